Source: an optimization exercise on an open RTL-to-GDS flow (aim: small area, a short achievable clock period and few clock cycles per item). Production flows keep margins and buffers that such runs may drop.
RTL that was checked went through simulation tests only; none was proved equivalent to the original.
Order is by start time. A run may have started before the one above it ended, and the first run may already hold edits.
The series may have gaps, and a smaller design here may also do less where the tests do not look.
For runs 2 to 7, 11, 13 to 15, 25, 28, 32 and 35, only the layout was checked, not whether the RTL still works.
Power is estimated from default activity; no workload was simulated.

`design/flow/run.sh`:
```
#!/bin/bash
# synth_recipe.tcl (not shown) runs the flow's synth.tcl, then flattens the netlist and writes it again
# the make line also repeats each setting of config.mk as NAME=value (left out here)
make -C /OpenROAD-flow-scripts/flow DESIGN_CONFIG=/design/flow/config.mk WORK_HOME=/design/flow/orfs CLKGATE_MAP_FILE= SYNTH_SCRIPT=/design/flow/synth_recipe.tcl finish
```
`design/flow/config.mk`:
```
export PLATFORM = sky130hd
export DESIGN_NAME = echo_engine
export DESIGN_NICKNAME = echo_engine
export VERILOG_FILES = /design/flow/design.v
export SDC_FILE = /design/flow/constraint.sdc
export NUM_CORES = 4
export LEC_CHECK = 0
export CAP_MARGIN = 20
export CORE_MARGIN = 2
export CORE_UTILIZATION = 40
export PLACE_DENSITY = 0.6
export SLEW_MARGIN = 20
```
`design/flow/constraint.sdc`:
```
create_clock -name core_clock -period 10.5 [get_ports {clk}]
set_input_delay 2.1000 -clock core_clock [delete_from_list [all_inputs] [get_ports {clk}]]
set_output_delay 2.1000 -clock core_clock [all_outputs]
set_load 0.01 [all_outputs]
```
`design/flow/design.v`:
```
module echo_engine (
    input  wire        clk,
    input  wire        rst,         
    input  wire        cfg_we,
    input  wire [4:0]  cfg_addr,
    input  wire [31:0] cfg_wdata,
    output reg         cfg_err,     
    input  wire        in_valid,
    output wire        in_ready,
    input  wire [1:0]  in_op,       
    input  wire [15:0] in_data,
    output reg         out_valid,
    input  wire        out_ready,
    output reg  [15:0] out_data
);
    localparam RING_DEPTH  = 64;
    localparam TABLE_DEPTH = 16;
    localparam OP_DELAY = 2'd0;
    localparam OP_TABLE = 2'd1;
    localparam OP_PRBS  = 2'd2;
    localparam OP_NOISE = 2'd3;
    localparam A_CAPACITY    = 5'd0;
    localparam A_NOISE_LEVEL = 5'd1;
    localparam A_LFSR        = 5'd2;
    localparam A_LCG_SEED    = 5'd3;
    localparam A_TABLE_LEN   = 5'd4;
    localparam A_RESTART     = 5'd5;
    localparam A_LCGSTEP     = 5'd6;
    reg [6:0]  cap;            
    reg [5:0]  cursor;         
    wire [15:0] ring [0:RING_DEPTH-1];   
    reg [14:0] noise_level;    
    reg [15:0] lfsr;           
    reg [30:0] lcg;            
    reg [4:0]  tlen;           
    reg [3:0]  tidx;           
    wire [15:0] table_mem [0:TABLE_DEPTH-1];
    function [30:0] lcg_next;
        input [30:0] s;
        reg [31:0] lo;
        reg [31:0] hi;
        begin
            lo = 32'd16807 * {16'd0, s[15:0]};
            hi = 32'd16807 * {17'd0, s[30:16]};
            lo = lo + {1'b0, hi[14:0], 16'd0};
            lo = lo + {15'd0, hi[31:15]};
            if (lo > 32'h7FFF_FFFF)
                lo = lo - 32'h7FFF_FFFF;
            lcg_next = lo[30:0];
        end
    endfunction
    wire        fire = in_valid && in_ready;
    assign in_ready = !out_valid || out_ready;
    wire [15:0] ring_old  = ring[cursor];
    wire [16:0] delay_sum = {in_data[15], in_data} + {ring_old[15], ring_old};
    reg  [15:0] delay_out;
    always @(*) begin
        if (delay_sum[16] == delay_sum[15])
            delay_out = delay_sum[15:0];
        else if (delay_sum[16])
            delay_out = 16'h8000;
        else
            delay_out = 16'h7FFF;
    end
    wire [5:0] cursor_next = ({1'b0, cursor} + 7'd1 == cap) ? 6'd0 : cursor + 6'd1;
    wire [15:0] table_out = table_mem[tidx];
    wire [3:0]  tidx_next = ({1'b0, tidx} + 5'd1 == tlen) ? 4'd0 : tidx + 4'd1;
    wire        prbs_fb   = lfsr[15] ^ lfsr[14] ^ lfsr[3] ^ lfsr[1];
    wire [15:0] lfsr_next = {lfsr[14:0], prbs_fb};
    wire [15:0] prbs_out  = prbs_fb ? {1'b0, noise_level} : -{1'b0, noise_level};
    wire [30:0] lcg_step  = lcg_next(lcg);
    wire [15:0] noise_out = {{4{~lcg_step[30]}}, lcg_step[29:18]};
    reg [15:0] result;
    always @(*) begin
        case (in_op)
            OP_DELAY: result = delay_out;
            OP_TABLE: result = table_out;
            OP_PRBS:  result = prbs_out;
            default:  result = noise_out;
        endcase
    end
    reg cfg_ok;
    always @(*) begin
        cfg_ok = 1'b0;
        if (cfg_addr[4])
            cfg_ok = 1'b1;                                     
        else case (cfg_addr)
            A_CAPACITY:    cfg_ok = cfg_wdata >= 32'd1 && cfg_wdata <= RING_DEPTH;
            A_NOISE_LEVEL: cfg_ok = cfg_wdata >= 32'd1 && cfg_wdata <= 32'd32767;
            A_LFSR:        cfg_ok = cfg_wdata[15:0] != 16'd0;
            A_LCG_SEED:    cfg_ok = cfg_wdata >= 32'd1 && cfg_wdata <= 32'd2147483646;
            A_TABLE_LEN:   cfg_ok = cfg_wdata >= 32'd1 && cfg_wdata <= TABLE_DEPTH;
            A_RESTART:     cfg_ok = 1'b1;
            A_LCGSTEP:     cfg_ok = 1'b1;
            default:       cfg_ok = 1'b0;
        endcase
    end
    wire cfg_do = cfg_we && cfg_ok;
    wire ring_clear  = cfg_do && (cfg_addr == A_CAPACITY ||
                                  (cfg_addr == A_RESTART && cfg_wdata[0]));
    wire tidx_clear  = cfg_do && (cfg_addr == A_TABLE_LEN ||
                                  (cfg_addr == A_RESTART && cfg_wdata[2]));
    wire ring_we = fire && in_op == OP_DELAY;
    genvar g;
    generate
        for (g = 0; g < RING_DEPTH; g = g + 1) begin : g_ring
            reg [15:0] q;
            always @(posedge clk) begin
                if (rst || ring_clear)
                    q <= 16'd0;
                else if (ring_we && cursor == g)
                    q <= in_data;
            end
            assign ring[g] = q;
        end
        for (g = 0; g < TABLE_DEPTH; g = g + 1) begin : g_table
            reg [15:0] q;
            always @(posedge clk) begin
                if (rst)
                    q <= 16'd0;
                else if (cfg_do && cfg_addr == 5'd16 + g)
                    q <= cfg_wdata[15:0];
            end
            assign table_mem[g] = q;
        end
    endgenerate
    always @(posedge clk) begin
        if (rst) begin
            cap         <= 7'd1;
            cursor      <= 6'd0;
            noise_level <= 15'd1;
            lfsr        <= 16'h0001;
            lcg         <= 31'd1;
            tlen        <= 5'd1;
            tidx        <= 4'd0;
            cfg_err     <= 1'b0;
            out_valid   <= 1'b0;
            out_data    <= 16'd0;
        end else begin
            cfg_err <= cfg_we && !cfg_ok;
            if (fire) begin
                out_valid <= 1'b1;
                out_data  <= result;
                case (in_op)
                    OP_DELAY: cursor <= cursor_next;
                    OP_TABLE: tidx <= tidx_next;
                    OP_PRBS:  lfsr <= lfsr_next;
                    default:  lcg  <= lcg_step;
                endcase
            end else if (out_ready) begin
                out_valid <= 1'b0;
            end
            if (cfg_do) begin
                case (cfg_addr)
                    A_CAPACITY:    cap         <= cfg_wdata[6:0];
                    A_NOISE_LEVEL: noise_level <= cfg_wdata[14:0];
                    A_LFSR:        lfsr        <= cfg_wdata[15:0];
                    A_LCG_SEED:    lcg         <= cfg_wdata[30:0];
                    A_TABLE_LEN:   tlen        <= cfg_wdata[4:0];
                    A_LCGSTEP:     lcg         <= lcg_step;
                    default: ;
                endcase
            end
            if (ring_clear)
                cursor <= 6'd0;
            if (tidx_clear)
                tidx <= 4'd0;
        end
    end
endmodule
```
==> flow_results.xml, run 1 <==
<?xml version="1.0" encoding="UTF-8"?>
<metrics>
  <group name="status">
    <metric name="outcome" unit="">timing/DRC/antenna clean</metric>
  </group>
  <group name="setup_path">
    <metric name="critical_path.max_stage_delay" unit="ns">0.56</metric>
    <metric name="buffers_and_inverters_on_the_worst_path" unit="">5</metric>
    <metric name="critical_path_class" unit="">flop to flop</metric>
    <metric name="start_kind" unit="">flop</metric>
    <metric name="worstReg2RegStart" unit="">lcg[30]$_SDFF_PP0_</metric>
    <metric name="family_with_the_most_delay_on_the_worst_path" unit="">adder cells</metric>
    <metric name="timing.critical_path.to_type" unit="">flop</metric>
    <metric name="reg2regPathDepth" unit="">34</metric>
    <metric name="worst_ep_required_time" unit="ns">11.21</metric>
    <metric name="crit_slowest_cell" unit="">sky130_fd_sc_hd__fa_1</metric>
    <metric name="critical_path.max_fanout" unit="">7</metric>
    <metric name="rrSetupSlack" unit="ns">0.41</metric>
    <metric name="worst-endpoint-arrival" unit="ns">10.80</metric>
    <metric name="most_common_cell_type_on_the_critical_path" unit="">sky130_fd_sc_hd__fa_1</metric>
    <metric name="r2r_end" unit="">out_data[14]$_SDFFE_PP0P_</metric>
  </group>
  <group name="global_route">
    <metric name="grt_remaining_overflow" unit="">0</metric>
    <metric name="grt_first_pass_wirelength" unit="mm">466</metric>
    <metric name="global_route.usage.total" unit="%">37.3</metric>
    <metric name="largest_net_degree_at_the_start_of_global_routing" unit="">207</metric>
    <metric name="via_count_of_the_first_global_routing_pass" unit="">63100</metric>
    <metric name="antenna_found_initial" unit="">34</metric>
  </group>
  <group name="floorplan">
    <metric name="floorplan.die_area" unit="mm2">0.172</metric>
    <metric name="core-area" unit="mm2">0.168</metric>
    <metric name="ios" unit="">79</metric>
    <metric name="die-width" unit="um">415</metric>
    <metric name="initial_utilization" unit="%">40.4</metric>
    <metric name="chipHeight" unit="um">415</metric>
    <metric name="rows" unit="">150</metric>
  </group>
  <group name="cells_and_area">
    <metric name="layout.cell_area.non_filler" unit="mm2">0.0771</metric>
    <metric name="nets" unit="">9099</metric>
    <metric name="area_delta_synth_final" unit="%">13.9</metric>
    <metric name="multiInputGateArea" unit="mm2">0.0373</metric>
    <metric name="layout.filler_cells" unit="">16400</metric>
    <metric name="layout-drive-gt1-share" unit="%">8.58</metric>
    <metric name="sequential_cell_area" unit="mm2">0.0277</metric>
    <metric name="finish.utilization" unit="%">46.0</metric>
  </group>
  <group name="synthesis">
    <metric name="postSynthRegisterBits" unit="">1382</metric>
    <metric name="ys.warnings.count" unit="">1</metric>
    <metric name="synth_sequential_area_ratio" unit="%">40.9</metric>
    <metric name="syn_nets" unit="">9244</metric>
    <metric name="synthMostInstantiatedCell" unit="">sky130_fd_sc_hd__nand2_1</metric>
    <metric name="dominantRegCellSynth" unit="">sky130_fd_sc_hd__dfxtp_1</metric>
    <metric name="synth_area_leader_cell" unit="">sky130_fd_sc_hd__dfxtp_1</metric>
    <metric name="synth.top_cell.area_share" unit="%">40.9</metric>
    <metric name="yosys.cell_types.count" unit="">94</metric>
    <metric name="synthesis.instances" unit="">8777</metric>
    <metric name="ys_top_cells_by_count" unit="">sky130_fd_sc_hd__nand2_1 (2814), sky130_fd_sc_hd__a21oi_1 (1411), sky130_fd_sc_hd__dfxtp_1 (1382), sky130_fd_sc_hd__clkbuf_1 (534), sky130_fd_sc_hd__inv_1 (299)</metric>
    <metric name="ys_async_sr_fraction" unit="%">0</metric>
    <metric name="synth_area_per_cell" unit="um2">7.71</metric>
    <metric name="number_of_enable_type_register_cells_in_the_synthesized_netlist" unit="">0</metric>
    <metric name="netlist_area_before_placement" unit="mm2">0.0676</metric>
    <metric name="synth_area_leaders" unit="">sky130_fd_sc_hd__dfxtp_1 (41%), sky130_fd_sc_hd__nand2_1 (16%), sky130_fd_sc_hd__a21oi_1 (10%)</metric>
  </group>
  <group name="sta">
    <metric name="finalHoldViolCount" unit="">0</metric>
    <metric name="setup_viol" unit="">0</metric>
    <metric name="finalClockSkew" unit="ns">0.0787</metric>
    <metric name="maximum_operating_frequency" unit="GHz">0.0992</metric>
    <metric name="maxSlewViolCount" unit="">0</metric>
    <metric name="fin_crit_sh" unit="%">96.1</metric>
    <metric name="setup-tns-final" unit="ns">0</metric>
    <metric name="finalWorstPathRequiredPeriod" unit="ns">10.09</metric>
    <metric name="max-slew-margin-rel" unit="%">10.3</metric>
    <metric name="timing_worst_slew_pin_value" unit="ns">1.34</metric>
  </group>
  <group name="power_and_ir_drop">
    <metric name="internal-power" unit="uW">11300</metric>
    <metric name="power.share.sequential" unit="%">29.5</metric>
    <metric name="power_density" unit="mW/mm2">241</metric>
    <metric name="sw_frac_of_total" unit="%">39.4</metric>
    <metric name="power.combinational.fraction" unit="%">40.4</metric>
    <metric name="p_leak" unit="uW">0.0274</metric>
    <metric name="irDropWorstVdd" unit="uV">326</metric>
    <metric name="power.net_switching" unit="uW">7320</metric>
    <metric name="clock_power_share" unit="%">30.1</metric>
  </group>
  <group name="routing">
    <metric name="antenna_violating_nets_post_route" unit="">0</metric>
    <metric name="route.final.wire_length" unit="mm">333</metric>
    <metric name="detail_route.first_pass.iterations" unit="">9</metric>
    <metric name="first_iter_violations" unit="">11700</metric>
    <metric name="vias" unit="">69700</metric>
    <metric name="route.detailed.vias_per_inst" unit="">6.35</metric>
    <metric name="wl_per_cell" unit="um">30.3</metric>
    <metric name="drc_errors" unit="">0</metric>
  </group>
  <group name="place">
    <metric name="place.gp.congestion" unit="">1.05</metric>
    <metric name="placed_cell_area" unit="mm2">0.0716</metric>
    <metric name="buffer_ports.inserted" unit="">78</metric>
    <metric name="place.detailed.hpwl" unit="mm">214</metric>
  </group>
  <group name="job">
    <metric name="drv_cap" unit="">0</metric>
  </group>
  <group name="cts">
    <metric name="tritoncts_num_sinks" unit="">1382</metric>
    <metric name="clk-insertion-delay-late" unit="ns">0.87</metric>
    <metric name="tritoncts_clock_tree" unit="">done</metric>
    <metric name="cts-htree-levels" unit="">4</metric>
    <metric name="cts_root_buffer" unit="">sky130_fd_sc_hd__clkbuf_16</metric>
    <metric name="numCtsBuffers" unit="">151</metric>
    <metric name="clkTransAtPathRegs" unit="ns">0.06</metric>
    <metric name="cts-hold-fix-buffers" unit="">0</metric>
    <metric name="cts_buffer_depth" unit="">3</metric>
  </group>
  <group name="hold_path">
    <metric name="critical_hold_path_startpoint" unit="">g_table[2].q[3]$_SDFFE_PP0P_</metric>
    <metric name="holdPathStages" unit="">2</metric>
    <metric name="worst_hold_path_type" unit="">flop to flop</metric>
    <metric name="hold-path-endpoint" unit="">g_table[2].q[3]$_SDFFE_PP0P_</metric>
  </group>
</metrics>
-- worst min-delay path: stages, from the launching register on --
cell                      delay [ns]
sky130_fd_sc_hd__dfxtp_1        0.30
sky130_fd_sc_hd__nand2_1        0.05
sky130_fd_sc_hd__a21oi_1        0.05
-- per-stage QoR --
step                      std cells  total power (uW)  setup slack [ns]  hold slack [ns]
final                         11000             18600             0.414            0.452
after CTS                     10900             18400            0.0752            0.453
after global routing          11000             19600           -0.0278            0.466
after global placement        10700             12800             0.214            0.440
after detailed placement      10700             12800             0.112            0.445
after floorplan                8777             10600             0.335            0.432
-- power groups by stage --
stage	clock network (uW)	registers (uW)	logic [uW]
after CTS	5580	5470	7320
after global routing	5770	5480	8310
after detailed placement	0	5590	7240
after floorplan	0	5510	5050
final	5600	5470	7510
after global placement	0	5590	7210
-- final cells by class --
| class | instances | area share, % |
|---|---|---|
| Tap cell | 2204 | 3.58 |
| Clock inverter | 43 | 0.815 |
| Sequential cell | 1382 | 35.9 |
| Multi-Input combinational cell | 6444 | 48.4 |
| Inverter | 300 | 1.46 |
| Timing Repair Buffer | 353 | 3.94 |
| Clock buffer | 229 | 5.86 |
| Antenna cell | 22 | 0.0714 |
-- how the worst max path moves through the flow --
| stage | start | to | slack (ns) | cells after the start |
|---|---|---|---|---|
| after CTS | lcg[23]$_SDFF_PP0_ | out_data[14]$_SDFFE_PP0P_ | 0.08 | 36 |
| after floorplan | lcg[28]$_SDFF_PP0_ | out_data[14]$_SDFFE_PP0P_ | 0.33 | 39 |
| final | lcg[30]$_SDFF_PP0_ | out_data[14]$_SDFFE_PP0P_ | 0.41 | 34 |
| after global routing | lcg[29]$_SDFF_PP0_ | out_data[7]$_SDFFE_PP0P_ | -0.03 | 38 |
| after detailed placement | lcg[23]$_SDFF_PP0_ | out_data[14]$_SDFFE_PP0P_ | 0.11 | 36 |
| after global placement | lcg[23]$_SDFF_PP0_ | out_data[14]$_SDFFE_PP0P_ | 0.21 | 39 |
-- per-layer routing --
layer | routed length [um] | global-route usage [%] | vias to the layer above
met4 | 25700 | 24.0 | 22
met5 | 246 | 0.583 | -
met3 | 50300 | 14.4 | 1369
met1 | 125000 | 48.2 | 33300
met2 | 131000 | 51.3 | 5265
li1 | - | - | 29700
-- sequential cells by signal, summed over array words and instances (netlist names), 4 cells and up --
| signal | cells |
|---|---|
| g_ring.q | 1024 |
| tidx | 4 |
| g_table.q | 256 |
| lcg | 31 |
| cursor | 6 |
| lfsr | 16 |
| cap | 7 |
| noise_level | 15 |
| out_data | 16 |
| tlen | 5 |
-- logic make-up after synthesis --
| group | synth area share [%] |
|---|---|
| adder cells (fa/ha/maj) | 9.03 |
| XOR/XNOR | 1.48 |
| AND/OR/NAND/NOR | 21.5 |
| AO/OA/AOI/OAI | 21.0 |
| flip-flops | 40.9 |
| multiplexers | 0.653 |
| buffers and inverters | 5.48 |
-- layout by cell type (no fill, tap or decap), types with 39 or more instances in the layout --
cell                                 n
sky130_fd_sc_hd__a21oi_1          1407
sky130_fd_sc_hd__a221oi_1          155
sky130_fd_sc_hd__a22o_1            151
sky130_fd_sc_hd__a22oi_1           281
sky130_fd_sc_hd__buf_4             263
sky130_fd_sc_hd__clkbuf_16         153
sky130_fd_sc_hd__clkbuf_8           41
sky130_fd_sc_hd__clkdlybuf4s50_1    60
sky130_fd_sc_hd__dfxtp_1          1378
sky130_fd_sc_hd__fa_1              135
sky130_fd_sc_hd__ha_1              271
sky130_fd_sc_hd__inv_1             299
sky130_fd_sc_hd__nand2_1          2807
sky130_fd_sc_hd__nand3_1           114
sky130_fd_sc_hd__nand4_1           103
sky130_fd_sc_hd__nor2_1            147
sky130_fd_sc_hd__nor2_2             54
sky130_fd_sc_hd__nor3_1             51
sky130_fd_sc_hd__o21ai_0            94
sky130_fd_sc_hd__xnor2_1            73
sky130_fd_sc_hd__xor2_1             39
-- repair_timing --
action	CTS	global route
endpoints found under the hold margin	0	0
setup buffers	0	5
resized for setup	0	30
endpoints found under the setup margin	0	38
Testbench counts, summed over its fixed seeds: cycles 32,968, items 32,000.
==> run 2, diff against run 1 <==
==> design/flow/design.v (replaced) <==
module echo_engine (
    input  wire        clk,
    input  wire        rst,         
    input  wire        cfg_we,
    input  wire [4:0]  cfg_addr,
    input  wire [31:0] cfg_wdata,
    output reg         cfg_err,     
    input  wire        in_valid,
    output wire        in_ready,
    input  wire [1:0]  in_op,       
    input  wire [15:0] in_data,
    output wire        out_valid,
    input  wire        out_ready,
    output wire [15:0] out_data
);
    localparam RING_DEPTH  = 64;
    localparam TABLE_DEPTH = 16;
    localparam OP_DELAY = 2'd0;
    localparam OP_TABLE = 2'd1;
    localparam OP_PRBS  = 2'd2;
    localparam OP_NOISE = 2'd3;
    localparam A_CAPACITY    = 5'd0;
    localparam A_NOISE_LEVEL = 5'd1;
    localparam A_LFSR        = 5'd2;
    localparam A_LCG_SEED    = 5'd3;
    localparam A_TABLE_LEN   = 5'd4;
    localparam A_RESTART     = 5'd5;
    localparam A_LCGSTEP     = 5'd6;
    function [30:0] rotl;
        input [30:0] v;
        input integer k;
        begin
            rotl = (v << k) | (v >> (31 - k));
        end
    endfunction
    function [61:0] csa;     
        input [30:0] x, y, z;
        reg [30:0] c;
        begin
            c   = (x & y) | (x & z) | (y & z);
            csa = {x ^ y ^ z, c[29:0], c[30]};
        end
    endfunction
    function [30:0] lcg_next;
        input [30:0] s;
        reg [61:0] l1a, l1b, l2, l3, l4;
        reg [31:0] s0, s1;
        begin
            l1a = csa(rotl(s, 14), rotl(s, 8), rotl(s, 7));
            l1b = csa(rotl(s, 5),  rotl(s, 2), rotl(s, 1));
            l2  = csa(l1a[61:31], l1a[30:0], l1b[61:31]);
            l3  = csa(l2[61:31],  l2[30:0],  l1b[30:0]);
            l4  = csa(l3[61:31],  l3[30:0],  s);
            s0  = {1'b0, l4[61:31]} + {1'b0, l4[30:0]};
            s1  = {1'b0, l4[61:31]} + {1'b0, l4[30:0]} + 32'd1;
            lcg_next = s0[31] ? s1[30:0] : s0[30:0];
        end
    endfunction
    reg cfg_ok;
    always @(*) begin
        cfg_ok = 1'b0;
        if (cfg_addr[4])
            cfg_ok = 1'b1;                                     
        else case (cfg_addr)
            A_CAPACITY:    cfg_ok = cfg_wdata >= 32'd1 && cfg_wdata <= RING_DEPTH;
            A_NOISE_LEVEL: cfg_ok = cfg_wdata >= 32'd1 && cfg_wdata <= 32'd32767;
            A_LFSR:        cfg_ok = cfg_wdata[15:0] != 16'd0;
            A_LCG_SEED:    cfg_ok = cfg_wdata >= 32'd1 && cfg_wdata <= 32'd2147483646;
            A_TABLE_LEN:   cfg_ok = cfg_wdata >= 32'd1 && cfg_wdata <= TABLE_DEPTH;
            A_RESTART:     cfg_ok = 1'b1;
            A_LCGSTEP:     cfg_ok = 1'b1;
            default:       cfg_ok = 1'b0;
        endcase
    end
    wire cfg_do = cfg_we && cfg_ok;
    wire wr_cap     = cfg_do && cfg_addr == A_CAPACITY;
    wire wr_nl      = cfg_do && cfg_addr == A_NOISE_LEVEL;
    wire wr_lfsr    = cfg_do && cfg_addr == A_LFSR;
    wire wr_seed    = cfg_do && cfg_addr == A_LCG_SEED;
    wire wr_tlen    = cfg_do && cfg_addr == A_TABLE_LEN;
    wire wr_lcgstep = cfg_do && cfg_addr == A_LCGSTEP;
    wire ring_clear = cfg_do && (cfg_addr == A_CAPACITY ||
                                 (cfg_addr == A_RESTART && cfg_wdata[0]));
    wire tidx_clear = cfg_do && (cfg_addr == A_TABLE_LEN ||
                                 (cfg_addr == A_RESTART && cfg_wdata[2]));
    reg        rdy;
    reg        a_valid;
    reg [1:0]  a_op;
    reg [15:0] a_x;
    reg        v0, v1, v2;
    reg [15:0] q0, q1, q2;
    assign in_ready  = rdy;
    assign out_valid = v0;
    assign out_data  = q0;
    wire fire = in_valid && rdy;
    wire take = v0 && out_ready;
    wire push = a_valid;
    wire v0_n = take ? (v1 | push)        : (v0 | push);
    wire v1_n = take ? (v2 | (v1 & push)) : (v1 | (v0 & push));
    wire v2_n = take ? (v2 & push)        : (v2 | (v1 & push));
    reg [5:0]  last;           
    reg [5:0]  cursor;         
    reg [5:0]  nxt;            
    reg        full;           
    reg [15:0] rd;             
    reg [15:0] ring [0:RING_DEPTH-1];
    reg [3:0]  tlast;          
    reg [3:0]  tidx;
    reg [15:0] tab [0:TABLE_DEPTH-1];
    reg [TABLE_DEPTH-1:0] tvalid;    
    reg [14:0] noise_level;
    reg [15:0] lfsr;
    reg [30:0] lcg_t;          
    reg        lcg_owed;       
    wire a_delay = a_valid && a_op == OP_DELAY;
    wire a_table = a_valid && a_op == OP_TABLE;
    wire a_prbs  = a_valid && a_op == OP_PRBS;
    wire a_noise = a_valid && a_op == OP_NOISE;
    wire [16:0] delay_sum = {a_x[15], a_x} + {rd[15], rd};
    reg  [15:0] delay_out;
    always @(*) begin
        if (delay_sum[16] == delay_sum[15])
            delay_out = delay_sum[15:0];
        else if (delay_sum[16])
            delay_out = 16'h8000;
        else
            delay_out = 16'h7FFF;
    end
    wire [5:0] nxt_next  = (nxt == last) ? 6'd0 : nxt + 6'd1;
    wire       full_next = full || nxt == 6'd0;
    wire [15:0] table_out = tvalid[tidx] ? tab[tidx] : 16'd0;
    wire [3:0]  tidx_next = (tidx == tlast) ? 4'd0 : tidx + 4'd1;
    wire        prbs_fb   = lfsr[15] ^ lfsr[14] ^ lfsr[3] ^ lfsr[1];
    wire [15:0] lfsr_next = {lfsr[14:0], prbs_fb};
    wire [15:0] prbs_out  = prbs_fb ? {1'b0, noise_level} : -{1'b0, noise_level};
    wire [30:0] lcg_step  = lcg_next(lcg_t);
    wire [15:0] noise_out = {{4{~lcg_t[30]}}, lcg_t[29:18]};
    reg [15:0] result;
    always @(*) begin
        case (a_op)
            OP_DELAY: result = delay_out;
            OP_TABLE: result = table_out;
            OP_PRBS:  result = prbs_out;
            default:  result = noise_out;
        endcase
    end
    integer i;
    always @(posedge clk) begin
        a_op <= in_op;
        a_x  <= in_data;
        q0 <= take ? (v1 ? q1 : result) : (v0 ? q0 : result);
        q1 <= take ? (v2 ? q2 : result) : (v1 ? q1 : result);
        q2 <= (v2 && !take) ? q2 : result;
        if (a_delay)
            ring[cursor] <= a_x;
        for (i = 0; i < TABLE_DEPTH; i = i + 1)
            if (cfg_do && cfg_addr == 5'd16 + i)
                tab[i] <= cfg_wdata[15:0];
    end
    always @(posedge clk) begin
        if (rst) begin
            rdy         <= 1'b1;
            a_valid     <= 1'b0;
            v0          <= 1'b0;
            v1          <= 1'b0;
            v2          <= 1'b0;
            cfg_err     <= 1'b0;
            last        <= 6'd0;
            cursor      <= 6'd0;
            nxt         <= 6'd0;
            full        <= 1'b0;
            rd          <= 16'd0;
            tlast       <= 4'd0;
            tidx        <= 4'd0;
            tvalid      <= {TABLE_DEPTH{1'b0}};
            noise_level <= 15'd1;
            lfsr        <= 16'h0001;
            lcg_t       <= 31'd16807;
            lcg_owed    <= 1'b0;
        end else begin
            cfg_err <= cfg_we && !cfg_ok;
            a_valid <= fire;
            v0 <= v0_n;
            v1 <= v1_n;
            v2 <= v2_n;
            rdy <= fire ? !v1_n : !v2_n;
            if (a_delay) begin
                cursor <= nxt;
                nxt    <= nxt_next;
                full   <= full_next;
                if (last == 6'd0)
                    rd <= a_x;
                else if (full_next)
                    rd <= ring[nxt];
                else
                    rd <= 16'd0;
            end
            if (a_table)
                tidx <= tidx_next;
            if (a_prbs)
                lfsr <= lfsr_next;
            if (wr_seed) begin
                lcg_t    <= cfg_wdata[30:0];
                lcg_owed <= 1'b1;
            end else begin
                if (a_noise || lcg_owed || wr_lcgstep)
                    lcg_t <= lcg_step;
                lcg_owed <= wr_lcgstep && (a_noise || lcg_owed);
            end
            if (wr_cap)
                last <= cfg_wdata[5:0] - 6'd1;
            if (wr_nl)
                noise_level <= cfg_wdata[14:0];
            if (wr_lfsr)
                lfsr <= cfg_wdata[15:0];
            if (wr_tlen)
                tlast <= cfg_wdata[3:0] - 4'd1;
            if (ring_clear) begin
                cursor <= 6'd0;
                nxt    <= (wr_cap ? cfg_wdata[5:0] == 6'd1 : last == 6'd0) ? 6'd0 : 6'd1;
                full   <= 1'b0;
                rd     <= 16'd0;
            end
            if (tidx_clear)
                tidx <= 4'd0;
            for (i = 0; i < TABLE_DEPTH; i = i + 1)
                if (cfg_do && cfg_addr == 5'd16 + i)
                    tvalid[i] <= 1'b1;
        end
    end
endmodule
==> run 2 against run 1 <==
Sequential power up 21%; hold slack better by 0.014 ns; first-iteration DRC count down 63%; register-to-register slack improved by 3.4 ns; critical path depth shrank 16; largest cell class is now flip-flops and latches.
==> flow_results.xml, run 2 <==
<?xml version="1.0" encoding="UTF-8"?>
<metrics>
  <group name="synthesis">
    <metric name="number_of_enable_type_register_cells_in_the_synthesized_netlist" unit="">1312</metric>
    <metric name="synthMostInstantiatedCell" unit="">sky130_fd_sc_hd__edfxtp_1</metric>
    <metric name="synth_area_per_cell" unit="um2">17.0</metric>
    <metric name="ys_top_cells_by_count" unit="">sky130_fd_sc_hd__edfxtp_1 (1312), sky130_fd_sc_hd__mux4_2 (341), sky130_fd_sc_hd__nor2_1 (296), sky130_fd_sc_hd__dfxtp_1 (168), sky130_fd_sc_hd__fa_1 (157)</metric>
    <metric name="synth_area_leader_cell" unit="">sky130_fd_sc_hd__edfxtp_1</metric>
    <metric name="ys.warnings.count" unit="">2</metric>
    <metric name="synth_area_leaders" unit="">sky130_fd_sc_hd__edfxtp_1 (61%), sky130_fd_sc_hd__mux4_2 (12%), sky130_fd_sc_hd__dfxtp_1 (5.2%)</metric>
    <metric name="postSynthRegisterBits" unit="">1480</metric>
    <metric name="netlist_area_before_placement" unit="mm2">0.0644</metric>
    <metric name="ys_async_sr_fraction" unit="%">0</metric>
    <metric name="syn_nets" unit="">4072</metric>
    <metric name="synth_sequential_area_ratio" unit="%">66.4</metric>
    <metric name="synthesis.instances" unit="">3797</metric>
    <metric name="dominantRegCellSynth" unit="">sky130_fd_sc_hd__edfxtp_1</metric>
    <metric name="yosys.cell_types.count" unit="">90</metric>
    <metric name="synth.top_cell.area_share" unit="%">61.2</metric>
  </group>
  <group name="place">
    <metric name="place.gp.congestion" unit="">0.892</metric>
    <metric name="placed_cell_area" unit="mm2">0.0683</metric>
    <metric name="buffer_ports.inserted" unit="">78</metric>
    <metric name="place.detailed.hpwl" unit="mm">107</metric>
  </group>
  <group name="power_and_ir_drop">
    <metric name="power.share.sequential" unit="%">31.6</metric>
    <metric name="clock_power_share" unit="%">23.6</metric>
    <metric name="p_leak" unit="uW">0.0236</metric>
    <metric name="power.combinational.fraction" unit="%">44.8</metric>
    <metric name="sw_frac_of_total" unit="%">40.0</metric>
    <metric name="power.net_switching" unit="uW">8400</metric>
    <metric name="power_density" unit="mW/mm2">288</metric>
    <metric name="irDropWorstVdd" unit="uV">540</metric>
    <metric name="internal-power" unit="uW">12600</metric>
  </group>
  <group name="cells_and_area">
    <metric name="multiInputGateArea" unit="mm2">0.0205</metric>
    <metric name="nets" unit="">4241</metric>
    <metric name="layout.cell_area.non_filler" unit="mm2">0.0728</metric>
    <metric name="layout-drive-gt1-share" unit="%">19.0</metric>
    <metric name="largest_register_ffs" unit="">1024</metric>
    <metric name="reg_with_most_ffs" unit="">ring</metric>
    <metric name="layout_common_cells" unit="">sky130_fd_sc_hd__edfxtp_1 (1312), sky130_fd_sc_hd__mux4_2 (341), sky130_fd_sc_hd__nor2_1 (284)</metric>
    <metric name="sequential_cell_area" unit="mm2">0.0428</metric>
    <metric name="layout.cells.most_common" unit="">sky130_fd_sc_hd__edfxtp_1</metric>
    <metric name="area_delta_synth_final" unit="%">13.0</metric>
    <metric name="layout.filler_cells" unit="">13700</metric>
    <metric name="largestRegisters" unit="">ring x1024, tab x256, lcg_t x31</metric>
  </group>
  <group name="setup_path">
    <metric name="timing.critical_path.to_type" unit="">flop</metric>
    <metric name="buffers_and_inverters_on_the_worst_path" unit="">2</metric>
    <metric name="most_common_cell_type_on_the_critical_path" unit="">sky130_fd_sc_hd__fa_1</metric>
    <metric name="family_with_the_most_delay_on_the_worst_path" unit="">adder cells</metric>
    <metric name="worst_ep_required_time" unit="ns">11.13</metric>
    <metric name="critical_path.max_stage_delay" unit="ns">0.75</metric>
    <metric name="critical_path.max_fanout" unit="">7</metric>
    <metric name="critical_path_class" unit="">flop to flop</metric>
    <metric name="worst-endpoint-arrival" unit="ns">7.33</metric>
    <metric name="worstPathCellList" unit="">inv_1 &gt; fa_1 &gt; fa_1 &gt; inv_1 &gt; fa_1 &gt; fa_1 &gt; ha_1 &gt; fa_1 &gt; a21o_1 &gt; a221oi_1 &gt; a2bb2oi_1 &gt; nand4bb_1 &gt; and4bb_1 &gt; nand4_1 &gt; nor2_1 &gt; a31oi_1 &gt; o21ai_0 &gt; a31oi_1</metric>
    <metric name="start_kind" unit="">flop</metric>
    <metric name="crit_slowest_cell" unit="">sky130_fd_sc_hd__dfxtp_1</metric>
  </group>
  <group name="cts">
    <metric name="cts.repair.resized" unit="">0</metric>
    <metric name="cts_root_buffer" unit="">sky130_fd_sc_hd__clkbuf_16</metric>
    <metric name="tritoncts_num_sinks" unit="">1480</metric>
    <metric name="numCtsBuffers" unit="">147</metric>
    <metric name="cts-hold-fix-buffers" unit="">0</metric>
    <metric name="cts.repair_timing.setup_buffer_count" unit="">0</metric>
    <metric name="clk-insertion-delay-late" unit="ns">0.79</metric>
    <metric name="clkTransAtPathRegs" unit="ns">0.06</metric>
    <metric name="tritoncts_clock_tree" unit="">done</metric>
    <metric name="cts_buffer_depth" unit="">3</metric>
    <metric name="cts-htree-levels" unit="">4</metric>
  </group>
  <group name="sta">
    <metric name="finalWorstPathRequiredPeriod" unit="ns">6.70</metric>
    <metric name="maximum_operating_frequency" unit="GHz">0.149</metric>
    <metric name="finalHoldViolCount" unit="">0</metric>
    <metric name="max-slew-margin-rel" unit="%">24.3</metric>
    <metric name="setup_viol" unit="">0</metric>
    <metric name="unrepaired_setup_endpoints_after_global_routing" unit="">false</metric>
    <metric name="fin_crit_sh" unit="%">63.8</metric>
    <metric name="maxSlewViolCount" unit="">0</metric>
    <metric name="finalClockSkew" unit="ns">0.0370</metric>
    <metric name="setup-tns-final" unit="ns">0</metric>
    <metric name="timing_worst_slew_pin_value" unit="ns">1.13</metric>
  </group>
  <group name="routing">
    <metric name="drc_errors" unit="">0</metric>
    <metric name="wl_per_cell" unit="um">27.1</metric>
    <metric name="route.final.wire_length" unit="mm">169</metric>
    <metric name="vias" unit="">35800</metric>
    <metric name="route.detailed.vias_per_inst" unit="">5.74</metric>
    <metric name="first_iter_violations" unit="">4314</metric>
    <metric name="detail_route.first_pass.iterations" unit="">6</metric>
    <metric name="antenna_violating_nets_post_route" unit="">0</metric>
  </group>
  <group name="hold_path">
    <metric name="worst_hold_path_type" unit="">flop to flop</metric>
  </group>
  <group name="global_route">
    <metric name="global_route.usage.total" unit="%">20.6</metric>
    <metric name="grt_first_pass_wirelength" unit="mm">247</metric>
    <metric name="grt_remaining_overflow" unit="">0</metric>
    <metric name="antenna_found_initial" unit="">6</metric>
    <metric name="via_count_of_the_first_global_routing_pass" unit="">35100</metric>
    <metric name="largest_net_degree_at_the_start_of_global_routing" unit="">139</metric>
  </group>
  <group name="floorplan">
    <metric name="chipHeight" unit="um">405</metric>
    <metric name="die-width" unit="um">405</metric>
    <metric name="core-area" unit="mm2">0.160</metric>
    <metric name="initial_utilization" unit="%">40.2</metric>
    <metric name="ios" unit="">79</metric>
    <metric name="rows" unit="">147</metric>
    <metric name="floorplan.die_area" unit="mm2">0.164</metric>
  </group>
  <group name="status">
    <metric name="outcome" unit="">timing/DRC/antenna clean</metric>
  </group>
  <group name="job">
    <metric name="drv_cap" unit="">0</metric>
  </group>
</metrics>
[run 2: tightest hold or removal path: stages, from the launching register on]
cell and delay, ns:
sky130_fd_sc_hd__dfxtp_1 0.32, sky130_fd_sc_hd__nor2_1 0.04, sky130_fd_sc_hd__nor2_1 0.07
[run 2: path summary, 6_finish.rpt]
kind                                                end  slack [ns]  cells past startpoint                     from
worst max register to register   lcg_t[23]$_SDFFE_PP0P_        3.80                     18   lcg_t[22]$_SDFFE_PP0P_
worst min register to register  tvalid[10]$_SDFFE_PP0P_        0.47                      2  tvalid[10]$_SDFFE_PP0P_
worst max-delay path             lcg_t[23]$_SDFFE_PP0P_        3.80                     18   lcg_t[22]$_SDFFE_PP0P_
worst min-delay path            tvalid[10]$_SDFFE_PP0P_        0.47                      2  tvalid[10]$_SDFFE_PP0P_
[run 2: final cells by class]
type	count	share of cell area (%)
sequential	1480	58.8
multi-input combinational	2007	28.2
clock buffer	195	5.40
tap	2160	3.71
timing repair buffer	223	2.62
clock inverter	69	0.727
inverter	107	0.552
antenna	2	0.00687
[run 2: power groups by stage]
stage | clock, uW | combinational, uW | sequential, uW
after global placement | 0 | 9310 | 6750
after floorplan | 0 | 6520 | 6730
after global routing | 5270 | 10200 | 6640
after CTS | 5060 | 9350 | 6630
final | 4960 | 9400 | 6630
after detailed placement | 0 | 9300 | 6750
[run 2: stage by stage]
step | std cells | setup WS, ns | hold slack, ns | utilization (%) | power [uW]
6_report | 6243 | 3.80 | 0.466 | 45.4 | 21000
5_1_grt | 6241 | 3.33 | 0.494 | 45.4 | 22100
4_1_cts | 6241 | 3.84 | 0.469 | 45.4 | 21000
3_5_place_dp | 5977 | 3.80 | 0.455 | 42.6 | 16100
3_3_place_gp | 5977 | 3.89 | 0.445 | 42.6 | 16100
2_1_floorplan | 3797 | 4.75 | 0.435 | - | 13300
[run 2: cell families after synthesis]
logic type / synth area share (%)
AOI/OAI and AO/OA: 6.09
xor gates and xnor gates: 1.20
adders and majority gates: 6.10
buffers and inverters: 1.84
DFF: 66.4
muxes: 13.0
and+or+nand+nor: 5.36
[run 2: routing by layer]
metal / track usage [%] / vias to the layer above / wire, um
li1: - / 15400 / -
met1: 29.8 / 18700 / 73000
met2: 32.2 / 1472 / 79300
met3: 3.53 / 220 / 12700
met4: 5.98 / 2 / 4140
met5: 0 / - / 19
==> run 3, diff against run 2 <==
==> design/flow/flow/run.sh (new file) <==
#!/bin/bash
set -euo pipefail
MARGIN=$(cat flow/margin.txt)
bash standard.sh SETUP_SLACK_MARGIN=$MARGIN finish > flow_make.log 2>&1
==> design/flow/flow/margin.txt (new file) <==
7
==> design/flow/standard.sh (new file) <==
#!/bin/bash
# synth_recipe.tcl (not shown) runs the flow's synth.tcl, then flattens the netlist and writes it again
# the make line also repeats each setting of config.mk as NAME=value (left out here)
make -C /OpenROAD-flow-scripts/flow DESIGN_CONFIG=/design/flow/config.mk WORK_HOME=/design/flow/orfs CLKGATE_MAP_FILE= SYNTH_SCRIPT=/design/flow/synth_recipe.tcl "${@:-finish}"
--- a/design/flow/config.mk
+++ b/design/flow/config.mk
@@ -5,6 +5,7 @@
 export SDC_FILE = /design/flow/constraint.sdc
 export NUM_CORES = 4
 export LEC_CHECK = 0
+export ABC_CLOCK_PERIOD_IN_PS = 3500
 export CAP_MARGIN = 20
 export CORE_MARGIN = 2
 export CORE_UTILIZATION = 40
removed: design/flow/run.sh
==> run 3 against run 2 <==
Setup slack better by 1.0 ns; register-to-register slack better by 1.0 ns; via count up 3.8%; global-route usage up 1.0 points; critical path type unchanged; die area unchanged; hold slack better by 0.00082 ns; cell area up 7.6%; synthesized cell count unchanged; count of clock-buffer cells in the layout up 7; maximum frequency up 18%; non-clock buffer count up 230; still clean; first-iteration DRC count up 0.32%; critical endpoint unchanged.
==> flow_results.xml, run 3 <==
<?xml version="1.0" encoding="UTF-8"?>
<metrics>
  <group name="cells_and_area">
    <metric name="layout_common_cells" unit="">sky130_fd_sc_hd__edfxtp_1 (1312), sky130_fd_sc_hd__mux4_2 (341), sky130_fd_sc_hd__buf_4 (273)</metric>
    <metric name="area_delta_synth_final" unit="%">21.6</metric>
    <metric name="layout.filler_cells" unit="">13200</metric>
    <metric name="nets" unit="">4473</metric>
    <metric name="layout-drive-gt1-share" unit="%">32.5</metric>
    <metric name="layout.cells.most_common" unit="">sky130_fd_sc_hd__edfxtp_1</metric>
    <metric name="multiInputGateArea" unit="mm2">0.0228</metric>
    <metric name="reg_with_most_ffs" unit="">ring</metric>
    <metric name="largestRegisters" unit="">ring x1024, tab x256, lcg_t x31</metric>
    <metric name="largest_register_ffs" unit="">1024</metric>
    <metric name="sequential_cell_area" unit="mm2">0.0429</metric>
  </group>
  <group name="setup_path">
    <metric name="start_kind" unit="">flop</metric>
    <metric name="worstReg2RegStart" unit="">lcg_t[23]$_SDFFE_PP0P_</metric>
    <metric name="rrSetupSlack" unit="ns">4.81</metric>
    <metric name="worst_ep_required_time" unit="ns">11.16</metric>
    <metric name="timing.critical_path.to_type" unit="">flop</metric>
    <metric name="startpoint_of_the_worst_setup_timing_path" unit="">lcg_t[23]$_SDFFE_PP0P_</metric>
    <metric name="critical_path.max_fanout" unit="">5</metric>
    <metric name="r2r_end" unit="">lcg_t[23]$_SDFFE_PP0P_</metric>
    <metric name="reg2regPathDepth" unit="">20</metric>
    <metric name="critPathCapture" unit="">lcg_t[23]$_SDFFE_PP0P_</metric>
    <metric name="worst-endpoint-arrival" unit="ns">6.35</metric>
    <metric name="critical_path_class" unit="">flop to flop</metric>
  </group>
  <group name="cts">
    <metric name="cts-htree-levels" unit="">4</metric>
    <metric name="tritoncts_num_sinks" unit="">1480</metric>
    <metric name="cts_buffer_depth" unit="">3</metric>
    <metric name="clkTransAtPathRegs" unit="ns">0.06</metric>
    <metric name="tritoncts_clock_tree" unit="">done</metric>
    <metric name="numCtsBuffers" unit="">147</metric>
    <metric name="cts_root_buffer" unit="">sky130_fd_sc_hd__clkbuf_16</metric>
    <metric name="clk-insertion-delay-late" unit="ns">0.78</metric>
  </group>
  <group name="floorplan">
    <metric name="ios" unit="">79</metric>
    <metric name="chipHeight" unit="um">405</metric>
    <metric name="floorplan.die_area" unit="mm2">0.164</metric>
    <metric name="die-width" unit="um">405</metric>
    <metric name="initial_utilization" unit="%">40.2</metric>
    <metric name="core-area" unit="mm2">0.160</metric>
    <metric name="rows" unit="">147</metric>
  </group>
  <group name="synthesis">
    <metric name="ys_top_cells_by_count" unit="">sky130_fd_sc_hd__edfxtp_1 (1312), sky130_fd_sc_hd__mux4_2 (341), sky130_fd_sc_hd__nor2_1 (296), sky130_fd_sc_hd__dfxtp_1 (168), sky130_fd_sc_hd__fa_1 (157)</metric>
    <metric name="synthesis.instances" unit="">3797</metric>
    <metric name="synth_area_per_cell" unit="um2">17.0</metric>
    <metric name="yosys.cell_types.count" unit="">90</metric>
    <metric name="synth_sequential_area_ratio" unit="%">66.4</metric>
    <metric name="ys_async_sr_fraction" unit="%">0</metric>
    <metric name="synth.top_cell.area_share" unit="%">61.2</metric>
    <metric name="synth_compound_gate_area_share" unit="%">6.09</metric>
    <metric name="synth_area_leaders" unit="">sky130_fd_sc_hd__edfxtp_1 (61%), sky130_fd_sc_hd__mux4_2 (12%), sky130_fd_sc_hd__dfxtp_1 (5.2%)</metric>
    <metric name="number_of_enable_type_register_cells_in_the_synthesized_netlist" unit="">1312</metric>
    <metric name="synth_mux_area_share" unit="%">13.0</metric>
    <metric name="synthMostInstantiatedCell" unit="">sky130_fd_sc_hd__edfxtp_1</metric>
    <metric name="dominantRegCellSynth" unit="">sky130_fd_sc_hd__edfxtp_1</metric>
    <metric name="synth_comb_area_leader" unit="">multiplexers</metric>
    <metric name="synth_area_leader_cell" unit="">sky130_fd_sc_hd__edfxtp_1</metric>
    <metric name="ys.warnings.count" unit="">2</metric>
    <metric name="postSynthRegisterBits" unit="">1480</metric>
    <metric name="synthSimpleGateAreaFrac" unit="%">5.36</metric>
    <metric name="synth_xor_area_share" unit="%">1.20</metric>
    <metric name="netlist_area_before_placement" unit="mm2">0.0644</metric>
    <metric name="synth_adder_area_share" unit="%">6.10</metric>
    <metric name="syn_nets" unit="">4072</metric>
  </group>
  <group name="routing">
    <metric name="first_iter_violations" unit="">4328</metric>
    <metric name="drc_errors" unit="">0</metric>
    <metric name="route.final.wire_length" unit="mm">180</metric>
    <metric name="antenna_violating_nets_post_route" unit="">0</metric>
    <metric name="detailroute.wirelength.met2" unit="mm">84.4</metric>
    <metric name="route.detailed.vias_per_inst" unit="">5.74</metric>
    <metric name="total_routed_wire_length_on_the_met1_layer" unit="mm">74.4</metric>
    <metric name="wl_per_cell" unit="um">27.8</metric>
    <metric name="detail_route.first_pass.iterations" unit="">8</metric>
    <metric name="met3_wire_length" unit="mm">15.6</metric>
    <metric name="top_layer" unit="">met5</metric>
    <metric name="vias" unit="">37200</metric>
  </group>
  <group name="sta">
    <metric name="maxSlewViolCount" unit="">0</metric>
    <metric name="fin_crit_sh" unit="%">54.2</metric>
    <metric name="max-slew-margin-rel" unit="%">28.7</metric>
    <metric name="unrepaired_setup_endpoints_after_global_routing" unit="">true</metric>
    <metric name="maximum_operating_frequency" unit="GHz">0.176</metric>
    <metric name="setup-tns-final" unit="ns">0</metric>
    <metric name="finalWorstPathRequiredPeriod" unit="ns">5.69</metric>
    <metric name="final.hold.worst_slack" unit="ns">0.467</metric>
    <metric name="setup_viol" unit="">0</metric>
    <metric name="finalHoldViolCount" unit="">0</metric>
    <metric name="finalClockSkew" unit="ns">0.0343</metric>
    <metric name="timing_worst_slew_pin_value" unit="ns">1.07</metric>
  </group>
  <group name="job">
    <metric name="drv_cap" unit="">0</metric>
  </group>
  <group name="global_route">
    <metric name="via_count_of_the_first_global_routing_pass" unit="">36100</metric>
    <metric name="grt_first_pass_wirelength" unit="mm">256</metric>
    <metric name="global_route.usage.total" unit="%">21.6</metric>
    <metric name="antenna_found_initial" unit="">13</metric>
    <metric name="largest_net_degree_at_the_start_of_global_routing" unit="">131</metric>
    <metric name="grt_remaining_overflow" unit="">0</metric>
  </group>
  <group name="status">
    <metric name="outcome" unit="">timing/DRC/antenna clean</metric>
  </group>
  <group name="place">
    <metric name="buffer_ports.inserted" unit="">78</metric>
    <metric name="place.gp.congestion" unit="">0.866</metric>
    <metric name="place.detailed.hpwl" unit="mm">106</metric>
  </group>
  <group name="hold_path">
    <metric name="holdPathStages" unit="">2</metric>
    <metric name="worst_hold_path_type" unit="">flop to flop</metric>
  </group>
</metrics>
## run 3: cell type report
cell class / instances / share of cell area, %
diodes: 1 / 0.00320
clock buffers: 202 / 5.25
clock inverters: 66 / 0.923
inverters: 107 / 0.537
multi-input cells: 2009 / 29.2
flip-flops and latches: 1480 / 54.8
well taps: 2160 / 3.45
repair buffers: 453 / 5.85
## run 3: how the worst min path moves through the flow
stage,startpoint,endpoint
global route,q2[4]$_DFFE_PN_,q1[4]$_DFF_P_
finish,tvalid[11]$_SDFFE_PP0P_,tvalid[11]$_SDFFE_PP0P_
global placement,tvalid[6]$_SDFFE_PP0P_,tvalid[6]$_SDFFE_PP0P_
floorplan,tvalid[10]$_SDFFE_PP0P_,tvalid[10]$_SDFFE_PP0P_
CTS,tvalid[14]$_SDFFE_PP0P_,tvalid[14]$_SDFFE_PP0P_
detailed placement,tvalid[14]$_SDFFE_PP0P_,tvalid[14]$_SDFFE_PP0P_
## run 3: repair_timing
action / CTS / global route
setup buffers: 127 / 86
gates resized for setup: 444 / 175
pin swaps: 106 / 102
hold buffers: 0 / 0
setup endpoints to repair: 358 / 280
cloned: 18 / 5
## run 3: kinds of logic after synthesis
| logic type | count (synthesis) |
|---|---|
| AOI/OAI and AO/OA | 563 |
| xor gates and xnor gates | 88 |
| adders and majority gates | 221 |
| buffers and inverters | 310 |
| DFF | 1480 |
| muxes | 409 |
| and+or+nand+nor | 726 |
## run 3: worst max-delay path, cell delays in order (launching register included)
cell and delay, ns:
sky130_fd_sc_hd__dfxtp_4 0.39, sky130_fd_sc_hd__inv_4 0.05, sky130_fd_sc_hd__fa_1 0.50, sky130_fd_sc_hd__fa_1 0.55, sky130_fd_sc_hd__inv_1 0.05, sky130_fd_sc_hd__fa_1 0.45
sky130_fd_sc_hd__fa_1 0.51, sky130_fd_sc_hd__ha_4 0.20, sky130_fd_sc_hd__fa_2 0.39, sky130_fd_sc_hd__a21o_4 0.26, sky130_fd_sc_hd__a31oi_1 0.19, sky130_fd_sc_hd__o221a_2 0.34
sky130_fd_sc_hd__mux2i_2 0.11, sky130_fd_sc_hd__nor4b_2 0.25, sky130_fd_sc_hd__buf_4 0.17, sky130_fd_sc_hd__nand4_1 0.18, sky130_fd_sc_hd__buf_4 0.21, sky130_fd_sc_hd__nor3_2 0.16
sky130_fd_sc_hd__and4_1 0.26, sky130_fd_sc_hd__o21ai_1 0.12, sky130_fd_sc_hd__a31oi_1 0.24
## run 3: per-layer routing
layer,vias up,GRT usage (%)
li1,15900,-
met1,19400,30.6
met2,1654,33.3
met3,287,4.64
met4,8,7.33
met5,-,0
## run 3: metrics by stage
stage	instances	instance area, um2	utilization (%)	setup slack (ns)
after detailed placement	5973	69100	43.1	4.34
after global routing	6477	78300	48.9	4.63
after floorplan	3797	65400	-	5.11
after global placement	5973	69100	43.1	4.42
final	6478	78300	48.9	4.81
after CTS	6386	76700	47.9	4.91
Power of run 3 is not shown: the default activity estimate is doubtful for this run.
==> run 4, diff against run 3 <==
==> design/flow/run.sh (new file) <==
#!/bin/bash
# synth_recipe.tcl (not shown) runs the flow's synth.tcl, then flattens the netlist and writes it again
# the make line also repeats each setting of config.mk as NAME=value (left out here)
make -C /OpenROAD-flow-scripts/flow DESIGN_CONFIG=/design/flow/config.mk WORK_HOME=/design/flow/orfs CLKGATE_MAP_FILE= SYNTH_SCRIPT=/design/flow/synth_recipe.tcl finish
--- a/design/flow/config.mk
+++ b/design/flow/config.mk
@@ -10,4 +10,5 @@
 export CORE_MARGIN = 2
 export CORE_UTILIZATION = 40
 export PLACE_DENSITY = 0.6
+export SETUP_SLACK_MARGIN = 5
 export SLEW_MARGIN = 20
removed: design/flow/flow/run.sh
removed: design/flow/flow/margin.txt
removed: design/flow/standard.sh
==> run 4 against run 3 <==
Via count fell by 3.0%; non-clock buffer count down 166; first-iteration DRC count shrank 15%; routed wire length is 5.6% lower; utilization shrank 2.2 points; count of clock-buffer cells in the layout shrank 6; die area stayed put; synthesized area stayed put; sequential share of layout area rose by 2.6 points; global-route usage decreased by 0.95 points; final cell count fell by 2.5%; flip-flop and latch count is the same; highest routed layer is now met4.
==> flow_results.xml, run 4 <==
<?xml version="1.0" encoding="UTF-8"?>
<metrics>
  <group name="status">
    <metric name="outcome" unit="">timing/DRC/antenna clean</metric>
  </group>
  <group name="global_route">
    <metric name="via_count_of_the_first_global_routing_pass" unit="">35900</metric>
    <metric name="grt_first_pass_wirelength" unit="mm">248</metric>
    <metric name="grt_remaining_overflow" unit="">0</metric>
    <metric name="global_route.usage.total" unit="%">20.7</metric>
    <metric name="largest_net_degree_at_the_start_of_global_routing" unit="">121</metric>
    <metric name="antenna_found_initial" unit="">2</metric>
  </group>
  <group name="routing">
    <metric name="first_iter_violations" unit="">3668</metric>
    <metric name="drc_errors" unit="">0</metric>
    <metric name="antenna_violating_nets_post_route" unit="">0</metric>
    <metric name="route.final.wire_length" unit="mm">170</metric>
    <metric name="detail_route.first_pass.iterations" unit="">6</metric>
    <metric name="route.detailed.vias_per_inst" unit="">5.71</metric>
    <metric name="wl_per_cell" unit="um">26.9</metric>
    <metric name="vias" unit="">36100</metric>
  </group>
  <group name="cts">
    <metric name="cts_buffer_depth" unit="">3</metric>
    <metric name="tritoncts_num_sinks" unit="">1480</metric>
    <metric name="numCtsBuffers" unit="">149</metric>
    <metric name="clkTransAtPathRegs" unit="ns">0.06</metric>
    <metric name="clk-insertion-delay-late" unit="ns">0.80</metric>
    <metric name="cts-hold-fix-buffers" unit="">0</metric>
    <metric name="tritoncts_clock_tree" unit="">done</metric>
    <metric name="cts-htree-levels" unit="">4</metric>
    <metric name="cts_root_buffer" unit="">sky130_fd_sc_hd__clkbuf_16</metric>
  </group>
  <group name="synthesis">
    <metric name="syn_nets" unit="">4072</metric>
    <metric name="ys_top_cells_by_count" unit="">sky130_fd_sc_hd__edfxtp_1 (1312), sky130_fd_sc_hd__mux4_2 (341), sky130_fd_sc_hd__nor2_1 (296), sky130_fd_sc_hd__dfxtp_1 (168), sky130_fd_sc_hd__fa_1 (157)</metric>
    <metric name="synth_area_leader_cell" unit="">sky130_fd_sc_hd__edfxtp_1</metric>
    <metric name="synth_sequential_area_ratio" unit="%">66.4</metric>
    <metric name="synth_area_per_cell" unit="um2">17.0</metric>
    <metric name="netlist_area_before_placement" unit="mm2">0.0644</metric>
    <metric name="dominantRegCellSynth" unit="">sky130_fd_sc_hd__edfxtp_1</metric>
    <metric name="yosys.cell_types.count" unit="">90</metric>
    <metric name="synthMostInstantiatedCell" unit="">sky130_fd_sc_hd__edfxtp_1</metric>
    <metric name="ys.warnings.count" unit="">2</metric>
    <metric name="synthesis.instances" unit="">3797</metric>
    <metric name="ys_async_sr_fraction" unit="%">0</metric>
    <metric name="synth_area_leaders" unit="">sky130_fd_sc_hd__edfxtp_1 (61%), sky130_fd_sc_hd__mux4_2 (12%), sky130_fd_sc_hd__dfxtp_1 (5.2%)</metric>
    <metric name="number_of_enable_type_register_cells_in_the_synthesized_netlist" unit="">1312</metric>
    <metric name="synth.top_cell.area_share" unit="%">61.2</metric>
    <metric name="postSynthRegisterBits" unit="">1480</metric>
  </group>
  <group name="setup_path">
    <metric name="start_kind" unit="">flop</metric>
    <metric name="startpoint_of_the_worst_setup_timing_path" unit="">lcg_t[25]$_SDFFE_PP0P_</metric>
    <metric name="timing.critical_path.to_type" unit="">flop</metric>
    <metric name="worstReg2RegStart" unit="">lcg_t[25]$_SDFFE_PP0P_</metric>
    <metric name="critical_path_class" unit="">flop to flop</metric>
    <metric name="worst_ep_required_time" unit="ns">11.12</metric>
    <metric name="worst-endpoint-arrival" unit="ns">6.39</metric>
    <metric name="critical_path.max_fanout" unit="">5</metric>
  </group>
  <group name="cells_and_area">
    <metric name="layout_common_cells" unit="">sky130_fd_sc_hd__edfxtp_1 (1312), sky130_fd_sc_hd__mux4_2 (341), sky130_fd_sc_hd__nor2_1 (276)</metric>
    <metric name="nets" unit="">4307</metric>
    <metric name="area_delta_synth_final" unit="%">16.1</metric>
    <metric name="largestRegisters" unit="">ring x1024, tab x256, lcg_t x31</metric>
    <metric name="layout.cells.most_common" unit="">sky130_fd_sc_hd__edfxtp_1</metric>
    <metric name="layout-drive-gt1-share" unit="%">24.3</metric>
    <metric name="layout.filler_cells" unit="">13600</metric>
    <metric name="largest_register_ffs" unit="">1024</metric>
    <metric name="reg_with_most_ffs" unit="">ring</metric>
  </group>
  <group name="floorplan">
    <metric name="ios" unit="">79</metric>
    <metric name="chipHeight" unit="um">405</metric>
    <metric name="rows" unit="">147</metric>
    <metric name="core-area" unit="mm2">0.160</metric>
    <metric name="die-width" unit="um">405</metric>
    <metric name="initial_utilization" unit="%">40.2</metric>
    <metric name="floorplan.die_area" unit="mm2">0.164</metric>
  </group>
  <group name="sta">
    <metric name="setup-tns-final" unit="ns">0</metric>
    <metric name="max-slew-margin-rel" unit="%">25.6</metric>
    <metric name="timing_worst_slew_pin_value" unit="ns">1.12</metric>
    <metric name="setup_viol" unit="">0</metric>
    <metric name="maxSlewViolCount" unit="">0</metric>
    <metric name="unrepaired_setup_endpoints_after_global_routing" unit="">true</metric>
    <metric name="fin_crit_sh" unit="%">54.9</metric>
    <metric name="finalClockSkew" unit="ns">0.0622</metric>
    <metric name="finalHoldViolCount" unit="">0</metric>
    <metric name="maximum_operating_frequency" unit="GHz">0.173</metric>
    <metric name="finalWorstPathRequiredPeriod" unit="ns">5.77</metric>
  </group>
  <group name="place">
    <metric name="place.gp.congestion" unit="">0.881</metric>
    <metric name="buffer_ports.inserted" unit="">78</metric>
    <metric name="place.detailed.hpwl" unit="mm">107</metric>
  </group>
  <group name="job">
    <metric name="drv_cap" unit="">0</metric>
  </group>
  <group name="hold_path">
    <metric name="critical_hold_path_startpoint" unit="">tvalid[15]$_SDFFE_PP0P_</metric>
    <metric name="worst_hold_path_type" unit="">flop to flop</metric>
  </group>
</metrics>
-- run 4: cell counts after synthesis --
Identical to the previous run, type by type.
-- run 4: repair_timing --
action | in CTS | in global routing
resized for setup | 109 | 79
endpoints found under the setup margin | 31 | 43
pin swaps | 40 | 62
gates cloned | 0 | 0
setup buffers | 41 | 22
-- run 4: worst max-delay path: stages, from the launching register on --
cell and delay (ns):
sky130_fd_sc_hd__dfxtp_4 0.38, sky130_fd_sc_hd__buf_4 0.14, sky130_fd_sc_hd__fa_1 0.53, sky130_fd_sc_hd__inv_1 0.05, sky130_fd_sc_hd__fa_1 0.48, sky130_fd_sc_hd__inv_1 0.06
sky130_fd_sc_hd__fa_2 0.38, sky130_fd_sc_hd__fa_1 0.49, sky130_fd_sc_hd__ha_4 0.20, sky130_fd_sc_hd__fa_2 0.40, sky130_fd_sc_hd__a21o_4 0.27, sky130_fd_sc_hd__a221oi_4 0.26
sky130_fd_sc_hd__a2bb2oi_2 0.21, sky130_fd_sc_hd__nand4bb_1 0.16, sky130_fd_sc_hd__and4bb_2 0.37, sky130_fd_sc_hd__nand4_1 0.21, sky130_fd_sc_hd__or2_4 0.34, sky130_fd_sc_hd__nor3_4 0.26
sky130_fd_sc_hd__a311oi_2 0.13, sky130_fd_sc_hd__or3_1 0.31
-- run 4: cell families (layout without fill, tap and decap cells) --
logic type                 count (synthesis)  after routing  share of synthesized area [%]
DFF                                     1480           1480                           66.4
AOI/OAI and AO/OA                        563            563                           6.09
xor gates and xnor gates                  88             88                           1.20
adders and majority gates                221            221                           6.10
muxes                                    409            409                           13.0
other                                      0              1                              0
buffers and inverters                    310            668                           1.84
and+or+nand+nor                          726            726                           5.36
-- run 4: area by class of cell --
type | instances | area [um2] | share of cell area, %
multi-input cells | 2007 | 21300 | 28.4
clock inverters | 78 | 933 | 1.25
clock buffers | 196 | 4140 | 5.54
diodes | 1 | 2.50 | 0.00335
flip-flops and latches | 1480 | 42900 | 57.4
repair buffers | 287 | 2410 | 3.22
inverters | 107 | 418 | 0.559
well taps | 2160 | 2700 | 3.61
-- run 4: final timing paths --
check        slack (ns)                      end  depth (start not counted)
max                4.73   lcg_t[29]$_SDFFE_PP0P_                         19
min                0.47  tvalid[15]$_SDFFE_PP0P_                          2
max reg2reg        4.73   lcg_t[29]$_SDFFE_PP0P_                         19
min reg2reg        0.47  tvalid[15]$_SDFFE_PP0P_                          2
-- run 4: through the flow --
| stage | hold WS [ns] | utilization, % | area, um2 | setup slack, ns | std cells |
|---|---|---|---|---|---|
| after floorplan | 0.435 | - | 64500 | 5.01 | 3797 |
| after detailed placement | 0.453 | 42.7 | 68400 | 4.05 | 5978 |
| after global routing | 0.489 | 46.7 | 74800 | 4.57 | 6315 |
| final | 0.465 | 46.7 | 74800 | 4.73 | 6316 |
| after CTS | 0.470 | 46.3 | 74200 | 4.87 | 6293 |
| after global placement | 0.446 | 42.7 | 68400 | 4.12 | 5978 |
-- run 4: per-layer routing --
metal | wire, um | GRT usage [%]
met1 | 73900 | 29.6
met2 | 80000 | 32.6
met3 | 11700 | 3.78
met4 | 4200 | 5.62
met5 | 0 | 0
Power of run 4 is not shown: the default activity estimate is doubtful for this run.
==> run 5, diff against run 4 <==
--- a/design/flow/design.v
+++ b/design/flow/design.v
@@ -41,19 +41,40 @@
             csa = {x ^ y ^ z, c[29:0], c[30]};
         end
     endfunction
+    function [30:0] add_eac;
+        input [30:0] x, y;
+        reg [30:0] p, g, gp, pp, gn, pn, c;
+        integer k, d;
+        begin
+            p  = x ^ y;
+            g  = x & y;
+            gp = g;
+            pp = p;
+            for (d = 1; d < 31; d = d * 2) begin
+                gn = gp;
+                pn = pp;
+                for (k = d; k < 31; k = k + 1) begin
+                    gn[k] = gp[k] | (pp[k] & gp[k-d]);
+                    pn[k] = pp[k] & pp[k-d];
+                end
+                gp = gn;
+                pp = pn;
+            end
+            c[0] = gp[30];
+            for (k = 1; k < 31; k = k + 1)
+                c[k] = gp[k-1] | (pp[k-1] & gp[30]);
+            add_eac = p ^ c;
+        end
+    endfunction
     function [30:0] lcg_next;
         input [30:0] s;
-        reg [61:0] l1a, l1b, l2, l3, l4;
-        reg [31:0] s0, s1;
-        begin
-            l1a = csa(rotl(s, 14), rotl(s, 8), rotl(s, 7));
-            l1b = csa(rotl(s, 5),  rotl(s, 2), rotl(s, 1));
+        reg [61:0] l1a, l1b, l2, l3;
+        begin
+            l1a = csa(rotl(s, 14), rotl(s, 9), ~rotl(s, 7));
+            l1b = csa(rotl(s, 5),  rotl(s, 3), ~s);
             l2  = csa(l1a[61:31], l1a[30:0], l1b[61:31]);
             l3  = csa(l2[61:31],  l2[30:0],  l1b[30:0]);
-            l4  = csa(l3[61:31],  l3[30:0],  s);
-            s0  = {1'b0, l4[61:31]} + {1'b0, l4[30:0]};
-            s1  = {1'b0, l4[61:31]} + {1'b0, l4[30:0]} + 32'd1;
-            lcg_next = s0[31] ? s1[30:0] : s0[30:0];
+            lcg_next = add_eac(l3[61:31], l3[30:0]);
         end
     endfunction
     reg cfg_ok;
@@ -99,11 +120,15 @@
     wire v1_n = take ? (v2 | (v1 & push)) : (v1 | (v0 & push));
     wire v2_n = take ? (v2 & push)        : (v2 | (v1 & push));
     reg [5:0]  last;           
-    reg [5:0]  cursor;         
-    reg [5:0]  nxt;            
+    reg [5:0]  cnt;            
     reg        full;           
-    reg [15:0] rd;             
-    reg [15:0] ring [0:RING_DEPTH-1];
+    reg [15:0] s32 [0:31];
+    reg [15:0] s16 [0:15];
+    reg [15:0] s8  [0:7];
+    reg [15:0] s4  [0:3];
+    reg [15:0] s2  [0:1];
+    reg [15:0] s1;
+    reg [15:0] dl;
     reg [3:0]  tlast;          
     reg [3:0]  tidx;
     reg [15:0] tab [0:TABLE_DEPTH-1];
@@ -116,6 +141,7 @@
     wire a_table = a_valid && a_op == OP_TABLE;
     wire a_prbs  = a_valid && a_op == OP_PRBS;
     wire a_noise = a_valid && a_op == OP_NOISE;
+    wire [15:0] rd = full ? dl : 16'd0;
     wire [16:0] delay_sum = {a_x[15], a_x} + {rd[15], rd};
     reg  [15:0] delay_out;
     always @(*) begin
@@ -126,8 +152,12 @@
         else
             delay_out = 16'h7FFF;
     end
-    wire [5:0] nxt_next  = (nxt == last) ? 6'd0 : nxt + 6'd1;
-    wire       full_next = full || nxt == 6'd0;
+    wire [15:0] c5 = last[5] ? s32[31] : a_x;
+    wire [15:0] c4 = last[4] ? s16[15] : c5;
+    wire [15:0] c3 = last[3] ? s8[7]   : c4;
+    wire [15:0] c2 = last[2] ? s4[3]   : c3;
+    wire [15:0] c1 = last[1] ? s2[1]   : c2;
+    wire [15:0] c0 = last[0] ? s1      : c1;
     wire [15:0] table_out = tvalid[tidx] ? tab[tidx] : 16'd0;
     wire [3:0]  tidx_next = (tidx == tlast) ? 4'd0 : tidx + 4'd1;
     wire        prbs_fb   = lfsr[15] ^ lfsr[14] ^ lfsr[3] ^ lfsr[1];
@@ -151,8 +181,20 @@
         q0 <= take ? (v1 ? q1 : result) : (v0 ? q0 : result);
         q1 <= take ? (v2 ? q2 : result) : (v1 ? q1 : result);
         q2 <= (v2 && !take) ? q2 : result;
-        if (a_delay)
-            ring[cursor] <= a_x;
+        if (a_delay) begin
+            s32[0] <= a_x;
+            for (i = 1; i < 32; i = i + 1) s32[i] <= s32[i-1];
+            s16[0] <= c5;
+            for (i = 1; i < 16; i = i + 1) s16[i] <= s16[i-1];
+            s8[0] <= c4;
+            for (i = 1; i < 8; i = i + 1) s8[i] <= s8[i-1];
+            s4[0] <= c3;
+            for (i = 1; i < 4; i = i + 1) s4[i] <= s4[i-1];
+            s2[0] <= c2;
+            s2[1] <= s2[0];
+            s1 <= c1;
+            dl <= c0;
+        end
         for (i = 0; i < TABLE_DEPTH; i = i + 1)
             if (cfg_do && cfg_addr == 5'd16 + i)
                 tab[i] <= cfg_wdata[15:0];
@@ -166,10 +208,8 @@
             v2          <= 1'b0;
             cfg_err     <= 1'b0;
             last        <= 6'd0;
-            cursor      <= 6'd0;
-            nxt         <= 6'd0;
+            cnt         <= 6'd0;
             full        <= 1'b0;
-            rd          <= 16'd0;
             tlast       <= 4'd0;
             tidx        <= 4'd0;
             tvalid      <= {TABLE_DEPTH{1'b0}};
@@ -184,16 +224,10 @@
             v1 <= v1_n;
             v2 <= v2_n;
             rdy <= fire ? !v1_n : !v2_n;
-            if (a_delay) begin
-                cursor <= nxt;
-                nxt    <= nxt_next;
-                full   <= full_next;
-                if (last == 6'd0)
-                    rd <= a_x;
-                else if (full_next)
-                    rd <= ring[nxt];
-                else
-                    rd <= 16'd0;
+            if (a_delay && !full) begin
+                if (cnt == last)
+                    full <= 1'b1;
+                cnt <= cnt + 6'd1;
             end
             if (a_table)
                 tidx <= tidx_next;
@@ -216,10 +250,8 @@
             if (wr_tlen)
                 tlast <= cfg_wdata[3:0] - 4'd1;
             if (ring_clear) begin
-                cursor <= 6'd0;
-                nxt    <= (wr_cap ? cfg_wdata[5:0] == 6'd1 : last == 6'd0) ? 6'd0 : 6'd1;
-                full   <= 1'b0;
-                rd     <= 16'd0;
+                cnt  <= 6'd0;
+                full <= 1'b0;
             end
             if (tidx_clear)
                 tidx <= 4'd0;
--- a/design/flow/config.mk
+++ b/design/flow/config.mk
@@ -5,7 +5,7 @@
 export SDC_FILE = /design/flow/constraint.sdc
 export NUM_CORES = 4
 export LEC_CHECK = 0
-export ABC_CLOCK_PERIOD_IN_PS = 3500
+export ABC_CLOCK_PERIOD_IN_PS = 3000
 export CAP_MARGIN = 20
 export CORE_MARGIN = 2
 export CORE_UTILIZATION = 40
==> run 5 against run 4 <==
Still clean on timing, DRC and antenna; register-to-register slack improved by 0.26 ns; clock skew grew 0.0026 ns; cell area is 16% lower; largest cell class unchanged.
==> flow_results.xml, run 5 <==
<?xml version="1.0" encoding="UTF-8"?>
<metrics>
  <group name="sta">
    <metric name="unrepaired_setup_endpoints_after_global_routing" unit="">true</metric>
    <metric name="fin_crit_sh" unit="%">52.5</metric>
    <metric name="finalClockSkew" unit="ns">0.0648</metric>
    <metric name="timing_worst_slew_pin_value" unit="ns">1.07</metric>
    <metric name="setup_viol" unit="">0</metric>
    <metric name="finalWorstPathRequiredPeriod" unit="ns">5.51</metric>
    <metric name="setup-tns-final" unit="ns">0</metric>
    <metric name="maxSlewViolCount" unit="">0</metric>
    <metric name="max-slew-margin-rel" unit="%">28.2</metric>
    <metric name="finalHoldViolCount" unit="">0</metric>
    <metric name="maximum_operating_frequency" unit="GHz">0.182</metric>
  </group>
  <group name="synthesis">
    <metric name="netlist_area_before_placement" unit="mm2">0.0549</metric>
    <metric name="synth_area_leaders" unit="">sky130_fd_sc_hd__edfxtp_1 (72%), sky130_fd_sc_hd__dfxtp_1 (5.1%), sky130_fd_sc_hd__fa_1 (4.6%)</metric>
    <metric name="postSynthRegisterBits" unit="">1452</metric>
    <metric name="synthesis.instances" unit="">3178</metric>
    <metric name="ys_top_cells_by_count" unit="">sky130_fd_sc_hd__edfxtp_1 (1312), sky130_fd_sc_hd__nor2_1 (199), sky130_fd_sc_hd__inv_1 (152), sky130_fd_sc_hd__dfxtp_1 (140)</metric>
    <metric name="dominantRegCellSynth" unit="">sky130_fd_sc_hd__edfxtp_1</metric>
    <metric name="synth.top_cell.area_share" unit="%">71.8</metric>
    <metric name="ys_async_sr_fraction" unit="%">0</metric>
    <metric name="synthMostInstantiatedCell" unit="">sky130_fd_sc_hd__edfxtp_1</metric>
    <metric name="ys.warnings.count" unit="">7</metric>
    <metric name="syn_nets" unit="">3419</metric>
    <metric name="synth_area_per_cell" unit="um2">17.3</metric>
    <metric name="yosys.cell_types.count" unit="">80</metric>
    <metric name="synth_area_leader_cell" unit="">sky130_fd_sc_hd__edfxtp_1</metric>
    <metric name="number_of_enable_type_register_cells_in_the_synthesized_netlist" unit="">1312</metric>
    <metric name="synth_sequential_area_ratio" unit="%">76.9</metric>
  </group>
  <group name="cts">
    <metric name="cts-htree-levels" unit="">4</metric>
    <metric name="tritoncts_clock_tree" unit="">done</metric>
    <metric name="tritoncts_num_sinks" unit="">1452</metric>
    <metric name="numCtsBuffers" unit="">146</metric>
    <metric name="cts-hold-fix-buffers" unit="">0</metric>
    <metric name="clk-insertion-delay-late" unit="ns">0.78</metric>
    <metric name="clkTransAtPathRegs" unit="ns">0.07</metric>
    <metric name="cts_buffer_depth" unit="">3</metric>
    <metric name="cts_root_buffer" unit="">sky130_fd_sc_hd__clkbuf_16</metric>
  </group>
  <group name="routing">
    <metric name="first_iter_violations" unit="">2972</metric>
    <metric name="detail_route.first_pass.iterations" unit="">5</metric>
    <metric name="antenna_violating_nets_post_route" unit="">0</metric>
    <metric name="drc_errors" unit="">0</metric>
    <metric name="route.final.wire_length" unit="mm">118</metric>
    <metric name="wl_per_cell" unit="um">22.3</metric>
    <metric name="route.detailed.vias_per_inst" unit="">5.28</metric>
    <metric name="vias" unit="">27900</metric>
  </group>
  <group name="setup_path">
    <metric name="critical_path.max_fanout" unit="">7</metric>
    <metric name="worstReg2RegStart" unit="">lcg_t[27]$_SDFFE_PP0P_</metric>
    <metric name="worst_ep_required_time" unit="ns">11.14</metric>
    <metric name="crit_slowest_cell" unit="">sky130_fd_sc_hd__fa_1</metric>
    <metric name="startpoint_of_the_worst_setup_timing_path" unit="">lcg_t[27]$_SDFFE_PP0P_</metric>
    <metric name="critPathCapture" unit="">lcg_t[26]$_SDFFE_PP0P_</metric>
    <metric name="reg2regPathDepth" unit="">18</metric>
    <metric name="critical_path_class" unit="">flop to flop</metric>
    <metric name="start_kind" unit="">flop</metric>
    <metric name="worstSetupPathDepth" unit="">18</metric>
    <metric name="worstPathCellList" unit="">buf_4 &gt; fa_1 &gt; inv_1 &gt; fa_1 &gt; inv_1 &gt; fa_1 &gt; inv_1 &gt; ha_4 &gt; nand4_1 &gt; a21o_1 &gt; a211o_1 &gt; a2111o_1 &gt; a31o_1 &gt; o41a_1 &gt; o211ai_2 &gt; o221ai_2 &gt; or2_0 &gt; a311oi_2</metric>
    <metric name="worst-endpoint-arrival" unit="ns">6.15</metric>
    <metric name="family_with_the_most_delay_on_the_worst_path" unit="">compound AO/OA/AOI/OAI gates</metric>
    <metric name="r2r_end" unit="">lcg_t[26]$_SDFFE_PP0P_</metric>
    <metric name="buffers_and_inverters_on_the_worst_path" unit="">4</metric>
    <metric name="rrSetupSlack" unit="ns">4.99</metric>
    <metric name="critical_path.max_stage_delay" unit="ns">0.56</metric>
    <metric name="timing.critical_path.to_type" unit="">flop</metric>
  </group>
  <group name="cells_and_area">
    <metric name="largest_register_ffs" unit="">512</metric>
    <metric name="area_delta_synth_final" unit="%">15.1</metric>
    <metric name="layout.cells.most_common" unit="">sky130_fd_sc_hd__edfxtp_1</metric>
    <metric name="layout-drive-gt1-share" unit="%">15.0</metric>
    <metric name="largestRegisters" unit="">s32 x512, s16 x256, tab x256</metric>
    <metric name="multiInputGateArea" unit="mm2">0.0120</metric>
    <metric name="nets" unit="">3619</metric>
    <metric name="layout_common_cells" unit="">sky130_fd_sc_hd__edfxtp_1 (1312), sky130_fd_sc_hd__nor2_1 (197), sky130_fd_sc_hd__clkbuf_16 (150)</metric>
    <metric name="layout.filler_cells" unit="">11600</metric>
    <metric name="reg_with_most_ffs" unit="">s32</metric>
    <metric name="sequential_cell_area" unit="mm2">0.0423</metric>
  </group>
  <group name="floorplan">
    <metric name="floorplan.die_area" unit="mm2">0.140</metric>
    <metric name="ios" unit="">79</metric>
    <metric name="initial_utilization" unit="%">40.4</metric>
    <metric name="chipHeight" unit="um">374</metric>
    <metric name="core-area" unit="mm2">0.136</metric>
    <metric name="rows" unit="">135</metric>
    <metric name="die-width" unit="um">374</metric>
  </group>
  <group name="global_route">
    <metric name="via_count_of_the_first_global_routing_pass" unit="">27500</metric>
    <metric name="grt_first_pass_wirelength" unit="mm">176</metric>
    <metric name="antenna_found_initial" unit="">5</metric>
    <metric name="largest_net_degree_at_the_start_of_global_routing" unit="">204</metric>
    <metric name="grt_remaining_overflow" unit="">0</metric>
    <metric name="global_route.usage.total" unit="%">16.8</metric>
  </group>
  <group name="place">
    <metric name="place.detailed.hpwl" unit="mm">72.5</metric>
    <metric name="place.gp.congestion" unit="">0.932</metric>
    <metric name="buffer_ports.inserted" unit="">78</metric>
  </group>
  <group name="hold_path">
    <metric name="worst_hold_path_type" unit="">flop to flop</metric>
    <metric name="holdPathStages" unit="">0</metric>
  </group>
  <group name="status">
    <metric name="outcome" unit="">timing/DRC/antenna clean</metric>
  </group>
  <group name="job">
    <metric name="drv_cap" unit="">0</metric>
  </group>
</metrics>
[run 5: stage by stage]
step | util, % | std cells | hold slack (ns) | area [um2] | worst slack [ns]
6_report | 46.5 | 5281 | 0.385 | 63200 | 4.99
5_1_grt | 46.5 | 5280 | 0.396 | 63200 | 4.87
4_1_cts | 46.4 | 5272 | 0.384 | 63000 | 5.02
3_5_place_dp | 42.7 | 4988 | 0.405 | 58000 | 4.36
3_3_place_gp | 42.7 | 4988 | 0.400 | 58000 | 4.38
2_1_floorplan | - | 3178 | 0.400 | 54900 | 1.76
[run 5: cell families after synthesis]
family | Yosys count | share of synthesized area [%]
flip-flops | 1452 | 76.9
AND/OR/NAND/NOR | 543 | 4.63
buffers and inverters | 266 | 1.88
AO/OA/AOI/OAI | 508 | 6.43
multiplexers | 153 | 3.14
adder cells (fa/ha/maj) | 181 | 5.85
XOR/XNOR | 75 | 1.20
[run 5: cell type report]
class                      instances  area share (%)
antenna                            1         0.00396
clock buffer                     185            6.16
clock inverter                    84            1.15
inverter                         152           0.939
multi-input combinational       1460            18.9
sequential                      1452            66.9
tap                             1781            3.53
timing repair buffer             166            2.39
[run 5: worst min path at each step]
stage / start / slack, ns / to
after global placement: s16[12][11]$_DFFE_PP_ / 0.40 / s16[13][11]$_DFFE_PP_
final: s32[5][15]$_DFFE_PP_ / 0.38 / s32[6][15]$_DFFE_PP_
after CTS: s32[14][15]$_DFFE_PP_ / 0.38 / s32[15][15]$_DFFE_PP_
after detailed placement: s16[9][15]$_DFFE_PP_ / 0.40 / s16[10][15]$_DFFE_PP_
after floorplan: s16[9][0]$_DFFE_PP_ / 0.40 / s16[10][0]$_DFFE_PP_
after global routing: s32[5][15]$_DFFE_PP_ / 0.40 / s32[6][15]$_DFFE_PP_
[run 5: repair_timing]
item	in CTS	in global routing
setup buffers	15	7
endpoints found under the setup margin	15	14
gates resized for setup	90	34
pin swaps	10	13
[run 5: per-layer routing]
| metal | vias up | GRT usage [%] | part of all wire [%] |
|---|---|---|---|
| met3 | 213 | 4.15 | 7.7 |
| met5 | - | 0 | 0.036 |
| met4 | 6 | 5.74 | 2.7 |
| met1 | 14200 | 24.8 | 46 |
| li1 | 12500 | - | - |
| met2 | 955 | 24.1 | 43 |
[run 5: worst register-to-register path, cell delays in order, from the launching register on]
cell and delay [ns]:
sky130_fd_sc_hd__dfxtp_4 0.38, sky130_fd_sc_hd__buf_4 0.18, sky130_fd_sc_hd__fa_1 0.48, sky130_fd_sc_hd__inv_1 0.06
sky130_fd_sc_hd__fa_1 0.53, sky130_fd_sc_hd__inv_1 0.06, sky130_fd_sc_hd__fa_1 0.56, sky130_fd_sc_hd__inv_1 0.07
sky130_fd_sc_hd__ha_4 0.31, sky130_fd_sc_hd__nand4_1 0.15, sky130_fd_sc_hd__a21o_1 0.20, sky130_fd_sc_hd__a211o_1 0.28
sky130_fd_sc_hd__a2111o_1 0.45, sky130_fd_sc_hd__a31o_1 0.28, sky130_fd_sc_hd__o41a_1 0.38, sky130_fd_sc_hd__o211ai_2 0.29
sky130_fd_sc_hd__o221ai_2 0.13, sky130_fd_sc_hd__or2_0 0.22, sky130_fd_sc_hd__a311oi_2 0.34
Power of run 5 is not shown: the default activity estimate is doubtful for this run.
==> run 6, diff against run 5 <==
==> design/flow/flow/run.sh (new file) <==
#!/bin/bash
set -euo pipefail
MARGIN=$(cat flow/margin.txt)
bash standard.sh SETUP_SLACK_MARGIN=$MARGIN finish > flow_make.log 2>&1
==> design/flow/flow/margin.txt (new file) <==
7.2
==> design/flow/standard.sh (new file) <==
#!/bin/bash
# synth_recipe.tcl (not shown) runs the flow's synth.tcl, then flattens the netlist and writes it again
# the make line also repeats each setting of config.mk as NAME=value (left out here)
make -C /OpenROAD-flow-scripts/flow DESIGN_CONFIG=/design/flow/config.mk WORK_HOME=/design/flow/orfs CLKGATE_MAP_FILE= SYNTH_SCRIPT=/design/flow/synth_recipe.tcl "${@:-finish}"
--- a/design/flow/config.mk
+++ b/design/flow/config.mk
@@ -10,5 +10,4 @@
 export CORE_MARGIN = 2
 export CORE_UTILIZATION = 40
 export PLACE_DENSITY = 0.6
-export SETUP_SLACK_MARGIN = 5
 export SLEW_MARGIN = 20
removed: design/flow/run.sh
==> run 6 against run 5 <==
Via count up 4.8%; die area unchanged; highest routed layer unchanged; utilization up 2.8 points; flip-flop and latch count unchanged; critical endpoint unchanged; final cell count up 3.3%; first-iteration DRC count up 1.8%; hold slack better by 0.0054 ns; critical path depth down 2; setup slack better by 0.38 ns.
==> flow_results.xml, run 6 <==
<?xml version="1.0" encoding="UTF-8"?>
<metrics>
  <group name="status">
    <metric name="outcome" unit="">timing/DRC/antenna clean</metric>
  </group>
  <group name="cts">
    <metric name="tritoncts_num_sinks" unit="">1452</metric>
    <metric name="tritoncts_clock_tree" unit="">done</metric>
    <metric name="clkTransAtPathRegs" unit="ns">0.07</metric>
    <metric name="numCtsBuffers" unit="">150</metric>
    <metric name="clk-insertion-delay-late" unit="ns">0.77</metric>
    <metric name="cts-htree-levels" unit="">4</metric>
    <metric name="cts_root_buffer" unit="">sky130_fd_sc_hd__clkbuf_16</metric>
    <metric name="cts_buffer_depth" unit="">3</metric>
    <metric name="cts-hold-fix-buffers" unit="">0</metric>
  </group>
  <group name="place">
    <metric name="place.detailed.hpwl" unit="mm">73.2</metric>
    <metric name="placed_cells_incl_taps" unit="">4990</metric>
    <metric name="place.gp.congestion" unit="">0.912</metric>
    <metric name="buffer_ports.inserted" unit="">78</metric>
  </group>
  <group name="sta">
    <metric name="timing_worst_slew_pin_value" unit="ns">0.976</metric>
    <metric name="finalClockSkew" unit="ns">0.0407</metric>
    <metric name="fin_crit_sh" unit="%">48.8</metric>
    <metric name="maxSlewViolCount" unit="">0</metric>
    <metric name="maximum_operating_frequency" unit="GHz">0.195</metric>
    <metric name="final.hold.worst_slack" unit="ns">0.390</metric>
    <metric name="max-slew-margin-rel" unit="%">34.9</metric>
    <metric name="unrepaired_setup_endpoints_after_global_routing" unit="">true</metric>
    <metric name="finalHoldViolCount" unit="">0</metric>
    <metric name="setup-tns-final" unit="ns">0</metric>
    <metric name="finalWorstPathRequiredPeriod" unit="ns">5.13</metric>
    <metric name="setup_viol" unit="">0</metric>
  </group>
  <group name="hold_path">
    <metric name="hold-path-endpoint" unit="">s32[12][1]$_DFFE_PP_</metric>
    <metric name="worst_hold_path_type" unit="">flop to flop</metric>
    <metric name="critical_hold_path_startpoint" unit="">s32[11][1]$_DFFE_PP_</metric>
    <metric name="holdPathStages" unit="">0</metric>
  </group>
  <group name="cells_and_area">
    <metric name="largestRegisters" unit="">s32 x512, s16 x256, tab x256</metric>
    <metric name="largest_register_ffs" unit="">512</metric>
    <metric name="layout_common_cells" unit="">sky130_fd_sc_hd__edfxtp_1 (1312), sky130_fd_sc_hd__nor2_1 (180), sky130_fd_sc_hd__clkbuf_16 (152), sky130_fd_sc_hd__buf_4 (152), sky130_fd_sc_hd__fa_1 (115)</metric>
    <metric name="nets" unit="">3781</metric>
    <metric name="layout.cells.most_common" unit="">sky130_fd_sc_hd__edfxtp_1</metric>
    <metric name="reg_with_most_ffs" unit="">s32</metric>
    <metric name="layout-drive-gt1-share" unit="%">25.1</metric>
    <metric name="layout.filler_cells" unit="">11100</metric>
    <metric name="layout.cells.non_filler" unit="">5453</metric>
    <metric name="area_delta_synth_final" unit="%">21.9</metric>
  </group>
  <group name="synthesis">
    <metric name="postSynthRegisterBits" unit="">1452</metric>
    <metric name="synthesis.instances" unit="">3178</metric>
    <metric name="ys.warnings.count" unit="">7</metric>
    <metric name="synth_area_leaders" unit="">sky130_fd_sc_hd__edfxtp_1 (72%), sky130_fd_sc_hd__dfxtp_1 (5.1%), sky130_fd_sc_hd__fa_1 (4.6%)</metric>
    <metric name="ys_async_sr_fraction" unit="%">0</metric>
    <metric name="dominantRegCellSynth" unit="">sky130_fd_sc_hd__edfxtp_1</metric>
    <metric name="synth_area_per_cell" unit="um2">17.3</metric>
    <metric name="netlist_area_before_placement" unit="mm2">0.0549</metric>
    <metric name="yosys.cell_types.count" unit="">80</metric>
    <metric name="synth.top_cell.area_share" unit="%">71.8</metric>
    <metric name="synth_area_leader_cell" unit="">sky130_fd_sc_hd__edfxtp_1</metric>
    <metric name="ys_top_cells_by_count" unit="">sky130_fd_sc_hd__edfxtp_1 (1312), sky130_fd_sc_hd__nor2_1 (199), sky130_fd_sc_hd__inv_1 (152), sky130_fd_sc_hd__dfxtp_1 (140)</metric>
    <metric name="syn_nets" unit="">3419</metric>
    <metric name="number_of_enable_type_register_cells_in_the_synthesized_netlist" unit="">1312</metric>
    <metric name="synthMostInstantiatedCell" unit="">sky130_fd_sc_hd__edfxtp_1</metric>
    <metric name="synth_sequential_area_ratio" unit="%">76.9</metric>
  </group>
  <group name="global_route">
    <metric name="via_count_of_the_first_global_routing_pass" unit="">28600</metric>
    <metric name="grt_remaining_overflow" unit="">0</metric>
    <metric name="grt_first_pass_wirelength" unit="mm">185</metric>
    <metric name="global_route.usage.total" unit="%">17.7</metric>
    <metric name="antenna_found_initial" unit="">8</metric>
    <metric name="largest_net_degree_at_the_start_of_global_routing" unit="">182</metric>
  </group>
  <group name="setup_path">
    <metric name="r2r_end" unit="">lcg_t[26]$_SDFFE_PP0P_</metric>
    <metric name="critical_path.max_fanout" unit="">9</metric>
    <metric name="crit_slowest_cell" unit="">sky130_fd_sc_hd__fa_1</metric>
    <metric name="worstReg2RegStart" unit="">lcg_t[14]$_SDFFE_PP1P_</metric>
    <metric name="start_kind" unit="">flop</metric>
    <metric name="timing.critical_path.to_type" unit="">flop</metric>
    <metric name="reg2regPathDepth" unit="">16</metric>
    <metric name="critical_path_class" unit="">flop to flop</metric>
    <metric name="worstPathCellList" unit="">buf_4 &gt; fa_1 &gt; fa_1 &gt; fa_1 &gt; inv_1 &gt; ha_2 &gt; nand2_1 &gt; nor2_2 &gt; nand2_2 &gt; a2111o_1 &gt; a31o_1 &gt; o41a_1 &gt; o211ai_2 &gt; o221ai_2 &gt; or2_0 &gt; a311oi_2</metric>
    <metric name="worst-endpoint-arrival" unit="ns">5.82</metric>
    <metric name="most_common_cell_type_on_the_critical_path" unit="">sky130_fd_sc_hd__fa_1</metric>
    <metric name="worst_ep_required_time" unit="ns">11.19</metric>
    <metric name="rrSetupSlack" unit="ns">5.37</metric>
    <metric name="critical_path.max_stage_delay" unit="ns">0.56</metric>
  </group>
  <group name="floorplan">
    <metric name="chipHeight" unit="um">374</metric>
    <metric name="rows" unit="">135</metric>
    <metric name="ios" unit="">79</metric>
    <metric name="initial_utilization" unit="%">40.4</metric>
    <metric name="die-width" unit="um">374</metric>
    <metric name="core-area" unit="mm2">0.136</metric>
    <metric name="floorplan.die_area" unit="mm2">0.140</metric>
  </group>
  <group name="routing">
    <metric name="drc_errors" unit="">0</metric>
    <metric name="antenna_violating_nets_post_route" unit="">0</metric>
    <metric name="detail_route.first_pass.iterations" unit="">5</metric>
    <metric name="wl_per_cell" unit="um">23.0</metric>
    <metric name="route.detailed.vias_per_inst" unit="">5.36</metric>
    <metric name="route.final.wire_length" unit="mm">126</metric>
    <metric name="first_iter_violations" unit="">3026</metric>
    <metric name="vias" unit="">29300</metric>
  </group>
  <group name="job">
    <metric name="drv_cap" unit="">0</metric>
  </group>
</metrics>
run 6: critical path, delay by kind of cell (launching register included):
family / cells / cell delay (ns)
compound gates: 6 / 1.64
simple gates: 4 / 0.75
fa+ha+maj: 4 / 2.02
flops: 1 / 0.37
buf+inv: 2 / 0.22
run 6: cell families (layout without fill, tap and decap cells):
group                    Yosys count  count (layout)  synth area share (%)
other                              0               8                     0
AO/OA/AOI/OAI                    508             508                  6.43
multiplexers                     153             153                  3.14
AND/OR/NAND/NOR                  543             547                  4.63
adder cells (fa/ha/maj)          181             181                  5.85
XOR/XNOR                          75              75                  1.20
flip-flops                      1452            1452                  76.9
buffers and inverters            266             748                  1.88
run 6: worst max-delay path by stage:
stage                           startpoint                      to  slack, ns  cells past startpoint
floorplan                  a_op[1]$_DFF_P_     cnt[5]$_SDFFE_PP0P_       1.76                      8
global placement              cfg_wdata[6]  lcg_t[30]$_SDFFE_PP0P_       4.68                     12
detailed placement            cfg_wdata[6]  lcg_t[30]$_SDFFE_PP0P_       4.65                     12
CTS                 lcg_t[25]$_SDFFE_PP0P_  lcg_t[26]$_SDFFE_PP0P_       5.36                     18
global route        lcg_t[24]$_SDFFE_PP0P_  lcg_t[26]$_SDFFE_PP0P_       5.26                     17
finish              lcg_t[14]$_SDFFE_PP1P_  lcg_t[26]$_SDFFE_PP0P_       5.37                     16
run 6: metrics by stage:
stage | util (%) | setup slack, ns | instance area [um2]
floorplan | - | 1.76 | 55000
global placement | 42.8 | 4.68 | 58100
detailed placement | 42.8 | 4.65 | 58100
CTS | 48.6 | 5.36 | 66000
global route | 49.3 | 5.26 | 66900
finish | 49.3 | 5.37 | 66900
run 6: cell type report:
class / instances / area, um2 / share of cell area [%]
sequential: 1452 / 42300 / 63.3
clock buffer: 192 / 4020 / 6.01
tap: 1781 / 2230 / 3.33
timing repair buffer: 320 / 3450 / 5.15
clock inverter: 84 / 1020 / 1.52
antenna: 8 / 20.0 / 0.0299
multi-input combinational: 1464 / 13200 / 19.7
inverter: 152 / 638 / 0.953
run 6: per-layer routing:
metal | track usage (%) | routed length [um] | up-vias | share of wire [%]
li1 | - | - | 12900 | -
met1 | 26.3 | 58000 | 15000 | 46
met2 | 25.3 | 54500 | 1112 | 43
met3 | 4.15 | 9490 | 235 | 7.5
met4 | 5.98 | 3670 | 6 | 2.9
met5 | 0 | 36 | - | 0.029
run 6: what timing repair did:
item                       4_1_cts  5_1_grt
pin swaps                      110      108
setup buffers                  118       35
setup endpoints to repair      753      674
hold endpoints to repair         0        0
cloned                          24        2
gates resized for setup        534      144
Power of run 6 is not shown: the default activity estimate is doubtful for this run.
==> run 7, diff against run 6 <==
--- a/design/flow/design.v
+++ b/design/flow/design.v
@@ -106,6 +106,7 @@
                                  (cfg_addr == A_RESTART && cfg_wdata[2]));
     reg        rdy;
     reg        a_valid;
+    reg        a_delay;        
     reg [1:0]  a_op;
     reg [15:0] a_x;
     reg        v0, v1, v2;
@@ -137,7 +138,6 @@
     reg [15:0] lfsr;
     reg [30:0] lcg_t;          
     reg        lcg_owed;       
-    wire a_delay = a_valid && a_op == OP_DELAY;
     wire a_table = a_valid && a_op == OP_TABLE;
     wire a_prbs  = a_valid && a_op == OP_PRBS;
     wire a_noise = a_valid && a_op == OP_NOISE;
@@ -203,6 +203,7 @@
         if (rst) begin
             rdy         <= 1'b1;
             a_valid     <= 1'b0;
+            a_delay     <= 1'b0;
             v0          <= 1'b0;
             v1          <= 1'b0;
             v2          <= 1'b0;
@@ -220,6 +221,7 @@
         end else begin
             cfg_err <= cfg_we && !cfg_ok;
             a_valid <= fire;
+            a_delay <= fire && in_op == OP_DELAY;
             v0 <= v0_n;
             v1 <= v1_n;
             v2 <= v2_n;
--- a/design/flow/config.mk
+++ b/design/flow/config.mk
@@ -5,7 +5,6 @@
 export SDC_FILE = /design/flow/constraint.sdc
 export NUM_CORES = 4
 export LEC_CHECK = 0
-export ABC_CLOCK_PERIOD_IN_PS = 3000
 export CAP_MARGIN = 20
 export CORE_MARGIN = 2
 export CORE_UTILIZATION = 40
==> run 7 against run 6 <==
Cell area increased by 0.28%; flip-flop and latch count grew 1; setup slack better by 0.21 ns; critical endpoint is now lcg_t[12]$_SDFFE_PP0P_; largest cell class unchanged.
==> flow_results.xml, run 7 <==
<?xml version="1.0" encoding="UTF-8"?>
<metrics>
  <group name="floorplan">
    <metric name="floorplan.die_area" unit="mm2">0.140</metric>
    <metric name="ios" unit="">79</metric>
    <metric name="die-width" unit="um">374</metric>
    <metric name="initial_utilization" unit="%">40.3</metric>
    <metric name="core-area" unit="mm2">0.135</metric>
    <metric name="chipHeight" unit="um">374</metric>
    <metric name="rows" unit="">135</metric>
  </group>
  <group name="setup_path">
    <metric name="worstReg2RegStart" unit="">lcg_t[1]$_SDFFE_PP1P_</metric>
    <metric name="reg2regPathDepth" unit="">17</metric>
    <metric name="timing.critical_path.to_type" unit="">flop</metric>
    <metric name="critical_path_class" unit="">flop to flop</metric>
    <metric name="worst_ep_required_time" unit="ns">11.18</metric>
    <metric name="r2r_end" unit="">lcg_t[12]$_SDFFE_PP0P_</metric>
    <metric name="start_kind" unit="">flop</metric>
    <metric name="rrSetupSlack" unit="ns">5.58</metric>
    <metric name="critical_path.max_fanout" unit="">6</metric>
    <metric name="worst-endpoint-arrival" unit="ns">5.59</metric>
  </group>
  <group name="synthesis">
    <metric name="synthMostInstantiatedCell" unit="">sky130_fd_sc_hd__edfxtp_1</metric>
    <metric name="postSynthRegisterBits" unit="">1453</metric>
    <metric name="ys.warnings.count" unit="">7</metric>
    <metric name="syn_nets" unit="">3342</metric>
    <metric name="synth.top_cell.area_share" unit="%">72.1</metric>
    <metric name="synth_area_per_cell" unit="um2">17.6</metric>
    <metric name="dominantRegCellSynth" unit="">sky130_fd_sc_hd__edfxtp_1</metric>
    <metric name="synth_area_leaders" unit="">sky130_fd_sc_hd__edfxtp_1 (72%), sky130_fd_sc_hd__dfxtp_1 (5.2%), sky130_fd_sc_hd__fa_1 (4.6%)</metric>
    <metric name="yosys.cell_types.count" unit="">79</metric>
    <metric name="synthesis.instances" unit="">3101</metric>
    <metric name="synth_area_leader_cell" unit="">sky130_fd_sc_hd__edfxtp_1</metric>
    <metric name="netlist_area_before_placement" unit="mm2">0.0546</metric>
    <metric name="number_of_enable_type_register_cells_in_the_synthesized_netlist" unit="">1312</metric>
    <metric name="ys_async_sr_fraction" unit="%">0</metric>
    <metric name="synth_sequential_area_ratio" unit="%">77.3</metric>
    <metric name="ys_top_cells_by_count" unit="">sky130_fd_sc_hd__edfxtp_1 (1312), sky130_fd_sc_hd__nor2_1 (190), sky130_fd_sc_hd__inv_1 (154), sky130_fd_sc_hd__dfxtp_1 (141), sky130_fd_sc_hd__fa_1 (126)</metric>
  </group>
  <group name="cts">
    <metric name="cts_buffer_depth" unit="">3</metric>
    <metric name="cts-hold-fix-buffers" unit="">0</metric>
    <metric name="clk-insertion-delay-late" unit="ns">0.77</metric>
    <metric name="tritoncts_clock_tree" unit="">done</metric>
    <metric name="numCtsBuffers" unit="">146</metric>
    <metric name="cts_root_buffer" unit="">sky130_fd_sc_hd__clkbuf_16</metric>
    <metric name="tritoncts_num_sinks" unit="">1453</metric>
    <metric name="cts-htree-levels" unit="">4</metric>
    <metric name="clkTransAtPathRegs" unit="ns">0.07</metric>
  </group>
  <group name="cells_and_area">
    <metric name="layout.cells.most_common" unit="">sky130_fd_sc_hd__edfxtp_1</metric>
    <metric name="reg_with_most_ffs" unit="">s32</metric>
    <metric name="layout-drive-gt1-share" unit="%">28.1</metric>
    <metric name="nets" unit="">3731</metric>
    <metric name="largestRegisters" unit="">s32 x512, s16 x256, tab x256</metric>
    <metric name="largest_register_ffs" unit="">512</metric>
    <metric name="layout_common_cells" unit="">sky130_fd_sc_hd__edfxtp_1 (1312), sky130_fd_sc_hd__buf_4 (182), sky130_fd_sc_hd__nor2_1 (161)</metric>
    <metric name="area_delta_synth_final" unit="%">22.9</metric>
  </group>
  <group name="sta">
    <metric name="unrepaired_setup_endpoints_after_global_routing" unit="">true</metric>
    <metric name="maximum_operating_frequency" unit="GHz">0.203</metric>
    <metric name="timing_worst_slew_pin_value" unit="ns">1.06</metric>
    <metric name="fin_crit_sh" unit="%">46.8</metric>
    <metric name="setup-tns-final" unit="ns">0</metric>
    <metric name="maxSlewViolCount" unit="">0</metric>
    <metric name="finalClockSkew" unit="ns">0.0387</metric>
    <metric name="timing.final.ws_setup" unit="ns">5.58</metric>
    <metric name="finalWorstPathRequiredPeriod" unit="ns">4.92</metric>
    <metric name="finalHoldViolCount" unit="">0</metric>
    <metric name="setup_viol" unit="">0</metric>
    <metric name="max-slew-margin-rel" unit="%">29.0</metric>
  </group>
  <group name="global_route">
    <metric name="via_count_of_the_first_global_routing_pass" unit="">28000</metric>
    <metric name="grt_first_pass_wirelength" unit="mm">181</metric>
    <metric name="largest_net_degree_at_the_start_of_global_routing" unit="">205</metric>
    <metric name="global_route.usage.total" unit="%">17.5</metric>
    <metric name="antenna_found_initial" unit="">14</metric>
    <metric name="grt_remaining_overflow" unit="">0</metric>
  </group>
  <group name="hold_path">
    <metric name="hold-path-endpoint" unit="">s32[23][15]$_DFFE_PP_</metric>
    <metric name="critical_hold_path_startpoint" unit="">s32[22][15]$_DFFE_PP_</metric>
    <metric name="worst_hold_path_type" unit="">flop to flop</metric>
    <metric name="holdPathStages" unit="">0</metric>
  </group>
  <group name="routing">
    <metric name="route.final.wire_length" unit="mm">123</metric>
    <metric name="vias" unit="">28700</metric>
    <metric name="route.detailed.vias_per_inst" unit="">5.31</metric>
    <metric name="first_iter_violations" unit="">3153</metric>
    <metric name="detail_route.first_pass.iterations" unit="">7</metric>
    <metric name="wl_per_cell" unit="um">22.8</metric>
    <metric name="antenna_violating_nets_post_route" unit="">0</metric>
    <metric name="drc_errors" unit="">0</metric>
  </group>
  <group name="place">
    <metric name="place.gp.congestion" unit="">0.897</metric>
    <metric name="place.detailed.hpwl" unit="mm">71.1</metric>
    <metric name="detailedPlace.worstSlack" unit="ns">4.66</metric>
    <metric name="buffer_ports.inserted" unit="">78</metric>
  </group>
  <group name="status">
    <metric name="outcome" unit="">timing/DRC/antenna clean</metric>
  </group>
  <group name="job">
    <metric name="drv_cap" unit="">0</metric>
  </group>
</metrics>
-- run 7: cell types whose count changed in the layout (fill, tap and decap cells not counted), moves of 8 or more --
cell                              delta
sky130_fd_sc_hd__a211oi_2           +19
sky130_fd_sc_hd__a21oi_1            -43
sky130_fd_sc_hd__a21oi_4            +11
sky130_fd_sc_hd__a22o_1              -8
sky130_fd_sc_hd__a22oi_1            +15
sky130_fd_sc_hd__and2_1             -10
sky130_fd_sc_hd__buf_4              +30
sky130_fd_sc_hd__clkbuf_8            -9
sky130_fd_sc_hd__clkdlybuf4s15_2    +14
sky130_fd_sc_hd__clkinv_2            +9
sky130_fd_sc_hd__dlygate4sd2_1      -16
sky130_fd_sc_hd__mux2_4              +8
sky130_fd_sc_hd__nand2_1            -24
sky130_fd_sc_hd__nor2_1             -19
-- run 7: layout make-up --
| type | count | area [um2] |
|---|---|---|
| fillers | 11100 | 68400 |
| inverters | 154 | 663 |
| flip-flops and latches | 1453 | 42400 |
| well taps | 1781 | 2230 |
| clock inverters | 82 | 893 |
| repair buffers | 348 | 3760 |
| clock buffers | 183 | 3870 |
| diodes | 5 | 12.5 |
| multi-input cells | 1387 | 13300 |
-- run 7: critical path, stage by stage, from the launching register on --
cell	delay, ns
sky130_fd_sc_hd__dfxtp_4	0.39
sky130_fd_sc_hd__inv_2	0.10
sky130_fd_sc_hd__fa_1	0.59
sky130_fd_sc_hd__fa_1	0.45
sky130_fd_sc_hd__fa_1	0.55
sky130_fd_sc_hd__inv_1	0.07
sky130_fd_sc_hd__ha_4	0.33
sky130_fd_sc_hd__nand4_1	0.21
sky130_fd_sc_hd__a21oi_4	0.22
sky130_fd_sc_hd__o21ai_2	0.10
sky130_fd_sc_hd__a2111oi_4	0.38
sky130_fd_sc_hd__buf_4	0.22
sky130_fd_sc_hd__nor2_4	0.06
sky130_fd_sc_hd__o311ai_4	0.42
sky130_fd_sc_hd__o211a_1	0.19
sky130_fd_sc_hd__nor2_1	0.05
sky130_fd_sc_hd__xor2_1	0.19
sky130_fd_sc_hd__a2111oi_2	0.29
-- run 7: cells by family after synthesis --
family / after synthesis / synth area share, %
AOI/OAI and AO/OA: 466 / 6.11
xor gates and xnor gates: 68 / 1.09
adders and majority gates: 181 / 5.88
buffers and inverters: 265 / 1.91
DFF: 1453 / 77.3
muxes: 161 / 3.33
and+or+nand+nor: 507 / 4.40
-- run 7: worst max path at each step --
stage,from,endpoint,cells after the start
3_5_place_dp,cfg_wdata[15],lcg_t[26]$_SDFFE_PP0P_,12
5_1_grt,lcg_t[29]$_SDFFE_PP0P_,lcg_t[12]$_SDFFE_PP0P_,19
2_1_floorplan,a_delay$_SDFF_PP0_,cnt[5]$_SDFFE_PP0P_,5
6_report,lcg_t[1]$_SDFFE_PP1P_,lcg_t[12]$_SDFFE_PP0P_,17
3_3_place_gp,cfg_wdata[15],lcg_t[14]$_SDFFE_PP1P_,13
4_1_cts,lcg_t[29]$_SDFFE_PP0P_,lcg_t[12]$_SDFFE_PP0P_,17
-- run 7: metal layers --
layer / GRT usage (%) / wire, um / vias to the layer above
met2: 25.0 / 53200 / 1052
met4: 6.50 / 3990 / 12
met1: 25.6 / 56400 / 14700
met5: 0 / 71 / -
met3: 4.45 / 9610 / 252
li1: - / - / 12700
-- run 7: repair_timing --
item / CTS / global route
gates cloned: 26 / 0
setup endpoints to repair: 352 / 276
pin swaps: 145 / 89
gates resized for setup: 583 / 144
setup buffers: 138 / 45
-- run 7: stage by stage --
step	std cells	hold WS, ns	utilization, %	instance area, um2
final	5393	0.382	49.5	67100
after floorplan	3101	0.400	-	54800
after global placement	4913	0.401	42.8	57900
after global routing	5388	0.385	49.5	67100
after detailed placement	4913	0.405	42.8	57900
after CTS	5342	0.382	48.8	66100
Power of run 7 is not shown: the default activity estimate is doubtful for this run.
==> run 8, diff against run 7 <==
--- a/design/flow/design.v
+++ b/design/flow/design.v
@@ -28,9 +28,9 @@
     localparam A_LCGSTEP     = 5'd6;
     function [30:0] rotl;
         input [30:0] v;
-        input integer k;
-        begin
-            rotl = (v << k) | (v >> (31 - k));
+        input integer n;
+        begin
+            rotl = (v << n) | (v >> (31 - n));
         end
     endfunction
     function [61:0] csa;     
@@ -41,10 +41,40 @@
             csa = {x ^ y ^ z, c[29:0], c[30]};
         end
     endfunction
+    function [38:0] lcg_next;    
+        input [30:0] t;
+        input [7:0]  k;
+        reg [30:0] sp0, sp1, sp2, s, c, tn;
+        reg [61:0] l1a, l1b, l1c, l2a, l2b, l3;
+        reg [7:0]  kn;
+        reg [4:0]  blk;
+        integer j;
+        begin
+            sp0 = {k[4], k[6], k[5], k[5], k[3], k[5], k[4], k[4], k[2], k[4], k[3], k[3], k[1], k[3], k[2], k[2], k[0], k[2], k[1], k[7], k[2], k[1], k[0], k[6], k[1], k[7], k[7], k[5], k[7], k[6], k[6]};
+            sp1 = {k[7], k[7], k[7], 1'b0, k[6], k[6], k[6], 1'b0, k[5], k[5], k[5], 1'b0, k[4], k[4], k[4], 1'b0, k[3], k[3], k[3], k[1], 1'b0, k[2], k[2], k[0], 1'b0, k[0], k[1], 1'b0, k[0], k[0], k[0]};
+            sp2 = {1'b0, 1'b0, 1'b0, 1'b0, 1'b0, 1'b0, 1'b0, 1'b0, 1'b0, 1'b0, 1'b0, 1'b0, 1'b0, 1'b0, 1'b0, 1'b0, 1'b0, 1'b0, 1'b0, 1'b0, 1'b0, 1'b0, 1'b0, 1'b0, 1'b0, k[1], 1'b0, 1'b0, 1'b0, 1'b0, 1'b0};
+            l1a = csa(rotl(t, 14), rotl(t, 9), ~rotl(t, 7));
+            l1b = csa(rotl(t, 5),  rotl(t, 3), ~t);
+            l1c = csa(sp0, sp1, sp2);
+            l2a = csa(l1a[61:31], l1a[30:0], l1b[61:31]);
+            l2b = csa(l1b[30:0],  l1c[61:31], l1c[30:0]);
+            l3  = csa(l2a[61:31], l2a[30:0], l2b[61:31]);
+            {s, c} = csa(l3[61:31], l3[30:0], l2b[30:0]);
+            for (j = 0; j < 7; j = j + 1) begin
+                blk = {1'b0, s[4*j +: 4]} + {1'b0, c[4*j +: 4]};
+                tn[4*j +: 4] = blk[3:0];
+                kn[j + 1] = blk[4];
+            end
+            blk = {2'b0, s[30:28]} + {2'b0, c[30:28]};
+            tn[30:28] = blk[2:0];
+            kn[0] = blk[3];
+            lcg_next = {tn, kn};
+        end
+    endfunction
     function [30:0] add_eac;
         input [30:0] x, y;
         reg [30:0] p, g, gp, pp, gn, pn, c;
-        integer k, d;
+        integer n, d;
         begin
             p  = x ^ y;
             g  = x & y;
@@ -53,28 +83,26 @@
             for (d = 1; d < 31; d = d * 2) begin
                 gn = gp;
                 pn = pp;
-                for (k = d; k < 31; k = k + 1) begin
-                    gn[k] = gp[k] | (pp[k] & gp[k-d]);
-                    pn[k] = pp[k] & pp[k-d];
+                for (n = d; n < 31; n = n + 1) begin
+                    gn[n] = gp[n] | (pp[n] & gp[n-d]);
+                    pn[n] = pp[n] & pp[n-d];
                 end
                 gp = gn;
                 pp = pn;
             end
             c[0] = gp[30];
-            for (k = 1; k < 31; k = k + 1)
-                c[k] = gp[k-1] | (pp[k-1] & gp[30]);
+            for (n = 1; n < 31; n = n + 1)
+                c[n] = gp[n-1] | (pp[n-1] & gp[30]);
             add_eac = p ^ c;
         end
     endfunction
-    function [30:0] lcg_next;
-        input [30:0] s;
-        reg [61:0] l1a, l1b, l2, l3;
-        begin
-            l1a = csa(rotl(s, 14), rotl(s, 9), ~rotl(s, 7));
-            l1b = csa(rotl(s, 5),  rotl(s, 3), ~s);
-            l2  = csa(l1a[61:31], l1a[30:0], l1b[61:31]);
-            l3  = csa(l2[61:31],  l2[30:0],  l1b[30:0]);
-            lcg_next = add_eac(l3[61:31], l3[30:0]);
+    function [30:0] kvec;    
+        input [7:0] k;
+        integer j;
+        begin
+            kvec = 31'd0;
+            for (j = 0; j < 8; j = j + 1)
+                kvec[4*j] = k[j];
         end
     endfunction
     reg cfg_ok;
@@ -137,6 +165,7 @@
     reg [14:0] noise_level;
     reg [15:0] lfsr;
     reg [30:0] lcg_t;          
+    reg [7:0]  lcg_k;          
     reg        lcg_owed;       
     wire a_table = a_valid && a_op == OP_TABLE;
     wire a_prbs  = a_valid && a_op == OP_PRBS;
@@ -163,8 +192,9 @@
     wire        prbs_fb   = lfsr[15] ^ lfsr[14] ^ lfsr[3] ^ lfsr[1];
     wire [15:0] lfsr_next = {lfsr[14:0], prbs_fb};
     wire [15:0] prbs_out  = prbs_fb ? {1'b0, noise_level} : -{1'b0, noise_level};
-    wire [30:0] lcg_step  = lcg_next(lcg_t);
-    wire [15:0] noise_out = {{4{~lcg_t[30]}}, lcg_t[29:18]};
+    wire [38:0] lcg_step  = lcg_next(lcg_t, lcg_k);
+    wire [30:0] lcg_val   = add_eac(lcg_t, kvec(lcg_k));
+    wire [15:0] noise_out = {{4{~lcg_val[30]}}, lcg_val[29:18]};
     reg [15:0] result;
     always @(*) begin
         case (a_op)
@@ -217,6 +247,7 @@
             noise_level <= 15'd1;
             lfsr        <= 16'h0001;
             lcg_t       <= 31'd16807;
+            lcg_k       <= 8'd0;
             lcg_owed    <= 1'b0;
         end else begin
             cfg_err <= cfg_we && !cfg_ok;
@@ -237,10 +268,11 @@
                 lfsr <= lfsr_next;
             if (wr_seed) begin
                 lcg_t    <= cfg_wdata[30:0];
+                lcg_k    <= 8'd0;
                 lcg_owed <= 1'b1;
             end else begin
                 if (a_noise || lcg_owed || wr_lcgstep)
-                    lcg_t <= lcg_step;
+                    {lcg_t, lcg_k} <= lcg_step;
                 lcg_owed <= wr_lcgstep && (a_noise || lcg_owed);
             end
             if (wr_cap)
==> run 8 against run 7 <==
Via count grew 9.3%; clock skew shrank 0.0024 ns; utilization grew 0.42 points.
==> flow_results.xml, run 8 <==
<?xml version="1.0" encoding="UTF-8"?>
<metrics>
  <group name="global_route">
    <metric name="global_route.usage.total" unit="%">18.2</metric>
    <metric name="largest_net_degree_at_the_start_of_global_routing" unit="">212</metric>
    <metric name="antenna_found_initial" unit="">10</metric>
    <metric name="grt_remaining_overflow" unit="">0</metric>
    <metric name="via_count_of_the_first_global_routing_pass" unit="">30400</metric>
    <metric name="grt_first_pass_wirelength" unit="mm">199</metric>
  </group>
  <group name="power_and_ir_drop">
    <metric name="p_leak" unit="uW">0.0250</metric>
    <metric name="irDropWorstVdd" unit="uV">509</metric>
    <metric name="power_density" unit="mW/mm2">286</metric>
  </group>
  <group name="synthesis">
    <metric name="synth.top_cell.area_share" unit="%">68.9</metric>
    <metric name="synth_sequential_area_ratio" unit="%">74.1</metric>
    <metric name="synthMostInstantiatedCell" unit="">sky130_fd_sc_hd__edfxtp_1</metric>
    <metric name="postSynthRegisterBits" unit="">1461</metric>
    <metric name="ys.warnings.count" unit="">7</metric>
    <metric name="synth_area_leaders" unit="">sky130_fd_sc_hd__edfxtp_1 (69%), sky130_fd_sc_hd__fa_1 (6.6%), sky130_fd_sc_hd__dfxtp_1 (5.2%)</metric>
    <metric name="netlist_area_before_placement" unit="mm2">0.0572</metric>
    <metric name="synth_area_leader_cell" unit="">sky130_fd_sc_hd__edfxtp_1</metric>
    <metric name="synthesis.instances" unit="">3382</metric>
    <metric name="synth_area_per_cell" unit="um2">16.9</metric>
    <metric name="yosys.cell_types.count" unit="">77</metric>
    <metric name="dominantRegCellSynth" unit="">sky130_fd_sc_hd__edfxtp_1</metric>
    <metric name="number_of_enable_type_register_cells_in_the_synthesized_netlist" unit="">1312</metric>
    <metric name="ys_async_sr_fraction" unit="%">0</metric>
    <metric name="syn_nets" unit="">3724</metric>
    <metric name="ys_top_cells_by_count" unit="">sky130_fd_sc_hd__edfxtp_1 (1312), sky130_fd_sc_hd__inv_1 (318), sky130_fd_sc_hd__fa_1 (188), sky130_fd_sc_hd__nor2_1 (178), sky130_fd_sc_hd__dfxtp_1 (149)</metric>
  </group>
  <group name="setup_path">
    <metric name="worstSetupPathDepth" unit="">14</metric>
    <metric name="startpoint_of_the_worst_setup_timing_path" unit="">cfg_wdata[27]</metric>
    <metric name="r2r_end" unit="">q0[9]$_DFFE_PP_</metric>
    <metric name="worstPathCellList" unit="">buf_8 &gt; nor4_4 &gt; nand4_1 &gt; buf_6 &gt; or4_4 &gt; a211o_1 &gt; o22ai_4 &gt; buf_6 &gt; a21o_4 &gt; buf_12 &gt; buf_12 &gt; buf_16 &gt; nand2_1 &gt; a311oi_1</metric>
    <metric name="rrSetupSlack" unit="ns">6.28</metric>
    <metric name="timing.critical_path.to_type" unit="">flop</metric>
    <metric name="worst_ep_required_time" unit="ns">11.16</metric>
    <metric name="reg2regPathDepth" unit="">18</metric>
    <metric name="critical_path.max_fanout" unit="">5</metric>
    <metric name="crit_slowest_cell" unit="">sky130_fd_sc_hd__or4_4</metric>
    <metric name="critPathCapture" unit="">lcg_t[15]$_SDFFE_PP0P_</metric>
    <metric name="start_kind" unit="">input pin</metric>
    <metric name="worst-endpoint-arrival" unit="ns">5.01</metric>
    <metric name="family_with_the_most_delay_on_the_worst_path" unit="">compound AO/OA/AOI/OAI gates</metric>
    <metric name="critical_path.max_stage_delay" unit="ns">0.56</metric>
    <metric name="buffers_and_inverters_on_the_worst_path" unit="">6</metric>
    <metric name="critical_path_class" unit="">input pin to flop</metric>
    <metric name="worstReg2RegStart" unit="">full$_SDFFE_PP0P_</metric>
  </group>
  <group name="cells_and_area">
    <metric name="layout.cells.most_common" unit="">sky130_fd_sc_hd__edfxtp_1</metric>
    <metric name="nets" unit="">4201</metric>
    <metric name="layout.filler_cells" unit="">11400</metric>
    <metric name="reg_with_most_ffs" unit="">s32</metric>
    <metric name="layout_common_cells" unit="">sky130_fd_sc_hd__edfxtp_1 (1312), sky130_fd_sc_hd__inv_1 (259), sky130_fd_sc_hd__buf_4 (224)</metric>
    <metric name="largestRegisters" unit="">s32 x512, s16 x256, tab x256</metric>
    <metric name="area_delta_synth_final" unit="%">23.9</metric>
    <metric name="largest_register_ffs" unit="">512</metric>
    <metric name="layout-drive-gt1-share" unit="%">28.4</metric>
  </group>
  <group name="routing">
    <metric name="drc_errors" unit="">0</metric>
    <metric name="route.detailed.vias_per_inst" unit="">5.33</metric>
    <metric name="wl_per_cell" unit="um">23.0</metric>
    <metric name="antenna_violating_nets_post_route" unit="">0</metric>
    <metric name="vias" unit="">31300</metric>
    <metric name="first_iter_violations" unit="">3457</metric>
    <metric name="detail_route.first_pass.iterations" unit="">6</metric>
    <metric name="route.final.wire_length" unit="mm">135</metric>
  </group>
  <group name="place">
    <metric name="detailedPlace.worstSlack" unit="ns">4.10</metric>
    <metric name="place.gp.congestion" unit="">0.901</metric>
    <metric name="place.detailed.hpwl" unit="mm">75.3</metric>
    <metric name="buffer_ports.inserted" unit="">78</metric>
  </group>
  <group name="cts">
    <metric name="cts-htree-levels" unit="">4</metric>
    <metric name="numCtsBuffers" unit="">150</metric>
    <metric name="clk-insertion-delay-late" unit="ns">0.79</metric>
    <metric name="tritoncts_clock_tree" unit="">done</metric>
    <metric name="cts_root_buffer" unit="">sky130_fd_sc_hd__clkbuf_16</metric>
    <metric name="clkTransAtPathRegs" unit="ns">0.06</metric>
    <metric name="cts-hold-fix-buffers" unit="">0</metric>
    <metric name="cts_buffer_depth" unit="">3</metric>
    <metric name="tritoncts_num_sinks" unit="">1461</metric>
  </group>
  <group name="sta">
    <metric name="timing_worst_slew_pin_value" unit="ns">1.14</metric>
    <metric name="maximum_operating_frequency" unit="GHz">0.230</metric>
    <metric name="finalHoldViolCount" unit="">0</metric>
    <metric name="unrepaired_setup_endpoints_after_global_routing" unit="">true</metric>
    <metric name="maxSlewViolCount" unit="">0</metric>
    <metric name="finalClockSkew" unit="ns">0.0363</metric>
    <metric name="timing.final.ws_setup" unit="ns">6.15</metric>
    <metric name="fin_crit_sh" unit="%">41.4</metric>
    <metric name="setup_viol" unit="">0</metric>
    <metric name="setup-tns-final" unit="ns">0</metric>
    <metric name="max-slew-margin-rel" unit="%">24.1</metric>
    <metric name="finalWorstPathRequiredPeriod" unit="ns">4.35</metric>
  </group>
  <group name="floorplan">
    <metric name="die-width" unit="um">382</metric>
    <metric name="initial_utilization" unit="%">40.3</metric>
    <metric name="ios" unit="">79</metric>
    <metric name="rows" unit="">138</metric>
    <metric name="chipHeight" unit="um">382</metric>
    <metric name="floorplan.die_area" unit="mm2">0.146</metric>
    <metric name="core-area" unit="mm2">0.142</metric>
  </group>
  <group name="job">
    <metric name="drv_cap" unit="">0</metric>
  </group>
  <group name="status">
    <metric name="outcome" unit="">timing/DRC/antenna clean</metric>
  </group>
  <group name="hold_path">
    <metric name="critical_hold_path_startpoint" unit="">s16[11][13]$_DFFE_PP_</metric>
    <metric name="worst_hold_path_type" unit="">flop to flop</metric>
  </group>
</metrics>
[run 8: power breakdown]
part | internal [uW] | leakage [uW] | switching, uW
clock network | 3090 | 0.00241 | 2210
logic | 3920 | 0.00938 | 4410
registers | 6470 | 0.0132 | 143
[run 8: worst min-delay path by stage]
stage,to,slack (ns),depth (start not counted)
finish,s16[12][13]$_DFFE_PP_,0.41,0
global placement,s32[2][2]$_DFFE_PP_,0.40,0
floorplan,s16[10][0]$_DFFE_PP_,0.40,0
global route,s32[5][8]$_DFFE_PP_,0.42,0
detailed placement,s16[10][10]$_DFFE_PP_,0.40,0
CTS,s32[5][8]$_DFFE_PP_,0.40,0
[run 8: logic make-up after synthesis]
kind of cell / count (synthesis) / share of synthesized area, %
muxes: 164 / 3.23
DFF: 1461 / 74.1
AOI/OAI and AO/OA: 407 / 5.30
buffers and inverters: 434 / 2.94
and+or+nand+nor: 571 / 4.81
xor gates and xnor gates: 63 / 0.965
adders and majority gates: 282 / 8.64
[run 8: stage by stage]
stage | power, uW | utilization [%] | hold WS, ns | cell area, um2 | instances
after floorplan | 10900 | - | 0.400 | 57300 | 3382
after global placement | 13000 | 42.7 | 0.401 | 60500 | 5294
after detailed placement | 12900 | 42.7 | 0.405 | 60500 | 5294
after CTS | 20000 | 49.4 | 0.397 | 70000 | 5837
after global routing | 21500 | 50.0 | 0.418 | 70800 | 5872
final | 20300 | 50.0 | 0.407 | 70800 | 5874
[run 8: area by class of cell]
type	count	area, um2	share of cell area [%]
antenna	2	5.00	0.00707
inverter	318	1270	1.80
clock inverter	80	897	1.27
multi-input combinational	1492	14900	21.1
clock buffer	195	4060	5.73
tap	1890	2360	3.34
timing repair buffer	436	4780	6.75
sequential	1461	42500	60.0
[run 8: repair_timing]
action                     in CTS  in global routing
setup endpoints to repair     430                250
pin swaps                     250                 81
setup buffers                 237                 31
resized for setup             760                130
gates cloned                   31                  3
[run 8: routing by layer]
layer / wire length (um) / GRT usage [%] / share of wire (%)
met5: 38 / 0 / 0.028
met4: 6050 / 7.37 / 4.5
met3: 12300 / 4.59 / 9.1
met2: 58400 / 26.3 / 43
met1: 58600 / 26.3 / 43
Testbench counts for the RTL of run 8, summed over its fixed seeds: cycles 32,976, items 32,000.
==> run 9, diff against run 8 <==
--- a/design/flow/config.mk
+++ b/design/flow/config.mk
@@ -8,5 +8,7 @@
 export CAP_MARGIN = 20
 export CORE_MARGIN = 2
 export CORE_UTILIZATION = 40
+export CTS_CLUSTER_DIAMETER = 70
+export CTS_CLUSTER_SIZE = 24
 export PLACE_DENSITY = 0.6
 export SLEW_MARGIN = 20
==> run 9 against run 8 <==
Total power fell by 6.5%; global-route usage fell by 0.44 points; non-clock buffer count fell by 25; still clean; clock skew rose by 0.0086 ns; final cell count fell by 2.6%; highest routed layer is now met4; routed wire length fell by 1.8%; utilization fell by 1.6 points; critical path depth rose by 8; cell area fell by 3.1%; largest power group unchanged; largest cell class unchanged; sequential share of layout area rose by 1.9 points.
==> flow_results.xml, run 9 <==
<?xml version="1.0" encoding="UTF-8"?>
<metrics>
  <group name="status">
    <metric name="outcome" unit="">timing/DRC/antenna clean</metric>
  </group>
  <group name="cells_and_area">
    <metric name="reg_with_most_ffs" unit="">s32</metric>
    <metric name="layout_common_cells" unit="">sky130_fd_sc_hd__edfxtp_1 (1312), sky130_fd_sc_hd__inv_1 (263), sky130_fd_sc_hd__buf_4 (197)</metric>
    <metric name="layout.filler_cells" unit="">11600</metric>
    <metric name="nets" unit="">4114</metric>
    <metric name="layout-drive-gt1-share" unit="%">26.8</metric>
    <metric name="area_delta_synth_final" unit="%">20.0</metric>
    <metric name="largest_register_ffs" unit="">512</metric>
    <metric name="layout.cells.non_filler" unit="">5724</metric>
    <metric name="n_antenna_cell" unit="">0</metric>
    <metric name="layout.cells.most_common" unit="">sky130_fd_sc_hd__edfxtp_1</metric>
    <metric name="largestRegisters" unit="">s32 x512, s16 x256, tab x256</metric>
  </group>
  <group name="power_and_ir_drop">
    <metric name="power.share.sequential" unit="%">34.8</metric>
    <metric name="power.combinational.fraction" unit="%">44.6</metric>
    <metric name="irDropWorstVdd" unit="uV">475</metric>
    <metric name="sw_frac_of_total" unit="%">35.3</metric>
    <metric name="internal-power" unit="uW">12300</metric>
    <metric name="power.net_switching" unit="uW">6680</metric>
    <metric name="clock_power_share" unit="%">20.5</metric>
    <metric name="p_leak" unit="uW">0.0238</metric>
    <metric name="power_density" unit="mW/mm2">276</metric>
  </group>
  <group name="sta">
    <metric name="max-slew-margin-rel" unit="%">24.0</metric>
    <metric name="finalHoldViolCount" unit="">0</metric>
    <metric name="setup-tns-final" unit="ns">0</metric>
    <metric name="maximum_operating_frequency" unit="GHz">0.240</metric>
    <metric name="unrepaired_setup_endpoints_after_global_routing" unit="">true</metric>
    <metric name="finalClockSkew" unit="ns">0.0448</metric>
    <metric name="setup_viol" unit="">0</metric>
    <metric name="fin_crit_sh" unit="%">39.7</metric>
    <metric name="maxSlewViolCount" unit="">0</metric>
    <metric name="timing_worst_slew_pin_value" unit="ns">1.14</metric>
    <metric name="finalWorstPathRequiredPeriod" unit="ns">4.17</metric>
  </group>
  <group name="global_route">
    <metric name="via_count_of_the_first_global_routing_pass" unit="">29400</metric>
    <metric name="grt_remaining_overflow" unit="">0</metric>
    <metric name="grt_first_pass_wirelength" unit="mm">194</metric>
    <metric name="largest_net_degree_at_the_start_of_global_routing" unit="">212</metric>
    <metric name="antenna_found_initial" unit="">7</metric>
    <metric name="global_route.usage.total" unit="%">17.8</metric>
  </group>
  <group name="setup_path">
    <metric name="critical_path.max_stage_delay" unit="ns">0.43</metric>
    <metric name="worst-endpoint-arrival" unit="ns">4.66</metric>
    <metric name="start_kind" unit="">flop</metric>
    <metric name="rrSetupSlack" unit="ns">6.33</metric>
    <metric name="timing.critical_path.to_type" unit="">flop</metric>
    <metric name="worst_ep_required_time" unit="ns">10.99</metric>
    <metric name="reg2regPathDepth" unit="">22</metric>
    <metric name="r2r_end" unit="">q0[11]$_DFFE_PP_</metric>
    <metric name="family_with_the_most_delay_on_the_worst_path" unit="">compound AO/OA/AOI/OAI gates</metric>
    <metric name="critical_path_class" unit="">flop to flop</metric>
    <metric name="critical_path.max_fanout" unit="">8</metric>
    <metric name="crit_slowest_cell" unit="">sky130_fd_sc_hd__dfxtp_4</metric>
    <metric name="worstReg2RegStart" unit="">full$_SDFFE_PP0P_</metric>
    <metric name="worstPathCellList" unit="">buf_8 &gt; nand2_4 &gt; inv_2 &gt; ha_4 &gt; a21oi_4 &gt; o21ai_2 &gt; o2111ai_2 &gt; nand2_2 &gt; a311oi_4 &gt; o21bai_2 &gt; mux2i_1 &gt; a2111o_1 &gt; ha_4 &gt; buf_6 &gt; buf_6 &gt; buf_8 &gt; nor4_2 &gt; a31oi_1 &gt; o21ai_0 &gt; or3_4 &gt; nand2_4 &gt; mux2_4</metric>
    <metric name="buffers_and_inverters_on_the_worst_path" unit="">5</metric>
  </group>
  <group name="synthesis">
    <metric name="dominantRegCellSynth" unit="">sky130_fd_sc_hd__edfxtp_1</metric>
    <metric name="synth_area_leader_cell" unit="">sky130_fd_sc_hd__edfxtp_1</metric>
    <metric name="synthesis.instances" unit="">3382</metric>
    <metric name="syn_nets" unit="">3724</metric>
    <metric name="synthMostInstantiatedCell" unit="">sky130_fd_sc_hd__edfxtp_1</metric>
    <metric name="ys_top_cells_by_count" unit="">sky130_fd_sc_hd__edfxtp_1 (1312), sky130_fd_sc_hd__inv_1 (318), sky130_fd_sc_hd__fa_1 (188), sky130_fd_sc_hd__nor2_1 (178), sky130_fd_sc_hd__dfxtp_1 (149)</metric>
    <metric name="synth_area_per_cell" unit="um2">16.9</metric>
    <metric name="ys_async_sr_fraction" unit="%">0</metric>
    <metric name="ys.warnings.count" unit="">7</metric>
    <metric name="synth.top_cell.area_share" unit="%">68.9</metric>
    <metric name="synth_area_leaders" unit="">sky130_fd_sc_hd__edfxtp_1 (69%), sky130_fd_sc_hd__fa_1 (6.6%), sky130_fd_sc_hd__dfxtp_1 (5.2%)</metric>
    <metric name="yosys.cell_types.count" unit="">77</metric>
    <metric name="postSynthRegisterBits" unit="">1461</metric>
    <metric name="synth_sequential_area_ratio" unit="%">74.1</metric>
    <metric name="number_of_enable_type_register_cells_in_the_synthesized_netlist" unit="">1312</metric>
    <metric name="netlist_area_before_placement" unit="mm2">0.0572</metric>
  </group>
  <group name="floorplan">
    <metric name="initial_utilization" unit="%">40.3</metric>
    <metric name="chipHeight" unit="um">382</metric>
    <metric name="rows" unit="">138</metric>
    <metric name="die-width" unit="um">382</metric>
    <metric name="floorplan.die_area" unit="mm2">0.146</metric>
    <metric name="core-area" unit="mm2">0.142</metric>
    <metric name="ios" unit="">79</metric>
  </group>
  <group name="routing">
    <metric name="detail_route.first_pass.iterations" unit="">6</metric>
    <metric name="first_iter_violations" unit="">3300</metric>
    <metric name="drc_errors" unit="">0</metric>
    <metric name="route.final.wire_length" unit="mm">133</metric>
    <metric name="route.detailed.vias_per_inst" unit="">5.34</metric>
    <metric name="vias" unit="">30600</metric>
    <metric name="antenna_violating_nets_post_route" unit="">0</metric>
    <metric name="wl_per_cell" unit="um">23.2</metric>
  </group>
  <group name="cts">
    <metric name="clkTransAtPathRegs" unit="ns">0.09</metric>
    <metric name="numCtsBuffers" unit="">89</metric>
    <metric name="tritoncts_num_sinks" unit="">1461</metric>
    <metric name="cts-hold-fix-buffers" unit="">0</metric>
    <metric name="cts_buffer_depth" unit="">3</metric>
    <metric name="cts_root_buffer" unit="">sky130_fd_sc_hd__clkbuf_16</metric>
    <metric name="tritoncts_clock_tree" unit="">done</metric>
    <metric name="clk-insertion-delay-late" unit="ns">0.74</metric>
    <metric name="cts-htree-levels" unit="">3</metric>
  </group>
  <group name="hold_path">
    <metric name="holdPathStages" unit="">0</metric>
    <metric name="hold-path-endpoint" unit="">s16[14][0]$_DFFE_PP_</metric>
    <metric name="critical_hold_path_startpoint" unit="">s16[13][0]$_DFFE_PP_</metric>
    <metric name="worst_hold_path_type" unit="">flop to flop</metric>
  </group>
  <group name="place">
    <metric name="buffer_ports.inserted" unit="">78</metric>
    <metric name="placed_cells_incl_taps" unit="">5294</metric>
    <metric name="place.gp.congestion" unit="">0.901</metric>
    <metric name="place.detailed.hpwl" unit="mm">75.3</metric>
  </group>
  <group name="job">
    <metric name="drv_cap" unit="">0</metric>
  </group>
</metrics>
[run 9: cell counts after synthesis]
No cell type changed its count.
[run 9: power groups by stage]
stage	Combinational, uW	Clock, uW	Sequential, uW
detailed placement	6140	0	6750
global route	9300	4200	6610
CTS	7410	4010	6600
floorplan	4220	0	6720
finish	8450	3890	6600
global placement	6220	0	6750
[run 9: worst register-to-register path, stage by stage (launching register included)]
cell and delay (ns):
sky130_fd_sc_hd__dfxtp_4 0.43, sky130_fd_sc_hd__buf_8 0.15, sky130_fd_sc_hd__nand2_4 0.06, sky130_fd_sc_hd__inv_2 0.06, sky130_fd_sc_hd__ha_4 0.20, sky130_fd_sc_hd__a21oi_4 0.15, sky130_fd_sc_hd__o21ai_2 0.08, sky130_fd_sc_hd__o2111ai_2 0.10
sky130_fd_sc_hd__nand2_2 0.12, sky130_fd_sc_hd__a311oi_4 0.32, sky130_fd_sc_hd__o21bai_2 0.13, sky130_fd_sc_hd__mux2i_1 0.14, sky130_fd_sc_hd__a2111o_1 0.34, sky130_fd_sc_hd__ha_4 0.28, sky130_fd_sc_hd__buf_6 0.12, sky130_fd_sc_hd__buf_6 0.11
sky130_fd_sc_hd__buf_8 0.13, sky130_fd_sc_hd__nor4_2 0.20, sky130_fd_sc_hd__a31oi_1 0.12, sky130_fd_sc_hd__o21ai_0 0.17, sky130_fd_sc_hd__or3_4 0.22, sky130_fd_sc_hd__nand2_4 0.06, sky130_fd_sc_hd__mux2_4 0.26
[run 9: per-stage QoR]
step | cell area (um2) | utilization, % | hold slack, ns | setup slack, ns | power, uW
final | 68600 | 48.4 | 0.397 | 6.33 | 18900
after global routing | 68600 | 48.4 | 0.406 | 6.19 | 20100
after CTS | 67400 | 47.6 | 0.386 | 6.36 | 18000
after detailed placement | 60500 | 42.7 | 0.405 | 4.10 | 12900
after global placement | 60500 | 42.7 | 0.401 | 4.09 | 13000
after floorplan | 57300 | - | 0.400 | 2.16 | 10900
[run 9: per-layer routing]
metal  routed length [um]  global-route usage, %
met1                58200                   25.9
met2                58100                   25.9
met3                11300                   4.03
met4                 5350                   6.77
met5                    0                      0
[run 9: worst max path at each step]
| stage | from | endpoint | slack (ns) | depth (start not counted) |
|---|---|---|---|---|
| global placement | cfg_wdata[5] | lcg_t[14]$_SDFFE_PP1P_ | 4.09 | 10 |
| detailed placement | cfg_wdata[5] | lcg_t[14]$_SDFFE_PP1P_ | 4.10 | 10 |
| global route | full$_SDFFE_PP0P_ | q0[11]$_DFFE_PP_ | 6.19 | 22 |
| floorplan | a_delay$_SDFF_PP0_ | cnt[5]$_SDFFE_PP0P_ | 2.16 | 5 |
| CTS | lcg_t[10]$_SDFFE_PP0P_ | lcg_t[19]$_SDFFE_PP0P_ | 6.36 | 13 |
| finish | full$_SDFFE_PP0P_ | q0[11]$_DFFE_PP_ | 6.33 | 22 |
[run 9: repair_timing]
item                       CTS  global route
resized for setup          674           164
gates cloned                29             1
setup endpoints to repair  431           243
setup buffers              183            63
pin swaps                  191           148
[run 9: cell families (layout without fill, tap and decap cells)]
logic type	after synthesis	after routing	share of synthesized area (%)
xor gates and xnor gates	63	63	0.965
adders and majority gates	282	282	8.64
muxes	164	164	3.23
DFF	1461	1461	74.1
and+or+nand+nor	571	575	4.81
AOI/OAI and AO/OA	407	407	5.30
buffers and inverters	434	882	2.94
[run 9: cell type report]
cell class / count / area (um2) / area share, %
well taps: 1890 / 2360 / 3.45
clock buffers: 100 / 2320 / 3.38
repair buffers: 411 / 4450 / 6.48
clock inverters: 53 / 802 / 1.17
multi-input cells: 1491 / 14900 / 21.7
inverters: 318 / 1290 / 1.88
flip-flops and latches: 1461 / 42500 / 62.0
==> run 10, diff against run 9 <==
--- a/design/flow/config.mk
+++ b/design/flow/config.mk
@@ -7,8 +7,8 @@
 export LEC_CHECK = 0
 export CAP_MARGIN = 20
 export CORE_MARGIN = 2
-export CORE_UTILIZATION = 40
+export CORE_UTILIZATION = 55
 export CTS_CLUSTER_DIAMETER = 70
 export CTS_CLUSTER_SIZE = 24
-export PLACE_DENSITY = 0.6
+export PLACE_DENSITY = 0.7
 export SLEW_MARGIN = 20
==> run 10 against run 9 <==
Synthesized cell count is the same; clock power fell by 13%; setup slack got worse by 0.10 ns; critical path depth decreased by 6; maximum frequency is 2.3% lower; register-to-register slack got worse by 0.10 ns; utilization grew 16 points; routed wire length fell by 5.3%; clock skew decreased by 0.015 ns; first-iteration DRC count increased by 11%; combinational power fell by 2%; critical path type unchanged; largest power group unchanged.
==> flow_results.xml, run 10 <==
<?xml version="1.0" encoding="UTF-8"?>
<metrics>
  <group name="power_and_ir_drop">
    <metric name="power_density" unit="mW/mm2">274</metric>
    <metric name="irDropWorstVdd" unit="uV">494</metric>
    <metric name="p_leak" unit="uW">0.0232</metric>
  </group>
  <group name="setup_path">
    <metric name="start_kind" unit="">flop</metric>
    <metric name="reg2regPathDepth" unit="">16</metric>
    <metric name="timing.critical_path.to_type" unit="">flop</metric>
    <metric name="critical_path_class" unit="">flop to flop</metric>
    <metric name="worst_ep_required_time" unit="ns">10.93</metric>
    <metric name="critical_path.max_fanout" unit="">8</metric>
    <metric name="r2r_end" unit="">q0[10]$_DFFE_PP_</metric>
    <metric name="worst-endpoint-arrival" unit="ns">4.70</metric>
    <metric name="rrSetupSlack" unit="ns">6.23</metric>
    <metric name="worstReg2RegStart" unit="">full$_SDFFE_PP0P_</metric>
  </group>
  <group name="place">
    <metric name="buffer_ports.inserted" unit="">78</metric>
    <metric name="placed_cell_area" unit="mm2">0.0598</metric>
    <metric name="place.gp.congestion" unit="">0.910</metric>
    <metric name="place.detailed.hpwl" unit="mm">70.7</metric>
  </group>
  <group name="floorplan">
    <metric name="core-area" unit="mm2">0.103</metric>
    <metric name="rows" unit="">118</metric>
    <metric name="chipHeight" unit="um">326</metric>
    <metric name="ios" unit="">79</metric>
    <metric name="floorplan.die_area" unit="mm2">0.107</metric>
    <metric name="initial_utilization" unit="%">55.3</metric>
    <metric name="die-width" unit="um">326</metric>
  </group>
  <group name="synthesis">
    <metric name="dominantRegCellSynth" unit="">sky130_fd_sc_hd__edfxtp_1</metric>
    <metric name="synthesis.instances" unit="">3382</metric>
    <metric name="synth_area_leader_cell" unit="">sky130_fd_sc_hd__edfxtp_1</metric>
    <metric name="synthMostInstantiatedCell" unit="">sky130_fd_sc_hd__edfxtp_1</metric>
    <metric name="ys_async_sr_fraction" unit="%">0</metric>
    <metric name="ys_top_cells_by_count" unit="">sky130_fd_sc_hd__edfxtp_1 (1312), sky130_fd_sc_hd__inv_1 (318), sky130_fd_sc_hd__fa_1 (188), sky130_fd_sc_hd__nor2_1 (178), sky130_fd_sc_hd__dfxtp_1 (149)</metric>
    <metric name="ys.warnings.count" unit="">7</metric>
    <metric name="synth_area_leaders" unit="">sky130_fd_sc_hd__edfxtp_1 (69%), sky130_fd_sc_hd__fa_1 (6.6%), sky130_fd_sc_hd__dfxtp_1 (5.2%)</metric>
    <metric name="yosys.cell_types.count" unit="">77</metric>
    <metric name="synth_area_per_cell" unit="um2">16.9</metric>
    <metric name="synth.top_cell.area_share" unit="%">68.9</metric>
    <metric name="number_of_enable_type_register_cells_in_the_synthesized_netlist" unit="">1312</metric>
    <metric name="syn_nets" unit="">3724</metric>
    <metric name="postSynthRegisterBits" unit="">1461</metric>
    <metric name="netlist_area_before_placement" unit="mm2">0.0572</metric>
    <metric name="synth_sequential_area_ratio" unit="%">74.1</metric>
  </group>
  <group name="hold_path">
    <metric name="hold-path-endpoint" unit="">s16[6][0]$_DFFE_PP_</metric>
    <metric name="worst_hold_path_type" unit="">flop to flop</metric>
    <metric name="holdPathStages" unit="">0</metric>
    <metric name="critical_hold_path_startpoint" unit="">s16[5][0]$_DFFE_PP_</metric>
  </group>
  <group name="sta">
    <metric name="finalHoldViolCount" unit="">0</metric>
    <metric name="setup_viol" unit="">0</metric>
    <metric name="maxSlewViolCount" unit="">0</metric>
    <metric name="timing_worst_slew_pin_value" unit="ns">1.10</metric>
    <metric name="max-slew-margin-rel" unit="%">26.7</metric>
    <metric name="maximum_operating_frequency" unit="GHz">0.234</metric>
    <metric name="unrepaired_setup_endpoints_after_global_routing" unit="">true</metric>
    <metric name="finalClockSkew" unit="ns">0.0295</metric>
    <metric name="fin_crit_sh" unit="%">40.7</metric>
    <metric name="setup-tns-final" unit="ns">0</metric>
    <metric name="finalWorstPathRequiredPeriod" unit="ns">4.27</metric>
  </group>
  <group name="cts">
    <metric name="clk-insertion-delay-late" unit="ns">0.70</metric>
    <metric name="cts-hold-fix-buffers" unit="">0</metric>
    <metric name="cts-htree-levels" unit="">3</metric>
    <metric name="numCtsBuffers" unit="">79</metric>
    <metric name="tritoncts_num_sinks" unit="">1461</metric>
    <metric name="cts_buffer_depth" unit="">3</metric>
    <metric name="tritoncts_clock_tree" unit="">done</metric>
    <metric name="clkTransAtPathRegs" unit="ns">0.09</metric>
    <metric name="cts_root_buffer" unit="">sky130_fd_sc_hd__clkbuf_16</metric>
  </group>
  <group name="routing">
    <metric name="antenna_violating_nets_post_route" unit="">0</metric>
    <metric name="detail_route.first_pass.iterations" unit="">9</metric>
    <metric name="vias" unit="">30500</metric>
    <metric name="route.detailed.vias_per_inst" unit="">5.92</metric>
    <metric name="route.final.wire_length" unit="mm">126</metric>
    <metric name="first_iter_violations" unit="">3669</metric>
    <metric name="drc_errors" unit="">0</metric>
    <metric name="wl_per_cell" unit="um">24.4</metric>
  </group>
  <group name="cells_and_area">
    <metric name="layout.cell_area.non_filler" unit="mm2">0.0667</metric>
    <metric name="finish.utilization" unit="%">64.6</metric>
    <metric name="area_delta_synth_final" unit="%">16.7</metric>
    <metric name="layout_common_cells" unit="">sky130_fd_sc_hd__edfxtp_1 (1312), sky130_fd_sc_hd__inv_1 (264), sky130_fd_sc_hd__buf_4 (171)</metric>
    <metric name="layout-drive-gt1-share" unit="%">24.7</metric>
    <metric name="largestRegisters" unit="">s32 x512, s16 x256, tab x256</metric>
    <metric name="layout.filler_cells" unit="">7024</metric>
    <metric name="layout.cells.most_common" unit="">sky130_fd_sc_hd__edfxtp_1</metric>
    <metric name="nets" unit="">4047</metric>
    <metric name="largest_register_ffs" unit="">512</metric>
    <metric name="reg_with_most_ffs" unit="">s32</metric>
  </group>
  <group name="status">
    <metric name="outcome" unit="">timing/DRC/antenna clean</metric>
  </group>
  <group name="global_route">
    <metric name="grt_remaining_overflow" unit="">0</metric>
    <metric name="antenna_found_initial" unit="">5</metric>
    <metric name="via_count_of_the_first_global_routing_pass" unit="">28900</metric>
    <metric name="global_route.usage.total" unit="%">23.1</metric>
    <metric name="grt_first_pass_wirelength" unit="mm">183</metric>
    <metric name="largest_net_degree_at_the_start_of_global_routing" unit="">224</metric>
  </group>
  <group name="job">
    <metric name="drv_cap" unit="">0</metric>
  </group>
</metrics>
-- run 10: cell counts after synthesis --
No cell type changed its count.
-- run 10: how the worst max path moves through the flow --
stage,from,to,slack (ns)
global placement,cfg_wdata[6],lcg_t[14]$_SDFFE_PP1P_,4.12
global route,full$_SDFFE_PP0P_,q0[10]$_DFFE_PP_,6.12
floorplan,a_delay$_SDFF_PP0_,cnt[5]$_SDFFE_PP0P_,2.16
detailed placement,cfg_wdata[6],lcg_t[2]$_SDFFE_PP1P_,4.17
CTS,dl[7]$_DFFE_PP_,q0[10]$_DFFE_PP_,6.37
finish,full$_SDFFE_PP0P_,q0[10]$_DFFE_PP_,6.23
-- run 10: metrics by stage --
stage / power [uW] / hold slack, ns / worst slack [ns] / std cells
finish: 18300 / 0.406 / 6.23 / 5152
floorplan: 10900 / 0.400 / 2.16 / 3382
detailed placement: 12600 / 0.405 / 4.17 / 4769
global placement: 12600 / 0.400 / 4.12 / 4769
CTS: 17400 / 0.387 / 6.37 / 5094
global route: 19300 / 0.394 / 6.12 / 5152
-- run 10: kinds of logic (layout without fill, tap and decap cells) --
family | Yosys count | after routing | share of synthesized area (%)
mux | 164 | 164 | 3.23
flops | 1461 | 1461 | 74.1
buf+inv | 434 | 819 | 2.94
fa+ha+maj | 282 | 282 | 8.64
simple gates | 571 | 575 | 4.81
compound gates | 407 | 407 | 5.30
xor+xnor | 63 | 63 | 0.965
other cells | 0 | 1 | 0
-- run 10: critical path, stage by stage, from the launching register on --
cell                       delay (ns)
sky130_fd_sc_hd__dfxtp_4         0.40
sky130_fd_sc_hd__buf_6           0.15
sky130_fd_sc_hd__buf_4           0.14
sky130_fd_sc_hd__buf_4           0.12
sky130_fd_sc_hd__and2_1          0.13
sky130_fd_sc_hd__ha_1            0.41
sky130_fd_sc_hd__nand4_1         0.25
sky130_fd_sc_hd__o22ai_1         0.51
sky130_fd_sc_hd__nor2_1          0.19
sky130_fd_sc_hd__ha_4            0.35
sky130_fd_sc_hd__inv_6           0.03
sky130_fd_sc_hd__or2_4           0.22
sky130_fd_sc_hd__o21bai_1        0.17
sky130_fd_sc_hd__buf_4           0.18
sky130_fd_sc_hd__o211ai_1        0.13
sky130_fd_sc_hd__a311o_1         0.35
sky130_fd_sc_hd__mux2_4          0.27
-- run 10: layout make-up --
class                           instances  area (um2)  share of cell area (%)
Tap cell                             1380        1730                    2.59
Inverter                              318        1290                    1.94
Timing Repair Buffer                  354        3790                    5.68
Clock buffer                          119        2220                    3.33
Sequential cell                      1461       42500                    63.7
Multi-Input combinational cell       1491       14800                    22.2
Antenna cell                            1        2.50                 0.00375
Clock inverter                         28         348                   0.521
-- run 10: what timing repair did --
item	CTS	global route
cloned	20	3
pin swaps	198	121
gates resized for setup	636	180
setup buffers	158	53
endpoints found under the setup margin	733	403
-- run 10: per-layer routing --
layer	GRT usage [%]	share of wire [%]	up-vias
met1	35.1	43	15500
met3	4.27	9.0	340
met4	8.66	4.2	2
met5	0	0.0087	-
li1	-	-	13200
met2	33.5	44	1493
-- run 10: power breakdown --
| part | internal (uW) | switching, uW |
|---|---|---|
| Combinational | 3870 | 4430 |
| Clock | 1560 | 1850 |
| Sequential | 6460 | 140 |
==> run 11, diff against run 10 <==
--- a/design/flow/design.v
+++ b/design/flow/design.v
@@ -135,7 +135,9 @@
     reg        rdy;
     reg        a_valid;
     reg        a_delay;        
-    reg [1:0]  a_op;
+    reg        a_table;        
+    reg        a_prbs;         
+    reg        a_noise;        
     reg [15:0] a_x;
     reg        v0, v1, v2;
     reg [15:0] q0, q1, q2;
@@ -167,10 +169,7 @@
     reg [30:0] lcg_t;          
     reg [7:0]  lcg_k;          
     reg        lcg_owed;       
-    wire a_table = a_valid && a_op == OP_TABLE;
-    wire a_prbs  = a_valid && a_op == OP_PRBS;
-    wire a_noise = a_valid && a_op == OP_NOISE;
-    wire [15:0] rd = full ? dl : 16'd0;
+    wire [15:0] rd = dl;
     wire [16:0] delay_sum = {a_x[15], a_x} + {rd[15], rd};
     reg  [15:0] delay_out;
     always @(*) begin
@@ -187,6 +186,7 @@
     wire [15:0] c2 = last[2] ? s4[3]   : c3;
     wire [15:0] c1 = last[1] ? s2[1]   : c2;
     wire [15:0] c0 = last[0] ? s1      : c1;
+    wire        full_next = full || cnt == last;
     wire [15:0] table_out = tvalid[tidx] ? tab[tidx] : 16'd0;
     wire [3:0]  tidx_next = (tidx == tlast) ? 4'd0 : tidx + 4'd1;
     wire        prbs_fb   = lfsr[15] ^ lfsr[14] ^ lfsr[3] ^ lfsr[1];
@@ -197,16 +197,17 @@
     wire [15:0] noise_out = {{4{~lcg_val[30]}}, lcg_val[29:18]};
     reg [15:0] result;
     always @(*) begin
-        case (a_op)
-            OP_DELAY: result = delay_out;
-            OP_TABLE: result = table_out;
-            OP_PRBS:  result = prbs_out;
-            default:  result = noise_out;
-        endcase
+        if (a_table)
+            result = table_out;
+        else if (a_prbs)
+            result = prbs_out;
+        else if (a_noise)
+            result = noise_out;
+        else
+            result = delay_out;
     end
     integer i;
     always @(posedge clk) begin
-        a_op <= in_op;
         a_x  <= in_data;
         q0 <= take ? (v1 ? q1 : result) : (v0 ? q0 : result);
         q1 <= take ? (v2 ? q2 : result) : (v1 ? q1 : result);
@@ -223,7 +224,6 @@
             s2[0] <= c2;
             s2[1] <= s2[0];
             s1 <= c1;
-            dl <= c0;
         end
         for (i = 0; i < TABLE_DEPTH; i = i + 1)
             if (cfg_do && cfg_addr == 5'd16 + i)
@@ -234,6 +234,9 @@
             rdy         <= 1'b1;
             a_valid     <= 1'b0;
             a_delay     <= 1'b0;
+            a_table     <= 1'b0;
+            a_prbs      <= 1'b0;
+            a_noise     <= 1'b0;
             v0          <= 1'b0;
             v1          <= 1'b0;
             v2          <= 1'b0;
@@ -241,6 +244,7 @@
             last        <= 6'd0;
             cnt         <= 6'd0;
             full        <= 1'b0;
+            dl          <= 16'd0;
             tlast       <= 4'd0;
             tidx        <= 4'd0;
             tvalid      <= {TABLE_DEPTH{1'b0}};
@@ -253,14 +257,18 @@
             cfg_err <= cfg_we && !cfg_ok;
             a_valid <= fire;
             a_delay <= fire && in_op == OP_DELAY;
+            a_table <= fire && in_op == OP_TABLE;
+            a_prbs  <= fire && in_op == OP_PRBS;
+            a_noise <= fire && in_op == OP_NOISE;
             v0 <= v0_n;
             v1 <= v1_n;
             v2 <= v2_n;
             rdy <= fire ? !v1_n : !v2_n;
-            if (a_delay && !full) begin
-                if (cnt == last)
-                    full <= 1'b1;
-                cnt <= cnt + 6'd1;
+            if (a_delay) begin
+                full <= full_next;
+                dl   <= full_next ? c0 : 16'd0;
+                if (!full)
+                    cnt <= cnt + 6'd1;
             end
             if (a_table)
                 tidx <= tidx_next;
@@ -286,6 +294,7 @@
             if (ring_clear) begin
                 cnt  <= 6'd0;
                 full <= 1'b0;
+                dl   <= 16'd0;
             end
             if (tidx_clear)
                 tidx <= 4'd0;
==> design/flow/run.sh (new file) <==
#!/bin/bash
# synth_recipe.tcl (not shown) runs the flow's synth.tcl, then flattens the netlist and writes it again
# the make line also repeats each setting of config.mk as NAME=value (left out here)
make -C /OpenROAD-flow-scripts/flow DESIGN_CONFIG=/design/flow/config.mk WORK_HOME=/design/flow/orfs CLKGATE_MAP_FILE= SYNTH_SCRIPT=/design/flow/synth_recipe.tcl finish
--- a/design/flow/config.mk
+++ b/design/flow/config.mk
@@ -7,8 +7,9 @@
 export LEC_CHECK = 0
 export CAP_MARGIN = 20
 export CORE_MARGIN = 2
-export CORE_UTILIZATION = 55
+export CORE_UTILIZATION = 40
 export CTS_CLUSTER_DIAMETER = 70
 export CTS_CLUSTER_SIZE = 24
-export PLACE_DENSITY = 0.7
+export PLACE_DENSITY = 0.6
+export SETUP_SLACK_MARGIN = 5
 export SLEW_MARGIN = 20
removed: design/flow/flow/run.sh
removed: design/flow/flow/margin.txt
removed: design/flow/standard.sh
==> run 11 against run 10 <==
Clock power increased by 12%; via count decreased by 5.6%; non-clock buffer count decreased by 204; cell area decreased by 4.5%; register-to-register slack got worse by 0.55 ns; setup slack got worse by 1.0 ns; largest power group is now sequential cells; still clean on timing, DRC and antenna; first-iteration DRC count decreased by 22%; combinational power decreased by 47%; hold slack got worse by 0.0054 ns.
==> flow_results.xml, run 11 <==
<?xml version="1.0" encoding="UTF-8"?>
<metrics>
  <group name="status">
    <metric name="outcome" unit="">timing/DRC/antenna clean</metric>
  </group>
  <group name="power_and_ir_drop">
    <metric name="irDropWorstVdd" unit="uV">196</metric>
    <metric name="p_leak" unit="uW">0.0216</metric>
    <metric name="power_density" unit="mW/mm2">231</metric>
  </group>
  <group name="cells_and_area">
    <metric name="nets" unit="">3904</metric>
    <metric name="layout.cells.most_common" unit="">sky130_fd_sc_hd__edfxtp_1</metric>
    <metric name="reg_with_most_ffs" unit="">s32</metric>
    <metric name="sequential_cell_area" unit="mm2">0.0422</metric>
    <metric name="area_delta_synth_final" unit="%">11.1</metric>
    <metric name="largestRegisters" unit="">s32 x512, s16 x256, tab x256</metric>
    <metric name="layout_common_cells" unit="">sky130_fd_sc_hd__edfxtp_1 (1296), sky130_fd_sc_hd__inv_1 (328), sky130_fd_sc_hd__nor2_1 (197)</metric>
    <metric name="multiInputGateArea" unit="mm2">0.0134</metric>
    <metric name="largest_register_ffs" unit="">512</metric>
    <metric name="layout.filler_cells" unit="">12400</metric>
    <metric name="layout-drive-gt1-share" unit="%">9.45</metric>
  </group>
  <group name="setup_path">
    <metric name="r2r_end" unit="">lcg_t[2]$_SDFFE_PP1P_</metric>
    <metric name="reg2regPathDepth" unit="">15</metric>
    <metric name="worstReg2RegStart" unit="">lcg_t[17]$_SDFFE_PP0P_</metric>
    <metric name="critical_path.max_fanout" unit="">21</metric>
    <metric name="buffers_and_inverters_on_the_worst_path" unit="">1</metric>
    <metric name="worstPathCellList" unit="">clkdlybuf4s50_1 &gt; nor4_1 &gt; nand4_1 &gt; nor4b_4 &gt; a31oi_4 &gt; a2111oi_4 &gt; and2b_1 &gt; mux2i_1 &gt; nor2_1</metric>
    <metric name="critical_path_class" unit="">input pin to flop</metric>
    <metric name="crit_slowest_cell" unit="">sky130_fd_sc_hd__clkdlybuf4s50_1</metric>
    <metric name="critical_path.max_stage_delay" unit="ns">1.21</metric>
    <metric name="family_with_the_most_delay_on_the_worst_path" unit="">simple AND/OR/NAND/NOR gates</metric>
    <metric name="worst_ep_required_time" unit="ns">11.06</metric>
    <metric name="start_kind" unit="">input pin</metric>
    <metric name="worst-endpoint-arrival" unit="ns">5.87</metric>
    <metric name="rrSetupSlack" unit="ns">5.68</metric>
    <metric name="timing.critical_path.to_type" unit="">flop</metric>
  </group>
  <group name="cts">
    <metric name="tritoncts_clock_tree" unit="">done</metric>
    <metric name="tritoncts_num_sinks" unit="">1462</metric>
    <metric name="numCtsBuffers" unit="">90</metric>
    <metric name="clk-insertion-delay-late" unit="ns">0.75</metric>
    <metric name="cts-hold-fix-buffers" unit="">0</metric>
    <metric name="clkTransAtPathRegs" unit="ns">0.09</metric>
    <metric name="cts-htree-levels" unit="">3</metric>
    <metric name="cts.repair_timing.setup_buffer_count" unit="">0</metric>
    <metric name="cts.repair.resized" unit="">0</metric>
    <metric name="cts_buffer_depth" unit="">3</metric>
    <metric name="cts_root_buffer" unit="">sky130_fd_sc_hd__clkbuf_16</metric>
  </group>
  <group name="synthesis">
    <metric name="synth_adder_area_share" unit="%">8.59</metric>
    <metric name="synth.top_cell.area_share" unit="%">67.8</metric>
    <metric name="synth_sequential_area_ratio" unit="%">73.6</metric>
    <metric name="synthMostInstantiatedCell" unit="">sky130_fd_sc_hd__edfxtp_1</metric>
    <metric name="synth_area_per_cell" unit="um2">16.7</metric>
    <metric name="synth_comb_area_leader" unit="">adder cells</metric>
    <metric name="synth_area_leaders" unit="">sky130_fd_sc_hd__edfxtp_1 (68%), sky130_fd_sc_hd__fa_1 (6.6%), sky130_fd_sc_hd__dfxtp_1 (5.8%)</metric>
    <metric name="synth_mux_area_share" unit="%">2.80</metric>
    <metric name="synth_compound_gate_area_share" unit="%">6.20</metric>
    <metric name="synth_area_leader_cell" unit="">sky130_fd_sc_hd__edfxtp_1</metric>
    <metric name="netlist_area_before_placement" unit="mm2">0.0574</metric>
    <metric name="synthesis.instances" unit="">3442</metric>
    <metric name="yosys.cell_types.count" unit="">97</metric>
    <metric name="syn_nets" unit="">3782</metric>
    <metric name="postSynthRegisterBits" unit="">1462</metric>
    <metric name="synthSimpleGateAreaFrac" unit="%">4.89</metric>
    <metric name="ys_async_sr_fraction" unit="%">0</metric>
    <metric name="synth_xor_area_share" unit="%">0.824</metric>
    <metric name="ys.warnings.count" unit="">7</metric>
    <metric name="ys_top_cells_by_count" unit="">sky130_fd_sc_hd__edfxtp_1 (1296), sky130_fd_sc_hd__inv_1 (328), sky130_fd_sc_hd__nor2_1 (203), sky130_fd_sc_hd__fa_1 (188), sky130_fd_sc_hd__dfxtp_1 (166)</metric>
    <metric name="dominantRegCellSynth" unit="">sky130_fd_sc_hd__edfxtp_1</metric>
    <metric name="number_of_enable_type_register_cells_in_the_synthesized_netlist" unit="">1296</metric>
  </group>
  <group name="place">
    <metric name="place.detailed.hpwl" unit="mm">74.8</metric>
    <metric name="buffer_ports.inserted" unit="">78</metric>
    <metric name="place.gp.congestion" unit="">0.863</metric>
  </group>
  <group name="floorplan">
    <metric name="rows" unit="">138</metric>
    <metric name="initial_utilization" unit="%">40.4</metric>
    <metric name="die-width" unit="um">383</metric>
    <metric name="ios" unit="">79</metric>
    <metric name="core-area" unit="mm2">0.142</metric>
    <metric name="chipHeight" unit="um">383</metric>
    <metric name="floorplan.die_area" unit="mm2">0.146</metric>
  </group>
  <group name="sta">
    <metric name="setup_viol" unit="">0</metric>
    <metric name="maxSlewViolCount" unit="">0</metric>
    <metric name="fin_crit_sh" unit="%">50.5</metric>
    <metric name="final.hold.worst_slack" unit="ns">0.401</metric>
    <metric name="finalHoldViolCount" unit="">0</metric>
    <metric name="finalClockSkew" unit="ns">0.0601</metric>
    <metric name="timing_worst_slew_pin_value" unit="ns">1.12</metric>
    <metric name="unrepaired_setup_endpoints_after_global_routing" unit="">false</metric>
    <metric name="setup-tns-final" unit="ns">0</metric>
    <metric name="max-slew-margin-rel" unit="%">25.0</metric>
    <metric name="maximum_operating_frequency" unit="GHz">0.188</metric>
    <metric name="finalWorstPathRequiredPeriod" unit="ns">5.31</metric>
  </group>
  <group name="routing">
    <metric name="wl_per_cell" unit="um">21.7</metric>
    <metric name="route.final.wire_length" unit="mm">120</metric>
    <metric name="drc_errors" unit="">0</metric>
    <metric name="detail_route.first_pass.iterations" unit="">7</metric>
    <metric name="route.detailed.vias_per_inst" unit="">5.22</metric>
    <metric name="first_iter_violations" unit="">2873</metric>
    <metric name="vias" unit="">28800</metric>
    <metric name="antenna_violating_nets_post_route" unit="">0</metric>
  </group>
  <group name="hold_path">
    <metric name="worst_hold_path_type" unit="">flop to flop</metric>
    <metric name="hold-path-endpoint" unit="">s32[5][9]$_DFFE_PP_</metric>
    <metric name="holdPathStages" unit="">0</metric>
    <metric name="critical_hold_path_startpoint" unit="">s32[4][9]$_DFFE_PP_</metric>
  </group>
  <group name="job">
    <metric name="drv_cap" unit="">0</metric>
  </group>
  <group name="global_route">
    <metric name="antenna_found_initial" unit="">11</metric>
    <metric name="grt_first_pass_wirelength" unit="mm">180</metric>
    <metric name="global_route.usage.total" unit="%">16.2</metric>
    <metric name="largest_net_degree_at_the_start_of_global_routing" unit="">214</metric>
    <metric name="via_count_of_the_first_global_routing_pass" unit="">28200</metric>
    <metric name="grt_remaining_overflow" unit="">0</metric>
  </group>
</metrics>
[run 11: cell count changes in the layout (fill, tap and decap cells not counted), moves of 27 or more]
cell                              previous run  this run
sky130_fd_sc_hd__buf_4                     171        67
sky130_fd_sc_hd__nor2_1                    150       197
sky130_fd_sc_hd__clkdlybuf4s50_1            20        77
sky130_fd_sc_hd__a211oi_1                    6        49
sky130_fd_sc_hd__dfxtp_1                    99       164
sky130_fd_sc_hd__mux2_2                    120        86
sky130_fd_sc_hd__inv_2                      27         0
sky130_fd_sc_hd__nor3_1                     14        64
sky130_fd_sc_hd__buf_6                      77         2
sky130_fd_sc_hd__inv_1                     264       328
sky130_fd_sc_hd__dfxtp_4                    32         1
sky130_fd_sc_hd__a21oi_1                    39        76
[run 11: where the power goes]
part	leakage [uW]	switching, uW	internal [uW]
combinational	0.00699	2470	1890
clock	0.00146	2030	1770
sequential	0.0131	144	6430
[run 11: cell families (layout without fill, tap and decap cells)]
family                   Yosys count  count (layout)
buffers and inverters            451             640
AND/OR/NAND/NOR                  564             564
adder cells (fa/ha/maj)          281             281
AO/OA/AOI/OAI                    484             484
flip-flops                      1462            1462
XOR/XNOR                          54              54
multiplexers                     146             146
other                              0               2
[run 11: worst max path at each step]
stage	slack, ns	startpoint	cells after the start	to
floorplan	0.33	a_delay$_SDFF_PP0_	6	cnt[5]$_SDFFE_PP0P_
global placement	4.53	cfg_wdata[15]	9	lfsr[0]$_SDFFE_PP1P_
detailed placement	4.44	cfg_wdata[15]	9	lfsr[0]$_SDFFE_PP1P_
CTS	5.21	cfg_wdata[15]	9	lfsr[0]$_SDFFE_PP1P_
global route	5.01	cfg_wdata[8]	9	lfsr[0]$_SDFFE_PP1P_
finish	5.19	cfg_wdata[8]	9	noise_level[8]$_SDFFE_PP0P_
[run 11: layout make-up]
class / count / share of cell area, %
Tap cell: 1890 / 3.71
Timing Repair Buffer: 150 / 2.18
Sequential cell: 1462 / 66.3
Clock buffer: 103 / 3.66
Multi-Input combinational cell: 1529 / 21.1
Antenna cell: 2 / 0.00786
Inverter: 331 / 1.95
Clock inverter: 56 / 1.13
[run 11: layer usage]
| metal | track usage [%] | share of wire, % | vias to the layer above |
|---|---|---|---|
| met3 | 2.83 | 6.5 | 185 |
| met4 | 4.40 | 2.3 | 14 |
| li1 | - | - | 13000 |
| met1 | 24.1 | 46 | 14800 |
| met2 | 24.7 | 45 | 814 |
| met5 | 0 | 0.080 | - |
[run 11: stage by stage]
| step | instances | cell area, um2 | setup slack [ns] | utilization [%] | total power, uW |
|---|---|---|---|---|---|
| 4_1_cts | 5518 | 63600 | 5.21 | 44.8 | 14900 |
| 5_1_grt | 5521 | 63700 | 5.01 | 44.9 | 15900 |
| 3_5_place_dp | 5359 | 60600 | 4.44 | 42.7 | 11100 |
| 3_3_place_gp | 5359 | 60600 | 4.53 | 42.7 | 11000 |
| 2_1_floorplan | 3442 | 57400 | 0.328 | - | 9790 |
| 6_report | 5523 | 63700 | 5.19 | 44.9 | 14700 |
==> run 12, diff against run 11 <==
==> design/flow/design.v: back to that of run 8 <==
==> design/flow/flow/run.sh (new file) <==
#!/bin/bash
set -euo pipefail
MARGIN=$(cat flow/margin.txt)
bash standard.sh SETUP_SLACK_MARGIN=$MARGIN finish > flow_make.log 2>&1
==> design/flow/flow/margin.txt (new file) <==
6.3
==> design/flow/standard.sh (new file) <==
#!/bin/bash
# synth_recipe.tcl (not shown) runs the flow's synth.tcl, then flattens the netlist and writes it again
# the make line also repeats each setting of config.mk as NAME=value (left out here)
make -C /OpenROAD-flow-scripts/flow DESIGN_CONFIG=/design/flow/config.mk WORK_HOME=/design/flow/orfs CLKGATE_MAP_FILE= SYNTH_SCRIPT=/design/flow/synth_recipe.tcl "${@:-finish}"
--- a/design/flow/config.mk
+++ b/design/flow/config.mk
@@ -11,5 +11,4 @@
 export CTS_CLUSTER_DIAMETER = 70
 export CTS_CLUSTER_SIZE = 24
 export PLACE_DENSITY = 0.6
-export SETUP_SLACK_MARGIN = 5
 export SLEW_MARGIN = 20
removed: design/flow/run.sh
==> run 12 against run 11 <==
Maximum frequency increased by 27%; sequential power about the same; highest routed layer unchanged; flip-flop and latch count decreased by 1; count of clock-buffer cells in the layout increased by 7; still clean on timing, DRC and antenna; synthesized cell count decreased by 1.7%; cell area increased by 3.5%; sequential share of layout area decreased by 1.9 points; clock skew decreased by 0.017 ns; global-route usage increased by 0.51 points; clock power decreased by 3%; total power increased by 18%; routed wire length increased by 4.2%.
==> flow_results.xml, run 12 <==
<?xml version="1.0" encoding="UTF-8"?>
<metrics>
  <group name="power_and_ir_drop">
    <metric name="irDropWorstVdd" unit="uV">288</metric>
    <metric name="finalPower" unit="uW">17400</metric>
    <metric name="power.net_switching" unit="uW">6020</metric>
    <metric name="power.share.sequential" unit="%">37.9</metric>
    <metric name="p_leak" unit="uW">0.0228</metric>
    <metric name="internal-power" unit="uW">11400</metric>
    <metric name="power.combinational.fraction" unit="%">40.8</metric>
    <metric name="power_density" unit="mW/mm2">264</metric>
    <metric name="sw_frac_of_total" unit="%">34.6</metric>
    <metric name="clock_power_share" unit="%">21.2</metric>
  </group>
  <group name="setup_path">
    <metric name="critical_path.max_stage_delay" unit="ns">0.52</metric>
    <metric name="most_common_cell_type_on_the_critical_path" unit="">sky130_fd_sc_hd__buf_4</metric>
    <metric name="critical_path_class" unit="">input pin to flop</metric>
    <metric name="startpoint_of_the_worst_setup_timing_path" unit="">cfg_wdata[17]</metric>
    <metric name="r2r_end" unit="">lcg_t[1]$_SDFFE_PP1P_</metric>
    <metric name="start_kind" unit="">input pin</metric>
    <metric name="reg2regPathDepth" unit="">15</metric>
    <metric name="critical_path.max_fanout" unit="">9</metric>
    <metric name="critPathCapture" unit="">lcg_t[11]$_SDFFE_PP0P_</metric>
    <metric name="rrSetupSlack" unit="ns">6.33</metric>
    <metric name="worstPathCellList" unit="">clkdlybuf4s50_1 &gt; nand4_1 &gt; nor4_4 &gt; a211oi_2 &gt; nor3_2 &gt; buf_4 &gt; o22ai_4 &gt; buf_6 &gt; a21oi_4 &gt; buf_4 &gt; bufbuf_16 &gt; nand2_1 &gt; a311oi_1</metric>
    <metric name="worst_ep_required_time" unit="ns">11.12</metric>
    <metric name="crit_slowest_cell" unit="">sky130_fd_sc_hd__clkdlybuf4s50_1</metric>
    <metric name="worstReg2RegStart" unit="">lcg_t[27]$_SDFFE_PP0P_</metric>
    <metric name="family_with_the_most_delay_on_the_worst_path" unit="">buffers and inverters</metric>
    <metric name="worstSetupPathDepth" unit="">13</metric>
    <metric name="buffers_and_inverters_on_the_worst_path" unit="">5</metric>
    <metric name="worst-endpoint-arrival" unit="ns">4.81</metric>
    <metric name="timing.critical_path.to_type" unit="">flop</metric>
  </group>
  <group name="cts">
    <metric name="clk-insertion-delay-late" unit="ns">0.73</metric>
    <metric name="tritoncts_clock_tree" unit="">done</metric>
    <metric name="tritoncts_num_sinks" unit="">1461</metric>
    <metric name="cts_buffer_depth" unit="">3</metric>
    <metric name="clkTransAtPathRegs" unit="ns">0.09</metric>
    <metric name="numCtsBuffers" unit="">84</metric>
    <metric name="cts_root_buffer" unit="">sky130_fd_sc_hd__clkbuf_16</metric>
    <metric name="cts-hold-fix-buffers" unit="">0</metric>
    <metric name="cts-htree-levels" unit="">3</metric>
  </group>
  <group name="global_route">
    <metric name="grt_first_pass_wirelength" unit="mm">184</metric>
    <metric name="grt_remaining_overflow" unit="">0</metric>
    <metric name="via_count_of_the_first_global_routing_pass" unit="">28200</metric>
    <metric name="antenna_found_initial" unit="">5</metric>
    <metric name="largest_net_degree_at_the_start_of_global_routing" unit="">211</metric>
    <metric name="global_route.usage.total" unit="%">16.7</metric>
  </group>
  <group name="cells_and_area">
    <metric name="multiInputGateArea" unit="mm2">0.0140</metric>
    <metric name="largest_register_ffs" unit="">512</metric>
    <metric name="area_delta_synth_final" unit="%">15.3</metric>
    <metric name="largestRegisters" unit="">s32 x512, s16 x256, tab x256</metric>
    <metric name="layout_common_cells" unit="">sky130_fd_sc_hd__edfxtp_1 (1312), sky130_fd_sc_hd__inv_1 (291), sky130_fd_sc_hd__fa_1 (174)</metric>
    <metric name="layout.cells.most_common" unit="">sky130_fd_sc_hd__edfxtp_1</metric>
    <metric name="layout-drive-gt1-share" unit="%">18.5</metric>
    <metric name="reg_with_most_ffs" unit="">s32</metric>
    <metric name="layout.cells.non_filler" unit="">5591</metric>
    <metric name="layout.filler_cells" unit="">12100</metric>
    <metric name="nets" unit="">3977</metric>
    <metric name="sequential_cell_area" unit="mm2">0.0425</metric>
  </group>
  <group name="hold_path">
    <metric name="worst_hold_path_type" unit="">flop to flop</metric>
    <metric name="holdPathStages" unit="">0</metric>
  </group>
  <group name="floorplan">
    <metric name="core-area" unit="mm2">0.142</metric>
    <metric name="die-width" unit="um">382</metric>
    <metric name="floorplan.die_area" unit="mm2">0.146</metric>
    <metric name="chipHeight" unit="um">382</metric>
    <metric name="ios" unit="">79</metric>
    <metric name="initial_utilization" unit="%">40.3</metric>
    <metric name="rows" unit="">138</metric>
  </group>
  <group name="place">
    <metric name="buffer_ports.inserted" unit="">78</metric>
    <metric name="placed_cells_incl_taps" unit="">5297</metric>
    <metric name="detailedPlace.worstSlack" unit="ns">4.45</metric>
    <metric name="place.detailed.hpwl" unit="mm">75.0</metric>
    <metric name="place.gp.congestion" unit="">0.887</metric>
  </group>
  <group name="synthesis">
    <metric name="synth.top_cell.area_share" unit="%">68.9</metric>
    <metric name="synth_sequential_area_ratio" unit="%">74.1</metric>
    <metric name="yosys.cell_types.count" unit="">77</metric>
    <metric name="dominantRegCellSynth" unit="">sky130_fd_sc_hd__edfxtp_1</metric>
    <metric name="synthesis.instances" unit="">3382</metric>
    <metric name="ys.warnings.count" unit="">7</metric>
    <metric name="ys_top_cells_by_count" unit="">sky130_fd_sc_hd__edfxtp_1 (1312), sky130_fd_sc_hd__inv_1 (318), sky130_fd_sc_hd__fa_1 (188), sky130_fd_sc_hd__nor2_1 (178), sky130_fd_sc_hd__dfxtp_1 (149)</metric>
    <metric name="netlist_area_before_placement" unit="mm2">0.0572</metric>
    <metric name="syn_nets" unit="">3724</metric>
    <metric name="synthMostInstantiatedCell" unit="">sky130_fd_sc_hd__edfxtp_1</metric>
    <metric name="postSynthRegisterBits" unit="">1461</metric>
    <metric name="synth_area_per_cell" unit="um2">16.9</metric>
    <metric name="synth_area_leaders" unit="">sky130_fd_sc_hd__edfxtp_1 (69%), sky130_fd_sc_hd__fa_1 (6.6%), sky130_fd_sc_hd__dfxtp_1 (5.2%)</metric>
    <metric name="ys_async_sr_fraction" unit="%">0</metric>
    <metric name="number_of_enable_type_register_cells_in_the_synthesized_netlist" unit="">1312</metric>
    <metric name="synth_area_leader_cell" unit="">sky130_fd_sc_hd__edfxtp_1</metric>
  </group>
  <group name="sta">
    <metric name="maximum_operating_frequency" unit="GHz">0.239</metric>
    <metric name="fin_crit_sh" unit="%">39.9</metric>
    <metric name="unrepaired_setup_endpoints_after_global_routing" unit="">true</metric>
    <metric name="max-slew-margin-rel" unit="%">20.6</metric>
    <metric name="setup-tns-final" unit="ns">0</metric>
    <metric name="maxSlewViolCount" unit="">0</metric>
    <metric name="finalHoldViolCount" unit="">0</metric>
    <metric name="timing.final.ws_setup" unit="ns">6.31</metric>
    <metric name="finalWorstPathRequiredPeriod" unit="ns">4.19</metric>
    <metric name="timing_worst_slew_pin_value" unit="ns">1.19</metric>
    <metric name="setup_viol" unit="">0</metric>
    <metric name="finalClockSkew" unit="ns">0.0433</metric>
  </group>
  <group name="routing">
    <metric name="first_iter_violations" unit="">3120</metric>
    <metric name="top_layer" unit="">met5</metric>
    <metric name="route.final.wire_length" unit="mm">125</metric>
    <metric name="vias" unit="">29500</metric>
    <metric name="detailroute.wirelength.met2" unit="mm">55.7</metric>
    <metric name="drc_errors" unit="">0</metric>
    <metric name="wl_per_cell" unit="um">22.3</metric>
    <metric name="detail_route.first_pass.iterations" unit="">8</metric>
    <metric name="met3_wire_length" unit="mm">8.84</metric>
    <metric name="antenna_violating_nets_post_route" unit="">0</metric>
    <metric name="total_routed_wire_length_on_the_met1_layer" unit="mm">56.8</metric>
    <metric name="route.detailed.vias_per_inst" unit="">5.27</metric>
  </group>
  <group name="job">
    <metric name="drv_cap" unit="">0</metric>
  </group>
  <group name="status">
    <metric name="outcome" unit="">timing/DRC/antenna clean</metric>
  </group>
</metrics>
==> run 12: changes by cell type in the layout (fill, tap and decap cells not counted), moves of 25 or more <==
cell and delta:
sky130_fd_sc_hd__a21oi_1 -25, sky130_fd_sc_hd__a211oi_1 -39, sky130_fd_sc_hd__mux2_2 +35, sky130_fd_sc_hd__inv_1 -37, sky130_fd_sc_hd__nand2_1 +39, sky130_fd_sc_hd__nor3_1 -45
sky130_fd_sc_hd__dfxtp_1 -58, sky130_fd_sc_hd__clkdlybuf4s50_1 -35, sky130_fd_sc_hd__buf_4 +87, sky130_fd_sc_hd__a311oi_1 +35, sky130_fd_sc_hd__nor2_1 -30
==> run 12: metal layers <==
metal | vias up | GRT usage (%)
li1 | 13000 | -
met1 | 15200 | 24.9
met2 | 1007 | 24.9
met3 | 199 | 3.35
met4 | 2 | 4.99
met5 | - | 0
==> run 12: layout make-up <==
class,instances,share of cell area [%]
clock inverters,41,0.909
diodes,1,0.00379
well taps,1890,3.59
flip-flops and latches,1461,64.4
multi-input cells,1488,21.2
clock buffers,110,3.46
repair buffers,282,4.49
inverters,318,1.94
==> run 12: power by group through the flow <==
stage          logic (uW)  registers (uW)  clock network (uW)
3_3_place_gp         6270            6740                   0
2_1_floorplan        4210            6720                   0
4_1_cts              6490            6620                3820
6_report             7100            6600                3700
3_5_place_dp         6160            6740                   0
5_1_grt              7970            6620                4000
==> run 12: timing repair <==
action | 4_1_cts | 5_1_grt
gates resized for setup | 198 | 163
endpoints found under the setup margin | 168 | 153
pin swaps | 28 | 75
cloned | 10 | 6
setup buffers | 57 | 69
==> run 12: logic make-up (layout without fill, tap and decap cells) <==
group / count (synthesis) / in the layout / share of synthesized area (%)
fa+ha+maj: 282 / 282 / 8.64
xor+xnor: 63 / 63 / 0.965
mux: 164 / 164 / 3.23
flops: 1461 / 1461 / 74.1
other cells: 0 / 1 / 0
simple gates: 571 / 572 / 4.81
buf+inv: 434 / 751 / 2.94
compound gates: 407 / 407 / 5.30
==> run 12: how the worst min path moves through the flow <==
stage / startpoint / end / slack, ns
2_1_floorplan: s16[9][0]$_DFFE_PP_ / s16[10][0]$_DFFE_PP_ / 0.40
3_3_place_gp: s32[3][6]$_DFFE_PP_ / s32[4][6]$_DFFE_PP_ / 0.40
3_5_place_dp: s16[10][10]$_DFFE_PP_ / s16[11][10]$_DFFE_PP_ / 0.40
4_1_cts: s32[0][4]$_DFFE_PP_ / s32[1][4]$_DFFE_PP_ / 0.39
5_1_grt: s32[3][15]$_DFFE_PP_ / s32[4][15]$_DFFE_PP_ / 0.42
6_report: s32[0][4]$_DFFE_PP_ / s32[1][4]$_DFFE_PP_ / 0.41
==> run 12: through the flow <==
stage | util, % | cell area [um2] | hold slack (ns)
3_3_place_gp | 42.7 | 60500 | 0.401
2_1_floorplan | - | 57300 | 0.400
6_report | 46.5 | 65900 | 0.405
3_5_place_dp | 42.7 | 60500 | 0.405
4_1_cts | 45.7 | 64700 | 0.394
5_1_grt | 46.5 | 65900 | 0.418
Testbench counts for the RTL of run 12, summed over its fixed seeds: cycles 32,976, items 32,000.
==> run 13, diff against run 12 <==
==> design/flow/design.v: back to that of run 11 <==
==> design/flow/flow/margin.txt (replaced) <==
6.0
==> run 13 against run 12 <==
Routed wire length is 3.7% lower; synthesized area up 0.32%; sequential power hardly changed; global-route usage is 0.50 points lower; critical path type is now flop to flop; largest cell class unchanged.
==> flow_results.xml, run 13 <==
<?xml version="1.0" encoding="UTF-8"?>
<metrics>
  <group name="status">
    <metric name="outcome" unit="">timing/DRC/antenna clean</metric>
  </group>
  <group name="hold_path">
    <metric name="worst_hold_path_type" unit="">flop to flop</metric>
    <metric name="critical_hold_path_startpoint" unit="">s32[4][9]$_DFFE_PP_</metric>
  </group>
  <group name="cts">
    <metric name="clkTransAtPathRegs" unit="ns">0.09</metric>
    <metric name="cts_buffer_depth" unit="">3</metric>
    <metric name="cts-hold-fix-buffers" unit="">0</metric>
    <metric name="tritoncts_num_sinks" unit="">1462</metric>
    <metric name="cts-htree-levels" unit="">3</metric>
    <metric name="cts_root_buffer" unit="">sky130_fd_sc_hd__clkbuf_16</metric>
    <metric name="clk-insertion-delay-late" unit="ns">0.75</metric>
    <metric name="tritoncts_clock_tree" unit="">done</metric>
    <metric name="numCtsBuffers" unit="">90</metric>
  </group>
  <group name="setup_path">
    <metric name="worst_ep_required_time" unit="ns">11.13</metric>
    <metric name="timing.critical_path.to_type" unit="">flop</metric>
    <metric name="start_kind" unit="">flop</metric>
    <metric name="worst-endpoint-arrival" unit="ns">5.01</metric>
    <metric name="worstReg2RegStart" unit="">lcg_t[19]$_SDFFE_PP0P_</metric>
    <metric name="startpoint_of_the_worst_setup_timing_path" unit="">lcg_t[19]$_SDFFE_PP0P_</metric>
    <metric name="worstPathCellList" unit="">buf_4 &gt; inv_1 &gt; fa_1 &gt; inv_1 &gt; fa_1 &gt; inv_1 &gt; fa_1 &gt; inv_1 &gt; fa_1 &gt; ha_1 &gt; inv_1 &gt; fa_1 &gt; xor2_1 &gt; nor2_1 &gt; a211oi_1 &gt; nor3_1</metric>
    <metric name="critical_path.max_fanout" unit="">14</metric>
    <metric name="buffers_and_inverters_on_the_worst_path" unit="">6</metric>
    <metric name="crit_slowest_cell" unit="">sky130_fd_sc_hd__fa_1</metric>
    <metric name="critical_path_class" unit="">flop to flop</metric>
    <metric name="rrSetupSlack" unit="ns">6.11</metric>
    <metric name="critical_path.max_stage_delay" unit="ns">0.53</metric>
    <metric name="family_with_the_most_delay_on_the_worst_path" unit="">adder cells</metric>
  </group>
  <group name="power_and_ir_drop">
    <metric name="internal-power" unit="uW">10100</metric>
    <metric name="irDropWorstVdd" unit="uV">198</metric>
    <metric name="finalPower" unit="uW">14800</metric>
    <metric name="power.combinational.fraction" unit="%">29.9</metric>
    <metric name="power_density" unit="mW/mm2">231</metric>
    <metric name="power.share.sequential" unit="%">44.4</metric>
    <metric name="p_leak" unit="uW">0.0218</metric>
    <metric name="clock_power_share" unit="%">25.7</metric>
    <metric name="power.net_switching" unit="uW">4680</metric>
    <metric name="sw_frac_of_total" unit="%">31.6</metric>
  </group>
  <group name="global_route">
    <metric name="largest_net_degree_at_the_start_of_global_routing" unit="">214</metric>
    <metric name="antenna_found_initial" unit="">12</metric>
    <metric name="via_count_of_the_first_global_routing_pass" unit="">28300</metric>
    <metric name="global_route.usage.total" unit="%">16.2</metric>
    <metric name="grt_remaining_overflow" unit="">0</metric>
    <metric name="grt_first_pass_wirelength" unit="mm">180</metric>
  </group>
  <group name="synthesis">
    <metric name="yosys.cell_types.count" unit="">97</metric>
    <metric name="synthMostInstantiatedCell" unit="">sky130_fd_sc_hd__edfxtp_1</metric>
    <metric name="synth_area_per_cell" unit="um2">16.7</metric>
    <metric name="ys.warnings.count" unit="">7</metric>
    <metric name="synth_area_leaders" unit="">sky130_fd_sc_hd__edfxtp_1 (68%), sky130_fd_sc_hd__fa_1 (6.6%), sky130_fd_sc_hd__dfxtp_1 (5.8%)</metric>
    <metric name="synth.top_cell.area_share" unit="%">67.8</metric>
    <metric name="ys_top_cells_by_count" unit="">sky130_fd_sc_hd__edfxtp_1 (1296), sky130_fd_sc_hd__inv_1 (328), sky130_fd_sc_hd__nor2_1 (203), sky130_fd_sc_hd__fa_1 (188), sky130_fd_sc_hd__dfxtp_1 (166)</metric>
    <metric name="synth_area_leader_cell" unit="">sky130_fd_sc_hd__edfxtp_1</metric>
    <metric name="synthesis.instances" unit="">3442</metric>
    <metric name="dominantRegCellSynth" unit="">sky130_fd_sc_hd__edfxtp_1</metric>
    <metric name="postSynthRegisterBits" unit="">1462</metric>
    <metric name="syn_nets" unit="">3782</metric>
    <metric name="netlist_area_before_placement" unit="mm2">0.0574</metric>
    <metric name="ys_async_sr_fraction" unit="%">0</metric>
    <metric name="number_of_enable_type_register_cells_in_the_synthesized_netlist" unit="">1296</metric>
    <metric name="synth_sequential_area_ratio" unit="%">73.6</metric>
  </group>
  <group name="floorplan">
    <metric name="core-area" unit="mm2">0.142</metric>
    <metric name="ios" unit="">79</metric>
    <metric name="rows" unit="">138</metric>
    <metric name="die-width" unit="um">383</metric>
    <metric name="floorplan.die_area" unit="mm2">0.146</metric>
    <metric name="chipHeight" unit="um">383</metric>
    <metric name="initial_utilization" unit="%">40.4</metric>
  </group>
  <group name="sta">
    <metric name="finalClockSkew" unit="ns">0.0590</metric>
    <metric name="timing_worst_slew_pin_value" unit="ns">1.07</metric>
    <metric name="final.hold.worst_slack" unit="ns">0.400</metric>
    <metric name="maximum_operating_frequency" unit="GHz">0.228</metric>
    <metric name="finalHoldViolCount" unit="">0</metric>
    <metric name="setup_viol" unit="">0</metric>
    <metric name="unrepaired_setup_endpoints_after_global_routing" unit="">true</metric>
    <metric name="setup-tns-final" unit="ns">0</metric>
    <metric name="maxSlewViolCount" unit="">0</metric>
    <metric name="max-slew-margin-rel" unit="%">28.4</metric>
    <metric name="fin_crit_sh" unit="%">41.8</metric>
    <metric name="finalWorstPathRequiredPeriod" unit="ns">4.39</metric>
  </group>
  <group name="routing">
    <metric name="route.final.wire_length" unit="mm">120</metric>
    <metric name="antenna_violating_nets_post_route" unit="">0</metric>
    <metric name="route.detailed.vias_per_inst" unit="">5.23</metric>
    <metric name="vias" unit="">29100</metric>
    <metric name="wl_per_cell" unit="um">21.6</metric>
    <metric name="first_iter_violations" unit="">2943</metric>
    <metric name="drc_errors" unit="">0</metric>
    <metric name="detail_route.first_pass.iterations" unit="">5</metric>
  </group>
  <group name="cells_and_area">
    <metric name="nets" unit="">3937</metric>
    <metric name="largest_register_ffs" unit="">512</metric>
    <metric name="layout-drive-gt1-share" unit="%">11.5</metric>
    <metric name="reg_with_most_ffs" unit="">s32</metric>
    <metric name="layout_common_cells" unit="">sky130_fd_sc_hd__edfxtp_1 (1296), sky130_fd_sc_hd__inv_1 (318), sky130_fd_sc_hd__nor2_1 (197)</metric>
    <metric name="layout.cells.non_filler" unit="">5556</metric>
    <metric name="largestRegisters" unit="">s32 x512, s16 x256, tab x256</metric>
    <metric name="layout.cells.most_common" unit="">sky130_fd_sc_hd__edfxtp_1</metric>
    <metric name="area_delta_synth_final" unit="%">11.9</metric>
  </group>
  <group name="job">
    <metric name="drv_cap" unit="">0</metric>
  </group>
  <group name="place">
    <metric name="place.gp.congestion" unit="">0.863</metric>
    <metric name="buffer_ports.inserted" unit="">78</metric>
    <metric name="placed_cells_incl_taps" unit="">5359</metric>
    <metric name="place.detailed.hpwl" unit="mm">74.8</metric>
  </group>
</metrics>
==> run 13: cells by family (layout without fill, tap and decap cells) <==
family	count (synthesis)	after routing	synth area share [%]
DFF	1462	1462	73.6
and+or+nand+nor	564	564	4.89
AOI/OAI and AO/OA	484	484	6.20
buffers and inverters	451	673	3.06
adders and majority gates	281	281	8.59
muxes	146	146	2.80
xor gates and xnor gates	54	54	0.824
other	0	2	0
==> run 13: cell type report <==
| type | count | area (um2) |
|---|---|---|
| diodes | 2 | 5.00 |
| well taps | 1890 | 2360 |
| fillers | 12400 | 77700 |
| inverters | 331 | 1280 |
| clock buffers | 103 | 2330 |
| clock inverters | 56 | 717 |
| multi-input cells | 1529 | 13500 |
| flip-flops and latches | 1462 | 42300 |
| repair buffers | 183 | 1760 |
==> run 13: worst reg2reg max path, stage by stage (launching register included) <==
cell and delay [ns]:
sky130_fd_sc_hd__dfxtp_1 0.32, sky130_fd_sc_hd__buf_4 0.26, sky130_fd_sc_hd__inv_1 0.16, sky130_fd_sc_hd__fa_1 0.51
sky130_fd_sc_hd__inv_1 0.05, sky130_fd_sc_hd__fa_1 0.52, sky130_fd_sc_hd__inv_1 0.05, sky130_fd_sc_hd__fa_1 0.52
sky130_fd_sc_hd__inv_1 0.05, sky130_fd_sc_hd__fa_1 0.53, sky130_fd_sc_hd__ha_1 0.16, sky130_fd_sc_hd__inv_1 0.05
sky130_fd_sc_hd__fa_1 0.37, sky130_fd_sc_hd__xor2_1 0.15, sky130_fd_sc_hd__nor2_1 0.29, sky130_fd_sc_hd__a211oi_1 0.11
sky130_fd_sc_hd__nor3_1 0.18
==> run 13: path summary, 6_finish.rpt <==
| check | end | cells past startpoint |
|---|---|---|
| max | lcg_t[30]$_SDFFE_PP0P_ | 16 |
| min reg2reg | s32[5][9]$_DFFE_PP_ | 0 |
| min | s32[5][9]$_DFFE_PP_ | 0 |
| max reg2reg | lcg_t[30]$_SDFFE_PP0P_ | 16 |
==> run 13: power groups by stage <==
stage	registers, uW	logic (uW)	clock network [uW]
after floorplan	6690	3100	0
final	6580	4430	3800
after detailed placement	6710	4360	0
after global placement	6710	4330	0
after CTS	6580	4430	3940
after global routing	6600	5210	4130
==> run 13: repair_timing <==
item,4_1_cts,5_1_grt
setup endpoints to repair,99,87
setup buffers,6,25
gates cloned,0,2
gates resized for setup,27,53
hold endpoints to repair,0,0
pin swaps,1,6
==> run 13: routing by layer <==
layer	routed length, um	track usage (%)	vias up
met5	102	0	-
met4	2920	4.44	16
met3	7400	2.86	207
met2	54300	24.7	842
met1	55500	24.0	14900
li1	-	-	13100
==> run 13: stage by stage <==
stage          util (%)  setup slack, ns  cell area, um2
4_1_cts            44.9             5.95           63700
3_5_place_dp       42.7             4.44           60600
6_report           45.2             6.11           64200
5_1_grt            45.2             5.85           64200
2_1_floorplan         -            0.328           57400
3_3_place_gp       42.7             4.53           60600
==> run 14, diff against run 13 <==
==> design/flow/flow/margin.txt (replaced) <==
6.6
==> run 14 against run 13 <==
Maximum frequency up 6.0%; cell area rose by 3.2%; count of clock-buffer cells in the layout rose by 22; clock power shrank 4%; synthesized area unchanged; register-to-register slack better by 0.25 ns; largest cell class unchanged.
==> flow_results.xml, run 14 <==
<?xml version="1.0" encoding="UTF-8"?>
<metrics>
  <group name="global_route">
    <metric name="grt_remaining_overflow" unit="">0</metric>
    <metric name="global_route.usage.total" unit="%">17.1</metric>
    <metric name="via_count_of_the_first_global_routing_pass" unit="">29000</metric>
    <metric name="antenna_found_initial" unit="">6</metric>
    <metric name="grt_first_pass_wirelength" unit="mm">188</metric>
    <metric name="largest_net_degree_at_the_start_of_global_routing" unit="">188</metric>
  </group>
  <group name="setup_path">
    <metric name="worst_ep_required_time" unit="ns">11.06</metric>
    <metric name="worstPathCellList" unit="">buf_6 &gt; buf_4 &gt; buf_6 &gt; fa_1 &gt; inv_1 &gt; fa_1 &gt; fa_1 &gt; fa_1 &gt; inv_1 &gt; ha_1 &gt; a21o_1 &gt; a21oi_2 &gt; xor2_2 &gt; nor2_2 &gt; a211oi_2 &gt; nor3_1</metric>
    <metric name="most_common_cell_type_on_the_critical_path" unit="">sky130_fd_sc_hd__fa_1</metric>
    <metric name="timing.critical_path.to_type" unit="">flop</metric>
    <metric name="family_with_the_most_delay_on_the_worst_path" unit="">adder cells</metric>
    <metric name="start_kind" unit="">flop</metric>
    <metric name="crit_slowest_cell" unit="">sky130_fd_sc_hd__fa_1</metric>
    <metric name="worst-endpoint-arrival" unit="ns">4.70</metric>
    <metric name="buffers_and_inverters_on_the_worst_path" unit="">5</metric>
    <metric name="critical_path_class" unit="">flop to flop</metric>
    <metric name="critical_path.max_stage_delay" unit="ns">0.55</metric>
    <metric name="critical_path.max_fanout" unit="">3</metric>
  </group>
  <group name="synthesis">
    <metric name="synth.top_cell.area_share" unit="%">67.8</metric>
    <metric name="synth_area_leader_cell" unit="">sky130_fd_sc_hd__edfxtp_1</metric>
    <metric name="synth_area_per_cell" unit="um2">16.7</metric>
    <metric name="synth_area_leaders" unit="">sky130_fd_sc_hd__edfxtp_1 (68%), sky130_fd_sc_hd__fa_1 (6.6%), sky130_fd_sc_hd__dfxtp_1 (5.8%)</metric>
    <metric name="ys_top_cells_by_count" unit="">sky130_fd_sc_hd__edfxtp_1 (1296), sky130_fd_sc_hd__inv_1 (328), sky130_fd_sc_hd__nor2_1 (203), sky130_fd_sc_hd__fa_1 (188), sky130_fd_sc_hd__dfxtp_1 (166)</metric>
    <metric name="synthMostInstantiatedCell" unit="">sky130_fd_sc_hd__edfxtp_1</metric>
    <metric name="synth_sequential_area_ratio" unit="%">73.6</metric>
    <metric name="ys_async_sr_fraction" unit="%">0</metric>
    <metric name="netlist_area_before_placement" unit="mm2">0.0574</metric>
    <metric name="postSynthRegisterBits" unit="">1462</metric>
    <metric name="ys.warnings.count" unit="">7</metric>
    <metric name="dominantRegCellSynth" unit="">sky130_fd_sc_hd__edfxtp_1</metric>
    <metric name="syn_nets" unit="">3782</metric>
    <metric name="yosys.cell_types.count" unit="">97</metric>
    <metric name="synthesis.instances" unit="">3442</metric>
    <metric name="number_of_enable_type_register_cells_in_the_synthesized_netlist" unit="">1296</metric>
  </group>
  <group name="sta">
    <metric name="maxSlewViolCount" unit="">0</metric>
    <metric name="finalWorstPathRequiredPeriod" unit="ns">4.14</metric>
    <metric name="finalClockSkew" unit="ns">0.0437</metric>
    <metric name="timing_worst_slew_pin_value" unit="ns">1.31</metric>
    <metric name="finalHoldViolCount" unit="">0</metric>
    <metric name="max-slew-margin-rel" unit="%">11.6</metric>
    <metric name="setup-tns-final" unit="ns">0</metric>
    <metric name="timing.final.ws_setup" unit="ns">6.36</metric>
    <metric name="maximum_operating_frequency" unit="GHz">0.242</metric>
    <metric name="final.hold.worst_slack" unit="ns">0.395</metric>
    <metric name="setup_viol" unit="">0</metric>
    <metric name="fin_crit_sh" unit="%">39.4</metric>
    <metric name="unrepaired_setup_endpoints_after_global_routing" unit="">true</metric>
  </group>
  <group name="power_and_ir_drop">
    <metric name="power.net_switching" unit="uW">5200</metric>
    <metric name="p_leak" unit="uW">0.0227</metric>
    <metric name="clock_power_share" unit="%">22.6</metric>
    <metric name="internal-power" unit="uW">10900</metric>
    <metric name="power.share.sequential" unit="%">40.7</metric>
    <metric name="power.combinational.fraction" unit="%">36.7</metric>
    <metric name="sw_frac_of_total" unit="%">32.3</metric>
    <metric name="power_density" unit="mW/mm2">243</metric>
    <metric name="irDropWorstVdd" unit="uV">579</metric>
  </group>
  <group name="place">
    <metric name="place.detailed.hpwl" unit="mm">76.2</metric>
    <metric name="place.gp.congestion" unit="">0.857</metric>
    <metric name="placed_cell_area" unit="mm2">0.0607</metric>
    <metric name="detailedPlace.worstSlack" unit="ns">4.12</metric>
    <metric name="buffer_ports.inserted" unit="">78</metric>
  </group>
  <group name="cts">
    <metric name="clkTransAtPathRegs" unit="ns">0.09</metric>
    <metric name="cts_root_buffer" unit="">sky130_fd_sc_hd__clkbuf_16</metric>
    <metric name="clk-insertion-delay-late" unit="ns">0.73</metric>
    <metric name="cts-htree-levels" unit="">3</metric>
    <metric name="cts-hold-fix-buffers" unit="">0</metric>
    <metric name="tritoncts_num_sinks" unit="">1462</metric>
    <metric name="tritoncts_clock_tree" unit="">done</metric>
    <metric name="cts_buffer_depth" unit="">3</metric>
    <metric name="numCtsBuffers" unit="">85</metric>
  </group>
  <group name="floorplan">
    <metric name="die-width" unit="um">383</metric>
    <metric name="ios" unit="">79</metric>
    <metric name="initial_utilization" unit="%">40.4</metric>
    <metric name="core-area" unit="mm2">0.142</metric>
    <metric name="rows" unit="">138</metric>
    <metric name="chipHeight" unit="um">383</metric>
    <metric name="floorplan.die_area" unit="mm2">0.146</metric>
  </group>
  <group name="cells_and_area">
    <metric name="reg_with_most_ffs" unit="">s32</metric>
    <metric name="layout_common_cells" unit="">sky130_fd_sc_hd__edfxtp_1 (1296), sky130_fd_sc_hd__inv_1 (266), sky130_fd_sc_hd__nor2_1 (197)</metric>
    <metric name="layout.cells.most_common" unit="">sky130_fd_sc_hd__edfxtp_1</metric>
    <metric name="largest_register_ffs" unit="">512</metric>
    <metric name="layout.cell_area.non_filler" unit="mm2">0.0663</metric>
    <metric name="layout.filler_cells" unit="">12200</metric>
    <metric name="largestRegisters" unit="">s32 x512, s16 x256, tab x256</metric>
    <metric name="nets" unit="">4051</metric>
    <metric name="area_delta_synth_final" unit="%">15.5</metric>
    <metric name="finish.utilization" unit="%">46.7</metric>
    <metric name="layout-drive-gt1-share" unit="%">18.5</metric>
  </group>
  <group name="routing">
    <metric name="first_iter_violations" unit="">3049</metric>
    <metric name="wl_per_cell" unit="um">22.3</metric>
    <metric name="antenna_violating_nets_post_route" unit="">0</metric>
    <metric name="drc_errors" unit="">0</metric>
    <metric name="detail_route.first_pass.iterations" unit="">5</metric>
    <metric name="route.final.wire_length" unit="mm">127</metric>
    <metric name="vias" unit="">29800</metric>
    <metric name="route.detailed.vias_per_inst" unit="">5.25</metric>
  </group>
  <group name="status">
    <metric name="outcome" unit="">timing/DRC/antenna clean</metric>
  </group>
  <group name="job">
    <metric name="drv_cap" unit="">0</metric>
  </group>
  <group name="hold_path">
    <metric name="worst_hold_path_type" unit="">flop to flop</metric>
  </group>
</metrics>
run 14: area by class of cell:
cell class	count	area [um2]	area share [%]
clock buffer	125	2380	3.59
sequential	1462	42400	63.9
clock inverter	34	473	0.714
tap	1890	2360	3.57
multi-input combinational	1533	14200	21.4
timing repair buffer	298	3160	4.77
inverter	331	1320	2.00
antenna	6	15.0	0.0227
run 14: what timing repair did:
action,in CTS,in global routing
setup endpoints to repair,131,128
hold endpoints to repair,0,0
gates cloned,12,4
resized for setup,382,101
setup buffers,105,29
pin swaps,140,83
run 14: power by group through the flow:
stage | Clock [uW] | Sequential, uW | Combinational (uW)
2_1_floorplan | 0 | 6690 | 3100
3_3_place_gp | 0 | 6720 | 4330
3_5_place_dp | 0 | 6720 | 4360
4_1_cts | 3780 | 6560 | 5570
5_1_grt | 3970 | 6570 | 6670
6_report | 3650 | 6560 | 5920
run 14: worst paths after layout:
kind,from,slack (ns),depth (start not counted),end
min reg2reg,s32[6][14]$_DFFE_PP_,0.40,0,s32[7][14]$_DFFE_PP_
max,lcg_t[12]$_SDFFE_PP0P_,6.36,16,lcg_t[23]$_SDFFE_PP0P_
min,s32[6][14]$_DFFE_PP_,0.40,0,s32[7][14]$_DFFE_PP_
max reg2reg,lcg_t[12]$_SDFFE_PP0P_,6.36,16,lcg_t[23]$_SDFFE_PP0P_
run 14: per-layer routing:
| metal | GRT usage (%) | share of wire, % | vias up |
|---|---|---|---|
| li1 | - | - | 13400 |
| met1 | 25.5 | 46 | 15400 |
| met2 | 25.8 | 45 | 871 |
| met3 | 2.72 | 6.0 | 209 |
| met4 | 5.19 | 3.1 | 2 |
| met5 | 0 | 0.013 | - |
run 14: cells by family after synthesis:
| family | Yosys count | synth area share (%) |
|---|---|---|
| and+or+nand+nor | 564 | 4.89 |
| buffers and inverters | 451 | 3.06 |
| DFF | 1462 | 73.6 |
| xor gates and xnor gates | 54 | 0.824 |
| adders and majority gates | 281 | 8.59 |
| muxes | 146 | 2.80 |
| AOI/OAI and AO/OA | 484 | 6.20 |
run 14: through the flow:
stage / total power, uW / instances
final: 16100 / 5679
after global routing: 17200 / 5673
after CTS: 15900 / 5638
after detailed placement: 11100 / 5362
after global placement: 11000 / 5362
after floorplan: 9790 / 3442
==> run 15, diff against run 14 <==
--- a/design/flow/config.mk
+++ b/design/flow/config.mk
@@ -8,7 +8,7 @@
 export CAP_MARGIN = 20
 export CORE_MARGIN = 2
 export CORE_UTILIZATION = 40
-export CTS_CLUSTER_DIAMETER = 70
-export CTS_CLUSTER_SIZE = 24
+export CTS_CLUSTER_DIAMETER = 60
+export CTS_CLUSTER_SIZE = 32
 export PLACE_DENSITY = 0.6
 export SLEW_MARGIN = 20
==> run 15 against run 14 <==
Maximum frequency down 0.78%; first-iteration DRC count grew 7.7%; die area unchanged; register-to-register slack worse by 0.03 ns; routed wire length about the same; largest cell class unchanged; largest power group unchanged.
==> flow_results.xml, run 15 <==
<?xml version="1.0" encoding="UTF-8"?>
<metrics>
  <group name="sta">
    <metric name="unrepaired_setup_endpoints_after_global_routing" unit="">true</metric>
    <metric name="fin_crit_sh" unit="%">39.7</metric>
    <metric name="setup-tns-final" unit="ns">0</metric>
    <metric name="maxSlewViolCount" unit="">0</metric>
    <metric name="setup_viol" unit="">0</metric>
    <metric name="finalHoldViolCount" unit="">0</metric>
    <metric name="timing_worst_slew_pin_value" unit="ns">1.05</metric>
    <metric name="finalClockSkew" unit="ns">0.0328</metric>
    <metric name="maximum_operating_frequency" unit="GHz">0.240</metric>
    <metric name="finalWorstPathRequiredPeriod" unit="ns">4.17</metric>
    <metric name="max-slew-margin-rel" unit="%">29.9</metric>
  </group>
  <group name="routing">
    <metric name="route.detailed.vias_per_inst" unit="">5.23</metric>
    <metric name="antenna_violating_nets_post_route" unit="">0</metric>
    <metric name="wl_per_cell" unit="um">22.3</metric>
    <metric name="first_iter_violations" unit="">3283</metric>
    <metric name="drc_errors" unit="">0</metric>
    <metric name="detail_route.first_pass.iterations" unit="">6</metric>
    <metric name="route.final.wire_length" unit="mm">127</metric>
    <metric name="vias" unit="">29700</metric>
  </group>
  <group name="setup_path">
    <metric name="critical_path.max_fanout" unit="">2</metric>
    <metric name="start_kind" unit="">flop</metric>
    <metric name="reg2regPathDepth" unit="">16</metric>
    <metric name="worst-endpoint-arrival" unit="ns">4.76</metric>
    <metric name="worst_ep_required_time" unit="ns">11.09</metric>
    <metric name="critical_path_class" unit="">flop to flop</metric>
    <metric name="timing.critical_path.to_type" unit="">flop</metric>
  </group>
  <group name="synthesis">
    <metric name="yosys.cell_types.count" unit="">97</metric>
    <metric name="syn_nets" unit="">3782</metric>
    <metric name="synth.top_cell.area_share" unit="%">67.8</metric>
    <metric name="synth_area_leader_cell" unit="">sky130_fd_sc_hd__edfxtp_1</metric>
    <metric name="synth_area_per_cell" unit="um2">16.7</metric>
    <metric name="ys.warnings.count" unit="">7</metric>
    <metric name="number_of_enable_type_register_cells_in_the_synthesized_netlist" unit="">1296</metric>
    <metric name="netlist_area_before_placement" unit="mm2">0.0574</metric>
    <metric name="ys_top_cells_by_count" unit="">sky130_fd_sc_hd__edfxtp_1 (1296), sky130_fd_sc_hd__inv_1 (328), sky130_fd_sc_hd__nor2_1 (203), sky130_fd_sc_hd__fa_1 (188), sky130_fd_sc_hd__dfxtp_1 (166)</metric>
    <metric name="dominantRegCellSynth" unit="">sky130_fd_sc_hd__edfxtp_1</metric>
    <metric name="synth_area_leaders" unit="">sky130_fd_sc_hd__edfxtp_1 (68%), sky130_fd_sc_hd__fa_1 (6.6%), sky130_fd_sc_hd__dfxtp_1 (5.8%)</metric>
    <metric name="synth_sequential_area_ratio" unit="%">73.6</metric>
    <metric name="postSynthRegisterBits" unit="">1462</metric>
    <metric name="synthesis.instances" unit="">3442</metric>
    <metric name="synthMostInstantiatedCell" unit="">sky130_fd_sc_hd__edfxtp_1</metric>
    <metric name="ys_async_sr_fraction" unit="%">0</metric>
  </group>
  <group name="cts">
    <metric name="cts-htree-levels" unit="">3</metric>
    <metric name="cts_root_buffer" unit="">sky130_fd_sc_hd__clkbuf_16</metric>
    <metric name="tritoncts_clock_tree" unit="">done</metric>
    <metric name="cts_buffer_depth" unit="">3</metric>
    <metric name="tritoncts_num_sinks" unit="">1462</metric>
    <metric name="clkTransAtPathRegs" unit="ns">0.09</metric>
    <metric name="cts-hold-fix-buffers" unit="">0</metric>
    <metric name="clk-insertion-delay-late" unit="ns">0.73</metric>
    <metric name="numCtsBuffers" unit="">100</metric>
  </group>
  <group name="hold_path">
    <metric name="worst_hold_path_type" unit="">flop to flop</metric>
    <metric name="holdPathStages" unit="">0</metric>
  </group>
  <group name="cells_and_area">
    <metric name="largest_register_ffs" unit="">512</metric>
    <metric name="layout.cells.most_common" unit="">sky130_fd_sc_hd__edfxtp_1</metric>
    <metric name="largestRegisters" unit="">s32 x512, s16 x256, tab x256</metric>
    <metric name="layout-drive-gt1-share" unit="%">19.5</metric>
    <metric name="nets" unit="">4049</metric>
    <metric name="layout_common_cells" unit="">sky130_fd_sc_hd__edfxtp_1 (1296), sky130_fd_sc_hd__inv_1 (271), sky130_fd_sc_hd__nor2_1 (198)</metric>
    <metric name="finish.utilization" unit="%">47.2</metric>
    <metric name="reg_with_most_ffs" unit="">s32</metric>
    <metric name="area_delta_synth_final" unit="%">16.7</metric>
  </group>
  <group name="floorplan">
    <metric name="initial_utilization" unit="%">40.4</metric>
    <metric name="die-width" unit="um">383</metric>
    <metric name="chipHeight" unit="um">383</metric>
    <metric name="core-area" unit="mm2">0.142</metric>
    <metric name="floorplan.die_area" unit="mm2">0.146</metric>
    <metric name="ios" unit="">79</metric>
    <metric name="rows" unit="">138</metric>
  </group>
  <group name="power_and_ir_drop">
    <metric name="p_leak" unit="uW">0.0230</metric>
    <metric name="irDropWorstVdd" unit="uV">631</metric>
    <metric name="power_density" unit="mW/mm2">254</metric>
  </group>
  <group name="job">
    <metric name="drv_cap" unit="">0</metric>
  </group>
  <group name="place">
    <metric name="place.gp.congestion" unit="">0.857</metric>
    <metric name="buffer_ports.inserted" unit="">78</metric>
    <metric name="place.detailed.hpwl" unit="mm">76.2</metric>
  </group>
  <group name="global_route">
    <metric name="global_route.usage.total" unit="%">17.1</metric>
    <metric name="grt_first_pass_wirelength" unit="mm">188</metric>
    <metric name="antenna_found_initial" unit="">6</metric>
    <metric name="grt_remaining_overflow" unit="">0</metric>
    <metric name="largest_net_degree_at_the_start_of_global_routing" unit="">188</metric>
    <metric name="via_count_of_the_first_global_routing_pass" unit="">29000</metric>
  </group>
  <group name="status">
    <metric name="outcome" unit="">timing/DRC/antenna clean</metric>
  </group>
</metrics>
-- run 15: stage by stage --
step	power [uW]	instance area [um2]	setup WS [ns]	cells	hold WS, ns
finish	17000	67000	6.33	5689	0.402
detailed placement	11100	60700	4.12	5362	0.405
global route	18100	67000	6.22	5686	0.398
global placement	11000	60700	4.17	5362	0.401
CTS	16700	66300	6.37	5656	0.393
floorplan	9790	57400	0.328	3442	0.400
-- run 15: area by class of cell --
class	count	area, um2
diodes	3	7.51
clock buffers	106	2600
inverters	331	1320
repair buffers	282	2930
flip-flops and latches	1462	42400
fillers	12100	75000
well taps	1890	2360
clock inverters	83	1220
multi-input cells	1532	14200
-- run 15: cells by family after synthesis --
family | synth area share, %
AND/OR/NAND/NOR | 4.89
adder cells (fa/ha/maj) | 8.59
XOR/XNOR | 0.824
flip-flops | 73.6
buffers and inverters | 3.06
AO/OA/AOI/OAI | 6.20
multiplexers | 2.80
-- run 15: per-layer routing --
layer  share of wire (%)  vias to the layer above  global-route usage [%]
met3                 7.0                      233                    3.58
li1                    -                    13400                       -
met2                  45                      944                    25.7
met4                 3.1                        2                    5.47
met5               0.013                        -                       0
met1                  45                    15200                    25.0
-- run 15: power breakdown --
group | switching [uW] | leakage (uW) | internal [uW]
Sequential | 120 | 0.0132 | 6440
Clock | 2210 | 0.00183 | 2200
Combinational | 3150 | 0.00803 | 2870
Total | 5480 | 0.0230 | 11500
-- run 15: what timing repair did --
item | 4_1_cts | 5_1_grt
setup buffers | 97 | 25
gates resized for setup | 360 | 110
endpoints found under the setup margin | 132 | 128
pin swaps | 125 | 85
gates cloned | 8 | 5
-- run 15: path summary, 6_finish.rpt --
| check | from | slack (ns) | endpoint |
|---|---|---|---|
| max | lcg_t[16]$_SDFFE_PP0P_ | 6.33 | lcg_t[27]$_SDFFE_PP0P_ |
| min | s32[6][14]$_DFFE_PP_ | 0.40 | s32[7][14]$_DFFE_PP_ |
| min reg2reg | s32[6][14]$_DFFE_PP_ | 0.40 | s32[7][14]$_DFFE_PP_ |
| max reg2reg | lcg_t[16]$_SDFFE_PP0P_ | 6.33 | lcg_t[27]$_SDFFE_PP0P_ |
-- run 15: critical path, cell delays in order, from the launching register on --
cell,delay (ns)
sky130_fd_sc_hd__dfxtp_4,0.38
sky130_fd_sc_hd__clkinvlp_4,0.11
sky130_fd_sc_hd__buf_6,0.13
sky130_fd_sc_hd__fa_1,0.54
sky130_fd_sc_hd__inv_2,0.04
sky130_fd_sc_hd__fa_1,0.55
sky130_fd_sc_hd__inv_2,0.04
sky130_fd_sc_hd__fa_1,0.47
sky130_fd_sc_hd__fa_1,0.54
sky130_fd_sc_hd__inv_1,0.05
sky130_fd_sc_hd__ha_1,0.26
sky130_fd_sc_hd__a21o_1,0.19
sky130_fd_sc_hd__a21oi_4,0.21
sky130_fd_sc_hd__xor2_4,0.23
sky130_fd_sc_hd__nor2_4,0.07
sky130_fd_sc_hd__a211oi_2,0.16
sky130_fd_sc_hd__nor3_1,0.07
==> run 16, diff against run 15 <==
--- a/design/flow/design.v
+++ b/design/flow/design.v
@@ -121,17 +121,30 @@
             default:       cfg_ok = 1'b0;
         endcase
     end
-    wire cfg_do = cfg_we && cfg_ok;
-    wire wr_cap     = cfg_do && cfg_addr == A_CAPACITY;
-    wire wr_nl      = cfg_do && cfg_addr == A_NOISE_LEVEL;
-    wire wr_lfsr    = cfg_do && cfg_addr == A_LFSR;
-    wire wr_seed    = cfg_do && cfg_addr == A_LCG_SEED;
-    wire wr_tlen    = cfg_do && cfg_addr == A_TABLE_LEN;
-    wire wr_lcgstep = cfg_do && cfg_addr == A_LCGSTEP;
-    wire ring_clear = cfg_do && (cfg_addr == A_CAPACITY ||
-                                 (cfg_addr == A_RESTART && cfg_wdata[0]));
-    wire tidx_clear = cfg_do && (cfg_addr == A_TABLE_LEN ||
-                                 (cfg_addr == A_RESTART && cfg_wdata[2]));
+    wire seed_ok    = !cfg_wdata[31] && cfg_wdata[30:0] != 31'd0 &&
+                      cfg_wdata[30:0] != 31'h7FFF_FFFF;                  
+    wire wr_seed    = cfg_we && cfg_addr == A_LCG_SEED && seed_ok;
+    wire wr_lcgstep = cfg_we && cfg_addr == A_LCGSTEP;
+    reg        d_we;
+    reg [4:0]  d_addr;
+    reg [15:0] d_wdata;
+    reg        d_z31_16;       
+    reg        d_z15_7;        
+    wire d_nz6_0  = d_wdata[6:0] != 7'd0;
+    wire d_ok_cap = d_z31_16 && d_z15_7 && d_nz6_0 &&
+                    !(d_wdata[6] && d_wdata[5:0] != 6'd0);             
+    wire d_ok_nl  = d_z31_16 && !d_wdata[15] && d_wdata[14:0] != 15'd0;  
+    wire d_ok_lfsr = d_wdata != 16'd0;
+    wire d_ok_tlen = d_z31_16 && d_z15_7 && d_wdata[6:5] == 2'd0 &&
+                     d_wdata[4:0] != 5'd0 && !(d_wdata[4] && d_wdata[3:0] != 4'd0);  
+    wire d_cfg   = d_we && !d_addr[4];
+    wire d_wr_cap     = d_cfg && d_addr[3:0] == 4'd0 && d_ok_cap;
+    wire d_wr_nl      = d_cfg && d_addr[3:0] == 4'd1 && d_ok_nl;
+    wire d_wr_lfsr    = d_cfg && d_addr[3:0] == 4'd2 && d_ok_lfsr;
+    wire d_wr_tlen    = d_cfg && d_addr[3:0] == 4'd4 && d_ok_tlen;
+    wire d_ring_clear = d_wr_cap || (d_cfg && d_addr[3:0] == 4'd5 && d_wdata[0]);
+    wire d_tidx_clear = d_wr_tlen || (d_cfg && d_addr[3:0] == 4'd5 && d_wdata[2]);
+    wire d_wr_table   = d_we && d_addr[4];
     reg        rdy;
     reg        a_valid;
     reg        a_delay;        
@@ -225,9 +238,13 @@
             s2[1] <= s2[0];
             s1 <= c1;
         end
+        d_addr   <= cfg_addr;
+        d_wdata  <= cfg_wdata[15:0];
+        d_z31_16 <= cfg_wdata[31:16] == 16'd0;
+        d_z15_7  <= cfg_wdata[15:7] == 9'd0;
         for (i = 0; i < TABLE_DEPTH; i = i + 1)
-            if (cfg_do && cfg_addr == 5'd16 + i)
-                tab[i] <= cfg_wdata[15:0];
+            if (d_wr_table && d_addr[3:0] == i)
+                tab[i] <= d_wdata;
     end
     always @(posedge clk) begin
         if (rst) begin
@@ -241,6 +258,7 @@
             v1          <= 1'b0;
             v2          <= 1'b0;
             cfg_err     <= 1'b0;
+            d_we        <= 1'b0;
             last        <= 6'd0;
             cnt         <= 6'd0;
             full        <= 1'b0;
@@ -255,6 +273,7 @@
             lcg_owed    <= 1'b0;
         end else begin
             cfg_err <= cfg_we && !cfg_ok;
+            d_we    <= cfg_we;
             a_valid <= fire;
             a_delay <= fire && in_op == OP_DELAY;
             a_table <= fire && in_op == OP_TABLE;
@@ -283,23 +302,23 @@
                     {lcg_t, lcg_k} <= lcg_step;
                 lcg_owed <= wr_lcgstep && (a_noise || lcg_owed);
             end
-            if (wr_cap)
-                last <= cfg_wdata[5:0] - 6'd1;
-            if (wr_nl)
-                noise_level <= cfg_wdata[14:0];
-            if (wr_lfsr)
-                lfsr <= cfg_wdata[15:0];
-            if (wr_tlen)
-                tlast <= cfg_wdata[3:0] - 4'd1;
-            if (ring_clear) begin
+            if (d_wr_cap)
+                last <= d_wdata[5:0] - 6'd1;
+            if (d_wr_nl)
+                noise_level <= d_wdata[14:0];
+            if (d_wr_lfsr)
+                lfsr <= d_wdata;
+            if (d_wr_tlen)
+                tlast <= d_wdata[3:0] - 4'd1;
+            if (d_ring_clear) begin
                 cnt  <= 6'd0;
                 full <= 1'b0;
                 dl   <= 16'd0;
             end
-            if (tidx_clear)
+            if (d_tidx_clear)
                 tidx <= 4'd0;
             for (i = 0; i < TABLE_DEPTH; i = i + 1)
-                if (cfg_do && cfg_addr == 5'd16 + i)
+                if (d_wr_table && d_addr[3:0] == i)
                     tvalid[i] <= 1'b1;
         end
     end
--- a/design/flow/config.mk
+++ b/design/flow/config.mk
@@ -8,7 +8,7 @@
 export CAP_MARGIN = 20
 export CORE_MARGIN = 2
 export CORE_UTILIZATION = 40
-export CTS_CLUSTER_DIAMETER = 60
-export CTS_CLUSTER_SIZE = 32
+export CTS_CLUSTER_DIAMETER = 70
+export CTS_CLUSTER_SIZE = 24
 export PLACE_DENSITY = 0.6
 export SLEW_MARGIN = 20
==> run 16 against run 15 <==
Still clean; count of clock-buffer cells in the layout shrank 1; clock power decreased by 13%; setup slack better by 0.14 ns; die area up 1.1%; maximum frequency rose by 3.5%; via count is 0.28% lower; routed wire length down 6.0%; hold slack lost 0.016 ns; clock skew up 0.0034 ns; utilization decreased by 1.3 points; global-route usage fell by 1.2 points.
==> flow_results.xml, run 16 <==
<?xml version="1.0" encoding="UTF-8"?>
<metrics>
  <group name="floorplan">
    <metric name="rows" unit="">139</metric>
    <metric name="chipHeight" unit="um">385</metric>
    <metric name="initial_utilization" unit="%">40.3</metric>
    <metric name="floorplan.die_area" unit="mm2">0.148</metric>
    <metric name="ios" unit="">79</metric>
    <metric name="core-area" unit="mm2">0.144</metric>
    <metric name="die-width" unit="um">385</metric>
  </group>
  <group name="setup_path">
    <metric name="critical_path_class" unit="">flop to flop</metric>
    <metric name="critical_path.max_fanout" unit="">3</metric>
    <metric name="worst-endpoint-arrival" unit="ns">4.63</metric>
    <metric name="timing.critical_path.to_type" unit="">flop</metric>
    <metric name="worst_ep_required_time" unit="ns">11.10</metric>
    <metric name="start_kind" unit="">flop</metric>
  </group>
  <group name="sta">
    <metric name="fin_crit_sh" unit="%">38.4</metric>
    <metric name="setup-tns-final" unit="ns">0</metric>
    <metric name="timing_worst_slew_pin_value" unit="ns">1.10</metric>
    <metric name="unrepaired_setup_endpoints_after_global_routing" unit="">true</metric>
    <metric name="finalWorstPathRequiredPeriod" unit="ns">4.03</metric>
    <metric name="maxSlewViolCount" unit="">0</metric>
    <metric name="max-slew-margin-rel" unit="%">26.6</metric>
    <metric name="setup_viol" unit="">0</metric>
    <metric name="maximum_operating_frequency" unit="GHz">0.248</metric>
    <metric name="finalHoldViolCount" unit="">0</metric>
    <metric name="finalClockSkew" unit="ns">0.0362</metric>
  </group>
  <group name="synthesis">
    <metric name="synth_area_leaders" unit="">sky130_fd_sc_hd__edfxtp_1 (67%), sky130_fd_sc_hd__dfxtp_1 (6.6%), sky130_fd_sc_hd__fa_1 (6.5%)</metric>
    <metric name="synth.top_cell.area_share" unit="%">67.1</metric>
    <metric name="ys_async_sr_fraction" unit="%">0</metric>
    <metric name="ys.warnings.count" unit="">7</metric>
    <metric name="postSynthRegisterBits" unit="">1486</metric>
    <metric name="synth_area_per_cell" unit="um2">16.5</metric>
    <metric name="yosys.cell_types.count" unit="">93</metric>
    <metric name="syn_nets" unit="">3863</metric>
    <metric name="ys_top_cells_by_count" unit="">sky130_fd_sc_hd__edfxtp_1 (1296), sky130_fd_sc_hd__inv_1 (336), sky130_fd_sc_hd__nor2_1 (240), sky130_fd_sc_hd__dfxtp_1 (190), sky130_fd_sc_hd__fa_1 (188)</metric>
    <metric name="synthesis.instances" unit="">3525</metric>
    <metric name="synth_area_leader_cell" unit="">sky130_fd_sc_hd__edfxtp_1</metric>
    <metric name="synthMostInstantiatedCell" unit="">sky130_fd_sc_hd__edfxtp_1</metric>
    <metric name="dominantRegCellSynth" unit="">sky130_fd_sc_hd__edfxtp_1</metric>
    <metric name="netlist_area_before_placement" unit="mm2">0.0580</metric>
    <metric name="synth_sequential_area_ratio" unit="%">73.7</metric>
    <metric name="number_of_enable_type_register_cells_in_the_synthesized_netlist" unit="">1296</metric>
  </group>
  <group name="cells_and_area">
    <metric name="nets" unit="">4078</metric>
    <metric name="layout.cells.non_filler" unit="">5711</metric>
    <metric name="layout.cell_area.non_filler" unit="mm2">0.0660</metric>
    <metric name="layout-drive-gt1-share" unit="%">17.2</metric>
    <metric name="reg_with_most_ffs" unit="">s32</metric>
    <metric name="layout.cells.most_common" unit="">sky130_fd_sc_hd__edfxtp_1</metric>
    <metric name="area_delta_synth_final" unit="%">13.9</metric>
    <metric name="layout.filler_cells" unit="">12400</metric>
    <metric name="largestRegisters" unit="">s32 x512, s16 x256, tab x256</metric>
    <metric name="finish.utilization" unit="%">45.9</metric>
    <metric name="largest_register_ffs" unit="">512</metric>
    <metric name="layout_common_cells" unit="">sky130_fd_sc_hd__edfxtp_1 (1296), sky130_fd_sc_hd__inv_1 (270), sky130_fd_sc_hd__nor2_1 (240)</metric>
  </group>
  <group name="place">
    <metric name="place.detailed.hpwl" unit="mm">71.2</metric>
    <metric name="place.gp.congestion" unit="">0.870</metric>
    <metric name="buffer_ports.inserted" unit="">78</metric>
    <metric name="placed_cell_area" unit="mm2">0.0612</metric>
    <metric name="placed_cells_incl_taps" unit="">5445</metric>
  </group>
  <group name="routing">
    <metric name="wl_per_cell" unit="um">20.9</metric>
    <metric name="detail_route.first_pass.iterations" unit="">6</metric>
    <metric name="top_layer" unit="">met4</metric>
    <metric name="detailroute.wirelength.met2" unit="mm">52.6</metric>
    <metric name="antenna_violating_nets_post_route" unit="">0</metric>
    <metric name="met3_wire_length" unit="mm">6.31</metric>
    <metric name="first_iter_violations" unit="">2761</metric>
    <metric name="total_routed_wire_length_on_the_met1_layer" unit="mm">57.3</metric>
    <metric name="vias" unit="">29700</metric>
    <metric name="drc_errors" unit="">0</metric>
    <metric name="route.detailed.vias_per_inst" unit="">5.19</metric>
    <metric name="route.final.wire_length" unit="mm">119</metric>
  </group>
  <group name="power_and_ir_drop">
    <metric name="sw_frac_of_total" unit="%">32.5</metric>
    <metric name="clock_power_share" unit="%">22.7</metric>
    <metric name="internal-power" unit="uW">11400</metric>
    <metric name="power.net_switching" unit="uW">5500</metric>
    <metric name="power_density" unit="mW/mm2">256</metric>
    <metric name="irDropWorstVdd" unit="uV">798</metric>
    <metric name="power.share.sequential" unit="%">39.4</metric>
    <metric name="p_leak" unit="uW">0.0226</metric>
    <metric name="power.combinational.fraction" unit="%">37.9</metric>
  </group>
  <group name="cts">
    <metric name="tritoncts_clock_tree" unit="">done</metric>
    <metric name="clkTransAtPathRegs" unit="ns">0.09</metric>
    <metric name="cts-htree-levels" unit="">3</metric>
    <metric name="tritoncts_num_sinks" unit="">1486</metric>
    <metric name="clk-insertion-delay-late" unit="ns">0.73</metric>
    <metric name="cts_buffer_depth" unit="">3</metric>
    <metric name="cts_root_buffer" unit="">sky130_fd_sc_hd__clkbuf_16</metric>
    <metric name="numCtsBuffers" unit="">89</metric>
  </group>
  <group name="global_route">
    <metric name="largest_net_degree_at_the_start_of_global_routing" unit="">202</metric>
    <metric name="grt_first_pass_wirelength" unit="mm">180</metric>
    <metric name="grt_remaining_overflow" unit="">0</metric>
    <metric name="via_count_of_the_first_global_routing_pass" unit="">28600</metric>
    <metric name="global_route.usage.total" unit="%">16.0</metric>
    <metric name="antenna_found_initial" unit="">3</metric>
  </group>
  <group name="job">
    <metric name="drv_cap" unit="">0</metric>
  </group>
  <group name="status">
    <metric name="outcome" unit="">timing/DRC/antenna clean</metric>
  </group>
  <group name="hold_path">
    <metric name="worst_hold_path_type" unit="">flop to flop</metric>
  </group>
</metrics>
-- run 16: cell count changes in the layout (fill, tap and decap cells not counted), sizes merged, moves of 27 or more --
| cell | previous run | this run |
|---|---|---|
| a22oi | 48 | 21 |
| buf | 205 | 160 |
| o21ai | 56 | 85 |
| nor2 | 203 | 242 |
| nand2 | 102 | 139 |
| clkdlybuf4s50 | 24 | 75 |
| a21oi | 76 | 111 |
| dlygate4sd2 | 31 | 1 |
-- run 16: metrics by stage --
stage / hold slack (ns) / power [uW] / setup slack (ns)
6_report: 0.387 / 16900 / 6.47
3_3_place_gp: 0.400 / 11600 / 5.21
2_1_floorplan: 0.400 / 10400 / 0.332
4_1_cts: 0.373 / 16400 / 6.43
3_5_place_dp: 0.405 / 11700 / 5.11
5_1_grt: 0.387 / 18100 / 6.33
-- run 16: layout make-up --
type	instances	area, um2	share of cell area (%)
Sequential cell	1486	42900	64.9
Inverter	339	1350	2.04
Clock inverter	53	744	1.13
Multi-Input combinational cell	1586	14100	21.4
Antenna cell	1	2.50	0.00379
Tap cell	1903	2380	3.61
Clock buffer	105	2320	3.51
Timing Repair Buffer	238	2250	3.41
-- run 16: power by group through the flow --
stage          registers, uW  logic (uW)  clock network, uW
2_1_floorplan           6810        3570                  0
3_3_place_gp            6850        4790                  0
3_5_place_dp            6850        4850                  0
4_1_cts                 6670        5740               3970
5_1_grt                 6690        7250               4160
6_report                6670        6420               3830
-- run 16: final timing paths --
kind                                               end                   start  slack (ns)  depth (start not counted)
worst max-delay path            lcg_t[29]$_SDFFE_PP0P_  lcg_t[20]$_SDFFE_PP0P_        6.47                         13
worst min-delay path               s32[7][7]$_DFFE_PP_     s32[6][7]$_DFFE_PP_        0.39                          0
worst max register to register  lcg_t[29]$_SDFFE_PP0P_  lcg_t[20]$_SDFFE_PP0P_        6.47                         13
worst min register to register     s32[7][7]$_DFFE_PP_     s32[6][7]$_DFFE_PP_        0.39                          0
-- run 16: repair_timing --
action,CTS,global route
setup buffers,77,29
pin swaps,97,84
resized for setup,193,118
endpoints found under the setup margin,61,64
gates cloned,0,1
hold buffers,0,0
-- run 16: metal layers --
layer | GRT usage, % | vias to the layer above
li1 | - | 13400
met1 | 24.4 | 15300
met2 | 23.5 | 821
met3 | 2.84 | 178
met4 | 4.26 | 0
met5 | 0 | -
-- run 16: cell families after synthesis --
kind of cell               share of synthesized area [%]
muxes                                               3.45
AOI/OAI and AO/OA                                   5.85
DFF                                                 73.7
buffers and inverters                               3.00
xor gates and xnor gates                           0.936
adders and majority gates                           8.46
and+or+nand+nor                                     4.64
-- run 16: worst max-delay path, stage by stage (launching register included) --
cell                         delay, ns
sky130_fd_sc_hd__dfxtp_4          0.37
sky130_fd_sc_hd__clkinvlp_4       0.15
sky130_fd_sc_hd__buf_4            0.17
sky130_fd_sc_hd__buf_6            0.10
sky130_fd_sc_hd__fa_1             0.47
sky130_fd_sc_hd__inv_1            0.05
sky130_fd_sc_hd__fa_2             0.45
sky130_fd_sc_hd__fa_1             0.56
sky130_fd_sc_hd__inv_1            0.06
sky130_fd_sc_hd__fa_1             0.41
sky130_fd_sc_hd__ha_2             0.20
sky130_fd_sc_hd__fa_2             0.55
sky130_fd_sc_hd__nand2_1          0.09
sky130_fd_sc_hd__a311oi_2         0.29
Testbench counts for the RTL of run 16, summed over its fixed seeds: cycles 32,976, items 32,000.
==> run 17, diff against run 16 <==
==> design/flow/flow/run.sh (replaced) <==
#!/bin/bash
set -euo pipefail
MARGIN=$(cat flow/margin.txt)
bash standard.sh SETUP_SLACK_MARGIN=$MARGIN \
  "CTS_ARGS=-sink_clustering_enable -repair_clock_nets -sink_clustering_size 24 -sink_clustering_max_diameter 70 -dont_use_dummy_load" \
  finish > flow_make.log 2>&1
==> run 17 against run 16 <==
Combinational power is 3% lower; count of clock-buffer cells in the layout is 16 lower; maximum frequency hardly changed; critical path type unchanged; routed wire length is 0.98% lower; register-to-register slack hardly changed; synthesized area stayed put; sequential share of layout area is 1.0 points higher; highest routed layer unchanged; total power is 4.4% lower; die area stayed put.
==> flow_results.xml, run 17 <==
<?xml version="1.0" encoding="UTF-8"?>
<metrics>
  <group name="cts">
    <metric name="numCtsBuffers" unit="">89</metric>
    <metric name="clk-insertion-delay-late" unit="ns">0.72</metric>
    <metric name="cts_buffer_depth" unit="">3</metric>
    <metric name="tritoncts_num_sinks" unit="">1486</metric>
    <metric name="clkTransAtPathRegs" unit="ns">0.09</metric>
    <metric name="tritoncts_clock_tree" unit="">done</metric>
    <metric name="cts_root_buffer" unit="">sky130_fd_sc_hd__clkbuf_16</metric>
    <metric name="cts-htree-levels" unit="">3</metric>
  </group>
  <group name="sta">
    <metric name="final.hold.worst_slack" unit="ns">0.331</metric>
    <metric name="maxSlewViolCount" unit="">0</metric>
    <metric name="unrepaired_setup_endpoints_after_global_routing" unit="">true</metric>
    <metric name="setup_viol" unit="">0</metric>
    <metric name="maximum_operating_frequency" unit="GHz">0.248</metric>
    <metric name="finalClockSkew" unit="ns">0.0967</metric>
    <metric name="fin_crit_sh" unit="%">38.3</metric>
    <metric name="timing_worst_slew_pin_value" unit="ns">1.07</metric>
    <metric name="finalHoldViolCount" unit="">0</metric>
    <metric name="finalWorstPathRequiredPeriod" unit="ns">4.03</metric>
    <metric name="setup-tns-final" unit="ns">0</metric>
    <metric name="max-slew-margin-rel" unit="%">29.0</metric>
  </group>
  <group name="global_route">
    <metric name="antenna_found_initial" unit="">2</metric>
    <metric name="global_route.usage.total" unit="%">15.9</metric>
    <metric name="largest_net_degree_at_the_start_of_global_routing" unit="">202</metric>
    <metric name="grt_first_pass_wirelength" unit="mm">179</metric>
    <metric name="via_count_of_the_first_global_routing_pass" unit="">28600</metric>
    <metric name="grt_remaining_overflow" unit="">0</metric>
  </group>
  <group name="routing">
    <metric name="wl_per_cell" unit="um">21.0</metric>
    <metric name="vias" unit="">29300</metric>
    <metric name="route.final.wire_length" unit="mm">118</metric>
    <metric name="route.detailed.vias_per_inst" unit="">5.20</metric>
    <metric name="drc_errors" unit="">0</metric>
    <metric name="first_iter_violations" unit="">2730</metric>
    <metric name="detail_route.first_pass.iterations" unit="">6</metric>
    <metric name="antenna_violating_nets_post_route" unit="">0</metric>
  </group>
  <group name="setup_path">
    <metric name="timing.critical_path.to_type" unit="">flop</metric>
    <metric name="critical_path.max_fanout" unit="">4</metric>
    <metric name="start_kind" unit="">flop</metric>
    <metric name="worst-endpoint-arrival" unit="ns">4.55</metric>
    <metric name="reg2regPathDepth" unit="">17</metric>
    <metric name="worst_ep_required_time" unit="ns">11.02</metric>
    <metric name="critical_path_class" unit="">flop to flop</metric>
  </group>
  <group name="synthesis">
    <metric name="syn_nets" unit="">3863</metric>
    <metric name="netlist_area_before_placement" unit="mm2">0.0580</metric>
    <metric name="number_of_enable_type_register_cells_in_the_synthesized_netlist" unit="">1296</metric>
    <metric name="synth_area_leader_cell" unit="">sky130_fd_sc_hd__edfxtp_1</metric>
    <metric name="dominantRegCellSynth" unit="">sky130_fd_sc_hd__edfxtp_1</metric>
    <metric name="synth_area_per_cell" unit="um2">16.5</metric>
    <metric name="synthesis.instances" unit="">3525</metric>
    <metric name="synthMostInstantiatedCell" unit="">sky130_fd_sc_hd__edfxtp_1</metric>
    <metric name="ys_async_sr_fraction" unit="%">0</metric>
    <metric name="yosys.cell_types.count" unit="">93</metric>
    <metric name="synth_sequential_area_ratio" unit="%">73.7</metric>
    <metric name="ys.warnings.count" unit="">7</metric>
    <metric name="ys_top_cells_by_count" unit="">sky130_fd_sc_hd__edfxtp_1 (1296), sky130_fd_sc_hd__inv_1 (336), sky130_fd_sc_hd__nor2_1 (240), sky130_fd_sc_hd__dfxtp_1 (190), sky130_fd_sc_hd__fa_1 (188)</metric>
    <metric name="postSynthRegisterBits" unit="">1486</metric>
    <metric name="synth_area_leaders" unit="">sky130_fd_sc_hd__edfxtp_1 (67%), sky130_fd_sc_hd__dfxtp_1 (6.6%), sky130_fd_sc_hd__fa_1 (6.5%)</metric>
    <metric name="synth.top_cell.area_share" unit="%">67.1</metric>
  </group>
  <group name="floorplan">
    <metric name="die-width" unit="um">385</metric>
    <metric name="chipHeight" unit="um">385</metric>
    <metric name="ios" unit="">79</metric>
    <metric name="core-area" unit="mm2">0.144</metric>
    <metric name="initial_utilization" unit="%">40.3</metric>
    <metric name="floorplan.die_area" unit="mm2">0.148</metric>
    <metric name="rows" unit="">139</metric>
  </group>
  <group name="cells_and_area">
    <metric name="finish.utilization" unit="%">45.2</metric>
    <metric name="layout.cells.most_common" unit="">sky130_fd_sc_hd__edfxtp_1</metric>
    <metric name="layout-drive-gt1-share" unit="%">15.4</metric>
    <metric name="reg_with_most_ffs" unit="">s32</metric>
    <metric name="largest_register_ffs" unit="">512</metric>
    <metric name="sequential_cell_area" unit="mm2">0.0429</metric>
    <metric name="layout.filler_cells" unit="">12400</metric>
    <metric name="multiInputGateArea" unit="mm2">0.0141</metric>
    <metric name="layout_common_cells" unit="">sky130_fd_sc_hd__edfxtp_1 (1296), sky130_fd_sc_hd__inv_1 (279), sky130_fd_sc_hd__nor2_1 (240)</metric>
    <metric name="largestRegisters" unit="">s32 x512, s16 x256, tab x256</metric>
    <metric name="area_delta_synth_final" unit="%">12.2</metric>
    <metric name="nets" unit="">4069</metric>
  </group>
  <group name="place">
    <metric name="place.detailed.hpwl" unit="mm">71.2</metric>
    <metric name="buffer_ports.inserted" unit="">78</metric>
    <metric name="place.gp.congestion" unit="">0.870</metric>
  </group>
  <group name="hold_path">
    <metric name="worst_hold_path_type" unit="">flop to flop</metric>
    <metric name="holdPathStages" unit="">0</metric>
  </group>
  <group name="power_and_ir_drop">
    <metric name="p_leak" unit="uW">0.0222</metric>
    <metric name="power_density" unit="mW/mm2">249</metric>
    <metric name="irDropWorstVdd" unit="uV">813</metric>
  </group>
  <group name="status">
    <metric name="outcome" unit="">timing/DRC/antenna clean</metric>
  </group>
  <group name="job">
    <metric name="drv_cap" unit="">0</metric>
  </group>
</metrics>
## run 17: cell types whose count changed in the layout (fill, tap and decap cells not counted), sizes merged
cell | previous run | this run
buf | 160 | 151
bufinv | 5 | 0
clkbuf | 107 | 91
clkinv | 27 | 2
clkinvlp | 14 | 8
inv | 346 | 329
## run 17: routing by layer
layer | GRT usage, % | wire length [um] | vias up
met3 | 2.80 | 6730 | 193
met5 | 0 | 0 | -
met2 | 23.3 | 51300 | 798
met4 | 4.46 | 3430 | 0
met1 | 24.4 | 56700 | 15000
li1 | - | - | 13300
## run 17: timing repair
action                                  in CTS  in global routing
cloned                                       0                  0
pin swaps                                   73                 90
hold buffers                                 0                  0
setup buffers                               74                 23
endpoints found under the setup margin      59                 62
resized for setup                          144                136
## run 17: final cells by class
| type | count | area share [%] |
|---|---|---|
| repair buffers | 229 | 3.29 |
| well taps | 1903 | 3.66 |
| flip-flops and latches | 1486 | 65.9 |
| inverters | 339 | 2.07 |
| multi-input cells | 1586 | 21.7 |
| diodes | 1 | 0.00385 |
| clock buffers | 89 | 3.42 |
## run 17: worst max-delay path: stages (launching register included)
cell and delay, ns:
sky130_fd_sc_hd__dfxtp_4 0.37, sky130_fd_sc_hd__clkinvlp_4 0.15, sky130_fd_sc_hd__buf_4 0.17, sky130_fd_sc_hd__fa_1 0.52, sky130_fd_sc_hd__inv_2 0.05, sky130_fd_sc_hd__fa_2 0.54
sky130_fd_sc_hd__inv_2 0.04, sky130_fd_sc_hd__fa_2 0.51, sky130_fd_sc_hd__inv_1 0.06, sky130_fd_sc_hd__fa_2 0.38, sky130_fd_sc_hd__ha_2 0.20, sky130_fd_sc_hd__buf_4 0.13
sky130_fd_sc_hd__a21o_1 0.16, sky130_fd_sc_hd__a21oi_1 0.17, sky130_fd_sc_hd__xor2_1 0.16, sky130_fd_sc_hd__nand2_1 0.08, sky130_fd_sc_hd__o21ai_0 0.11, sky130_fd_sc_hd__a211oi_1 0.10
## run 17: worst paths after layout
check                            to              startpoint  slack, ns
max          lcg_t[11]$_SDFFE_PP0P_  lcg_t[24]$_SDFFE_PP0P_       6.47
min             s32[7][7]$_DFFE_PP_     s32[6][7]$_DFFE_PP_       0.33
max reg2reg  lcg_t[11]$_SDFFE_PP0P_  lcg_t[24]$_SDFFE_PP0P_       6.47
min reg2reg     s32[7][7]$_DFFE_PP_     s32[6][7]$_DFFE_PP_       0.33
## run 17: cell families (layout without fill, tap and decap cells)
group                      Yosys count  after routing  share of synthesized area (%)
DFF                               1486           1486                           73.7
other                                0              1                              0
and+or+nand+nor                    585            585                           4.64
adders and majority gates          280            280                           8.46
xor gates and xnor gates            62             62                          0.936
buffers and inverters              453            657                           3.00
AOI/OAI and AO/OA                  486            486                           5.85
muxes                              173            173                           3.45
## run 17: metrics by stage
step	setup slack [ns]	power, uW	cells	area (um2)
6_report	6.47	16200	5633	65100
5_1_grt	6.34	17400	5632	65000
4_1_cts	6.41	15500	5608	64400
3_5_place_dp	5.11	11700	5445	61200
3_3_place_gp	5.21	11600	5445	61200
2_1_floorplan	0.332	10400	3525	58100
## run 17: power breakdown
| part | switching, uW | leakage [uW] | internal (uW) |
|---|---|---|---|
| registers | 137 | 0.0134 | 6540 |
| logic | 3230 | 0.00773 | 3010 |
| clock network | 1750 | 0.00110 | 1500 |
==> run 18, diff against run 17 <==
--- a/design/flow/design.v
+++ b/design/flow/design.v
@@ -47,7 +47,7 @@
         reg [30:0] sp0, sp1, sp2, s, c, tn;
         reg [61:0] l1a, l1b, l1c, l2a, l2b, l3;
         reg [7:0]  kn;
-        reg [4:0]  blk;
+        reg [30:0] bg, bp, bc;
         integer j;
         begin
             sp0 = {k[4], k[6], k[5], k[5], k[3], k[5], k[4], k[4], k[2], k[4], k[3], k[3], k[1], k[3], k[2], k[2], k[0], k[2], k[1], k[7], k[2], k[1], k[0], k[6], k[1], k[7], k[7], k[5], k[7], k[6], k[6]};
@@ -60,14 +60,24 @@
             l2b = csa(l1b[30:0],  l1c[61:31], l1c[30:0]);
             l3  = csa(l2a[61:31], l2a[30:0], l2b[61:31]);
             {s, c} = csa(l3[61:31], l3[30:0], l2b[30:0]);
-            for (j = 0; j < 7; j = j + 1) begin
-                blk = {1'b0, s[4*j +: 4]} + {1'b0, c[4*j +: 4]};
-                tn[4*j +: 4] = blk[3:0];
-                kn[j + 1] = blk[4];
+            bg = s & c;
+            bp = s ^ c;
+            for (j = 0; j < 8; j = j + 1) begin
+                bc[4*j] = 1'b0;
+                if (4*j + 1 < 31)
+                    bc[4*j+1] = bg[4*j];
+                if (4*j + 2 < 31)
+                    bc[4*j+2] = bg[4*j+1] | (bp[4*j+1] & bg[4*j]);
+                if (4*j + 3 < 31)
+                    bc[4*j+3] = bg[4*j+2] | (bp[4*j+2] & bg[4*j+1]) |
+                                (bp[4*j+2] & bp[4*j+1] & bg[4*j]);
             end
-            blk = {2'b0, s[30:28]} + {2'b0, c[30:28]};
-            tn[30:28] = blk[2:0];
-            kn[0] = blk[3];
+            for (j = 0; j < 7; j = j + 1)
+                kn[j + 1] = bg[4*j+3] | (bp[4*j+3] & bg[4*j+2]) |
+                            (bp[4*j+3] & bp[4*j+2] & bg[4*j+1]) |
+                            (bp[4*j+3] & bp[4*j+2] & bp[4*j+1] & bg[4*j]);
+            kn[0] = bg[30] | (bp[30] & bg[29]) | (bp[30] & bp[29] & bg[28]);
+            tn = bp ^ bc;
             lcg_next = {tn, kn};
         end
     endfunction
@@ -123,7 +133,7 @@
     end
     wire seed_ok    = !cfg_wdata[31] && cfg_wdata[30:0] != 31'd0 &&
                       cfg_wdata[30:0] != 31'h7FFF_FFFF;                  
-    wire wr_seed    = cfg_we && cfg_addr == A_LCG_SEED && seed_ok;
+    wire wr_seed_addr = cfg_we && cfg_addr == A_LCG_SEED;
     wire wr_lcgstep = cfg_we && cfg_addr == A_LCGSTEP;
     reg        d_we;
     reg [4:0]  d_addr;
@@ -221,6 +231,20 @@
     end
     integer i;
     always @(posedge clk) begin
+        if (rst || wr_seed_addr) begin
+            if (rst || seed_ok) begin
+                lcg_t    <= rst ? 31'd1 : cfg_wdata[30:0];
+                lcg_k    <= 8'd0;
+                lcg_owed <= 1'b1;
+            end else
+                lcg_owed <= lcg_owed || a_noise;
+        end else begin
+            if (a_noise || lcg_owed || wr_lcgstep)
+                {lcg_t, lcg_k} <= lcg_step;
+            lcg_owed <= wr_lcgstep && (a_noise || lcg_owed);
+        end
+    end
+    always @(posedge clk) begin
         a_x  <= in_data;
         q0 <= take ? (v1 ? q1 : result) : (v0 ? q0 : result);
         q1 <= take ? (v2 ? q2 : result) : (v1 ? q1 : result);
@@ -268,9 +292,6 @@
             tvalid      <= {TABLE_DEPTH{1'b0}};
             noise_level <= 15'd1;
             lfsr        <= 16'h0001;
-            lcg_t       <= 31'd16807;
-            lcg_k       <= 8'd0;
-            lcg_owed    <= 1'b0;
         end else begin
             cfg_err <= cfg_we && !cfg_ok;
             d_we    <= cfg_we;
@@ -293,15 +314,6 @@
                 tidx <= tidx_next;
             if (a_prbs)
                 lfsr <= lfsr_next;
-            if (wr_seed) begin
-                lcg_t    <= cfg_wdata[30:0];
-                lcg_k    <= 8'd0;
-                lcg_owed <= 1'b1;
-            end else begin
-                if (a_noise || lcg_owed || wr_lcgstep)
-                    {lcg_t, lcg_k} <= lcg_step;
-                lcg_owed <= wr_lcgstep && (a_noise || lcg_owed);
-            end
             if (d_wr_cap)
                 last <= d_wdata[5:0] - 6'd1;
             if (d_wr_nl)
==> design/flow/flow/run.sh (replaced) <==
#!/bin/bash
set -euo pipefail
MARGIN=$(cat flow/margin.txt)
bash standard.sh SETUP_SLACK_MARGIN=$MARGIN finish > flow_make.log 2>&1
==> run 18 against run 17 <==
Setup slack worse by 0.065 ns; via count shrank 3.7%; routed wire length shrank 1.4%; highest routed layer is now met5.
==> flow_results.xml, run 18 <==
<?xml version="1.0" encoding="UTF-8"?>
<metrics>
  <group name="synthesis">
    <metric name="synth_area_per_cell" unit="um2">17.5</metric>
    <metric name="netlist_area_before_placement" unit="mm2">0.0575</metric>
    <metric name="yosys.cell_types.count" unit="">98</metric>
    <metric name="number_of_enable_type_register_cells_in_the_synthesized_netlist" unit="">1335</metric>
    <metric name="ys_top_cells_by_count" unit="">sky130_fd_sc_hd__edfxtp_1 (1335), sky130_fd_sc_hd__inv_1 (310), sky130_fd_sc_hd__nor2_1 (199), sky130_fd_sc_hd__fa_1 (188), sky130_fd_sc_hd__dfxtp_1 (151)</metric>
    <metric name="synth.top_cell.area_share" unit="%">69.7</metric>
    <metric name="syn_nets" unit="">3619</metric>
    <metric name="synth_area_leaders" unit="">sky130_fd_sc_hd__edfxtp_1 (70%), sky130_fd_sc_hd__fa_1 (6.5%), sky130_fd_sc_hd__dfxtp_1 (5.3%)</metric>
    <metric name="ys.warnings.count" unit="">7</metric>
    <metric name="dominantRegCellSynth" unit="">sky130_fd_sc_hd__edfxtp_1</metric>
    <metric name="synthesis.instances" unit="">3281</metric>
    <metric name="postSynthRegisterBits" unit="">1486</metric>
    <metric name="ys_async_sr_fraction" unit="%">0</metric>
    <metric name="synth_sequential_area_ratio" unit="%">75.0</metric>
    <metric name="synth_area_leader_cell" unit="">sky130_fd_sc_hd__edfxtp_1</metric>
    <metric name="synthMostInstantiatedCell" unit="">sky130_fd_sc_hd__edfxtp_1</metric>
  </group>
  <group name="cells_and_area">
    <metric name="reg_with_most_ffs" unit="">s32</metric>
    <metric name="area_delta_synth_final" unit="%">14.2</metric>
    <metric name="largest_register_ffs" unit="">512</metric>
    <metric name="layout_common_cells" unit="">sky130_fd_sc_hd__edfxtp_1 (1335), sky130_fd_sc_hd__inv_1 (256), sky130_fd_sc_hd__nor2_1 (195)</metric>
    <metric name="layout.cells.most_common" unit="">sky130_fd_sc_hd__edfxtp_1</metric>
    <metric name="nets" unit="">3873</metric>
    <metric name="n_antenna_cell" unit="">0</metric>
    <metric name="multiInputGateArea" unit="mm2">0.0134</metric>
    <metric name="layout-drive-gt1-share" unit="%">17.0</metric>
    <metric name="layout.filler_cells" unit="">12100</metric>
    <metric name="sequential_cell_area" unit="mm2">0.0431</metric>
    <metric name="largestRegisters" unit="">s32 x512, s16 x256, tab x256</metric>
  </group>
  <group name="global_route">
    <metric name="global_route.usage.total" unit="%">15.7</metric>
    <metric name="largest_net_degree_at_the_start_of_global_routing" unit="">224</metric>
    <metric name="antenna_found_initial" unit="">1</metric>
    <metric name="grt_first_pass_wirelength" unit="mm">174</metric>
    <metric name="via_count_of_the_first_global_routing_pass" unit="">27300</metric>
    <metric name="grt_remaining_overflow" unit="">0</metric>
  </group>
  <group name="sta">
    <metric name="timing_worst_slew_pin_value" unit="ns">1.13</metric>
    <metric name="setup_viol" unit="">0</metric>
    <metric name="fin_crit_sh" unit="%">39.0</metric>
    <metric name="max-slew-margin-rel" unit="%">24.6</metric>
    <metric name="finalWorstPathRequiredPeriod" unit="ns">4.09</metric>
    <metric name="maxSlewViolCount" unit="">0</metric>
    <metric name="maximum_operating_frequency" unit="GHz">0.244</metric>
    <metric name="finalClockSkew" unit="ns">0.0288</metric>
    <metric name="finalHoldViolCount" unit="">0</metric>
    <metric name="setup-tns-final" unit="ns">0</metric>
    <metric name="unrepaired_setup_endpoints_after_global_routing" unit="">true</metric>
  </group>
  <group name="routing">
    <metric name="antenna_violating_nets_post_route" unit="">0</metric>
    <metric name="first_iter_violations" unit="">2829</metric>
    <metric name="vias" unit="">28200</metric>
    <metric name="route.final.wire_length" unit="mm">116</metric>
    <metric name="wl_per_cell" unit="um">21.1</metric>
    <metric name="drc_errors" unit="">0</metric>
    <metric name="detail_route.first_pass.iterations" unit="">6</metric>
    <metric name="route.detailed.vias_per_inst" unit="">5.13</metric>
  </group>
  <group name="cts">
    <metric name="clk-insertion-delay-late" unit="ns">0.72</metric>
    <metric name="tritoncts_num_sinks" unit="">1486</metric>
    <metric name="clkTransAtPathRegs" unit="ns">0.08</metric>
    <metric name="tritoncts_clock_tree" unit="">done</metric>
    <metric name="cts_root_buffer" unit="">sky130_fd_sc_hd__clkbuf_16</metric>
    <metric name="numCtsBuffers" unit="">90</metric>
    <metric name="cts-hold-fix-buffers" unit="">0</metric>
    <metric name="cts_buffer_depth" unit="">3</metric>
    <metric name="cts-htree-levels" unit="">3</metric>
  </group>
  <group name="setup_path">
    <metric name="critPathCapture" unit="">lcg_t[2]$_DFFE_PP_</metric>
    <metric name="worst_ep_required_time" unit="ns">10.96</metric>
    <metric name="critical_path.max_fanout" unit="">4</metric>
    <metric name="r2r_end" unit="">lcg_t[2]$_DFFE_PP_</metric>
    <metric name="worstReg2RegStart" unit="">lcg_t[25]$_DFFE_PP_</metric>
    <metric name="start_kind" unit="">flop</metric>
    <metric name="startpoint_of_the_worst_setup_timing_path" unit="">lcg_t[25]$_DFFE_PP_</metric>
    <metric name="worst-endpoint-arrival" unit="ns">4.55</metric>
    <metric name="rrSetupSlack" unit="ns">6.41</metric>
    <metric name="timing.critical_path.to_type" unit="">flop</metric>
    <metric name="critical_path_class" unit="">flop to flop</metric>
    <metric name="reg2regPathDepth" unit="">12</metric>
  </group>
  <group name="job">
    <metric name="drv_cap" unit="">0</metric>
  </group>
  <group name="hold_path">
    <metric name="worst_hold_path_type" unit="">flop to flop</metric>
  </group>
  <group name="place">
    <metric name="place.gp.congestion" unit="">0.852</metric>
    <metric name="buffer_ports.inserted" unit="">78</metric>
    <metric name="place.detailed.hpwl" unit="mm">71.0</metric>
  </group>
  <group name="floorplan">
    <metric name="chipHeight" unit="um">383</metric>
    <metric name="core-area" unit="mm2">0.143</metric>
    <metric name="die-width" unit="um">383</metric>
    <metric name="rows" unit="">139</metric>
    <metric name="floorplan.die_area" unit="mm2">0.147</metric>
    <metric name="ios" unit="">79</metric>
    <metric name="initial_utilization" unit="%">40.2</metric>
  </group>
  <group name="status">
    <metric name="outcome" unit="">timing/DRC/antenna clean</metric>
  </group>
</metrics>
run 18: cell count changes after synthesis, moves of 22 or more:
cell,change
sky130_fd_sc_hd__mux2_2,-38
sky130_fd_sc_hd__o21ai_0,-46
sky130_fd_sc_hd__a211oi_1,-22
sky130_fd_sc_hd__edfxtp_1,+39
sky130_fd_sc_hd__dfxtp_1,-39
sky130_fd_sc_hd__nor2_1,-41
sky130_fd_sc_hd__nand2_1,-64
sky130_fd_sc_hd__buf_1,-22
sky130_fd_sc_hd__mux2_4,+34
sky130_fd_sc_hd__nand3_1,-30
sky130_fd_sc_hd__inv_1,-26
sky130_fd_sc_hd__a22o_1,+48
run 18: layout make-up:
type,count,share of cell area (%)
Clock inverter,51,1.07
Sequential cell,1486,65.7
Multi-Input combinational cell,1393,20.5
Inverter,312,1.83
Timing Repair Buffer,252,3.61
Clock buffer,112,3.73
Tap cell,1903,3.63
run 18: stage by stage:
stage | utilization (%) | std cells | cell area [um2] | setup WS (ns) | hold slack, ns
after floorplan | - | 3281 | 57600 | 0.332 | 0.400
after global placement | 42.5 | 5220 | 60800 | 5.51 | 0.400
after detailed placement | 42.5 | 5220 | 60800 | 5.52 | 0.405
after CTS | 45.6 | 5483 | 65200 | 6.40 | 0.406
after global routing | 45.9 | 5509 | 65700 | 6.33 | 0.408
final | 45.9 | 5509 | 65700 | 6.41 | 0.405
run 18: timing repair:
item                       in CTS  in global routing
setup buffers                  97                 24
pin swaps                     108                 74
gates resized for setup       140                 79
hold endpoints to repair        0                  0
cloned                          3                  0
setup endpoints to repair     105                 89
run 18: kinds of logic (layout without fill, tap and decap cells):
logic type                 Yosys count  count (layout)  synth area share (%)
AOI/OAI and AO/OA                  461             461                  6.04
xor gates and xnor gates            73              73                  1.11
adders and majority gates          280             280                  8.54
buffers and inverters              402             727                  2.71
DFF                               1486            1486                  75.0
muxes                              151             151                  3.16
and+or+nand+nor                    428             428                  3.48
run 18: how the worst min path moves through the flow:
stage	to	start	cells past startpoint
2_1_floorplan	s16[10][0]$_DFFE_PP_	s16[9][0]$_DFFE_PP_	0
3_3_place_gp	s8[6][0]$_DFFE_PP_	s8[5][0]$_DFFE_PP_	0
3_5_place_dp	s16[10][14]$_DFFE_PP_	s16[9][14]$_DFFE_PP_	0
4_1_cts	s16[4][1]$_DFFE_PP_	s16[3][1]$_DFFE_PP_	0
5_1_grt	s32[12][8]$_DFFE_PP_	s32[11][8]$_DFFE_PP_	0
6_report	s16[2][8]$_DFFE_PP_	s16[1][8]$_DFFE_PP_	0
run 18: layer usage:
layer | track usage (%) | wire length, um | vias up
li1 | - | - | 12700
met1 | 23.7 | 54800 | 14600
met2 | 23.5 | 51800 | 788
met3 | 3.05 | 7430 | 160
met4 | 3.53 | 2420 | 2
met5 | 0 | 9 | -
run 18: critical path, stage by stage, from the launching register on:
cell and delay, ns:
sky130_fd_sc_hd__edfxtp_1 0.47, sky130_fd_sc_hd__clkinvlp_4 0.13, sky130_fd_sc_hd__buf_6 0.15, sky130_fd_sc_hd__buf_4 0.15, sky130_fd_sc_hd__fa_1 0.55, sky130_fd_sc_hd__fa_1 0.45
sky130_fd_sc_hd__fa_2 0.57, sky130_fd_sc_hd__inv_1 0.05, sky130_fd_sc_hd__fa_2 0.38, sky130_fd_sc_hd__ha_4 0.19, sky130_fd_sc_hd__fa_2 0.40, sky130_fd_sc_hd__xor2_2 0.17
sky130_fd_sc_hd__a22o_1 0.18
Testbench counts for the RTL of run 18, summed over its fixed seeds: cycles 32,976, items 32,000.
Power of run 18 is left out: the tool's default activity adds up to more than one toggle a clock period on the data nets, which glitch-free logic cannot reach.
==> run 19, diff against run 18 <==
==> design/flow/flow/run.sh (replaced) <==
#!/bin/bash
set -euo pipefail
MARGIN=$(cat flow/margin.txt)
bash standard.sh SETUP_SLACK_MARGIN=$MARGIN \
  "CTS_ARGS=-sink_clustering_enable -repair_clock_nets -sink_clustering_size 24 -sink_clustering_max_diameter 70 -dont_use_dummy_load" \
  finish > flow_make.log 2>&1
==> design/flow/flow/margin.txt (replaced) <==
7.0
==> run 19 against run 18 <==
Global-route usage increased by 0.28 points; maximum frequency increased by 0.29%; final cell count decreased by 0.71%; critical path depth increased by 1; synthesized area unchanged; register-to-register slack about the same; sequential share of layout area about the same; hold slack got worse by 0.034 ns; routed wire length increased by 1.2%; first-iteration DRC count decreased by 1.3%.
==> flow_results.xml, run 19 <==
<?xml version="1.0" encoding="UTF-8"?>
<metrics>
  <group name="status">
    <metric name="outcome" unit="">timing/DRC/antenna clean</metric>
  </group>
  <group name="sta">
    <metric name="finalHoldViolCount" unit="">0</metric>
    <metric name="fin_crit_sh" unit="%">38.9</metric>
    <metric name="max-slew-margin-rel" unit="%">23.8</metric>
    <metric name="finalClockSkew" unit="ns">0.0789</metric>
    <metric name="maximum_operating_frequency" unit="GHz">0.245</metric>
    <metric name="setup_viol" unit="">0</metric>
    <metric name="setup-tns-final" unit="ns">0</metric>
    <metric name="unrepaired_setup_endpoints_after_global_routing" unit="">true</metric>
    <metric name="timing_worst_slew_pin_value" unit="ns">1.14</metric>
    <metric name="finalWorstPathRequiredPeriod" unit="ns">4.08</metric>
    <metric name="maxSlewViolCount" unit="">0</metric>
  </group>
  <group name="routing">
    <metric name="met3_wire_length" unit="mm">6.72</metric>
    <metric name="detailroute.wirelength.met2" unit="mm">52.9</metric>
    <metric name="top_layer" unit="">met5</metric>
    <metric name="drc_errors" unit="">0</metric>
    <metric name="antenna_violating_nets_post_route" unit="">0</metric>
    <metric name="vias" unit="">28100</metric>
    <metric name="route.final.wire_length" unit="mm">118</metric>
    <metric name="first_iter_violations" unit="">2792</metric>
    <metric name="wl_per_cell" unit="um">21.5</metric>
    <metric name="total_routed_wire_length_on_the_met1_layer" unit="mm">54.8</metric>
    <metric name="route.detailed.vias_per_inst" unit="">5.14</metric>
    <metric name="detail_route.first_pass.iterations" unit="">5</metric>
  </group>
  <group name="synthesis">
    <metric name="postSynthRegisterBits" unit="">1486</metric>
    <metric name="ys.warnings.count" unit="">7</metric>
    <metric name="synth.top_cell.area_share" unit="%">69.7</metric>
    <metric name="ys_top_cells_by_count" unit="">sky130_fd_sc_hd__edfxtp_1 (1335), sky130_fd_sc_hd__inv_1 (310), sky130_fd_sc_hd__nor2_1 (199), sky130_fd_sc_hd__fa_1 (188), sky130_fd_sc_hd__dfxtp_1 (151)</metric>
    <metric name="synth_area_leader_cell" unit="">sky130_fd_sc_hd__edfxtp_1</metric>
    <metric name="number_of_enable_type_register_cells_in_the_synthesized_netlist" unit="">1335</metric>
    <metric name="netlist_area_before_placement" unit="mm2">0.0575</metric>
    <metric name="synth_area_per_cell" unit="um2">17.5</metric>
    <metric name="yosys.cell_types.count" unit="">98</metric>
    <metric name="synth_sequential_area_ratio" unit="%">75.0</metric>
    <metric name="synthMostInstantiatedCell" unit="">sky130_fd_sc_hd__edfxtp_1</metric>
    <metric name="synthesis.instances" unit="">3281</metric>
    <metric name="synth_area_leaders" unit="">sky130_fd_sc_hd__edfxtp_1 (70%), sky130_fd_sc_hd__fa_1 (6.5%), sky130_fd_sc_hd__dfxtp_1 (5.3%)</metric>
    <metric name="syn_nets" unit="">3619</metric>
    <metric name="ys_async_sr_fraction" unit="%">0</metric>
    <metric name="dominantRegCellSynth" unit="">sky130_fd_sc_hd__edfxtp_1</metric>
  </group>
  <group name="cts">
    <metric name="cts_buffer_depth" unit="">3</metric>
    <metric name="tritoncts_clock_tree" unit="">done</metric>
    <metric name="tritoncts_num_sinks" unit="">1486</metric>
    <metric name="cts_root_buffer" unit="">sky130_fd_sc_hd__clkbuf_16</metric>
    <metric name="clk-insertion-delay-late" unit="ns">0.72</metric>
    <metric name="numCtsBuffers" unit="">91</metric>
    <metric name="clkTransAtPathRegs" unit="ns">0.09</metric>
    <metric name="cts-htree-levels" unit="">3</metric>
  </group>
  <group name="cells_and_area">
    <metric name="layout-drive-gt1-share" unit="%">19.1</metric>
    <metric name="largestRegisters" unit="">s32 x512, s16 x256, tab x256</metric>
    <metric name="nets" unit="">3906</metric>
    <metric name="area_delta_synth_final" unit="%">14.3</metric>
    <metric name="layout_common_cells" unit="">sky130_fd_sc_hd__edfxtp_1 (1335), sky130_fd_sc_hd__inv_1 (251), sky130_fd_sc_hd__nor2_1 (192)</metric>
    <metric name="layout.cells.most_common" unit="">sky130_fd_sc_hd__edfxtp_1</metric>
    <metric name="largest_register_ffs" unit="">512</metric>
    <metric name="reg_with_most_ffs" unit="">s32</metric>
  </group>
  <group name="place">
    <metric name="place.gp.congestion" unit="">0.852</metric>
    <metric name="buffer_ports.inserted" unit="">78</metric>
    <metric name="place.detailed.hpwl" unit="mm">71.3</metric>
  </group>
  <group name="floorplan">
    <metric name="die-width" unit="um">383</metric>
    <metric name="initial_utilization" unit="%">40.2</metric>
    <metric name="core-area" unit="mm2">0.143</metric>
    <metric name="floorplan.die_area" unit="mm2">0.147</metric>
    <metric name="ios" unit="">79</metric>
    <metric name="rows" unit="">139</metric>
    <metric name="chipHeight" unit="um">383</metric>
  </group>
  <group name="global_route">
    <metric name="grt_remaining_overflow" unit="">0</metric>
    <metric name="global_route.usage.total" unit="%">16.0</metric>
    <metric name="largest_net_degree_at_the_start_of_global_routing" unit="">204</metric>
    <metric name="grt_first_pass_wirelength" unit="mm">177</metric>
    <metric name="antenna_found_initial" unit="">2</metric>
    <metric name="via_count_of_the_first_global_routing_pass" unit="">28000</metric>
  </group>
  <group name="setup_path">
    <metric name="worst_ep_required_time" unit="ns">10.91</metric>
    <metric name="critical_path_class" unit="">flop to flop</metric>
    <metric name="rrSetupSlack" unit="ns">6.42</metric>
    <metric name="timing.critical_path.to_type" unit="">flop</metric>
    <metric name="start_kind" unit="">flop</metric>
    <metric name="critical_path.max_fanout" unit="">3</metric>
    <metric name="worst-endpoint-arrival" unit="ns">4.49</metric>
  </group>
  <group name="hold_path">
    <metric name="worst_hold_path_type" unit="">flop to flop</metric>
  </group>
  <group name="job">
    <metric name="drv_cap" unit="">0</metric>
  </group>
</metrics>
==> run 19: changes by cell type in the layout (fill, tap and decap cells not counted), moves of 8 or more <==
| cell | change |
|---|---|
| sky130_fd_sc_hd__buf_2 | +14 |
| sky130_fd_sc_hd__a21oi_1 | -12 |
| sky130_fd_sc_hd__nand2_2 | +8 |
| sky130_fd_sc_hd__clkdlybuf4s50_1 | -19 |
| sky130_fd_sc_hd__buf_6 | +19 |
| sky130_fd_sc_hd__nand2_1 | -8 |
| sky130_fd_sc_hd__ha_1 | -8 |
| sky130_fd_sc_hd__buf_4 | +14 |
| sky130_fd_sc_hd__inv_6 | -10 |
| sky130_fd_sc_hd__clkbuf_1 | -15 |
==> run 19: critical path: stages, from the launching register on <==
cell and delay (ns):
sky130_fd_sc_hd__edfxtp_1 0.47, sky130_fd_sc_hd__clkinvlp_4 0.17, sky130_fd_sc_hd__buf_6 0.15, sky130_fd_sc_hd__fa_1 0.46, sky130_fd_sc_hd__fa_1 0.57, sky130_fd_sc_hd__inv_2 0.05
sky130_fd_sc_hd__fa_1 0.53, sky130_fd_sc_hd__inv_1 0.05, sky130_fd_sc_hd__fa_1 0.46, sky130_fd_sc_hd__ha_1 0.29, sky130_fd_sc_hd__a21o_1 0.17, sky130_fd_sc_hd__a21oi_2 0.16
sky130_fd_sc_hd__xnor2_1 0.12, sky130_fd_sc_hd__a22o_1 0.18
==> run 19: layer usage <==
layer	vias to the layer above	track usage, %
li1	12700	-
met1	14500	23.5
met2	719	24.0
met3	196	3.35
met4	4	4.61
met5	-	0
==> run 19: worst paths after layout <==
path                    startpoint                    end  cells after the start
max            lcg_t[21]$_DFFE_PP_    lcg_t[23]$_DFFE_PP_                     13
min          s32[23][12]$_DFFE_PP_  s32[24][12]$_DFFE_PP_                      0
max reg2reg    lcg_t[21]$_DFFE_PP_    lcg_t[23]$_DFFE_PP_                     13
min reg2reg  s32[23][12]$_DFFE_PP_  s32[24][12]$_DFFE_PP_                      0
==> run 19: cell type report <==
class                           instances  area, um2
Inverter                              312       1200
Clock buffer                           91       2280
Fill cell                           12200      77400
Sequential cell                      1486      43100
Tap cell                             1903       2380
Antenna cell                            1       2.50
Multi-Input combinational cell       1393      14000
Timing Repair Buffer                  284       2730
==> run 19: stage by stage <==
stage	util (%)	instances	worst slack [ns]	cell area [um2]	hold slack, ns
4_1_cts	45.4	5445	6.43	64900	0.371
3_3_place_gp	42.5	5229	5.52	60900	0.400
6_report	45.9	5470	6.42	65700	0.371
3_5_place_dp	42.5	5229	5.54	60900	0.405
2_1_floorplan	-	3281	0.332	57600	0.400
5_1_grt	45.9	5469	6.30	65700	0.379
==> run 19: kinds of logic (layout without fill, tap and decap cells) <==
| family | count (synthesis) | count (layout) | synth area share [%] |
|---|---|---|---|
| flops | 1486 | 1486 | 75.0 |
| compound gates | 461 | 461 | 6.04 |
| simple gates | 428 | 428 | 3.48 |
| buf+inv | 402 | 687 | 2.71 |
| fa+ha+maj | 280 | 280 | 8.54 |
| mux | 151 | 151 | 3.16 |
| xor+xnor | 73 | 73 | 1.11 |
| other cells | 0 | 1 | 0 |
==> run 19: timing repair <==
action | in CTS | in global routing
gates cloned | 8 | 0
setup buffers | 117 | 24
hold buffers | 0 | 0
gates resized for setup | 306 | 134
pin swaps | 140 | 104
endpoints found under the setup margin | 230 | 143
Power of run 19 is left out for the same reason.
==> run 20, diff against run 19 <==
==> design/flow/flow/margin.txt (replaced) <==
6.6
==> run 20 against run 19 <==
Setup slack improved by 0.011 ns; die area unchanged; still clean on timing, DRC and antenna; synthesized area unchanged; critical path type unchanged; via count decreased by 0.27%; final cell count decreased by 0.42%.
==> flow_results.xml, run 20 <==
<?xml version="1.0" encoding="UTF-8"?>
<metrics>
  <group name="cells_and_area">
    <metric name="layout-drive-gt1-share" unit="%">15.7</metric>
    <metric name="reg_with_most_ffs" unit="">s32</metric>
    <metric name="layout.filler_cells" unit="">12200</metric>
    <metric name="area_delta_synth_final" unit="%">13.0</metric>
    <metric name="layout.cells.most_common" unit="">sky130_fd_sc_hd__edfxtp_1</metric>
    <metric name="sequential_cell_area" unit="mm2">0.0431</metric>
    <metric name="multiInputGateArea" unit="mm2">0.0135</metric>
    <metric name="largestRegisters" unit="">s32 x512, s16 x256, tab x256</metric>
    <metric name="layout.cell_area.non_filler" unit="mm2">0.0650</metric>
    <metric name="n_antenna_cell" unit="">0</metric>
    <metric name="nets" unit="">3884</metric>
    <metric name="largest_register_ffs" unit="">512</metric>
    <metric name="layout_common_cells" unit="">sky130_fd_sc_hd__edfxtp_1 (1335), sky130_fd_sc_hd__inv_1 (264), sky130_fd_sc_hd__nor2_1 (195)</metric>
  </group>
  <group name="synthesis">
    <metric name="ys_top_cells_by_count" unit="">sky130_fd_sc_hd__edfxtp_1 (1335), sky130_fd_sc_hd__inv_1 (310), sky130_fd_sc_hd__nor2_1 (199), sky130_fd_sc_hd__fa_1 (188), sky130_fd_sc_hd__dfxtp_1 (151)</metric>
    <metric name="synth_adder_area_share" unit="%">8.54</metric>
    <metric name="synth_sequential_area_ratio" unit="%">75.0</metric>
    <metric name="synth.top_cell.area_share" unit="%">69.7</metric>
    <metric name="synth_area_per_cell" unit="um2">17.5</metric>
    <metric name="synth_area_leaders" unit="">sky130_fd_sc_hd__edfxtp_1 (70%), sky130_fd_sc_hd__fa_1 (6.5%), sky130_fd_sc_hd__dfxtp_1 (5.3%)</metric>
    <metric name="synth_compound_gate_area_share" unit="%">6.04</metric>
    <metric name="yosys.cell_types.count" unit="">98</metric>
    <metric name="synth_mux_area_share" unit="%">3.16</metric>
    <metric name="synthMostInstantiatedCell" unit="">sky130_fd_sc_hd__edfxtp_1</metric>
    <metric name="synth_comb_area_leader" unit="">adder cells</metric>
    <metric name="synth_area_leader_cell" unit="">sky130_fd_sc_hd__edfxtp_1</metric>
    <metric name="synthSimpleGateAreaFrac" unit="%">3.48</metric>
    <metric name="dominantRegCellSynth" unit="">sky130_fd_sc_hd__edfxtp_1</metric>
    <metric name="synthesis.instances" unit="">3281</metric>
    <metric name="netlist_area_before_placement" unit="mm2">0.0575</metric>
    <metric name="postSynthRegisterBits" unit="">1486</metric>
    <metric name="syn_nets" unit="">3619</metric>
    <metric name="ys_async_sr_fraction" unit="%">0</metric>
    <metric name="synth_xor_area_share" unit="%">1.11</metric>
    <metric name="number_of_enable_type_register_cells_in_the_synthesized_netlist" unit="">1335</metric>
    <metric name="ys.warnings.count" unit="">7</metric>
  </group>
  <group name="global_route">
    <metric name="antenna_found_initial" unit="">1</metric>
    <metric name="grt_first_pass_wirelength" unit="mm">173</metric>
    <metric name="global_route.usage.total" unit="%">15.7</metric>
    <metric name="largest_net_degree_at_the_start_of_global_routing" unit="">224</metric>
    <metric name="via_count_of_the_first_global_routing_pass" unit="">27300</metric>
    <metric name="grt_remaining_overflow" unit="">0</metric>
  </group>
  <group name="floorplan">
    <metric name="rows" unit="">139</metric>
    <metric name="ios" unit="">79</metric>
    <metric name="core-area" unit="mm2">0.143</metric>
    <metric name="chipHeight" unit="um">383</metric>
    <metric name="floorplan.die_area" unit="mm2">0.147</metric>
    <metric name="die-width" unit="um">383</metric>
    <metric name="initial_utilization" unit="%">40.2</metric>
  </group>
  <group name="sta">
    <metric name="fin_crit_sh" unit="%">38.7</metric>
    <metric name="maximum_operating_frequency" unit="GHz">0.246</metric>
    <metric name="timing_worst_slew_pin_value" unit="ns">1.14</metric>
    <metric name="setup-tns-final" unit="ns">0</metric>
    <metric name="finalClockSkew" unit="ns">0.0804</metric>
    <metric name="setup_viol" unit="">0</metric>
    <metric name="unrepaired_setup_endpoints_after_global_routing" unit="">true</metric>
    <metric name="max-slew-margin-rel" unit="%">24.3</metric>
    <metric name="maxSlewViolCount" unit="">0</metric>
    <metric name="finalWorstPathRequiredPeriod" unit="ns">4.07</metric>
    <metric name="finalHoldViolCount" unit="">0</metric>
  </group>
  <group name="place">
    <metric name="place.detailed.hpwl" unit="mm">71.0</metric>
    <metric name="place.gp.congestion" unit="">0.852</metric>
    <metric name="buffer_ports.inserted" unit="">78</metric>
    <metric name="placed_cell_area" unit="mm2">0.0608</metric>
  </group>
  <group name="job">
    <metric name="drv_cap" unit="">0</metric>
  </group>
  <group name="routing">
    <metric name="antenna_violating_nets_post_route" unit="">0</metric>
    <metric name="vias" unit="">28100</metric>
    <metric name="route.detailed.vias_per_inst" unit="">5.15</metric>
    <metric name="drc_errors" unit="">0</metric>
    <metric name="detail_route.first_pass.iterations" unit="">5</metric>
    <metric name="first_iter_violations" unit="">2843</metric>
    <metric name="route.final.wire_length" unit="mm">117</metric>
    <metric name="wl_per_cell" unit="um">21.5</metric>
  </group>
  <group name="cts">
    <metric name="tritoncts_num_sinks" unit="">1486</metric>
    <metric name="cts_buffer_depth" unit="">3</metric>
    <metric name="clk-insertion-delay-late" unit="ns">0.71</metric>
    <metric name="cts_root_buffer" unit="">sky130_fd_sc_hd__clkbuf_16</metric>
    <metric name="clkTransAtPathRegs" unit="ns">0.09</metric>
    <metric name="tritoncts_clock_tree" unit="">done</metric>
    <metric name="numCtsBuffers" unit="">90</metric>
    <metric name="cts-htree-levels" unit="">3</metric>
    <metric name="cts-hold-fix-buffers" unit="">0</metric>
  </group>
  <group name="setup_path">
    <metric name="worst_ep_required_time" unit="ns">10.89</metric>
    <metric name="critical_path.max_fanout" unit="">3</metric>
    <metric name="worst-endpoint-arrival" unit="ns">4.46</metric>
    <metric name="start_kind" unit="">flop</metric>
    <metric name="timing.critical_path.to_type" unit="">flop</metric>
    <metric name="critical_path_class" unit="">flop to flop</metric>
    <metric name="rrSetupSlack" unit="ns">6.43</metric>
  </group>
  <group name="hold_path">
    <metric name="worst_hold_path_type" unit="">flop to flop</metric>
  </group>
  <group name="status">
    <metric name="outcome" unit="">timing/DRC/antenna clean</metric>
  </group>
</metrics>
-- run 20: changes by cell type in the layout (fill, tap and decap cells not counted), moves of 12 or more --
| cell | delta |
|---|---|
| sky130_fd_sc_hd__a21oi_1 | +12 |
| sky130_fd_sc_hd__buf_6 | -16 |
| sky130_fd_sc_hd__inv_1 | +13 |
| sky130_fd_sc_hd__clkdlybuf4s50_1 | +26 |
| sky130_fd_sc_hd__buf_2 | -14 |
| sky130_fd_sc_hd__buf_4 | -13 |
| sky130_fd_sc_hd__inv_2 | -15 |
-- run 20: per-layer routing --
metal  GRT usage [%]  vias to the layer above  routed length (um)
met1            23.2                    14400               54100
met3            3.75                      177                8220
met2            23.0                      809               51400
met4            4.68                        2                3340
met5               0                        -                   9
li1                -                    12700                   -
-- run 20: cells by family after synthesis --
logic type / count (synthesis)
xor gates and xnor gates: 73
buffers and inverters: 402
AOI/OAI and AO/OA: 461
adders and majority gates: 280
and+or+nand+nor: 428
muxes: 151
DFF: 1486
-- run 20: path summary, 6_finish.rpt --
path,to,start,cells past startpoint
hold reg to reg,s32[12][8]$_DFFE_PP_,s32[11][8]$_DFFE_PP_,0
setup / recovery,lcg_t[19]$_DFFE_PP_,lcg_t[11]$_DFFE_PP_,12
setup reg to reg,lcg_t[19]$_DFFE_PP_,lcg_t[11]$_DFFE_PP_,12
hold / removal,s32[12][8]$_DFFE_PP_,s32[11][8]$_DFFE_PP_,0
-- run 20: metrics by stage --
step / std cells / hold WS, ns / setup slack, ns / util [%]
2_1_floorplan: 3281 / 0.400 / 0.332 / -
3_3_place_gp: 5220 / 0.400 / 5.51 / 42.5
3_5_place_dp: 5220 / 0.405 / 5.52 / 42.5
4_1_cts: 5408 / 0.362 / 6.41 / 44.9
5_1_grt: 5447 / 0.355 / 6.29 / 45.4
6_report: 5447 / 0.365 / 6.43 / 45.4
-- run 20: worst max-delay path, stage by stage, from the launching register on --
cell and delay, ns:
sky130_fd_sc_hd__edfxtp_1 0.54, sky130_fd_sc_hd__buf_6 0.19, sky130_fd_sc_hd__fa_1 0.50, sky130_fd_sc_hd__inv_1 0.07
sky130_fd_sc_hd__fa_1 0.54, sky130_fd_sc_hd__inv_1 0.06, sky130_fd_sc_hd__fa_2 0.56, sky130_fd_sc_hd__inv_1 0.06
sky130_fd_sc_hd__fa_1 0.60, sky130_fd_sc_hd__ha_4 0.24, sky130_fd_sc_hd__a21oi_4 0.18, sky130_fd_sc_hd__xnor2_2 0.09
sky130_fd_sc_hd__a22o_1 0.17
-- run 20: layout make-up --
cell class                      count  area share, %
Timing Repair Buffer              263           3.96
Clock buffer                       90           3.46
Inverter                          312           1.87
Sequential cell                  1486           66.3
Tap cell                         1903           3.66
Multi-Input combinational cell   1393           20.7
-- run 20: what timing repair did --
| action | in CTS | in global routing |
|---|---|---|
| setup buffers | 95 | 33 |
| gates cloned | 3 | 4 |
| setup endpoints to repair | 98 | 95 |
| hold endpoints to repair | 0 | 0 |
| pin swaps | 92 | 89 |
| resized for setup | 109 | 100 |
Power of run 20 is left out for the same reason.
==> run 21, diff against run 20 <==
==> design/flow/flow/run.sh (replaced) <==
#!/bin/bash
set -euo pipefail
MARGIN=$(cat flow/margin.txt)
bash standard.sh SETUP_SLACK_MARGIN=$MARGIN \
  "CTS_ARGS=-sink_clustering_enable -repair_clock_nets -sink_clustering_size 24 -sink_clustering_max_diameter 70 -dont_use_dummy_load" \
  "BUFFER_PORTS_ARGS=-buffer_cell sky130_fd_sc_hd__buf_2" \
  finish > flow_make.log 2>&1
==> run 21 against run 20 <==
Still clean; count of clock-buffer cells in the layout is 1 higher; non-clock buffer count is 30 lower; clock skew is 0.0088 ns lower; utilization is 0.64 points lower; routed wire length is 1.4% lower; hold slack better by 0.0061 ns; register-to-register slack worse by 0.02 ns; maximum frequency is 0.58% lower; highest routed layer unchanged.
==> flow_results.xml, run 21 <==
<?xml version="1.0" encoding="UTF-8"?>
<metrics>
  <group name="status">
    <metric name="outcome" unit="">timing/DRC/antenna clean</metric>
  </group>
  <group name="cells_and_area">
    <metric name="area_delta_synth_final" unit="%">11.4</metric>
    <metric name="reg_with_most_ffs" unit="">s32</metric>
    <metric name="layout_common_cells" unit="">sky130_fd_sc_hd__edfxtp_1 (1335), sky130_fd_sc_hd__inv_1 (255), sky130_fd_sc_hd__nor2_1 (199)</metric>
    <metric name="nets" unit="">3855</metric>
    <metric name="n_antenna_cell" unit="">0</metric>
    <metric name="layout-drive-gt1-share" unit="%">16.8</metric>
    <metric name="largestRegisters" unit="">s32 x512, s16 x256, tab x256</metric>
    <metric name="layout.cells.most_common" unit="">sky130_fd_sc_hd__edfxtp_1</metric>
    <metric name="largest_register_ffs" unit="">512</metric>
  </group>
  <group name="synthesis">
    <metric name="synth_area_leader_cell" unit="">sky130_fd_sc_hd__edfxtp_1</metric>
    <metric name="synthesis.instances" unit="">3281</metric>
    <metric name="ys.warnings.count" unit="">7</metric>
    <metric name="postSynthRegisterBits" unit="">1486</metric>
    <metric name="dominantRegCellSynth" unit="">sky130_fd_sc_hd__edfxtp_1</metric>
    <metric name="ys_async_sr_fraction" unit="%">0</metric>
    <metric name="netlist_area_before_placement" unit="mm2">0.0575</metric>
    <metric name="synth_area_leaders" unit="">sky130_fd_sc_hd__edfxtp_1 (70%), sky130_fd_sc_hd__fa_1 (6.5%), sky130_fd_sc_hd__dfxtp_1 (5.3%)</metric>
    <metric name="synth.top_cell.area_share" unit="%">69.7</metric>
    <metric name="yosys.cell_types.count" unit="">98</metric>
    <metric name="ys_top_cells_by_count" unit="">sky130_fd_sc_hd__edfxtp_1 (1335), sky130_fd_sc_hd__inv_1 (310), sky130_fd_sc_hd__nor2_1 (199), sky130_fd_sc_hd__fa_1 (188), sky130_fd_sc_hd__dfxtp_1 (151)</metric>
    <metric name="synth_sequential_area_ratio" unit="%">75.0</metric>
    <metric name="synthMostInstantiatedCell" unit="">sky130_fd_sc_hd__edfxtp_1</metric>
    <metric name="number_of_enable_type_register_cells_in_the_synthesized_netlist" unit="">1335</metric>
    <metric name="synth_area_per_cell" unit="um2">17.5</metric>
    <metric name="syn_nets" unit="">3619</metric>
  </group>
  <group name="floorplan">
    <metric name="chipHeight" unit="um">383</metric>
    <metric name="initial_utilization" unit="%">40.2</metric>
    <metric name="core-area" unit="mm2">0.143</metric>
    <metric name="ios" unit="">79</metric>
    <metric name="rows" unit="">139</metric>
    <metric name="die-width" unit="um">383</metric>
    <metric name="floorplan.die_area" unit="mm2">0.147</metric>
  </group>
  <group name="routing">
    <metric name="drc_errors" unit="">0</metric>
    <metric name="vias" unit="">27800</metric>
    <metric name="first_iter_violations" unit="">2720</metric>
    <metric name="route.final.wire_length" unit="mm">115</metric>
    <metric name="antenna_violating_nets_post_route" unit="">0</metric>
    <metric name="wl_per_cell" unit="um">21.3</metric>
    <metric name="detail_route.first_pass.iterations" unit="">5</metric>
    <metric name="route.detailed.vias_per_inst" unit="">5.14</metric>
  </group>
  <group name="place">
    <metric name="place.detailed.hpwl" unit="mm">71.3</metric>
    <metric name="buffer_ports.inserted" unit="">78</metric>
    <metric name="place.gp.congestion" unit="">0.861</metric>
  </group>
  <group name="cts">
    <metric name="clk-insertion-delay-late" unit="ns">0.72</metric>
    <metric name="cts_buffer_depth" unit="">3</metric>
    <metric name="tritoncts_num_sinks" unit="">1486</metric>
    <metric name="clkTransAtPathRegs" unit="ns">0.08</metric>
    <metric name="tritoncts_clock_tree" unit="">done</metric>
    <metric name="cts-hold-fix-buffers" unit="">0</metric>
    <metric name="numCtsBuffers" unit="">91</metric>
    <metric name="cts-htree-levels" unit="">3</metric>
    <metric name="cts_root_buffer" unit="">sky130_fd_sc_hd__clkbuf_16</metric>
  </group>
  <group name="sta">
    <metric name="finalHoldViolCount" unit="">0</metric>
    <metric name="finalWorstPathRequiredPeriod" unit="ns">4.09</metric>
    <metric name="setup_viol" unit="">0</metric>
    <metric name="unrepaired_setup_endpoints_after_global_routing" unit="">true</metric>
    <metric name="fin_crit_sh" unit="%">39.0</metric>
    <metric name="finalClockSkew" unit="ns">0.0716</metric>
    <metric name="timing_worst_slew_pin_value" unit="ns">1.01</metric>
    <metric name="setup-tns-final" unit="ns">0</metric>
    <metric name="maxSlewViolCount" unit="">0</metric>
    <metric name="max-slew-margin-rel" unit="%">32.5</metric>
    <metric name="maximum_operating_frequency" unit="GHz">0.244</metric>
  </group>
  <group name="setup_path">
    <metric name="critical_path_class" unit="">flop to flop</metric>
    <metric name="worst-endpoint-arrival" unit="ns">4.52</metric>
    <metric name="critical_path.max_fanout" unit="">3</metric>
    <metric name="start_kind" unit="">flop</metric>
    <metric name="worst_ep_required_time" unit="ns">10.93</metric>
    <metric name="timing.critical_path.to_type" unit="">flop</metric>
  </group>
  <group name="global_route">
    <metric name="busiest_layer_in_global_routing" unit="">met1</metric>
    <metric name="grt.met3_usage" unit="%">2.62</metric>
    <metric name="antenna_found_initial" unit="">6</metric>
    <metric name="via_count_of_the_first_global_routing_pass" unit="">27000</metric>
    <metric name="global_route.usage.met1" unit="%">23.4</metric>
    <metric name="grt.met2_usage" unit="%">23.2</metric>
    <metric name="grt_first_pass_wirelength" unit="mm">172</metric>
    <metric name="grt_remaining_overflow" unit="">0</metric>
    <metric name="global_route.usage.total" unit="%">15.5</metric>
    <metric name="largest_net_degree_at_the_start_of_global_routing" unit="">212</metric>
  </group>
  <group name="job">
    <metric name="drv_cap" unit="">0</metric>
  </group>
  <group name="hold_path">
    <metric name="worst_hold_path_type" unit="">flop to flop</metric>
  </group>
</metrics>
[run 21: cell counts after synthesis]
Identical to the previous run, type by type.
[run 21: kinds of logic after synthesis]
logic type | after synthesis | share of synthesized area, %
flops | 1486 | 75.0
xor+xnor | 73 | 1.11
simple gates | 428 | 3.48
buf+inv | 402 | 2.71
fa+ha+maj | 280 | 8.54
compound gates | 461 | 6.04
mux | 151 | 3.16
[run 21: area by class of cell]
| cell class | instances | area (um2) |
|---|---|---|
| sequential | 1486 | 43100 |
| timing repair buffer | 233 | 1760 |
| inverter | 312 | 1200 |
| clock buffer | 91 | 2280 |
| tap | 1903 | 2380 |
| multi-input combinational | 1393 | 13300 |
| fill | 12300 | 79100 |
[run 21: worst paths after layout]
| check | from | endpoint | slack (ns) | cells past startpoint |
|---|---|---|---|---|
| worst max register to register | lcg_t[25]$_DFFE_PP_ | lcg_t[9]$_DFFE_PP_ | 6.41 | 14 |
| worst max-delay path | lcg_t[25]$_DFFE_PP_ | lcg_t[9]$_DFFE_PP_ | 6.41 | 14 |
| worst min register to register | s32[0][15]$_DFFE_PP_ | s32[1][15]$_DFFE_PP_ | 0.37 | 0 |
| worst min-delay path | s32[0][15]$_DFFE_PP_ | s32[1][15]$_DFFE_PP_ | 0.37 | 0 |
[run 21: routing by layer]
| layer | vias to the layer above | part of all wire [%] |
|---|---|---|
| met1 | 14300 | 47 |
| met2 | 742 | 44 |
| met5 | - | 0.023 |
| met3 | 152 | 5.9 |
| met4 | 4 | 2.4 |
| li1 | 12600 | - |
[run 21: metrics by stage]
stage	hold slack, ns	util (%)	area (um2)	setup slack (ns)	instances
6_report	0.371	44.8	64100	6.41	5418
5_1_grt	0.366	44.8	64100	6.32	5418
4_1_cts	0.361	44.5	63600	6.40	5390
3_5_place_dp	0.405	42.2	60400	5.91	5219
3_3_place_gp	0.401	42.2	60400	5.92	5219
2_1_floorplan	0.400	-	57600	0.332	3281
[run 21: what timing repair did]
item,in CTS,in global routing
resized for setup,104,55
setup buffers,80,26
setup endpoints to repair,125,107
cloned,0,0
pin swaps,89,65
[run 21: critical path, stage by stage, from the launching register on]
cell and delay [ns]:
sky130_fd_sc_hd__edfxtp_1 0.39, sky130_fd_sc_hd__buf_6 0.13, sky130_fd_sc_hd__clkinvlp_4 0.09, sky130_fd_sc_hd__buf_4 0.16, sky130_fd_sc_hd__buf_6 0.12, sky130_fd_sc_hd__fa_1 0.52
sky130_fd_sc_hd__inv_1 0.05, sky130_fd_sc_hd__fa_1 0.50, sky130_fd_sc_hd__inv_1 0.05, sky130_fd_sc_hd__fa_1 0.47, sky130_fd_sc_hd__inv_1 0.05, sky130_fd_sc_hd__fa_2 0.54
sky130_fd_sc_hd__ha_4 0.15, sky130_fd_sc_hd__fa_2 0.43, sky130_fd_sc_hd__a22o_1 0.21
Power of run 21 is left out for the same reason.
==> run 22, diff against run 21 <==
==> design/flow/flow/run.sh (replaced) <==
#!/bin/bash
set -euo pipefail
MARGIN=$(cat flow/margin.txt)
bash standard.sh SETUP_SLACK_MARGIN=$MARGIN \
  "CTS_ARGS=-sink_clustering_enable -repair_clock_nets -sink_clustering_size 24 -sink_clustering_max_diameter 70 -dont_use_dummy_load" \
  "BUFFER_PORTS_ARGS=-buffer_cell sky130_fd_sc_hd__buf_4" \
  finish > flow_make.log 2>&1
==> run 22 against run 21 <==
Still clean; die area stayed put; routed wire length hardly changed; synthesized cell count is the same; setup slack gained 0.058 ns; first-iteration DRC count rose by 1.8%; cell area grew 0.42%; count of clock-buffer cells in the layout increased by 2; clock skew is 0.041 ns higher; hold slack worse by 0.017 ns; synthesized area did not move; register-to-register slack improved by 0.06 ns; utilization is 0.19 points higher; critical path type unchanged; largest cell class unchanged.
==> flow_results.xml, run 22 <==
<?xml version="1.0" encoding="UTF-8"?>
<metrics>
  <group name="status">
    <metric name="outcome" unit="">timing/DRC/antenna clean</metric>
  </group>
  <group name="synthesis">
    <metric name="ys_async_sr_fraction" unit="%">0</metric>
    <metric name="synthesis.instances" unit="">3281</metric>
    <metric name="syn_nets" unit="">3619</metric>
    <metric name="yosys.cell_types.count" unit="">98</metric>
    <metric name="ys.warnings.count" unit="">7</metric>
    <metric name="synth.top_cell.area_share" unit="%">69.7</metric>
    <metric name="netlist_area_before_placement" unit="mm2">0.0575</metric>
    <metric name="synth_area_leader_cell" unit="">sky130_fd_sc_hd__edfxtp_1</metric>
    <metric name="postSynthRegisterBits" unit="">1486</metric>
    <metric name="dominantRegCellSynth" unit="">sky130_fd_sc_hd__edfxtp_1</metric>
    <metric name="ys_top_cells_by_count" unit="">sky130_fd_sc_hd__edfxtp_1 (1335), sky130_fd_sc_hd__inv_1 (310), sky130_fd_sc_hd__nor2_1 (199), sky130_fd_sc_hd__fa_1 (188), sky130_fd_sc_hd__dfxtp_1 (151)</metric>
    <metric name="synth_area_per_cell" unit="um2">17.5</metric>
    <metric name="number_of_enable_type_register_cells_in_the_synthesized_netlist" unit="">1335</metric>
    <metric name="synthMostInstantiatedCell" unit="">sky130_fd_sc_hd__edfxtp_1</metric>
    <metric name="synth_sequential_area_ratio" unit="%">75.0</metric>
    <metric name="synth_area_leaders" unit="">sky130_fd_sc_hd__edfxtp_1 (70%), sky130_fd_sc_hd__fa_1 (6.5%), sky130_fd_sc_hd__dfxtp_1 (5.3%)</metric>
  </group>
  <group name="sta">
    <metric name="fin_crit_sh" unit="%">38.4</metric>
    <metric name="setup_viol" unit="">0</metric>
    <metric name="maxSlewViolCount" unit="">0</metric>
    <metric name="setup-tns-final" unit="ns">0</metric>
    <metric name="finalClockSkew" unit="ns">0.113</metric>
    <metric name="finalWorstPathRequiredPeriod" unit="ns">4.03</metric>
    <metric name="finalHoldViolCount" unit="">0</metric>
    <metric name="maximum_operating_frequency" unit="GHz">0.248</metric>
    <metric name="max-slew-margin-rel" unit="%">29.5</metric>
    <metric name="timing_worst_slew_pin_value" unit="ns">1.06</metric>
    <metric name="unrepaired_setup_endpoints_after_global_routing" unit="">true</metric>
  </group>
  <group name="cts">
    <metric name="tritoncts_num_sinks" unit="">1486</metric>
    <metric name="numCtsBuffers" unit="">93</metric>
    <metric name="clkTransAtPathRegs" unit="ns">0.08</metric>
    <metric name="cts-htree-levels" unit="">3</metric>
    <metric name="tritoncts_clock_tree" unit="">done</metric>
    <metric name="cts_root_buffer" unit="">sky130_fd_sc_hd__clkbuf_16</metric>
    <metric name="cts-hold-fix-buffers" unit="">0</metric>
    <metric name="cts_buffer_depth" unit="">3</metric>
    <metric name="clk-insertion-delay-late" unit="ns">0.75</metric>
  </group>
  <group name="hold_path">
    <metric name="worst_hold_path_type" unit="">flop to flop</metric>
  </group>
  <group name="cells_and_area">
    <metric name="n_antenna_cell" unit="">0</metric>
    <metric name="layout-drive-gt1-share" unit="%">17.1</metric>
    <metric name="largest_register_ffs" unit="">512</metric>
    <metric name="layout.cells.non_filler" unit="">5414</metric>
    <metric name="layout.cells.most_common" unit="">sky130_fd_sc_hd__edfxtp_1</metric>
    <metric name="nets" unit="">3851</metric>
    <metric name="area_delta_synth_final" unit="%">11.9</metric>
    <metric name="layout_common_cells" unit="">sky130_fd_sc_hd__edfxtp_1 (1335), sky130_fd_sc_hd__inv_1 (250), sky130_fd_sc_hd__nor2_1 (198)</metric>
    <metric name="reg_with_most_ffs" unit="">s32</metric>
    <metric name="largestRegisters" unit="">s32 x512, s16 x256, tab x256</metric>
    <metric name="layout.cell_area.non_filler" unit="mm2">0.0644</metric>
    <metric name="finish.utilization" unit="%">45.0</metric>
  </group>
  <group name="setup_path">
    <metric name="critical_path_class" unit="">flop to flop</metric>
    <metric name="worst-endpoint-arrival" unit="ns">4.42</metric>
    <metric name="worst_ep_required_time" unit="ns">10.88</metric>
    <metric name="start_kind" unit="">flop</metric>
    <metric name="critical_path.max_fanout" unit="">4</metric>
    <metric name="timing.critical_path.to_type" unit="">flop</metric>
  </group>
  <group name="floorplan">
    <metric name="ios" unit="">79</metric>
    <metric name="floorplan.die_area" unit="mm2">0.147</metric>
    <metric name="die-width" unit="um">383</metric>
    <metric name="rows" unit="">139</metric>
    <metric name="chipHeight" unit="um">383</metric>
    <metric name="core-area" unit="mm2">0.143</metric>
    <metric name="initial_utilization" unit="%">40.2</metric>
  </group>
  <group name="place">
    <metric name="buffer_ports.inserted" unit="">78</metric>
    <metric name="place.detailed.hpwl" unit="mm">71.0</metric>
    <metric name="place.gp.congestion" unit="">0.852</metric>
    <metric name="placed_cells_incl_taps" unit="">5215</metric>
    <metric name="placed_cell_area" unit="mm2">0.0606</metric>
  </group>
  <group name="routing">
    <metric name="route.detailed.vias_per_inst" unit="">5.13</metric>
    <metric name="route.final.wire_length" unit="mm">115</metric>
    <metric name="first_iter_violations" unit="">2769</metric>
    <metric name="antenna_violating_nets_post_route" unit="">0</metric>
    <metric name="detail_route.first_pass.iterations" unit="">6</metric>
    <metric name="vias" unit="">27800</metric>
    <metric name="wl_per_cell" unit="um">21.3</metric>
    <metric name="drc_errors" unit="">0</metric>
  </group>
  <group name="global_route">
    <metric name="grt_remaining_overflow" unit="">0</metric>
    <metric name="largest_net_degree_at_the_start_of_global_routing" unit="">220</metric>
    <metric name="antenna_found_initial" unit="">2</metric>
    <metric name="grt_first_pass_wirelength" unit="mm">173</metric>
    <metric name="global_route.usage.total" unit="%">15.6</metric>
    <metric name="via_count_of_the_first_global_routing_pass" unit="">27500</metric>
  </group>
  <group name="job">
    <metric name="drv_cap" unit="">0</metric>
  </group>
</metrics>
[run 22: cell count changes in the layout (fill, tap and decap cells not counted), sizes merged]
cell      change
inv           +1
clkbuf        +2
buf           -6
clkinvlp      -1
[run 22: worst max-delay path, stage by stage, from the launching register on]
cell and delay, ns:
sky130_fd_sc_hd__edfxtp_1 0.50, sky130_fd_sc_hd__clkinvlp_4 0.18, sky130_fd_sc_hd__buf_6 0.16, sky130_fd_sc_hd__fa_1 0.52
sky130_fd_sc_hd__inv_2 0.05, sky130_fd_sc_hd__fa_2 0.52, sky130_fd_sc_hd__inv_2 0.04, sky130_fd_sc_hd__fa_2 0.55
sky130_fd_sc_hd__inv_1 0.05, sky130_fd_sc_hd__fa_1 0.55, sky130_fd_sc_hd__ha_4 0.24, sky130_fd_sc_hd__a21oi_4 0.17
sky130_fd_sc_hd__xnor2_1 0.08, sky130_fd_sc_hd__a22o_1 0.17
[run 22: layout make-up]
| type | instances | area [um2] |
|---|---|---|
| inverters | 312 | 1210 |
| repair buffers | 227 | 1970 |
| fillers | 12400 | 78800 |
| flip-flops and latches | 1486 | 43100 |
| multi-input cells | 1393 | 13300 |
| well taps | 1903 | 2380 |
| clock buffers | 93 | 2330 |
[run 22: stage by stage]
stage | worst slack, ns | hold WS (ns)
floorplan | 0.332 | 0.400
global placement | 5.89 | 0.400
detailed placement | 5.96 | 0.405
CTS | 6.42 | 0.353
global route | 6.35 | 0.363
finish | 6.47 | 0.354
[run 22: cells by family after synthesis]
logic type	Yosys count	synth area share [%]
AOI/OAI and AO/OA	461	6.04
and+or+nand+nor	428	3.48
adders and majority gates	280	8.54
muxes	151	3.16
buffers and inverters	402	2.71
xor gates and xnor gates	73	1.11
DFF	1486	75.0
[run 22: repair_timing]
| action | in CTS | in global routing |
|---|---|---|
| setup endpoints to repair | 66 | 103 |
| setup buffers | 78 | 26 |
| resized for setup | 87 | 92 |
| endpoints found under the hold margin | 0 | 0 |
| gates cloned | 0 | 0 |
| pin swaps | 86 | 92 |
[run 22: final timing paths]
| check | startpoint | end | slack (ns) | cells after the start |
|---|---|---|---|---|
| hold reg to reg | s16[11][15]$_DFFE_PP_ | s16[12][15]$_DFFE_PP_ | 0.35 | 0 |
| hold / removal | s16[11][15]$_DFFE_PP_ | s16[12][15]$_DFFE_PP_ | 0.35 | 0 |
| setup / recovery | lcg_t[28]$_DFFE_PP_ | lcg_t[7]$_DFFE_PP_ | 6.47 | 13 |
| setup reg to reg | lcg_t[28]$_DFFE_PP_ | lcg_t[7]$_DFFE_PP_ | 6.47 | 13 |
[run 22: per-layer routing]
metal  part of all wire (%)  vias to the layer above  GRT usage [%]
met5                      0                        -              0
met4                    2.2                        0           4.41
met3                    5.9                      145           3.03
met2                     45                      719           23.2
met1                     47                    14300           23.4
li1                       -                    12600              -
Power of run 22 is left out for the same reason.
==> run 23, diff against run 22 <==
==> design/flow/flow/margin.txt (replaced) <==
7.0
==> run 23 against run 22 <==
Final cell count up 1.4%; largest cell class unchanged; first-iteration DRC count down 4.6%; die area unchanged; highest routed layer unchanged; clock skew down 0.048 ns; global-route usage is 0.19 points higher; critical path depth is 1 lower; synthesized cell count is the same; sequential share of layout area is 1.3 points lower; cell area grew 2.0%; count of clock-buffer cells in the layout is 2 lower.
==> flow_results.xml, run 23 <==
<?xml version="1.0" encoding="UTF-8"?>
<metrics>
  <group name="status">
    <metric name="outcome" unit="">timing/DRC/antenna clean</metric>
  </group>
  <group name="setup_path">
    <metric name="crit_slowest_cell" unit="">sky130_fd_sc_hd__fa_1</metric>
    <metric name="start_kind" unit="">flop</metric>
    <metric name="critical_path_class" unit="">flop to flop</metric>
    <metric name="worst_ep_required_time" unit="ns">10.88</metric>
    <metric name="timing.critical_path.to_type" unit="">flop</metric>
    <metric name="critical_path.max_fanout" unit="">2</metric>
    <metric name="worstPathCellList" unit="">clkinvlp_4 &gt; buf_6 &gt; fa_1 &gt; inv_2 &gt; fa_1 &gt; inv_2 &gt; fa_2 &gt; inv_2 &gt; fa_2 &gt; ha_4 &gt; fa_2 &gt; a22o_1</metric>
    <metric name="worst-endpoint-arrival" unit="ns">4.52</metric>
    <metric name="critical_path.max_stage_delay" unit="ns">0.56</metric>
    <metric name="reg2regPathDepth" unit="">12</metric>
  </group>
  <group name="synthesis">
    <metric name="number_of_enable_type_register_cells_in_the_synthesized_netlist" unit="">1335</metric>
    <metric name="synth_area_leaders" unit="">sky130_fd_sc_hd__edfxtp_1 (70%), sky130_fd_sc_hd__fa_1 (6.5%), sky130_fd_sc_hd__dfxtp_1 (5.3%)</metric>
    <metric name="netlist_area_before_placement" unit="mm2">0.0575</metric>
    <metric name="ys_top_cells_by_count" unit="">sky130_fd_sc_hd__edfxtp_1 (1335), sky130_fd_sc_hd__inv_1 (310), sky130_fd_sc_hd__nor2_1 (199), sky130_fd_sc_hd__fa_1 (188), sky130_fd_sc_hd__dfxtp_1 (151)</metric>
    <metric name="ys_async_sr_fraction" unit="%">0</metric>
    <metric name="synthMostInstantiatedCell" unit="">sky130_fd_sc_hd__edfxtp_1</metric>
    <metric name="synthesis.instances" unit="">3281</metric>
    <metric name="dominantRegCellSynth" unit="">sky130_fd_sc_hd__edfxtp_1</metric>
    <metric name="synth_sequential_area_ratio" unit="%">75.0</metric>
    <metric name="synth_area_leader_cell" unit="">sky130_fd_sc_hd__edfxtp_1</metric>
    <metric name="ys.warnings.count" unit="">7</metric>
    <metric name="synth.top_cell.area_share" unit="%">69.7</metric>
    <metric name="synth_area_per_cell" unit="um2">17.5</metric>
    <metric name="postSynthRegisterBits" unit="">1486</metric>
    <metric name="yosys.cell_types.count" unit="">98</metric>
    <metric name="syn_nets" unit="">3619</metric>
  </group>
  <group name="sta">
    <metric name="finalWorstPathRequiredPeriod" unit="ns">4.14</metric>
    <metric name="timing_worst_slew_pin_value" unit="ns">1.13</metric>
    <metric name="maxSlewViolCount" unit="">0</metric>
    <metric name="setup_viol" unit="">0</metric>
    <metric name="max-slew-margin-rel" unit="%">24.3</metric>
    <metric name="unrepaired_setup_endpoints_after_global_routing" unit="">true</metric>
    <metric name="setup-tns-final" unit="ns">0</metric>
    <metric name="finalClockSkew" unit="ns">0.0648</metric>
    <metric name="finalHoldViolCount" unit="">0</metric>
    <metric name="maximum_operating_frequency" unit="GHz">0.242</metric>
    <metric name="fin_crit_sh" unit="%">39.4</metric>
  </group>
  <group name="cts">
    <metric name="cts-hold-fix-buffers" unit="">0</metric>
    <metric name="tritoncts_clock_tree" unit="">done</metric>
    <metric name="cts_buffer_depth" unit="">3</metric>
    <metric name="numCtsBuffers" unit="">91</metric>
    <metric name="clk-insertion-delay-late" unit="ns">0.71</metric>
    <metric name="cts-htree-levels" unit="">3</metric>
    <metric name="cts_root_buffer" unit="">sky130_fd_sc_hd__clkbuf_16</metric>
    <metric name="clkTransAtPathRegs" unit="ns">0.09</metric>
    <metric name="tritoncts_num_sinks" unit="">1486</metric>
  </group>
  <group name="routing">
    <metric name="vias" unit="">28300</metric>
    <metric name="first_iter_violations" unit="">2642</metric>
    <metric name="wl_per_cell" unit="um">21.4</metric>
    <metric name="route.detailed.vias_per_inst" unit="">5.16</metric>
    <metric name="detail_route.first_pass.iterations" unit="">6</metric>
    <metric name="drc_errors" unit="">0</metric>
    <metric name="antenna_violating_nets_post_route" unit="">0</metric>
    <metric name="route.final.wire_length" unit="mm">117</metric>
  </group>
  <group name="hold_path">
    <metric name="worst_hold_path_type" unit="">flop to flop</metric>
    <metric name="holdPathStages" unit="">0</metric>
  </group>
  <group name="floorplan">
    <metric name="rows" unit="">139</metric>
    <metric name="chipHeight" unit="um">383</metric>
    <metric name="die-width" unit="um">383</metric>
    <metric name="ios" unit="">79</metric>
    <metric name="core-area" unit="mm2">0.143</metric>
    <metric name="floorplan.die_area" unit="mm2">0.147</metric>
    <metric name="initial_utilization" unit="%">40.2</metric>
  </group>
  <group name="cells_and_area">
    <metric name="reg_with_most_ffs" unit="">s32</metric>
    <metric name="area_delta_synth_final" unit="%">14.1</metric>
    <metric name="largestRegisters" unit="">s32 x512, s16 x256, tab x256</metric>
    <metric name="layout.cells.most_common" unit="">sky130_fd_sc_hd__edfxtp_1</metric>
    <metric name="largest_register_ffs" unit="">512</metric>
    <metric name="sequential_cell_area" unit="mm2">0.0431</metric>
    <metric name="layout_common_cells" unit="">sky130_fd_sc_hd__edfxtp_1 (1335), sky130_fd_sc_hd__inv_1 (250), sky130_fd_sc_hd__buf_4 (224)</metric>
    <metric name="layout-drive-gt1-share" unit="%">20.6</metric>
    <metric name="layout.filler_cells" unit="">12100</metric>
    <metric name="n_antenna_cell" unit="">0</metric>
    <metric name="nets" unit="">3929</metric>
    <metric name="multiInputGateArea" unit="mm2">0.0138</metric>
  </group>
  <group name="global_route">
    <metric name="global_route.usage.total" unit="%">15.8</metric>
    <metric name="antenna_found_initial" unit="">2</metric>
    <metric name="largest_net_degree_at_the_start_of_global_routing" unit="">90</metric>
    <metric name="via_count_of_the_first_global_routing_pass" unit="">27600</metric>
    <metric name="grt_first_pass_wirelength" unit="mm">176</metric>
    <metric name="grt_remaining_overflow" unit="">0</metric>
  </group>
  <group name="place">
    <metric name="buffer_ports.inserted" unit="">78</metric>
    <metric name="place.gp.congestion" unit="">0.861</metric>
    <metric name="place.detailed.hpwl" unit="mm">71.9</metric>
  </group>
  <group name="job">
    <metric name="drv_cap" unit="">0</metric>
  </group>
</metrics>
run 23: routing by layer:
| metal | GRT usage [%] | part of all wire, % | vias to the layer above | wire, um |
|---|---|---|---|---|
| met4 | 4.23 | 2.8 | 0 | 3250 |
| li1 | - | - | 12800 | - |
| met1 | 24.2 | 48 | 14600 | 55800 |
| met3 | 2.46 | 5.3 | 189 | 6280 |
| met2 | 23.5 | 44 | 748 | 52100 |
| met5 | 0 | 0 | - | 0 |
run 23: worst paths after layout:
kind,start,to,slack (ns)
hold reg to reg,s16[3][10]$_DFFE_PP_,s16[4][10]$_DFFE_PP_,0.36
setup / recovery,lcg_t[29]$_DFFE_PP_,lcg_t[13]$_DFFE_PP_,6.36
hold / removal,s16[3][10]$_DFFE_PP_,s16[4][10]$_DFFE_PP_,0.36
setup reg to reg,lcg_t[29]$_DFFE_PP_,lcg_t[13]$_DFFE_PP_,6.36
run 23: final cells by class:
class | count | share of cell area, %
sequential | 1486 | 65.7
tap | 1903 | 3.63
timing repair buffer | 306 | 4.28
multi-input combinational | 1394 | 21.1
clock buffer | 91 | 3.47
inverter | 312 | 1.82
run 23: logic make-up (layout without fill, tap and decap cells):
family	count (synthesis)	after routing	synth area share, %
AO/OA/AOI/OAI	461	462	6.04
buffers and inverters	402	709	2.71
AND/OR/NAND/NOR	428	428	3.48
adder cells (fa/ha/maj)	280	280	8.54
multiplexers	151	151	3.16
flip-flops	1486	1486	75.0
XOR/XNOR	73	73	1.11
run 23: repair_timing:
| action | in CTS | in global routing |
|---|---|---|
| endpoints found under the setup margin | 483 | 417 |
| gates cloned | 8 | 0 |
| setup buffers | 130 | 33 |
| resized for setup | 202 | 102 |
| pin swaps | 124 | 90 |
run 23: through the flow:
step / instance area [um2] / util (%) / worst slack [ns] / hold slack (ns) / std cells
2_1_floorplan: 57600 / - / 0.332 / 0.400 / 3281
3_3_place_gp: 60600 / 42.4 / 5.94 / 0.400 / 5229
3_5_place_dp: 60600 / 42.4 / 5.94 / 0.405 / 5229
4_1_cts: 64900 / 45.3 / 6.41 / 0.365 / 5458
5_1_grt: 65600 / 45.8 / 6.30 / 0.364 / 5492
6_report: 65600 / 45.8 / 6.36 / 0.362 / 5492
run 23: critical path, delay by kind of cell, from the launching register on:
| family | cells | cell delay (ns) |
|---|---|---|
| AO/OA/AOI/OAI | 1 | 0.21 |
| adder cells (fa/ha/maj) | 6 | 2.72 |
| buffers and inverters | 5 | 0.44 |
| flip-flops | 1 | 0.51 |
Power of run 23 is left out for the same reason.
==> run 24, diff against run 23 <==
==> design/flow/flow/run.sh (replaced) <==
#!/bin/bash
set -euo pipefail
MARGIN=$(cat flow/margin.txt)
bash standard.sh SETUP_SLACK_MARGIN=$MARGIN \
  "CTS_ARGS=-sink_clustering_enable -repair_clock_nets -sink_clustering_size 24 -sink_clustering_max_diameter 70 -dont_use_dummy_load" \
  "BUFFER_PORTS_ARGS=-buffer_cell sky130_fd_sc_hd__buf_4" \
  ADDER_MAP_FILE= \
  finish > flow_make.log 2>&1
==> design/flow/flow/margin.txt (replaced) <==
6.6
==> run 24 against run 23 <==
Global-route usage is 0.90 points higher; synthesized area is 2.4% higher; still clean on timing, DRC and antenna; register-to-register slack better by 0.36 ns; non-clock buffer count decreased by 61.
==> flow_results.xml, run 24 <==
<?xml version="1.0" encoding="UTF-8"?>
<metrics>
  <group name="synthesis">
    <metric name="yosys.cell_types.count" unit="">99</metric>
    <metric name="synthesis.instances" unit="">3725</metric>
    <metric name="synth_area_per_cell" unit="um2">15.8</metric>
    <metric name="synth_compound_gate_area_share" unit="%">6.91</metric>
    <metric name="synth_area_leaders" unit="">sky130_fd_sc_hd__edfxtp_1 (68%), sky130_fd_sc_hd__dfxtp_1 (5.1%), sky130_fd_sc_hd__xnor2_1 (4.0%)</metric>
    <metric name="synthSimpleGateAreaFrac" unit="%">5.80</metric>
    <metric name="synth_adder_area_share" unit="%">1.88</metric>
    <metric name="synthMostInstantiatedCell" unit="">sky130_fd_sc_hd__edfxtp_1</metric>
    <metric name="ys.warnings.count" unit="">7</metric>
    <metric name="synth_sequential_area_ratio" unit="%">73.2</metric>
    <metric name="number_of_enable_type_register_cells_in_the_synthesized_netlist" unit="">1335</metric>
    <metric name="postSynthRegisterBits" unit="">1486</metric>
    <metric name="synth_area_leader_cell" unit="">sky130_fd_sc_hd__edfxtp_1</metric>
    <metric name="netlist_area_before_placement" unit="mm2">0.0589</metric>
    <metric name="ys_top_cells_by_count" unit="">sky130_fd_sc_hd__edfxtp_1 (1335), sky130_fd_sc_hd__nor2_1 (297), sky130_fd_sc_hd__xnor2_1 (270), sky130_fd_sc_hd__nand2_1 (196), sky130_fd_sc_hd__dfxtp_1 (151)</metric>
    <metric name="synth_mux_area_share" unit="%">2.79</metric>
    <metric name="synth_comb_area_leader" unit="">XOR/XNOR gates</metric>
    <metric name="synth_xor_area_share" unit="%">7.75</metric>
    <metric name="synth.top_cell.area_share" unit="%">68.1</metric>
    <metric name="dominantRegCellSynth" unit="">sky130_fd_sc_hd__edfxtp_1</metric>
    <metric name="syn_nets" unit="">3785</metric>
    <metric name="ys_async_sr_fraction" unit="%">0</metric>
  </group>
  <group name="hold_path">
    <metric name="worst_hold_path_type" unit="">flop to flop</metric>
  </group>
  <group name="sta">
    <metric name="maxSlewViolCount" unit="">0</metric>
    <metric name="max-slew-margin-rel" unit="%">25.4</metric>
    <metric name="unrepaired_setup_endpoints_after_global_routing" unit="">true</metric>
    <metric name="finalWorstPathRequiredPeriod" unit="ns">3.78</metric>
    <metric name="final.hold.worst_slack" unit="ns">0.360</metric>
    <metric name="setup_viol" unit="">0</metric>
    <metric name="timing_worst_slew_pin_value" unit="ns">1.12</metric>
    <metric name="setup-tns-final" unit="ns">0</metric>
    <metric name="finalHoldViolCount" unit="">0</metric>
    <metric name="timing.final.ws_setup" unit="ns">6.72</metric>
    <metric name="maximum_operating_frequency" unit="GHz">0.264</metric>
    <metric name="finalClockSkew" unit="ns">0.111</metric>
    <metric name="fin_crit_sh" unit="%">36.0</metric>
  </group>
  <group name="place">
    <metric name="place.gp.congestion" unit="">0.852</metric>
    <metric name="place.detailed.hpwl" unit="mm">79.5</metric>
    <metric name="placed_cell_area" unit="mm2">0.0619</metric>
    <metric name="detailedPlace.worstSlack" unit="ns">5.82</metric>
    <metric name="buffer_ports.inserted" unit="">78</metric>
  </group>
  <group name="cts">
    <metric name="numCtsBuffers" unit="">91</metric>
    <metric name="clkTransAtPathRegs" unit="ns">0.09</metric>
    <metric name="cts_buffer_depth" unit="">3</metric>
    <metric name="cts-htree-levels" unit="">3</metric>
    <metric name="clk-insertion-delay-late" unit="ns">0.73</metric>
    <metric name="tritoncts_num_sinks" unit="">1486</metric>
    <metric name="cts_root_buffer" unit="">sky130_fd_sc_hd__clkbuf_16</metric>
    <metric name="tritoncts_clock_tree" unit="">done</metric>
    <metric name="cts-hold-fix-buffers" unit="">0</metric>
  </group>
  <group name="floorplan">
    <metric name="chipHeight" unit="um">388</metric>
    <metric name="core-area" unit="mm2">0.146</metric>
    <metric name="floorplan.die_area" unit="mm2">0.150</metric>
    <metric name="rows" unit="">140</metric>
    <metric name="initial_utilization" unit="%">40.3</metric>
    <metric name="die-width" unit="um">388</metric>
    <metric name="ios" unit="">79</metric>
  </group>
  <group name="cells_and_area">
    <metric name="largest_register_ffs" unit="">512</metric>
    <metric name="nets" unit="">3970</metric>
    <metric name="layout.cells.most_common" unit="">sky130_fd_sc_hd__edfxtp_1</metric>
    <metric name="reg_with_most_ffs" unit="">s32</metric>
    <metric name="area_delta_synth_final" unit="%">10.8</metric>
    <metric name="layout_common_cells" unit="">sky130_fd_sc_hd__edfxtp_1 (1335), sky130_fd_sc_hd__nor2_1 (286), sky130_fd_sc_hd__xnor2_1 (263)</metric>
    <metric name="layout-drive-gt1-share" unit="%">14.8</metric>
    <metric name="largestRegisters" unit="">s32 x512, s16 x256, tab x256</metric>
    <metric name="layout.cell_area.non_filler" unit="mm2">0.0652</metric>
  </group>
  <group name="setup_path">
    <metric name="worstPathCellList" unit="">xnor2_1 &gt; nor4_2 &gt; nor4b_1 &gt; nor3_2 &gt; o21ai_4 &gt; a21oi_4 &gt; a211oi_2 &gt; a221oi_1 &gt; a221o_1 &gt; mux2_2</metric>
    <metric name="worst_ep_required_time" unit="ns">10.89</metric>
    <metric name="critical_path.max_fanout" unit="">16</metric>
    <metric name="family_with_the_most_delay_on_the_worst_path" unit="">compound AO/OA/AOI/OAI gates</metric>
    <metric name="crit_slowest_cell" unit="">sky130_fd_sc_hd__dfxtp_1</metric>
    <metric name="timing.critical_path.to_type" unit="">flop</metric>
    <metric name="critical_path_class" unit="">flop to flop</metric>
    <metric name="buffers_and_inverters_on_the_worst_path" unit="">0</metric>
    <metric name="worst-endpoint-arrival" unit="ns">4.17</metric>
    <metric name="critical_path.max_stage_delay" unit="ns">0.61</metric>
    <metric name="start_kind" unit="">flop</metric>
  </group>
  <group name="routing">
    <metric name="route.detailed.vias_per_inst" unit="">5.36</metric>
    <metric name="antenna_violating_nets_post_route" unit="">0</metric>
    <metric name="route.final.wire_length" unit="mm">129</metric>
    <metric name="vias" unit="">31200</metric>
    <metric name="detail_route.first_pass.iterations" unit="">5</metric>
    <metric name="first_iter_violations" unit="">3273</metric>
    <metric name="drc_errors" unit="">0</metric>
    <metric name="wl_per_cell" unit="um">22.2</metric>
  </group>
  <group name="status">
    <metric name="outcome" unit="">timing/DRC/antenna clean</metric>
  </group>
  <group name="job">
    <metric name="drv_cap" unit="">0</metric>
  </group>
  <group name="global_route">
    <metric name="grt_first_pass_wirelength" unit="mm">190</metric>
    <metric name="global_route.usage.total" unit="%">16.7</metric>
    <metric name="via_count_of_the_first_global_routing_pass" unit="">29800</metric>
    <metric name="antenna_found_initial" unit="">12</metric>
    <metric name="largest_net_degree_at_the_start_of_global_routing" unit="">218</metric>
    <metric name="grt_remaining_overflow" unit="">0</metric>
  </group>
</metrics>
run 24: cell types whose count changed in the layout (fill, tap and decap cells not counted), sizes merged, moves of 70 or more:
cell,previous run,this run
inv,306,60
nor2,200,297
ha,90,0
o21ai,34,104
nand2,75,196
fa,188,0
maj3,2,108
xor2,29,103
xnor2,44,286
run 24: metrics by stage:
stage                     utilization (%)  std cells
final                                44.7       5828
after CTS                            44.3       5780
after floorplan                         -       3725
after global routing                 44.7       5825
after detailed placement             42.4       5644
after global placement               42.4       5644
run 24: worst paths after layout:
kind	depth (start not counted)	slack, ns	start	to
worst max-delay path	10	6.72	a_x[12]$_DFF_P_	q0[5]$_DFFE_PP_
worst min-delay path	0	0.36	s32[27][0]$_DFFE_PP_	s32[28][0]$_DFFE_PP_
worst max register to register	10	6.72	a_x[12]$_DFF_P_	q0[5]$_DFFE_PP_
worst min register to register	0	0.36	s32[27][0]$_DFFE_PP_	s32[28][0]$_DFFE_PP_
run 24: cell type report:
type	count	area (um2)
Timing Repair Buffer	245	2060
Sequential cell	1486	43100
Inverter	62	236
Tap cell	1917	2400
Fill cell	12700	80700
Antenna cell	3	7.51
Multi-Input combinational cell	2024	15100
Clock buffer	91	2280
run 24: cell families (layout without fill, tap and decap cells):
kind of cell / count (synthesis) / count (layout)
fa+ha+maj: 108 / 108
flops: 1486 / 1486
compound gates: 589 / 589
buf+inv: 215 / 398
xor+xnor: 432 / 432
other cells: 0 / 3
mux: 147 / 147
simple gates: 748 / 748
run 24: timing repair:
item,4_1_cts,5_1_grt
cloned,0,0
resized for setup,12,32
setup endpoints to repair,272,263
setup buffers,45,44
pin swaps,0,3
run 24: worst register-to-register path, cell delays in order (launching register included):
cell,delay [ns]
sky130_fd_sc_hd__dfxtp_1,0.61
sky130_fd_sc_hd__xnor2_1,0.24
sky130_fd_sc_hd__nor4_2,0.40
sky130_fd_sc_hd__nor4b_1,0.42
sky130_fd_sc_hd__nor3_2,0.15
sky130_fd_sc_hd__o21ai_4,0.21
sky130_fd_sc_hd__a21oi_4,0.17
sky130_fd_sc_hd__a211oi_2,0.41
sky130_fd_sc_hd__a221oi_1,0.19
sky130_fd_sc_hd__a221o_1,0.42
sky130_fd_sc_hd__mux2_2,0.29
run 24: routing by layer:
metal | GRT usage [%] | vias to the layer above | wire [um]
li1 | - | 14300 | -
met1 | 24.6 | 15800 | 60700
met2 | 25.7 | 898 | 57900
met3 | 2.89 | 172 | 7860
met4 | 4.35 | 12 | 2830
met5 | 0 | - | 75
Power of run 24 is left out for the same reason.
==> run 25, diff against run 24 <==
--- a/design/flow/design.v
+++ b/design/flow/design.v
@@ -231,9 +231,13 @@
     end
     integer i;
     always @(posedge clk) begin
-        if (rst || wr_seed_addr) begin
-            if (rst || seed_ok) begin
-                lcg_t    <= rst ? 31'd1 : cfg_wdata[30:0];
+        if (rst) begin
+            lcg_t    <= 31'd1;
+            lcg_k    <= 8'd0;
+            lcg_owed <= 1'b1;
+        end else if (wr_seed_addr) begin
+            if (seed_ok) begin
+                lcg_t    <= cfg_wdata[30:0];
                 lcg_k    <= 8'd0;
                 lcg_owed <= 1'b1;
             end else
==> design/flow/flow/run.sh (replaced) <==
#!/bin/bash
set -euo pipefail
MARGIN=$(cat flow/margin.txt)
bash standard.sh SETUP_SLACK_MARGIN=$MARGIN \
  "CTS_ARGS=-sink_clustering_enable -repair_clock_nets -sink_clustering_size 24 -sink_clustering_max_diameter 70 -dont_use_dummy_load" \
  "BUFFER_PORTS_ARGS=-buffer_cell sky130_fd_sc_hd__buf_4" \
  finish > flow_make.log 2>&1
==> run 25 against run 24 <==
Synthesized area down 2.6%; non-clock buffer count decreased by 43; final cell count fell by 5.8%; utilization rose by 0.32 points; critical path depth is 5 higher; setup slack worse by 0.29 ns; flip-flop and latch count did not move; largest cell class unchanged; global-route usage down 0.84 points; via count fell by 9.0%; sequential share of layout area increased by 0.93 points; clock skew increased by 0.0076 ns; first-iteration DRC count is 17% lower.
==> flow_results.xml, run 25 <==
<?xml version="1.0" encoding="UTF-8"?>
<metrics>
  <group name="status">
    <metric name="outcome" unit="">timing/DRC/antenna clean</metric>
  </group>
  <group name="setup_path">
    <metric name="reg2regPathDepth" unit="">15</metric>
    <metric name="critical_path_class" unit="">flop to flop</metric>
    <metric name="worstReg2RegStart" unit="">lcg_t[22]$_SDFFE_PP0P_</metric>
    <metric name="start_kind" unit="">flop</metric>
    <metric name="worst_ep_required_time" unit="ns">11.12</metric>
    <metric name="worst-endpoint-arrival" unit="ns">4.69</metric>
    <metric name="critical_path.max_fanout" unit="">4</metric>
    <metric name="rrSetupSlack" unit="ns">6.42</metric>
    <metric name="r2r_end" unit="">lcg_t[7]$_SDFFE_PP0P_</metric>
    <metric name="timing.critical_path.to_type" unit="">flop</metric>
  </group>
  <group name="synthesis">
    <metric name="synth_sequential_area_ratio" unit="%">74.5</metric>
    <metric name="ys_top_cells_by_count" unit="">sky130_fd_sc_hd__edfxtp_1 (1296), sky130_fd_sc_hd__inv_1 (323), sky130_fd_sc_hd__nor2_1 (254), sky130_fd_sc_hd__dfxtp_1 (190), sky130_fd_sc_hd__fa_1 (188)</metric>
    <metric name="dominantRegCellSynth" unit="">sky130_fd_sc_hd__edfxtp_1</metric>
    <metric name="synthesis.instances" unit="">3408</metric>
    <metric name="synth_area_leader_cell" unit="">sky130_fd_sc_hd__edfxtp_1</metric>
    <metric name="synth.top_cell.area_share" unit="%">67.9</metric>
    <metric name="netlist_area_before_placement" unit="mm2">0.0573</metric>
    <metric name="syn_nets" unit="">3746</metric>
    <metric name="ys.warnings.count" unit="">7</metric>
    <metric name="ys_async_sr_fraction" unit="%">0</metric>
    <metric name="synth_area_per_cell" unit="um2">16.8</metric>
    <metric name="synthMostInstantiatedCell" unit="">sky130_fd_sc_hd__edfxtp_1</metric>
    <metric name="postSynthRegisterBits" unit="">1486</metric>
    <metric name="synth_area_leaders" unit="">sky130_fd_sc_hd__edfxtp_1 (68%), sky130_fd_sc_hd__dfxtp_1 (6.6%), sky130_fd_sc_hd__fa_1 (6.6%)</metric>
    <metric name="yosys.cell_types.count" unit="">88</metric>
    <metric name="number_of_enable_type_register_cells_in_the_synthesized_netlist" unit="">1296</metric>
  </group>
  <group name="floorplan">
    <metric name="die-width" unit="um">383</metric>
    <metric name="floorplan.die_area" unit="mm2">0.146</metric>
    <metric name="ios" unit="">79</metric>
    <metric name="initial_utilization" unit="%">40.4</metric>
    <metric name="core-area" unit="mm2">0.142</metric>
    <metric name="rows" unit="">138</metric>
    <metric name="chipHeight" unit="um">383</metric>
  </group>
  <group name="cells_and_area">
    <metric name="layout-drive-gt1-share" unit="%">17.3</metric>
    <metric name="layout.cells.non_filler" unit="">5490</metric>
    <metric name="layout.cells.most_common" unit="">sky130_fd_sc_hd__edfxtp_1</metric>
    <metric name="nets" unit="">3940</metric>
    <metric name="finish.utilization" unit="%">45.0</metric>
    <metric name="largest_register_ffs" unit="">512</metric>
    <metric name="layout_common_cells" unit="">sky130_fd_sc_hd__edfxtp_1 (1296), sky130_fd_sc_hd__inv_1 (273), sky130_fd_sc_hd__nor2_1 (247)</metric>
    <metric name="area_delta_synth_final" unit="%">11.4</metric>
    <metric name="layout.filler_cells" unit="">12300</metric>
    <metric name="reg_with_most_ffs" unit="">s32</metric>
    <metric name="largestRegisters" unit="">s32 x512, s16 x256, tab x256</metric>
    <metric name="n_antenna_cell" unit="">0</metric>
  </group>
  <group name="hold_path">
    <metric name="hold-path-endpoint" unit="">s16[8][5]$_DFFE_PP_</metric>
    <metric name="critical_hold_path_startpoint" unit="">s16[7][5]$_DFFE_PP_</metric>
    <metric name="worst_hold_path_type" unit="">flop to flop</metric>
    <metric name="holdPathStages" unit="">0</metric>
  </group>
  <group name="global_route">
    <metric name="grt_first_pass_wirelength" unit="mm">176</metric>
    <metric name="via_count_of_the_first_global_routing_pass" unit="">28000</metric>
    <metric name="grt_remaining_overflow" unit="">0</metric>
    <metric name="largest_net_degree_at_the_start_of_global_routing" unit="">197</metric>
    <metric name="antenna_found_initial" unit="">7</metric>
    <metric name="global_route.usage.total" unit="%">15.9</metric>
  </group>
  <group name="cts">
    <metric name="numCtsBuffers" unit="">89</metric>
    <metric name="clk-insertion-delay-late" unit="ns">0.73</metric>
    <metric name="cts_root_buffer" unit="">sky130_fd_sc_hd__clkbuf_16</metric>
    <metric name="cts_buffer_depth" unit="">3</metric>
    <metric name="tritoncts_num_sinks" unit="">1486</metric>
    <metric name="tritoncts_clock_tree" unit="">done</metric>
    <metric name="clkTransAtPathRegs" unit="ns">0.09</metric>
    <metric name="cts-hold-fix-buffers" unit="">0</metric>
    <metric name="cts-htree-levels" unit="">3</metric>
  </group>
  <group name="place">
    <metric name="placed_cells_incl_taps" unit="">5322</metric>
    <metric name="buffer_ports.inserted" unit="">78</metric>
    <metric name="place.detailed.hpwl" unit="mm">73.3</metric>
    <metric name="detailedPlace.worstSlack" unit="ns">5.18</metric>
    <metric name="place.gp.congestion" unit="">0.863</metric>
  </group>
  <group name="routing">
    <metric name="route.final.wire_length" unit="mm">117</metric>
    <metric name="route.detailed.vias_per_inst" unit="">5.18</metric>
    <metric name="drc_errors" unit="">0</metric>
    <metric name="wl_per_cell" unit="um">21.3</metric>
    <metric name="detail_route.first_pass.iterations" unit="">6</metric>
    <metric name="antenna_violating_nets_post_route" unit="">0</metric>
    <metric name="first_iter_violations" unit="">2708</metric>
    <metric name="vias" unit="">28400</metric>
  </group>
  <group name="sta">
    <metric name="maxSlewViolCount" unit="">0</metric>
    <metric name="max-slew-margin-rel" unit="%">27.1</metric>
    <metric name="finalHoldViolCount" unit="">0</metric>
    <metric name="finalClockSkew" unit="ns">0.119</metric>
    <metric name="unrepaired_setup_endpoints_after_global_routing" unit="">true</metric>
    <metric name="timing_worst_slew_pin_value" unit="ns">1.08</metric>
    <metric name="fin_crit_sh" unit="%">38.8</metric>
    <metric name="finalWorstPathRequiredPeriod" unit="ns">4.08</metric>
    <metric name="timing.final.ws_setup" unit="ns">6.42</metric>
    <metric name="maximum_operating_frequency" unit="GHz">0.245</metric>
    <metric name="setup_viol" unit="">0</metric>
    <metric name="setup-tns-final" unit="ns">0</metric>
  </group>
  <group name="job">
    <metric name="drv_cap" unit="">0</metric>
  </group>
</metrics>
## run 25: cell types whose count changed after synthesis, moves of 28 or more
cell,delta
sky130_fd_sc_hd__maj3_1,-85
sky130_fd_sc_hd__nand2_1,-115
sky130_fd_sc_hd__inv_1,+267
sky130_fd_sc_hd__edfxtp_1,-39
sky130_fd_sc_hd__o21ai_0,-51
sky130_fd_sc_hd__fa_1,+188
sky130_fd_sc_hd__a211oi_1,+29
sky130_fd_sc_hd__nor2_1,-43
sky130_fd_sc_hd__dfxtp_1,+39
sky130_fd_sc_hd__xnor2_1,-245
sky130_fd_sc_hd__xor2_1,-63
sky130_fd_sc_hd__ha_1,+90
sky130_fd_sc_hd__xnor3_1,-28
## run 25: stage by stage
stage	hold WS [ns]	cell area, um2
global placement	0.401	60300
floorplan	0.400	57400
finish	0.347	63900
detailed placement	0.405	60300
CTS	0.336	63600
global route	0.362	63900
## run 25: how the worst max path moves through the flow
| stage | slack (ns) | to | start | depth (start not counted) |
|---|---|---|---|---|
| after floorplan | 0.33 | cnt[5]$_SDFFE_PP0P_ | a_delay$_SDFF_PP0_ | 6 |
| after global placement | 5.20 | lcg_t[0]$_SDFFE_PP1P_ | cfg_wdata[26] | 7 |
| after detailed placement | 5.18 | lcg_k[4]$_SDFFE_PP0P_ | cfg_wdata[26] | 8 |
| after CTS | 6.42 | lcg_t[23]$_SDFFE_PP0P_ | lcg_t[21]$_SDFFE_PP0P_ | 15 |
| after global routing | 6.29 | lcg_t[29]$_SDFFE_PP0P_ | lcg_t[20]$_SDFFE_PP0P_ | 15 |
| final | 6.42 | lcg_t[7]$_SDFFE_PP0P_ | lcg_t[22]$_SDFFE_PP0P_ | 15 |
## run 25: timing repair
action | in CTS | in global routing
endpoints found under the setup margin | 49 | 62
pin swaps | 124 | 53
gates resized for setup | 189 | 50
setup buffers | 70 | 8
## run 25: critical path, cell delays in order (launching register included)
cell and delay [ns]:
sky130_fd_sc_hd__dfxtp_4 0.41, sky130_fd_sc_hd__clkinvlp_4 0.15, sky130_fd_sc_hd__fa_1 0.58, sky130_fd_sc_hd__inv_2 0.05, sky130_fd_sc_hd__fa_1 0.50, sky130_fd_sc_hd__inv_2 0.04
sky130_fd_sc_hd__fa_1 0.49, sky130_fd_sc_hd__inv_1 0.05, sky130_fd_sc_hd__fa_1 0.48, sky130_fd_sc_hd__ha_1 0.31, sky130_fd_sc_hd__a21o_1 0.19, sky130_fd_sc_hd__a21oi_2 0.19
sky130_fd_sc_hd__nor2b_2 0.07, sky130_fd_sc_hd__nor3_2 0.18, sky130_fd_sc_hd__a21oi_2 0.06, sky130_fd_sc_hd__a211oi_1 0.24
## run 25: metal layers
metal / wire length (um) / share of wire (%) / GRT usage [%]
met3: 7650 / 6.5 / 2.80
met1: 54600 / 47 / 24.0
met5: 0 / 0 / 0
met2: 52200 / 45 / 23.7
met4: 2530 / 2.2 / 4.06
## run 25: logic make-up after synthesis
kind of cell | count (synthesis) | synth area share (%)
muxes | 161 | 3.11
adders and majority gates | 279 | 8.54
AOI/OAI and AO/OA | 454 | 5.61
and+or+nand+nor | 542 | 4.46
DFF | 1486 | 74.5
xor gates and xnor gates | 62 | 0.947
buffers and inverters | 424 | 2.83
## run 25: cell type report
type                    instances  area [um2]  area share [%]
flip-flops and latches       1486       42800            67.1
clock buffers                  89        2230            3.49
repair buffers                202        1660            2.59
multi-input cells            1498       13500            21.2
well taps                    1890        2360            3.70
inverters                     325        1280            2.00
Power of run 25 is left out for the same reason.
==> run 26, diff against run 25 <==
--- a/design/flow/design.v
+++ b/design/flow/design.v
@@ -231,13 +231,9 @@
     end
     integer i;
     always @(posedge clk) begin
-        if (rst) begin
-            lcg_t    <= 31'd1;
-            lcg_k    <= 8'd0;
-            lcg_owed <= 1'b1;
-        end else if (wr_seed_addr) begin
-            if (seed_ok) begin
-                lcg_t    <= cfg_wdata[30:0];
+        if (rst || wr_seed_addr) begin
+            if (rst || seed_ok) begin
+                lcg_t    <= rst ? 31'd1 : cfg_wdata[30:0];
                 lcg_k    <= 8'd0;
                 lcg_owed <= 1'b1;
             end else
==> design/flow/flow/run.sh (replaced) <==
#!/bin/bash
set -euo pipefail
MARGIN=$(cat flow/margin.txt)
bash standard.sh SETUP_SLACK_MARGIN=$MARGIN \
  "CTS_ARGS=-sink_clustering_enable -repair_clock_nets -sink_clustering_size 24 -sink_clustering_max_diameter 70 -dont_use_dummy_load" \
  "BUFFER_PORTS_ARGS=-buffer_cell sky130_fd_sc_hd__buf_4" \
  ADDER_MAP_FILE= \
  finish > flow_make.log 2>&1
==> design/flow/flow/margin.txt (replaced) <==
7.2
==> run 26 against run 25 <==
Highest routed layer is now met5; first-iteration DRC count rose by 12%; count of clock-buffer cells in the layout rose by 4; die area rose by 2.6%; hold slack got worse by 0.033 ns; register-to-register slack improved by 0.56 ns; critical path depth fell by 14; non-clock buffer count rose by 236; final cell count rose by 9.7%; critical path type is now flop to primary output; synthesized cell count rose by 9.3%; sequential share of layout area fell by 4.9 points; via count rose by 13%.
==> flow_results.xml, run 26 <==
<?xml version="1.0" encoding="UTF-8"?>
<metrics>
  <group name="status">
    <metric name="outcome" unit="">timing/DRC/antenna clean</metric>
  </group>
  <group name="sta">
    <metric name="maxSlewViolCount" unit="">0</metric>
    <metric name="setup-tns-final" unit="ns">0</metric>
    <metric name="finalWorstPathRequiredPeriod" unit="ns">3.54</metric>
    <metric name="finalHoldViolCount" unit="">0</metric>
    <metric name="maximum_operating_frequency" unit="GHz">0.282</metric>
    <metric name="final.hold.worst_slack" unit="ns">0.314</metric>
    <metric name="unrepaired_setup_endpoints_after_global_routing" unit="">true</metric>
    <metric name="setup_viol" unit="">0</metric>
    <metric name="fin_crit_sh" unit="%">33.7</metric>
    <metric name="timing_worst_slew_pin_value" unit="ns">1.08</metric>
    <metric name="finalClockSkew" unit="ns">0.142</metric>
    <metric name="max-slew-margin-rel" unit="%">27.7</metric>
  </group>
  <group name="floorplan">
    <metric name="die-width" unit="um">388</metric>
    <metric name="chipHeight" unit="um">388</metric>
    <metric name="initial_utilization" unit="%">40.3</metric>
    <metric name="floorplan.die_area" unit="mm2">0.150</metric>
    <metric name="core-area" unit="mm2">0.146</metric>
    <metric name="rows" unit="">140</metric>
    <metric name="ios" unit="">79</metric>
  </group>
  <group name="cells_and_area">
    <metric name="layout-drive-gt1-share" unit="%">27.0</metric>
    <metric name="layout.cells.most_common" unit="">sky130_fd_sc_hd__edfxtp_1</metric>
    <metric name="nets" unit="">4165</metric>
    <metric name="reg_with_most_ffs" unit="">s32</metric>
    <metric name="layout_common_cells" unit="">sky130_fd_sc_hd__edfxtp_1 (1335), sky130_fd_sc_hd__buf_4 (329), sky130_fd_sc_hd__nor2_1 (270)</metric>
    <metric name="area_delta_synth_final" unit="%">18.0</metric>
    <metric name="n_antenna_cell" unit="">0</metric>
    <metric name="largest_register_ffs" unit="">512</metric>
    <metric name="largestRegisters" unit="">s32 x512, s16 x256, tab x256</metric>
    <metric name="layout.filler_cells" unit="">12300</metric>
  </group>
  <group name="setup_path">
    <metric name="critical_path.max_stage_delay" unit="ns">0.53</metric>
    <metric name="timing.critical_path.to_type" unit="">primary output</metric>
    <metric name="critical_path_class" unit="">flop to primary output</metric>
    <metric name="worst_ep_required_time" unit="ns">8.40</metric>
    <metric name="reg2regPathDepth" unit="">13</metric>
    <metric name="start_kind" unit="">flop</metric>
    <metric name="worstSetupPathDepth" unit="">1</metric>
    <metric name="buffers_and_inverters_on_the_worst_path" unit="">1</metric>
    <metric name="crit_slowest_cell" unit="">sky130_fd_sc_hd__edfxtp_1</metric>
    <metric name="worst-endpoint-arrival" unit="ns">1.44</metric>
    <metric name="worstPathCellList" unit="">buf_6</metric>
    <metric name="family_with_the_most_delay_on_the_worst_path" unit="">flip-flops</metric>
    <metric name="critical_path.max_fanout" unit="">1</metric>
  </group>
  <group name="synthesis">
    <metric name="postSynthRegisterBits" unit="">1486</metric>
    <metric name="yosys.cell_types.count" unit="">99</metric>
    <metric name="ys.warnings.count" unit="">7</metric>
    <metric name="synthMostInstantiatedCell" unit="">sky130_fd_sc_hd__edfxtp_1</metric>
    <metric name="number_of_enable_type_register_cells_in_the_synthesized_netlist" unit="">1335</metric>
    <metric name="synth.top_cell.area_share" unit="%">68.1</metric>
    <metric name="netlist_area_before_placement" unit="mm2">0.0589</metric>
    <metric name="synthesis.instances" unit="">3725</metric>
    <metric name="syn_nets" unit="">3785</metric>
    <metric name="synth_area_per_cell" unit="um2">15.8</metric>
    <metric name="ys_async_sr_fraction" unit="%">0</metric>
    <metric name="synth_sequential_area_ratio" unit="%">73.2</metric>
    <metric name="ys_top_cells_by_count" unit="">sky130_fd_sc_hd__edfxtp_1 (1335), sky130_fd_sc_hd__nor2_1 (297), sky130_fd_sc_hd__xnor2_1 (270), sky130_fd_sc_hd__nand2_1 (196), sky130_fd_sc_hd__dfxtp_1 (151)</metric>
    <metric name="synth_area_leader_cell" unit="">sky130_fd_sc_hd__edfxtp_1</metric>
    <metric name="synth_area_leaders" unit="">sky130_fd_sc_hd__edfxtp_1 (68%), sky130_fd_sc_hd__dfxtp_1 (5.1%), sky130_fd_sc_hd__xnor2_1 (4.0%)</metric>
    <metric name="dominantRegCellSynth" unit="">sky130_fd_sc_hd__edfxtp_1</metric>
  </group>
  <group name="global_route">
    <metric name="largest_net_degree_at_the_start_of_global_routing" unit="">197</metric>
    <metric name="grt_remaining_overflow" unit="">0</metric>
    <metric name="antenna_found_initial" unit="">5</metric>
    <metric name="global_route.usage.total" unit="%">17.0</metric>
    <metric name="via_count_of_the_first_global_routing_pass" unit="">31000</metric>
    <metric name="grt_first_pass_wirelength" unit="mm">194</metric>
  </group>
  <group name="hold_path">
    <metric name="holdPathStages" unit="">0</metric>
    <metric name="worst_hold_path_type" unit="">flop to flop</metric>
  </group>
  <group name="place">
    <metric name="buffer_ports.inserted" unit="">78</metric>
    <metric name="place.detailed.hpwl" unit="mm">77.0</metric>
    <metric name="place.gp.congestion" unit="">0.842</metric>
  </group>
  <group name="routing">
    <metric name="drc_errors" unit="">0</metric>
    <metric name="route.detailed.vias_per_inst" unit="">5.35</metric>
    <metric name="antenna_violating_nets_post_route" unit="">0</metric>
    <metric name="detail_route.first_pass.iterations" unit="">5</metric>
    <metric name="wl_per_cell" unit="um">22.0</metric>
    <metric name="first_iter_violations" unit="">3044</metric>
    <metric name="vias" unit="">32200</metric>
    <metric name="route.final.wire_length" unit="mm">132</metric>
  </group>
  <group name="cts">
    <metric name="cts_buffer_depth" unit="">3</metric>
    <metric name="numCtsBuffers" unit="">93</metric>
    <metric name="clk-insertion-delay-late" unit="ns">0.75</metric>
    <metric name="clkTransAtPathRegs" unit="ns">0.08</metric>
    <metric name="tritoncts_num_sinks" unit="">1486</metric>
    <metric name="cts-hold-fix-buffers" unit="">0</metric>
    <metric name="cts-htree-levels" unit="">3</metric>
    <metric name="tritoncts_clock_tree" unit="">done</metric>
    <metric name="cts_root_buffer" unit="">sky130_fd_sc_hd__clkbuf_16</metric>
  </group>
  <group name="job">
    <metric name="drv_cap" unit="">0</metric>
  </group>
</metrics>
==> run 26: cell count changes in the layout (fill, tap and decap cells not counted), sizes merged, moves of 43 or more <==
cell | before | now
nand2 | 82 | 196
buf | 202 | 435
xor2 | 37 | 103
ha | 90 | 0
inv | 309 | 59
nor2 | 254 | 297
o21ai | 42 | 104
xnor2 | 25 | 286
maj3 | 1 | 108
fa | 188 | 0
==> run 26: cell type report <==
cell class | instances | area (um2) | area share (%)
sequential | 1486 | 43200 | 62.2
multi-input combinational | 2024 | 17200 | 24.8
timing repair buffer | 438 | 4060 | 5.85
tap | 1917 | 2400 | 3.45
clock buffer | 93 | 2330 | 3.35
inverter | 62 | 240 | 0.346
==> run 26: logic make-up (layout without fill, tap and decap cells) <==
kind of cell | after synthesis | count (layout) | synth area share, %
xor gates and xnor gates | 432 | 432 | 7.75
DFF | 1486 | 1486 | 73.2
AOI/OAI and AO/OA | 589 | 589 | 6.91
buffers and inverters | 215 | 593 | 1.64
and+or+nand+nor | 748 | 748 | 5.80
adders and majority gates | 108 | 108 | 1.88
muxes | 147 | 147 | 2.79
==> run 26: worst paths after layout <==
| path | from | slack, ns | end |
|---|---|---|---|
| max reg2reg | lcg_t[23]$_DFFE_PP_ | 6.98 | lcg_t[27]$_DFFE_PP_ |
| min reg2reg | s32[1][1]$_DFFE_PP_ | 0.31 | s32[2][1]$_DFFE_PP_ |
| min | s32[1][1]$_DFFE_PP_ | 0.31 | s32[2][1]$_DFFE_PP_ |
| max | q0[1]$_DFFE_PP_ | 6.96 | out_data[1] |
==> run 26: per-stage QoR <==
step	cells	util (%)	cell area [um2]	setup slack [ns]
global placement	5643	42.4	61900	6.01
finish	6020	47.6	69500	6.96
detailed placement	5643	42.4	61900	6.02
CTS	5949	46.3	67500	6.87
global route	6020	47.6	69500	6.87
floorplan	3725	-	58900	0.364
==> run 26: repair_timing <==
action                                  4_1_cts  5_1_grt
endpoints found under the setup margin      380      132
gates cloned                                  5        3
pin swaps                                   134      174
endpoints found under the hold margin         0        0
setup buffers                               208       68
resized for setup                           315      285
==> run 26: per-layer routing <==
| metal | track usage (%) | vias to the layer above | part of all wire (%) |
|---|---|---|---|
| li1 | - | 14700 | - |
| met1 | 24.8 | 16400 | 47 |
| met2 | 25.8 | 837 | 45 |
| met3 | 2.75 | 238 | 5.5 |
| met4 | 5.47 | 2 | 3.1 |
| met5 | 0 | - | 0.0091 |
Testbench counts for the RTL of run 26, summed over its fixed seeds: cycles 32,976, items 32,000.
Power of run 26 is left out for the same reason.
==> run 27, diff against run 26 <==
==> design/flow/flow/margin.txt (replaced) <==
6.9
==> run 27 against run 26 <==
Utilization shrank 2.0 points; non-clock buffer count shrank 136; synthesized cell count did not move; register-to-register slack got worse by 0.05 ns; final cell count is 2.2% lower; global-route usage fell by 0.56 points; routed wire length shrank 3.6%; count of clock-buffer cells in the layout stayed put.
==> flow_results.xml, run 27 <==
<?xml version="1.0" encoding="UTF-8"?>
<metrics>
  <group name="setup_path">
    <metric name="timing.critical_path.to_type" unit="">flop</metric>
    <metric name="rrSetupSlack" unit="ns">6.93</metric>
    <metric name="r2r_end" unit="">q1[15]$_DFF_P_</metric>
    <metric name="worstReg2RegStart" unit="">noise_level[0]$_SDFFE_PP1P_</metric>
    <metric name="reg2regPathDepth" unit="">10</metric>
    <metric name="critical_path.max_fanout" unit="">6</metric>
    <metric name="start_kind" unit="">flop</metric>
    <metric name="worst-endpoint-arrival" unit="ns">4.14</metric>
    <metric name="worst_ep_required_time" unit="ns">11.07</metric>
    <metric name="critical_path_class" unit="">flop to flop</metric>
  </group>
  <group name="place">
    <metric name="detailedPlace.worstSlack" unit="ns">6.02</metric>
    <metric name="placed_cells_incl_taps" unit="">5643</metric>
    <metric name="buffer_ports.inserted" unit="">78</metric>
    <metric name="place.gp.congestion" unit="">0.842</metric>
    <metric name="place.detailed.hpwl" unit="mm">77.0</metric>
  </group>
  <group name="cts">
    <metric name="clk-insertion-delay-late" unit="ns">0.75</metric>
    <metric name="clkTransAtPathRegs" unit="ns">0.09</metric>
    <metric name="cts_buffer_depth" unit="">3</metric>
    <metric name="tritoncts_num_sinks" unit="">1486</metric>
    <metric name="cts-htree-levels" unit="">3</metric>
    <metric name="numCtsBuffers" unit="">93</metric>
    <metric name="tritoncts_clock_tree" unit="">done</metric>
    <metric name="cts_root_buffer" unit="">sky130_fd_sc_hd__clkbuf_16</metric>
    <metric name="cts-hold-fix-buffers" unit="">0</metric>
  </group>
  <group name="sta">
    <metric name="max-slew-margin-rel" unit="%">15.0</metric>
    <metric name="setup_viol" unit="">0</metric>
    <metric name="fin_crit_sh" unit="%">34.0</metric>
    <metric name="final.hold.worst_slack" unit="ns">0.310</metric>
    <metric name="finalWorstPathRequiredPeriod" unit="ns">3.57</metric>
    <metric name="finalClockSkew" unit="ns">0.141</metric>
    <metric name="unrepaired_setup_endpoints_after_global_routing" unit="">true</metric>
    <metric name="timing_worst_slew_pin_value" unit="ns">1.27</metric>
    <metric name="maximum_operating_frequency" unit="GHz">0.280</metric>
    <metric name="timing.final.ws_setup" unit="ns">6.93</metric>
    <metric name="setup-tns-final" unit="ns">0</metric>
    <metric name="finalHoldViolCount" unit="">0</metric>
    <metric name="maxSlewViolCount" unit="">0</metric>
  </group>
  <group name="hold_path">
    <metric name="holdPathStages" unit="">0</metric>
    <metric name="hold-path-endpoint" unit="">s32[2][1]$_DFFE_PP_</metric>
    <metric name="worst_hold_path_type" unit="">flop to flop</metric>
    <metric name="critical_hold_path_startpoint" unit="">s32[1][1]$_DFFE_PP_</metric>
  </group>
  <group name="synthesis">
    <metric name="synth_area_per_cell" unit="um2">15.8</metric>
    <metric name="synthMostInstantiatedCell" unit="">sky130_fd_sc_hd__edfxtp_1</metric>
    <metric name="postSynthRegisterBits" unit="">1486</metric>
    <metric name="ys.warnings.count" unit="">7</metric>
    <metric name="synth_sequential_area_ratio" unit="%">73.2</metric>
    <metric name="number_of_enable_type_register_cells_in_the_synthesized_netlist" unit="">1335</metric>
    <metric name="ys_top_cells_by_count" unit="">sky130_fd_sc_hd__edfxtp_1 (1335), sky130_fd_sc_hd__nor2_1 (297), sky130_fd_sc_hd__xnor2_1 (270), sky130_fd_sc_hd__nand2_1 (196), sky130_fd_sc_hd__dfxtp_1 (151)</metric>
    <metric name="yosys.cell_types.count" unit="">99</metric>
    <metric name="syn_nets" unit="">3785</metric>
    <metric name="ys_async_sr_fraction" unit="%">0</metric>
    <metric name="synth_area_leaders" unit="">sky130_fd_sc_hd__edfxtp_1 (68%), sky130_fd_sc_hd__dfxtp_1 (5.1%), sky130_fd_sc_hd__xnor2_1 (4.0%)</metric>
    <metric name="synthesis.instances" unit="">3725</metric>
    <metric name="dominantRegCellSynth" unit="">sky130_fd_sc_hd__edfxtp_1</metric>
    <metric name="synth_area_leader_cell" unit="">sky130_fd_sc_hd__edfxtp_1</metric>
    <metric name="synth.top_cell.area_share" unit="%">68.1</metric>
    <metric name="netlist_area_before_placement" unit="mm2">0.0589</metric>
  </group>
  <group name="cells_and_area">
    <metric name="layout.filler_cells" unit="">12600</metric>
    <metric name="layout.cells.non_filler" unit="">5886</metric>
    <metric name="layout_common_cells" unit="">sky130_fd_sc_hd__edfxtp_1 (1335), sky130_fd_sc_hd__nor2_1 (275), sky130_fd_sc_hd__buf_4 (260)</metric>
    <metric name="nets" unit="">4029</metric>
    <metric name="largest_register_ffs" unit="">512</metric>
    <metric name="layout-drive-gt1-share" unit="%">18.6</metric>
    <metric name="area_delta_synth_final" unit="%">12.9</metric>
    <metric name="layout.cells.most_common" unit="">sky130_fd_sc_hd__edfxtp_1</metric>
    <metric name="multiInputGateArea" unit="mm2">0.0157</metric>
    <metric name="sequential_cell_area" unit="mm2">0.0431</metric>
    <metric name="reg_with_most_ffs" unit="">s32</metric>
    <metric name="largestRegisters" unit="">s32 x512, s16 x256, tab x256</metric>
  </group>
  <group name="routing">
    <metric name="drc_errors" unit="">0</metric>
    <metric name="wl_per_cell" unit="um">21.6</metric>
    <metric name="first_iter_violations" unit="">2890</metric>
    <metric name="detail_route.first_pass.iterations" unit="">5</metric>
    <metric name="route.detailed.vias_per_inst" unit="">5.35</metric>
    <metric name="route.final.wire_length" unit="mm">127</metric>
    <metric name="vias" unit="">31500</metric>
    <metric name="antenna_violating_nets_post_route" unit="">0</metric>
  </group>
  <group name="floorplan">
    <metric name="rows" unit="">140</metric>
    <metric name="core-area" unit="mm2">0.146</metric>
    <metric name="chipHeight" unit="um">388</metric>
    <metric name="ios" unit="">79</metric>
    <metric name="floorplan.die_area" unit="mm2">0.150</metric>
    <metric name="die-width" unit="um">388</metric>
    <metric name="initial_utilization" unit="%">40.3</metric>
  </group>
  <group name="global_route">
    <metric name="largest_net_degree_at_the_start_of_global_routing" unit="">197</metric>
    <metric name="antenna_found_initial" unit="">6</metric>
    <metric name="via_count_of_the_first_global_routing_pass" unit="">29800</metric>
    <metric name="grt_first_pass_wirelength" unit="mm">187</metric>
    <metric name="global_route.usage.total" unit="%">16.4</metric>
    <metric name="grt_remaining_overflow" unit="">0</metric>
  </group>
  <group name="status">
    <metric name="outcome" unit="">timing/DRC/antenna clean</metric>
  </group>
  <group name="job">
    <metric name="drv_cap" unit="">0</metric>
  </group>
</metrics>
[run 27: cell types whose count changed in the layout (fill, tap and decap cells not counted), sizes merged]
cell and delta:
buf -135, bufbuf -1, diode +2
[run 27: cell families after synthesis]
group	Yosys count	share of synthesized area [%]
compound gates	589	6.91
xor+xnor	432	7.75
fa+ha+maj	108	1.88
buf+inv	215	1.64
flops	1486	73.2
mux	147	2.79
simple gates	748	5.80
[run 27: routing by layer]
layer | track usage [%] | up-vias | wire [um]
met5 | 0 | - | 12
met1 | 24.2 | 16000 | 60400
li1 | - | 14400 | -
met3 | 2.75 | 205 | 6770
met2 | 24.9 | 784 | 56900
met4 | 4.64 | 2 | 3260
[run 27: repair_timing]
item / 4_1_cts / 5_1_grt
cloned: 0 / 1
setup buffers: 85 / 62
pin swaps: 6 / 67
endpoints found under the setup margin: 347 / 237
gates resized for setup: 41 / 148
[run 27: layout make-up]
| type | count | share of cell area (%) |
|---|---|---|
| Sequential cell | 1486 | 64.9 |
| Multi-Input combinational cell | 2024 | 23.7 |
| Timing Repair Buffer | 302 | 3.95 |
| Tap cell | 1917 | 3.61 |
| Clock buffer | 93 | 3.50 |
| Inverter | 62 | 0.358 |
| Antenna cell | 2 | 0.00753 |
[run 27: critical path: stages, from the launching register on]
cell and delay [ns]:
sky130_fd_sc_hd__dfxtp_1 0.36, sky130_fd_sc_hd__or4_1 0.59, sky130_fd_sc_hd__or3_1 0.39, sky130_fd_sc_hd__or4_1 0.49, sky130_fd_sc_hd__nor4_1 0.36, sky130_fd_sc_hd__nand2b_1 0.15, sky130_fd_sc_hd__o31ai_1 0.25, sky130_fd_sc_hd__a21oi_1 0.13
sky130_fd_sc_hd__a21oi_2 0.37, sky130_fd_sc_hd__o21ai_0 0.13, sky130_fd_sc_hd__a31o_1 0.22
[run 27: worst max path at each step]
stage | start | end | slack [ns] | cells past startpoint
2_1_floorplan | a_delay$_SDFF_PP0_ | cnt[5]$_SDFFE_PP0P_ | 0.36 | 7
3_3_place_gp | cfg_wdata[26] | lcg_t[24]$_DFFE_PP_ | 6.01 | 8
4_1_cts | a_x[12]$_DFF_P_ | q0[5]$_DFFE_PP_ | 6.72 | 11
5_1_grt | lcg_t[2]$_DFFE_PP_ | lcg_t[15]$_DFFE_PP_ | 6.81 | 12
6_report | noise_level[0]$_SDFFE_PP1P_ | q1[15]$_DFF_P_ | 6.93 | 10
3_5_place_dp | cfg_wdata[25] | lcg_t[24]$_DFFE_PP_ | 6.02 | 7
[run 27: through the flow]
stage | util, % | instance area [um2]
after floorplan | - | 58900
after CTS | 44.7 | 65200
after global placement | 42.4 | 61900
after detailed placement | 42.4 | 61900
final | 45.6 | 66500
after global routing | 45.6 | 66500
Power of run 27 is left out for the same reason.
==> run 28, diff against run 27 <==
--- a/design/flow/design.v
+++ b/design/flow/design.v
@@ -231,9 +231,13 @@
     end
     integer i;
     always @(posedge clk) begin
-        if (rst || wr_seed_addr) begin
-            if (rst || seed_ok) begin
-                lcg_t    <= rst ? 31'd1 : cfg_wdata[30:0];
+        if (rst) begin
+            lcg_t    <= 31'd1;
+            lcg_k    <= 8'd0;
+            lcg_owed <= 1'b1;
+        end else if (wr_seed_addr) begin
+            if (seed_ok) begin
+                lcg_t    <= cfg_wdata[30:0];
                 lcg_k    <= 8'd0;
                 lcg_owed <= 1'b1;
             end else
--- a/design/flow/flow/run.sh
+++ b/design/flow/flow/run.sh
@@ -1,4 +1,9 @@
 #!/bin/bash
+# Standard ORFS layout through standard.sh (the standard synthesis script, so
+# the same registers), with these changes to how the layout is made:
+#  - clock tree synthesis without dummy loads;
+#  - buf_4 cells as the port buffers;
+#  - no full or half adder cells from synthesis (abc maps the adders as plain gates).
 set -euo pipefail
 MARGIN=$(cat flow/margin.txt)
 bash standard.sh SETUP_SLACK_MARGIN=$MARGIN \
==> design/flow/flow/margin.txt (replaced) <==
6.6
==> run 28 against run 27 <==
Hold slack gained 0.069 ns; cell area shrank 3.6%; flip-flop and latch count is the same; non-clock buffer count shrank 106; global-route usage grew 0.90 points; sequential share of layout area grew 1.9 points; synthesized cell count shrank 1.9%; die area shrank 1.6%; utilization shrank 0.94 points; count of clock-buffer cells in the layout is the same; register-to-register slack lost 0.29 ns; final cell count shrank 3.0%; highest routed layer unchanged.
==> flow_results.xml, run 28 <==
<?xml version="1.0" encoding="UTF-8"?>
<metrics>
  <group name="synthesis">
    <metric name="ys_async_sr_fraction" unit="%">0</metric>
    <metric name="synth_comb_area_leader" unit="">XOR/XNOR gates</metric>
    <metric name="synth_compound_gate_area_share" unit="%">6.63</metric>
    <metric name="synthMostInstantiatedCell" unit="">sky130_fd_sc_hd__edfxtp_1</metric>
    <metric name="synthSimpleGateAreaFrac" unit="%">4.99</metric>
    <metric name="synth_xor_area_share" unit="%">7.52</metric>
    <metric name="synth_adder_area_share" unit="%">2.57</metric>
    <metric name="postSynthRegisterBits" unit="">1486</metric>
    <metric name="syn_nets" unit="">3715</metric>
    <metric name="yosys.cell_types.count" unit="">79</metric>
    <metric name="synth_area_leader_cell" unit="">sky130_fd_sc_hd__edfxtp_1</metric>
    <metric name="synthesis.instances" unit="">3655</metric>
    <metric name="synth_mux_area_share" unit="%">2.82</metric>
    <metric name="number_of_enable_type_register_cells_in_the_synthesized_netlist" unit="">1296</metric>
    <metric name="ys.warnings.count" unit="">7</metric>
    <metric name="synth_area_per_cell" unit="um2">15.8</metric>
    <metric name="ys_top_cells_by_count" unit="">sky130_fd_sc_hd__edfxtp_1 (1296), sky130_fd_sc_hd__xnor2_1 (299), sky130_fd_sc_hd__nor2_1 (259), sky130_fd_sc_hd__dfxtp_1 (190), sky130_fd_sc_hd__a21oi_1 (143)</metric>
    <metric name="synth.top_cell.area_share" unit="%">67.2</metric>
    <metric name="synth_area_leaders" unit="">sky130_fd_sc_hd__edfxtp_1 (67%), sky130_fd_sc_hd__dfxtp_1 (6.6%), sky130_fd_sc_hd__xnor2_1 (4.5%)</metric>
    <metric name="netlist_area_before_placement" unit="mm2">0.0579</metric>
    <metric name="synth_sequential_area_ratio" unit="%">73.8</metric>
    <metric name="dominantRegCellSynth" unit="">sky130_fd_sc_hd__edfxtp_1</metric>
  </group>
  <group name="floorplan">
    <metric name="die-width" unit="um">384</metric>
    <metric name="initial_utilization" unit="%">40.3</metric>
    <metric name="rows" unit="">139</metric>
    <metric name="core-area" unit="mm2">0.144</metric>
    <metric name="floorplan.die_area" unit="mm2">0.148</metric>
    <metric name="chipHeight" unit="um">384</metric>
    <metric name="ios" unit="">79</metric>
  </group>
  <group name="cells_and_area">
    <metric name="layout.cells.most_common" unit="">sky130_fd_sc_hd__edfxtp_1</metric>
    <metric name="reg_with_most_ffs" unit="">s32</metric>
    <metric name="largestRegisters" unit="">s32 x512, s16 x256, tab x256</metric>
    <metric name="nets" unit="">3864</metric>
    <metric name="layout_common_cells" unit="">sky130_fd_sc_hd__edfxtp_1 (1296), sky130_fd_sc_hd__xnor2_1 (288), sky130_fd_sc_hd__nor2_1 (238)</metric>
    <metric name="area_delta_synth_final" unit="%">10.7</metric>
    <metric name="largest_register_ffs" unit="">512</metric>
    <metric name="layout-drive-gt1-share" unit="%">13.9</metric>
  </group>
  <group name="sta">
    <metric name="timing_worst_slew_pin_value" unit="ns">1.10</metric>
    <metric name="max-slew-margin-rel" unit="%">26.5</metric>
    <metric name="maximum_operating_frequency" unit="GHz">0.259</metric>
    <metric name="finalClockSkew" unit="ns">0.0783</metric>
    <metric name="finalWorstPathRequiredPeriod" unit="ns">3.86</metric>
    <metric name="maxSlewViolCount" unit="">0</metric>
    <metric name="unrepaired_setup_endpoints_after_global_routing" unit="">true</metric>
    <metric name="setup_viol" unit="">0</metric>
    <metric name="setup-tns-final" unit="ns">0</metric>
    <metric name="finalHoldViolCount" unit="">0</metric>
    <metric name="fin_crit_sh" unit="%">36.8</metric>
    <metric name="final.hold.worst_slack" unit="ns">0.379</metric>
  </group>
  <group name="setup_path">
    <metric name="critical_path.max_fanout" unit="">12</metric>
    <metric name="worst-endpoint-arrival" unit="ns">4.46</metric>
    <metric name="worst_ep_required_time" unit="ns">11.10</metric>
    <metric name="start_kind" unit="">flop</metric>
    <metric name="timing.critical_path.to_type" unit="">flop</metric>
    <metric name="critical_path_class" unit="">flop to flop</metric>
  </group>
  <group name="cts">
    <metric name="clkTransAtPathRegs" unit="ns">0.10</metric>
    <metric name="cts_root_buffer" unit="">sky130_fd_sc_hd__clkbuf_16</metric>
    <metric name="numCtsBuffers" unit="">93</metric>
    <metric name="tritoncts_num_sinks" unit="">1486</metric>
    <metric name="clk-insertion-delay-late" unit="ns">0.70</metric>
    <metric name="cts-htree-levels" unit="">3</metric>
    <metric name="cts_buffer_depth" unit="">3</metric>
    <metric name="tritoncts_clock_tree" unit="">done</metric>
  </group>
  <group name="global_route">
    <metric name="largest_net_degree_at_the_start_of_global_routing" unit="">185</metric>
    <metric name="antenna_found_initial" unit="">6</metric>
    <metric name="via_count_of_the_first_global_routing_pass" unit="">29200</metric>
    <metric name="global_route.usage.total" unit="%">17.3</metric>
    <metric name="grt_first_pass_wirelength" unit="mm">191</metric>
    <metric name="grt_remaining_overflow" unit="">0</metric>
  </group>
  <group name="routing">
    <metric name="route.final.wire_length" unit="mm">131</metric>
    <metric name="vias" unit="">30700</metric>
    <metric name="first_iter_violations" unit="">3152</metric>
    <metric name="wl_per_cell" unit="um">22.9</metric>
    <metric name="route.detailed.vias_per_inst" unit="">5.38</metric>
    <metric name="detail_route.first_pass.iterations" unit="">16</metric>
    <metric name="antenna_violating_nets_post_route" unit="">0</metric>
    <metric name="drc_errors" unit="">0</metric>
  </group>
  <group name="place">
    <metric name="place.gp.congestion" unit="">0.887</metric>
    <metric name="buffer_ports.inserted" unit="">78</metric>
    <metric name="place.detailed.hpwl" unit="mm">81.8</metric>
  </group>
  <group name="job">
    <metric name="drv_cap" unit="">0</metric>
  </group>
  <group name="hold_path">
    <metric name="worst_hold_path_type" unit="">flop to flop</metric>
  </group>
  <group name="status">
    <metric name="outcome" unit="">timing/DRC/antenna clean</metric>
  </group>
</metrics>
-- run 28: final cells by class --
cell class / count / area (um2)
Multi-Input combinational cell: 1930 / 14600
Fill cell: 12700 / 79500
Timing Repair Buffer: 196 / 1550
Tap cell: 1903 / 2380
Sequential cell: 1486 / 42800
Antenna cell: 2 / 5.00
Clock buffer: 93 / 2330
Inverter: 97 / 403
-- run 28: cell families (layout without fill, tap and decap cells) --
kind of cell	after synthesis	in the layout
buffers and inverters	240	386
XOR/XNOR	434	434
adder cells (fa/ha/maj)	147	147
AND/OR/NAND/NOR	625	626
AO/OA/AOI/OAI	576	576
flip-flops	1486	1486
other	0	2
multiplexers	147	147
-- run 28: metal layers --
| layer | vias up | track usage (%) | routed length (um) |
|---|---|---|---|
| li1 | 14000 | - | - |
| met1 | 15600 | 26.1 | 62200 |
| met2 | 933 | 25.4 | 56500 |
| met3 | 222 | 2.86 | 7970 |
| met4 | 6 | 5.64 | 4190 |
| met5 | - | 0 | 38 |
-- run 28: worst max-delay path: stages, from the launching register on --
cell and delay [ns]:
sky130_fd_sc_hd__dfxtp_2 0.60, sky130_fd_sc_hd__inv_1 0.24, sky130_fd_sc_hd__xnor2_1 0.31, sky130_fd_sc_hd__xor3_1 0.41, sky130_fd_sc_hd__maj3_2 0.34, sky130_fd_sc_hd__nor2_2 0.13, sky130_fd_sc_hd__o21ai_2 0.12, sky130_fd_sc_hd__maj3_2 0.34
sky130_fd_sc_hd__a221o_1 0.41, sky130_fd_sc_hd__maj3_2 0.34, sky130_fd_sc_hd__maj3_2 0.33, sky130_fd_sc_hd__a22o_1 0.20
-- run 28: path summary, 6_finish.rpt --
kind	slack [ns]	cells after the start	end	from
min	0.38	0	s32[16][14]$_DFFE_PP_	s32[15][14]$_DFFE_PP_
min reg2reg	0.38	0	s32[16][14]$_DFFE_PP_	s32[15][14]$_DFFE_PP_
max	6.64	11	lcg_k[6]$_SDFFE_PP0P_	lcg_t[11]$_SDFFE_PP0P_
max reg2reg	6.64	11	lcg_k[6]$_SDFFE_PP0P_	lcg_t[11]$_SDFFE_PP0P_
-- run 28: through the flow --
step	cells	util [%]	area (um2)	setup slack [ns]
detailed placement	5581	42.6	61100	5.35
global route	5705	44.6	64100	6.51
global placement	5581	42.6	61100	5.33
finish	5707	44.6	64100	6.64
CTS	5679	44.3	63600	6.59
floorplan	3655	-	58100	0.365
-- run 28: what timing repair did --
action                     4_1_cts  5_1_grt
setup endpoints to repair       43      359
cloned                           1        0
hold endpoints to repair         0        0
pin swaps                        1        6
gates resized for setup         40       68
hold buffers                     0        0
setup buffers                    4       26
Power of run 28 is not shown: the default activity estimate is doubtful for this run.
==> run 29, diff against run 28 <==
--- a/design/flow/design.v
+++ b/design/flow/design.v
@@ -231,13 +231,9 @@
     end
     integer i;
     always @(posedge clk) begin
-        if (rst) begin
-            lcg_t    <= 31'd1;
-            lcg_k    <= 8'd0;
-            lcg_owed <= 1'b1;
-        end else if (wr_seed_addr) begin
-            if (seed_ok) begin
-                lcg_t    <= cfg_wdata[30:0];
+        if (rst || wr_seed_addr) begin
+            if (rst || seed_ok) begin
+                lcg_t    <= rst ? 31'd1 : cfg_wdata[30:0];
                 lcg_k    <= 8'd0;
                 lcg_owed <= 1'b1;
             end else
==> design/flow/flow/margin.txt (replaced) <==
6.9
==> run 29 against run 28 <==
Still clean; maximum frequency grew 8.2%; count of clock-buffer cells in the layout unchanged; setup slack gained 0.29 ns; utilization up 0.94 points; register-to-register slack gained 0.29 ns; non-clock buffer count grew 106; hold slack got worse by 0.069 ns; routed wire length decreased by 2.7%; cell area is 3.7% higher; critical path depth shrank 1; critical path type unchanged.
==> flow_results.xml, run 29 <==
<?xml version="1.0" encoding="UTF-8"?>
<metrics>
  <group name="sta">
    <metric name="timing_worst_slew_pin_value" unit="ns">1.27</metric>
    <metric name="setup_viol" unit="">0</metric>
    <metric name="finalClockSkew" unit="ns">0.141</metric>
    <metric name="finalHoldViolCount" unit="">0</metric>
    <metric name="fin_crit_sh" unit="%">34.0</metric>
    <metric name="maxSlewViolCount" unit="">0</metric>
    <metric name="finalWorstPathRequiredPeriod" unit="ns">3.57</metric>
    <metric name="max-slew-margin-rel" unit="%">15.0</metric>
    <metric name="final.hold.worst_slack" unit="ns">0.310</metric>
    <metric name="setup-tns-final" unit="ns">0</metric>
    <metric name="unrepaired_setup_endpoints_after_global_routing" unit="">true</metric>
    <metric name="maximum_operating_frequency" unit="GHz">0.280</metric>
  </group>
  <group name="setup_path">
    <metric name="worst_ep_required_time" unit="ns">11.07</metric>
    <metric name="worst-endpoint-arrival" unit="ns">4.14</metric>
    <metric name="family_with_the_most_delay_on_the_worst_path" unit="">simple AND/OR/NAND/NOR gates</metric>
    <metric name="critical_path.max_stage_delay" unit="ns">0.59</metric>
    <metric name="timing.critical_path.to_type" unit="">flop</metric>
    <metric name="critical_path.max_fanout" unit="">6</metric>
    <metric name="crit_slowest_cell" unit="">sky130_fd_sc_hd__or4_1</metric>
    <metric name="buffers_and_inverters_on_the_worst_path" unit="">0</metric>
    <metric name="worstPathCellList" unit="">or4_1 &gt; or3_1 &gt; or4_1 &gt; nor4_1 &gt; nand2b_1 &gt; o31ai_1 &gt; a21oi_1 &gt; a21oi_2 &gt; o21ai_0 &gt; a31o_1</metric>
    <metric name="most_common_cell_type_on_the_critical_path" unit="">sky130_fd_sc_hd__or4_1</metric>
    <metric name="critical_path_class" unit="">flop to flop</metric>
    <metric name="start_kind" unit="">flop</metric>
  </group>
  <group name="cells_and_area">
    <metric name="layout-drive-gt1-share" unit="%">18.6</metric>
    <metric name="layout.cells.most_common" unit="">sky130_fd_sc_hd__edfxtp_1</metric>
    <metric name="layout.cells.non_filler" unit="">5886</metric>
    <metric name="layout.filler_cells" unit="">12600</metric>
    <metric name="largest_register_ffs" unit="">512</metric>
    <metric name="area_delta_synth_final" unit="%">12.9</metric>
    <metric name="layout_common_cells" unit="">sky130_fd_sc_hd__edfxtp_1 (1335), sky130_fd_sc_hd__nor2_1 (275), sky130_fd_sc_hd__buf_4 (260)</metric>
    <metric name="finish.utilization" unit="%">45.6</metric>
    <metric name="nets" unit="">4029</metric>
    <metric name="reg_with_most_ffs" unit="">s32</metric>
    <metric name="largestRegisters" unit="">s32 x512, s16 x256, tab x256</metric>
  </group>
  <group name="global_route">
    <metric name="largest_net_degree_at_the_start_of_global_routing" unit="">197</metric>
    <metric name="via_count_of_the_first_global_routing_pass" unit="">29800</metric>
    <metric name="global_route.usage.total" unit="%">16.4</metric>
    <metric name="antenna_found_initial" unit="">6</metric>
    <metric name="grt.met2_usage" unit="%">24.9</metric>
    <metric name="global_route.usage.met1" unit="%">24.2</metric>
    <metric name="grt.met3_usage" unit="%">2.75</metric>
    <metric name="grt_remaining_overflow" unit="">0</metric>
    <metric name="busiest_layer_in_global_routing" unit="">met2</metric>
    <metric name="grt_first_pass_wirelength" unit="mm">187</metric>
  </group>
  <group name="status">
    <metric name="outcome" unit="">timing/DRC/antenna clean</metric>
  </group>
  <group name="cts">
    <metric name="clk-insertion-delay-late" unit="ns">0.75</metric>
    <metric name="numCtsBuffers" unit="">93</metric>
    <metric name="tritoncts_clock_tree" unit="">done</metric>
    <metric name="tritoncts_num_sinks" unit="">1486</metric>
    <metric name="cts_root_buffer" unit="">sky130_fd_sc_hd__clkbuf_16</metric>
    <metric name="cts_buffer_depth" unit="">3</metric>
    <metric name="clkTransAtPathRegs" unit="ns">0.09</metric>
    <metric name="cts-htree-levels" unit="">3</metric>
  </group>
  <group name="routing">
    <metric name="route.final.wire_length" unit="mm">127</metric>
    <metric name="antenna_violating_nets_post_route" unit="">0</metric>
    <metric name="first_iter_violations" unit="">2890</metric>
    <metric name="wl_per_cell" unit="um">21.6</metric>
    <metric name="vias" unit="">31500</metric>
    <metric name="detail_route.first_pass.iterations" unit="">5</metric>
    <metric name="drc_errors" unit="">0</metric>
    <metric name="route.detailed.vias_per_inst" unit="">5.35</metric>
  </group>
  <group name="synthesis">
    <metric name="ys_top_cells_by_count" unit="">sky130_fd_sc_hd__edfxtp_1 (1335), sky130_fd_sc_hd__nor2_1 (297), sky130_fd_sc_hd__xnor2_1 (270), sky130_fd_sc_hd__nand2_1 (196), sky130_fd_sc_hd__dfxtp_1 (151)</metric>
    <metric name="synth_sequential_area_ratio" unit="%">73.2</metric>
    <metric name="synthesis.instances" unit="">3725</metric>
    <metric name="number_of_enable_type_register_cells_in_the_synthesized_netlist" unit="">1335</metric>
    <metric name="synth_area_leaders" unit="">sky130_fd_sc_hd__edfxtp_1 (68%), sky130_fd_sc_hd__dfxtp_1 (5.1%), sky130_fd_sc_hd__xnor2_1 (4.0%)</metric>
    <metric name="netlist_area_before_placement" unit="mm2">0.0589</metric>
    <metric name="synth_area_per_cell" unit="um2">15.8</metric>
    <metric name="synth_area_leader_cell" unit="">sky130_fd_sc_hd__edfxtp_1</metric>
    <metric name="yosys.cell_types.count" unit="">99</metric>
    <metric name="postSynthRegisterBits" unit="">1486</metric>
    <metric name="dominantRegCellSynth" unit="">sky130_fd_sc_hd__edfxtp_1</metric>
    <metric name="ys.warnings.count" unit="">7</metric>
    <metric name="synthMostInstantiatedCell" unit="">sky130_fd_sc_hd__edfxtp_1</metric>
    <metric name="synth.top_cell.area_share" unit="%">68.1</metric>
    <metric name="ys_async_sr_fraction" unit="%">0</metric>
    <metric name="syn_nets" unit="">3785</metric>
  </group>
  <group name="place">
    <metric name="placed_cells_incl_taps" unit="">5643</metric>
    <metric name="place.gp.congestion" unit="">0.842</metric>
    <metric name="place.detailed.hpwl" unit="mm">77.0</metric>
    <metric name="buffer_ports.inserted" unit="">78</metric>
  </group>
  <group name="floorplan">
    <metric name="core-area" unit="mm2">0.146</metric>
    <metric name="ios" unit="">79</metric>
    <metric name="die-width" unit="um">388</metric>
    <metric name="initial_utilization" unit="%">40.3</metric>
    <metric name="rows" unit="">140</metric>
    <metric name="floorplan.die_area" unit="mm2">0.150</metric>
    <metric name="chipHeight" unit="um">388</metric>
  </group>
  <group name="job">
    <metric name="drv_cap" unit="">0</metric>
  </group>
  <group name="hold_path">
    <metric name="worst_hold_path_type" unit="">flop to flop</metric>
  </group>
</metrics>
run 29: changes by cell type in the layout (fill, tap and decap cells not counted), moves of 31 or more:
cell,before,now
sky130_fd_sc_hd__buf_4,182,260
sky130_fd_sc_hd__nand2_1,123,192
sky130_fd_sc_hd__maj3_1,132,80
sky130_fd_sc_hd__xnor2_1,288,240
sky130_fd_sc_hd__edfxtp_1,1296,1335
sky130_fd_sc_hd__dfxtp_1,167,130
sky130_fd_sc_hd__nor2_1,238,275
sky130_fd_sc_hd__a22oi_1,87,56
run 29: kinds of logic after synthesis:
kind of cell	share of synthesized area, %
and+or+nand+nor	5.80
AOI/OAI and AO/OA	6.91
DFF	73.2
buffers and inverters	1.64
adders and majority gates	1.88
xor gates and xnor gates	7.75
muxes	2.79
run 29: through the flow:
stage / worst slack, ns / cell area, um2
2_1_floorplan: 0.364 / 58900
3_3_place_gp: 6.01 / 61900
3_5_place_dp: 6.02 / 61900
4_1_cts: 6.72 / 65200
5_1_grt: 6.81 / 66500
6_report: 6.93 / 66500
run 29: cell type report:
type | instances | area [um2] | share of cell area (%)
flip-flops and latches | 1486 | 43100 | 64.9
multi-input cells | 2024 | 15700 | 23.7
repair buffers | 302 | 2630 | 3.95
well taps | 1917 | 2400 | 3.61
clock buffers | 93 | 2330 | 3.50
inverters | 62 | 238 | 0.358
diodes | 2 | 5.00 | 0.00753
run 29: layer usage:
layer,vias to the layer above,share of wire (%)
met5,-,0.0094
met1,16000,47
met3,205,5.3
li1,14400,-
met2,784,45
met4,2,2.6
run 29: path summary, 6_finish.rpt:
path	start	to	slack, ns	cells past startpoint
worst max-delay path	noise_level[0]$_SDFFE_PP1P_	q1[15]$_DFF_P_	6.93	10
worst min-delay path	s32[1][1]$_DFFE_PP_	s32[2][1]$_DFFE_PP_	0.31	0
worst max register to register	noise_level[0]$_SDFFE_PP1P_	q1[15]$_DFF_P_	6.93	10
worst min register to register	s32[1][1]$_DFFE_PP_	s32[2][1]$_DFFE_PP_	0.31	0
run 29: repair_timing:
item,in CTS,in global routing
endpoints found under the setup margin,347,237
gates resized for setup,41,148
hold buffers,0,0
setup buffers,85,62
pin swaps,6,67
gates cloned,0,1
run 29: worst reg2reg max path, stage by stage, from the launching register on:
cell	delay, ns
sky130_fd_sc_hd__dfxtp_1	0.36
sky130_fd_sc_hd__or4_1	0.60
sky130_fd_sc_hd__or3_1	0.39
sky130_fd_sc_hd__or4_1	0.49
sky130_fd_sc_hd__nor4_1	0.36
sky130_fd_sc_hd__nand2b_1	0.16
sky130_fd_sc_hd__o31ai_1	0.25
sky130_fd_sc_hd__a21oi_1	0.13
sky130_fd_sc_hd__a21oi_2	0.37
sky130_fd_sc_hd__o21ai_0	0.13
sky130_fd_sc_hd__a31o_1	0.22
Testbench counts for the RTL of run 29, summed over its fixed seeds: cycles 32,976, items 32,000.
Power of run 29 is not shown: default switching activity piles up to over one toggle a cycle in this logic, so the estimate is an artifact.
==> run 30, diff against run 29 <==
==> design/flow/flow/margin.txt (replaced) <==
6.75
==> run 30 against run 29 <==
Hold slack got worse by 0.0015 ns; flip-flop and latch count unchanged; still clean on timing, DRC and antenna; routed wire length decreased by 1.3%; count of clock-buffer cells in the layout unchanged; synthesized area unchanged; critical path depth increased by 2; critical path type unchanged; utilization decreased by 0.76 points; via count decreased by 1.4%; final cell count decreased by 0.99%.
==> flow_results.xml, run 30 <==
<?xml version="1.0" encoding="UTF-8"?>
<metrics>
  <group name="status">
    <metric name="outcome" unit="">timing/DRC/antenna clean</metric>
  </group>
  <group name="cts">
    <metric name="cts-htree-levels" unit="">3</metric>
    <metric name="cts_buffer_depth" unit="">3</metric>
    <metric name="tritoncts_clock_tree" unit="">done</metric>
    <metric name="cts_root_buffer" unit="">sky130_fd_sc_hd__clkbuf_16</metric>
    <metric name="cts-hold-fix-buffers" unit="">0</metric>
    <metric name="numCtsBuffers" unit="">93</metric>
    <metric name="clkTransAtPathRegs" unit="ns">0.08</metric>
    <metric name="clk-insertion-delay-late" unit="ns">0.75</metric>
    <metric name="tritoncts_num_sinks" unit="">1486</metric>
  </group>
  <group name="synthesis">
    <metric name="synthesis.instances" unit="">3725</metric>
    <metric name="synthSimpleGateAreaFrac" unit="%">5.80</metric>
    <metric name="synth_area_leader_cell" unit="">sky130_fd_sc_hd__edfxtp_1</metric>
    <metric name="dominantRegCellSynth" unit="">sky130_fd_sc_hd__edfxtp_1</metric>
    <metric name="synth_compound_gate_area_share" unit="%">6.91</metric>
    <metric name="synth_adder_area_share" unit="%">1.88</metric>
    <metric name="ys_async_sr_fraction" unit="%">0</metric>
    <metric name="ys_top_cells_by_count" unit="">sky130_fd_sc_hd__edfxtp_1 (1335), sky130_fd_sc_hd__nor2_1 (297), sky130_fd_sc_hd__xnor2_1 (270), sky130_fd_sc_hd__nand2_1 (196), sky130_fd_sc_hd__dfxtp_1 (151)</metric>
    <metric name="netlist_area_before_placement" unit="mm2">0.0589</metric>
    <metric name="synth_xor_area_share" unit="%">7.75</metric>
    <metric name="synth.top_cell.area_share" unit="%">68.1</metric>
    <metric name="synth_area_per_cell" unit="um2">15.8</metric>
    <metric name="number_of_enable_type_register_cells_in_the_synthesized_netlist" unit="">1335</metric>
    <metric name="synth_comb_area_leader" unit="">XOR/XNOR gates</metric>
    <metric name="synth_sequential_area_ratio" unit="%">73.2</metric>
    <metric name="yosys.cell_types.count" unit="">99</metric>
    <metric name="synth_area_leaders" unit="">sky130_fd_sc_hd__edfxtp_1 (68%), sky130_fd_sc_hd__dfxtp_1 (5.1%), sky130_fd_sc_hd__xnor2_1 (4.0%)</metric>
    <metric name="synth_mux_area_share" unit="%">2.79</metric>
    <metric name="ys.warnings.count" unit="">7</metric>
    <metric name="syn_nets" unit="">3785</metric>
    <metric name="synthMostInstantiatedCell" unit="">sky130_fd_sc_hd__edfxtp_1</metric>
    <metric name="postSynthRegisterBits" unit="">1486</metric>
  </group>
  <group name="cells_and_area">
    <metric name="layout.cells.most_common" unit="">sky130_fd_sc_hd__edfxtp_1</metric>
    <metric name="layout-drive-gt1-share" unit="%">15.3</metric>
    <metric name="largest_register_ffs" unit="">512</metric>
    <metric name="finish.utilization" unit="%">44.8</metric>
    <metric name="reg_with_most_ffs" unit="">s32</metric>
    <metric name="nets" unit="">3971</metric>
    <metric name="layout_common_cells" unit="">sky130_fd_sc_hd__edfxtp_1 (1335), sky130_fd_sc_hd__nor2_1 (282), sky130_fd_sc_hd__xnor2_1 (264)</metric>
    <metric name="area_delta_synth_final" unit="%">11.0</metric>
    <metric name="layout.filler_cells" unit="">12700</metric>
    <metric name="largestRegisters" unit="">s32 x512, s16 x256, tab x256</metric>
  </group>
  <group name="hold_path">
    <metric name="holdPathStages" unit="">0</metric>
    <metric name="worst_hold_path_type" unit="">flop to flop</metric>
    <metric name="critical_hold_path_startpoint" unit="">s32[1][1]$_DFFE_PP_</metric>
    <metric name="hold-path-endpoint" unit="">s32[2][1]$_DFFE_PP_</metric>
  </group>
  <group name="routing">
    <metric name="drc_errors" unit="">0</metric>
    <metric name="vias" unit="">31000</metric>
    <metric name="route.final.wire_length" unit="mm">126</metric>
    <metric name="wl_per_cell" unit="um">21.6</metric>
    <metric name="first_iter_violations" unit="">2992</metric>
    <metric name="antenna_violating_nets_post_route" unit="">0</metric>
    <metric name="detail_route.first_pass.iterations" unit="">5</metric>
    <metric name="route.detailed.vias_per_inst" unit="">5.32</metric>
  </group>
  <group name="floorplan">
    <metric name="chipHeight" unit="um">388</metric>
    <metric name="initial_utilization" unit="%">40.3</metric>
    <metric name="floorplan.die_area" unit="mm2">0.150</metric>
    <metric name="rows" unit="">140</metric>
    <metric name="ios" unit="">79</metric>
    <metric name="die-width" unit="um">388</metric>
    <metric name="core-area" unit="mm2">0.146</metric>
  </group>
  <group name="sta">
    <metric name="setup-tns-final" unit="ns">0</metric>
    <metric name="fin_crit_sh" unit="%">35.8</metric>
    <metric name="unrepaired_setup_endpoints_after_global_routing" unit="">true</metric>
    <metric name="maximum_operating_frequency" unit="GHz">0.266</metric>
    <metric name="setup_viol" unit="">0</metric>
    <metric name="finalHoldViolCount" unit="">0</metric>
    <metric name="finalClockSkew" unit="ns">0.143</metric>
    <metric name="max-slew-margin-rel" unit="%">22.1</metric>
    <metric name="timing_worst_slew_pin_value" unit="ns">1.17</metric>
    <metric name="maxSlewViolCount" unit="">0</metric>
    <metric name="finalWorstPathRequiredPeriod" unit="ns">3.76</metric>
  </group>
  <group name="place">
    <metric name="place.detailed.hpwl" unit="mm">77.0</metric>
    <metric name="buffer_ports.inserted" unit="">78</metric>
    <metric name="place.gp.congestion" unit="">0.842</metric>
  </group>
  <group name="setup_path">
    <metric name="r2r_end" unit="">q0[9]$_DFFE_PP_</metric>
    <metric name="worst_ep_required_time" unit="ns">10.93</metric>
    <metric name="worst-endpoint-arrival" unit="ns">4.19</metric>
    <metric name="critical_path_class" unit="">flop to flop</metric>
    <metric name="critical_path.max_fanout" unit="">23</metric>
    <metric name="start_kind" unit="">flop</metric>
    <metric name="reg2regPathDepth" unit="">12</metric>
    <metric name="rrSetupSlack" unit="ns">6.74</metric>
    <metric name="worstReg2RegStart" unit="">lcg_k[3]$_SDFFCE_PN0P_</metric>
    <metric name="timing.critical_path.to_type" unit="">flop</metric>
  </group>
  <group name="global_route">
    <metric name="via_count_of_the_first_global_routing_pass" unit="">29800</metric>
    <metric name="antenna_found_initial" unit="">6</metric>
    <metric name="grt_remaining_overflow" unit="">0</metric>
    <metric name="largest_net_degree_at_the_start_of_global_routing" unit="">197</metric>
    <metric name="global_route.usage.total" unit="%">16.4</metric>
    <metric name="grt_first_pass_wirelength" unit="mm">187</metric>
  </group>
  <group name="job">
    <metric name="drv_cap" unit="">0</metric>
  </group>
</metrics>
[run 30: cell count changes in the layout (fill, tap and decap cells not counted), sizes merged]
cell    delta
clkinv     -1
buf       -56
inv        +1
clkbuf     -2
[run 30: worst max-delay path by stage]
stage,from,endpoint,slack (ns),cells past startpoint
finish,lcg_k[3]$_SDFFCE_PN0P_,q0[9]$_DFFE_PP_,6.74,12
global route,dl[0]$_SDFFE_PP0P_,q0[9]$_DFFE_PP_,6.64,11
CTS,a_x[12]$_DFF_P_,q0[9]$_DFFE_PP_,6.64,12
detailed placement,cfg_wdata[25],lcg_t[24]$_DFFE_PP_,6.02,7
global placement,cfg_wdata[26],lcg_t[24]$_DFFE_PP_,6.01,8
floorplan,a_delay$_SDFF_PP0_,cnt[5]$_SDFFE_PP0P_,0.36,7
[run 30: logic make-up after synthesis]
family          Yosys count
flops                  1486
fa+ha+maj               108
buf+inv                 215
mux                     147
compound gates          589
xor+xnor                432
simple gates            748
[run 30: area by class of cell]
| cell class | count | area, um2 | share of cell area (%) |
|---|---|---|---|
| Clock buffer | 93 | 2330 | 3.56 |
| Antenna cell | 2 | 5.00 | 0.00766 |
| Multi-Input combinational cell | 2024 | 15200 | 23.3 |
| Timing Repair Buffer | 244 | 2070 | 3.17 |
| Sequential cell | 1486 | 43100 | 66.0 |
| Tap cell | 1917 | 2400 | 3.67 |
| Inverter | 62 | 236 | 0.362 |
[run 30: repair_timing]
action | CTS | global route
setup buffers | 79 | 11
pin swaps | 1 | 7
endpoints found under the setup margin | 174 | 203
gates resized for setup | 19 | 45
[run 30: routing by layer]
| layer | vias to the layer above | wire [um] | global-route usage (%) |
|---|---|---|---|
| met3 | 207 | 6870 | 2.75 |
| met5 | - | 12 | 0 |
| li1 | 14300 | - | - |
| met1 | 15700 | 59800 | 24.2 |
| met4 | 2 | 3550 | 4.80 |
| met2 | 806 | 55500 | 24.8 |
[run 30: critical path: stages (launching register included)]
cell and delay (ns):
sky130_fd_sc_hd__edfxtp_1 0.35, sky130_fd_sc_hd__buf_4 0.25, sky130_fd_sc_hd__xnor2_1 0.16, sky130_fd_sc_hd__or3_1 0.40, sky130_fd_sc_hd__nor4_1 0.52, sky130_fd_sc_hd__nand4_1 0.18, sky130_fd_sc_hd__a21oi_1 0.26, sky130_fd_sc_hd__a21oi_2 0.13
sky130_fd_sc_hd__o21ai_0 0.18, sky130_fd_sc_hd__a211oi_1 0.11, sky130_fd_sc_hd__a2111oi_2 0.54, sky130_fd_sc_hd__nor2_1 0.18, sky130_fd_sc_hd__o22ai_1 0.23
[run 30: stage by stage]
stage / hold WS (ns) / setup slack [ns] / cell area, um2 / std cells
2_1_floorplan: 0.400 / 0.364 / 58900 / 3725
5_1_grt: 0.317 / 6.64 / 65400 / 5826
3_5_place_dp: 0.405 / 6.02 / 61900 / 5643
3_3_place_gp: 0.400 / 6.01 / 61900 / 5643
6_report: 0.309 / 6.74 / 65400 / 5828
4_1_cts: 0.299 / 6.64 / 65100 / 5815
Power of run 30 is left out for the same reason.
==> run 31, diff against run 30 <==
==> design/flow/flow/margin.txt (replaced) <==
7.05
==> run 31 against run 30 <==
Via count grew 2.4%; first-iteration DRC count shrank 2.3%; synthesized cell count is the same.
==> flow_results.xml, run 31 <==
<?xml version="1.0" encoding="UTF-8"?>
<metrics>
  <group name="setup_path">
    <metric name="worstPathCellList" unit="">buf_6</metric>
    <metric name="critical_path_class" unit="">flop to primary output</metric>
    <metric name="timing.critical_path.to_type" unit="">primary output</metric>
    <metric name="critical_path.max_stage_delay" unit="ns">0.53</metric>
    <metric name="worstReg2RegStart" unit="">lcg_t[14]$_DFFE_PP_</metric>
    <metric name="worst-endpoint-arrival" unit="ns">1.44</metric>
    <metric name="rrSetupSlack" unit="ns">6.96</metric>
    <metric name="r2r_end" unit="">lcg_t[27]$_DFFE_PP_</metric>
    <metric name="critical_path.max_fanout" unit="">1</metric>
    <metric name="worst_ep_required_time" unit="ns">8.40</metric>
    <metric name="family_with_the_most_delay_on_the_worst_path" unit="">flip-flops</metric>
    <metric name="buffers_and_inverters_on_the_worst_path" unit="">1</metric>
    <metric name="reg2regPathDepth" unit="">11</metric>
    <metric name="start_kind" unit="">flop</metric>
    <metric name="crit_slowest_cell" unit="">sky130_fd_sc_hd__edfxtp_1</metric>
  </group>
  <group name="routing">
    <metric name="wl_per_cell" unit="um">21.6</metric>
    <metric name="route.final.wire_length" unit="mm">129</metric>
    <metric name="first_iter_violations" unit="">2923</metric>
    <metric name="vias" unit="">31800</metric>
    <metric name="detail_route.first_pass.iterations" unit="">5</metric>
    <metric name="antenna_violating_nets_post_route" unit="">0</metric>
    <metric name="route.detailed.vias_per_inst" unit="">5.33</metric>
    <metric name="drc_errors" unit="">0</metric>
  </group>
  <group name="sta">
    <metric name="maximum_operating_frequency" unit="GHz">0.282</metric>
    <metric name="finalHoldViolCount" unit="">0</metric>
    <metric name="unrepaired_setup_endpoints_after_global_routing" unit="">true</metric>
    <metric name="finalClockSkew" unit="ns">0.142</metric>
    <metric name="fin_crit_sh" unit="%">33.7</metric>
    <metric name="maxSlewViolCount" unit="">0</metric>
    <metric name="max-slew-margin-rel" unit="%">29.7</metric>
    <metric name="timing_worst_slew_pin_value" unit="ns">1.05</metric>
    <metric name="finalWorstPathRequiredPeriod" unit="ns">3.54</metric>
    <metric name="setup_viol" unit="">0</metric>
    <metric name="setup-tns-final" unit="ns">0</metric>
  </group>
  <group name="cts">
    <metric name="cts_buffer_depth" unit="">3</metric>
    <metric name="clkTransAtPathRegs" unit="ns">0.08</metric>
    <metric name="cts_root_buffer" unit="">sky130_fd_sc_hd__clkbuf_16</metric>
    <metric name="clk-insertion-delay-late" unit="ns">0.75</metric>
    <metric name="tritoncts_num_sinks" unit="">1486</metric>
    <metric name="tritoncts_clock_tree" unit="">done</metric>
    <metric name="cts-hold-fix-buffers" unit="">0</metric>
    <metric name="cts-htree-levels" unit="">3</metric>
    <metric name="numCtsBuffers" unit="">93</metric>
  </group>
  <group name="global_route">
    <metric name="antenna_found_initial" unit="">6</metric>
    <metric name="global_route.usage.total" unit="%">16.5</metric>
    <metric name="largest_net_degree_at_the_start_of_global_routing" unit="">197</metric>
    <metric name="grt_first_pass_wirelength" unit="mm">189</metric>
    <metric name="grt_remaining_overflow" unit="">0</metric>
    <metric name="via_count_of_the_first_global_routing_pass" unit="">30200</metric>
  </group>
  <group name="synthesis">
    <metric name="synth.top_cell.area_share" unit="%">68.1</metric>
    <metric name="ys_async_sr_fraction" unit="%">0</metric>
    <metric name="synth_sequential_area_ratio" unit="%">73.2</metric>
    <metric name="number_of_enable_type_register_cells_in_the_synthesized_netlist" unit="">1335</metric>
    <metric name="syn_nets" unit="">3785</metric>
    <metric name="ys.warnings.count" unit="">7</metric>
    <metric name="postSynthRegisterBits" unit="">1486</metric>
    <metric name="synth_area_per_cell" unit="um2">15.8</metric>
    <metric name="synth_area_leader_cell" unit="">sky130_fd_sc_hd__edfxtp_1</metric>
    <metric name="synth_area_leaders" unit="">sky130_fd_sc_hd__edfxtp_1 (68%), sky130_fd_sc_hd__dfxtp_1 (5.1%), sky130_fd_sc_hd__xnor2_1 (4.0%)</metric>
    <metric name="dominantRegCellSynth" unit="">sky130_fd_sc_hd__edfxtp_1</metric>
    <metric name="synthMostInstantiatedCell" unit="">sky130_fd_sc_hd__edfxtp_1</metric>
    <metric name="yosys.cell_types.count" unit="">99</metric>
    <metric name="ys_top_cells_by_count" unit="">sky130_fd_sc_hd__edfxtp_1 (1335), sky130_fd_sc_hd__nor2_1 (297), sky130_fd_sc_hd__xnor2_1 (270), sky130_fd_sc_hd__nand2_1 (196), sky130_fd_sc_hd__dfxtp_1 (151)</metric>
    <metric name="synthesis.instances" unit="">3725</metric>
    <metric name="netlist_area_before_placement" unit="mm2">0.0589</metric>
  </group>
  <group name="cells_and_area">
    <metric name="nets" unit="">4102</metric>
    <metric name="multiInputGateArea" unit="mm2">0.0164</metric>
    <metric name="sequential_cell_area" unit="mm2">0.0432</metric>
    <metric name="layout.filler_cells" unit="">12500</metric>
    <metric name="largestRegisters" unit="">s32 x512, s16 x256, tab x256</metric>
    <metric name="layout_common_cells" unit="">sky130_fd_sc_hd__edfxtp_1 (1335), sky130_fd_sc_hd__buf_4 (303), sky130_fd_sc_hd__nor2_1 (273)</metric>
    <metric name="layout-drive-gt1-share" unit="%">22.6</metric>
    <metric name="reg_with_most_ffs" unit="">s32</metric>
    <metric name="layout.cells.most_common" unit="">sky130_fd_sc_hd__edfxtp_1</metric>
    <metric name="area_delta_synth_final" unit="%">15.2</metric>
    <metric name="largest_register_ffs" unit="">512</metric>
  </group>
  <group name="hold_path">
    <metric name="hold-path-endpoint" unit="">s32[2][1]$_DFFE_PP_</metric>
    <metric name="worst_hold_path_type" unit="">flop to flop</metric>
    <metric name="critical_hold_path_startpoint" unit="">s32[1][1]$_DFFE_PP_</metric>
    <metric name="holdPathStages" unit="">0</metric>
  </group>
  <group name="floorplan">
    <metric name="ios" unit="">79</metric>
    <metric name="floorplan.die_area" unit="mm2">0.150</metric>
    <metric name="rows" unit="">140</metric>
    <metric name="die-width" unit="um">388</metric>
    <metric name="initial_utilization" unit="%">40.3</metric>
    <metric name="core-area" unit="mm2">0.146</metric>
    <metric name="chipHeight" unit="um">388</metric>
  </group>
  <group name="place">
    <metric name="place.detailed.hpwl" unit="mm">77.0</metric>
    <metric name="place.gp.congestion" unit="">0.842</metric>
    <metric name="buffer_ports.inserted" unit="">78</metric>
  </group>
  <group name="status">
    <metric name="outcome" unit="">timing/DRC/antenna clean</metric>
  </group>
  <group name="job">
    <metric name="drv_cap" unit="">0</metric>
  </group>
</metrics>
==> run 31: cell counts after synthesis <==
No cell type changed its count.
==> run 31: worst max-delay path by stage <==
stage | slack [ns] | from | end | cells after the start
after global routing | 6.86 | lcg_t[10]$_DFFE_PP_ | lcg_t[27]$_DFFE_PP_ | 13
after detailed placement | 6.02 | cfg_wdata[25] | lcg_t[24]$_DFFE_PP_ | 7
after floorplan | 0.36 | a_delay$_SDFF_PP0_ | cnt[5]$_SDFFE_PP0P_ | 7
after CTS | 6.87 | q0[8]$_DFFE_PP_ | out_data[8] | 1
after global placement | 6.01 | cfg_wdata[26] | lcg_t[24]$_DFFE_PP_ | 8
final | 6.96 | q0[1]$_DFFE_PP_ | out_data[1] | 1
==> run 31: per-layer routing <==
metal / routed length, um / track usage [%] / vias up / part of all wire (%)
met4: 3650 / 5.13 / 2 / 2.8
met2: 57800 / 25.1 / 796 / 45
met1: 60800 / 24.3 / 16100 / 47
met3: 6600 / 2.70 / 231 / 5.1
li1: - / - / 14600 / -
met5: 12 / 0 / - / 0.0093
==> run 31: what timing repair did <==
action                     in CTS  in global routing
pin swaps                      50                135
cloned                          1                  3
setup endpoints to repair     368                368
gates resized for setup       162                209
setup buffers                 127                 89
==> run 31: stage by stage <==
| stage | cells | util [%] | instance area (um2) | setup WS [ns] | hold slack, ns |
|---|---|---|---|---|---|
| 2_1_floorplan | 3725 | - | 58900 | 0.364 | 0.400 |
| 3_3_place_gp | 5643 | 42.4 | 61900 | 6.01 | 0.400 |
| 3_5_place_dp | 5643 | 42.4 | 61900 | 6.02 | 0.405 |
| 4_1_cts | 5864 | 45.3 | 66100 | 6.87 | 0.299 |
| 5_1_grt | 5957 | 46.5 | 67800 | 6.86 | 0.317 |
| 6_report | 5959 | 46.5 | 67900 | 6.96 | 0.308 |
==> run 31: area by class of cell <==
| type | count | area share, % |
|---|---|---|
| timing repair buffer | 375 | 4.93 |
| sequential | 1486 | 63.6 |
| inverter | 62 | 0.350 |
| clock buffer | 93 | 3.43 |
| multi-input combinational | 2024 | 24.1 |
| tap | 1917 | 3.54 |
| antenna | 2 | 0.00738 |
==> run 31: logic make-up (layout without fill, tap and decap cells) <==
family | after synthesis | count (layout) | share of synthesized area [%]
xor+xnor | 432 | 432 | 7.75
buf+inv | 215 | 530 | 1.64
other cells | 0 | 2 | 0
fa+ha+maj | 108 | 108 | 1.88
simple gates | 748 | 748 | 5.80
flops | 1486 | 1486 | 73.2
compound gates | 589 | 589 | 6.91
mux | 147 | 147 | 2.79
Power of run 31 is left out for the same reason.
==> run 32, diff against run 31 <==
--- a/design/flow/design.v
+++ b/design/flow/design.v
@@ -231,9 +231,13 @@
     end
     integer i;
     always @(posedge clk) begin
-        if (rst || wr_seed_addr) begin
-            if (rst || seed_ok) begin
-                lcg_t    <= rst ? 31'd1 : cfg_wdata[30:0];
+        if (rst) begin
+            lcg_t    <= 31'd1;
+            lcg_k    <= 8'd0;
+            lcg_owed <= 1'b1;
+        end else if (wr_seed_addr) begin
+            if (seed_ok) begin
+                lcg_t    <= cfg_wdata[30:0];
                 lcg_k    <= 8'd0;
                 lcg_owed <= 1'b1;
             end else
==> design/flow/flow/margin.txt (replaced) <==
6.9
==> run 32 against run 31 <==
Clock skew fell by 0.063 ns; sequential share of layout area rose by 1.9 points; cell area fell by 3.6%; register-to-register slack got worse by 0.08 ns; count of clock-buffer cells in the layout fell by 5; highest routed layer unchanged; non-clock buffer count fell by 106; still clean on timing, DRC and antenna.
==> flow_results.xml, run 32 <==
<?xml version="1.0" encoding="UTF-8"?>
<metrics>
  <group name="status">
    <metric name="outcome" unit="">timing/DRC/antenna clean</metric>
  </group>
  <group name="sta">
    <metric name="maxSlewViolCount" unit="">0</metric>
    <metric name="finalHoldViolCount" unit="">0</metric>
    <metric name="max-slew-margin-rel" unit="%">24.8</metric>
    <metric name="final.hold.worst_slack" unit="ns">0.357</metric>
    <metric name="finalWorstPathRequiredPeriod" unit="ns">3.76</metric>
    <metric name="setup-tns-final" unit="ns">0</metric>
    <metric name="maximum_operating_frequency" unit="GHz">0.266</metric>
    <metric name="fin_crit_sh" unit="%">35.8</metric>
    <metric name="unrepaired_setup_endpoints_after_global_routing" unit="">true</metric>
    <metric name="timing_worst_slew_pin_value" unit="ns">1.13</metric>
    <metric name="setup_viol" unit="">0</metric>
    <metric name="finalClockSkew" unit="ns">0.0788</metric>
  </group>
  <group name="setup_path">
    <metric name="most_common_cell_type_on_the_critical_path" unit="">sky130_fd_sc_hd__buf_6</metric>
    <metric name="start_kind" unit="">input pin</metric>
    <metric name="timing.critical_path.to_type" unit="">flop</metric>
    <metric name="critical_path_class" unit="">input pin to flop</metric>
    <metric name="worst-endpoint-arrival" unit="ns">4.33</metric>
    <metric name="reg2regPathDepth" unit="">12</metric>
    <metric name="worstReg2RegStart" unit="">lcg_t[20]$_SDFFE_PP0P_</metric>
    <metric name="critical_path.max_fanout" unit="">6</metric>
    <metric name="r2r_end" unit="">lcg_k[6]$_SDFFE_PP0P_</metric>
    <metric name="worst_ep_required_time" unit="ns">11.07</metric>
    <metric name="rrSetupSlack" unit="ns">6.88</metric>
    <metric name="worstPathCellList" unit="">buf_6 &gt; or4_4 &gt; nor4_4 &gt; nand2_1 &gt; o211ai_1 &gt; buf_6 &gt; clkinvlp_4 &gt; buf_6 &gt; nor2_4 &gt; a21oi_1 &gt; o221a_2</metric>
    <metric name="crit_slowest_cell" unit="">sky130_fd_sc_hd__or4_4</metric>
    <metric name="critical_path.max_stage_delay" unit="ns">0.56</metric>
  </group>
  <group name="place">
    <metric name="place.gp.congestion" unit="">0.883</metric>
    <metric name="place.detailed.hpwl" unit="mm">82.1</metric>
    <metric name="placed_cell_area" unit="mm2">0.0611</metric>
    <metric name="buffer_ports.inserted" unit="">78</metric>
  </group>
  <group name="cts">
    <metric name="numCtsBuffers" unit="">88</metric>
    <metric name="cts-htree-levels" unit="">3</metric>
    <metric name="tritoncts_clock_tree" unit="">done</metric>
    <metric name="cts-hold-fix-buffers" unit="">0</metric>
    <metric name="cts_root_buffer" unit="">sky130_fd_sc_hd__clkbuf_16</metric>
    <metric name="tritoncts_num_sinks" unit="">1486</metric>
    <metric name="clk-insertion-delay-late" unit="ns">0.72</metric>
    <metric name="clkTransAtPathRegs" unit="ns">0.09</metric>
    <metric name="cts_buffer_depth" unit="">3</metric>
  </group>
  <group name="floorplan">
    <metric name="chipHeight" unit="um">384</metric>
    <metric name="floorplan.die_area" unit="mm2">0.148</metric>
    <metric name="core-area" unit="mm2">0.144</metric>
    <metric name="die-width" unit="um">384</metric>
    <metric name="rows" unit="">139</metric>
    <metric name="ios" unit="">79</metric>
    <metric name="initial_utilization" unit="%">40.3</metric>
  </group>
  <group name="synthesis">
    <metric name="synth_area_leaders" unit="">sky130_fd_sc_hd__edfxtp_1 (67%), sky130_fd_sc_hd__dfxtp_1 (6.6%), sky130_fd_sc_hd__xnor2_1 (4.5%)</metric>
    <metric name="number_of_enable_type_register_cells_in_the_synthesized_netlist" unit="">1296</metric>
    <metric name="ys_top_cells_by_count" unit="">sky130_fd_sc_hd__edfxtp_1 (1296), sky130_fd_sc_hd__xnor2_1 (299), sky130_fd_sc_hd__nor2_1 (259), sky130_fd_sc_hd__dfxtp_1 (190), sky130_fd_sc_hd__a21oi_1 (143)</metric>
    <metric name="synth_area_per_cell" unit="um2">15.8</metric>
    <metric name="postSynthRegisterBits" unit="">1486</metric>
    <metric name="syn_nets" unit="">3715</metric>
    <metric name="ys.warnings.count" unit="">7</metric>
    <metric name="synthMostInstantiatedCell" unit="">sky130_fd_sc_hd__edfxtp_1</metric>
    <metric name="synth_sequential_area_ratio" unit="%">73.8</metric>
    <metric name="ys_async_sr_fraction" unit="%">0</metric>
    <metric name="dominantRegCellSynth" unit="">sky130_fd_sc_hd__edfxtp_1</metric>
    <metric name="yosys.cell_types.count" unit="">79</metric>
    <metric name="synthesis.instances" unit="">3655</metric>
    <metric name="netlist_area_before_placement" unit="mm2">0.0579</metric>
    <metric name="synth.top_cell.area_share" unit="%">67.2</metric>
    <metric name="synth_area_leader_cell" unit="">sky130_fd_sc_hd__edfxtp_1</metric>
  </group>
  <group name="routing">
    <metric name="route.detailed.vias_per_inst" unit="">5.41</metric>
    <metric name="first_iter_violations" unit="">3236</metric>
    <metric name="route.final.wire_length" unit="mm">131</metric>
    <metric name="wl_per_cell" unit="um">22.7</metric>
    <metric name="antenna_violating_nets_post_route" unit="">0</metric>
    <metric name="drc_errors" unit="">0</metric>
    <metric name="detail_route.first_pass.iterations" unit="">18</metric>
    <metric name="vias" unit="">31200</metric>
  </group>
  <group name="cells_and_area">
    <metric name="largestRegisters" unit="">s32 x512, s16 x256, tab x256</metric>
    <metric name="area_delta_synth_final" unit="%">12.9</metric>
    <metric name="layout.cells.most_common" unit="">sky130_fd_sc_hd__edfxtp_1</metric>
    <metric name="layout_common_cells" unit="">sky130_fd_sc_hd__edfxtp_1 (1296), sky130_fd_sc_hd__xnor2_1 (256), sky130_fd_sc_hd__nor2_1 (232)</metric>
    <metric name="layout.filler_cells" unit="">12600</metric>
    <metric name="n_antenna_cell" unit="">0</metric>
    <metric name="layout.cell_area.non_filler" unit="mm2">0.0654</metric>
    <metric name="nets" unit="">3933</metric>
    <metric name="reg_with_most_ffs" unit="">s32</metric>
    <metric name="layout-drive-gt1-share" unit="%">18.6</metric>
    <metric name="multiInputGateArea" unit="mm2">0.0153</metric>
    <metric name="sequential_cell_area" unit="mm2">0.0428</metric>
    <metric name="largest_register_ffs" unit="">512</metric>
  </group>
  <group name="hold_path">
    <metric name="hold-path-endpoint" unit="">s32[2][10]$_DFFE_PP_</metric>
    <metric name="worst_hold_path_type" unit="">flop to flop</metric>
    <metric name="critical_hold_path_startpoint" unit="">s32[1][10]$_DFFE_PP_</metric>
    <metric name="holdPathStages" unit="">0</metric>
  </group>
  <group name="global_route">
    <metric name="grt_first_pass_wirelength" unit="mm">191</metric>
    <metric name="global_route.usage.total" unit="%">17.3</metric>
    <metric name="antenna_found_initial" unit="">8</metric>
    <metric name="largest_net_degree_at_the_start_of_global_routing" unit="">222</metric>
    <metric name="grt_remaining_overflow" unit="">0</metric>
    <metric name="via_count_of_the_first_global_routing_pass" unit="">29400</metric>
  </group>
  <group name="job">
    <metric name="drv_cap" unit="">0</metric>
  </group>
</metrics>
## run 32: cell types whose count changed in the layout (fill, tap and decap cells not counted), moves of 29 or more
cell | before | now
sky130_fd_sc_hd__maj3_1 | 57 | 111
sky130_fd_sc_hd__dfxtp_1 | 124 | 160
sky130_fd_sc_hd__a22oi_1 | 56 | 85
sky130_fd_sc_hd__xnor2_1 | 215 | 256
sky130_fd_sc_hd__buf_4 | 303 | 230
sky130_fd_sc_hd__o22ai_1 | 21 | 51
sky130_fd_sc_hd__edfxtp_1 | 1335 | 1296
sky130_fd_sc_hd__nor2_1 | 273 | 232
sky130_fd_sc_hd__nand2_1 | 189 | 120
## run 32: area by class of cell
class / count / area share, %
clock buffers: 88 / 3.37
inverters: 97 / 0.651
well taps: 1903 / 3.64
flip-flops and latches: 1486 / 65.5
repair buffers: 269 / 3.48
multi-input cells: 1931 / 23.4
## run 32: critical path, delay by kind of cell
family | cells | cell delay, ns
buffers and inverters | 4 | 0.67
AND/OR/NAND/NOR | 4 | 1.00
AO/OA/AOI/OAI | 3 | 0.56
## run 32: per-layer routing
metal  routed length, um  GRT usage [%]  share of wire [%]  vias to the layer above
li1                    -              -                  -                    14100
met1               59300           25.0                 45                    15800
met2               56500           25.1                 43                     1012
met3               10800           4.47                8.2                      221
met4                4650           6.68                3.5                        8
met5                  46              0              0.035                        -
## run 32: logic make-up after synthesis
family / Yosys count / share of synthesized area [%]
AOI/OAI and AO/OA: 576 / 6.63
xor gates and xnor gates: 434 / 7.52
adders and majority gates: 147 / 2.57
buffers and inverters: 240 / 1.68
DFF: 1486 / 73.8
muxes: 147 / 2.82
and+or+nand+nor: 625 / 4.99
## run 32: how the worst max path moves through the flow
stage                           startpoint                    end  slack (ns)  cells past startpoint
finish                        cfg_wdata[3]  lcg_t[1]$_SDFFE_PP0P_        6.74                     11
global route                  cfg_wdata[7]  lcg_k[4]$_SDFFE_PP0P_        6.73                     11
CTS                 lcg_t[22]$_SDFFE_PP0P_  lcg_k[3]$_SDFFE_PP0P_        6.89                     12
detailed placement           cfg_wdata[10]  lcg_k[4]$_SDFFE_PP0P_        5.24                     11
global placement             cfg_wdata[10]  lcg_k[4]$_SDFFE_PP0P_        5.27                     11
floorplan               a_delay$_SDFF_PP0_    cnt[5]$_SDFFE_PP0P_        0.36                      7
## run 32: timing repair
action,CTS,global route
resized for setup,159,127
cloned,3,0
endpoints found under the setup margin,70,85
pin swaps,24,39
setup buffers,72,43
## run 32: per-stage QoR
step | util (%) | worst slack (ns) | cells
floorplan | - | 0.365 | 3655
global placement | 42.5 | 5.27 | 5567
detailed placement | 42.5 | 5.24 | 5567
CTS | 44.9 | 6.89 | 5730
global route | 45.5 | 6.73 | 5774
finish | 45.5 | 6.74 | 5774
Power of run 32 is not shown: the default activity estimate is doubtful for this run.
==> run 33, diff against run 32 <==
--- a/design/flow/design.v
+++ b/design/flow/design.v
@@ -231,13 +231,9 @@
     end
     integer i;
     always @(posedge clk) begin
-        if (rst) begin
-            lcg_t    <= 31'd1;
-            lcg_k    <= 8'd0;
-            lcg_owed <= 1'b1;
-        end else if (wr_seed_addr) begin
-            if (seed_ok) begin
-                lcg_t    <= cfg_wdata[30:0];
+        if (rst || wr_seed_addr) begin
+            if (rst || seed_ok) begin
+                lcg_t    <= rst ? 31'd1 : cfg_wdata[30:0];
                 lcg_k    <= 8'd0;
                 lcg_owed <= 1'b1;
             end else
--- a/design/flow/flow/run.sh
+++ b/design/flow/flow/run.sh
@@ -7,7 +7,7 @@
 set -euo pipefail
 MARGIN=$(cat flow/margin.txt)
 bash standard.sh SETUP_SLACK_MARGIN=$MARGIN \
-  "CTS_ARGS=-sink_clustering_enable -repair_clock_nets -sink_clustering_size 24 -sink_clustering_max_diameter 70 -dont_use_dummy_load" \
+  "CTS_ARGS=-sink_clustering_enable -repair_clock_nets -sink_clustering_size 30 -sink_clustering_max_diameter 70 -dont_use_dummy_load" \
   "BUFFER_PORTS_ARGS=-buffer_cell sky130_fd_sc_hd__buf_4" \
   ADDER_MAP_FILE= \
   finish > flow_make.log 2>&1
==> run 33 against run 32 <==
Die area increased by 1.7%; utilization down 0.12 points; count of clock-buffer cells in the layout grew 2; clock skew up 0.040 ns; critical path type is now flop to flop; largest cell class unchanged.
==> flow_results.xml, run 33 <==
<?xml version="1.0" encoding="UTF-8"?>
<metrics>
  <group name="setup_path">
    <metric name="rrSetupSlack" unit="ns">6.92</metric>
    <metric name="worstPathCellList" unit="">buf_12 &gt; xnor3_2 &gt; xor2_2 &gt; xnor2_2 &gt; buf_4 &gt; xnor2_1 &gt; xnor2_1 &gt; maj3_2 &gt; and2_4 &gt; maj3_2 &gt; maj3_2 &gt; xnor2_1 &gt; a22o_1</metric>
    <metric name="start_kind" unit="">flop</metric>
    <metric name="critical_path.max_fanout" unit="">11</metric>
    <metric name="critical_path_class" unit="">flop to flop</metric>
    <metric name="worst-endpoint-arrival" unit="ns">3.97</metric>
    <metric name="worst_ep_required_time" unit="ns">10.89</metric>
    <metric name="timing.critical_path.to_type" unit="">flop</metric>
    <metric name="crit_slowest_cell" unit="">sky130_fd_sc_hd__xnor3_2</metric>
    <metric name="critical_path.max_stage_delay" unit="ns">0.42</metric>
  </group>
  <group name="sta">
    <metric name="finalHoldViolCount" unit="">0</metric>
    <metric name="finalWorstPathRequiredPeriod" unit="ns">3.58</metric>
    <metric name="setup-tns-final" unit="ns">0</metric>
    <metric name="finalClockSkew" unit="ns">0.119</metric>
    <metric name="maximum_operating_frequency" unit="GHz">0.279</metric>
    <metric name="max-slew-margin-rel" unit="%">23.7</metric>
    <metric name="setup_viol" unit="">0</metric>
    <metric name="maxSlewViolCount" unit="">0</metric>
    <metric name="timing_worst_slew_pin_value" unit="ns">1.14</metric>
    <metric name="unrepaired_setup_endpoints_after_global_routing" unit="">true</metric>
    <metric name="fin_crit_sh" unit="%">34.1</metric>
  </group>
  <group name="place">
    <metric name="buffer_ports.inserted" unit="">78</metric>
    <metric name="place.gp.congestion" unit="">0.842</metric>
    <metric name="place.detailed.hpwl" unit="mm">77.0</metric>
  </group>
  <group name="hold_path">
    <metric name="worst_hold_path_type" unit="">flop to flop</metric>
  </group>
  <group name="synthesis">
    <metric name="synth_mux_area_share" unit="%">2.79</metric>
    <metric name="ys_top_cells_by_count" unit="">sky130_fd_sc_hd__edfxtp_1 (1335), sky130_fd_sc_hd__nor2_1 (297), sky130_fd_sc_hd__xnor2_1 (270), sky130_fd_sc_hd__nand2_1 (196), sky130_fd_sc_hd__dfxtp_1 (151)</metric>
    <metric name="synth_area_leader_cell" unit="">sky130_fd_sc_hd__edfxtp_1</metric>
    <metric name="syn_nets" unit="">3785</metric>
    <metric name="synth_sequential_area_ratio" unit="%">73.2</metric>
    <metric name="postSynthRegisterBits" unit="">1486</metric>
    <metric name="dominantRegCellSynth" unit="">sky130_fd_sc_hd__edfxtp_1</metric>
    <metric name="netlist_area_before_placement" unit="mm2">0.0589</metric>
    <metric name="yosys.cell_types.count" unit="">99</metric>
    <metric name="synth_comb_area_leader" unit="">XOR/XNOR gates</metric>
    <metric name="synthMostInstantiatedCell" unit="">sky130_fd_sc_hd__edfxtp_1</metric>
    <metric name="synthSimpleGateAreaFrac" unit="%">5.80</metric>
    <metric name="number_of_enable_type_register_cells_in_the_synthesized_netlist" unit="">1335</metric>
    <metric name="synth_compound_gate_area_share" unit="%">6.91</metric>
    <metric name="ys.warnings.count" unit="">7</metric>
    <metric name="synth_area_leaders" unit="">sky130_fd_sc_hd__edfxtp_1 (68%), sky130_fd_sc_hd__dfxtp_1 (5.1%), sky130_fd_sc_hd__xnor2_1 (4.0%)</metric>
    <metric name="synthesis.instances" unit="">3725</metric>
    <metric name="synth_area_per_cell" unit="um2">15.8</metric>
    <metric name="synth_xor_area_share" unit="%">7.75</metric>
    <metric name="synth_adder_area_share" unit="%">1.88</metric>
    <metric name="synth.top_cell.area_share" unit="%">68.1</metric>
    <metric name="ys_async_sr_fraction" unit="%">0</metric>
  </group>
  <group name="global_route">
    <metric name="via_count_of_the_first_global_routing_pass" unit="">29800</metric>
    <metric name="largest_net_degree_at_the_start_of_global_routing" unit="">197</metric>
    <metric name="global_route.usage.total" unit="%">16.4</metric>
    <metric name="grt_first_pass_wirelength" unit="mm">187</metric>
    <metric name="antenna_found_initial" unit="">6</metric>
    <metric name="grt_remaining_overflow" unit="">0</metric>
  </group>
  <group name="cells_and_area">
    <metric name="sequential_cell_area" unit="mm2">0.0431</metric>
    <metric name="reg_with_most_ffs" unit="">s32</metric>
    <metric name="largest_register_ffs" unit="">512</metric>
    <metric name="layout.filler_cells" unit="">12600</metric>
    <metric name="largestRegisters" unit="">s32 x512, s16 x256, tab x256</metric>
    <metric name="layout-drive-gt1-share" unit="%">18.1</metric>
    <metric name="multiInputGateArea" unit="mm2">0.0157</metric>
    <metric name="layout.cells.most_common" unit="">sky130_fd_sc_hd__edfxtp_1</metric>
    <metric name="layout_common_cells" unit="">sky130_fd_sc_hd__edfxtp_1 (1335), sky130_fd_sc_hd__nor2_1 (277), sky130_fd_sc_hd__xnor2_1 (243), sky130_fd_sc_hd__buf_4 (243), sky130_fd_sc_hd__nand2_1 (193)</metric>
    <metric name="nets" unit="">4010</metric>
    <metric name="area_delta_synth_final" unit="%">12.5</metric>
  </group>
  <group name="routing">
    <metric name="vias" unit="">31300</metric>
    <metric name="first_iter_violations" unit="">2956</metric>
    <metric name="route.final.wire_length" unit="mm">127</metric>
    <metric name="antenna_violating_nets_post_route" unit="">0</metric>
    <metric name="drc_errors" unit="">0</metric>
    <metric name="detail_route.first_pass.iterations" unit="">8</metric>
    <metric name="route.detailed.vias_per_inst" unit="">5.34</metric>
    <metric name="wl_per_cell" unit="um">21.6</metric>
  </group>
  <group name="floorplan">
    <metric name="chipHeight" unit="um">388</metric>
    <metric name="floorplan.die_area" unit="mm2">0.150</metric>
    <metric name="ios" unit="">79</metric>
    <metric name="die-width" unit="um">388</metric>
    <metric name="core-area" unit="mm2">0.146</metric>
    <metric name="initial_utilization" unit="%">40.3</metric>
    <metric name="rows" unit="">140</metric>
  </group>
  <group name="job">
    <metric name="drv_cap" unit="">0</metric>
  </group>
  <group name="cts">
    <metric name="cts_root_buffer" unit="">sky130_fd_sc_hd__clkbuf_16</metric>
    <metric name="cts-htree-levels" unit="">3</metric>
    <metric name="cts-hold-fix-buffers" unit="">0</metric>
    <metric name="clkTransAtPathRegs" unit="ns">0.10</metric>
    <metric name="numCtsBuffers" unit="">90</metric>
    <metric name="clk-insertion-delay-late" unit="ns">0.74</metric>
    <metric name="cts_buffer_depth" unit="">3</metric>
    <metric name="tritoncts_clock_tree" unit="">done</metric>
    <metric name="tritoncts_num_sinks" unit="">1486</metric>
  </group>
  <group name="status">
    <metric name="outcome" unit="">timing/DRC/antenna clean</metric>
  </group>
</metrics>
-- run 33: cell count changes after synthesis, moves of 21 or more --
cell	delta
sky130_fd_sc_hd__a22oi_1	-33
sky130_fd_sc_hd__edfxtp_1	+39
sky130_fd_sc_hd__a22o_1	+21
sky130_fd_sc_hd__nor2_1	+38
sky130_fd_sc_hd__nand2_1	+70
sky130_fd_sc_hd__maj3_1	-48
sky130_fd_sc_hd__o22ai_1	-28
sky130_fd_sc_hd__dfxtp_1	-39
sky130_fd_sc_hd__inv_1	-34
sky130_fd_sc_hd__xnor2_1	-29
-- run 33: path summary, 6_finish.rpt --
check | start | end | cells past startpoint
worst max register to register | lcg_t[18]$_DFFE_PP_ | lcg_t[27]$_DFFE_PP_ | 13
worst min register to register | s32[5][14]$_DFFE_PP_ | s32[6][14]$_DFFE_PP_ | 0
worst min-delay path | s32[5][14]$_DFFE_PP_ | s32[6][14]$_DFFE_PP_ | 0
worst max-delay path | lcg_t[18]$_DFFE_PP_ | lcg_t[27]$_DFFE_PP_ | 13
-- run 33: critical path, delay by kind of cell, from the launching register on --
| kind | cells | cell delay, ns |
|---|---|---|
| compound gates | 1 | 0.22 |
| xor+xnor | 6 | 1.23 |
| fa+ha+maj | 3 | 0.97 |
| buf+inv | 2 | 0.33 |
| flops | 1 | 0.41 |
| simple gates | 1 | 0.15 |
-- run 33: kinds of logic after synthesis --
| group | count (synthesis) |
|---|---|
| buf+inv | 215 |
| compound gates | 589 |
| flops | 1486 |
| fa+ha+maj | 108 |
| mux | 147 |
| simple gates | 748 |
| xor+xnor | 432 |
-- run 33: timing repair --
action,in CTS,in global routing
setup endpoints to repair,347,328
setup buffers,85,46
resized for setup,54,130
pin swaps,7,49
gates cloned,0,1
-- run 33: layout make-up --
class,count,area share (%)
diodes,1,0.00378
clock buffers,90,3.40
multi-input cells,2024,23.7
flip-flops and latches,1486,65.1
inverters,62,0.359
repair buffers,286,3.79
well taps,1917,3.62
-- run 33: through the flow --
stage	setup slack (ns)	util [%]	instances	hold slack [ns]	cell area [um2]
2_1_floorplan	0.364	-	3725	0.400	58900
3_3_place_gp	6.01	42.4	5643	0.400	61900
3_5_place_dp	6.02	42.4	5643	0.405	61900
4_1_cts	6.77	44.7	5818	0.366	65200
5_1_grt	6.81	45.4	5865	0.374	66200
6_report	6.92	45.4	5866	0.368	66200
-- run 33: routing by layer --
layer | part of all wire, % | routed length (um) | vias to the layer above | track usage, %
met5 | 0.0095 | 12 | - | 0
met4 | 2.6 | 3360 | 2 | 5.36
met3 | 5.5 | 7040 | 181 | 2.65
met2 | 44 | 56200 | 812 | 24.8
met1 | 48 | 60300 | 15900 | 24.1
li1 | - | - | 14400 | -
Testbench counts for the RTL of run 33, summed over its fixed seeds: cycles 32,976, items 32,000.
Power of run 33 is left out: the tool's default activity adds up to more than one toggle a clock period on the data nets, which glitch-free logic cannot reach.
==> run 34, diff against run 33 <==
--- a/design/flow/flow/run.sh
+++ b/design/flow/flow/run.sh
@@ -7,7 +7,7 @@
 set -euo pipefail
 MARGIN=$(cat flow/margin.txt)
 bash standard.sh SETUP_SLACK_MARGIN=$MARGIN \
-  "CTS_ARGS=-sink_clustering_enable -repair_clock_nets -sink_clustering_size 30 -sink_clustering_max_diameter 70 -dont_use_dummy_load" \
+  "CTS_ARGS=-sink_clustering_enable -repair_clock_nets -sink_clustering_size 20 -sink_clustering_max_diameter 70 -dont_use_dummy_load" \
   "BUFFER_PORTS_ARGS=-buffer_cell sky130_fd_sc_hd__buf_4" \
   ADDER_MAP_FILE= \
   finish > flow_make.log 2>&1
==> run 34 against run 33 <==
Utilization grew 0.23 points; first-iteration DRC count decreased by 2.7%; critical path type is now flop to primary output; flip-flop and latch count unchanged; clock skew up 0.016 ns; cell area increased by 0.51%; synthesized cell count is the same; setup slack about the same; register-to-register slack gained 0.04 ns.
==> flow_results.xml, run 34 <==
<?xml version="1.0" encoding="UTF-8"?>
<metrics>
  <group name="status">
    <metric name="outcome" unit="">timing/DRC/antenna clean</metric>
  </group>
  <group name="cells_and_area">
    <metric name="layout.filler_cells" unit="">12600</metric>
    <metric name="layout.cells.most_common" unit="">sky130_fd_sc_hd__edfxtp_1</metric>
    <metric name="largestRegisters" unit="">s32 x512, s16 x256, tab x256</metric>
    <metric name="layout-drive-gt1-share" unit="%">18.5</metric>
    <metric name="finish.utilization" unit="%">45.6</metric>
    <metric name="area_delta_synth_final" unit="%">13.1</metric>
    <metric name="reg_with_most_ffs" unit="">s32</metric>
    <metric name="layout_common_cells" unit="">sky130_fd_sc_hd__edfxtp_1 (1335), sky130_fd_sc_hd__nor2_1 (276), sky130_fd_sc_hd__buf_4 (245)</metric>
    <metric name="layout.cells.non_filler" unit="">5878</metric>
    <metric name="nets" unit="">4021</metric>
    <metric name="sequential_cell_area" unit="mm2">0.0431</metric>
    <metric name="largest_register_ffs" unit="">512</metric>
    <metric name="multiInputGateArea" unit="mm2">0.0158</metric>
  </group>
  <group name="cts">
    <metric name="tritoncts_clock_tree" unit="">done</metric>
    <metric name="numCtsBuffers" unit="">100</metric>
    <metric name="tritoncts_num_sinks" unit="">1486</metric>
    <metric name="cts_root_buffer" unit="">sky130_fd_sc_hd__clkbuf_16</metric>
    <metric name="clkTransAtPathRegs" unit="ns">0.08</metric>
    <metric name="cts_buffer_depth" unit="">3</metric>
    <metric name="cts-htree-levels" unit="">3</metric>
    <metric name="cts-hold-fix-buffers" unit="">0</metric>
    <metric name="clk-insertion-delay-late" unit="ns">0.76</metric>
  </group>
  <group name="routing">
    <metric name="vias" unit="">31300</metric>
    <metric name="antenna_violating_nets_post_route" unit="">0</metric>
    <metric name="route.detailed.vias_per_inst" unit="">5.33</metric>
    <metric name="first_iter_violations" unit="">2875</metric>
    <metric name="wl_per_cell" unit="um">21.7</metric>
    <metric name="detail_route.first_pass.iterations" unit="">6</metric>
    <metric name="route.final.wire_length" unit="mm">128</metric>
    <metric name="drc_errors" unit="">0</metric>
  </group>
  <group name="setup_path">
    <metric name="timing.critical_path.to_type" unit="">primary output</metric>
    <metric name="family_with_the_most_delay_on_the_worst_path" unit="">flip-flops</metric>
    <metric name="rrSetupSlack" unit="ns">6.96</metric>
    <metric name="critical_path.max_fanout" unit="">1</metric>
    <metric name="critical_path_class" unit="">flop to primary output</metric>
    <metric name="worst-endpoint-arrival" unit="ns">1.48</metric>
    <metric name="worstPathCellList" unit="">buf_6</metric>
    <metric name="crit_slowest_cell" unit="">sky130_fd_sc_hd__edfxtp_1</metric>
    <metric name="worst_ep_required_time" unit="ns">8.40</metric>
    <metric name="start_kind" unit="">flop</metric>
    <metric name="reg2regPathDepth" unit="">11</metric>
    <metric name="buffers_and_inverters_on_the_worst_path" unit="">1</metric>
    <metric name="critical_path.max_stage_delay" unit="ns">0.54</metric>
    <metric name="worstReg2RegStart" unit="">lcg_t[3]$_DFFE_PP_</metric>
    <metric name="r2r_end" unit="">lcg_t[11]$_DFFE_PP_</metric>
  </group>
  <group name="global_route">
    <metric name="grt_first_pass_wirelength" unit="mm">188</metric>
    <metric name="antenna_found_initial" unit="">6</metric>
    <metric name="via_count_of_the_first_global_routing_pass" unit="">30100</metric>
    <metric name="grt_remaining_overflow" unit="">0</metric>
    <metric name="largest_net_degree_at_the_start_of_global_routing" unit="">197</metric>
    <metric name="global_route.usage.total" unit="%">16.4</metric>
  </group>
  <group name="synthesis">
    <metric name="number_of_enable_type_register_cells_in_the_synthesized_netlist" unit="">1335</metric>
    <metric name="synth_area_leader_cell" unit="">sky130_fd_sc_hd__edfxtp_1</metric>
    <metric name="postSynthRegisterBits" unit="">1486</metric>
    <metric name="synth_area_leaders" unit="">sky130_fd_sc_hd__edfxtp_1 (68%), sky130_fd_sc_hd__dfxtp_1 (5.1%), sky130_fd_sc_hd__xnor2_1 (4.0%)</metric>
    <metric name="syn_nets" unit="">3785</metric>
    <metric name="ys_top_cells_by_count" unit="">sky130_fd_sc_hd__edfxtp_1 (1335), sky130_fd_sc_hd__nor2_1 (297), sky130_fd_sc_hd__xnor2_1 (270), sky130_fd_sc_hd__nand2_1 (196), sky130_fd_sc_hd__dfxtp_1 (151)</metric>
    <metric name="yosys.cell_types.count" unit="">99</metric>
    <metric name="synthesis.instances" unit="">3725</metric>
    <metric name="synth_sequential_area_ratio" unit="%">73.2</metric>
    <metric name="synth.top_cell.area_share" unit="%">68.1</metric>
    <metric name="synth_area_per_cell" unit="um2">15.8</metric>
    <metric name="ys_async_sr_fraction" unit="%">0</metric>
    <metric name="dominantRegCellSynth" unit="">sky130_fd_sc_hd__edfxtp_1</metric>
    <metric name="ys.warnings.count" unit="">7</metric>
    <metric name="synthMostInstantiatedCell" unit="">sky130_fd_sc_hd__edfxtp_1</metric>
    <metric name="netlist_area_before_placement" unit="mm2">0.0589</metric>
  </group>
  <group name="hold_path">
    <metric name="critical_hold_path_startpoint" unit="">s32[11][13]$_DFFE_PP_</metric>
    <metric name="holdPathStages" unit="">0</metric>
    <metric name="hold-path-endpoint" unit="">s32[12][13]$_DFFE_PP_</metric>
    <metric name="worst_hold_path_type" unit="">flop to flop</metric>
  </group>
  <group name="sta">
    <metric name="fin_crit_sh" unit="%">34.1</metric>
    <metric name="maxSlewViolCount" unit="">0</metric>
    <metric name="timing_worst_slew_pin_value" unit="ns">1.33</metric>
    <metric name="unrepaired_setup_endpoints_after_global_routing" unit="">true</metric>
    <metric name="maximum_operating_frequency" unit="GHz">0.279</metric>
    <metric name="finalHoldViolCount" unit="">0</metric>
    <metric name="finalWorstPathRequiredPeriod" unit="ns">3.58</metric>
    <metric name="finalClockSkew" unit="ns">0.135</metric>
    <metric name="max-slew-margin-rel" unit="%">11.1</metric>
    <metric name="setup-tns-final" unit="ns">0</metric>
    <metric name="setup_viol" unit="">0</metric>
  </group>
  <group name="floorplan">
    <metric name="ios" unit="">79</metric>
    <metric name="core-area" unit="mm2">0.146</metric>
    <metric name="chipHeight" unit="um">388</metric>
    <metric name="die-width" unit="um">388</metric>
    <metric name="initial_utilization" unit="%">40.3</metric>
    <metric name="floorplan.die_area" unit="mm2">0.150</metric>
    <metric name="rows" unit="">140</metric>
  </group>
  <group name="place">
    <metric name="buffer_ports.inserted" unit="">78</metric>
    <metric name="placed_cells_incl_taps" unit="">5643</metric>
    <metric name="place.detailed.hpwl" unit="mm">77.0</metric>
    <metric name="place.gp.congestion" unit="">0.842</metric>
  </group>
  <group name="job">
    <metric name="drv_cap" unit="">0</metric>
  </group>
</metrics>
==> run 34: per-layer routing <==
layer / share of wire (%) / vias to the layer above / routed length, um / GRT usage, %
met3: 5.2 / 209 / 6620 / 2.88
met4: 2.9 / 2 / 3660 / 5.19
li1: - / 14400 / - / -
met1: 47 / 15900 / 60200 / 24.1
met5: 0.0086 / - / 11 / 0
met2: 45 / 794 / 57000 / 24.9
==> run 34: timing repair <==
action | CTS | global route
setup buffers | 87 | 45
gates resized for setup | 53 | 142
setup endpoints to repair | 347 | 253
gates cloned | 0 | 1
pin swaps | 6 | 62
==> run 34: final cells by class <==
type,instances,area share (%)
clock buffer,100,3.76
antenna,2,0.00752
sequential,1486,64.8
tap,1917,3.60
multi-input combinational,2024,23.7
timing repair buffer,287,3.78
inverter,62,0.357
==> run 34: how the worst max path moves through the flow <==
stage	from	end	slack [ns]	depth (start not counted)
after floorplan	a_delay$_SDFF_PP0_	cnt[5]$_SDFFE_PP0P_	0.36	7
after global placement	cfg_wdata[26]	lcg_t[24]$_DFFE_PP_	6.01	8
after detailed placement	cfg_wdata[25]	lcg_t[24]$_DFFE_PP_	6.02	7
after CTS	a_x[3]$_DFF_P_	q0[9]$_DFFE_PP_	6.83	12
after global routing	lcg_t[28]$_DFFE_PP_	lcg_t[15]$_DFFE_PP_	6.83	12
final	q0[1]$_DFFE_PP_	out_data[1]	6.92	1
==> run 34: worst reg2reg max path: cells and delay by family, from the launching register on <==
family	cells	cell delay, ns
compound gates	3	0.53
xor+xnor	7	2.08
flops	1	0.54
simple gates	1	0.08
==> run 34: logic make-up (layout without fill, tap and decap cells) <==
kind of cell | Yosys count | in the layout | share of synthesized area, %
flip-flops | 1486 | 1486 | 73.2
XOR/XNOR | 432 | 432 | 7.75
AND/OR/NAND/NOR | 748 | 748 | 5.80
other | 0 | 2 | 0
adder cells (fa/ha/maj) | 108 | 108 | 1.88
buffers and inverters | 215 | 449 | 1.64
multiplexers | 147 | 147 | 2.79
AO/OA/AOI/OAI | 589 | 589 | 6.91
==> run 34: metrics by stage <==
| step | cell area [um2] | setup slack (ns) | hold WS, ns |
|---|---|---|---|
| 3_3_place_gp | 61900 | 6.01 | 0.400 |
| 5_1_grt | 66600 | 6.83 | 0.328 |
| 4_1_cts | 65500 | 6.83 | 0.336 |
| 6_report | 66600 | 6.92 | 0.339 |
| 3_5_place_dp | 61900 | 6.02 | 0.405 |
| 2_1_floorplan | 58900 | 0.364 | 0.400 |
Power of run 34 is left out for the same reason.
==> run 35, diff against run 34 <==
--- a/design/flow/design.v
+++ b/design/flow/design.v
@@ -246,7 +246,6 @@
     end
     always @(posedge clk) begin
         a_x  <= in_data;
-        q0 <= take ? (v1 ? q1 : result) : (v0 ? q0 : result);
         q1 <= take ? (v2 ? q2 : result) : (v1 ? q1 : result);
         q2 <= (v2 && !take) ? q2 : result;
         if (a_delay) begin
@@ -279,6 +278,7 @@
             a_prbs      <= 1'b0;
             a_noise     <= 1'b0;
             v0          <= 1'b0;
+            q0          <= 16'd0;
             v1          <= 1'b0;
             v2          <= 1'b0;
             cfg_err     <= 1'b0;
@@ -301,6 +301,7 @@
             a_prbs  <= fire && in_op == OP_PRBS;
             a_noise <= fire && in_op == OP_NOISE;
             v0 <= v0_n;
+            q0 <= take ? (v1 ? q1 : result) : (v0 ? q0 : result);
             v1 <= v1_n;
             v2 <= v2_n;
             rdy <= fire ? !v1_n : !v2_n;
==> run 35 against run 34 <==
Register-to-register slack got worse by 0.10 ns; synthesized cell count decreased by 0.62%; non-clock buffer count decreased by 10; die area decreased by 0.32%; synthesized area decreased by 0.33%; clock skew increased by 0.018 ns; setup slack got worse by 0.063 ns; routed wire length about the same; count of clock-buffer cells in the layout unchanged; hold slack got worse by 0.028 ns; critical endpoint is now lcg_k[5]$_SDFFCE_PN0P_; largest cell class unchanged.
==> flow_results.xml, run 35 <==
<?xml version="1.0" encoding="UTF-8"?>
<metrics>
  <group name="synthesis">
    <metric name="dominantRegCellSynth" unit="">sky130_fd_sc_hd__edfxtp_1</metric>
    <metric name="yosys.cell_types.count" unit="">95</metric>
    <metric name="ys.warnings.count" unit="">7</metric>
    <metric name="synth.top_cell.area_share" unit="%">67.5</metric>
    <metric name="synth_area_leader_cell" unit="">sky130_fd_sc_hd__edfxtp_1</metric>
    <metric name="postSynthRegisterBits" unit="">1486</metric>
    <metric name="netlist_area_before_placement" unit="mm2">0.0587</metric>
    <metric name="syn_nets" unit="">3762</metric>
    <metric name="synth_area_leaders" unit="">sky130_fd_sc_hd__edfxtp_1 (67%), sky130_fd_sc_hd__dfxtp_1 (5.7%), sky130_fd_sc_hd__xnor2_1 (4.0%)</metric>
    <metric name="synthMostInstantiatedCell" unit="">sky130_fd_sc_hd__edfxtp_1</metric>
    <metric name="ys_top_cells_by_count" unit="">sky130_fd_sc_hd__edfxtp_1 (1319), sky130_fd_sc_hd__nor2_1 (282), sky130_fd_sc_hd__xnor2_1 (268), sky130_fd_sc_hd__dfxtp_1 (167), sky130_fd_sc_hd__nand2_1 (160)</metric>
    <metric name="synth_sequential_area_ratio" unit="%">73.2</metric>
    <metric name="synth_area_per_cell" unit="um2">15.9</metric>
    <metric name="number_of_enable_type_register_cells_in_the_synthesized_netlist" unit="">1319</metric>
    <metric name="synthesis.instances" unit="">3702</metric>
    <metric name="ys_async_sr_fraction" unit="%">0</metric>
  </group>
  <group name="routing">
    <metric name="drc_errors" unit="">0</metric>
    <metric name="route.final.wire_length" unit="mm">127</metric>
    <metric name="antenna_violating_nets_post_route" unit="">0</metric>
    <metric name="route.detailed.vias_per_inst" unit="">5.33</metric>
    <metric name="first_iter_violations" unit="">3223</metric>
    <metric name="detail_route.first_pass.iterations" unit="">6</metric>
    <metric name="vias" unit="">31100</metric>
    <metric name="wl_per_cell" unit="um">21.8</metric>
  </group>
  <group name="job">
    <metric name="drv_cap" unit="">0</metric>
  </group>
  <group name="cells_and_area">
    <metric name="nets" unit="">3983</metric>
    <metric name="reg_with_most_ffs" unit="">s32</metric>
    <metric name="layout.cells.most_common" unit="">sky130_fd_sc_hd__edfxtp_1</metric>
    <metric name="largestRegisters" unit="">s32 x512, s16 x256, tab x256</metric>
    <metric name="area_delta_synth_final" unit="%">12.3</metric>
    <metric name="layout_common_cells" unit="">sky130_fd_sc_hd__edfxtp_1 (1319), sky130_fd_sc_hd__nor2_1 (262), sky130_fd_sc_hd__xnor2_1 (250)</metric>
    <metric name="layout.filler_cells" unit="">12700</metric>
    <metric name="largest_register_ffs" unit="">512</metric>
    <metric name="layout-drive-gt1-share" unit="%">16.9</metric>
    <metric name="layout.cell_area.non_filler" unit="mm2">0.0659</metric>
  </group>
  <group name="place">
    <metric name="detailedPlace.worstSlack" unit="ns">5.98</metric>
    <metric name="buffer_ports.inserted" unit="">78</metric>
    <metric name="place.detailed.hpwl" unit="mm">76.7</metric>
    <metric name="place.gp.congestion" unit="">0.867</metric>
    <metric name="placed_cell_area" unit="mm2">0.0617</metric>
  </group>
  <group name="setup_path">
    <metric name="critical_path_class" unit="">flop to flop</metric>
    <metric name="startpoint_of_the_worst_setup_timing_path" unit="">lcg_t[1]$_DFFE_PP_</metric>
    <metric name="timing.critical_path.to_type" unit="">flop</metric>
    <metric name="critical_path.max_fanout" unit="">8</metric>
    <metric name="critical_path.max_stage_delay" unit="ns">0.46</metric>
    <metric name="most_common_cell_type_on_the_critical_path" unit="">sky130_fd_sc_hd__maj3_2</metric>
    <metric name="crit_slowest_cell" unit="">sky130_fd_sc_hd__edfxtp_1</metric>
    <metric name="start_kind" unit="">flop</metric>
    <metric name="worst_ep_required_time" unit="ns">10.99</metric>
    <metric name="worstPathCellList" unit="">buf_6 &gt; xor3_2 &gt; xnor3_2 &gt; xnor2_2 &gt; xor2_1 &gt; maj3_2 &gt; or2_4 &gt; maj3_2 &gt; maj3_2 &gt; maj3_2 &gt; nor2_2</metric>
    <metric name="reg2regPathDepth" unit="">11</metric>
    <metric name="worst-endpoint-arrival" unit="ns">4.14</metric>
    <metric name="rrSetupSlack" unit="ns">6.86</metric>
    <metric name="worstReg2RegStart" unit="">lcg_t[1]$_DFFE_PP_</metric>
    <metric name="r2r_end" unit="">lcg_k[5]$_SDFFCE_PN0P_</metric>
    <metric name="critPathCapture" unit="">lcg_k[5]$_SDFFCE_PN0P_</metric>
  </group>
  <group name="cts">
    <metric name="numCtsBuffers" unit="">100</metric>
    <metric name="cts_root_buffer" unit="">sky130_fd_sc_hd__clkbuf_16</metric>
    <metric name="cts_buffer_depth" unit="">3</metric>
    <metric name="cts-htree-levels" unit="">3</metric>
    <metric name="clk-insertion-delay-late" unit="ns">0.76</metric>
    <metric name="cts-hold-fix-buffers" unit="">0</metric>
    <metric name="tritoncts_clock_tree" unit="">done</metric>
    <metric name="clkTransAtPathRegs" unit="ns">0.08</metric>
    <metric name="tritoncts_num_sinks" unit="">1486</metric>
  </group>
  <group name="floorplan">
    <metric name="floorplan.die_area" unit="mm2">0.150</metric>
    <metric name="initial_utilization" unit="%">40.3</metric>
    <metric name="ios" unit="">79</metric>
    <metric name="rows" unit="">140</metric>
    <metric name="die-width" unit="um">387</metric>
    <metric name="chipHeight" unit="um">387</metric>
    <metric name="core-area" unit="mm2">0.146</metric>
  </group>
  <group name="sta">
    <metric name="maximum_operating_frequency" unit="GHz">0.274</metric>
    <metric name="setup_viol" unit="">0</metric>
    <metric name="timing.final.ws_setup" unit="ns">6.86</metric>
    <metric name="finalHoldViolCount" unit="">0</metric>
    <metric name="maxSlewViolCount" unit="">0</metric>
    <metric name="final.hold.worst_slack" unit="ns">0.311</metric>
    <metric name="unrepaired_setup_endpoints_after_global_routing" unit="">true</metric>
    <metric name="fin_crit_sh" unit="%">34.7</metric>
    <metric name="max-slew-margin-rel" unit="%">25.5</metric>
    <metric name="timing_worst_slew_pin_value" unit="ns">1.12</metric>
    <metric name="finalClockSkew" unit="ns">0.153</metric>
    <metric name="finalWorstPathRequiredPeriod" unit="ns">3.64</metric>
    <metric name="setup-tns-final" unit="ns">0</metric>
  </group>
  <group name="global_route">
    <metric name="grt_first_pass_wirelength" unit="mm">189</metric>
    <metric name="largest_net_degree_at_the_start_of_global_routing" unit="">211</metric>
    <metric name="antenna_found_initial" unit="">4</metric>
    <metric name="grt_remaining_overflow" unit="">0</metric>
    <metric name="via_count_of_the_first_global_routing_pass" unit="">29800</metric>
    <metric name="global_route.usage.total" unit="%">16.5</metric>
  </group>
  <group name="status">
    <metric name="outcome" unit="">timing/DRC/antenna clean</metric>
  </group>
  <group name="hold_path">
    <metric name="worst_hold_path_type" unit="">flop to flop</metric>
  </group>
</metrics>
## run 35: final cells by class
class                      instances  area [um2]  area share (%)
sequential                      1486       43000            65.2
multi-input combinational       1992       15400            23.3
clock buffer                     100        2500            3.80
timing repair buffer             277        2410            3.66
tap                             1917        2400            3.64
inverter                          66         255           0.387
antenna                            1        2.50         0.00380
## run 35: worst min path at each step
stage / depth (start not counted) / to / slack, ns / startpoint
final: 0 / s16[12][13]$_DFFE_PP_ / 0.31 / s16[11][13]$_DFFE_PP_
after global routing: 0 / s16[12][13]$_DFFE_PP_ / 0.34 / s16[11][13]$_DFFE_PP_
after CTS: 0 / s16[12][13]$_DFFE_PP_ / 0.32 / s16[11][13]$_DFFE_PP_
after detailed placement: 0 / s16[10][12]$_DFFE_PP_ / 0.40 / s16[9][12]$_DFFE_PP_
after global placement: 0 / s32[2][9]$_DFFE_PP_ / 0.40 / s32[1][9]$_DFFE_PP_
after floorplan: 0 / s16[10][0]$_DFFE_PP_ / 0.40 / s16[9][0]$_DFFE_PP_
## run 35: cells by family after synthesis
group	Yosys count	share of synthesized area [%]
AO/OA/AOI/OAI	594	7.01
XOR/XNOR	427	7.82
adder cells (fa/ha/maj)	118	2.05
buffers and inverters	225	1.67
flip-flops	1486	73.2
multiplexers	137	2.61
AND/OR/NAND/NOR	715	5.64
## run 35: repair_timing
item                                    4_1_cts  5_1_grt
gates resized for setup                      53      100
gates cloned                                  1        4
endpoints found under the setup margin      214      192
setup buffers                                79       35
pin swaps                                     8       47
## run 35: stage by stage
stage	cells	utilization [%]
after floorplan	3702	-
after global placement	5619	42.3
after detailed placement	5619	42.3
after CTS	5799	44.7
after global routing	5838	45.2
final	5839	45.2
## run 35: layer usage
metal  up-vias  GRT usage [%]  wire length, um
li1      14400              -                -
met2       787           25.2            57300
met3       199           2.66             7200
met5         -              0               42
met4         6           5.89             3880
met1     15800           24.0            59100
## run 35: critical path, delay by kind of cell, from the launching register on
family / cells / cell delay [ns]
fa+ha+maj: 4 / 1.29
xor+xnor: 4 / 1.17
flops: 1 / 0.46
simple gates: 2 / 0.35
buf+inv: 1 / 0.20
Power of run 35 is left out for the same reason.
==> run 36, diff against run 35 <==
--- a/design/flow/design.v
+++ b/design/flow/design.v
@@ -246,6 +246,7 @@
     end
     always @(posedge clk) begin
         a_x  <= in_data;
+        q0 <= take ? (v1 ? q1 : result) : (v0 ? q0 : result);
         q1 <= take ? (v2 ? q2 : result) : (v1 ? q1 : result);
         q2 <= (v2 && !take) ? q2 : result;
         if (a_delay) begin
@@ -278,7 +279,6 @@
             a_prbs      <= 1'b0;
             a_noise     <= 1'b0;
             v0          <= 1'b0;
-            q0          <= 16'd0;
             v1          <= 1'b0;
             v2          <= 1'b0;
             cfg_err     <= 1'b0;
@@ -301,7 +301,6 @@
             a_prbs  <= fire && in_op == OP_PRBS;
             a_noise <= fire && in_op == OP_NOISE;
             v0 <= v0_n;
-            q0 <= take ? (v1 ? q1 : result) : (v0 ? q0 : result);
             v1 <= v1_n;
             v2 <= v2_n;
             rdy <= fire ? !v1_n : !v2_n;
--- a/design/flow/config.mk
+++ b/design/flow/config.mk
@@ -5,6 +5,7 @@
 export SDC_FILE = /design/flow/constraint.sdc
 export NUM_CORES = 4
 export LEC_CHECK = 0
+export ABC_AREA = 1
 export CAP_MARGIN = 20
 export CORE_MARGIN = 2
 export CORE_UTILIZATION = 40
==> run 36 against run 35 <==
Still clean; clock skew is 0.054 ns lower; first-iteration DRC count is 17% higher; maximum frequency is 1.3% higher; setup slack better by 0.046 ns; non-clock buffer count is 93 lower; via count is 28% higher; flip-flop and latch count stayed put; utilization is 0.89 points lower; critical path type is now input pin to flop.
==> flow_results.xml, run 36 <==
<?xml version="1.0" encoding="UTF-8"?>
<metrics>
  <group name="status">
    <metric name="outcome" unit="">timing/DRC/antenna clean</metric>
  </group>
  <group name="cells_and_area">
    <metric name="reg_with_most_ffs" unit="">s32</metric>
    <metric name="area_delta_synth_final" unit="%">10.1</metric>
    <metric name="layout.filler_cells" unit="">13900</metric>
    <metric name="sequential_cell_area" unit="mm2">0.0431</metric>
    <metric name="layout_common_cells" unit="">sky130_fd_sc_hd__nand2_1 (1862), sky130_fd_sc_hd__edfxtp_1 (1335), sky130_fd_sc_hd__nand3_1 (548)</metric>
    <metric name="multiInputGateArea" unit="mm2">0.0159</metric>
    <metric name="largestRegisters" unit="">s32 x512, s16 x256, tab x256</metric>
    <metric name="nets" unit="">5759</metric>
    <metric name="layout-drive-gt1-share" unit="%">7.93</metric>
    <metric name="layout.cells.most_common" unit="">sky130_fd_sc_hd__nand2_1</metric>
    <metric name="largest_register_ffs" unit="">512</metric>
  </group>
  <group name="synthesis">
    <metric name="netlist_area_before_placement" unit="mm2">0.0612</metric>
    <metric name="synth_area_leader_cell" unit="">sky130_fd_sc_hd__edfxtp_1</metric>
    <metric name="dominantRegCellSynth" unit="">sky130_fd_sc_hd__edfxtp_1</metric>
    <metric name="number_of_enable_type_register_cells_in_the_synthesized_netlist" unit="">1335</metric>
    <metric name="synth_area_leaders" unit="">sky130_fd_sc_hd__edfxtp_1 (66%), sky130_fd_sc_hd__nand2_1 (11%), sky130_fd_sc_hd__dfxtp_1 (4.9%)</metric>
    <metric name="ys_top_cells_by_count" unit="">sky130_fd_sc_hd__nand2_1 (1862), sky130_fd_sc_hd__edfxtp_1 (1335), sky130_fd_sc_hd__nand3_1 (550), sky130_fd_sc_hd__inv_1 (375), sky130_fd_sc_hd__nor2_1 (350)</metric>
    <metric name="synth_sequential_area_ratio" unit="%">70.5</metric>
    <metric name="ys.warnings.count" unit="">7</metric>
    <metric name="synth.top_cell.area_share" unit="%">65.5</metric>
    <metric name="synthesis.instances" unit="">5537</metric>
    <metric name="syn_nets" unit="">5597</metric>
    <metric name="yosys.cell_types.count" unit="">64</metric>
    <metric name="postSynthRegisterBits" unit="">1486</metric>
    <metric name="synth_area_per_cell" unit="um2">11.0</metric>
    <metric name="synthMostInstantiatedCell" unit="">sky130_fd_sc_hd__nand2_1</metric>
    <metric name="ys_async_sr_fraction" unit="%">0</metric>
  </group>
  <group name="routing">
    <metric name="wl_per_cell" unit="um">19.1</metric>
    <metric name="route.final.wire_length" unit="mm">148</metric>
    <metric name="drc_errors" unit="">0</metric>
    <metric name="antenna_violating_nets_post_route" unit="">0</metric>
    <metric name="detail_route.first_pass.iterations" unit="">8</metric>
    <metric name="route.detailed.vias_per_inst" unit="">5.18</metric>
    <metric name="first_iter_violations" unit="">3755</metric>
    <metric name="vias" unit="">40000</metric>
  </group>
  <group name="setup_path">
    <metric name="critical_path_class" unit="">input pin to flop</metric>
    <metric name="worstPathCellList" unit="">buf_4 &gt; nor2_4 &gt; nand4_1 &gt; inv_1 &gt; a21oi_4 &gt; buf_6 &gt; a31oi_4 &gt; clkbuf_16</metric>
    <metric name="start_kind" unit="">input pin</metric>
    <metric name="worst-endpoint-arrival" unit="ns">3.95</metric>
    <metric name="critical_path.max_fanout" unit="">24</metric>
    <metric name="crit_slowest_cell" unit="">sky130_fd_sc_hd__a31oi_4</metric>
    <metric name="reg2regPathDepth" unit="">8</metric>
    <metric name="critical_path.max_stage_delay" unit="ns">0.53</metric>
    <metric name="worst_ep_required_time" unit="ns">10.86</metric>
    <metric name="timing.critical_path.to_type" unit="">flop</metric>
  </group>
  <group name="sta">
    <metric name="finalHoldViolCount" unit="">0</metric>
    <metric name="timing_worst_slew_pin_value" unit="ns">1.14</metric>
    <metric name="setup_viol" unit="">0</metric>
    <metric name="max-slew-margin-rel" unit="%">24.2</metric>
    <metric name="fin_crit_sh" unit="%">34.3</metric>
    <metric name="finalClockSkew" unit="ns">0.0990</metric>
    <metric name="setup-tns-final" unit="ns">0</metric>
    <metric name="maximum_operating_frequency" unit="GHz">0.278</metric>
    <metric name="unrepaired_setup_endpoints_after_global_routing" unit="">true</metric>
    <metric name="maxSlewViolCount" unit="">0</metric>
    <metric name="finalWorstPathRequiredPeriod" unit="ns">3.60</metric>
  </group>
  <group name="cts">
    <metric name="cts-htree-levels" unit="">3</metric>
    <metric name="tritoncts_clock_tree" unit="">done</metric>
    <metric name="numCtsBuffers" unit="">102</metric>
    <metric name="cts_buffer_depth" unit="">3</metric>
    <metric name="cts_root_buffer" unit="">sky130_fd_sc_hd__clkbuf_16</metric>
    <metric name="clk-insertion-delay-late" unit="ns">0.76</metric>
    <metric name="clkTransAtPathRegs" unit="ns">0.07</metric>
    <metric name="tritoncts_num_sinks" unit="">1486</metric>
  </group>
  <group name="global_route">
    <metric name="grt_first_pass_wirelength" unit="mm">220</metric>
    <metric name="via_count_of_the_first_global_routing_pass" unit="">37300</metric>
    <metric name="largest_net_degree_at_the_start_of_global_routing" unit="">206</metric>
    <metric name="global_route.usage.total" unit="%">18.4</metric>
    <metric name="antenna_found_initial" unit="">5</metric>
    <metric name="grt_remaining_overflow" unit="">0</metric>
  </group>
  <group name="hold_path">
    <metric name="holdPathStages" unit="">0</metric>
    <metric name="worst_hold_path_type" unit="">flop to flop</metric>
  </group>
  <group name="floorplan">
    <metric name="core-area" unit="mm2">0.152</metric>
    <metric name="floorplan.die_area" unit="mm2">0.156</metric>
    <metric name="rows" unit="">143</metric>
    <metric name="die-width" unit="um">395</metric>
    <metric name="chipHeight" unit="um">395</metric>
    <metric name="ios" unit="">79</metric>
    <metric name="initial_utilization" unit="%">40.3</metric>
  </group>
  <group name="job">
    <metric name="drv_cap" unit="">0</metric>
  </group>
  <group name="place">
    <metric name="buffer_ports.inserted" unit="">78</metric>
    <metric name="place.gp.congestion" unit="">0.917</metric>
    <metric name="place.detailed.hpwl" unit="mm">96.8</metric>
  </group>
</metrics>
## run 36: changes by cell type after synthesis, moves of 80 or more
cell,previous run,this run
sky130_fd_sc_hd__maj3_1,101,1
sky130_fd_sc_hd__xnor2_1,268,16
sky130_fd_sc_hd__inv_1,61,375
sky130_fd_sc_hd__nand2_1,160,1862
sky130_fd_sc_hd__nand3_1,54,550
sky130_fd_sc_hd__a22oi_1,87,5
sky130_fd_sc_hd__mux2_2,80,0
## run 36: path summary, 6_finish.rpt
kind | from | end | slack [ns]
max | cfg_addr[4] | lcg_t[13]$_DFFE_PP_ | 6.90
min | s32[18][8]$_DFFE_PP_ | s32[19][8]$_DFFE_PP_ | 0.33
max reg2reg | tidx[3]$_SDFFE_PP0P_ | q0[12]$_DFFE_PP_ | 7.16
min reg2reg | s32[18][8]$_DFFE_PP_ | s32[19][8]$_DFFE_PP_ | 0.33
## run 36: area by class of cell
| class | instances | area share, % |
|---|---|---|
| inverters | 419 | 2.36 |
| repair buffers | 184 | 2.40 |
| well taps | 2030 | 3.77 |
| diodes | 3 | 0.0111 |
| multi-input cells | 3506 | 23.6 |
| flip-flops and latches | 1486 | 64.0 |
| clock buffers | 102 | 3.79 |
## run 36: critical path, delay by kind of cell
kind / cells / cell delay (ns)
compound gates: 2 / 0.61
simple gates: 2 / 0.38
buf+inv: 4 / 0.84
## run 36: routing by layer
metal	GRT usage, %	vias up	part of all wire [%]
met5	0	-	0.0081
met4	6.87	2	3.7
met3	2.99	278	6.4
met2	29.1	1220	45
met1	25.5	19200	45
li1	-	19300	-
## run 36: what timing repair did
item,CTS,global route
resized for setup,4,17
setup buffers,8,35
pin swaps,2,7
endpoints found under the hold margin,0,0
hold buffers,0,0
endpoints found under the setup margin,41,79
cloned,0,5
## run 36: cell families (layout without fill, tap and decap cells)
logic type      after synthesis  after routing  share of synthesized area (%)
flops                      1486           1486                           70.5
other cells                   0              3                              0
xor+xnor                     50             50                          0.741
buf+inv                     545            705                           3.71
simple gates               3000           3000                           20.6
fa+ha+maj                     1              1                         0.0164
compound gates              455            455                           4.46
## run 36: stage by stage
stage	util (%)	worst slack [ns]	hold slack, ns	instance area [um2]	cells
detailed placement	42.2	5.73	0.405	64200	7575
global placement	42.2	5.69	0.400	64200	7574
finish	44.3	6.90	0.325	67300	7730
CTS	44.0	6.91	0.323	66800	7685
global route	44.3	6.85	0.318	67300	7727
floorplan	-	0.502	0.400	61200	5537
Testbench counts for the RTL of run 36, summed over its fixed seeds: cycles 32,976, items 32,000.
Power of run 36 is not shown: the default activity estimate is doubtful for this run.
==> run 37, diff against run 36 <==
==> design/flow/flow/margin.txt (replaced) <==
7.1
==> run 37 against run 36 <==
Die area is the same; critical path depth is 1 higher; critical endpoint unchanged; flip-flop and latch count stayed put.
==> flow_results.xml, run 37 <==
<?xml version="1.0" encoding="UTF-8"?>
<metrics>
  <group name="global_route">
    <metric name="global_route.usage.total" unit="%">18.4</metric>
    <metric name="grt.met3_usage" unit="%">3.02</metric>
    <metric name="busiest_layer_in_global_routing" unit="">met2</metric>
    <metric name="via_count_of_the_first_global_routing_pass" unit="">37300</metric>
    <metric name="antenna_found_initial" unit="">3</metric>
    <metric name="grt_remaining_overflow" unit="">0</metric>
    <metric name="grt_first_pass_wirelength" unit="mm">221</metric>
    <metric name="global_route.usage.met1" unit="%">25.5</metric>
    <metric name="grt.met2_usage" unit="%">29.0</metric>
    <metric name="largest_net_degree_at_the_start_of_global_routing" unit="">206</metric>
  </group>
  <group name="floorplan">
    <metric name="floorplan.die_area" unit="mm2">0.156</metric>
    <metric name="core-area" unit="mm2">0.152</metric>
    <metric name="initial_utilization" unit="%">40.3</metric>
    <metric name="rows" unit="">143</metric>
    <metric name="ios" unit="">79</metric>
    <metric name="die-width" unit="um">395</metric>
    <metric name="chipHeight" unit="um">395</metric>
  </group>
  <group name="synthesis">
    <metric name="synthesis.instances" unit="">5537</metric>
    <metric name="synth_area_leader_cell" unit="">sky130_fd_sc_hd__edfxtp_1</metric>
    <metric name="synth_area_per_cell" unit="um2">11.0</metric>
    <metric name="synth_area_leaders" unit="">sky130_fd_sc_hd__edfxtp_1 (66%), sky130_fd_sc_hd__nand2_1 (11%), sky130_fd_sc_hd__dfxtp_1 (4.9%)</metric>
    <metric name="synthMostInstantiatedCell" unit="">sky130_fd_sc_hd__nand2_1</metric>
    <metric name="postSynthRegisterBits" unit="">1486</metric>
    <metric name="ys_top_cells_by_count" unit="">sky130_fd_sc_hd__nand2_1 (1862), sky130_fd_sc_hd__edfxtp_1 (1335), sky130_fd_sc_hd__nand3_1 (550), sky130_fd_sc_hd__inv_1 (375), sky130_fd_sc_hd__nor2_1 (350)</metric>
    <metric name="synth_sequential_area_ratio" unit="%">70.5</metric>
    <metric name="yosys.cell_types.count" unit="">64</metric>
    <metric name="ys_async_sr_fraction" unit="%">0</metric>
    <metric name="syn_nets" unit="">5597</metric>
    <metric name="netlist_area_before_placement" unit="mm2">0.0612</metric>
    <metric name="dominantRegCellSynth" unit="">sky130_fd_sc_hd__edfxtp_1</metric>
    <metric name="synth.top_cell.area_share" unit="%">65.5</metric>
    <metric name="ys.warnings.count" unit="">7</metric>
    <metric name="number_of_enable_type_register_cells_in_the_synthesized_netlist" unit="">1335</metric>
  </group>
  <group name="setup_path">
    <metric name="start_kind" unit="">input pin</metric>
    <metric name="critical_path.max_fanout" unit="">20</metric>
    <metric name="worst-endpoint-arrival" unit="ns">3.95</metric>
    <metric name="critical_path_class" unit="">input pin to flop</metric>
    <metric name="timing.critical_path.to_type" unit="">flop</metric>
    <metric name="worst_ep_required_time" unit="ns">10.88</metric>
  </group>
  <group name="routing">
    <metric name="wl_per_cell" unit="um">19.1</metric>
    <metric name="vias" unit="">40000</metric>
    <metric name="first_iter_violations" unit="">3680</metric>
    <metric name="drc_errors" unit="">0</metric>
    <metric name="antenna_violating_nets_post_route" unit="">0</metric>
    <metric name="detail_route.first_pass.iterations" unit="">6</metric>
    <metric name="route.detailed.vias_per_inst" unit="">5.16</metric>
    <metric name="route.final.wire_length" unit="mm">148</metric>
  </group>
  <group name="cts">
    <metric name="cts_root_buffer" unit="">sky130_fd_sc_hd__clkbuf_16</metric>
    <metric name="clk-insertion-delay-late" unit="ns">0.76</metric>
    <metric name="numCtsBuffers" unit="">102</metric>
    <metric name="tritoncts_clock_tree" unit="">done</metric>
    <metric name="cts_buffer_depth" unit="">3</metric>
    <metric name="cts-htree-levels" unit="">3</metric>
    <metric name="clkTransAtPathRegs" unit="ns">0.07</metric>
    <metric name="tritoncts_num_sinks" unit="">1486</metric>
  </group>
  <group name="sta">
    <metric name="fin_crit_sh" unit="%">34.0</metric>
    <metric name="setup-tns-final" unit="ns">0</metric>
    <metric name="finalHoldViolCount" unit="">0</metric>
    <metric name="maxSlewViolCount" unit="">0</metric>
    <metric name="finalWorstPathRequiredPeriod" unit="ns">3.57</metric>
    <metric name="maximum_operating_frequency" unit="GHz">0.280</metric>
    <metric name="unrepaired_setup_endpoints_after_global_routing" unit="">true</metric>
    <metric name="finalClockSkew" unit="ns">0.0979</metric>
    <metric name="max-slew-margin-rel" unit="%">26.2</metric>
    <metric name="setup_viol" unit="">0</metric>
    <metric name="timing_worst_slew_pin_value" unit="ns">1.11</metric>
  </group>
  <group name="status">
    <metric name="outcome" unit="">timing/DRC/antenna clean</metric>
  </group>
  <group name="cells_and_area">
    <metric name="layout-drive-gt1-share" unit="%">8.81</metric>
    <metric name="layout_common_cells" unit="">sky130_fd_sc_hd__nand2_1 (1858), sky130_fd_sc_hd__edfxtp_1 (1335), sky130_fd_sc_hd__nand3_1 (548)</metric>
    <metric name="largest_register_ffs" unit="">512</metric>
    <metric name="area_delta_synth_final" unit="%">10.7</metric>
    <metric name="largestRegisters" unit="">s32 x512, s16 x256, tab x256</metric>
    <metric name="nets" unit="">5786</metric>
    <metric name="layout.cells.most_common" unit="">sky130_fd_sc_hd__nand2_1</metric>
    <metric name="reg_with_most_ffs" unit="">s32</metric>
  </group>
  <group name="job">
    <metric name="drv_cap" unit="">0</metric>
  </group>
  <group name="place">
    <metric name="buffer_ports.inserted" unit="">78</metric>
    <metric name="place.gp.congestion" unit="">0.917</metric>
    <metric name="place.detailed.hpwl" unit="mm">96.8</metric>
  </group>
  <group name="hold_path">
    <metric name="worst_hold_path_type" unit="">flop to flop</metric>
  </group>
</metrics>
[run 37: cell types whose count changed in the layout (fill, tap and decap cells not counted), moves of 3 or more]
cell	previous run	this run
sky130_fd_sc_hd__buf_6	5	25
sky130_fd_sc_hd__buf_4	162	170
sky130_fd_sc_hd__dfxtp_1	150	143
sky130_fd_sc_hd__inv_2	38	31
sky130_fd_sc_hd__inv_4	3	9
sky130_fd_sc_hd__dfxtp_2	0	5
sky130_fd_sc_hd__nand2_1	1862	1858
sky130_fd_sc_hd__nor2_1	328	324
sky130_fd_sc_hd__clkinvlp_4	1	4
sky130_fd_sc_hd__inv_1	374	371
sky130_fd_sc_hd__nand2_2	27	30
sky130_fd_sc_hd__nor2_2	36	39
[run 37: repair_timing]
action / 4_1_cts / 5_1_grt
setup endpoints to repair: 86 / 130
setup buffers: 21 / 49
gates resized for setup: 27 / 57
hold buffers: 0 / 0
gates cloned: 0 / 4
pin swaps: 5 / 0
[run 37: cell families (layout without fill, tap and decap cells)]
family                   count (synthesis)  count (layout)  share of synthesized area [%]
adder cells (fa/ha/maj)                  1               1                         0.0164
AO/OA/AOI/OAI                          455             455                           4.46
other                                    0               1                              0
XOR/XNOR                                50              50                          0.741
AND/OR/NAND/NOR                       3000            3000                           20.6
buffers and inverters                  545             732                           3.71
flip-flops                            1486            1486                           70.5
[run 37: final cells by class]
class | instances | area (um2)
antenna | 1 | 2.50
fill | 13900 | 84200
clock buffer | 102 | 2550
inverter | 419 | 1620
tap | 2030 | 2540
timing repair buffer | 211 | 1880
multi-input combinational | 3506 | 16000
sequential | 1486 | 43100
[run 37: critical path, stage by stage]
cell and delay, ns:
sky130_fd_sc_hd__buf_8 0.09, sky130_fd_sc_hd__nand4_1 0.16, sky130_fd_sc_hd__nor4_4 0.64, sky130_fd_sc_hd__a31oi_2 0.20, sky130_fd_sc_hd__o21ai_1 0.12, sky130_fd_sc_hd__nand2_1 0.12
sky130_fd_sc_hd__nor2_4 0.14, sky130_fd_sc_hd__a31oi_4 0.09, sky130_fd_sc_hd__buf_12 0.23
[run 37: per-layer routing]
layer	wire [um]	share of wire [%]	vias to the layer above
li1	-	-	19400
met1	65800	45	19200
met5	23	0.016	-
met2	67100	45	1192
met3	9370	6.3	269
met4	5600	3.8	4
[run 37: metrics by stage]
stage	worst slack (ns)	utilization, %	hold WS (ns)	cell area, um2	std cells
after floorplan	0.502	-	0.400	61200	5537
after global placement	5.69	42.2	0.400	64200	7574
after CTS	6.97	44.1	0.323	67000	7698
final	6.93	44.6	0.327	67700	7755
after global routing	6.87	44.6	0.318	67700	7754
after detailed placement	5.73	42.2	0.405	64200	7575
[run 37: final timing paths]
check                        from  slack (ns)  cells past startpoint                    to
min reg2reg  s32[18][8]$_DFFE_PP_        0.33                      0  s32[19][8]$_DFFE_PP_
max reg2reg   lcg_t[12]$_DFFE_PP_        7.33                     19       q0[4]$_DFFE_PP_
max                 cfg_wdata[27]        6.93                      9   lcg_t[13]$_DFFE_PP_
min          s32[18][8]$_DFFE_PP_        0.33                      0  s32[19][8]$_DFFE_PP_
Power of run 37 is not shown: the default activity estimate is doubtful for this run.

[what the ideal ports hide]
No port has a modelled driver above. Below, the same layouts with a new extraction and two added sets of constraints.
Step 1 assumes that a clkbuf_16 drives the clock port and a buf_2 every other input.
Step 2 moves the port delays by t, midway between the first and last clock arrival at a register: inputs arrive t later, outputs are due t later. That takes back most of the time a late clock gives input paths.
a / b / c = no drivers / after step 1 / after step 2; a / b = the first two.
run | t, ns | slack for setup (ns) | worst data-port slew with drivers (ns)
run 1 | 0.910 | 0.414 / 0.414 / 0.414 | 0.12
run 2 | 0.853 | 3.799 / 3.799 / 3.706 | 0.09
run 3 | 0.837 | 4.811 / 4.811 / 4.811 | 0.07
run 4 | 0.849 | 4.731 / 4.731 / 3.984 | 0.12
run 5 | 0.831 | 4.992 / 4.992 / 4.309 | 0.12
run 6 | 0.839 | 5.373 / 5.373 / 5.373 | 0.13
run 7 | 0.833 | 5.584 / 5.584 / 5.414 | 0.12
run 8 | 0.844 | 6.154 / 6.179 / 5.335 | 0.07
run 9 | 0.806 | 6.331 / 6.331 / 5.600 | 0.05
run 10 | 0.754 | 6.231 / 6.231 / 5.588 | 0.20
run 11 | 0.796 | 5.195 / 5.247 / 4.450 | 0.12
run 12 | 0.789 | 6.307 / 6.305 / 5.565 | 0.07
run 13 | 0.796 | 6.114 / 6.114 / 5.405 | 0.12
run 14 | 0.788 | 6.363 / 6.363 / 5.627 | 0.16
run 15 | 0.790 | 6.330 / 6.330 / 5.708 | 0.16
run 16 | 0.788 | 6.472 / 6.472 / 5.892 | 0.16
run 17 | 0.754 | 6.474 / 6.474 / 5.856 | 0.15
run 18 | 0.775 | 6.408 / 6.408 / 5.833 | 0.13
run 19 | 0.752 | 6.420 / 6.420 / 5.947 | 0.09
run 20 | 0.738 | 6.431 / 6.431 / 5.830 | 0.14
run 21 | 0.756 | 6.408 / 6.408 / 6.029 | 0.08
run 22 | 0.755 | 6.466 / 6.466 / 5.985 | 0.09
run 23 | 0.741 | 6.360 / 6.360 / 5.787 | 0.06
run 24 | 0.758 | 6.715 / 6.715 / 5.985 | 0.12
run 25 | 0.737 | 6.425 / 6.425 / 5.975 | 0.10
run 26 | 0.764 | 6.959 / 6.876 / 6.264 | 0.12
run 27 | 0.756 | 6.929 / 6.885 / 6.249 | 0.12
run 28 | 0.748 | 6.636 / 6.636 / 5.998 | 0.19
run 29 | 0.756 | 6.929 / 6.885 / 6.249 | 0.12
run 30 | 0.758 | 6.741 / 6.741 / 6.271 | 0.11
run 31 | 0.757 | 6.959 / 6.880 / 6.391 | 0.12
run 32 | 0.760 | 6.740 / 6.788 / 6.028 | 0.14
run 33 | 0.754 | 6.919 / 6.889 / 6.283 | 0.14
run 34 | 0.777 | 6.919 / 6.840 / 6.251 | 0.14
run 35 | 0.768 | 6.856 / 6.856 / 6.219 | 0.15
run 36 | 0.786 | 6.902 / 6.916 / 6.148 | 0.20
run 37 | 0.788 | 6.935 / 6.890 / 6.102 | 0.18
After both steps every run listed still meets setup and hold. The setup slack of run 37, which loses most, moves by -0.045 ns with the drivers and by -0.833 ns with both steps.
